Background: an optimization exercise with open tools, aiming at small area, a short achievable clock period and few clock cycles per item. Do not read the settings as production practice.
RTL that was checked went through simulation tests only; none was proved equivalent to the original.
The runs stand in the order in which they began. Some may have run side by side, so a run need not build on the results above it, and the first need not be the original design.
Not every run is shown, and edits may drop behaviour that the tests do not exercise.
Function not checked in runs 2 to 6, 9, 10, 14 to 16, 18 and 19: the RTL went through the layout flow alone.
Power and IR drop assume default switching activity.

## flow/design.v

```verilog
module chirp_correlator (
    input  wire        clk,
    input  wire        rst,
    input  wire        shift_en,    
    input  wire [15:0] x,           
    input  wire [6:0]  k,           
    output reg         done,        
    output reg  [5:0]  best_idx,
    output reg  [27:0] best_amp
);
    localparam R = 16;
    function automatic signed [7:0] chirp(input integer n);
        case (n)
            0: chirp = 8'sd0;     1: chirp = 8'sd39;    2: chirp = 8'sd87;
            3: chirp = 8'sd119;   4: chirp = 8'sd92;    5: chirp = -8'sd9;
            6: chirp = -8'sd112;  7: chirp = -8'sd75;   8: chirp = 8'sd82;
            9: chirp = 8'sd86;   10: chirp = -8'sd97;  11: chirp = -8'sd35;
           12: chirp = 8'sd118;  13: chirp = -8'sd89;  14: chirp = 8'sd8;
           default: chirp = 8'sd63;
        endcase
    endfunction
    reg  [15:0] win [0:R-1];
    reg         w_valid;
    reg  [6:0]  w_k;
    integer i;
    always @(posedge clk) begin
        if (rst) begin
            w_valid <= 1'b0;
            w_k     <= 7'd0;
        end else begin
            w_valid <= shift_en;
            if (shift_en)
                w_k <= k;
        end
        if (shift_en) begin
            for (i = 0; i < R - 1; i = i + 1)
                win[i] <= win[i+1];
            win[R-1] <= x;
        end
    end
    reg signed [27:0] corr;
    always @(*) begin
        corr = 28'sd0;
        for (i = 0; i < R; i = i + 1)
            corr = corr + $signed(win[i]) * chirp(i);
    end
    wire [27:0] mag = corr[27] ? -corr : corr;
    wire        lag_ok = w_valid && (w_k >= 7'd15);
    wire [5:0]  lag    = w_k[5:0] - 6'd15;
    wire        last_lag = (w_k == 7'd78);
    always @(posedge clk) begin
        if (rst) begin
            done     <= 1'b0;
            best_idx <= 6'd0;
            best_amp <= 28'd0;
        end else begin
            done <= lag_ok && last_lag;
            if (lag_ok) begin
                if (w_k == 7'd15 || mag > best_amp) begin
                    best_idx <= lag;
                    best_amp <= mag;
                end
            end
        end
    end
endmodule
module chirp_radar_ranger (
    input  wire        clk,
    input  wire        rst,
    input  wire        key_valid,
    input  wire [7:0]  key_char,
    input  wire        in_valid,
    output wire        in_ready,
    input  wire [15:0] mic,
    input  wire [31:0] now,
    output reg         out_valid,
    input  wire        out_ready,
    output reg  [15:0] out_left,
    output reg         out_last,
    output reg         ev_valid,
    output reg         ev_kind,       
    output reg  [7:0]  ev_char,
    output reg  [5:0]  ev_index,
    output reg  [13:0] ev_dist,       
    output reg  [27:0] ev_amp
);
    localparam N          = 64;
    localparam R          = 16;
    localparam [31:0] TX_PERIOD = 32'd256;
    localparam [1:0]  ECHO_DELAY = 2'd1;
    localparam [6:0]  DIST_PER_LAG = 7'd85;    
    function automatic signed [7:0] chirp(input integer n);
        case (n)
            0: chirp = 8'sd0;     1: chirp = 8'sd39;    2: chirp = 8'sd87;
            3: chirp = 8'sd119;   4: chirp = 8'sd92;    5: chirp = -8'sd9;
            6: chirp = -8'sd112;  7: chirp = -8'sd75;   8: chirp = 8'sd82;
            9: chirp = 8'sd86;   10: chirp = -8'sd97;  11: chirp = -8'sd35;
           12: chirp = 8'sd118;  13: chirp = -8'sd89;  14: chirp = 8'sd8;
           default: chirp = 8'sd63;
        endcase
    endfunction
    reg        key_pend;
    reg  [7:0] key_q;
    reg  [5:0] cnt;             
    reg [31:0] next_tx;
    reg        armed;
    reg  [1:0] echo_cnt;
    reg  [5:0] zero_off;
    reg  [5:0] last_peak;
    reg        blk_tx;          
    reg        blk_det;         
    reg        blk_recal;       
    reg        busy;            
    reg  [3:0] tail;
    wire out_free = !out_valid || out_ready;
    assign in_ready = out_free && !busy;
    wire acc   = in_valid && in_ready;
    wire first = (cnt == 6'd0);
    wire last  = (cnt == N - 1);
    wire        fired     = (now >= next_tx);
    wire        arm_now   = fired ? 1'b1 : armed;
    wire [1:0]  ecnt_now  = fired ? ECHO_DELAY : echo_cnt;
    wire        det_now   = arm_now && (ecnt_now == 2'd0);
    wire        is_r      = (key_q == 8'h72);
    wire        cur_tx    = first ? fired   : blk_tx;
    wire        cur_det   = first ? det_now : blk_det;
    wire        c_done;
    wire [5:0]  c_idx;
    wire [27:0] c_amp;
    wire        c_shift = (acc && cur_det) || (busy && tail != 4'd0);
    wire [15:0] c_x     = busy ? 16'd0 : mic;
    wire [6:0]  c_k     = busy ? (7'd79 - {3'd0, tail}) : {1'b0, cnt};
    chirp_correlator u_corr (
        .clk      (clk),
        .rst      (rst),
        .shift_en (c_shift),
        .x        (c_x),
        .k        (c_k),
        .done     (c_done),
        .best_idx (c_idx),
        .best_amp (c_amp)
    );
    wire [6:0]  rel  = {1'b0, c_idx} - {1'b0, zero_off};
    wire [13:0] dist_v = $signed(rel) * $signed({1'b0, DIST_PER_LAG});
    always @(posedge clk) begin
        if (rst) begin
            key_pend  <= 1'b0;
            key_q     <= 8'd0;
            cnt       <= 6'd0;
            next_tx   <= 32'd0;
            armed     <= 1'b0;
            echo_cnt  <= 2'd0;
            zero_off  <= 6'd0;
            last_peak <= 6'd0;
            blk_tx    <= 1'b0;
            blk_det   <= 1'b0;
            blk_recal <= 1'b0;
            busy      <= 1'b0;
            tail      <= 4'd0;
            ev_valid  <= 1'b0;
            ev_kind   <= 1'b0;
            ev_char   <= 8'd0;
            ev_index  <= 6'd0;
            ev_dist   <= 14'd0;
            ev_amp    <= 28'd0;
        end else begin
            ev_valid <= 1'b0;
            if (acc) begin
                cnt <= cnt + 6'd1;
                if (first) begin
                    blk_tx  <= fired;
                    blk_det <= det_now;
                    if (fired)
                        next_tx <= now + TX_PERIOD;
                    if (det_now) begin
                        armed    <= 1'b0;
                        echo_cnt <= ecnt_now;
                    end else begin
                        armed    <= arm_now;
                        echo_cnt <= (arm_now && ecnt_now != 2'd0) ? ecnt_now - 2'd1
                                                                   : ecnt_now;
                    end
                    blk_recal <= key_pend && is_r;
                    if (key_pend && !is_r) begin
                        ev_valid <= 1'b1;
                        ev_kind  <= 1'b0;
                        ev_char  <= key_q;
                    end
                    if (key_pend && is_r && !det_now)
                        zero_off <= last_peak;
                end
                if (last && cur_det) begin
                    busy <= 1'b1;
                    tail <= R - 1;
                end
            end
            if (busy && tail != 4'd0)
                tail <= tail - 4'd1;
            if (c_done) begin
                busy      <= 1'b0;
                last_peak <= c_idx;
                ev_valid  <= 1'b1;
                ev_kind   <= 1'b1;
                ev_index  <= c_idx;
                ev_dist   <= dist_v;
                ev_amp    <= c_amp;
                if (blk_recal)
                    zero_off <= c_idx;
            end
            if (key_valid) begin
                key_pend <= 1'b1;
                key_q    <= key_char;
            end else if (acc && first) begin
                key_pend <= 1'b0;
            end
        end
    end
    wire [7:0] tx_sample = chirp(cnt);
    reg [15:0] left;
    always @(*) begin
        left = 16'd0;
        if (cur_tx && cnt < R)
            left = {{8{tx_sample[7]}}, tx_sample};
    end
    always @(posedge clk) begin
        if (rst) begin
            out_valid <= 1'b0;
            out_left  <= 16'd0;
            out_last  <= 1'b0;
        end else if (out_free) begin
            out_valid <= acc;
            if (acc) begin
                out_left <= left;
                out_last <= last;
            end
        end
    end
endmodule
```

## flow/config.mk

```make
export PLATFORM = sky130hd
export DESIGN_NAME = chirp_radar_ranger
export DESIGN_NICKNAME = chirp_radar_ranger
export VERILOG_FILES = /design/flow/design.v
export SDC_FILE = /design/flow/constraint.sdc
export NUM_CORES = 4
export LEC_CHECK = 0
export CAP_MARGIN = 20
export CORE_MARGIN = 2
export CORE_UTILIZATION = 40
export SLEW_MARGIN = 20
```

## flow/run.sh

```bash
#!/bin/bash
# synth_recipe.tcl (not shown) runs the flow's synth.tcl, then flattens the netlist and writes it again
# the make line also repeats each setting of config.mk as NAME=value (left out here)
make -C /OpenROAD-flow-scripts/flow DESIGN_CONFIG=/design/flow/config.mk WORK_HOME=/design/flow/orfs CLKGATE_MAP_FILE= SYNTH_SCRIPT=/design/flow/synth_recipe.tcl finish
```

## flow/constraint.sdc

```tcl
create_clock -name core_clock -period 13.0 [get_ports {clk}]
set_input_delay 2.6000 -clock core_clock [delete_from_list [all_inputs] [get_ports {clk}]]
set_output_delay 2.6000 -clock core_clock [all_outputs]
set_load 0.01 [all_outputs]
```

==> results of run 1 <==
[area by class of cell]
cell class,instances,area [sq um],share of cell area (%)
clock inverters,26,394,0.606
repair buffers,220,2040,3.14
diodes,4,10.0,0.0154
flip-flops and latches,423,10900,16.7
well taps,1917,2400,3.69
clock buffers,80,1620,2.49
inverters,1474,5530,8.51
multi-input cells,3892,42100,64.8
[stage by stage]
stage	area (sq um)	utilization (%)	TNS [ns]	cells	hold WS, ns
final	65000	44.6	0	8036	0.453
after global routing	65000	44.6	-2.83	8032	0.483
after CTS	64700	44.4	0	8013	0.455
after detailed placement	62700	43.0	0	7907	0.447
after global placement	62700	43.0	0	7907	0.442
after floorplan	58800	-	0	5864	0.426
[routing by layer]
metal | global-route usage [%] | wire, um
met1 | 27.5 | 67100
met2 | 31.2 | 65500
met5 | 0 | 11
met3 | 3.61 | 8890
met4 | 7.54 | 5990
[cells by family after synthesis]
| group | share of synthesized area, % |
|---|---|
| AOI/OAI and AO/OA | 8.74 |
| xor gates and xnor gates | 5.49 |
| adders and majority gates | 48.6 |
| buffers and inverters | 10.0 |
| DFF | 18.5 |
| muxes | 1.39 |
| and+or+nand+nor | 7.31 |
[tightest hold or removal path, stage by stage, from the launching register on]
cell     delay [ns]
dfxtp_1        0.31
nand2_1        0.05
a21oi_1        0.05
[Yosys cell counts, types with 6 or more instances]
master     instances  share of area (%)
o31a_1             9               0.13
a21o_1            88                1.1
a211oi_1          87                1.1
nor2_1           327                2.1
mux2i_1           75                1.3
nor2b_1           50               0.53
o211ai_1           8               0.10
a41oi_1           10               0.15
buf_2              7              0.060
nor4_1            10               0.11
xnor2_1          238                3.5
nand2_1          156                1.0
a31oi_1           18               0.19
and2_1            11               0.12
ha_1             944                 20
a31o_2             6              0.089
o21ai_0          125                1.1
a211o_1            9               0.13
a21oi_1          232                2.0
xor2_1           122                1.8
o21a_1            35               0.45
nand4_1           25               0.27
edfxtp_1         240                 12
a2111oi_0          7               0.10
o31ai_1           15               0.19
a21boi_0          11               0.14
fa_1             835                 28
or3_1             27               0.29
a22oi_1            8               0.10
mux2_2             6               0.11
nor3_1            85               0.72
o41ai_1            8               0.12
clkbuf_1          53               0.34
o21bai_1          28               0.36
dfxtp_1          183                6.2
nand3_1           74               0.63
and3_1            28               0.30
or2_2             26               0.28
buf_4              8               0.10
nand2b_1          37               0.39
inv_1           1473                9.4
[flip-flops by register name (all words and copies together), names as in the netlist, 6 cells and up, named ones only]
register	flops
cnt	6
ev_amp	28
ev_char	8
ev_dist	14
key_q	8
last_peak	6
next_tx	32
out_left	8
u_corr.best_amp	28
u_corr.best_idx	6
u_corr.w_k	7
u_corr.win	240
zero_off	6
[how the worst min path moves through the flow]
stage,from,to,cells after the start
after floorplan,u_corr.win[14][10]$_DFFE_PP_,u_corr.win[13][10]$_DFFE_PP_,0
after global placement,blk_recal$_SDFFE_PP0P_,blk_recal$_SDFFE_PP0P_,2
after detailed placement,blk_recal$_SDFFE_PP0P_,blk_recal$_SDFFE_PP0P_,2
after CTS,blk_recal$_SDFFE_PP0P_,blk_recal$_SDFFE_PP0P_,2
after global routing,blk_recal$_SDFFE_PP0P_,blk_recal$_SDFFE_PP0P_,2
final,blk_recal$_SDFFE_PP0P_,blk_recal$_SDFFE_PP0P_,2
[timing repair]
| item | 4_1_cts | 5_1_grt |
|---|---|---|
| resized for setup | 0 | 25 |
| endpoints found under the setup margin | 0 | 34 |
| setup buffers | 0 | 18 |
==> impl_results.md, run 1 <==
* Sequential area share after synthesis at 18.5%
* R2R Path End: u_corr.best_amp[15]$_SDFFE_PP0P_
* Slew HR at a little under a third
* Wire length per cell at 18.4 um
* Global Route Usage Sum at 20.0%
* GPL Wtd Cong at 0.914
* First-pass GRT wire length at about 230000 um
* Clock slew at reported path FFs at 0.06 ns
* Largest delay share family, worst path: adder cells
* Via density at 5.01
* Hold Buf Count CTS at 0
* DIE HEIGHT at between 300 and 400 um
* Synth cell types at between 90 and 100
* Period utilisation layout at between 90% and 100%
* Crit path capture: u_corr.best_amp[15]$_SDFFE_PP0P_
* Number of synthesized flops with an enable pin at 240
* GRT overflow at 0
* Worst slew pin tran at slightly above 1 ns
* Antenna Nets Post-Route at 0
* Crit. Startpoint: u_corr.win[15][7]$_SDFFCE_PP0P_
* Post-Syn Area at between 50000 and 60000 sq um
* CP Class: register to register
* Initial Util at about two fifths
* Hold crit path type: register to register
* Most common cell after layout, fill and taps aside: inv_1
* Synthesized netlist cell count at slightly below 6000
* Post-synthesis async set-or-reset flop share at 0%
* # port buffers at ~140
* R2R depth at 42
* Worst R2R Start: u_corr.win[15][7]$_SDFFCE_PP0P_
* First-pass DRT Iterations at 6
* Via count at about 40000
* Placeable Area at 146000 sq um
* Slowest stage delay, CP at around 0.6 ns
* Fillers at about 14000
* Fraction of layout cells with a size suffix above 1 at about 4.4%
* Vias in the first global route at 41800
* Root buffer cell: clkbuf_16
* CP Capture Type: register
* Fin nets at 7908
* CP max FO at 19
* Largest net degree at the start of global routing at 74
* Pre-CTS setup slack at 0.155 ns
* Clock Path Buffers at 3
* CP required at 13.55 ns
* Max-cap violation count at 0
* Drt initial violations at ~2200
* Levels on crit path at 42
* Fin crit period at about 13 ns
* Max Transition Viols Final at 0
* Total Die Area at roughly 150000 sq um
* Most used cell, CP: fa_1
* DIE WIDTH at roughly 390 um
* Slowest CP cell: xnor2_1
* Reg2reg setup slack at around 0.38 ns
* CTS Buf Count at 57
* Final setup fails at 0
* FP Rows at 140
* Fmax at roughly 0.08 GHz
* Syn_area_per_cell at approximately 10 sq um
* Ys flop type: edfxtp_1
* Layout area overhead at 10.6%
* Buf+Inv Stages, Crit Path at 6
* CP Data Arrival Time at approximately 13 ns
* Final HPWL from detailed placement at roughly 130000 um
* Syn. warnings at 3
* Most frequent cells in the layout: inv_1 (1473), ha_1 (944), fa_1 (834)
* Setup ws final at approximately 0.38 ns
* Yosys reg bits at around 420
* I/O Pins at ~140
* Clock tree sinks at between 400 and 500
* Final wirelength at 148000 um
* Status: timing/DRC/antenna clean
* # H-tree levels at 2
* Endpoints failing hold at 0
* Initial antenna violation count at 5
* RSZ-0062 raised after global routing: true
* CP startpoint kind: register
* Skew-Pair Late Insertion Delay at 0.70 ns
* Worst Skew at ~0.05 ns
* Remaining DRCs at 0
* CTS tree: built
Testbench counts, summed over its fixed seeds: cycles 34,952, items 32,768.
Power of run 1 is left out: the tool's default activity adds up to more than one toggle a clock period on the data nets, which glitch-free logic cannot reach.
==> inputs of run 2 (changes only) <==
==> flow/design.v (replaced) <==
module chirp_correlator (
    input  wire        clk,
    input  wire        rst,
    input  wire        shift_en,    
    input  wire [15:0] x,           
    input  wire        lag_v,       
    input  wire        lag_first,   
    input  wire        lag_last,    
    output reg         done,        
    output reg  [5:0]  best_idx,
    output reg  [27:0] best_amp
);
    reg [15:0] win [1:14];
    integer i;
    always @(posedge clk) begin
        if (shift_en) begin
            for (i = 1; i < 14; i = i + 1)
                win[i] <= win[i+1];
            win[14] <= x;
        end
    end
    wire [15:0] w1 = win[1];
    wire [15:0] w2 = win[2];
    wire [15:0] w3 = win[3];
    wire [15:0] w4 = win[4];
    wire [15:0] w5 = win[5];
    wire [15:0] w6 = win[6];
    wire [15:0] w7 = win[7];
    wire [15:0] w8 = win[8];
    wire [15:0] w9 = win[9];
    wire [15:0] w10 = win[10];
    wire [15:0] w11 = win[11];
    wire [15:0] w12 = win[12];
    wire [15:0] w13 = win[13];
    wire [15:0] w14 = win[14];
    wire [15:0] w15 = x;
    wire c2, c4, c6, c8, c10, c12, c14, c16, c18, c20, c22, c24, c26, c28, c30, c32, c34, c36, c38, c40, c42, c44, c46, c48, c50, c52, c54, c56, c58, c60, c62, c64, c66, c68, c70, c72, c74, c76, c78, c80, c82, c84, c86, c88, c90, c92, c94, c96, c98, c100, c102, c104, c106, c108, c110, c112, c114, c116, c118, c120, c122, c124, c126, c128, c130, c132, c134, c136, c138, c140, c142, c144, c146, c148, c150, c152, c154, c156, c158, c160, c162, c164, c166, c168, c170, c172, c174, c176, c178, c180, c182, c184, c186, c188, c190, c192, c194, c196, c198, c200, c202, c204, c206, c208, c210, c212, c214, c216, c218, c220, c222, c224, c226, c228, c230, c232, c234, c236, c238, c240, c242, c244, c246, c248, c250, c252, c254, c256, c258, c260, c262, c264, c266, c268, c270, c272, c274, c276, c278, c280, c282, c284, c286, c288, c290, c292, c294, c296, c298, c300, c302, c304, c306, c308, c310, c312, c314, c316, c318, c320, c322, c324, c326, c328, c330, c332, c334, c336, c338, c340, c342, c344, c346, c348, c350, c352, c354, c356, c358, c360, c362, c364, c366, c368, c370, c372, c374, c376, c378, c380, c382, c384, c386, c388, c390, c392, c394, c396, c398, c400, c402, c404, c406, c408, c410, c412, c414, c416, c418, c420, c422, c424, c426, c428, c430, c432, c434, c436, c438, c440, c442, c444, c446, c448, c450, c452, c454, c456, c458, c460, c462, c464, c466, c468, c470, c472, c474, c476, c478, c480, c482, c484, c486, c488, c490, c492, c494, c496, c498, c500, c502, c504, c506, c508, c510, c512, c514, c516, c518, c520, c522, c524, c526, c528, c530, c532, c534, c536, c538, c540, c542, c544, c546, c548, c550, c552, c554, c556, c558, c560, c562, c564, c566, c568, c570, c572, c574, c576, c578, c580, c582, c584, c586, c588, c590, c592, c594, c596, c598, c600, c602, c604, c606, c608, c610, c612, c614, c616, c618, c620, c622, c624, c626, c628, c630, c632, c634, c636, c638, c640, c642, c644, c646, c648, c650, c652, c654, c656, c658, c660, c662, c664, c666, c668, c670, c672, c674, c676, c678, c680, c682, c684, c686, c688, c690, c692, c694, c696, c698, c700, c702, c704, c706, c708, c710, c712, c714, c716, c718, c720, c722, c724, c726, c728, c730, c732, c734, c736, c738, c740, c742, c744, c746, c748, c750, c752, c754, c756, c758, c760, c762, c764, c766, c768, c770, c772, c774, c776, c778, c780, c782, c784, c786, c788, c790, c792, c794, c796, c798, c800, c802, c804, c806, c808, c810, c812, c814, c816, c818, c820, c822, c824, c826, c828, c830, c832, c834, c836, c838, c840, c842, c844, c846, c848, c850, c852, c854, c856, c858, c860, c862, c864, c866, c868, c870, c872, c874, c876, c878, c880, c882, c884, c886, c888, c890, c892, c894, c896, c898, c900, c902, c904, c906, c908, c910, c912, c914, c916, c918, c920, c922, c924, c926, c928, c930, c932, c934, c936, c938, c940, c942, c944, c946, c948, c950, c952, c954, c956, c958, c960, c962, c964, c966, c968, c970, c972, c974, c976, c978, c980, c982, c984, c986, c988, c990, c992, c994, c996, c998, c1000, c1002, c1004, c1006, c1008, c1010, c1012, c1014, c1016, c1018, c1020, c1022, c1024, c1026, c1028, c1030, c1032, c1034, c1036, c1038, c1040, c1042, c1044, c1046, c1048, c1050, c1052, c1054, c1056, c1058, c1060, c1062, c1064, c1066, c1068, c1070, c1072, c1074, c1076, c1078, c1080, c1082, c1084, c1086, c1088, c1090, c1092, c1094, c1096, c1098, c1100, c1102, c1104, c1106, c1108, c1110, c1112, c1114, c1116, c1118, c1120, c1122, c1124, c1126, c1128, c1130, c1132, c1134, c1136, c1138, c1140, c1142, c1144, c1146, c1148, c1150, c1152, c1154, c1156, c1158, c1160, c1162, c1164, c1166, c1168, c1170, c1172, c1174, c1176, c1178, c1180, c1182, c1184, c1186, c1188, c1190, c1192, c1194, c1196, c1198, c1200, c1202, c1204, c1206, c1208, c1210, c1212, c1214, c1216, c1218, c1220, c1222, c1224, c1226, c1228, c1230, c1232, c1234, c1236, c1238, c1240, c1242, c1244, c1246, c1248, c1250, c1252, c1254, c1256, c1258, c1260, c1262, c1264, c1266, c1268, c1270, c1272, c1274, c1276, c1278, c1280, c1282, c1284, c1286, c1288, c1290, c1292, c1294, c1296, c1298, c1300, c1302, c1304, c1306, c1308, c1310, c1312, c1314, c1316, c1318, c1320, c1322, c1324, c1326, c1328, c1330, c1332, c1334, c1336, c1338, c1340, c1342, c1344, c1346, c1348, c1350, c1352, c1354, c1356, c1358, c1360, c1362, c1364, c1366, c1368, c1370, c1372, c1374, c1376, s1, s3, s5, s7, s9, s11, s13, s15, s17, s19, s21, s23, s25, s27, s29, s31, s33, s35, s37, s39, s41, s43, s45, s47, s49, s51, s53, s55, s57, s59, s61, s63, s65, s67, s69, s71, s73, s75, s77, s79, s81, s83, s85, s87, s89, s91, s93, s95, s97, s99, s101, s103, s105, s107, s109, s111, s113, s115, s117, s119, s121, s123, s125, s127, s129, s131, s133, s135, s137, s139, s141, s143, s145, s147, s149, s151, s153, s155, s157, s159, s161, s163, s165, s167, s169, s171, s173, s175, s177, s179, s181, s183, s185, s187, s189, s191, s193, s195, s197, s199, s201, s203, s205, s207, s209, s211, s213, s215, s217, s219, s221, s223, s225, s227, s229, s231, s233, s235, s237, s239, s241, s243, s245, s247, s249, s251, s253, s255, s257, s259, s261, s263, s265, s267, s269, s271, s273, s275, s277, s279, s281, s283, s285, s287, s289, s291, s293, s295, s297, s299, s301, s303, s305, s307, s309, s311, s313, s315, s317, s319, s321, s323, s325, s327, s329, s331, s333, s335, s337, s339, s341, s343, s345, s347, s349, s351, s353, s355, s357, s359, s361, s363, s365, s367, s369, s371, s373, s375, s377, s379, s381, s383, s385, s387, s389, s391, s393, s395, s397, s399, s401, s403, s405, s407, s409, s411, s413, s415, s417, s419, s421, s423, s425, s427, s429, s431, s433, s435, s437, s439, s441, s443, s445, s447, s449, s451, s453, s455, s457, s459, s461, s463, s465, s467, s469, s471, s473, s475, s477, s479, s481, s483, s485, s487, s489, s491, s493, s495, s497, s499, s501, s503, s505, s507, s509, s511, s513, s515, s517, s519, s521, s523, s525, s527, s529, s531, s533, s535, s537, s539, s541, s543, s545, s547, s549, s551, s553, s555, s557, s559, s561, s563, s565, s567, s569, s571, s573, s575, s577, s579, s581, s583, s585, s587, s589, s591, s593, s595, s597, s599, s601, s603, s605, s607, s609, s611, s613, s615, s617, s619, s621, s623, s625, s627, s629, s631, s633, s635, s637, s639, s641, s643, s645, s647, s649, s651, s653, s655, s657, s659, s661, s663, s665, s667, s669, s671, s673, s675, s677, s679, s681, s683, s685, s687, s689, s691, s693, s695, s697, s699, s701, s703, s705, s707, s709, s711, s713, s715, s717, s719, s721, s723, s725, s727, s729, s731, s733, s735, s737, s739, s741, s743, s745, s747, s749, s751, s753, s755, s757, s759, s761, s763, s765, s767, s769, s771, s773, s775, s777, s779, s781, s783, s785, s787, s789, s791, s793, s795, s797, s799, s801, s803, s805, s807, s809, s811, s813, s815, s817, s819, s821, s823, s825, s827, s829, s831, s833, s835, s837, s839, s841, s843, s845, s847, s849, s851, s853, s855, s857, s859, s861, s863, s865, s867, s869, s871, s873, s875, s877, s879, s881, s883, s885, s887, s889, s891, s893, s895, s897, s899, s901, s903, s905, s907, s909, s911, s913, s915, s917, s919, s921, s923, s925, s927, s929, s931, s933, s935, s937, s939, s941, s943, s945, s947, s949, s951, s953, s955, s957, s959, s961, s963, s965, s967, s969, s971, s973, s975, s977, s979, s981, s983, s985, s987, s989, s991, s993, s995, s997, s999, s1001, s1003, s1005, s1007, s1009, s1011, s1013, s1015, s1017, s1019, s1021, s1023, s1025, s1027, s1029, s1031, s1033, s1035, s1037, s1039, s1041, s1043, s1045, s1047, s1049, s1051, s1053, s1055, s1057, s1059, s1061, s1063, s1065, s1067, s1069, s1071, s1073, s1075, s1077, s1079, s1081, s1083, s1085, s1087, s1089, s1091, s1093, s1095, s1097, s1099, s1101, s1103, s1105, s1107, s1109, s1111, s1113, s1115, s1117, s1119, s1121, s1123, s1125, s1127, s1129, s1131, s1133, s1135, s1137, s1139, s1141, s1143, s1145, s1147, s1149, s1151, s1153, s1155, s1157, s1159, s1161, s1163, s1165, s1167, s1169, s1171, s1173, s1175, s1177, s1179, s1181, s1183, s1185, s1187, s1189, s1191, s1193, s1195, s1197, s1199, s1201, s1203, s1205, s1207, s1209, s1211, s1213, s1215, s1217, s1219, s1221, s1223, s1225, s1227, s1229, s1231, s1233, s1235, s1237, s1239, s1241, s1243, s1245, s1247, s1249, s1251, s1253, s1255, s1257, s1259, s1261, s1263, s1265, s1267, s1269, s1271, s1273, s1275, s1277, s1279, s1281, s1283, s1285, s1287, s1289, s1291, s1293, s1295, s1297, s1299, s1301, s1303, s1305, s1307, s1309, s1311, s1313, s1315, s1317, s1319, s1321, s1323, s1325, s1327, s1329, s1331, s1333, s1335, s1337, s1339, s1341, s1343, s1345, s1347, s1349, s1351, s1353, s1355, s1357, s1359, s1361, s1363, s1365, s1367, s1369, s1371, s1373, s1375;
    csa_fa fs1 (.a(w1[4]), .b(w1[2]), .c(w2[0]), .s(s1), .co(c2));
    csa_fa fs3 (.a(w1[5]), .b(w1[3]), .c(w2[1]), .s(s3), .co(c4));
    assign s5 = w3[1] ^ w4[1];
    assign c6 = w3[1] & w4[1];
    csa_fa fs7 (.a(w1[6]), .b(w1[4]), .c(w2[2]), .s(s7), .co(c8));
    csa_fa fs9 (.a(w3[2]), .b(w4[2]), .c(w6[5]), .s(s9), .co(c10));
    assign s11 = ~w8[8];
    assign c12 = w8[8];
    csa_fa fs13 (.a(w1[7]), .b(w1[5]), .c(w2[3]), .s(s13), .co(c14));
    csa_fa fs15 (.a(w3[3]), .b(w4[3]), .c(w6[6]), .s(s15), .co(c16));
    assign s17 = w8[9] ^ w8[6];
    assign c18 = w8[9] & w8[6];
    csa_fa fs19 (.a(w1[8]), .b(w1[6]), .c(w2[4]), .s(s19), .co(c20));
    csa_fa fs21 (.a(w3[4]), .b(w4[4]), .c(w6[7]), .s(s21), .co(c22));
    assign s23 = w8[10] ^ w8[7];
    assign c24 = w8[10] & w8[7];
    csa_fa fs25 (.a(w1[9]), .b(w1[7]), .c(w2[5]), .s(s25), .co(c26));
    csa_fa fs27 (.a(w3[5]), .b(w4[5]), .c(w6[8]), .s(s27), .co(c28));
    assign s29 = w8[11] ^ w8[8];
    assign c30 = w8[11] & w8[8];
    csa_fa fs31 (.a(w1[10]), .b(w1[8]), .c(w2[6]), .s(s31), .co(c32));
    csa_fa fs33 (.a(w3[6]), .b(w4[6]), .c(w6[9]), .s(s33), .co(c34));
    assign s35 = w8[12] ^ w8[9];
    assign c36 = w8[12] & w8[9];
    csa_fa fs37 (.a(w1[11]), .b(w1[9]), .c(w2[7]), .s(s37), .co(c38));
    csa_fa fs39 (.a(w3[7]), .b(w4[7]), .c(w6[10]), .s(s39), .co(c40));
    assign s41 = w8[13] ^ w8[10];
    assign c42 = w8[13] & w8[10];
    csa_fa fs43 (.a(w1[15]), .b(w1[12]), .c(w1[10]), .s(s43), .co(c44));
    csa_fa fs45 (.a(w2[15]), .b(w2[8]), .c(w3[15]), .s(s45), .co(c46));
    csa_fa fs47 (.a(w3[8]), .b(w4[8]), .c(w5[15]), .s(s47), .co(c48));
    assign s49 = ~w1[1];
    assign c50 = w1[1];
    csa_fa fs51 (.a(w1[2]), .b(w1[0]), .c(w6[1]), .s(s51), .co(c52));
    csa_fa fs53 (.a(w8[4]), .b(w8[1]), .c(w9[4]), .s(s53), .co(c54));
    csa_fa fs55 (.a(w9[3]), .b(w9[1]), .c(w14[2]), .s(s55), .co(c56));
    csa_fa fs57 (.a(w1[3]), .b(w1[1]), .c(w6[2]), .s(s57), .co(c58));
    csa_fa fs59 (.a(w8[5]), .b(w8[2]), .c(w8[0]), .s(s59), .co(c60));
    csa_fa fs61 (.a(w9[5]), .b(w9[4]), .c(w9[2]), .s(s61), .co(c62));
    csa_fa fs63 (.a(w9[0]), .b(w14[3]), .c(w15[0]), .s(s63), .co(c64));
    csa_fa fs65 (.a(w1[6]), .b(w2[6]), .c(w2[3]), .s(s65), .co(c66));
    csa_fa fs67 (.a(w2[1]), .b(w3[6]), .c(w3[3]), .s(s67), .co(c68));
    csa_fa fs69 (.a(w4[4]), .b(w4[1]), .c(w5[6]), .s(s69), .co(c70));
    csa_fa fs71 (.a(w3[0]), .b(w4[0]), .c(w6[3]), .s(s71), .co(c72));
    csa_fa fs73 (.a(w8[6]), .b(w8[3]), .c(w8[1]), .s(s73), .co(c74));
    csa_fa fs75 (.a(w9[6]), .b(w9[5]), .c(w9[3]), .s(s75), .co(c76));
    csa_fa fs77 (.a(w9[1]), .b(w12[0]), .c(w14[4]), .s(s77), .co(c78));
    csa_fa fs79 (.a(w1[7]), .b(w2[7]), .c(w2[4]), .s(s79), .co(c80));
    csa_fa fs81 (.a(w2[2]), .b(w3[7]), .c(w3[4]), .s(s81), .co(c82));
    csa_fa fs83 (.a(w4[5]), .b(w4[2]), .c(w5[7]), .s(s83), .co(c84));
    csa_fa fs85 (.a(w5[4]), .b(w6[0]), .c(w7[7]), .s(s85), .co(c86));
    csa_fa fs87 (.a(w7[6]), .b(w7[4]), .c(w7[1]), .s(s87), .co(c88));
    csa_fa fs89 (.a(w10[7]), .b(w10[2]), .c(w10[1]), .s(s89), .co(c90));
    assign s91 = w15[1] ^ s1;
    assign c92 = w15[1] & s1;
    csa_fa fs93 (.a(w6[4]), .b(w8[7]), .c(w8[4]), .s(s93), .co(c94));
    csa_fa fs95 (.a(w8[2]), .b(w9[7]), .c(w9[6]), .s(s95), .co(c96));
    csa_fa fs97 (.a(w9[4]), .b(w9[2]), .c(w12[1]), .s(s97), .co(c98));
    csa_fa fs99 (.a(w14[5]), .b(w15[2]), .c(c2), .s(s99), .co(c100));
    csa_fa fs101 (.a(w1[8]), .b(w2[8]), .c(w2[5]), .s(s101), .co(c102));
    csa_fa fs103 (.a(w2[3]), .b(w3[8]), .c(w3[5]), .s(s103), .co(c104));
    csa_fa fs105 (.a(w4[6]), .b(w4[3]), .c(w5[8]), .s(s105), .co(c106));
    csa_fa fs107 (.a(w5[5]), .b(w6[1]), .c(w7[8]), .s(s107), .co(c108));
    csa_fa fs109 (.a(w7[7]), .b(w7[5]), .c(w7[2]), .s(s109), .co(c110));
    csa_fa fs111 (.a(w10[8]), .b(w10[3]), .c(w10[2]), .s(s111), .co(c112));
    csa_fa fs113 (.a(w11[8]), .b(w11[7]), .c(w11[3]), .s(s113), .co(c114));
    csa_fa fs115 (.a(w12[7]), .b(w12[5]), .c(w13[8]), .s(s115), .co(c116));
    assign s117 = s3 ^ s5;
    assign c118 = s3 & s5;
    csa_fa fs119 (.a(w8[5]), .b(w8[3]), .c(w9[8]), .s(s119), .co(c120));
    csa_fa fs121 (.a(w9[7]), .b(w9[5]), .c(w9[3]), .s(s121), .co(c122));
    csa_fa fs123 (.a(w12[2]), .b(w14[6]), .c(w15[3]), .s(s123), .co(c124));
    csa_fa fs125 (.a(c4), .b(c6), .c(s7), .s(s125), .co(c126));
    csa_fa fs127 (.a(w1[9]), .b(w2[9]), .c(w2[6]), .s(s127), .co(c128));
    csa_fa fs129 (.a(w2[4]), .b(w3[9]), .c(w3[6]), .s(s129), .co(c130));
    csa_fa fs131 (.a(w4[7]), .b(w4[4]), .c(w5[9]), .s(s131), .co(c132));
    csa_fa fs133 (.a(w5[6]), .b(w6[2]), .c(w7[9]), .s(s133), .co(c134));
    csa_fa fs135 (.a(w7[8]), .b(w7[6]), .c(w7[3]), .s(s135), .co(c136));
    csa_fa fs137 (.a(w10[9]), .b(w10[4]), .c(w10[3]), .s(s137), .co(c138));
    csa_fa fs139 (.a(w11[9]), .b(w11[8]), .c(w11[4]), .s(s139), .co(c140));
    csa_fa fs141 (.a(w12[8]), .b(w12[6]), .c(w13[9]), .s(s141), .co(c142));
    csa_fa fs143 (.a(w13[6]), .b(w13[5]), .c(w13[3]), .s(s143), .co(c144));
    assign s145 = s9 ^ s11;
    assign c146 = s9 & s11;
    csa_fa fs147 (.a(w8[4]), .b(w9[9]), .c(w9[8]), .s(s147), .co(c148));
    csa_fa fs149 (.a(w9[6]), .b(w9[4]), .c(w12[3]), .s(s149), .co(c150));
    csa_fa fs151 (.a(w14[7]), .b(w15[4]), .c(c8), .s(s151), .co(c152));
    csa_fa fs153 (.a(c10), .b(c12), .c(s13), .s(s153), .co(c154));
    csa_fa fs155 (.a(w1[10]), .b(w2[10]), .c(w2[7]), .s(s155), .co(c156));
    csa_fa fs157 (.a(w2[5]), .b(w3[10]), .c(w3[7]), .s(s157), .co(c158));
    csa_fa fs159 (.a(w4[8]), .b(w4[5]), .c(w5[10]), .s(s159), .co(c160));
    csa_fa fs161 (.a(w5[7]), .b(w6[3]), .c(w7[10]), .s(s161), .co(c162));
    csa_fa fs163 (.a(w7[9]), .b(w7[7]), .c(w7[4]), .s(s163), .co(c164));
    csa_fa fs165 (.a(w10[10]), .b(w10[5]), .c(w10[4]), .s(s165), .co(c166));
    csa_fa fs167 (.a(w11[10]), .b(w11[9]), .c(w11[5]), .s(s167), .co(c168));
    csa_fa fs169 (.a(w12[9]), .b(w12[7]), .c(w13[10]), .s(s169), .co(c170));
    csa_fa fs171 (.a(w13[7]), .b(w13[6]), .c(w13[4]), .s(s171), .co(c172));
    csa_fa fs173 (.a(s15), .b(s17), .c(~w15[10]), .s(s173), .co(c174));
    csa_fa fs175 (.a(w8[5]), .b(w9[10]), .c(w9[9]), .s(s175), .co(c176));
    csa_fa fs177 (.a(w9[7]), .b(w9[5]), .c(w12[4]), .s(s177), .co(c178));
    csa_fa fs179 (.a(w14[8]), .b(w15[5]), .c(c14), .s(s179), .co(c180));
    csa_fa fs181 (.a(c16), .b(c18), .c(s19), .s(s181), .co(c182));
    csa_fa fs183 (.a(w1[11]), .b(w2[11]), .c(w2[8]), .s(s183), .co(c184));
    csa_fa fs185 (.a(w2[6]), .b(w3[11]), .c(w3[8]), .s(s185), .co(c186));
    csa_fa fs187 (.a(w4[9]), .b(w4[6]), .c(w5[11]), .s(s187), .co(c188));
    csa_fa fs189 (.a(w5[8]), .b(w6[4]), .c(w7[11]), .s(s189), .co(c190));
    csa_fa fs191 (.a(w7[10]), .b(w7[8]), .c(w7[5]), .s(s191), .co(c192));
    csa_fa fs193 (.a(w10[11]), .b(w10[6]), .c(w10[5]), .s(s193), .co(c194));
    csa_fa fs195 (.a(w11[11]), .b(w11[10]), .c(w11[6]), .s(s195), .co(c196));
    csa_fa fs197 (.a(w12[10]), .b(w12[8]), .c(w13[11]), .s(s197), .co(c198));
    csa_fa fs199 (.a(w13[8]), .b(w13[7]), .c(w13[5]), .s(s199), .co(c200));
    csa_fa fs201 (.a(s21), .b(s23), .c(~w15[11]), .s(s201), .co(c202));
    csa_fa fs203 (.a(w8[6]), .b(w9[11]), .c(w9[10]), .s(s203), .co(c204));
    csa_fa fs205 (.a(w9[8]), .b(w9[6]), .c(w12[5]), .s(s205), .co(c206));
    csa_fa fs207 (.a(w14[9]), .b(w15[6]), .c(c20), .s(s207), .co(c208));
    csa_fa fs209 (.a(c22), .b(c24), .c(s25), .s(s209), .co(c210));
    csa_fa fs211 (.a(w1[12]), .b(w2[12]), .c(w2[9]), .s(s211), .co(c212));
    csa_fa fs213 (.a(w2[7]), .b(w3[12]), .c(w3[9]), .s(s213), .co(c214));
    csa_fa fs215 (.a(w4[10]), .b(w4[7]), .c(w5[12]), .s(s215), .co(c216));
    csa_fa fs217 (.a(w5[9]), .b(w6[5]), .c(w7[12]), .s(s217), .co(c218));
    csa_fa fs219 (.a(w7[11]), .b(w7[9]), .c(w7[6]), .s(s219), .co(c220));
    csa_fa fs221 (.a(w10[12]), .b(w10[7]), .c(w10[6]), .s(s221), .co(c222));
    csa_fa fs223 (.a(w11[12]), .b(w11[11]), .c(w11[7]), .s(s223), .co(c224));
    csa_fa fs225 (.a(w12[11]), .b(w12[9]), .c(w13[12]), .s(s225), .co(c226));
    csa_fa fs227 (.a(w13[9]), .b(w13[8]), .c(w13[6]), .s(s227), .co(c228));
    csa_fa fs229 (.a(s27), .b(s29), .c(~w15[12]), .s(s229), .co(c230));
    csa_fa fs231 (.a(w8[7]), .b(w9[12]), .c(w9[11]), .s(s231), .co(c232));
    csa_fa fs233 (.a(w9[9]), .b(w9[7]), .c(w12[6]), .s(s233), .co(c234));
    csa_fa fs235 (.a(w14[10]), .b(w15[7]), .c(c26), .s(s235), .co(c236));
    csa_fa fs237 (.a(c28), .b(c30), .c(s31), .s(s237), .co(c238));
    csa_fa fs239 (.a(w1[13]), .b(w2[13]), .c(w2[10]), .s(s239), .co(c240));
    csa_fa fs241 (.a(w2[8]), .b(w3[13]), .c(w3[10]), .s(s241), .co(c242));
    csa_fa fs243 (.a(w4[11]), .b(w4[8]), .c(w5[13]), .s(s243), .co(c244));
    csa_fa fs245 (.a(w5[10]), .b(w6[6]), .c(w7[13]), .s(s245), .co(c246));
    csa_fa fs247 (.a(w7[12]), .b(w7[10]), .c(w7[7]), .s(s247), .co(c248));
    csa_fa fs249 (.a(w10[13]), .b(w10[8]), .c(w10[7]), .s(s249), .co(c250));
    csa_fa fs251 (.a(w11[13]), .b(w11[12]), .c(w11[8]), .s(s251), .co(c252));
    csa_fa fs253 (.a(w12[12]), .b(w12[10]), .c(w13[13]), .s(s253), .co(c254));
    csa_fa fs255 (.a(w13[10]), .b(w13[9]), .c(w13[7]), .s(s255), .co(c256));
    csa_fa fs257 (.a(s33), .b(s35), .c(~w15[13]), .s(s257), .co(c258));
    csa_fa fs259 (.a(w8[8]), .b(w9[13]), .c(w9[12]), .s(s259), .co(c260));
    csa_fa fs261 (.a(w9[10]), .b(w9[8]), .c(w12[7]), .s(s261), .co(c262));
    csa_fa fs263 (.a(w14[11]), .b(w15[8]), .c(c32), .s(s263), .co(c264));
    csa_fa fs265 (.a(c34), .b(c36), .c(s37), .s(s265), .co(c266));
    csa_fa fs267 (.a(w1[14]), .b(w2[14]), .c(w2[11]), .s(s267), .co(c268));
    csa_fa fs269 (.a(w2[9]), .b(w3[14]), .c(w3[11]), .s(s269), .co(c270));
    csa_fa fs271 (.a(w4[12]), .b(w4[9]), .c(w5[14]), .s(s271), .co(c272));
    csa_fa fs273 (.a(w5[11]), .b(w6[7]), .c(w7[14]), .s(s273), .co(c274));
    csa_fa fs275 (.a(w7[13]), .b(w7[11]), .c(w7[8]), .s(s275), .co(c276));
    csa_fa fs277 (.a(w10[14]), .b(w10[9]), .c(w10[8]), .s(s277), .co(c278));
    csa_fa fs279 (.a(w11[14]), .b(w11[13]), .c(w11[9]), .s(s279), .co(c280));
    csa_fa fs281 (.a(w12[13]), .b(w12[11]), .c(w13[14]), .s(s281), .co(c282));
    csa_fa fs283 (.a(w13[11]), .b(w13[10]), .c(w13[8]), .s(s283), .co(c284));
    csa_fa fs285 (.a(s39), .b(s41), .c(~w15[14]), .s(s285), .co(c286));
    csa_fa fs287 (.a(w6[11]), .b(w7[15]), .c(w8[14]), .s(s287), .co(c288));
    csa_fa fs289 (.a(w8[11]), .b(w8[9]), .c(w9[14]), .s(s289), .co(c290));
    csa_fa fs291 (.a(w9[13]), .b(w9[11]), .c(w9[9]), .s(s291), .co(c292));
    csa_fa fs293 (.a(w10[15]), .b(w11[15]), .c(w12[8]), .s(s293), .co(c294));
    csa_fa fs295 (.a(w13[15]), .b(w14[12]), .c(w15[15]), .s(s295), .co(c296));
    csa_fa fs297 (.a(w15[9]), .b(c38), .c(c40), .s(s297), .co(c298));
    csa_fa fs299 (.a(c42), .b(s43), .c(s45), .s(s299), .co(c300));
    csa_fa fs301 (.a(w2[12]), .b(w2[10]), .c(w3[12]), .s(s301), .co(c302));
    csa_fa fs303 (.a(w4[13]), .b(w4[10]), .c(w5[12]), .s(s303), .co(c304));
    csa_fa fs305 (.a(w6[8]), .b(w7[14]), .c(w7[12]), .s(s305), .co(c306));
    csa_fa fs307 (.a(w7[9]), .b(w10[10]), .c(w10[9]), .s(s307), .co(c308));
    csa_fa fs309 (.a(w11[14]), .b(w11[10]), .c(w12[14]), .s(s309), .co(c310));
    csa_fa fs311 (.a(w12[12]), .b(w13[12]), .c(w13[11]), .s(s311), .co(c312));
    assign s313 = ~(s47 ^ ~w13[9]);
    assign c314 = s47 | ~w13[9];
    csa_fa fs315 (.a(w1[13]), .b(w1[11]), .c(w2[9]), .s(s315), .co(c316));
    csa_fa fs317 (.a(w3[9]), .b(w4[9]), .c(w6[12]), .s(s317), .co(c318));
    csa_fa fs319 (.a(w7[15]), .b(w8[12]), .c(w8[10]), .s(s319), .co(c320));
    csa_fa fs321 (.a(w9[14]), .b(w9[12]), .c(w9[10]), .s(s321), .co(c322));
    csa_fa fs323 (.a(w11[15]), .b(w12[15]), .c(w12[9]), .s(s323), .co(c324));
    csa_fa fs325 (.a(w14[13]), .b(w15[10]), .c(c44), .s(s325), .co(c326));
    csa_fa fs327 (.a(w2[13]), .b(w2[11]), .c(w3[13]), .s(s327), .co(c328));
    csa_fa fs329 (.a(w4[14]), .b(w4[11]), .c(w5[13]), .s(s329), .co(c330));
    csa_fa fs331 (.a(w6[9]), .b(w7[13]), .c(w7[10]), .s(s331), .co(c332));
    csa_fa fs333 (.a(w8[15]), .b(w9[15]), .c(w10[11]), .s(s333), .co(c334));
    csa_fa fs335 (.a(w10[10]), .b(w11[11]), .c(w12[13]), .s(s335), .co(c336));
    csa_fa fs337 (.a(w13[13]), .b(w13[12]), .c(w13[10]), .s(s337), .co(c338));
    csa_fa fs339 (.a(w1[14]), .b(w1[12]), .c(w2[10]), .s(s339), .co(c340));
    csa_fa fs341 (.a(w3[10]), .b(w4[15]), .c(w4[10]), .s(s341), .co(c342));
    csa_fa fs343 (.a(w6[13]), .b(w8[13]), .c(w8[11]), .s(s343), .co(c344));
    csa_fa fs345 (.a(w9[13]), .b(w9[11]), .c(w12[10]), .s(s345), .co(c346));
    csa_fa fs347 (.a(w2[14]), .b(w2[12]), .c(w3[14]), .s(s347), .co(c348));
    csa_fa fs349 (.a(w4[12]), .b(w5[14]), .c(w6[10]), .s(s349), .co(c350));
    csa_fa fs351 (.a(w7[14]), .b(w7[11]), .c(w9[15]), .s(s351), .co(c352));
    assign s353 = ~w14[14];
    assign c354 = w14[14];
    csa_fa fs355 (.a(w1[13]), .b(w2[15]), .c(w2[11]), .s(s355), .co(c356));
    csa_fa fs357 (.a(w3[15]), .b(w3[11]), .c(w4[11]), .s(s357), .co(c358));
    csa_fa fs359 (.a(w5[15]), .b(w6[14]), .c(w7[15]), .s(s359), .co(c360));
    csa_fa fs361 (.a(w8[14]), .b(w8[12]), .c(w9[14]), .s(s361), .co(c362));
    csa_fa fs363 (.a(w1[0]), .b(w8[2]), .c(w9[2]), .s(s363), .co(c364));
    csa_fa fs365 (.a(w1[3]), .b(w2[3]), .c(w2[0]), .s(s365), .co(c366));
    assign s367 = w9[1] ^ w14[0];
    assign c368 = w9[1] & w14[0];
    csa_fa fs369 (.a(w6[0]), .b(w8[3]), .c(w8[0]), .s(s369), .co(c370));
    csa_fa fs371 (.a(w9[3]), .b(w9[2]), .c(w9[0]), .s(s371), .co(c372));
    csa_fa fs373 (.a(w1[4]), .b(w2[4]), .c(w2[1]), .s(s373), .co(c374));
    csa_fa fs375 (.a(w3[4]), .b(w3[1]), .c(w4[2]), .s(s375), .co(c376));
    csa_fa fs377 (.a(w5[4]), .b(w5[1]), .c(w7[4]), .s(s377), .co(c378));
    csa_fa fs379 (.a(w7[3]), .b(w7[1]), .c(w10[4]), .s(s379), .co(c380));
    csa_fa fs381 (.a(c50), .b(s51), .c(s53), .s(s381), .co(c382));
    csa_fa fs383 (.a(w1[5]), .b(w2[5]), .c(w2[2]), .s(s383), .co(c384));
    csa_fa fs385 (.a(w2[0]), .b(w3[5]), .c(w3[2]), .s(s385), .co(c386));
    csa_fa fs387 (.a(w4[3]), .b(w4[0]), .c(w5[5]), .s(s387), .co(c388));
    csa_fa fs389 (.a(w5[2]), .b(w7[5]), .c(w7[4]), .s(s389), .co(c390));
    csa_fa fs391 (.a(w7[2]), .b(w10[5]), .c(w10[0]), .s(s391), .co(c392));
    csa_fa fs393 (.a(w11[5]), .b(w11[4]), .c(w11[0]), .s(s393), .co(c394));
    assign s395 = s55 ^ w12[4];
    assign c396 = s55 & ~w12[4];
    csa_fa fs397 (.a(c52), .b(c54), .c(c56), .s(s397), .co(c398));
    csa_fa fs399 (.a(s57), .b(s59), .c(s61), .s(s399), .co(c400));
    csa_fa fs401 (.a(w5[3]), .b(w7[6]), .c(w7[5]), .s(s401), .co(c402));
    csa_fa fs403 (.a(w7[3]), .b(w7[0]), .c(w10[6]), .s(s403), .co(c404));
    csa_fa fs405 (.a(w10[1]), .b(w10[0]), .c(w11[6]), .s(s405), .co(c406));
    csa_fa fs407 (.a(w11[5]), .b(w11[1]), .c(w12[5]), .s(s407), .co(c408));
    csa_fa fs409 (.a(w12[3]), .b(w13[6]), .c(w13[3]), .s(s409), .co(c410));
    csa_fa fs411 (.a(w13[2]), .b(w13[0]), .c(w15[6]), .s(s411), .co(c412));
    assign s413 = s63 ^ s65;
    assign c414 = s63 & ~s65;
    csa_fa fs415 (.a(c58), .b(c60), .c(c62), .s(s415), .co(c416));
    csa_fa fs417 (.a(c64), .b(s71), .c(s73), .s(s417), .co(c418));
    csa_fa fs419 (.a(s75), .b(s77), .c(s91), .s(s419), .co(c420));
    csa_fa fs421 (.a(w11[7]), .b(w11[6]), .c(w11[2]), .s(s421), .co(c422));
    csa_fa fs423 (.a(w12[6]), .b(w12[4]), .c(w13[7]), .s(s423), .co(c424));
    csa_fa fs425 (.a(w13[4]), .b(w13[3]), .c(w13[1]), .s(s425), .co(c426));
    csa_fa fs427 (.a(w15[7]), .b(c66), .c(c68), .s(s427), .co(c428));
    csa_fa fs429 (.a(c70), .b(s79), .c(s81), .s(s429), .co(c430));
    csa_fa fs431 (.a(s83), .b(s85), .c(s87), .s(s431), .co(c432));
    csa_fa fs433 (.a(c72), .b(c74), .c(c76), .s(s433), .co(c434));
    csa_fa fs435 (.a(c78), .b(c92), .c(s93), .s(s435), .co(c436));
    csa_fa fs437 (.a(s95), .b(s97), .c(s99), .s(s437), .co(c438));
    csa_fa fs439 (.a(w13[5]), .b(w13[4]), .c(w13[2]), .s(s439), .co(c440));
    csa_fa fs441 (.a(w15[8]), .b(c80), .c(c82), .s(s441), .co(c442));
    csa_fa fs443 (.a(c84), .b(c86), .c(c88), .s(s443), .co(c444));
    csa_fa fs445 (.a(c90), .b(s101), .c(s103), .s(s445), .co(c446));
    csa_fa fs447 (.a(s105), .b(s107), .c(s109), .s(s447), .co(c448));
    csa_fa fs449 (.a(s111), .b(s113), .c(s115), .s(s449), .co(c450));
    csa_fa fs451 (.a(c94), .b(c96), .c(c98), .s(s451), .co(c452));
    csa_fa fs453 (.a(c100), .b(c118), .c(s119), .s(s453), .co(c454));
    csa_fa fs455 (.a(s121), .b(s123), .c(s125), .s(s455), .co(c456));
    csa_fa fs457 (.a(w15[9]), .b(c102), .c(c104), .s(s457), .co(c458));
    csa_fa fs459 (.a(c106), .b(c108), .c(c110), .s(s459), .co(c460));
    csa_fa fs461 (.a(c112), .b(c114), .c(c116), .s(s461), .co(c462));
    csa_fa fs463 (.a(s127), .b(s129), .c(s131), .s(s463), .co(c464));
    csa_fa fs465 (.a(s133), .b(s135), .c(s137), .s(s465), .co(c466));
    csa_fa fs467 (.a(s139), .b(s141), .c(s143), .s(s467), .co(c468));
    csa_fa fs469 (.a(c120), .b(c122), .c(c124), .s(s469), .co(c470));
    csa_fa fs471 (.a(c126), .b(c146), .c(s147), .s(s471), .co(c472));
    csa_fa fs473 (.a(s149), .b(s151), .c(s153), .s(s473), .co(c474));
    csa_fa fs475 (.a(c128), .b(c130), .c(c132), .s(s475), .co(c476));
    csa_fa fs477 (.a(c134), .b(c136), .c(c138), .s(s477), .co(c478));
    csa_fa fs479 (.a(c140), .b(c142), .c(c144), .s(s479), .co(c480));
    csa_fa fs481 (.a(s155), .b(s157), .c(s159), .s(s481), .co(c482));
    csa_fa fs483 (.a(s161), .b(s163), .c(s165), .s(s483), .co(c484));
    csa_fa fs485 (.a(s167), .b(s169), .c(s171), .s(s485), .co(c486));
    csa_fa fs487 (.a(c148), .b(c150), .c(c152), .s(s487), .co(c488));
    csa_fa fs489 (.a(c154), .b(c174), .c(s175), .s(s489), .co(c490));
    csa_fa fs491 (.a(s177), .b(s179), .c(s181), .s(s491), .co(c492));
    csa_fa fs493 (.a(c156), .b(c158), .c(c160), .s(s493), .co(c494));
    csa_fa fs495 (.a(c162), .b(c164), .c(c166), .s(s495), .co(c496));
    csa_fa fs497 (.a(c168), .b(c170), .c(c172), .s(s497), .co(c498));
    csa_fa fs499 (.a(s183), .b(s185), .c(s187), .s(s499), .co(c500));
    csa_fa fs501 (.a(s189), .b(s191), .c(s193), .s(s501), .co(c502));
    csa_fa fs503 (.a(s195), .b(s197), .c(s199), .s(s503), .co(c504));
    csa_fa fs505 (.a(c176), .b(c178), .c(c180), .s(s505), .co(c506));
    csa_fa fs507 (.a(c182), .b(c202), .c(s203), .s(s507), .co(c508));
    csa_fa fs509 (.a(s205), .b(s207), .c(s209), .s(s509), .co(c510));
    csa_fa fs511 (.a(c184), .b(c186), .c(c188), .s(s511), .co(c512));
    csa_fa fs513 (.a(c190), .b(c192), .c(c194), .s(s513), .co(c514));
    csa_fa fs515 (.a(c196), .b(c198), .c(c200), .s(s515), .co(c516));
    csa_fa fs517 (.a(s211), .b(s213), .c(s215), .s(s517), .co(c518));
    csa_fa fs519 (.a(s217), .b(s219), .c(s221), .s(s519), .co(c520));
    csa_fa fs521 (.a(s223), .b(s225), .c(s227), .s(s521), .co(c522));
    csa_fa fs523 (.a(c204), .b(c206), .c(c208), .s(s523), .co(c524));
    csa_fa fs525 (.a(c210), .b(c230), .c(s231), .s(s525), .co(c526));
    csa_fa fs527 (.a(s233), .b(s235), .c(s237), .s(s527), .co(c528));
    csa_fa fs529 (.a(c212), .b(c214), .c(c216), .s(s529), .co(c530));
    csa_fa fs531 (.a(c218), .b(c220), .c(c222), .s(s531), .co(c532));
    csa_fa fs533 (.a(c224), .b(c226), .c(c228), .s(s533), .co(c534));
    csa_fa fs535 (.a(s239), .b(s241), .c(s243), .s(s535), .co(c536));
    csa_fa fs537 (.a(s245), .b(s247), .c(s249), .s(s537), .co(c538));
    csa_fa fs539 (.a(s251), .b(s253), .c(s255), .s(s539), .co(c540));
    csa_fa fs541 (.a(c232), .b(c234), .c(c236), .s(s541), .co(c542));
    csa_fa fs543 (.a(c238), .b(c258), .c(s259), .s(s543), .co(c544));
    csa_fa fs545 (.a(s261), .b(s263), .c(s265), .s(s545), .co(c546));
    csa_fa fs547 (.a(c240), .b(c242), .c(c244), .s(s547), .co(c548));
    csa_fa fs549 (.a(c246), .b(c248), .c(c250), .s(s549), .co(c550));
    csa_fa fs551 (.a(c252), .b(c254), .c(c256), .s(s551), .co(c552));
    csa_fa fs553 (.a(s267), .b(s269), .c(s271), .s(s553), .co(c554));
    csa_fa fs555 (.a(s273), .b(s275), .c(s277), .s(s555), .co(c556));
    csa_fa fs557 (.a(s279), .b(s281), .c(s283), .s(s557), .co(c558));
    csa_fa fs559 (.a(c260), .b(c262), .c(c264), .s(s559), .co(c560));
    csa_fa fs561 (.a(c266), .b(c286), .c(s287), .s(s561), .co(c562));
    csa_fa fs563 (.a(s289), .b(s291), .c(s293), .s(s563), .co(c564));
    csa_fa fs565 (.a(s295), .b(s297), .c(s299), .s(s565), .co(c566));
    csa_fa fs567 (.a(c268), .b(c270), .c(c272), .s(s567), .co(c568));
    csa_fa fs569 (.a(c274), .b(c276), .c(c278), .s(s569), .co(c570));
    csa_fa fs571 (.a(c280), .b(c282), .c(c284), .s(s571), .co(c572));
    csa_fa fs573 (.a(s301), .b(s303), .c(s305), .s(s573), .co(c574));
    csa_fa fs575 (.a(s307), .b(s309), .c(s311), .s(s575), .co(c576));
    csa_fa fs577 (.a(c46), .b(c48), .c(c288), .s(s577), .co(c578));
    csa_fa fs579 (.a(c290), .b(c292), .c(c294), .s(s579), .co(c580));
    csa_fa fs581 (.a(c296), .b(c298), .c(c300), .s(s581), .co(c582));
    csa_fa fs583 (.a(c314), .b(s315), .c(s317), .s(s583), .co(c584));
    csa_fa fs585 (.a(s319), .b(s321), .c(s323), .s(s585), .co(c586));
    csa_fa fs587 (.a(c302), .b(c304), .c(c306), .s(s587), .co(c588));
    csa_fa fs589 (.a(c308), .b(c310), .c(c312), .s(s589), .co(c590));
    csa_fa fs591 (.a(s327), .b(s329), .c(s331), .s(s591), .co(c592));
    csa_fa fs593 (.a(s333), .b(s335), .c(s337), .s(s593), .co(c594));
    csa_fa fs595 (.a(w15[11]), .b(c316), .c(c318), .s(s595), .co(c596));
    csa_fa fs597 (.a(c320), .b(c322), .c(c324), .s(s597), .co(c598));
    csa_fa fs599 (.a(c326), .b(s339), .c(s341), .s(s599), .co(c600));
    csa_fa fs601 (.a(s343), .b(s345), .c(s353), .s(s601), .co(c602));
    csa_fa fs603 (.a(w10[12]), .b(w10[11]), .c(w11[12]), .s(s603), .co(c604));
    csa_fa fs605 (.a(w12[14]), .b(w13[14]), .c(w13[13]), .s(s605), .co(c606));
    csa_fa fs607 (.a(w13[11]), .b(c328), .c(c330), .s(s607), .co(c608));
    csa_fa fs609 (.a(c332), .b(c334), .c(c336), .s(s609), .co(c610));
    csa_fa fs611 (.a(c338), .b(s347), .c(s349), .s(s611), .co(c612));
    csa_fa fs613 (.a(w9[12]), .b(w12[15]), .c(w12[11]), .s(s613), .co(c614));
    csa_fa fs615 (.a(w13[15]), .b(w15[12]), .c(c340), .s(s615), .co(c616));
    csa_fa fs617 (.a(c342), .b(c344), .c(c346), .s(s617), .co(c618));
    csa_fa fs619 (.a(c354), .b(s355), .c(s357), .s(s619), .co(c620));
    csa_fa fs621 (.a(w1[15]), .b(w2[13]), .c(w4[13]), .s(s621), .co(c622));
    csa_fa fs623 (.a(w6[11]), .b(w7[12]), .c(w10[13]), .s(s623), .co(c624));
    csa_fa fs625 (.a(w10[12]), .b(w11[13]), .c(w13[14]), .s(s625), .co(c626));
    csa_fa fs627 (.a(w13[12]), .b(w14[15]), .c(c348), .s(s627), .co(c628));
    csa_fa fs629 (.a(s359), .b(s361), .c(~c350), .s(s629), .co(c630));
    csa_fa fs631 (.a(w1[14]), .b(w2[12]), .c(w3[12]), .s(s631), .co(c632));
    csa_fa fs633 (.a(w4[12]), .b(w8[13]), .c(w9[13]), .s(s633), .co(c634));
    csa_fa fs635 (.a(w12[12]), .b(w13[15]), .c(w15[13]), .s(s635), .co(c636));
    csa_fa fs637 (.a(c356), .b(c358), .c(c360), .s(s637), .co(c638));
    csa_fa fs639 (.a(w2[14]), .b(w4[14]), .c(w6[15]), .s(s639), .co(c640));
    csa_fa fs641 (.a(w6[12]), .b(w7[13]), .c(w8[15]), .s(s641), .co(c642));
    csa_fa fs643 (.a(w9[15]), .b(w10[14]), .c(w10[13]), .s(s643), .co(c644));
    csa_fa fs645 (.a(w2[15]), .b(w2[13]), .c(w3[13]), .s(s645), .co(c646));
    csa_fa fs647 (.a(w4[15]), .b(w4[13]), .c(w8[14]), .s(s647), .co(c648));
    csa_fa fs649 (.a(w1[1]), .b(w2[1]), .c(w3[1]), .s(s649), .co(c650));
    csa_fa fs651 (.a(w8[1]), .b(w9[1]), .c(w9[0]), .s(s651), .co(c652));
    csa_fa fs653 (.a(w1[2]), .b(w2[2]), .c(w3[2]), .s(s653), .co(c654));
    csa_fa fs655 (.a(w3[3]), .b(w3[0]), .c(w4[1]), .s(s655), .co(c656));
    csa_fa fs657 (.a(w5[3]), .b(w5[0]), .c(w7[3]), .s(s657), .co(c658));
    csa_fa fs659 (.a(w7[2]), .b(w7[0]), .c(w10[3]), .s(s659), .co(c660));
    csa_fa fs661 (.a(w11[3]), .b(w11[2]), .c(w12[2]), .s(s661), .co(c662));
    csa_fa fs663 (.a(w14[1]), .b(s49), .c(c364), .s(s663), .co(c664));
    csa_fa fs665 (.a(c368), .b(s369), .c(s371), .s(s665), .co(c666));
    csa_fa fs667 (.a(w11[4]), .b(w11[3]), .c(w12[3]), .s(s667), .co(c668));
    csa_fa fs669 (.a(w12[1]), .b(w13[4]), .c(w13[1]), .s(s669), .co(c670));
    csa_fa fs671 (.a(w13[0]), .b(w15[4]), .c(c366), .s(s671), .co(c672));
    csa_fa fs673 (.a(c370), .b(c372), .c(s381), .s(s673), .co(c674));
    csa_fa fs675 (.a(w12[2]), .b(w13[5]), .c(w13[2]), .s(s675), .co(c676));
    csa_fa fs677 (.a(w13[1]), .b(w15[5]), .c(c374), .s(s677), .co(c678));
    csa_fa fs679 (.a(c376), .b(c378), .c(c380), .s(s679), .co(c680));
    csa_fa fs681 (.a(s383), .b(s385), .c(s387), .s(s681), .co(c682));
    assign s683 = s389 ^ s391;
    assign c684 = s389 | s391;
    csa_fa fs685 (.a(c382), .b(c396), .c(s397), .s(s685), .co(c686));
    csa_fa fs687 (.a(s67), .b(s69), .c(c384), .s(s687), .co(c688));
    csa_fa fs689 (.a(c386), .b(c388), .c(c390), .s(s689), .co(c690));
    csa_fa fs691 (.a(c392), .b(c394), .c(s401), .s(s691), .co(c692));
    csa_fa fs693 (.a(s403), .b(s405), .c(s407), .s(s693), .co(c694));
    csa_fa fs695 (.a(s409), .b(s411), .c(s413), .s(s695), .co(c696));
    csa_fa fs697 (.a(c398), .b(c400), .c(c414), .s(s697), .co(c698));
    csa_fa fs699 (.a(s415), .b(s417), .c(s419), .s(s699), .co(c700));
    csa_fa fs701 (.a(s89), .b(c402), .c(c404), .s(s701), .co(c702));
    csa_fa fs703 (.a(c406), .b(c408), .c(c410), .s(s703), .co(c704));
    csa_fa fs705 (.a(c412), .b(s421), .c(s423), .s(s705), .co(c706));
    csa_fa fs707 (.a(s425), .b(s427), .c(s429), .s(s707), .co(c708));
    csa_fa fs709 (.a(s117), .b(c416), .c(c418), .s(s709), .co(c710));
    csa_fa fs711 (.a(c420), .b(s433), .c(s435), .s(s711), .co(c712));
    csa_fa fs713 (.a(c422), .b(c424), .c(c426), .s(s713), .co(c714));
    csa_fa fs715 (.a(c428), .b(c430), .c(c432), .s(s715), .co(c716));
    csa_fa fs717 (.a(s439), .b(s441), .c(s443), .s(s717), .co(c718));
    csa_fa fs719 (.a(s445), .b(s447), .c(s449), .s(s719), .co(c720));
    csa_fa fs721 (.a(s145), .b(c434), .c(c436), .s(s721), .co(c722));
    csa_fa fs723 (.a(c438), .b(s451), .c(s453), .s(s723), .co(c724));
    csa_fa fs725 (.a(c440), .b(c442), .c(c444), .s(s725), .co(c726));
    csa_fa fs727 (.a(c446), .b(c448), .c(c450), .s(s727), .co(c728));
    csa_fa fs729 (.a(s457), .b(s459), .c(s461), .s(s729), .co(c730));
    csa_fa fs731 (.a(s463), .b(s465), .c(s467), .s(s731), .co(c732));
    csa_fa fs733 (.a(s173), .b(c452), .c(c454), .s(s733), .co(c734));
    csa_fa fs735 (.a(c456), .b(s469), .c(s471), .s(s735), .co(c736));
    csa_fa fs737 (.a(c458), .b(c460), .c(c462), .s(s737), .co(c738));
    csa_fa fs739 (.a(c464), .b(c466), .c(c468), .s(s739), .co(c740));
    csa_fa fs741 (.a(s475), .b(s477), .c(s479), .s(s741), .co(c742));
    csa_fa fs743 (.a(s481), .b(s483), .c(s485), .s(s743), .co(c744));
    csa_fa fs745 (.a(s201), .b(c470), .c(c472), .s(s745), .co(c746));
    csa_fa fs747 (.a(c474), .b(s487), .c(s489), .s(s747), .co(c748));
    csa_fa fs749 (.a(c476), .b(c478), .c(c480), .s(s749), .co(c750));
    csa_fa fs751 (.a(c482), .b(c484), .c(c486), .s(s751), .co(c752));
    csa_fa fs753 (.a(s493), .b(s495), .c(s497), .s(s753), .co(c754));
    csa_fa fs755 (.a(s499), .b(s501), .c(s503), .s(s755), .co(c756));
    csa_fa fs757 (.a(s229), .b(c488), .c(c490), .s(s757), .co(c758));
    csa_fa fs759 (.a(c492), .b(s505), .c(s507), .s(s759), .co(c760));
    csa_fa fs761 (.a(c494), .b(c496), .c(c498), .s(s761), .co(c762));
    csa_fa fs763 (.a(c500), .b(c502), .c(c504), .s(s763), .co(c764));
    csa_fa fs765 (.a(s511), .b(s513), .c(s515), .s(s765), .co(c766));
    csa_fa fs767 (.a(s517), .b(s519), .c(s521), .s(s767), .co(c768));
    csa_fa fs769 (.a(s257), .b(c506), .c(c508), .s(s769), .co(c770));
    csa_fa fs771 (.a(c510), .b(s523), .c(s525), .s(s771), .co(c772));
    csa_fa fs773 (.a(c512), .b(c514), .c(c516), .s(s773), .co(c774));
    csa_fa fs775 (.a(c518), .b(c520), .c(c522), .s(s775), .co(c776));
    csa_fa fs777 (.a(s529), .b(s531), .c(s533), .s(s777), .co(c778));
    csa_fa fs779 (.a(s535), .b(s537), .c(s539), .s(s779), .co(c780));
    csa_fa fs781 (.a(s285), .b(c524), .c(c526), .s(s781), .co(c782));
    csa_fa fs783 (.a(c528), .b(s541), .c(s543), .s(s783), .co(c784));
    csa_fa fs785 (.a(c530), .b(c532), .c(c534), .s(s785), .co(c786));
    csa_fa fs787 (.a(c536), .b(c538), .c(c540), .s(s787), .co(c788));
    csa_fa fs789 (.a(s547), .b(s549), .c(s551), .s(s789), .co(c790));
    csa_fa fs791 (.a(s553), .b(s555), .c(s557), .s(s791), .co(c792));
    csa_fa fs793 (.a(s313), .b(c542), .c(c544), .s(s793), .co(c794));
    csa_fa fs795 (.a(c546), .b(s559), .c(s561), .s(s795), .co(c796));
    csa_fa fs797 (.a(c548), .b(c550), .c(c552), .s(s797), .co(c798));
    csa_fa fs799 (.a(c554), .b(c556), .c(c558), .s(s799), .co(c800));
    csa_fa fs801 (.a(s567), .b(s569), .c(s571), .s(s801), .co(c802));
    csa_fa fs803 (.a(s563), .b(s565), .c(~s573), .s(s803), .co(c804));
    csa_fa fs805 (.a(s325), .b(c560), .c(c562), .s(s805), .co(c806));
    csa_fa fs807 (.a(c564), .b(c566), .c(s577), .s(s807), .co(c808));
    csa_fa fs809 (.a(s579), .b(s581), .c(s583), .s(s809), .co(c810));
    csa_fa fs811 (.a(c568), .b(c570), .c(c572), .s(s811), .co(c812));
    csa_fa fs813 (.a(c574), .b(c576), .c(s587), .s(s813), .co(c814));
    csa_fa fs815 (.a(s589), .b(s591), .c(s593), .s(s815), .co(c816));
    csa_fa fs817 (.a(c578), .b(c580), .c(c582), .s(s817), .co(c818));
    csa_fa fs819 (.a(c584), .b(c586), .c(s595), .s(s819), .co(c820));
    csa_fa fs821 (.a(s597), .b(s599), .c(s601), .s(s821), .co(c822));
    csa_fa fs823 (.a(s351), .b(c588), .c(c590), .s(s823), .co(c824));
    csa_fa fs825 (.a(c592), .b(c594), .c(s603), .s(s825), .co(c826));
    csa_fa fs827 (.a(s605), .b(s607), .c(s609), .s(s827), .co(c828));
    csa_fa fs829 (.a(c596), .b(c598), .c(c600), .s(s829), .co(c830));
    csa_fa fs831 (.a(c602), .b(s613), .c(s615), .s(s831), .co(c832));
    csa_fa fs833 (.a(s617), .b(s619), .c(s629), .s(s833), .co(c834));
    csa_fa fs835 (.a(c352), .b(c604), .c(c606), .s(s835), .co(c836));
    csa_fa fs837 (.a(c608), .b(c610), .c(c612), .s(s837), .co(c838));
    csa_fa fs839 (.a(s621), .b(s623), .c(s625), .s(s839), .co(c840));
    csa_fa fs841 (.a(c362), .b(c614), .c(c616), .s(s841), .co(c842));
    csa_fa fs843 (.a(c618), .b(c620), .c(c630), .s(s843), .co(c844));
    csa_fa fs845 (.a(s631), .b(s633), .c(s635), .s(s845), .co(c846));
    csa_fa fs847 (.a(w11[14]), .b(w13[13]), .c(c622), .s(s847), .co(c848));
    csa_fa fs849 (.a(c624), .b(c626), .c(c628), .s(s849), .co(c850));
    csa_fa fs851 (.a(s639), .b(s641), .c(s643), .s(s851), .co(c852));
    csa_fa fs853 (.a(w9[14]), .b(w10[15]), .c(w11[15]), .s(s853), .co(c854));
    csa_fa fs855 (.a(w12[13]), .b(w15[14]), .c(c632), .s(s855), .co(c856));
    csa_fa fs857 (.a(c634), .b(c636), .c(c638), .s(s857), .co(c858));
    csa_fa fs859 (.a(w1[15]), .b(w6[13]), .c(w7[14]), .s(s859), .co(c860));
    csa_fa fs861 (.a(w10[14]), .b(w13[14]), .c(c640), .s(s861), .co(c862));
    csa_fa fs863 (.a(s645), .b(s647), .c(~c642), .s(s863), .co(c864));
    csa_fa fs865 (.a(w2[14]), .b(w3[14]), .c(w4[14]), .s(s865), .co(c866));
    csa_fa fs867 (.a(w7[15]), .b(w10[15]), .c(w12[14]), .s(s867), .co(c868));
    csa_fa fs869 (.a(w13[15]), .b(c646), .c(c648), .s(s869), .co(c870));
    assign s871 = ~~w6[14];
    assign c872 = ~w6[14];
    assign s873 = ~~w1[0];
    assign c874 = ~w1[0];
    csa_fa fs875 (.a(w5[1]), .b(w7[1]), .c(w7[0]), .s(s875), .co(c876));
    csa_fa fs877 (.a(w10[1]), .b(w11[1]), .c(w11[0]), .s(s877), .co(c878));
    assign s879 = ~w8[0];
    assign c880 = w8[0];
    csa_fa fs881 (.a(w4[0]), .b(w5[2]), .c(w7[2]), .s(s881), .co(c882));
    csa_fa fs883 (.a(w7[1]), .b(w10[2]), .c(w11[2]), .s(s883), .co(c884));
    csa_fa fs885 (.a(w11[1]), .b(w12[1]), .c(w13[2]), .s(s885), .co(c886));
    assign s887 = s651 ^ w15[2];
    assign c888 = s651 & ~w15[2];
    csa_fa fs889 (.a(s363), .b(s367), .c(c652), .s(s889), .co(c890));
    csa_fa fs891 (.a(w12[0]), .b(w13[3]), .c(w13[0]), .s(s891), .co(c892));
    csa_fa fs893 (.a(w15[3]), .b(s365), .c(c654), .s(s893), .co(c894));
    csa_fa fs895 (.a(s655), .b(s657), .c(s659), .s(s895), .co(c896));
    csa_fa fs897 (.a(s373), .b(s375), .c(s377), .s(s897), .co(c898));
    csa_fa fs899 (.a(s379), .b(c656), .c(c658), .s(s899), .co(c900));
    csa_fa fs901 (.a(c660), .b(c662), .c(s667), .s(s901), .co(c902));
    csa_fa fs903 (.a(s663), .b(s665), .c(~s669), .s(s903), .co(c904));
    csa_fa fs905 (.a(c664), .b(c666), .c(s673), .s(s905), .co(c906));
    csa_fa fs907 (.a(s393), .b(s395), .c(c668), .s(s907), .co(c908));
    csa_fa fs909 (.a(c670), .b(c672), .c(s675), .s(s909), .co(c910));
    csa_fa fs911 (.a(s677), .b(s679), .c(s681), .s(s911), .co(c912));
    csa_fa fs913 (.a(s399), .b(c674), .c(s685), .s(s913), .co(c914));
    csa_fa fs915 (.a(c676), .b(c678), .c(c680), .s(s915), .co(c916));
    csa_fa fs917 (.a(c682), .b(c684), .c(s687), .s(s917), .co(c918));
    csa_fa fs919 (.a(s689), .b(s691), .c(s693), .s(s919), .co(c920));
    csa_fa fs921 (.a(c686), .b(s697), .c(s699), .s(s921), .co(c922));
    csa_fa fs923 (.a(s431), .b(c688), .c(c690), .s(s923), .co(c924));
    csa_fa fs925 (.a(c692), .b(c694), .c(c696), .s(s925), .co(c926));
    csa_fa fs927 (.a(s701), .b(s703), .c(s705), .s(s927), .co(c928));
    csa_fa fs929 (.a(s437), .b(c698), .c(c700), .s(s929), .co(c930));
    csa_fa fs931 (.a(c702), .b(c704), .c(c706), .s(s931), .co(c932));
    csa_fa fs933 (.a(c708), .b(s713), .c(s715), .s(s933), .co(c934));
    csa_fa fs935 (.a(s709), .b(s711), .c(~s717), .s(s935), .co(c936));
    csa_fa fs937 (.a(s455), .b(c710), .c(c712), .s(s937), .co(c938));
    csa_fa fs939 (.a(c714), .b(c716), .c(c718), .s(s939), .co(c940));
    csa_fa fs941 (.a(c720), .b(s725), .c(s727), .s(s941), .co(c942));
    csa_fa fs943 (.a(s721), .b(s723), .c(~s729), .s(s943), .co(c944));
    csa_fa fs945 (.a(s473), .b(c722), .c(c724), .s(s945), .co(c946));
    csa_fa fs947 (.a(c726), .b(c728), .c(c730), .s(s947), .co(c948));
    csa_fa fs949 (.a(c732), .b(s737), .c(s739), .s(s949), .co(c950));
    csa_fa fs951 (.a(s733), .b(s735), .c(~s741), .s(s951), .co(c952));
    csa_fa fs953 (.a(s491), .b(c734), .c(c736), .s(s953), .co(c954));
    csa_fa fs955 (.a(c738), .b(c740), .c(c742), .s(s955), .co(c956));
    csa_fa fs957 (.a(c744), .b(s749), .c(s751), .s(s957), .co(c958));
    csa_fa fs959 (.a(s745), .b(s747), .c(~s753), .s(s959), .co(c960));
    csa_fa fs961 (.a(s509), .b(c746), .c(c748), .s(s961), .co(c962));
    csa_fa fs963 (.a(c750), .b(c752), .c(c754), .s(s963), .co(c964));
    csa_fa fs965 (.a(c756), .b(s761), .c(s763), .s(s965), .co(c966));
    csa_fa fs967 (.a(s757), .b(s759), .c(~s765), .s(s967), .co(c968));
    csa_fa fs969 (.a(s527), .b(c758), .c(c760), .s(s969), .co(c970));
    csa_fa fs971 (.a(c762), .b(c764), .c(c766), .s(s971), .co(c972));
    csa_fa fs973 (.a(c768), .b(s773), .c(s775), .s(s973), .co(c974));
    csa_fa fs975 (.a(s769), .b(s771), .c(~s777), .s(s975), .co(c976));
    csa_fa fs977 (.a(s545), .b(c770), .c(c772), .s(s977), .co(c978));
    csa_fa fs979 (.a(c774), .b(c776), .c(c778), .s(s979), .co(c980));
    csa_fa fs981 (.a(c780), .b(s785), .c(s787), .s(s981), .co(c982));
    csa_fa fs983 (.a(s781), .b(s783), .c(~s789), .s(s983), .co(c984));
    csa_fa fs985 (.a(c782), .b(c784), .c(s793), .s(s985), .co(c986));
    csa_fa fs987 (.a(s575), .b(c786), .c(c788), .s(s987), .co(c988));
    csa_fa fs989 (.a(c790), .b(c792), .c(s797), .s(s989), .co(c990));
    csa_fa fs991 (.a(s795), .b(s803), .c(~s799), .s(s991), .co(c992));
    csa_fa fs993 (.a(s585), .b(c794), .c(c796), .s(s993), .co(c994));
    csa_fa fs995 (.a(c804), .b(s805), .c(s807), .s(s995), .co(c996));
    csa_fa fs997 (.a(c798), .b(c800), .c(c802), .s(s997), .co(c998));
    csa_fa fs999 (.a(s811), .b(s813), .c(s815), .s(s999), .co(c1000));
    csa_fa fs1001 (.a(c806), .b(c808), .c(c810), .s(s1001), .co(c1002));
    csa_fa fs1003 (.a(s817), .b(s819), .c(s821), .s(s1003), .co(c1004));
    csa_fa fs1005 (.a(s611), .b(c812), .c(c814), .s(s1005), .co(c1006));
    csa_fa fs1007 (.a(c816), .b(s823), .c(s825), .s(s1007), .co(c1008));
    csa_fa fs1009 (.a(c818), .b(c820), .c(c822), .s(s1009), .co(c1010));
    csa_fa fs1011 (.a(s829), .b(s831), .c(s833), .s(s1011), .co(c1012));
    csa_fa fs1013 (.a(s627), .b(c824), .c(c826), .s(s1013), .co(c1014));
    csa_fa fs1015 (.a(c828), .b(s835), .c(s837), .s(s1015), .co(c1016));
    csa_fa fs1017 (.a(s637), .b(c830), .c(c832), .s(s1017), .co(c1018));
    csa_fa fs1019 (.a(c834), .b(s841), .c(s843), .s(s1019), .co(c1020));
    csa_fa fs1021 (.a(c836), .b(c838), .c(c840), .s(s1021), .co(c1022));
    csa_fa fs1023 (.a(s847), .b(s849), .c(s851), .s(s1023), .co(c1024));
    csa_fa fs1025 (.a(c842), .b(c844), .c(c846), .s(s1025), .co(c1026));
    csa_fa fs1027 (.a(s853), .b(s855), .c(s857), .s(s1027), .co(c1028));
    csa_fa fs1029 (.a(c644), .b(c848), .c(c850), .s(s1029), .co(c1030));
    csa_fa fs1031 (.a(c852), .b(s859), .c(s861), .s(s1031), .co(c1032));
    csa_fa fs1033 (.a(c854), .b(c856), .c(c858), .s(s1033), .co(c1034));
    csa_fa fs1035 (.a(c864), .b(s865), .c(s867), .s(s1035), .co(c1036));
    csa_fa fs1037 (.a(w8[15]), .b(w9[15]), .c(w15[15]), .s(s1037), .co(c1038));
    csa_fa fs1039 (.a(s869), .b(s871), .c(~c860), .s(s1039), .co(c1040));
    csa_fa fs1041 (.a(w6[15]), .b(c866), .c(c868), .s(s1041), .co(c1042));
    csa_fa fs1043 (.a(w2[15]), .b(w3[15]), .c(w4[15]), .s(s1043), .co(c1044));
    assign s1045 = ~c870;
    assign c1046 = c870;
    csa_fa fs1047 (.a(w2[0]), .b(w3[0]), .c(w5[0]), .s(s1047), .co(c1048));
    assign s1049 = s873 ^ w7[0];
    assign c1050 = s873 & ~w7[0];
    csa_fa fs1051 (.a(w9[0]), .b(c874), .c(s879), .s(s1051), .co(c1052));
    csa_fa fs1053 (.a(w12[0]), .b(w13[1]), .c(w15[1]), .s(s1053), .co(c1054));
    assign s1055 = s649 ^ s875;
    assign c1056 = s649 | s875;
    csa_fa fs1057 (.a(c650), .b(s653), .c(c876), .s(s1057), .co(c1058));
    csa_fa fs1059 (.a(c878), .b(s881), .c(s883), .s(s1059), .co(c1060));
    csa_fa fs1061 (.a(~c880), .b(s885), .c(s887), .s(s1061), .co(c1062));
    csa_fa fs1063 (.a(s661), .b(c882), .c(c884), .s(s1063), .co(c1064));
    csa_fa fs1065 (.a(c886), .b(s891), .c(s893), .s(s1065), .co(c1066));
    csa_fa fs1067 (.a(c888), .b(s889), .c(~s895), .s(s1067), .co(c1068));
    csa_fa fs1069 (.a(s671), .b(c892), .c(c894), .s(s1069), .co(c1070));
    csa_fa fs1071 (.a(c896), .b(s897), .c(s899), .s(s1071), .co(c1072));
    csa_fa fs1073 (.a(c890), .b(s903), .c(~s901), .s(s1073), .co(c1074));
    csa_fa fs1075 (.a(s683), .b(c904), .c(s905), .s(s1075), .co(c1076));
    csa_fa fs1077 (.a(c898), .b(c900), .c(c902), .s(s1077), .co(c1078));
    csa_fa fs1079 (.a(s907), .b(s909), .c(s911), .s(s1079), .co(c1080));
    csa_fa fs1081 (.a(s695), .b(c908), .c(c910), .s(s1081), .co(c1082));
    csa_fa fs1083 (.a(c912), .b(s915), .c(s917), .s(s1083), .co(c1084));
    csa_fa fs1085 (.a(c906), .b(s913), .c(~s919), .s(s1085), .co(c1086));
    csa_fa fs1087 (.a(s707), .b(c916), .c(c918), .s(s1087), .co(c1088));
    csa_fa fs1089 (.a(c920), .b(s923), .c(s925), .s(s1089), .co(c1090));
    csa_fa fs1091 (.a(c914), .b(s921), .c(~s927), .s(s1091), .co(c1092));
    csa_fa fs1093 (.a(c922), .b(s929), .c(s935), .s(s1093), .co(c1094));
    csa_fa fs1095 (.a(s719), .b(c924), .c(c926), .s(s1095), .co(c1096));
    csa_fa fs1097 (.a(c928), .b(s931), .c(s933), .s(s1097), .co(c1098));
    csa_fa fs1099 (.a(c930), .b(c936), .c(s937), .s(s1099), .co(c1100));
    csa_fa fs1101 (.a(s731), .b(c932), .c(c934), .s(s1101), .co(c1102));
    csa_fa fs1103 (.a(~s943), .b(s939), .c(s941), .s(s1103), .co(c1104));
    csa_fa fs1105 (.a(c938), .b(c944), .c(s945), .s(s1105), .co(c1106));
    csa_fa fs1107 (.a(s743), .b(c940), .c(c942), .s(s1107), .co(c1108));
    csa_fa fs1109 (.a(~s951), .b(s947), .c(s949), .s(s1109), .co(c1110));
    csa_fa fs1111 (.a(c946), .b(c952), .c(s953), .s(s1111), .co(c1112));
    csa_fa fs1113 (.a(s755), .b(c948), .c(c950), .s(s1113), .co(c1114));
    csa_fa fs1115 (.a(~s959), .b(s955), .c(s957), .s(s1115), .co(c1116));
    csa_fa fs1117 (.a(c954), .b(c960), .c(s961), .s(s1117), .co(c1118));
    csa_fa fs1119 (.a(s767), .b(c956), .c(c958), .s(s1119), .co(c1120));
    csa_fa fs1121 (.a(~s967), .b(s963), .c(s965), .s(s1121), .co(c1122));
    csa_fa fs1123 (.a(c962), .b(c968), .c(s969), .s(s1123), .co(c1124));
    csa_fa fs1125 (.a(s779), .b(c964), .c(c966), .s(s1125), .co(c1126));
    csa_fa fs1127 (.a(~s975), .b(s971), .c(s973), .s(s1127), .co(c1128));
    csa_fa fs1129 (.a(c970), .b(c976), .c(s977), .s(s1129), .co(c1130));
    csa_fa fs1131 (.a(s791), .b(c972), .c(c974), .s(s1131), .co(c1132));
    csa_fa fs1133 (.a(~s983), .b(s979), .c(s981), .s(s1133), .co(c1134));
    csa_fa fs1135 (.a(c978), .b(c984), .c(s985), .s(s1135), .co(c1136));
    csa_fa fs1137 (.a(s801), .b(c980), .c(c982), .s(s1137), .co(c1138));
    csa_fa fs1139 (.a(~s991), .b(s987), .c(s989), .s(s1139), .co(c1140));
    csa_fa fs1141 (.a(s809), .b(c986), .c(c992), .s(s1141), .co(c1142));
    csa_fa fs1143 (.a(c988), .b(c990), .c(s997), .s(s1143), .co(c1144));
    csa_fa fs1145 (.a(s993), .b(s995), .c(~s999), .s(s1145), .co(c1146));
    csa_fa fs1147 (.a(c994), .b(c996), .c(s1001), .s(s1147), .co(c1148));
    csa_fa fs1149 (.a(s827), .b(c998), .c(c1000), .s(s1149), .co(c1150));
    csa_fa fs1151 (.a(~s1003), .b(s1005), .c(s1007), .s(s1151), .co(c1152));
    csa_fa fs1153 (.a(c1002), .b(c1004), .c(s1009), .s(s1153), .co(c1154));
    csa_fa fs1155 (.a(s839), .b(c1006), .c(c1008), .s(s1155), .co(c1156));
    csa_fa fs1157 (.a(~s1011), .b(s1013), .c(s1015), .s(s1157), .co(c1158));
    csa_fa fs1159 (.a(s845), .b(c1010), .c(c1012), .s(s1159), .co(c1160));
    csa_fa fs1161 (.a(c1014), .b(c1016), .c(s1021), .s(s1161), .co(c1162));
    csa_fa fs1163 (.a(s1017), .b(s1019), .c(~s1023), .s(s1163), .co(c1164));
    csa_fa fs1165 (.a(s863), .b(c1018), .c(c1020), .s(s1165), .co(c1166));
    csa_fa fs1167 (.a(c1022), .b(c1024), .c(s1029), .s(s1167), .co(c1168));
    csa_fa fs1169 (.a(s1025), .b(s1027), .c(~s1031), .s(s1169), .co(c1170));
    csa_fa fs1171 (.a(c1026), .b(c1028), .c(s1033), .s(s1171), .co(c1172));
    csa_fa fs1173 (.a(c862), .b(c1030), .c(c1032), .s(s1173), .co(c1174));
    csa_fa fs1175 (.a(s1035), .b(s1039), .c(~s1037), .s(s1175), .co(c1176));
    csa_fa fs1177 (.a(c872), .b(c1034), .c(c1036), .s(s1177), .co(c1178));
    csa_fa fs1179 (.a(c1040), .b(s1041), .c(s1045), .s(s1179), .co(c1180));
    csa_fa fs1181 (.a(w12[15]), .b(c1038), .c(s1043), .s(s1181), .co(c1182));
    csa_fa fs1183 (.a(p1_0_0), .b(p1_0_1), .c(p1_0_2), .s(s1183), .co(c1184));
    csa_fa fs1185 (.a(p1_1_2), .b(p1_1_3), .c(p1_1_5), .s(s1185), .co(c1186));
    assign s1187 = p1_1_0 ^ p1_1_1;
    assign c1188 = p1_1_0 | p1_1_1;
    csa_fa fs1189 (.a(p1_2_1), .b(p1_2_2), .c(p1_2_3), .s(s1189), .co(c1190));
    csa_fa fs1191 (.a(~p1_2_0), .b(p1_2_4), .c(p1_2_5), .s(s1191), .co(c1192));
    csa_fa fs1193 (.a(p1_3_0), .b(p1_3_1), .c(p1_3_2), .s(s1193), .co(c1194));
    csa_fa fs1195 (.a(~p1_3_5), .b(p1_3_3), .c(p1_3_4), .s(s1195), .co(c1196));
    csa_fa fs1197 (.a(p1_4_0), .b(p1_4_1), .c(p1_4_3), .s(s1197), .co(c1198));
    csa_fa fs1199 (.a(p1_4_2), .b(p1_4_5), .c(~p1_4_4), .s(s1199), .co(c1200));
    csa_fa fs1201 (.a(p1_5_0), .b(p1_5_1), .c(p1_5_4), .s(s1201), .co(c1202));
    csa_fa fs1203 (.a(p1_5_2), .b(p1_5_3), .c(~p1_5_5), .s(s1203), .co(c1204));
    csa_fa fs1205 (.a(p1_6_1), .b(p1_6_2), .c(p1_6_3), .s(s1205), .co(c1206));
    csa_fa fs1207 (.a(p1_6_0), .b(p1_6_5), .c(~p1_6_4), .s(s1207), .co(c1208));
    csa_fa fs1209 (.a(p1_7_0), .b(p1_7_1), .c(p1_7_3), .s(s1209), .co(c1210));
    csa_fa fs1211 (.a(p1_7_2), .b(p1_7_5), .c(~p1_7_4), .s(s1211), .co(c1212));
    csa_fa fs1213 (.a(p1_8_0), .b(p1_8_1), .c(p1_8_4), .s(s1213), .co(c1214));
    csa_fa fs1215 (.a(p1_8_2), .b(p1_8_3), .c(~p1_8_5), .s(s1215), .co(c1216));
    csa_fa fs1217 (.a(p1_9_1), .b(p1_9_2), .c(p1_9_4), .s(s1217), .co(c1218));
    csa_fa fs1219 (.a(p1_9_0), .b(p1_9_3), .c(~p1_9_5), .s(s1219), .co(c1220));
    csa_fa fs1221 (.a(p1_10_1), .b(p1_10_2), .c(p1_10_4), .s(s1221), .co(c1222));
    csa_fa fs1223 (.a(p1_10_0), .b(p1_10_3), .c(~p1_10_5), .s(s1223), .co(c1224));
    csa_fa fs1225 (.a(p1_11_1), .b(p1_11_2), .c(p1_11_4), .s(s1225), .co(c1226));
    csa_fa fs1227 (.a(p1_11_0), .b(p1_11_3), .c(~p1_11_5), .s(s1227), .co(c1228));
    csa_fa fs1229 (.a(p1_12_1), .b(p1_12_2), .c(p1_12_4), .s(s1229), .co(c1230));
    csa_fa fs1231 (.a(p1_12_0), .b(p1_12_3), .c(~p1_12_5), .s(s1231), .co(c1232));
    csa_fa fs1233 (.a(p1_13_1), .b(p1_13_2), .c(p1_13_4), .s(s1233), .co(c1234));
    csa_fa fs1235 (.a(p1_13_0), .b(p1_13_3), .c(~p1_13_5), .s(s1235), .co(c1236));
    csa_fa fs1237 (.a(p1_14_1), .b(p1_14_2), .c(p1_14_4), .s(s1237), .co(c1238));
    csa_fa fs1239 (.a(p1_14_0), .b(p1_14_3), .c(~p1_14_5), .s(s1239), .co(c1240));
    csa_fa fs1241 (.a(p1_15_1), .b(p1_15_2), .c(p1_15_4), .s(s1241), .co(c1242));
    csa_fa fs1243 (.a(p1_15_0), .b(p1_15_3), .c(~p1_15_5), .s(s1243), .co(c1244));
    csa_fa fs1245 (.a(p1_16_0), .b(p1_16_3), .c(p1_16_5), .s(s1245), .co(c1246));
    csa_fa fs1247 (.a(p1_16_1), .b(p1_16_2), .c(p1_16_4), .s(s1247), .co(c1248));
    csa_fa fs1249 (.a(p1_17_0), .b(p1_17_2), .c(p1_17_3), .s(s1249), .co(c1250));
    csa_fa fs1251 (.a(p1_17_1), .b(p1_17_4), .c(p1_17_5), .s(s1251), .co(c1252));
    csa_fa fs1253 (.a(p1_18_1), .b(p1_18_2), .c(p1_18_4), .s(s1253), .co(c1254));
    csa_fa fs1255 (.a(p1_18_0), .b(p1_18_3), .c(~p1_18_5), .s(s1255), .co(c1256));
    csa_fa fs1257 (.a(p1_19_0), .b(p1_19_3), .c(p1_19_5), .s(s1257), .co(c1258));
    csa_fa fs1259 (.a(p1_19_1), .b(p1_19_2), .c(p1_19_4), .s(s1259), .co(c1260));
    csa_fa fs1261 (.a(p1_20_0), .b(p1_20_2), .c(p1_20_3), .s(s1261), .co(c1262));
    csa_fa fs1263 (.a(~p1_20_5), .b(p1_20_1), .c(p1_20_4), .s(s1263), .co(c1264));
    csa_fa fs1265 (.a(p1_21_0), .b(p1_21_2), .c(p1_21_3), .s(s1265), .co(c1266));
    csa_fa fs1267 (.a(~p1_21_5), .b(p1_21_1), .c(p1_21_4), .s(s1267), .co(c1268));
    csa_fa fs1269 (.a(p1_22_0), .b(p1_22_2), .c(p1_22_3), .s(s1269), .co(c1270));
    csa_fa fs1271 (.a(~p1_22_4), .b(p1_22_1), .c(p1_22_5), .s(s1271), .co(c1272));
    csa_fa fs1273 (.a(p1_23_0), .b(p1_23_2), .c(p1_23_3), .s(s1273), .co(c1274));
    csa_fa fs1275 (.a(~p1_23_4), .b(p1_23_1), .c(p1_23_5), .s(s1275), .co(c1276));
    assign s1277 = p1_0_3 ^ p1_0_4;
    assign c1278 = p1_0_3 | p1_0_4;
    csa_fa fs1279 (.a(s1185), .b(s1187), .c(~p1_1_4), .s(s1279), .co(c1280));
    csa_fa fs1281 (.a(c1188), .b(s1189), .c(s1191), .s(s1281), .co(c1282));
    csa_fa fs1283 (.a(c1190), .b(c1192), .c(s1193), .s(s1283), .co(c1284));
    csa_fa fs1285 (.a(c1194), .b(c1196), .c(s1197), .s(s1285), .co(c1286));
    csa_fa fs1287 (.a(c1200), .b(s1203), .c(~c1198), .s(s1287), .co(c1288));
    csa_fa fs1289 (.a(c1204), .b(s1207), .c(~c1202), .s(s1289), .co(c1290));
    csa_fa fs1291 (.a(c1208), .b(s1211), .c(~c1206), .s(s1291), .co(c1292));
    csa_fa fs1293 (.a(c1212), .b(s1215), .c(~c1210), .s(s1293), .co(c1294));
    csa_fa fs1295 (.a(c1216), .b(s1219), .c(~c1214), .s(s1295), .co(c1296));
    csa_fa fs1297 (.a(c1220), .b(s1223), .c(~c1218), .s(s1297), .co(c1298));
    csa_fa fs1299 (.a(c1224), .b(s1227), .c(~c1222), .s(s1299), .co(c1300));
    csa_fa fs1301 (.a(c1228), .b(s1231), .c(~c1226), .s(s1301), .co(c1302));
    csa_fa fs1303 (.a(c1232), .b(s1235), .c(~c1230), .s(s1303), .co(c1304));
    csa_fa fs1305 (.a(c1236), .b(s1239), .c(~c1234), .s(s1305), .co(c1306));
    csa_fa fs1307 (.a(c1240), .b(s1243), .c(~c1238), .s(s1307), .co(c1308));
    csa_fa fs1309 (.a(c1244), .b(s1245), .c(~c1242), .s(s1309), .co(c1310));
    csa_fa fs1311 (.a(c1246), .b(s1249), .c(~c1248), .s(s1311), .co(c1312));
    csa_fa fs1313 (.a(c1250), .b(s1255), .c(~c1252), .s(s1313), .co(c1314));
    csa_fa fs1315 (.a(c1256), .b(s1257), .c(~c1254), .s(s1315), .co(c1316));
    csa_fa fs1317 (.a(c1258), .b(s1261), .c(~c1260), .s(s1317), .co(c1318));
    csa_fa fs1319 (.a(c1262), .b(s1265), .c(~c1264), .s(s1319), .co(c1320));
    csa_fa fs1321 (.a(c1266), .b(s1269), .c(~c1268), .s(s1321), .co(c1322));
    csa_fa fs1323 (.a(c1270), .b(s1273), .c(~c1272), .s(s1323), .co(c1324));
    assign s1325 = ~c1274;
    assign c1326 = c1274;
    assign s1327 = s1277 ^ p1_0_5;
    assign c1328 = s1277 & ~p1_0_5;
    csa_fa fs1329 (.a(~s1279), .b(c1184), .c(c1278), .s(s1329), .co(c1330));
    csa_fa fs1331 (.a(c1186), .b(c1280), .c(~s1281), .s(s1331), .co(c1332));
    csa_fa fs1333 (.a(s1195), .b(c1282), .c(s1283), .s(s1333), .co(c1334));
    csa_fa fs1335 (.a(~s1199), .b(c1284), .c(s1285), .s(s1335), .co(c1336));
    csa_fa fs1337 (.a(~s1287), .b(s1201), .c(c1286), .s(s1337), .co(c1338));
    csa_fa fs1339 (.a(c1288), .b(s1289), .c(~s1205), .s(s1339), .co(c1340));
    csa_fa fs1341 (.a(c1290), .b(s1291), .c(~s1209), .s(s1341), .co(c1342));
    csa_fa fs1343 (.a(c1292), .b(s1293), .c(~s1213), .s(s1343), .co(c1344));
    csa_fa fs1345 (.a(c1294), .b(s1295), .c(~s1217), .s(s1345), .co(c1346));
    csa_fa fs1347 (.a(c1296), .b(s1297), .c(~s1221), .s(s1347), .co(c1348));
    csa_fa fs1349 (.a(c1298), .b(s1299), .c(~s1225), .s(s1349), .co(c1350));
    csa_fa fs1351 (.a(c1300), .b(s1301), .c(~s1229), .s(s1351), .co(c1352));
    csa_fa fs1353 (.a(c1302), .b(s1303), .c(~s1233), .s(s1353), .co(c1354));
    csa_fa fs1355 (.a(c1304), .b(s1305), .c(~s1237), .s(s1355), .co(c1356));
    csa_fa fs1357 (.a(c1306), .b(s1307), .c(~s1241), .s(s1357), .co(c1358));
    csa_fa fs1359 (.a(c1308), .b(s1309), .c(~s1247), .s(s1359), .co(c1360));
    csa_fa fs1361 (.a(c1310), .b(s1311), .c(~s1251), .s(s1361), .co(c1362));
    csa_fa fs1363 (.a(c1312), .b(s1313), .c(~s1253), .s(s1363), .co(c1364));
    csa_fa fs1365 (.a(c1314), .b(s1315), .c(~s1259), .s(s1365), .co(c1366));
    csa_fa fs1367 (.a(c1316), .b(s1317), .c(~s1263), .s(s1367), .co(c1368));
    csa_fa fs1369 (.a(c1318), .b(s1319), .c(~s1267), .s(s1369), .co(c1370));
    csa_fa fs1371 (.a(c1320), .b(s1321), .c(~s1271), .s(s1371), .co(c1372));
    csa_fa fs1373 (.a(c1322), .b(s1323), .c(~s1275), .s(s1373), .co(c1374));
    csa_fa fs1375 (.a(c1324), .b(s1325), .c(~c1276), .s(s1375), .co(c1376));
    reg p1_0_0, p1_0_1, p1_0_2, p1_0_3, p1_0_4, p1_0_5, p1_1_0, p1_1_1, p1_1_2, p1_1_3, p1_1_4, p1_1_5, p1_2_0, p1_2_1, p1_2_2, p1_2_3, p1_2_4, p1_2_5, p1_3_0, p1_3_1, p1_3_2, p1_3_3, p1_3_4, p1_3_5, p1_4_0, p1_4_1, p1_4_2, p1_4_3, p1_4_4, p1_4_5, p1_5_0, p1_5_1, p1_5_2, p1_5_3, p1_5_4, p1_5_5, p1_6_0, p1_6_1, p1_6_2, p1_6_3, p1_6_4, p1_6_5, p1_7_0, p1_7_1, p1_7_2, p1_7_3, p1_7_4, p1_7_5, p1_8_0, p1_8_1, p1_8_2, p1_8_3, p1_8_4, p1_8_5, p1_9_0, p1_9_1, p1_9_2, p1_9_3, p1_9_4, p1_9_5, p1_10_0, p1_10_1, p1_10_2, p1_10_3, p1_10_4, p1_10_5, p1_11_0, p1_11_1, p1_11_2, p1_11_3, p1_11_4, p1_11_5, p1_12_0, p1_12_1, p1_12_2, p1_12_3, p1_12_4, p1_12_5, p1_13_0, p1_13_1, p1_13_2, p1_13_3, p1_13_4, p1_13_5, p1_14_0, p1_14_1, p1_14_2, p1_14_3, p1_14_4, p1_14_5, p1_15_0, p1_15_1, p1_15_2, p1_15_3, p1_15_4, p1_15_5, p1_16_0, p1_16_1, p1_16_2, p1_16_3, p1_16_4, p1_16_5, p1_17_0, p1_17_1, p1_17_2, p1_17_3, p1_17_4, p1_17_5, p1_18_0, p1_18_1, p1_18_2, p1_18_3, p1_18_4, p1_18_5, p1_19_0, p1_19_1, p1_19_2, p1_19_3, p1_19_4, p1_19_5, p1_20_0, p1_20_1, p1_20_2, p1_20_3, p1_20_4, p1_20_5, p1_21_0, p1_21_1, p1_21_2, p1_21_3, p1_21_4, p1_21_5, p1_22_0, p1_22_1, p1_22_2, p1_22_3, p1_22_4, p1_22_5, p1_23_0, p1_23_1, p1_23_2, p1_23_3, p1_23_4, p1_23_5;
    always @(posedge clk) begin
        p1_0_0 <= w10[0];
        p1_0_1 <= w11[0];
        p1_0_2 <= w13[0];
        p1_0_3 <= w15[0];
        p1_0_4 <= s1047;
        p1_0_5 <= s1049;
        p1_1_0 <= s877;
        p1_1_1 <= c1048;
        p1_1_2 <= c1050;
        p1_1_3 <= s1051;
        p1_1_4 <= s1053;
        p1_1_5 <= s1055;
        p1_2_0 <= c1052;
        p1_2_1 <= c1054;
        p1_2_2 <= c1056;
        p1_2_3 <= s1057;
        p1_2_4 <= s1059;
        p1_2_5 <= s1061;
        p1_3_0 <= c1058;
        p1_3_1 <= c1060;
        p1_3_2 <= c1062;
        p1_3_3 <= s1063;
        p1_3_4 <= s1065;
        p1_3_5 <= s1067;
        p1_4_0 <= c1064;
        p1_4_1 <= c1066;
        p1_4_2 <= c1068;
        p1_4_3 <= s1069;
        p1_4_4 <= s1071;
        p1_4_5 <= s1073;
        p1_5_0 <= c1070;
        p1_5_1 <= c1072;
        p1_5_2 <= c1074;
        p1_5_3 <= s1075;
        p1_5_4 <= s1077;
        p1_5_5 <= s1079;
        p1_6_0 <= c1076;
        p1_6_1 <= c1078;
        p1_6_2 <= c1080;
        p1_6_3 <= s1081;
        p1_6_4 <= s1083;
        p1_6_5 <= s1085;
        p1_7_0 <= c1082;
        p1_7_1 <= c1084;
        p1_7_2 <= c1086;
        p1_7_3 <= s1087;
        p1_7_4 <= s1089;
        p1_7_5 <= s1091;
        p1_8_0 <= c1088;
        p1_8_1 <= c1090;
        p1_8_2 <= c1092;
        p1_8_3 <= s1093;
        p1_8_4 <= s1095;
        p1_8_5 <= s1097;
        p1_9_0 <= c1094;
        p1_9_1 <= c1096;
        p1_9_2 <= c1098;
        p1_9_3 <= s1099;
        p1_9_4 <= s1101;
        p1_9_5 <= s1103;
        p1_10_0 <= c1100;
        p1_10_1 <= c1102;
        p1_10_2 <= c1104;
        p1_10_3 <= s1105;
        p1_10_4 <= s1107;
        p1_10_5 <= s1109;
        p1_11_0 <= c1106;
        p1_11_1 <= c1108;
        p1_11_2 <= c1110;
        p1_11_3 <= s1111;
        p1_11_4 <= s1113;
        p1_11_5 <= s1115;
        p1_12_0 <= c1112;
        p1_12_1 <= c1114;
        p1_12_2 <= c1116;
        p1_12_3 <= s1117;
        p1_12_4 <= s1119;
        p1_12_5 <= s1121;
        p1_13_0 <= c1118;
        p1_13_1 <= c1120;
        p1_13_2 <= c1122;
        p1_13_3 <= s1123;
        p1_13_4 <= s1125;
        p1_13_5 <= s1127;
        p1_14_0 <= c1124;
        p1_14_1 <= c1126;
        p1_14_2 <= c1128;
        p1_14_3 <= s1129;
        p1_14_4 <= s1131;
        p1_14_5 <= s1133;
        p1_15_0 <= c1130;
        p1_15_1 <= c1132;
        p1_15_2 <= c1134;
        p1_15_3 <= s1135;
        p1_15_4 <= s1137;
        p1_15_5 <= s1139;
        p1_16_0 <= c1136;
        p1_16_1 <= c1138;
        p1_16_2 <= c1140;
        p1_16_3 <= s1141;
        p1_16_4 <= s1143;
        p1_16_5 <= s1145;
        p1_17_0 <= c1142;
        p1_17_1 <= c1144;
        p1_17_2 <= c1146;
        p1_17_3 <= s1147;
        p1_17_4 <= s1149;
        p1_17_5 <= s1151;
        p1_18_0 <= c1148;
        p1_18_1 <= c1150;
        p1_18_2 <= c1152;
        p1_18_3 <= s1153;
        p1_18_4 <= s1155;
        p1_18_5 <= s1157;
        p1_19_0 <= c1154;
        p1_19_1 <= c1156;
        p1_19_2 <= c1158;
        p1_19_3 <= s1159;
        p1_19_4 <= s1161;
        p1_19_5 <= s1163;
        p1_20_0 <= c1160;
        p1_20_1 <= c1162;
        p1_20_2 <= c1164;
        p1_20_3 <= s1165;
        p1_20_4 <= s1167;
        p1_20_5 <= s1169;
        p1_21_0 <= c1166;
        p1_21_1 <= c1168;
        p1_21_2 <= c1170;
        p1_21_3 <= s1171;
        p1_21_4 <= s1173;
        p1_21_5 <= s1175;
        p1_22_0 <= c1172;
        p1_22_1 <= c1174;
        p1_22_2 <= c1176;
        p1_22_3 <= s1177;
        p1_22_4 <= s1179;
        p1_22_5 <= s1181;
        p1_23_0 <= c1042;
        p1_23_1 <= c1044;
        p1_23_2 <= c1046;
        p1_23_3 <= c1178;
        p1_23_4 <= c1180;
        p1_23_5 <= c1182;
    end
    reg [1:0] fv, ff, fl;
    always @(posedge clk) begin
        if (rst) begin
            fv <= 0; ff <= 0; fl <= 0;
        end else begin
            fv <= {fv[0:0], lag_v};
            ff <= {ff[0:0], lag_first};
            fl <= {fl[0:0], lag_last};
        end
    end
    wire [26:0] ra = {1'b1, c1326, c1374, c1372, c1370, c1368, c1366, c1364, c1362, c1360, c1358, c1356, c1354, c1352, c1350, c1348, c1346, c1344, c1342, c1340, ~c1338, ~c1336, ~c1334, c1332, ~c1330, c1328, ~s1183};
    wire [26:0] rb = {1'b0, c1376, s1375, s1373, s1371, s1369, s1367, s1365, s1363, s1361, s1359, s1357, s1355, s1353, s1351, s1349, s1347, s1345, s1343, s1341, s1339, ~s1337, ~s1335, ~s1333, s1331, ~s1329, ~s1327};
    reg  [26:0] corr;
    always @(posedge clk)
        corr <= ra + rb;
    wire        s   = corr[26];
    wire [25:0] w   = corr[25:0] ^ {26{s}};
    wire [25:0] mag = w + {25'd0, s};
    wire [26:0] cmp = {1'b0, w} + {1'b0, ~best_amp[25:0]} + {26'd0, s};
    wire        gt  = cmp[26];
    reg  [5:0]  lag;
    wire        cv = fv[1], cf = ff[1], cl = fl[1];
    always @(posedge clk) begin
        if (rst) begin
            done <= 1'b0;
        end else begin
            done <= cv && cl;
        end
        if (cv) begin
            lag <= cf ? 6'd1 : lag + 6'd1;
            if (cf || gt) begin
                best_idx <= cf ? 6'd0 : lag;
                best_amp <= {2'b00, mag};
            end
        end
    end
endmodule
module csa_fa (input wire a, input wire b, input wire c, output wire s, output wire co);
    assign s  = a ^ b ^ c;
    assign co = (a & b) | (a & c) | (b & c);
endmodule
module chirp_radar_ranger (
    input  wire        clk,
    input  wire        rst,
    input  wire        key_valid,
    input  wire [7:0]  key_char,
    input  wire        in_valid,
    output wire        in_ready,
    input  wire [15:0] mic,
    input  wire [31:0] now,
    output reg         out_valid,
    input  wire        out_ready,
    output wire [15:0] out_left,
    output reg         out_last,
    output reg         ev_valid,
    output reg         ev_kind,       
    output reg  [7:0]  ev_char,
    output reg  [5:0]  ev_index,
    output reg  [13:0] ev_dist,       
    output reg  [27:0] ev_amp
);
    localparam N          = 64;
    localparam R          = 16;
    localparam [23:0] TX_PERIOD_HI = 24'd1;    
    function automatic [7:0] chirp(input [3:0] n);
        case (n)
            4'd0: chirp = 8'sd0;     4'd1: chirp = 8'sd39;    4'd2: chirp = 8'sd87;
            4'd3: chirp = 8'sd119;   4'd4: chirp = 8'sd92;    4'd5: chirp = -8'sd9;
            4'd6: chirp = -8'sd112;  4'd7: chirp = -8'sd75;   4'd8: chirp = 8'sd82;
            4'd9: chirp = 8'sd86;   4'd10: chirp = -8'sd97;  4'd11: chirp = -8'sd35;
           4'd12: chirp = 8'sd118;  4'd13: chirp = -8'sd89;  4'd14: chirp = 8'sd8;
           default: chirp = 8'sd63;
        endcase
    endfunction
    reg        rdy;             
    reg  [5:0] icnt;            
    assign in_ready = rdy;
    wire acc = in_valid && rdy;
    reg        v0;
    reg [15:0] mic0;
    reg [31:0] now0;
    reg  [5:0] cnt0;
    reg        k0v;
    reg  [7:0] k0c;
    reg        key_pend;
    reg  [7:0] key_q;
    reg [31:0] next_tx;
    reg        armed;           
    reg  [5:0] zero_off;
    reg  [5:0] last_peak;
    reg        blk_tx;          
    reg        blk_det;         
    reg        busy;            
    reg        recal_q;         
    reg        warn_q;          
    reg  [3:0] tail;            
    reg        rep_v;           
    reg  [6:0] rep_rel;
    wire first0 = (cnt0 == 6'd0);
    wire last0  = (cnt0 == N - 1);
    wire step   = v0 && first0;
    wire fired   = (now0 >= next_tx);
    wire det_now = armed && !fired;
    wire is_r    = (key_q == 8'h72);
    wire cur_det = first0 ? det_now : blk_det;
    wire       tx_now  = step ? fired : blk_tx;
    wire [7:0] left_nx = (tx_now && icnt < R) ? chirp(icnt[3:0]) : 8'd0;
    wire       last_nx = (icnt == N - 1);
    reg  [7:0] left_q;
    reg  [7:0] sk_left;
    reg        sk_last;
    assign out_left = {{8{left_q[7]}}, left_q};
    wire main_free = !out_valid || out_ready;
    always @(posedge clk) begin
        if (rst) begin
            rdy       <= 1'b0;
            out_valid <= 1'b0;
            icnt      <= 6'd0;
        end else begin
            rdy <= 1'b1;
            if (!rdy) begin
                if (main_free && out_valid) begin
                    left_q   <= sk_left;
                    out_last <= sk_last;
                end else if (out_valid) begin
                    rdy <= 1'b0;
                end
            end else if (acc) begin
                icnt <= icnt + 6'd1;
                if (main_free) begin
                    out_valid <= 1'b1;
                    left_q    <= left_nx;
                    out_last  <= last_nx;
                end else begin
                    sk_left <= left_nx;
                    sk_last <= last_nx;
                    rdy     <= 1'b0;
                end
            end else if (main_free) begin
                out_valid <= 1'b0;
            end
        end
    end
    always @(posedge clk) begin
        if (rst) begin
            v0  <= 1'b0;
            k0v <= 1'b0;
        end else begin
            v0  <= acc;
            k0v <= key_valid;
        end
        k0c <= key_char;
        if (acc) begin
            mic0 <= mic;
            now0 <= now;
            cnt0 <= icnt;
        end
    end
    wire        c_done;
    wire [5:0]  c_idx;
    wire [27:0] c_amp;
    wire        in_tail = (tail != 4'd0);
    wire        c_shift = (v0 && cur_det) || in_tail;
    wire [15:0] c_x     = in_tail ? 16'd0 : mic0;
    wire        c_lag   = (v0 && cur_det && cnt0 >= R - 1) || in_tail;
    wire        c_first = !in_tail && (cnt0 == R - 1);
    wire        c_last  = (tail == 4'd1);
    chirp_correlator u_corr (
        .clk       (clk),
        .rst       (rst),
        .shift_en  (c_shift),
        .x         (c_x),
        .lag_v     (c_lag),
        .lag_first (c_first),
        .lag_last  (c_last),
        .done      (c_done),
        .best_idx  (c_idx),
        .best_amp  (c_amp)
    );
    always @(posedge clk) begin
        if (rst) begin
            key_pend  <= 1'b0;
            key_q     <= 8'd0;
            next_tx   <= 32'd0;
            armed     <= 1'b0;
            zero_off  <= 6'd0;
            last_peak <= 6'd0;
            blk_tx    <= 1'b0;
            blk_det   <= 1'b0;
            busy      <= 1'b0;
            recal_q   <= 1'b0;
            warn_q    <= 1'b0;
            tail      <= 4'd0;
            rep_v     <= 1'b0;
            ev_valid  <= 1'b0;
        end else begin
            ev_valid <= 1'b0;
            rep_v    <= 1'b0;
            if (step) begin
                blk_tx  <= fired;
                blk_det <= det_now;
                armed   <= fired;
                if (fired)
                    next_tx <= {now0[31:8] + TX_PERIOD_HI, now0[7:0]};
                if (det_now)
                    busy <= 1'b1;
                if (key_pend && !is_r) begin
                    ev_char <= key_q;
                    if (busy)
                        warn_q <= 1'b1;
                    else begin
                        ev_valid <= 1'b1;
                        ev_kind  <= 1'b0;
                    end
                end
                if (key_pend && is_r) begin
                    if ((busy && !rep_v) || det_now)
                        recal_q <= 1'b1;
                    else
                        zero_off <= rep_v ? c_idx : last_peak;
                end
            end
            if (v0 && last0 && cur_det)
                tail <= R - 1;
            else if (in_tail)
                tail <= tail - 4'd1;
            if (c_done) begin
                rep_v   <= 1'b1;
                rep_rel <= {1'b0, c_idx} - {1'b0, zero_off};
            end
            if (rep_v) begin
                busy      <= 1'b0;
                last_peak <= c_idx;
                ev_valid  <= 1'b1;
                ev_kind   <= 1'b1;
                ev_index  <= c_idx;
                ev_amp    <= c_amp;
                ev_dist   <= {{7{rep_rel[6]}}, rep_rel} * 14'd85;
                if (recal_q) begin
                    zero_off <= c_idx;
                    recal_q  <= 1'b0;
                end
            end
            if (warn_q && !rep_v && !busy) begin
                ev_valid <= 1'b1;
                ev_kind  <= 1'b0;
                warn_q   <= 1'b0;
            end
            if (k0v) begin
                key_pend <= 1'b1;
                key_q    <= k0c;
            end else if (step) begin
                key_pend <= 1'b0;
            end
        end
    end
endmodule
--- a/flow/config.mk
+++ b/flow/config.mk
@@ -10,2 +10,3 @@
 export CORE_UTILIZATION = 40
 export SLEW_MARGIN = 20
+export SYNTH_HIERARCHICAL = 1
==> run 2 against run 1 <==
  * Die area fell by 33%
  * Cell area fell by 32%
  * First-iteration DRC count fell by 34%
  * Global-route usage fell by 0.64 points
  * Count of clock-buffer cells in the layout rose by 26
  * Wire length fell by 36%
==> impl_results.md, run 2 <==
* Status: timing/DRC/antenna clean (unchanged)
* DIE HEIGHT at 316 um (was 387 um)
* CP max FO at 163 (was 19)
* Final setup fails at 0 (unchanged)
* Syn_area_per_cell at 15.3 sq um (was 10.0 sq um)
* Synthesized netlist cell count at 2550 (was 5864)
* Synth cell types at 81 (was 92)
* DIE WIDTH at 316 um (was 387 um)
* Placeable Area at 96600 sq um (was 146000 sq um)
* Metal2 WL at 46400 um (was 65500 um)
* Worst R2R Start: now0[25]$_DFFE_PP_ (was u_corr.win[15][7]$_SDFFCE_PP0P_)
* # H-tree levels at 3 (was 2)
* First-pass DRT Iterations at 5 (was 6)
* Post-CTS Resized at 0 (unchanged)
* Final HPWL from detailed placement at 74900 um (was 126000 um)
* CP Data Arrival Time at 5.01 ns (was 13.18 ns)
* FP Rows at 114 (was 140)
* Largest net degree at the start of global routing at 164 (was 74)
* Max reg flops at 224 (was 240)
* Fillers at 8321 (was 13800)
* Initial antenna violation count at 3 (was 5)
* Vias in the first global route at 22900 (was 41800)
* Antenna Nets Post-Route at 0 (unchanged)
* CP Class: register to register (unchanged)
* Largest reg by FF count: u_corr.win (unchanged)
* Yosys top cell area share at 34.4% (was 28.4%)
* Post-Syn Area at 38900 sq um (was 58800 sq um)
* Endpoints failing hold at 0 (unchanged)
* Total Die Area at 99800 sq um (was 150000 sq um)
* CTS Buf Count at 76 (was 57)
* CP required at 13.27 ns (was 13.55 ns)
* CP Capture Type: register (unchanged)
* Clock tree sinks at 667 (was 423)
* # port buffers at 137 (unchanged)
* Yosys reg bits at 667 (was 423)
* Total setup buffers inserted after CTS at 0 (unchanged)
* Number of synthesized flops with an enable pin at 398 (was 240)
* Wire length per cell at 23.2 um (was 18.4 um)
* Flip-flop and latch area at 17300 sq um (was 10900 sq um)
* Setup tns final at 0 ns (unchanged)
* Footprint of the multi-input gates at 20400 sq um (was 42100 sq um)
* Fmax at 0.211 GHz (was 0.0792 GHz)
* Max Transition Viols Final at 0 (unchanged)
* Period utilisation layout at 36.5% (was 97.1%)
* Post-synthesis async set-or-reset flop share at 0% (unchanged)
* Slew HR at 33.4% (was 31.8%)
* Drt initial violations at 1458 (was 2196)
* Root buffer cell: clkbuf_16 (unchanged)
* GRT overflow at 0 (unchanged)
* Layout area overhead at 13.9% (was 10.6%)
* Initial Util at 40.3% (about the same)
* Hold Path Origin: u_corr.ff[0]$_SDFF_PP0_ (was blk_recal$_SDFFE_PP0P_)
* Reg2reg setup slack at 8.26 ns (was 0.38 ns)
* Max Used Layer: met5 (unchanged)
* Most common cell after layout, fill and taps aside: fa_1 (was inv_1)
* Most frequent cells in the layout: fa_1 (669), edfxtp_1 (398), dfxtp_1 (268) (was inv_1 (1473), ha_1 (944), fa_1 (834))
* Synth top area cells: fa_1 (34%), edfxtp_1 (31%), dfxtp_1 (14%) (was fa_1 (28%), ha_1 (20%), edfxtp_1 (12%))
* Hold Buf Count CTS at 0 (unchanged)
* Worst Skew at 0.0461 ns (was 0.0501 ns)
* Biggest area consumer among synthesized cells: fa_1 (unchanged)
* CP startpoint kind: register (unchanged)
* Global Route Usage Sum at 19.3% (was 20.0%)
* Fin nets at 3610 (was 7908)
* I/O Pins at 138 (unchanged)
* GPL Wtd Cong at 0.940 (was 0.914)
* Hold crit path type: register to register (unchanged)
* Ys flop type: edfxtp_1 (unchanged)
* Max-cap violation count at 0 (unchanged)
* Metal-1 WL at 39600 um (was 67100 um)
* Worst slew pin tran at 1.00 ns (was 1.02 ns)
* Fin crit period at 4.74 ns (was 12.62 ns)
* Sequential area share after synthesis at 44.6% (was 18.5%)
* Remaining DRCs at 0 (unchanged)
* Clock Path Buffers at 3 (unchanged)
* RSZ-0062 raised after global routing: false (was true)
* Skew-Pair Late Insertion Delay at 0.66 ns (was 0.70 ns)
* Met3 WL at 5510 um (was 8890 um)
* Via density at 5.11 (was 5.01)
* Post-synth top cells: fa_1 (669), edfxtp_1 (398), dfxtp_1 (269) (was inv_1 (1473), ha_1 (944), fa_1 (835))
* Crit. Startpoint: now0[25]$_DFFE_PP_ (was u_corr.win[15][7]$_SDFFCE_PP0P_)
* CTS tree: built (unchanged)
* Final wirelength at 94300 um (was 148000 um)
* Fraction of layout cells with a size suffix above 1 at 6.59% (was 4.43%)
* Cell with the most instances after synthesis: fa_1 (was inv_1)
* Syn. warnings at 9 (was 3)
* Via count at 20800 (was 40200)
* Clock slew at reported path FFs at 0.07 ns (was 0.06 ns)
* Largest registers: u_corr.win (224), next_tx (32), now0 (32) (was u_corr.win (240), next_tx (32))
* First-pass GRT wire length at 142000 um (was 233000 um)
-- run 2: changes by cell type in the layout (fill, tap and decap cells not counted), moves of 61 or more --
cell      before  now
a211oi_1      85    6
a21oi_1      230   72
buf_4         79    8
dfxtp_1      182  268
edfxtp_1     240  398
fa_1         834  669
ha_1         944  153
inv_1       1473  246
nand2_1      156   68
nor2_1       326  100
nor3_1        84   23
o21ai_0      125   41
xnor2_1      237   60
xor2_1       122   54
-- run 2: cells by family after synthesis --
family	after synthesis	share of synthesized area [%]
flops	667	44.6
fa+ha+maj	822	39.4
buf+inv	294	3.07
xor+xnor	114	2.57
mux	32	0.839
simple gates	377	5.09
compound gates	243	4.51
other cells	1	0.00964
-- run 2: path summary, 6_finish.rpt --
kind / end / cells past startpoint
hold reg to reg: u_corr.ff[1]$_SDFF_PP0_ / 1
setup reg to reg: u_corr.win[11][14]$_DFFE_PP_ / 10
setup / recovery: u_corr.win[11][14]$_DFFE_PP_ / 10
hold / removal: u_corr.ff[1]$_SDFF_PP0_ / 1
-- run 2: area by class of cell --
cell class,count,area share [%]
Antenna cell,1,0.00565
Clock buffer,106,5.11
Clock inverter,35,0.763
Inverter,247,2.09
Multi-Input combinational cell,1590,46.0
Sequential cell,667,39.1
Tap cell,1276,3.60
Timing Repair Buffer,145,3.25
-- run 2: stage by stage --
step                      worst slack (ns)  hold WS (ns)  area (sq um)  cells  utilization (%)
after floorplan                       1.18         0.404         38900   2551                -
final                                 8.26         0.441         44300   4067             45.9
after global routing                  8.01         0.453         44300   4066             45.9
after global placement                7.72         0.419         41700   3925             43.2
after detailed placement              7.61         0.419         41700   3925             43.2
after CTS                             8.27         0.442         44300   4066             45.9
-- run 2: metal layers --
layer  up-vias  track usage, %
met5         -               0
met4         2            5.96
met3       190            3.38
met2       732            32.5
met1     10900            25.7
li1       8925               -
-- run 2: modules after synthesis, one instance, submodules excluded --
module              flip-flops and latches  cells
chirp_correlator                       440   1038
chirp_radar_ranger                     227    852
csa_fa                                   0      1
-- run 2: critical path, stage by stage, from the launching register on --
cell	delay [ns]
edfxtp_1	0.46
ha_1	0.36
a21o_1	0.19
a221o_1	0.34
a221o_1	0.40
o21bai_4	0.21
nor2_2	0.44
nand3_1	0.18
o211ai_1	0.15
buf_4	0.69
buf_12	0.64
Power of run 2 is left out for the same reason.
==> inputs of run 3 (changes only) <==
--- a/flow/design.v
+++ b/flow/design.v
@@ -9,5 +9,5 @@
     output reg         done,        
     output reg  [5:0]  best_idx,
-    output reg  [27:0] best_amp
+    output wire [27:0] best_amp
 );
     reg [15:0] win [1:14];
@@ -917,5 +917,7 @@
     wire [25:0] w   = corr[25:0] ^ {26{s}};
     wire [25:0] mag = w + {25'd0, s};
-    wire [26:0] cmp = {1'b0, w} + {1'b0, ~best_amp[25:0]} + {26'd0, s};
+    reg  [25:0] amp;
+    assign best_amp = {2'b00, amp};
+    wire [26:0] cmp = {1'b0, w} + {1'b0, ~amp} + {26'd0, s};
     wire        gt  = cmp[26];
     reg  [5:0]  lag;
@@ -931,5 +933,5 @@
             if (cf || gt) begin
                 best_idx <= cf ? 6'd0 : lag;
-                best_amp <= {2'b00, mag};
+                amp      <= mag;
             end
         end
@@ -956,21 +958,11 @@
     output reg         ev_kind,       
     output reg  [7:0]  ev_char,
-    output reg  [5:0]  ev_index,
+    output wire [5:0]  ev_index,
     output reg  [13:0] ev_dist,       
-    output reg  [27:0] ev_amp
+    output wire [27:0] ev_amp
 );
     localparam N          = 64;
     localparam R          = 16;
     localparam [23:0] TX_PERIOD_HI = 24'd1;    
-    function automatic [7:0] chirp(input [3:0] n);
-        case (n)
-            4'd0: chirp = 8'sd0;     4'd1: chirp = 8'sd39;    4'd2: chirp = 8'sd87;
-            4'd3: chirp = 8'sd119;   4'd4: chirp = 8'sd92;    4'd5: chirp = -8'sd9;
-            4'd6: chirp = -8'sd112;  4'd7: chirp = -8'sd75;   4'd8: chirp = 8'sd82;
-            4'd9: chirp = 8'sd86;   4'd10: chirp = -8'sd97;  4'd11: chirp = -8'sd35;
-           4'd12: chirp = 8'sd118;  4'd13: chirp = -8'sd89;  4'd14: chirp = 8'sd8;
-           default: chirp = 8'sd63;
-        endcase
-    endfunction
     reg        rdy;             
     reg  [5:0] icnt;            
@@ -980,5 +972,4 @@
     reg [15:0] mic0;
     reg [31:0] now0;
-    reg  [5:0] cnt0;
     reg        k0v;
     reg  [7:0] k0c;
@@ -997,6 +988,7 @@
     reg        rep_v;           
     reg  [6:0] rep_rel;
-    wire first0 = (cnt0 == 6'd0);
-    wire last0  = (cnt0 == N - 1);
+    wire first0 = (icnt == 6'd1);
+    wire last0  = (icnt == 6'd0);
+    wire lagok0 = (icnt >= R) || (icnt == 6'd0);      
     wire step   = v0 && first0;
     wire fired   = (now0 >= next_tx);
@@ -1005,5 +997,16 @@
     wire cur_det = first0 ? det_now : blk_det;
     wire       tx_now  = step ? fired : blk_tx;
-    wire [7:0] left_nx = (tx_now && icnt < R) ? chirp(icnt[3:0]) : 8'd0;
+    reg  [7:0] chirp_n;         
+    always @(*) begin
+        case (icnt[3:0])
+            4'd0:  chirp_n = 8'sd0;     4'd1:  chirp_n = 8'sd39;    4'd2:  chirp_n = 8'sd87;
+            4'd3:  chirp_n = 8'sd119;   4'd4:  chirp_n = 8'sd92;    4'd5:  chirp_n = -8'sd9;
+            4'd6:  chirp_n = -8'sd112;  4'd7:  chirp_n = -8'sd75;   4'd8:  chirp_n = 8'sd82;
+            4'd9:  chirp_n = 8'sd86;    4'd10: chirp_n = -8'sd97;   4'd11: chirp_n = -8'sd35;
+            4'd12: chirp_n = 8'sd118;   4'd13: chirp_n = -8'sd89;   4'd14: chirp_n = 8'sd8;
+            default: chirp_n = 8'sd63;
+        endcase
+    end
+    wire [7:0] left_nx = (tx_now && icnt < R) ? chirp_n : 8'd0;
     wire       last_nx = (icnt == N - 1);
     reg  [7:0] left_q;
@@ -1050,10 +1053,7 @@
             k0v <= key_valid;
         end
-        k0c <= key_char;
-        if (acc) begin
-            mic0 <= mic;
-            now0 <= now;
-            cnt0 <= icnt;
-        end
+        k0c  <= key_char;
+        mic0 <= mic;
+        now0 <= now;
     end
     wire        c_done;
@@ -1061,9 +1061,11 @@
     wire [27:0] c_amp;
     wire        in_tail = (tail != 4'd0);
-    wire        c_shift = (v0 && cur_det) || in_tail;
+    wire        c_shift = (v0 && (first0 || blk_det)) || in_tail;
     wire [15:0] c_x     = in_tail ? 16'd0 : mic0;
-    wire        c_lag   = (v0 && cur_det && cnt0 >= R - 1) || in_tail;
-    wire        c_first = !in_tail && (cnt0 == R - 1);
+    wire        c_lag   = (v0 && !first0 && blk_det && lagok0) || in_tail;
+    wire        c_first = !in_tail && (icnt == R);
     wire        c_last  = (tail == 4'd1);
+    assign ev_index = c_idx;
+    assign ev_amp   = c_amp;
     chirp_correlator u_corr (
         .clk       (clk),
@@ -1121,5 +1123,5 @@
                 end
             end
-            if (v0 && last0 && cur_det)
+            if (v0 && last0 && blk_det)
                 tail <= R - 1;
             else if (in_tail)
@@ -1134,6 +1136,4 @@
                 ev_valid  <= 1'b1;
                 ev_kind   <= 1'b1;
-                ev_index  <= c_idx;
-                ev_amp    <= c_amp;
                 ev_dist   <= {{7{rep_rel[6]}}, rep_rel} * 14'd85;
                 if (recal_q) begin
==> run 3 against run 2 <==
  * Synthesized cell count about the same
  * Global-route usage increased by 0.85 points
  * Die area decreased by 4.1%
  * Core utilization increased by 0.30 points
  * Clock skew decreased by 0.0091 ns
  * Count of clock-buffer cells in the layout increased by 1
  * Non-clock buffer count decreased by 2
  * Cell area decreased by 4.2%
  * Flip-flop and latch count decreased by 40
  * Register-to-register slack improved by 0.54 ns
  * First-iteration DRC count increased by 17%
  * Fmax increased by 7.6%
  * Critical path type is now input port to register
  * Largest cell class unchanged
==> impl_results.md, run 3 <==
* Footprint of the multi-input gates at 20400 sq um (about the same)
* Final HPWL from detailed placement at 74000 um (was 74900 um)
* DIE HEIGHT at 309 um (was 316 um)
* Largest net degree at the start of global routing at 168 (was 164)
* Skew-Pair Late Insertion Delay at 0.63 ns (was 0.66 ns)
* Layout area overhead at 13.9% (about the same)
* Period utilisation layout at 33.9% (was 36.5%)
* Via density at 5.11 (about the same)
* Final setup fails at 0 (unchanged)
* Total setup buffers inserted after CTS at 0 (unchanged)
* CP max FO at 12 (was 163)
* CTS tree: built (unchanged)
* Status: timing/DRC/antenna clean (unchanged)
* Vias in the first global route at 22600 (was 22900)
* CP Capture Type: register (unchanged)
* Initial Util at 40.5% (was 40.3%)
* Total Die Area at 95600 sq um (was 99800 sq um)
* # port buffers at 135 (was 137)
* Slowest CP cell: a21oi_1 (was buf_4)
* Root buffer cell: clkbuf_16 (unchanged)
* GRT overflow at 0 (unchanged)
* Post-Syn Area at 37300 sq um (was 38900 sq um)
* CP Class: input port to register (was register to register)
* Met1 Track Usage GR at 26.7% (was 25.7%)
* Largest delay share family, worst path: compound AO/OA/AOI/OAI gates (was buffers and inverters)
* Global Route Usage Sum at 20.2% (was 19.3%)
* Fillers at 8020 (was 8321)
* Max-cap violation count at 0 (unchanged)
* Wire length per cell at 23.2 um (about the same)
* Hold Buf Count CTS at 0 (unchanged)
* Clock slew at reported path FFs at 0.06 ns (was 0.07 ns)
* Final wirelength at 93400 um (was 94300 um)
* R2R depth at 8 (was 10)
* Endpoints failing hold at 0 (unchanged)
* CP startpoint kind: input port (was register)
* Yosys top cell area share at 35.9% (was 34.4%)
* GPL Wtd Cong at 0.882 (was 0.940)
* Busiest layer in global routing: met2 (unchanged)
* # H-tree levels at 3 (unchanged)
* First-pass GRT wire length at 142000 um (about the same)
* Fin cells at 4016 (was 4067)
* Reg2reg setup slack at 8.80 ns (was 8.26 ns)
* Worst Skew at 0.0371 ns (was 0.0461 ns)
* Largest registers: u_corr.win (224), next_tx (32), now0 (32) (unchanged)
* RSZ-0062 raised after global routing: false (unchanged)
* Clock tree sinks at 627 (was 667)
* Via count at 20500 (was 20800)
* First-pass DRT Iterations at 7 (was 5)
* Remaining DRCs at 0 (unchanged)
* Most frequent cells in the layout: fa_1 (669), dfxtp_1 (316), edfxtp_1 (310) (was fa_1 (669), edfxtp_1 (398), dfxtp_1 (268))
* Initial antenna violation count at 1 (was 3)
* Max reg flops at 224 (unchanged)
* Biggest area consumer among synthesized cells: fa_1 (unchanged)
* Placeable Area at 91900 sq um (was 96600 sq um)
* Yosys reg bits at 627 (was 667)
* Syn. warnings at 9 (unchanged)
* Syn_area_per_cell at 14.6 sq um (was 15.3 sq um)
* Hold path depth at 2 (was 1)
* Hold Path Origin: u_corr.fl[1]$_SDFF_PP0_ (was u_corr.ff[0]$_SDFF_PP0_)
* Grt met2 use at 34.3% (was 32.5%)
* Clock Path Buffers at 3 (unchanged)
* Post-synthesis async set-or-reset flop share at 0% (unchanged)
* Hold Path Sink: u_corr.done$_SDFF_PP0_ (was u_corr.ff[1]$_SDFF_PP0_)
* Synth top area cells: fa_1 (36%), edfxtp_1 (25%), dfxtp_1 (17%) (was fa_1 (34%), edfxtp_1 (31%), dfxtp_1 (14%))
* Slowest stage delay, CP at 0.63 ns (was 0.69 ns)
* Ys flop type: dfxtp_1 (was edfxtp_1)
* Sequential area share after synthesis at 42.0% (was 44.6%)
* Drt initial violations at 1702 (was 1458)
* Grt met3 use at 3.27% (was 3.38%)
* Slew HR at 31.5% (was 33.4%)
* Fin crit period at 4.41 ns (was 4.74 ns)
* Fraction of layout cells with a size suffix above 1 at 5.95% (was 6.59%)
* Synth cell types at 83 (was 81)
* Synthesized netlist cell count at 2549 (was 2550)
* Worst path cell trace: clkdlybuf4s50_1 > nand2_1 > or3_1 > a21oi_1 > mux2_2 > o221ai_1 (was ha_1 > a21o_1 > a221o_1 > a221o_1 > o21bai_4 > nor2_2 > nand3_1 > o211ai_1 > buf_4 > buf_12)
* Pre-CTS setup slack at 7.99 ns (was 7.61 ns)
* Worst slew pin tran at 1.03 ns (was 1.00 ns)
* CTS Buf Count at 73 (was 76)
* Fin nets at 3598 (was 3610)
* Setup ws final at 8.59 ns (was 8.26 ns)
* I/O Pins at 138 (unchanged)
* R2R Path End: u_corr.amp[18]$_DFFE_PP_ (was u_corr.win[11][14]$_DFFE_PP_)
* Cell with the most instances after synthesis: fa_1 (unchanged)
* Worst R2R Start: u_corr.corr[26]$_DFF_P_ (was now0[25]$_DFFE_PP_)
* Flip-flop and latch area at 15700 sq um (was 17300 sq um)
* CP required at 13.52 ns (was 13.27 ns)
* Post-CTS Resized at 0 (unchanged)
* Cell count after placement at 3881 (was 3925)
* Largest reg by FF count: u_corr.win (unchanged)
* Buf+Inv Stages, Crit Path at 1 (was 2)
* Post-synth top cells: fa_1 (669), dfxtp_1 (317), edfxtp_1 (310) (was fa_1 (669), edfxtp_1 (398), dfxtp_1 (269))
* CP Data Arrival Time at 4.93 ns (was 5.01 ns)
* Fmax at 0.227 GHz (was 0.211 GHz)
* Hold crit path type: register to register (unchanged)
* FP Rows at 111 (was 114)
* Setup tns final at 0 ns (unchanged)
* Number of synthesized flops with an enable pin at 310 (was 398)
* Most common cell after layout, fill and taps aside: fa_1 (unchanged)
* DIE WIDTH at 309 um (was 316 um)
* Max Transition Viols Final at 0 (unchanged)
* Antenna Nets Post-Route at 0 (unchanged)
-- run 3: worst max-delay path by stage --
| stage | slack (ns) | from | cells after the start | to |
|---|---|---|---|---|
| after CTS | 8.64 | u_corr.best_idx[5]$_SDFFCE_PP0P_ | 1 | ev_index[5] |
| after floorplan | 4.89 | icnt[1]$_SDFFE_PP0P_ | 4 | u_corr.win[10][0]$_DFFE_PP_ |
| final | 8.59 | in_valid | 6 | chirp_n[1]$_DFF_P_ |
| after global placement | 8.06 | in_valid | 6 | chirp_n[1]$_DFF_P_ |
| after global routing | 8.44 | in_valid | 6 | chirp_n[1]$_DFF_P_ |
| after detailed placement | 7.99 | in_valid | 6 | chirp_n[1]$_DFF_P_ |
-- run 3: tightest hold or removal path: cells and delay by family, from the launching register on --
kind	cells	cell delay, ns
flip-flops	1	0.30
AND/OR/NAND/NOR	2	0.08
-- run 3: through the flow --
step                instance area (sq um)  hold WS, ns  utilization (%)
floorplan                           37300        0.404                -
global placement                    40000        0.425             43.5
detailed placement                  40000        0.419             43.5
CTS                                 42400        0.434             46.2
global route                        42400        0.456             46.2
finish                              42500        0.421             46.2
-- run 3: final cells by class --
cell class                      instances  area share, %
Tap cell                             1243           3.66
Inverter                              247           2.18
Antenna cell                            1        0.00589
Clock inverter                         27          0.613
Timing Repair Buffer                  143           3.34
Clock buffer                          107           5.26
Multi-Input combinational cell       1621           48.1
Sequential cell                       627           36.9
-- run 3: kinds of logic after synthesis --
family          after synthesis  synth area share [%]
compound gates              261                  4.62
other cells                   1                0.0101
mux                          22                 0.604
xor+xnor                    114                  2.68
flops                       627                  42.0
fa+ha+maj                   824                  41.1
simple gates                398                  5.62
buf+inv                     302                  3.31
-- run 3: layer usage --
metal	share of wire (%)	up-vias
met4	2.6	0
met1	42	10800
met2	49	672
met3	6.0	141
met5	0	-
li1	-	8898
-- run 3: per-module statistics from Yosys (local to each module, per instance) --
module	cells inside	flip-flops and latches	cell area, sq um
chirp_correlator	1038	440	15300
csa_fa	1	0	20.0
chirp_radar_ranger	851	187	8730
Power of run 3 is left out for the same reason.
==> inputs of run 4 (changes only) <==
==> flow/flow/run.sh (new file) <==
#!/bin/bash
# The standard layout (standard.sh: standard synthesis, floorplan,
# placement, CTS, routing) at the design's clock period and constraints,
# with the resizer's setup repair asked to leave a margin of slack so that
# it works the paths down towards the period the design can reach.
set -euo pipefail
MARGIN=$(cat flow/margin.txt)
bash standard.sh SETUP_SLACK_MARGIN=$MARGIN finish > standard_make.log 2>&1
==> flow/flow/margin.txt (new file) <==
9.0
==> flow/standard.sh (new file) <==
#!/bin/bash
# synth_recipe.tcl (not shown) runs the flow's synth.tcl, then flattens the netlist and writes it again
# the make line also repeats each setting of config.mk as NAME=value (left out here)
make -C /OpenROAD-flow-scripts/flow DESIGN_CONFIG=/design/flow/config.mk WORK_HOME=/design/flow/orfs CLKGATE_MAP_FILE= SYNTH_SCRIPT=/design/flow/synth_recipe.tcl "${@:-finish}"
removed: flow/run.sh
==> run 4 against run 3 <==
  * Still clean
  * Non-clock buffer count is 26 higher
  * Cell area rose by 0.18%
  * Die area stayed put
  * Synthesized area unchanged
  * Setup slack improved by 0.42 ns
  * Via count up 1.2%
  * Final cell count grew 0.67%
  * Count of clock-buffer cells in the layout unchanged
  * Global-route usage up 0.35 points
  * Synthesized cell count is the same
  * Hold slack better by 0.013 ns
  * Flip-flop and latch count did not move
==> impl_results.md, run 4 <==
* Status: timing/DRC/antenna clean (unchanged)
* Most common cell after layout, fill and taps aside: fa_1 (unchanged)
* CP max FO at 5 (was 12)
* Largest reg by FF count: u_corr.win (unchanged)
* Clock tree sinks at 627 (unchanged)
* CTS tree: built (unchanged)
* Initial Util at 40.5% (unchanged)
* Skew-Pair Late Insertion Delay at 0.65 ns (was 0.63 ns)
* Root buffer cell: clkbuf_16 (unchanged)
* Final setup fails at 0 (unchanged)
* GRT overflow at 0 (unchanged)
* Drt initial violations at 1636 (was 1702)
* Placed Instance Area at 40000 sq um (about the same)
* Worst slew pin tran at 0.879 ns (was 1.03 ns)
* Largest net degree at the start of global routing at 73 (was 168)
* Placeable Area at 91900 sq um (unchanged)
* Fillers at 8063 (was 8020)
* I/O Pins at 138 (unchanged)
* Number of synthesized flops with an enable pin at 310 (unchanged)
* Clock Path Buffers at 3 (unchanged)
* Via density at 5.14 (was 5.11)
* Synthesized netlist cell count at 2549 (unchanged)
* Vias in the first global route at 22900 (was 22600)
* Post-Syn Area at 37300 sq um (unchanged)
* Slew HR at 41.3% (was 31.5%)
* Ys flop type: dfxtp_1 (unchanged)
* Post-synthesis async set-or-reset flop share at 0% (unchanged)
* Syn_area_per_cell at 14.6 sq um (unchanged)
* DIE HEIGHT at 309 um (unchanged)
* Period utilisation layout at 30.6% (was 33.9%)
* Layout area overhead at 14.1% (was 13.9%)
* Via count at 20800 (was 20500)
* Global Route Usage Sum at 20.5% (was 20.2%)
* Mux cell area share after synthesis at 0.604% (unchanged)
* CP Data Arrival Time at 1.38 ns (was 4.93 ns)
* Cell with the most instances after synthesis: fa_1 (unchanged)
* CTS Buf Count at 74 (was 73)
* Remaining DRCs at 0 (unchanged)
* Fin nets at 3625 (was 3598)
* CP Class: register to output pin (was input port to register)
* CP required at 10.40 ns (was 13.52 ns)
* FP Rows at 111 (unchanged)
* Antenna fix cells at 0 (was 1)
* Setup tns final at 0 ns (unchanged)
* Fraction of layout cells with a size suffix above 1 at 8.39% (was 5.95%)
* Pre-CTS setup slack at 7.95 ns (was 7.99 ns)
* Post-synthesis xor/xnor area fraction at 2.68% (unchanged)
* Design area at 42500 sq um (about the same)
* Adder-Cell Fraction of Synth Area at 41.1% (unchanged)
* Max reg flops at 224 (unchanged)
* Sequential area share after synthesis at 42.0% (unchanged)
* # H-tree levels at 3 (unchanged)
* Synth top area cells: fa_1 (36%), edfxtp_1 (25%), dfxtp_1 (17%) (unchanged)
* First-pass DRT Iterations at 5 (was 7)
* Largest registers: u_corr.win (224), next_tx (32), now0 (32) (unchanged)
* Largest family of logic cells by synthesized area: adder cells (unchanged)
* Initial antenna violation count at 1 (unchanged)
* Biggest area consumer among synthesized cells: fa_1 (unchanged)
* Fmax at 0.251 GHz (was 0.227 GHz)
* First-pass GRT wire length at 144000 um (was 142000 um)
* GPL Wtd Cong at 0.902 (was 0.882)
* Yosys reg bits at 627 (unchanged)
* Hold crit path type: register to register (unchanged)
* Most frequent cells in the layout: fa_1 (669), dfxtp_1 (315), edfxtp_1 (310) (was fa_1 (669), dfxtp_1 (316), edfxtp_1 (310))
* Max-cap violation count at 0 (unchanged)
* CP Capture Type: output pin (was register)
* Total Die Area at 95600 sq um (unchanged)
* CP startpoint kind: register (was input port)
* Hold Buf Count CTS at 0 (unchanged)
* Setup ws final at 9.02 ns (was 8.59 ns)
* Final HPWL from detailed placement at 75100 um (was 74000 um)
* Post-synth top cells: fa_1 (669), dfxtp_1 (317), edfxtp_1 (310) (unchanged)
* RSZ-0062 raised after global routing: true (was false)
* Antenna Nets Post-Route at 0 (unchanged)
* Yosys top cell area share at 35.9% (unchanged)
* Syn. warnings at 9 (unchanged)
* Worst Skew at 0.0308 ns (was 0.0371 ns)
* Synth cell types at 83 (unchanged)
* Endpoints failing hold at 0 (unchanged)
* Clock slew at reported path FFs at 0.06 ns (about the same)
* Simple-gate share of the synthesized area at 5.62% (unchanged)
* Wire length per cell at 23.6 um (was 23.2 um)
* # port buffers at 135 (unchanged)
* Fin crit period at 3.98 ns (was 4.41 ns)
* Final wirelength at 95200 um (was 93400 um)
* Compound-Gate Fraction of Synth Area at 4.62% (unchanged)
* DIE WIDTH at 309 um (unchanged)
* Max Transition Viols Final at 0 (unchanged)
-- run 4: changes by cell type in the layout (fill, tap and decap cells not counted), sizes merged --
cell	delta
clkdlybuf4s15	+20
buf	+43
inv	-3
clkinv	+6
dlygate4sd2	+32
clkbuf	+6
diode	-1
clkinvlp	-1
clkdlybuf4s50	-75
-- run 4: timing repair --
item / 4_1_cts / 5_1_grt
endpoints found under the setup margin: 224 / 129
endpoints found under the hold margin: 0 / 0
resized for setup: 172 / 30
pin swaps: 1 / 2
setup buffers: 14 / 10
-- run 4: final cells by class --
type                       instances  area [sq um]  share of cell area [%]
timing repair buffer             169          1500                    3.52
tap                             1243          1560                    3.66
multi-input combinational       1621         20500                    48.2
sequential                       627         15700                    36.8
clock buffer                     107          2110                    4.96
inverter                         247           927                    2.18
clock inverter                    29           290                   0.683
-- run 4: logic make-up (layout without fill, tap and decap cells) --
family	Yosys count	count (layout)
AO/OA/AOI/OAI	261	261
buffers and inverters	302	552
multiplexers	22	22
other	1	2
XOR/XNOR	114	114
flip-flops	627	627
adder cells (fa/ha/maj)	824	824
AND/OR/NAND/NOR	398	398
-- run 4: worst paths after layout --
check | start | endpoint | slack (ns) | cells after the start
max | left_q[7]$_DFFE_PP_ | out_left[12] | 9.02 | 3
min | u_corr.fl[1]$_SDFF_PP0_ | u_corr.done$_SDFF_PP0_ | 0.43 | 2
max reg2reg | tail[0]$_SDFFE_PP0P_ | u_corr.p1_14_5$_DFF_P_ | 9.04 | 11
min reg2reg | u_corr.fl[1]$_SDFF_PP0_ | u_corr.done$_SDFF_PP0_ | 0.43 | 2
-- run 4: worst max-delay path, stage by stage, from the launching register on --
cell,delay (ns)
edfxtp_1,0.39
buf_6,0.13
buf_6,0.11
buf_2,0.13
-- run 4: per-layer routing --
layer | track usage, % | wire length (um) | up-vias
li1 | - | - | 8957
met2 | 34.4 | 46700 | 711
met1 | 27.1 | 40000 | 10900
met5 | 0 | 17 | -
met4 | 5.71 | 2470 | 2
met3 | 4.24 | 6110 | 160
-- run 4: through the flow --
step	hold slack, ns	util [%]	std cells
after floorplan	0.404	-	2550
after global placement	0.425	43.5	3883
after detailed placement	0.420	43.5	3883
after CTS	0.433	46.1	4033
after global routing	0.450	46.3	4043
final	0.434	46.3	4043
-- run 4: modules after synthesis (local to each module, per instance) --
module	times used	cells inside
chirp_correlator	1	1038
csa_fa	660	1
chirp_radar_ranger	1	851
Power of run 4 is left out for the same reason.
==> inputs of run 5 (changes only) <==
--- a/flow/design.v
+++ b/flow/design.v
@@ -925,14 +925,15 @@
     always @(posedge clk) begin
         if (rst) begin
-            done <= 1'b0;
+            done     <= 1'b0;
+            best_idx <= 6'd0;        
         end else begin
             done <= cv && cl;
+            if (cv && (cf || gt))
+                best_idx <= cf ? 6'd0 : lag;
         end
         if (cv) begin
             lag <= cf ? 6'd1 : lag + 6'd1;
-            if (cf || gt) begin
-                best_idx <= cf ? 6'd0 : lag;
-                amp      <= mag;
-            end
+            if (cf || gt)
+                amp <= mag;
         end
     end
@@ -979,5 +980,4 @@
     reg        armed;           
     reg  [5:0] zero_off;
-    reg  [5:0] last_peak;
     reg        blk_tx;          
     reg        blk_det;         
@@ -986,6 +986,5 @@
     reg        warn_q;          
     reg  [3:0] tail;            
-    reg        rep_v;           
-    reg  [6:0] rep_rel;
+    reg        tail_act;        
     wire first0 = (icnt == 6'd1);
     wire last0  = (icnt == 6'd0);
@@ -995,5 +994,4 @@
     wire det_now = armed && !fired;
     wire is_r    = (key_q == 8'h72);
-    wire cur_det = first0 ? det_now : blk_det;
     wire       tx_now  = step ? fired : blk_tx;
     reg  [7:0] chirp_n;         
@@ -1054,5 +1052,5 @@
         end
         k0c  <= key_char;
-        mic0 <= mic;
+        mic0 <= tail_nx ? 16'd0 : mic;
         now0 <= now;
     end
@@ -1060,7 +1058,8 @@
     wire [5:0]  c_idx;
     wire [27:0] c_amp;
-    wire        in_tail = (tail != 4'd0);
+    wire        in_tail = tail_act;
+    wire        tail_go = v0 && last0 && blk_det;
+    wire        tail_nx = tail_go || (tail_act && tail != 4'd1);
     wire        c_shift = (v0 && (first0 || blk_det)) || in_tail;
-    wire [15:0] c_x     = in_tail ? 16'd0 : mic0;
     wire        c_lag   = (v0 && !first0 && blk_det && lagok0) || in_tail;
     wire        c_first = !in_tail && (icnt == R);
@@ -1068,9 +1067,11 @@
     assign ev_index = c_idx;
     assign ev_amp   = c_amp;
+    wire [6:0]  rel   = {1'b0, c_idx} - {1'b0, zero_off};
+    wire [13:0] rel14 = {{7{rel[6]}}, rel};
     chirp_correlator u_corr (
         .clk       (clk),
         .rst       (rst),
         .shift_en  (c_shift),
-        .x         (c_x),
+        .x         (mic0),
         .lag_v     (c_lag),
         .lag_first (c_first),
@@ -1087,5 +1088,4 @@
             armed     <= 1'b0;
             zero_off  <= 6'd0;
-            last_peak <= 6'd0;
             blk_tx    <= 1'b0;
             blk_det   <= 1'b0;
@@ -1094,9 +1094,8 @@
             warn_q    <= 1'b0;
             tail      <= 4'd0;
-            rep_v     <= 1'b0;
+            tail_act  <= 1'b0;
             ev_valid  <= 1'b0;
         end else begin
             ev_valid <= 1'b0;
-            rep_v    <= 1'b0;
             if (step) begin
                 blk_tx  <= fired;
@@ -1117,24 +1116,20 @@
                 end
                 if (key_pend && is_r) begin
-                    if ((busy && !rep_v) || det_now)
+                    if ((busy && !c_done) || det_now)
                         recal_q <= 1'b1;
                     else
-                        zero_off <= rep_v ? c_idx : last_peak;
+                        zero_off <= c_idx;
                 end
             end
-            if (v0 && last0 && blk_det)
+            tail_act <= tail_nx;
+            if (tail_go)
                 tail <= R - 1;
             else if (in_tail)
                 tail <= tail - 4'd1;
             if (c_done) begin
-                rep_v   <= 1'b1;
-                rep_rel <= {1'b0, c_idx} - {1'b0, zero_off};
-            end
-            if (rep_v) begin
                 busy      <= 1'b0;
-                last_peak <= c_idx;
                 ev_valid  <= 1'b1;
                 ev_kind   <= 1'b1;
-                ev_dist   <= {{7{rep_rel[6]}}, rep_rel} * 14'd85;
+                ev_dist   <= rel14 * 14'd85;
                 if (recal_q) begin
                     zero_off <= c_idx;
@@ -1142,5 +1137,5 @@
                 end
             end
-            if (warn_q && !rep_v && !busy) begin
+            if (warn_q && !busy) begin
                 ev_valid <= 1'b1;
                 ev_kind  <= 1'b0;
==> flow/flow/margin.txt (replaced) <==
9.3
==> run 5 against run 4 <==
  * Via count decreased by 2.3%
  * Cell area increased by 1.1%
  * Wire length decreased by 2.6%
  * Flip-flop and latch count decreased by 13
  * Synthesized area decreased by 2.2%
  * Critical path type is now register to register
  * Fmax decreased by 6.6%
  * Non-clock buffer count increased by 88
  * Clock skew decreased by 0.0096 ns
  * Sequential share of layout area decreased by 1.2 points
  * First-iteration DRC count decreased by 9.2%
  * Hold slack improved by 0.0016 ns
==> impl_results.md, run 5 <==
* CP Capture Type: register (was output pin)
* Largest registers: u_corr.win (224), next_tx (32), now0 (32) (unchanged)
* Placeable Area at 90100 sq um (was 91900 sq um)
* Via count at 20300 (was 20800)
* Max-cap violation count at 0 (unchanged)
* First-pass DRT Iterations at 7 (was 5)
* Final setup fails at 0 (unchanged)
* Cell with the most instances after synthesis: fa_1 (unchanged)
* Largest reg by FF count: u_corr.win (unchanged)
* Clock Path Buffers at 3 (unchanged)
* Max reg flops at 224 (unchanged)
* FP Rows at 110 (was 111)
* CP max FO at 2 (was 5)
* Endpoints failing hold at 0 (unchanged)
* Synth top area cells: fa_1 (37%), edfxtp_1 (24%), dfxtp_1 (17%) (was fa_1 (36%), edfxtp_1 (25%), dfxtp_1 (17%))
* Compound-Gate Fraction of Synth Area at 4.54% (was 4.62%)
* Global Route Usage Sum at 20.2% (was 20.5%)
* Antenna fix cells at 0 (unchanged)
* Fin cells at 3996 (was 4043)
* CTS Buf Count at 70 (was 74)
* CP required at 13.37 ns (was 10.40 ns)
* Fmax at 0.234 GHz (was 0.251 GHz)
* Sequential area share after synthesis at 41.9% (was 42.0%)
* Largest net degree at the start of global routing at 78 (was 73)
* Biggest area consumer among synthesized cells: fa_1 (unchanged)
* Hold crit path type: register to register (unchanged)
* Initial antenna violation count at 6 (was 1)
* RSZ-0062 raised after global routing: true (unchanged)
* Max Transition Viols Final at 0 (unchanged)
* Worst slew pin tran at 1.01 ns (was 0.879 ns)
* Syn_area_per_cell at 14.7 sq um (was 14.6 sq um)
* GPL Wtd Cong at 0.879 (was 0.902)
* Mux cell area share after synthesis at 0.694% (was 0.604%)
* Drt initial violations at 1485 (was 1636)
* Initial Util at 40.4% (was 40.5%)
* Most common cell after layout, fill and taps aside: fa_1 (unchanged)
* Status: timing/DRC/antenna clean (unchanged)
* CP Class: register to register (was register to output pin)
* CP Data Arrival Time at 4.64 ns (was 1.38 ns)
* Post-Syn Area at 36400 sq um (was 37300 sq um)
* Adder-Cell Fraction of Synth Area at 41.9% (was 41.1%)
* Power per cell area at 247 nW/um^2
* Fin crit period at 4.27 ns (was 3.98 ns)
* Cell count after placement at 3747 (was 3883)
* Root buffer cell: clkbuf_16 (unchanged)
* Period utilisation layout at 32.8% (was 30.6%)
* Final HPWL from detailed placement at 71800 um (was 75100 um)
* Post-synthesis async set-or-reset flop share at 0% (unchanged)
* Syn. warnings at 9 (unchanged)
* GRT overflow at 0 (unchanged)
* Final wirelength at 92800 um (was 95200 um)
* VDD IR max at 432 uV
* Vias in the first global route at 22400 (was 22900)
* # H-tree levels at 3 (unchanged)
* Yosys top cell area share at 36.7% (was 35.9%)
* Fin nets at 3643 (was 3625)
* Synth cell types at 76 (was 83)
* Post-synth top cells: fa_1 (668), dfxtp_1 (317), edfxtp_1 (297) (was fa_1 (669), dfxtp_1 (317), edfxtp_1 (310))
* DIE WIDTH at 306 um (was 309 um)
* Number of synthesized flops with an enable pin at 297 (was 310)
* CTS tree: built (unchanged)
* # port buffers at 135 (unchanged)
* First-pass GRT wire length at 139000 um (was 144000 um)
* Total Die Area at 93500 sq um (was 95600 sq um)
* Skew-Pair Late Insertion Delay at 0.62 ns (was 0.65 ns)
* Wire length per cell at 23.2 um (was 23.6 um)
* I/O Pins at 138 (unchanged)
* DIE HEIGHT at 306 um (was 309 um)
* End-of-flow core utilization at 47.7% (was 46.3%)
* Most frequent cells in the layout: fa_1 (638), dfxtp_1 (305), edfxtp_1 (297) (was fa_1 (669), dfxtp_1 (315), edfxtp_1 (310))
* Setup tns final at 0 ns (unchanged)
* Antenna Nets Post-Route at 0 (unchanged)
* Largest family of logic cells by synthesized area: adder cells (unchanged)
* Layout area overhead at 17.9% (was 14.1%)
* Hold Buf Count CTS at 0 (unchanged)
* Clock slew at reported path FFs at 0.06 ns (about the same)
* Fraction of layout cells with a size suffix above 1 at 16.5% (was 8.39%)
* Remaining DRCs at 0 (unchanged)
* Worst Skew at 0.0211 ns (was 0.0308 ns)
* Ys flop type: dfxtp_1 (unchanged)
* P_leak at between 15 and 20 nW
* Via density at 5.08 (was 5.14)
* CP startpoint kind: register (unchanged)
* Design area at 43000 sq um (was 42500 sq um)
* Simple-gate share of the synthesized area at 4.85% (was 5.62%)
* Clock tree sinks at 614 (was 627)
* Yosys reg bits at 614 (was 627)
* Synthesized netlist cell count at 2479 (was 2549)
* Slew HR at 32.5% (was 41.3%)
* Post-synthesis xor/xnor area fraction at 2.81% (was 2.68%)
* Placed Instance Area at 39300 sq um (was 40000 sq um)
run 5: cell count changes in the layout (fill, tap and decap cells not counted), moves of 17 or more:
cell           previous run  this run
dlygate4sd2_1            32         0
buf_6                     6        42
ha_1                    154       136
and2_1                    5        22
buf_4                    24       104
a311oi_1                  2        20
fa_1                    669       638
buf_2                    20        49
fa_2                      0        30
nor3_1                   50        20
run 5: report_power, final:
group	leakage, nW	switching, W	internal [W]
clock network	1.22	0.000828	0.00128
registers	5.34	0.000140	0.00233
logic	10.0	0.00318	0.00284
run 5: critical path, cell delays in order, from the launching register on:
cell      delay, ns
dfxtp_4        0.34
inv_2          0.06
ha_4           0.13
inv_4          0.03
fa_2           0.33
a21o_1         0.17
a21oi_2        0.15
o21bai_1       0.09
a21oi_2        0.19
fa_1           0.47
fa_2           0.56
ha_4           0.20
ha_4           0.21
buf_4          0.13
buf_6          0.11
a21o_1         0.18
a21oi_4        0.18
o21ai_2        0.09
a21oi_2        0.15
o21ai_1        0.08
xor2_1         0.16
run 5: Yosys stat by module, one instance, submodules excluded:
| module | cells inside | times used | flops+latches | cell area [sq um] |
|---|---|---|---|---|
| chirp_correlator | 1031 | 1 | 440 | 15200 |
| chirp_radar_ranger | 788 | 1 | 174 | 8020 |
| csa_fa | 1 | 660 | 0 | 20.0 |
run 5: cells by family after synthesis:
| logic type | count (synthesis) |
|---|---|
| adders and majority gates | 820 |
| DFF | 614 |
| and+or+nand+nor | 343 |
| buffers and inverters | 303 |
| AOI/OAI and AO/OA | 256 |
| xor gates and xnor gates | 117 |
| muxes | 25 |
| other | 1 |
run 5: final cells by class:
cell class / instances / area, sq um
flip-flops and latches: 614 / 15300
clock buffers: 103 / 2140
clock inverters: 27 / 365
fillers: 7608 / 47200
well taps: 1176 / 1470
multi-input cells: 1566 / 20600
inverters: 253 / 956
repair buffers: 257 / 2130
run 5: path summary, 6_finish.rpt:
kind                                               end                            start  cells after the start  slack [ns]
worst max-delay path             ev_dist[12]$_DFFE_PP_  u_corr.best_idx[0]$_SDFFE_PP0P_                     20        8.73
worst min-delay path            u_corr.done$_SDFF_PP0_          u_corr.fl[1]$_SDFF_PP0_                      2        0.44
worst max register to register   ev_dist[12]$_DFFE_PP_  u_corr.best_idx[0]$_SDFFE_PP0P_                     20        8.73
worst min register to register  u_corr.done$_SDFF_PP0_          u_corr.fl[1]$_SDFF_PP0_                      2        0.44
run 5: repair_timing:
action | in CTS | in global routing
setup endpoints to repair | 329 | 144
pin swaps | 51 | 60
gates cloned | 2 | 1
resized for setup | 384 | 86
setup buffers | 86 | 30
run 5: layer usage:
layer	part of all wire, %	up-vias	track usage, %
li1	-	8827	-
met1	42	10600	27.0
met2	47	702	32.4
met3	7.6	162	5.13
met4	3.2	2	6.70
met5	0.014	-	0
run 5: metrics by stage:
step           hold slack (ns)  worst slack (ns)  power, W
2_1_floorplan            0.361              8.93   0.00621
3_3_place_gp             0.425              8.25   0.00725
3_5_place_dp             0.425              8.28   0.00735
4_1_cts                  0.438              8.66    0.0101
5_1_grt                  0.458              8.59    0.0114
6_report                 0.435              8.73    0.0106
==> inputs of run 6 (changes only) <==
==> flow/flow/margin.txt (replaced) <==
9.7
==> run 6 against run 5 <==
  * Via count rose by 1.0%
  * Hold slack got worse by 0.0038 ns
  * Clock skew rose by 0.0048 ns
  * Global-route usage is 0.24 points lower
  * Synthesized cell count unchanged
  * Wire length fell by 0.45%
  * Core utilization is 0.50 points higher
  * Critical path type unchanged
  * Largest cell class unchanged
==> impl_results.md, run 6 <==
* Via count at 20500 (was 20300)
* Max Transition Viols Final at 0 (unchanged)
* CTS tree: built (unchanged)
* Power per cell area at 258 nW/um^2 (was 247 nW/um^2)
* Worst slew pin tran at 0.918 ns (was 1.01 ns)
* Initial antenna violation count at 1 (was 6)
* Slew HR at 38.8% (was 32.5%)
* Most common cell after layout, fill and taps aside: fa_1 (unchanged)
* Endpoints failing hold at 0 (unchanged)
* VDD IR max at 470 uV (was 432 uV)
* Remaining DRCs at 0 (unchanged)
* Worst Skew at 0.0260 ns (was 0.0211 ns)
* Ys flop type: dfxtp_1 (unchanged)
* Root buffer cell: clkbuf_16 (unchanged)
* Sw Share at 39.9% (was 39.1%)
* Hold Path Origin: u_corr.fl[1]$_SDFF_PP0_ (unchanged)
* Largest net degree at the start of global routing at 83 (was 78)
* R2R depth at 19 (was 20)
* Cell count after placement at 3746 (was 3747)
* Skew-Pair Late Insertion Delay at 0.63 ns (was 0.62 ns)
* Syn_area_per_cell at 14.7 sq um (unchanged)
* Initial Util at 40.4% (unchanged)
* First-pass DRT Iterations at 5 (was 7)
* CP Capture Type: register (unchanged)
* Status: timing/DRC/antenna clean (unchanged)
* Syn. warnings at 9 (unchanged)
* Total Die Area at 93500 sq um (unchanged)
* RSZ-0062 raised after global routing: true (unchanged)
* Worst R2R Start: u_corr.best_idx[0]$_SDFFE_PP0P_ (unchanged)
* Internal power at 0.00674 W (was 0.00645 W)
* First-pass GRT wire length at 139000 um (about the same)
* CP Class: register to register (unchanged)
* Hold crit path type: register to register (unchanged)
* Period utilisation layout at 32.6% (was 32.8%)
* CTS Buf Count at 71 (was 70)
* Setup ws final at 8.77 ns (was 8.73 ns)
* Final wirelength at 92400 um (was 92800 um)
* CP startpoint kind: register (unchanged)
* Hold Buf Count CTS at 0 (unchanged)
* Reg2reg setup slack at 8.77 ns (was 8.73 ns)
* Synth top area cells: fa_1 (37%), edfxtp_1 (24%), dfxtp_1 (17%) (unchanged)
* Post-synth top cells: fa_1 (668), dfxtp_1 (317), edfxtp_1 (297) (unchanged)
* Placeable Area at 90100 sq um (unchanged)
* DIE WIDTH at 306 um (unchanged)
* Final HPWL from detailed placement at 71600 um (was 71800 um)
* I/O Pins at 138 (unchanged)
* Antenna Nets Post-Route at 0 (unchanged)
* Yosys reg bits at 614 (unchanged)
* Max-cap violation count at 0 (unchanged)
* Vias in the first global route at 22300 (was 22400)
* Combinational Power Share at 60.2% (was 56.9%)
* Drt initial violations at 1429 (was 1485)
* CP max FO at 3 (was 2)
* Final setup fails at 0 (unchanged)
* P_leak at 16.5 nW (was 16.6 nW)
* Post-Syn Area at 36400 sq um (unchanged)
* CP Data Arrival Time at 4.59 ns (was 4.64 ns)
* Clock slew at reported path FFs at 0.06 ns (about the same)
* Yosys top cell area share at 36.7% (unchanged)
* Fin crit period at 4.23 ns (was 4.27 ns)
* Synthesized netlist cell count at 2479 (unchanged)
* Clock share of power at 17.9% (was 19.9%)
* Setup tns final at 0 ns (unchanged)
* Clock Path Buffers at 3 (unchanged)
* GRT overflow at 0 (unchanged)
* GPL Wtd Cong at 0.888 (was 0.879)
* Layout area overhead at 19.2% (was 17.9%)
* Post-synthesis async set-or-reset flop share at 0% (unchanged)
* R2R Path End: ev_dist[11]$_DFFE_PP_ (was ev_dist[12]$_DFFE_PP_)
* Wire length per cell at 23.1 um (was 23.2 um)
* Global Route Usage Sum at 20.0% (was 20.2%)
* Flop pwr share at 22.0% (was 23.3%)
* Largest registers: u_corr.win (224), next_tx (32), now0 (32) (unchanged)
* # H-tree levels at 3 (unchanged)
* CP required at 13.36 ns (was 13.37 ns)
* Number of synthesized flops with an enable pin at 297 (unchanged)
* Hold path depth at 2 (unchanged)
* Via density at 5.12 (was 5.08)
* Fraction of layout cells with a size suffix above 1 at 21.3% (was 16.5%)
* Largest reg by FF count: u_corr.win (unchanged)
* Sequential area share after synthesis at 41.9% (unchanged)
* Cell with the most instances after synthesis: fa_1 (unchanged)
* DIE HEIGHT at 306 um (unchanged)
* # port buffers at 135 (unchanged)
* Clock tree sinks at 614 (unchanged)
* Hold Path Sink: u_corr.done$_SDFF_PP0_ (unchanged)
* Biggest area consumer among synthesized cells: fa_1 (unchanged)
* Max reg flops at 224 (unchanged)
* FP Rows at 110 (unchanged)
* Synth cell types at 76 (unchanged)
* Fmax at 0.236 GHz (was 0.234 GHz)
* Most frequent cells in the layout: fa_1 (542), dfxtp_1 (302), edfxtp_1 (297) (was fa_1 (638), dfxtp_1 (305), edfxtp_1 (297))
* Total power at 0.0112 W (was 0.0106 W)
* Pre-CTS setup slack at 8.16 ns (was 8.28 ns)
* Switching power at 0.00448 W (was 0.00415 W)
* Fin cells at 4007 (was 3996)
* Fin nets at 3652 (was 3643)
-- run 6: cell count changes in the layout (fill, tap and decap cells not counted), sizes merged --
cell	change
nand2	-1
clkbuf	-2
clkinv	+6
inv	+2
diode	+1
bufinv	-5
buf	+10
-- run 6: what timing repair did --
action                                  CTS  global route
pin swaps                                83            98
endpoints found under the setup margin  287           307
gates cloned                              2             0
hold endpoints to repair                  0             0
setup buffers                            84            42
gates resized for setup                 454           106
-- run 6: worst max path at each step --
stage                                          startpoint  cells past startpoint  slack [ns]                     to
after floorplan           u_corr.best_idx[0]$_SDFFE_PP0P_                     19        8.93  ev_dist[13]$_DFFE_PP_
after global placement                           in_valid                      8        8.23     chirp_n[1]$_DFF_P_
after detailed placement                         in_valid                      8        8.16     chirp_n[1]$_DFF_P_
after CTS                                  rdy$_SDFF_PP0_                      1        8.70               in_ready
after global routing      u_corr.best_idx[0]$_SDFFE_PP0P_                     20        8.60  ev_dist[11]$_DFFE_PP_
final                     u_corr.best_idx[0]$_SDFFE_PP0P_                     19        8.77  ev_dist[11]$_DFFE_PP_
-- run 6: logic make-up after synthesis --
kind of cell / synth area share, %
adder cells (fa/ha/maj): 41.9
flip-flops: 41.9
AND/OR/NAND/NOR: 4.85
buffers and inverters: 3.29
AO/OA/AOI/OAI: 4.54
XOR/XNOR: 2.81
multiplexers: 0.694
other: 0.0103
-- run 6: area by class of cell --
class / instances / area (sq um)
multi-input combinational: 1565 / 21000
tap: 1176 / 1470
clock inverter: 30 / 263
clock buffer: 102 / 2120
fill: 7666 / 46700
antenna: 1 / 2.50
inverter: 253 / 953
timing repair buffer: 266 / 2290
sequential: 614 / 15300
-- run 6: power groups by stage --
stage / Clock (W) / Sequential, W / Combinational, W
after floorplan: 0 / 0.00247 / 0.00404
after global placement: 0 / 0.00251 / 0.00507
after detailed placement: 0 / 0.00251 / 0.00519
after CTS: 0.00205 / 0.00247 / 0.00588
after global routing: 0.00213 / 0.00249 / 0.00739
final: 0.00201 / 0.00247 / 0.00675
-- run 6: metal layers --
metal	global-route usage [%]	vias to the layer above	wire (um)
met5	0	-	8
met4	5.06	2	1950
met3	4.40	133	7080
met2	32.4	699	44200
met1	27.5	10800	39200
li1	-	8838	-
-- run 6: worst max-delay path, cell delays in order (launching register included) --
cell and delay [ns]:
dfxtp_4 0.34, inv_2 0.06, ha_4 0.12, inv_2 0.03
fa_2 0.34, a21o_1 0.17, a21oi_2 0.14, o21bai_1 0.09
a21oi_2 0.23, fa_1 0.47, fa_1 0.48, ha_4 0.30
ha_4 0.19, and3b_1 0.17, o21a_1 0.19, o21ai_2 0.15
a21boi_2 0.09, o21ai_2 0.16, nor2b_4 0.17, xnor2_1 0.07
-- run 6: stage by stage --
step / util (%) / cell area, sq um / hold slack, ns
after global routing: 48.2 / 43400 / 0.435
after CTS: 47.4 / 42700 / 0.431
final: 48.2 / 43400 / 0.431
after detailed placement: 43.8 / 39500 / 0.415
after global placement: 43.8 / 39500 / 0.415
after floorplan: - / 36900 / 0.361
-- run 6: Yosys stat by module, one instance, submodules excluded --
| module | copies in the design | area, sq um | cells inside |
|---|---|---|---|
| chirp_radar_ranger | 1 | 8020 | 788 |
| csa_fa | 660 | 20.0 | 1 |
| chirp_correlator | 1 | 15200 | 1031 |
==> inputs of run 7 (changes only) <==
--- a/flow/design.v
+++ b/flow/design.v
@@ -987,4 +987,6 @@
     reg  [3:0] tail;            
     reg        tail_act;        
+    reg        rep_v;           
+    reg  [6:0] rep_rel;         
     wire first0 = (icnt == 6'd1);
     wire last0  = (icnt == 6'd0);
@@ -1067,6 +1069,4 @@
     assign ev_index = c_idx;
     assign ev_amp   = c_amp;
-    wire [6:0]  rel   = {1'b0, c_idx} - {1'b0, zero_off};
-    wire [13:0] rel14 = {{7{rel[6]}}, rel};
     chirp_correlator u_corr (
         .clk       (clk),
@@ -1095,7 +1095,9 @@
             tail      <= 4'd0;
             tail_act  <= 1'b0;
+            rep_v     <= 1'b0;
             ev_valid  <= 1'b0;
         end else begin
             ev_valid <= 1'b0;
+            rep_v    <= 1'b0;
             if (step) begin
                 blk_tx  <= fired;
@@ -1116,5 +1118,5 @@
                 end
                 if (key_pend && is_r) begin
-                    if ((busy && !c_done) || det_now)
+                    if ((busy && !rep_v) || det_now)
                         recal_q <= 1'b1;
                     else
@@ -1128,8 +1130,12 @@
                 tail <= tail - 4'd1;
             if (c_done) begin
+                rep_v   <= 1'b1;
+                rep_rel <= {1'b0, c_idx} - {1'b0, zero_off};
+            end
+            if (rep_v) begin
                 busy      <= 1'b0;
                 ev_valid  <= 1'b1;
                 ev_kind   <= 1'b1;
-                ev_dist   <= rel14 * 14'd85;
+                ev_dist   <= {{7{rep_rel[6]}}, rep_rel} * 14'd85;
                 if (recal_q) begin
                     zero_off <= c_idx;
==> flow/flow/margin.txt (replaced) <==
9.3
--- a/flow/config.mk
+++ b/flow/config.mk
@@ -6,4 +6,5 @@
 export NUM_CORES = 4
 export LEC_CHECK = 0
+export ABC_AREA = 1
 export CAP_MARGIN = 20
 export CORE_MARGIN = 2
==> run 7 against run 6 <==
  * Final cell count grew 9.5%
  * Non-clock buffer count shrank 46
  * Largest power group unchanged
  * Global-route usage is essentially flat
  * Hold slack lost 0.026 ns
  * Flip-flop and latch count grew 8
==> impl_results.md, run 7 <==
* Status: timing/DRC/antenna clean (unchanged)
* Max Transition Viols Final at 0 (unchanged)
* Ys flop type: dfxtp_1 (unchanged)
* # port buffers at 135 (unchanged)
* CP startpoint kind: register (unchanged)
* Worst path cell trace: buf_6 > buf_6 (was inv_2 > ha_4 > inv_2 > fa_2 > a21o_1 > a21oi_2 > o21bai_1 > a21oi_2 > fa_1 > fa_1 > ha_4 > ha_4 > and3b_1 > o21a_1 > o21ai_2 > a21boi_2 > o21ai_2 > nor2b_4 > xnor2_1)
* P_leak at 17.5 nW (was 16.5 nW)
* Largest reg by FF count: u_corr.win (unchanged)
* DIE HEIGHT at 310 um (was 306 um)
* GPL Wtd Cong at 0.928 (was 0.888)
* Slowest stage delay, CP at 0.41 ns (was 0.48 ns)
* CP Capture Type: output pin (was register)
* Remaining DRCs at 0 (unchanged)
* Worst Skew at 0.0335 ns (was 0.0260 ns)
* Hold Buf Count CTS at 0 (unchanged)
* Syn. warnings at 9 (unchanged)
* Final HPWL from detailed placement at 73400 um (was 71600 um)
* Most frequent cells in the layout: fa_1 (651), inv_1 (384), dfxtp_1 (308) (was fa_1 (542), dfxtp_1 (302), edfxtp_1 (297))
* Hold crit path type: register to register (unchanged)
* CP Class: register to output pin (was register to register)
* Clock Path Buffers at 3 (unchanged)
* Final wirelength at 93100 um (was 92400 um)
* Synth cell types at 53 (was 76)
* Wire length per cell at 21.2 um (was 23.1 um)
* Clock slew at reported path FFs at 0.06 ns (about the same)
* Synth top area cells: fa_1 (36%), edfxtp_1 (24%), dfxtp_1 (17%) (was fa_1 (37%), edfxtp_1 (24%), dfxtp_1 (17%))
* Yosys top cell area share at 35.7% (was 36.7%)
* Total Die Area at 96200 sq um (was 93500 sq um)
* CTS tree: built (unchanged)
* Initial antenna violation count at 2 (was 1)
* Via density at 4.86 (was 5.12)
* Via count at 21300 (was 20500)
* FP Rows at 112 (was 110)
* Biggest area consumer among synthesized cells: fa_1 (unchanged)
* Global Route Usage Sum at 20.0% (about the same)
* Fin crit period at 3.90 ns (was 4.23 ns)
* Fraction of layout cells with a size suffix above 1 at 12.5% (was 21.3%)
* CP required at 10.40 ns (was 13.36 ns)
* # H-tree levels at 3 (unchanged)
* Post-synth top cells: fa_1 (669), inv_1 (385), dfxtp_1 (318) (was fa_1 (668), dfxtp_1 (317), edfxtp_1 (297))
* Cell count after placement at 4174 (was 3746)
* Largest net degree at the start of global routing at 75 (was 83)
* Slew HR at 34.4% (was 38.8%)
* RSZ-0062 raised after global routing: true (unchanged)
* Antenna fix cells at 0 (was 1)
* Largest registers: u_corr.win (224), next_tx (32), now0 (32) (unchanged)
* First-pass DRT Iterations at 5 (unchanged)
* First-pass GRT wire length at 141000 um (was 139000 um)
* GRT overflow at 0 (unchanged)
* Syn_area_per_cell at 13.3 sq um (was 14.7 sq um)
* CTS Buf Count at 73 (was 71)
* Period utilisation layout at 30.0% (was 32.6%)
* Buf+Inv Stages, Crit Path at 2 (unchanged)
* Layout area overhead at 15.9% (was 19.2%)
* DIE WIDTH at 310 um (was 306 um)
* Synthesized netlist cell count at 2816 (was 2479)
* Fin cells at 4389 (was 4007)
* Max-cap violation count at 0 (unchanged)
* Yosys reg bits at 622 (was 614)
* Number of synthesized flops with an enable pin at 304 (was 297)
* Largest delay share family, worst path: flip-flops (was adder cells)
* Fmax at 0.256 GHz (was 0.236 GHz)
* Power per cell area at 227 nW/um^2 (was 258 nW/um^2)
* I/O Pins at 138 (unchanged)
* Most used cell, CP: buf_6 (was ha_4)
* Post-synthesis async set-or-reset flop share at 0% (unchanged)
* VDD IR max at 364 uV (was 470 uV)
* Initial Util at 40.3% (was 40.4%)
* Slowest CP cell: edfxtp_1 (was fa_1)
* Max reg flops at 224 (unchanged)
* Vias in the first global route at 22900 (was 22300)
* Skew-Pair Late Insertion Delay at 0.64 ns (was 0.63 ns)
* Sequential area share after synthesis at 41.3% (was 41.9%)
* Worst slew pin tran at 0.984 ns (was 0.918 ns)
* Root buffer cell: clkbuf_16 (unchanged)
* Final setup fails at 0 (unchanged)
* Setup tns final at 0 ns (unchanged)
* Cell with the most instances after synthesis: fa_1 (unchanged)
* Pre-CTS setup slack at 8.16 ns (about the same)
* Post-Syn Area at 37500 sq um (was 36400 sq um)
* Clock tree sinks at 622 (was 614)
* Endpoints failing hold at 0 (unchanged)
* Antenna Nets Post-Route at 0 (unchanged)
* Setup ws final at 9.10 ns (was 8.77 ns)
* Fin nets at 3960 (was 3652)
* CP Data Arrival Time at 1.30 ns (was 4.59 ns)
* Placeable Area at 93000 sq um (was 90100 sq um)
* Most common cell after layout, fill and taps aside: fa_1 (unchanged)
* CP max FO at 5 (was 3)
* Drt initial violations at 1456 (was 1429)
[run 7: cell types whose count changed after synthesis, moves of 23 or more]
cell / delta
and2_1: -23
inv_1: +134
nand2_1: +198
nor2b_1: -23
nor2_1: +94
nand3_1: +27
o21ai_1: +35
mux2i_1: -23
[run 7: final timing paths]
kind,from,cells after the start,end,slack (ns)
min reg2reg,u_corr.fl[0]$_SDFF_PP0_,2,u_corr.fl[1]$_SDFF_PP0_,0.41
max,left_q[7]$_DFFE_PP_,2,out_left[9],9.10
max reg2reg,u_corr.win[2][15]$_DFFE_PP_,7,u_corr.p1_15_5$_DFF_P_,9.31
min,u_corr.fl[0]$_SDFF_PP0_,2,u_corr.fl[1]$_SDFF_PP0_,0.41
[run 7: what timing repair did]
item | 4_1_cts | 5_1_grt
hold endpoints to repair | 0 | 0
setup buffers | 49 | 31
pin swaps | 6 | 16
gates resized for setup | 365 | 56
endpoints found under the setup margin | 121 | 136
[run 7: worst register-to-register path: cells and delay by family (launching register included)]
family	cells	cell delay, ns
buf+inv	1	0.07
flops	1	0.49
fa+ha+maj	6	2.99
[run 7: where the power goes]
part	leakage [nW]	total (W)	switching [W]	internal, W
Clock	1.24	0.00215	0.000858	0.00129
Combinational	10.9	0.00524	0.00328	0.00196
Sequential	5.42	0.00247	0.000136	0.00234
[run 7: per-layer routing]
layer / share of wire, % / wire length, um / GRT usage, %
met1: 41 / 37900 / 25.9
met2: 49 / 45700 / 33.8
met3: 7.0 / 6520 / 4.18
met4: 3.1 / 2880 / 6.30
met5: 0.014 / 13 / 0
[run 7: layout make-up]
cell class	count	area (sq um)
fillers	8433	49600
multi-input cells	1765	20500
flip-flops and latches	622	15500
clock buffers	100	2110
repair buffers	220	1860
well taps	1254	1570
inverters	393	1480
clock inverters	35	429
[run 7: logic make-up after synthesis]
group | Yosys count | share of synthesized area (%)
simple gates | 606 | 7.29
flops | 622 | 41.3
xor+xnor | 104 | 2.55
buf+inv | 430 | 4.62
compound gates | 229 | 3.29
other cells | 1 | 0.0100
fa+ha+maj | 824 | 40.9
[run 7: modules after synthesis, one instance, submodules excluded]
| module | flops+latches | cells inside |
|---|---|---|
| csa_fa | 0 | 1 |
| chirp_correlator | 440 | 1241 |
| chirp_radar_ranger | 182 | 915 |
[run 7: stage by stage]
stage               total power [W]  hold slack [ns]  cell area [sq um]  util [%]
floorplan                   0.00633            0.361              37600         -
global placement            0.00768            0.392              40300      43.3
detailed placement          0.00774            0.399              40300      43.3
CTS                         0.00992            0.409              43000      46.2
global route                 0.0108            0.428              43400      46.7
finish                      0.00986            0.406              43400      46.7
Testbench counts for the RTL of run 7, summed over its fixed seeds: cycles 32,776, items 32,768.
==> inputs of run 8 (changes only) <==
--- a/flow/config.mk
+++ b/flow/config.mk
@@ -6,5 +6,4 @@
 export NUM_CORES = 4
 export LEC_CHECK = 0
-export ABC_AREA = 1
 export CAP_MARGIN = 20
 export CORE_MARGIN = 2
==> run 8 against run 7 <==
  * Still clean on timing, DRC and antenna
  * Sequential share of layout area up 0.58 points
  * Critical path depth unchanged
  * Clock power down 5%
  * Cell area down 1.6%
  * Critical path type unchanged
  * Global-route usage down 0.27 points
  * Combinational power up 9.9%
  * Highest routed layer unchanged
  * Via count down 6.4%
  * Fmax up 0.13%
  * Register-to-register slack worse by 0.08 ns
  * Hold slack better by 0.025 ns
  * Die area down 1.9%
==> impl_results.md, run 8 <==
* CP required at 10.40 ns (about the same)
* Final wirelength at 91300 um (was 93100 um)
* First-pass GRT wire length at 137000 um (was 141000 um)
* GRT overflow at 0 (unchanged)
* Fin crit period at 3.89 ns (was 3.90 ns)
* Post-Syn Area at 36800 sq um (was 37500 sq um)
* Wire length per cell at 23.0 um (was 21.2 um)
* Fin cells at 3962 (was 4389)
* Flop pwr share at 24.2% (was 25.1%)
* Period utilisation layout at 30.0% (about the same)
* Global Route Usage Sum at 19.7% (was 20.0%)
* Clock tree sinks at 622 (unchanged)
* Remaining DRCs at 0 (unchanged)
* CTS tree: built (unchanged)
* Antenna Nets Post-Route at 0 (unchanged)
* Placeable Area at 91400 sq um (was 93000 sq um)
* DIE HEIGHT at 307 um (was 310 um)
* Cell with the most instances after synthesis: fa_1 (unchanged)
* Number of synthesized flops with an enable pin at 304 (unchanged)
* Post-synthesis async set-or-reset flop share at 0% (unchanged)
* Sequential area share after synthesis at 42.1% (was 41.3%)
* Layout area overhead at 16.3% (was 15.9%)
* Switching power at 0.00412 W (was 0.00427 W)
* Vias in the first global route at 22100 (was 22900)
* Fin Hold WS at 0.430 ns (was 0.406 ns)
* Ys flop type: dfxtp_1 (unchanged)
* CP Data Arrival Time at 1.29 ns (was 1.30 ns)
* # H-tree levels at 3 (unchanged)
* Sw Share at 40.0% (was 43.3%)
* First-pass DRT Iterations at 7 (was 5)
* Clock Path Buffers at 3 (unchanged)
* Largest reg by FF count: u_corr.win (unchanged)
* CP startpoint kind: register (unchanged)
* Syn_area_per_cell at 14.9 sq um (was 13.3 sq um)
* Post-synth top cells: fa_1 (669), dfxtp_1 (318), edfxtp_1 (304) (was fa_1 (669), inv_1 (385), dfxtp_1 (318))
* Root buffer cell: clkbuf_16 (unchanged)
* Via density at 5.04 (was 4.86)
* Final HPWL from detailed placement at 71200 um (was 73400 um)
* Status: timing/DRC/antenna clean (unchanged)
* Fraction of layout cells with a size suffix above 1 at 15.3% (was 12.5%)
* Most common cell after layout, fill and taps aside: fa_1 (unchanged)
* GPL Wtd Cong at 0.889 (was 0.928)
* Synth cell types at 76 (was 53)
* CTS Buf Count at 72 (was 73)
* Max Transition Viols Final at 0 (unchanged)
* Fmax at 0.257 GHz (was 0.256 GHz)
* CP Capture Type: output pin (unchanged)
* Skew-Pair Late Insertion Delay at 0.63 ns (was 0.64 ns)
* FP Rows at 111 (was 112)
* Total Die Area at 94400 sq um (was 96200 sq um)
* Synth top area cells: fa_1 (36%), edfxtp_1 (25%), dfxtp_1 (17%) (was fa_1 (36%), edfxtp_1 (24%), dfxtp_1 (17%))
* Fin nets at 3601 (was 3960)
* Biggest area consumer among synthesized cells: fa_1 (unchanged)
* Yosys reg bits at 622 (unchanged)
* Worst Skew at 0.0352 ns (was 0.0335 ns)
* Hold Buf Count CTS at 0 (unchanged)
* VDD IR max at 398 uV (was 364 uV)
* Max-cap violation count at 0 (unchanged)
* Synthesized netlist cell count at 2460 (was 2816)
* I/O Pins at 138 (unchanged)
* Largest registers: u_corr.win (224), next_tx (32), now0 (32) (unchanged)
* Yosys top cell area share at 36.4% (was 35.7%)
* Drt initial violations at 1399 (was 1456)
* Most frequent cells in the layout: fa_1 (636), dfxtp_1 (307), edfxtp_1 (304) (was fa_1 (651), inv_1 (384), dfxtp_1 (308))
* Clock slew at reported path FFs at 0.06 ns (about the same)
* Hold crit path type: register to register (unchanged)
* Slew HR at 38.8% (was 34.4%)
* Internal power at 0.00619 W (was 0.00559 W)
* Syn. warnings at 9 (unchanged)
* Endpoints failing hold at 0 (unchanged)
* Combinational Power Share at 55.9% (was 53.1%)
* Max reg flops at 224 (unchanged)
* CP max FO at 5 (unchanged)
* Power per cell area at 241 nW/um^2 (was 227 nW/um^2)
* Cell count after placement at 3741 (was 4174)
* Via count at 20000 (was 21300)
* P_leak at 16.3 nW (was 17.5 nW)
* Setup tns final at 0 ns (unchanged)
* Worst slew pin tran at 0.918 ns (was 0.984 ns)
* CP Class: register to output pin (unchanged)
* Initial Util at 40.2% (was 40.3%)
* DIE WIDTH at 307 um (was 310 um)
* Largest net degree at the start of global routing at 81 (was 75)
* Clock share of power at 19.9% (was 21.8%)
* Initial antenna violation count at 5 (was 2)
* Final setup fails at 0 (unchanged)
* End-of-flow core utilization at 46.8% (was 46.7%)
* RSZ-0062 raised after global routing: true (unchanged)
* # port buffers at 135 (unchanged)
==> run 8: Yosys stat by module, one instance, submodules excluded <==
module | copies in the design | area (sq um) | flops+latches | cells
chirp_correlator | 1 | 15200 | 440 | 1031
chirp_radar_ranger | 1 | 8340 | 182 | 769
csa_fa | 660 | 20.0 | 0 | 1
==> run 8: cell families after synthesis <==
kind of cell	synth area share (%)
buf+inv	3.28
other cells	0.0102
simple gates	4.68
mux	1.12
xor+xnor	2.81
fa+ha+maj	41.7
flops	42.1
compound gates	4.25
==> run 8: final timing paths <==
check / startpoint / end / slack (ns) / cells past startpoint
min: u_corr.fl[1]$_SDFF_PP0_ / u_corr.done$_SDFF_PP0_ / 0.43 / 2
min reg2reg: u_corr.fl[1]$_SDFF_PP0_ / u_corr.done$_SDFF_PP0_ / 0.43 / 2
max reg2reg: u_corr.win[2][8]$_DFFE_PP_ / u_corr.p1_15_5$_DFF_P_ / 9.23 / 7
max: left_q[7]$_DFFE_PP_ / out_left[14] / 9.11 / 2
==> run 8: timing repair <==
action                                  CTS  global route
pin swaps                                40            42
setup buffers                            64            22
endpoints found under the hold margin     0             0
resized for setup                       412            48
gates cloned                              0             1
endpoints found under the setup margin  160           214
==> run 8: routing by layer <==
| metal | wire length [um] | track usage (%) | vias up |
|---|---|---|---|
| li1 | - | - | 8667 |
| met1 | 38100 | 25.7 | 10500 |
| met2 | 43800 | 32.5 | 677 |
| met3 | 6930 | 5.37 | 165 |
| met4 | 2500 | 5.71 | 4 |
| met5 | 23 | 0 | - |
==> run 8: through the flow <==
stage	setup slack [ns]	area [sq um]	total power, W
2_1_floorplan	9.07	36900	0.00622
3_3_place_gp	8.46	39500	0.00724
3_5_place_dp	8.39	39500	0.00734
4_1_cts	9.04	42400	0.0100
5_1_grt	9.04	42700	0.0111
6_report	9.11	42800	0.0103
==> run 8: cell type report <==
class	count	area (sq um)
Multi-Input combinational cell	1542	20500
Inverter	252	955
Antenna cell	2	5.00
Clock inverter	28	302
Fill cell	7886	48600
Tap cell	1186	1480
Timing Repair Buffer	226	1880
Sequential cell	622	15500
Clock buffer	104	2100
==> run 8: power groups by stage <==
stage          Combinational [W]  Sequential, W  Clock [W]
3_3_place_gp             0.00470        0.00253          0
2_1_floorplan            0.00372        0.00250          0
4_1_cts                  0.00543        0.00249    0.00211
5_1_grt                  0.00643        0.00251    0.00218
3_5_place_dp             0.00480        0.00254          0
6_report                 0.00576        0.00249    0.00205
==> run 8: worst max-delay path, cell delays in order, from the launching register on <==
cell	delay, ns
edfxtp_1	0.41
buf_6	0.16
buf_6	0.11
==> inputs of run 9 (changes only) <==
--- a/flow/design.v
+++ b/flow/design.v
@@ -651,251 +651,205 @@
     csa_fa fs1179 (.a(c1040), .b(s1041), .c(s1045), .s(s1179), .co(c1180));
     csa_fa fs1181 (.a(w12[15]), .b(c1038), .c(s1043), .s(s1181), .co(c1182));
-    csa_fa fs1183 (.a(p1_0_0), .b(p1_0_1), .c(p1_0_2), .s(s1183), .co(c1184));
-    csa_fa fs1185 (.a(p1_1_2), .b(p1_1_3), .c(p1_1_5), .s(s1185), .co(c1186));
-    assign s1187 = p1_1_0 ^ p1_1_1;
-    assign c1188 = p1_1_0 | p1_1_1;
-    csa_fa fs1189 (.a(p1_2_1), .b(p1_2_2), .c(p1_2_3), .s(s1189), .co(c1190));
-    csa_fa fs1191 (.a(~p1_2_0), .b(p1_2_4), .c(p1_2_5), .s(s1191), .co(c1192));
-    csa_fa fs1193 (.a(p1_3_0), .b(p1_3_1), .c(p1_3_2), .s(s1193), .co(c1194));
-    csa_fa fs1195 (.a(~p1_3_5), .b(p1_3_3), .c(p1_3_4), .s(s1195), .co(c1196));
-    csa_fa fs1197 (.a(p1_4_0), .b(p1_4_1), .c(p1_4_3), .s(s1197), .co(c1198));
-    csa_fa fs1199 (.a(p1_4_2), .b(p1_4_5), .c(~p1_4_4), .s(s1199), .co(c1200));
-    csa_fa fs1201 (.a(p1_5_0), .b(p1_5_1), .c(p1_5_4), .s(s1201), .co(c1202));
-    csa_fa fs1203 (.a(p1_5_2), .b(p1_5_3), .c(~p1_5_5), .s(s1203), .co(c1204));
-    csa_fa fs1205 (.a(p1_6_1), .b(p1_6_2), .c(p1_6_3), .s(s1205), .co(c1206));
-    csa_fa fs1207 (.a(p1_6_0), .b(p1_6_5), .c(~p1_6_4), .s(s1207), .co(c1208));
-    csa_fa fs1209 (.a(p1_7_0), .b(p1_7_1), .c(p1_7_3), .s(s1209), .co(c1210));
-    csa_fa fs1211 (.a(p1_7_2), .b(p1_7_5), .c(~p1_7_4), .s(s1211), .co(c1212));
-    csa_fa fs1213 (.a(p1_8_0), .b(p1_8_1), .c(p1_8_4), .s(s1213), .co(c1214));
-    csa_fa fs1215 (.a(p1_8_2), .b(p1_8_3), .c(~p1_8_5), .s(s1215), .co(c1216));
-    csa_fa fs1217 (.a(p1_9_1), .b(p1_9_2), .c(p1_9_4), .s(s1217), .co(c1218));
-    csa_fa fs1219 (.a(p1_9_0), .b(p1_9_3), .c(~p1_9_5), .s(s1219), .co(c1220));
-    csa_fa fs1221 (.a(p1_10_1), .b(p1_10_2), .c(p1_10_4), .s(s1221), .co(c1222));
-    csa_fa fs1223 (.a(p1_10_0), .b(p1_10_3), .c(~p1_10_5), .s(s1223), .co(c1224));
-    csa_fa fs1225 (.a(p1_11_1), .b(p1_11_2), .c(p1_11_4), .s(s1225), .co(c1226));
-    csa_fa fs1227 (.a(p1_11_0), .b(p1_11_3), .c(~p1_11_5), .s(s1227), .co(c1228));
-    csa_fa fs1229 (.a(p1_12_1), .b(p1_12_2), .c(p1_12_4), .s(s1229), .co(c1230));
-    csa_fa fs1231 (.a(p1_12_0), .b(p1_12_3), .c(~p1_12_5), .s(s1231), .co(c1232));
-    csa_fa fs1233 (.a(p1_13_1), .b(p1_13_2), .c(p1_13_4), .s(s1233), .co(c1234));
-    csa_fa fs1235 (.a(p1_13_0), .b(p1_13_3), .c(~p1_13_5), .s(s1235), .co(c1236));
-    csa_fa fs1237 (.a(p1_14_1), .b(p1_14_2), .c(p1_14_4), .s(s1237), .co(c1238));
-    csa_fa fs1239 (.a(p1_14_0), .b(p1_14_3), .c(~p1_14_5), .s(s1239), .co(c1240));
-    csa_fa fs1241 (.a(p1_15_1), .b(p1_15_2), .c(p1_15_4), .s(s1241), .co(c1242));
-    csa_fa fs1243 (.a(p1_15_0), .b(p1_15_3), .c(~p1_15_5), .s(s1243), .co(c1244));
-    csa_fa fs1245 (.a(p1_16_0), .b(p1_16_3), .c(p1_16_5), .s(s1245), .co(c1246));
-    csa_fa fs1247 (.a(p1_16_1), .b(p1_16_2), .c(p1_16_4), .s(s1247), .co(c1248));
-    csa_fa fs1249 (.a(p1_17_0), .b(p1_17_2), .c(p1_17_3), .s(s1249), .co(c1250));
-    csa_fa fs1251 (.a(p1_17_1), .b(p1_17_4), .c(p1_17_5), .s(s1251), .co(c1252));
-    csa_fa fs1253 (.a(p1_18_1), .b(p1_18_2), .c(p1_18_4), .s(s1253), .co(c1254));
-    csa_fa fs1255 (.a(p1_18_0), .b(p1_18_3), .c(~p1_18_5), .s(s1255), .co(c1256));
-    csa_fa fs1257 (.a(p1_19_0), .b(p1_19_3), .c(p1_19_5), .s(s1257), .co(c1258));
-    csa_fa fs1259 (.a(p1_19_1), .b(p1_19_2), .c(p1_19_4), .s(s1259), .co(c1260));
-    csa_fa fs1261 (.a(p1_20_0), .b(p1_20_2), .c(p1_20_3), .s(s1261), .co(c1262));
-    csa_fa fs1263 (.a(~p1_20_5), .b(p1_20_1), .c(p1_20_4), .s(s1263), .co(c1264));
-    csa_fa fs1265 (.a(p1_21_0), .b(p1_21_2), .c(p1_21_3), .s(s1265), .co(c1266));
-    csa_fa fs1267 (.a(~p1_21_5), .b(p1_21_1), .c(p1_21_4), .s(s1267), .co(c1268));
-    csa_fa fs1269 (.a(p1_22_0), .b(p1_22_2), .c(p1_22_3), .s(s1269), .co(c1270));
-    csa_fa fs1271 (.a(~p1_22_4), .b(p1_22_1), .c(p1_22_5), .s(s1271), .co(c1272));
-    csa_fa fs1273 (.a(p1_23_0), .b(p1_23_2), .c(p1_23_3), .s(s1273), .co(c1274));
-    csa_fa fs1275 (.a(~p1_23_4), .b(p1_23_1), .c(p1_23_5), .s(s1275), .co(c1276));
-    assign s1277 = p1_0_3 ^ p1_0_4;
-    assign c1278 = p1_0_3 | p1_0_4;
-    csa_fa fs1279 (.a(s1185), .b(s1187), .c(~p1_1_4), .s(s1279), .co(c1280));
-    csa_fa fs1281 (.a(c1188), .b(s1189), .c(s1191), .s(s1281), .co(c1282));
-    csa_fa fs1283 (.a(c1190), .b(c1192), .c(s1193), .s(s1283), .co(c1284));
-    csa_fa fs1285 (.a(c1194), .b(c1196), .c(s1197), .s(s1285), .co(c1286));
-    csa_fa fs1287 (.a(c1200), .b(s1203), .c(~c1198), .s(s1287), .co(c1288));
-    csa_fa fs1289 (.a(c1204), .b(s1207), .c(~c1202), .s(s1289), .co(c1290));
-    csa_fa fs1291 (.a(c1208), .b(s1211), .c(~c1206), .s(s1291), .co(c1292));
-    csa_fa fs1293 (.a(c1212), .b(s1215), .c(~c1210), .s(s1293), .co(c1294));
-    csa_fa fs1295 (.a(c1216), .b(s1219), .c(~c1214), .s(s1295), .co(c1296));
-    csa_fa fs1297 (.a(c1220), .b(s1223), .c(~c1218), .s(s1297), .co(c1298));
-    csa_fa fs1299 (.a(c1224), .b(s1227), .c(~c1222), .s(s1299), .co(c1300));
-    csa_fa fs1301 (.a(c1228), .b(s1231), .c(~c1226), .s(s1301), .co(c1302));
-    csa_fa fs1303 (.a(c1232), .b(s1235), .c(~c1230), .s(s1303), .co(c1304));
-    csa_fa fs1305 (.a(c1236), .b(s1239), .c(~c1234), .s(s1305), .co(c1306));
-    csa_fa fs1307 (.a(c1240), .b(s1243), .c(~c1238), .s(s1307), .co(c1308));
-    csa_fa fs1309 (.a(c1244), .b(s1245), .c(~c1242), .s(s1309), .co(c1310));
-    csa_fa fs1311 (.a(c1246), .b(s1249), .c(~c1248), .s(s1311), .co(c1312));
-    csa_fa fs1313 (.a(c1250), .b(s1255), .c(~c1252), .s(s1313), .co(c1314));
-    csa_fa fs1315 (.a(c1256), .b(s1257), .c(~c1254), .s(s1315), .co(c1316));
-    csa_fa fs1317 (.a(c1258), .b(s1261), .c(~c1260), .s(s1317), .co(c1318));
-    csa_fa fs1319 (.a(c1262), .b(s1265), .c(~c1264), .s(s1319), .co(c1320));
-    csa_fa fs1321 (.a(c1266), .b(s1269), .c(~c1268), .s(s1321), .co(c1322));
-    csa_fa fs1323 (.a(c1270), .b(s1273), .c(~c1272), .s(s1323), .co(c1324));
-    assign s1325 = ~c1274;
-    assign c1326 = c1274;
-    assign s1327 = s1277 ^ p1_0_5;
-    assign c1328 = s1277 & ~p1_0_5;
-    csa_fa fs1329 (.a(~s1279), .b(c1184), .c(c1278), .s(s1329), .co(c1330));
-    csa_fa fs1331 (.a(c1186), .b(c1280), .c(~s1281), .s(s1331), .co(c1332));
-    csa_fa fs1333 (.a(s1195), .b(c1282), .c(s1283), .s(s1333), .co(c1334));
-    csa_fa fs1335 (.a(~s1199), .b(c1284), .c(s1285), .s(s1335), .co(c1336));
-    csa_fa fs1337 (.a(~s1287), .b(s1201), .c(c1286), .s(s1337), .co(c1338));
-    csa_fa fs1339 (.a(c1288), .b(s1289), .c(~s1205), .s(s1339), .co(c1340));
-    csa_fa fs1341 (.a(c1290), .b(s1291), .c(~s1209), .s(s1341), .co(c1342));
-    csa_fa fs1343 (.a(c1292), .b(s1293), .c(~s1213), .s(s1343), .co(c1344));
-    csa_fa fs1345 (.a(c1294), .b(s1295), .c(~s1217), .s(s1345), .co(c1346));
-    csa_fa fs1347 (.a(c1296), .b(s1297), .c(~s1221), .s(s1347), .co(c1348));
-    csa_fa fs1349 (.a(c1298), .b(s1299), .c(~s1225), .s(s1349), .co(c1350));
-    csa_fa fs1351 (.a(c1300), .b(s1301), .c(~s1229), .s(s1351), .co(c1352));
-    csa_fa fs1353 (.a(c1302), .b(s1303), .c(~s1233), .s(s1353), .co(c1354));
-    csa_fa fs1355 (.a(c1304), .b(s1305), .c(~s1237), .s(s1355), .co(c1356));
-    csa_fa fs1357 (.a(c1306), .b(s1307), .c(~s1241), .s(s1357), .co(c1358));
-    csa_fa fs1359 (.a(c1308), .b(s1309), .c(~s1247), .s(s1359), .co(c1360));
-    csa_fa fs1361 (.a(c1310), .b(s1311), .c(~s1251), .s(s1361), .co(c1362));
-    csa_fa fs1363 (.a(c1312), .b(s1313), .c(~s1253), .s(s1363), .co(c1364));
-    csa_fa fs1365 (.a(c1314), .b(s1315), .c(~s1259), .s(s1365), .co(c1366));
-    csa_fa fs1367 (.a(c1316), .b(s1317), .c(~s1263), .s(s1367), .co(c1368));
-    csa_fa fs1369 (.a(c1318), .b(s1319), .c(~s1267), .s(s1369), .co(c1370));
-    csa_fa fs1371 (.a(c1320), .b(s1321), .c(~s1271), .s(s1371), .co(c1372));
-    csa_fa fs1373 (.a(c1322), .b(s1323), .c(~s1275), .s(s1373), .co(c1374));
-    csa_fa fs1375 (.a(c1324), .b(s1325), .c(~c1276), .s(s1375), .co(c1376));
-    reg p1_0_0, p1_0_1, p1_0_2, p1_0_3, p1_0_4, p1_0_5, p1_1_0, p1_1_1, p1_1_2, p1_1_3, p1_1_4, p1_1_5, p1_2_0, p1_2_1, p1_2_2, p1_2_3, p1_2_4, p1_2_5, p1_3_0, p1_3_1, p1_3_2, p1_3_3, p1_3_4, p1_3_5, p1_4_0, p1_4_1, p1_4_2, p1_4_3, p1_4_4, p1_4_5, p1_5_0, p1_5_1, p1_5_2, p1_5_3, p1_5_4, p1_5_5, p1_6_0, p1_6_1, p1_6_2, p1_6_3, p1_6_4, p1_6_5, p1_7_0, p1_7_1, p1_7_2, p1_7_3, p1_7_4, p1_7_5, p1_8_0, p1_8_1, p1_8_2, p1_8_3, p1_8_4, p1_8_5, p1_9_0, p1_9_1, p1_9_2, p1_9_3, p1_9_4, p1_9_5, p1_10_0, p1_10_1, p1_10_2, p1_10_3, p1_10_4, p1_10_5, p1_11_0, p1_11_1, p1_11_2, p1_11_3, p1_11_4, p1_11_5, p1_12_0, p1_12_1, p1_12_2, p1_12_3, p1_12_4, p1_12_5, p1_13_0, p1_13_1, p1_13_2, p1_13_3, p1_13_4, p1_13_5, p1_14_0, p1_14_1, p1_14_2, p1_14_3, p1_14_4, p1_14_5, p1_15_0, p1_15_1, p1_15_2, p1_15_3, p1_15_4, p1_15_5, p1_16_0, p1_16_1, p1_16_2, p1_16_3, p1_16_4, p1_16_5, p1_17_0, p1_17_1, p1_17_2, p1_17_3, p1_17_4, p1_17_5, p1_18_0, p1_18_1, p1_18_2, p1_18_3, p1_18_4, p1_18_5, p1_19_0, p1_19_1, p1_19_2, p1_19_3, p1_19_4, p1_19_5, p1_20_0, p1_20_1, p1_20_2, p1_20_3, p1_20_4, p1_20_5, p1_21_0, p1_21_1, p1_21_2, p1_21_3, p1_21_4, p1_21_5, p1_22_0, p1_22_1, p1_22_2, p1_22_3, p1_22_4, p1_22_5, p1_23_0, p1_23_1, p1_23_2, p1_23_3, p1_23_4, p1_23_5;
+    csa_fa fs1183 (.a(w10[0]), .b(w11[0]), .c(w13[0]), .s(s1183), .co(c1184));
+    csa_fa fs1185 (.a(c1050), .b(s1051), .c(s1055), .s(s1185), .co(c1186));
+    assign s1187 = s877 ^ c1048;
+    assign c1188 = s877 | c1048;
+    csa_fa fs1189 (.a(c1054), .b(c1056), .c(s1057), .s(s1189), .co(c1190));
+    csa_fa fs1191 (.a(~c1052), .b(s1059), .c(s1061), .s(s1191), .co(c1192));
+    csa_fa fs1193 (.a(c1058), .b(c1060), .c(c1062), .s(s1193), .co(c1194));
+    csa_fa fs1195 (.a(~s1067), .b(s1063), .c(s1065), .s(s1195), .co(c1196));
+    csa_fa fs1197 (.a(c1064), .b(c1066), .c(s1069), .s(s1197), .co(c1198));
+    csa_fa fs1199 (.a(c1068), .b(s1073), .c(~s1071), .s(s1199), .co(c1200));
+    csa_fa fs1201 (.a(c1070), .b(c1072), .c(s1077), .s(s1201), .co(c1202));
+    csa_fa fs1203 (.a(c1074), .b(s1075), .c(~s1079), .s(s1203), .co(c1204));
+    csa_fa fs1205 (.a(c1078), .b(c1080), .c(s1081), .s(s1205), .co(c1206));
+    csa_fa fs1207 (.a(c1076), .b(s1085), .c(~s1083), .s(s1207), .co(c1208));
+    csa_fa fs1209 (.a(c1082), .b(c1084), .c(s1087), .s(s1209), .co(c1210));
+    csa_fa fs1211 (.a(c1086), .b(s1091), .c(~s1089), .s(s1211), .co(c1212));
+    csa_fa fs1213 (.a(c1088), .b(c1090), .c(s1095), .s(s1213), .co(c1214));
+    csa_fa fs1215 (.a(c1092), .b(s1093), .c(~s1097), .s(s1215), .co(c1216));
+    csa_fa fs1217 (.a(c1096), .b(c1098), .c(s1101), .s(s1217), .co(c1218));
+    csa_fa fs1219 (.a(c1094), .b(s1099), .c(~s1103), .s(s1219), .co(c1220));
+    csa_fa fs1221 (.a(c1102), .b(c1104), .c(s1107), .s(s1221), .co(c1222));
+    csa_fa fs1223 (.a(c1100), .b(s1105), .c(~s1109), .s(s1223), .co(c1224));
+    csa_fa fs1225 (.a(c1108), .b(c1110), .c(s1113), .s(s1225), .co(c1226));
+    csa_fa fs1227 (.a(c1106), .b(s1111), .c(~s1115), .s(s1227), .co(c1228));
+    csa_fa fs1229 (.a(c1114), .b(c1116), .c(s1119), .s(s1229), .co(c1230));
+    csa_fa fs1231 (.a(c1112), .b(s1117), .c(~s1121), .s(s1231), .co(c1232));
+    csa_fa fs1233 (.a(c1120), .b(c1122), .c(s1125), .s(s1233), .co(c1234));
+    csa_fa fs1235 (.a(c1118), .b(s1123), .c(~s1127), .s(s1235), .co(c1236));
+    csa_fa fs1237 (.a(c1126), .b(c1128), .c(s1131), .s(s1237), .co(c1238));
+    csa_fa fs1239 (.a(c1124), .b(s1129), .c(~s1133), .s(s1239), .co(c1240));
+    csa_fa fs1241 (.a(c1132), .b(c1134), .c(s1137), .s(s1241), .co(c1242));
+    csa_fa fs1243 (.a(c1130), .b(s1135), .c(~s1139), .s(s1243), .co(c1244));
+    csa_fa fs1245 (.a(c1136), .b(s1141), .c(s1145), .s(s1245), .co(c1246));
+    csa_fa fs1247 (.a(c1138), .b(c1140), .c(s1143), .s(s1247), .co(c1248));
+    csa_fa fs1249 (.a(c1142), .b(c1146), .c(s1147), .s(s1249), .co(c1250));
+    csa_fa fs1251 (.a(c1144), .b(s1149), .c(s1151), .s(s1251), .co(c1252));
+    csa_fa fs1253 (.a(c1150), .b(c1152), .c(s1155), .s(s1253), .co(c1254));
+    csa_fa fs1255 (.a(c1148), .b(s1153), .c(~s1157), .s(s1255), .co(c1256));
+    csa_fa fs1257 (.a(c1154), .b(s1159), .c(s1163), .s(s1257), .co(c1258));
+    csa_fa fs1259 (.a(c1156), .b(c1158), .c(s1161), .s(s1259), .co(c1260));
+    csa_fa fs1261 (.a(c1160), .b(c1164), .c(s1165), .s(s1261), .co(c1262));
+    csa_fa fs1263 (.a(~s1169), .b(c1162), .c(s1167), .s(s1263), .co(c1264));
+    csa_fa fs1265 (.a(c1166), .b(c1170), .c(s1171), .s(s1265), .co(c1266));
+    csa_fa fs1267 (.a(~s1175), .b(c1168), .c(s1173), .s(s1267), .co(c1268));
+    csa_fa fs1269 (.a(c1172), .b(c1176), .c(s1177), .s(s1269), .co(c1270));
+    csa_fa fs1271 (.a(~s1179), .b(c1174), .c(s1181), .s(s1271), .co(c1272));
+    csa_fa fs1273 (.a(c1042), .b(c1046), .c(c1178), .s(s1273), .co(c1274));
+    csa_fa fs1275 (.a(~c1180), .b(c1044), .c(c1182), .s(s1275), .co(c1276));
+    assign s1277 = p1_0_0 ^ p1_0_1;
+    assign c1278 = p1_0_0 | p1_0_1;
+    csa_fa fs1279 (.a(p1_1_2), .b(p1_1_3), .c(~p1_1_0), .s(s1279), .co(c1280));
+    csa_fa fs1281 (.a(p1_2_1), .b(p1_2_2), .c(p1_2_3), .s(s1281), .co(c1282));
+    csa_fa fs1283 (.a(p1_3_0), .b(p1_3_1), .c(p1_3_2), .s(s1283), .co(c1284));
+    csa_fa fs1285 (.a(p1_4_0), .b(p1_4_1), .c(p1_4_2), .s(s1285), .co(c1286));
+    csa_fa fs1287 (.a(p1_5_1), .b(p1_5_3), .c(~p1_5_0), .s(s1287), .co(c1288));
+    csa_fa fs1289 (.a(p1_6_1), .b(p1_6_3), .c(~p1_6_0), .s(s1289), .co(c1290));
+    csa_fa fs1291 (.a(p1_7_1), .b(p1_7_3), .c(~p1_7_0), .s(s1291), .co(c1292));
+    csa_fa fs1293 (.a(p1_8_1), .b(p1_8_3), .c(~p1_8_0), .s(s1293), .co(c1294));
+    csa_fa fs1295 (.a(p1_9_1), .b(p1_9_3), .c(~p1_9_0), .s(s1295), .co(c1296));
+    csa_fa fs1297 (.a(p1_10_1), .b(p1_10_3), .c(~p1_10_0), .s(s1297), .co(c1298));
+    csa_fa fs1299 (.a(p1_11_1), .b(p1_11_3), .c(~p1_11_0), .s(s1299), .co(c1300));
+    csa_fa fs1301 (.a(p1_12_1), .b(p1_12_3), .c(~p1_12_0), .s(s1301), .co(c1302));
+    csa_fa fs1303 (.a(p1_13_1), .b(p1_13_3), .c(~p1_13_0), .s(s1303), .co(c1304));
+    csa_fa fs1305 (.a(p1_14_1), .b(p1_14_3), .c(~p1_14_0), .s(s1305), .co(c1306));
+    csa_fa fs1307 (.a(p1_15_1), .b(p1_15_3), .c(~p1_15_0), .s(s1307), .co(c1308));
+    csa_fa fs1309 (.a(p1_16_1), .b(p1_16_2), .c(~p1_16_0), .s(s1309), .co(c1310));
+    csa_fa fs1311 (.a(p1_17_0), .b(p1_17_2), .c(~p1_17_1), .s(s1311), .co(c1312));
+    csa_fa fs1313 (.a(p1_18_0), .b(p1_18_3), .c(~p1_18_1), .s(s1313), .co(c1314));
+    csa_fa fs1315 (.a(p1_19_1), .b(p1_19_2), .c(~p1_19_0), .s(s1315), .co(c1316));
+    csa_fa fs1317 (.a(p1_20_0), .b(p1_20_2), .c(~p1_20_1), .s(s1317), .co(c1318));
+    csa_fa fs1319 (.a(p1_21_0), .b(p1_21_2), .c(~p1_21_1), .s(s1319), .co(c1320));
+    csa_fa fs1321 (.a(p1_22_0), .b(p1_22_2), .c(~p1_22_1), .s(s1321), .co(c1322));
+    csa_fa fs1323 (.a(p1_23_0), .b(p1_23_2), .c(~p1_23_1), .s(s1323), .co(c1324));
+    assign s1325 = ~p1_24_1;
+    assign c1326 = p1_24_1;
+    assign s1327 = s1277 ^ p1_0_2;
+    assign c1328 = s1277 & ~p1_0_2;
+    csa_fa fs1329 (.a(~s1279), .b(p1_1_1), .c(c1278), .s(s1329), .co(c1330));
+    csa_fa fs1331 (.a(p1_2_0), .b(c1280), .c(~s1281), .s(s1331), .co(c1332));
+    csa_fa fs1333 (.a(p1_3_3), .b(c1282), .c(s1283), .s(s1333), .co(c1334));
+    csa_fa fs1335 (.a(~p1_4_3), .b(c1284), .c(s1285), .s(s1335), .co(c1336));
+    csa_fa fs1337 (.a(~s1287), .b(p1_5_2), .c(c1286), .s(s1337), .co(c1338));
+    csa_fa fs1339 (.a(c1288), .b(s1289), .c(~p1_6_2), .s(s1339), .co(c1340));
+    csa_fa fs1341 (.a(c1290), .b(s1291), .c(~p1_7_2), .s(s1341), .co(c1342));
+    csa_fa fs1343 (.a(c1292), .b(s1293), .c(~p1_8_2), .s(s1343), .co(c1344));
+    csa_fa fs1345 (.a(c1294), .b(s1295), .c(~p1_9_2), .s(s1345), .co(c1346));
+    csa_fa fs1347 (.a(c1296), .b(s1297), .c(~p1_10_2), .s(s1347), .co(c1348));
+    csa_fa fs1349 (.a(c1298), .b(s1299), .c(~p1_11_2), .s(s1349), .co(c1350));
+    csa_fa fs1351 (.a(c1300), .b(s1301), .c(~p1_12_2), .s(s1351), .co(c1352));
+    csa_fa fs1353 (.a(c1302), .b(s1303), .c(~p1_13_2), .s(s1353), .co(c1354));
+    csa_fa fs1355 (.a(c1304), .b(s1305), .c(~p1_14_2), .s(s1355), .co(c1356));
+    csa_fa fs1357 (.a(c1306), .b(s1307), .c(~p1_15_2), .s(s1357), .co(c1358));
+    csa_fa fs1359 (.a(c1308), .b(s1309), .c(~p1_16_3), .s(s1359), .co(c1360));
+    csa_fa fs1361 (.a(c1310), .b(s1311), .c(~p1_17_3), .s(s1361), .co(c1362));
+    csa_fa fs1363 (.a(c1312), .b(s1313), .c(~p1_18_2), .s(s1363), .co(c1364));
+    csa_fa fs1365 (.a(c1314), .b(s1315), .c(~p1_19_3), .s(s1365), .co(c1366));
+    csa_fa fs1367 (.a(c1316), .b(s1317), .c(~p1_20_3), .s(s1367), .co(c1368));
+    csa_fa fs1369 (.a(c1318), .b(s1319), .c(~p1_21_3), .s(s1369), .co(c1370));
+    csa_fa fs1371 (.a(c1320), .b(s1321), .c(~p1_22_3), .s(s1371), .co(c1372));
+    csa_fa fs1373 (.a(c1322), .b(s1323), .c(~p1_23_3), .s(s1373), .co(c1374));
+    csa_fa fs1375 (.a(c1324), .b(s1325), .c(~p1_24_2), .s(s1375), .co(c1376));
+    reg p1_0_0, p1_0_1, p1_0_2, p1_0_3, p1_1_0, p1_1_1, p1_1_2, p1_1_3, p1_2_0, p1_2_1, p1_2_2, p1_2_3, p1_3_0, p1_3_1, p1_3_2, p1_3_3, p1_4_0, p1_4_1, p1_4_2, p1_4_3, p1_5_0, p1_5_1, p1_5_2, p1_5_3, p1_6_0, p1_6_1, p1_6_2, p1_6_3, p1_7_0, p1_7_1, p1_7_2, p1_7_3, p1_8_0, p1_8_1, p1_8_2, p1_8_3, p1_9_0, p1_9_1, p1_9_2, p1_9_3, p1_10_0, p1_10_1, p1_10_2, p1_10_3, p1_11_0, p1_11_1, p1_11_2, p1_11_3, p1_12_0, p1_12_1, p1_12_2, p1_12_3, p1_13_0, p1_13_1, p1_13_2, p1_13_3, p1_14_0, p1_14_1, p1_14_2, p1_14_3, p1_15_0, p1_15_1, p1_15_2, p1_15_3, p1_16_0, p1_16_1, p1_16_2, p1_16_3, p1_17_0, p1_17_1, p1_17_2, p1_17_3, p1_18_0, p1_18_1, p1_18_2, p1_18_3, p1_19_0, p1_19_1, p1_19_2, p1_19_3, p1_20_0, p1_20_1, p1_20_2, p1_20_3, p1_21_0, p1_21_1, p1_21_2, p1_21_3, p1_22_0, p1_22_1, p1_22_2, p1_22_3, p1_23_0, p1_23_1, p1_23_2, p1_23_3, p1_24_1, p1_24_2;
     always @(posedge clk) begin
-        p1_0_0 <= w10[0];
-        p1_0_1 <= w11[0];
-        p1_0_2 <= w13[0];
-        p1_0_3 <= w15[0];
-        p1_0_4 <= s1047;
-        p1_0_5 <= s1049;
-        p1_1_0 <= s877;
-        p1_1_1 <= c1048;
-        p1_1_2 <= c1050;
-        p1_1_3 <= s1051;
-        p1_1_4 <= s1053;
-        p1_1_5 <= s1055;
-        p1_2_0 <= c1052;
-        p1_2_1 <= c1054;
-        p1_2_2 <= c1056;
-        p1_2_3 <= s1057;
-        p1_2_4 <= s1059;
-        p1_2_5 <= s1061;
-        p1_3_0 <= c1058;
-        p1_3_1 <= c1060;
-        p1_3_2 <= c1062;
-        p1_3_3 <= s1063;
-        p1_3_4 <= s1065;
-        p1_3_5 <= s1067;
-        p1_4_0 <= c1064;
-        p1_4_1 <= c1066;
-        p1_4_2 <= c1068;
-        p1_4_3 <= s1069;
-        p1_4_4 <= s1071;
-        p1_4_5 <= s1073;
-        p1_5_0 <= c1070;
-        p1_5_1 <= c1072;
-        p1_5_2 <= c1074;
-        p1_5_3 <= s1075;
-        p1_5_4 <= s1077;
-        p1_5_5 <= s1079;
-        p1_6_0 <= c1076;
-        p1_6_1 <= c1078;
-        p1_6_2 <= c1080;
-        p1_6_3 <= s1081;
-        p1_6_4 <= s1083;
-        p1_6_5 <= s1085;
-        p1_7_0 <= c1082;
-        p1_7_1 <= c1084;
-        p1_7_2 <= c1086;
-        p1_7_3 <= s1087;
-        p1_7_4 <= s1089;
-        p1_7_5 <= s1091;
-        p1_8_0 <= c1088;
-        p1_8_1 <= c1090;
-        p1_8_2 <= c1092;
-        p1_8_3 <= s1093;
-        p1_8_4 <= s1095;
-        p1_8_5 <= s1097;
-        p1_9_0 <= c1094;
-        p1_9_1 <= c1096;
-        p1_9_2 <= c1098;
-        p1_9_3 <= s1099;
-        p1_9_4 <= s1101;
-        p1_9_5 <= s1103;
-        p1_10_0 <= c1100;
-        p1_10_1 <= c1102;
-        p1_10_2 <= c1104;
-        p1_10_3 <= s1105;
-        p1_10_4 <= s1107;
-        p1_10_5 <= s1109;
-        p1_11_0 <= c1106;
-        p1_11_1 <= c1108;
-        p1_11_2 <= c1110;
-        p1_11_3 <= s1111;
-        p1_11_4 <= s1113;
-        p1_11_5 <= s1115;
-        p1_12_0 <= c1112;
-        p1_12_1 <= c1114;
-        p1_12_2 <= c1116;
-        p1_12_3 <= s1117;
-        p1_12_4 <= s1119;
-        p1_12_5 <= s1121;
-        p1_13_0 <= c1118;
-        p1_13_1 <= c1120;
-        p1_13_2 <= c1122;
-        p1_13_3 <= s1123;
-        p1_13_4 <= s1125;
-        p1_13_5 <= s1127;
-        p1_14_0 <= c1124;
-        p1_14_1 <= c1126;
-        p1_14_2 <= c1128;
-        p1_14_3 <= s1129;
-        p1_14_4 <= s1131;
-        p1_14_5 <= s1133;
-        p1_15_0 <= c1130;
-        p1_15_1 <= c1132;
-        p1_15_2 <= c1134;
-        p1_15_3 <= s1135;
-        p1_15_4 <= s1137;
-        p1_15_5 <= s1139;
-        p1_16_0 <= c1136;
-        p1_16_1 <= c1138;
-        p1_16_2 <= c1140;
-        p1_16_3 <= s1141;
-        p1_16_4 <= s1143;
-        p1_16_5 <= s1145;
-        p1_17_0 <= c1142;
-        p1_17_1 <= c1144;
-        p1_17_2 <= c1146;
-        p1_17_3 <= s1147;
-        p1_17_4 <= s1149;
-        p1_17_5 <= s1151;
-        p1_18_0 <= c1148;
-        p1_18_1 <= c1150;
-        p1_18_2 <= c1152;
-        p1_18_3 <= s1153;
-        p1_18_4 <= s1155;
-        p1_18_5 <= s1157;
-        p1_19_0 <= c1154;
-        p1_19_1 <= c1156;
-        p1_19_2 <= c1158;
-        p1_19_3 <= s1159;
-        p1_19_4 <= s1161;
-        p1_19_5 <= s1163;
-        p1_20_0 <= c1160;
-        p1_20_1 <= c1162;
-        p1_20_2 <= c1164;
-        p1_20_3 <= s1165;
-        p1_20_4 <= s1167;
-        p1_20_5 <= s1169;
-        p1_21_0 <= c1166;
-        p1_21_1 <= c1168;
-        p1_21_2 <= c1170;
-        p1_21_3 <= s1171;
-        p1_21_4 <= s1173;
-        p1_21_5 <= s1175;
-        p1_22_0 <= c1172;
-        p1_22_1 <= c1174;
-        p1_22_2 <= c1176;
-        p1_22_3 <= s1177;
-        p1_22_4 <= s1179;
-        p1_22_5 <= s1181;
-        p1_23_0 <= c1042;
-        p1_23_1 <= c1044;
-        p1_23_2 <= c1046;
-        p1_23_3 <= c1178;
-        p1_23_4 <= c1180;
-        p1_23_5 <= c1182;
+        p1_0_0 <= w15[0];
+        p1_0_1 <= s1047;
+        p1_0_2 <= s1049;
+        p1_0_3 <= s1183;
+        p1_1_0 <= s1053;
+        p1_1_1 <= c1184;
+        p1_1_2 <= s1185;
+        p1_1_3 <= s1187;
+        p1_2_0 <= c1186;
+        p1_2_1 <= c1188;
+        p1_2_2 <= s1189;
+        p1_2_3 <= s1191;
+        p1_3_0 <= c1190;
+        p1_3_1 <= c1192;
+        p1_3_2 <= s1193;
+        p1_3_3 <= s1195;
+        p1_4_0 <= c1194;
+        p1_4_1 <= c1196;
+        p1_4_2 <= s1197;
+        p1_4_3 <= s1199;
+        p1_5_0 <= c1198;
+        p1_5_1 <= c1200;
+        p1_5_2 <= s1201;
+        p1_5_3 <= s1203;
+        p1_6_0 <= c1202;
+        p1_6_1 <= c1204;
+        p1_6_2 <= s1205;
+        p1_6_3 <= s1207;
+        p1_7_0 <= c1206;
+        p1_7_1 <= c1208;
+        p1_7_2 <= s1209;
+        p1_7_3 <= s1211;
+        p1_8_0 <= c1210;
+        p1_8_1 <= c1212;
+        p1_8_2 <= s1213;
+        p1_8_3 <= s1215;
+        p1_9_0 <= c1214;
+        p1_9_1 <= c1216;
+        p1_9_2 <= s1217;
+        p1_9_3 <= s1219;
+        p1_10_0 <= c1218;
+        p1_10_1 <= c1220;
+        p1_10_2 <= s1221;
+        p1_10_3 <= s1223;
+        p1_11_0 <= c1222;
+        p1_11_1 <= c1224;
+        p1_11_2 <= s1225;
+        p1_11_3 <= s1227;
+        p1_12_0 <= c1226;
+        p1_12_1 <= c1228;
+        p1_12_2 <= s1229;
+        p1_12_3 <= s1231;
+        p1_13_0 <= c1230;
+        p1_13_1 <= c1232;
+        p1_13_2 <= s1233;
+        p1_13_3 <= s1235;
+        p1_14_0 <= c1234;
+        p1_14_1 <= c1236;
+        p1_14_2 <= s1237;
+        p1_14_3 <= s1239;
+        p1_15_0 <= c1238;
+        p1_15_1 <= c1240;
+        p1_15_2 <= s1241;
+        p1_15_3 <= s1243;
+        p1_16_0 <= c1242;
+        p1_16_1 <= c1244;
+        p1_16_2 <= s1245;
+        p1_16_3 <= s1247;
+        p1_17_0 <= c1246;
+        p1_17_1 <= c1248;
+        p1_17_2 <= s1249;
+        p1_17_3 <= s1251;
+        p1_18_0 <= c1250;
+        p1_18_1 <= c1252;
+        p1_18_2 <= s1253;
+        p1_18_3 <= s1255;
+        p1_19_0 <= c1254;
+        p1_19_1 <= c1256;
+        p1_19_2 <= s1257;
+        p1_19_3 <= s1259;
+        p1_20_0 <= c1258;
+        p1_20_1 <= c1260;
+        p1_20_2 <= s1261;
+        p1_20_3 <= s1263;
+        p1_21_0 <= c1262;
+        p1_21_1 <= c1264;
+        p1_21_2 <= s1265;
+        p1_21_3 <= s1267;
+        p1_22_0 <= c1266;
+        p1_22_1 <= c1268;
+        p1_22_2 <= s1269;
+        p1_22_3 <= s1271;
+        p1_23_0 <= c1270;
+        p1_23_1 <= c1272;
+        p1_23_2 <= s1273;
+        p1_23_3 <= s1275;
+        p1_24_1 <= c1274;
+        p1_24_2 <= c1276;
     end
     reg [1:0] fv, ff, fl;
@@ -909,5 +863,5 @@
         end
     end
-    wire [26:0] ra = {1'b1, c1326, c1374, c1372, c1370, c1368, c1366, c1364, c1362, c1360, c1358, c1356, c1354, c1352, c1350, c1348, c1346, c1344, c1342, c1340, ~c1338, ~c1336, ~c1334, c1332, ~c1330, c1328, ~s1183};
+    wire [26:0] ra = {1'b1, c1326, c1374, c1372, c1370, c1368, c1366, c1364, c1362, c1360, c1358, c1356, c1354, c1352, c1350, c1348, c1346, c1344, c1342, c1340, ~c1338, ~c1336, ~c1334, c1332, ~c1330, c1328, ~p1_0_3};
     wire [26:0] rb = {1'b0, c1376, s1375, s1373, s1371, s1369, s1367, s1365, s1363, s1361, s1359, s1357, s1355, s1353, s1351, s1349, s1347, s1345, s1343, s1341, s1339, ~s1337, ~s1335, ~s1333, s1331, ~s1329, ~s1327};
     reg  [26:0] corr;
@@ -972,7 +926,4 @@
     reg        v0;
     reg [15:0] mic0;
-    reg [31:0] now0;
-    reg        k0v;
-    reg  [7:0] k0c;
     reg        key_pend;
     reg  [7:0] key_q;
@@ -989,12 +940,11 @@
     reg        rep_v;           
     reg  [6:0] rep_rel;         
-    wire first0 = (icnt == 6'd1);
     wire last0  = (icnt == 6'd0);
     wire lagok0 = (icnt >= R) || (icnt == 6'd0);      
-    wire step   = v0 && first0;
-    wire fired   = (now0 >= next_tx);
+    wire step   = acc && (icnt == 6'd0);
+    wire fired   = (now >= next_tx);
     wire det_now = armed && !fired;
     wire is_r    = (key_q == 8'h72);
-    wire       tx_now  = step ? fired : blk_tx;
+    wire       tx_now  = blk_tx;
     reg  [7:0] chirp_n;         
     always @(*) begin
@@ -1046,14 +996,9 @@
     end
     always @(posedge clk) begin
-        if (rst) begin
-            v0  <= 1'b0;
-            k0v <= 1'b0;
-        end else begin
-            v0  <= acc;
-            k0v <= key_valid;
-        end
-        k0c  <= key_char;
+        if (rst)
+            v0 <= 1'b0;
+        else
+            v0 <= acc;
         mic0 <= tail_nx ? 16'd0 : mic;
-        now0 <= now;
     end
     wire        c_done;
@@ -1063,6 +1008,6 @@
     wire        tail_go = v0 && last0 && blk_det;
     wire        tail_nx = tail_go || (tail_act && tail != 4'd1);
-    wire        c_shift = (v0 && (first0 || blk_det)) || in_tail;
-    wire        c_lag   = (v0 && !first0 && blk_det && lagok0) || in_tail;
+    wire        c_shift = (v0 && blk_det) || in_tail;
+    wire        c_lag   = (v0 && blk_det && lagok0) || in_tail;
     wire        c_first = !in_tail && (icnt == R);
     wire        c_last  = (tail == 4'd1);
@@ -1105,5 +1050,5 @@
                 armed   <= fired;
                 if (fired)
-                    next_tx <= {now0[31:8] + TX_PERIOD_HI, now0[7:0]};
+                    next_tx <= {now[31:8] + TX_PERIOD_HI, now[7:0]};
                 if (det_now)
                     busy <= 1'b1;
@@ -1148,7 +1093,7 @@
                 warn_q   <= 1'b0;
             end
-            if (k0v) begin
+            if (key_valid) begin
                 key_pend <= 1'b1;
-                key_q    <= k0c;
+                key_q    <= key_char;
             end else if (step) begin
                 key_pend <= 1'b0;
==> flow/flow/run.sh (replaced) <==
#!/bin/bash
# The standard layout (standard.sh: the standard synthesis,
# floorplan, placement, CTS, routing) at the design's clock period and
# constraints, with two settings passed on to ORFS:
#  - SETUP_SLACK_MARGIN: the resizer's setup repair aims for this much
#    slack, so it works the paths down towards the period the design can
#    reach rather than stopping once the design's period is met;
#  - BUFFER_PORTS_ARGS: the cell used for the buffer every port gets.
# The make output goes to standard_make.log; ORFS's own logs are kept under
# orfs/logs.
set -euo pipefail
MARGIN=$(cat flow/margin.txt)
PORTBUF=$(cat flow/portbuf.txt)
bash standard.sh "SETUP_SLACK_MARGIN=$MARGIN" "BUFFER_PORTS_ARGS=-buffer_cell $PORTBUF" finish > standard_make.log 2>&1
==> flow/flow/portbuf.txt (new file) <==
sky130_fd_sc_hd__buf_2
--- a/flow/config.mk
+++ b/flow/config.mk
@@ -9,4 +9,6 @@
 export CORE_MARGIN = 2
 export CORE_UTILIZATION = 40
+export CTS_CLUSTER_DIAMETER = 80
+export CTS_CLUSTER_SIZE = 24
 export SLEW_MARGIN = 20
 export SYNTH_HIERARCHICAL = 1
==> run 9 against run 8 <==
  * Still clean on timing, DRC and antenna
  * Wire length fell by 0.61%
  * Via count fell by 1.8%
  * Fmax fell by 8.5%
  * Synthesized area fell by 4.7%
  * Setup slack got worse by 0.36 ns
  * Clock power fell by about 40%
  * Highest routed layer is now met4
==> impl_results.md, run 9 <==
* Status: timing/DRC/antenna clean (unchanged)
* Post-Syn Area at 35000 sq um (was 36800 sq um)
* Final HPWL from detailed placement at 70400 um (was 71200 um)
* CP Capture Type: register (was output pin)
* Post-synth top cells: fa_1 (669), edfxtp_1 (304), inv_1 (250) (was fa_1 (669), dfxtp_1 (318), edfxtp_1 (304))
* Hold path depth at 2 (unchanged)
* Fmax at 0.235 GHz (was 0.257 GHz)
* Setup ws final at 8.74 ns (was 9.11 ns)
* Yosys reg bits at 534 (was 622)
* Number of synthesized flops with an enable pin at 304 (unchanged)
* First-pass GRT wire length at 138000 um (was 137000 um)
* Vias in the first global route at 21700 (was 22100)
* Crit. Startpoint: u_corr.win[1][10]$_DFFE_PP_ (was left_q[7]$_DFFE_PP_)
* CP Data Arrival Time at 4.79 ns (was 1.29 ns)
* Clock tree sinks at 534 (was 622)
* Period utilisation layout at 32.8% (was 30.0%)
* CP max FO at 2 (was 5)
* Initial antenna violation count at 2 (was 5)
* Design area at 41100 sq um (was 42800 sq um)
* Biggest area consumer among synthesized cells: fa_1 (unchanged)
* CP startpoint kind: register (unchanged)
* Worst Skew at 0.0239 ns (was 0.0352 ns)
* Largest registers: u_corr.win (224), next_tx (32), u_corr.corr (27) (was u_corr.win (224), next_tx (32), now0 (32))
* Slew HR at 25.6% (was 38.8%)
* Cell with the most instances after synthesis: fa_1 (unchanged)
* Fin crit period at 4.26 ns (was 3.89 ns)
* Fin nets at 3530 (was 3601)
* CTS tree: built (unchanged)
* Max Transition Viols Final at 0 (unchanged)
* Final wirelength at 90800 um (was 91300 um)
* P_leak at 15.6 nW (was 16.3 nW)
* Power per cell area at 133 nW/um^2 (was 241 nW/um^2)
* Root buffer cell: clkbuf_16 (unchanged)
* DIE WIDTH at 300 um (was 307 um)
* Via density at 5.12 (was 5.04)
* Via count at 19600 (was 20000)
* Initial Util at 40.4% (was 40.2%)
* Post-synthesis async set-or-reset flop share at 0% (unchanged)
* Total Die Area at 90000 sq um (was 94400 sq um)
* Synthesized netlist cell count at 2373 (was 2460)
* Layout area overhead at 17.5% (was 16.3%)
* Syn_area_per_cell at 14.8 sq um (was 14.9 sq um)
* First-pass DRT Iterations at 5 (was 7)
* # port buffers at 135 (unchanged)
* Hold Buf Count CTS at 0 (unchanged)
* Max-cap violation count at 0 (unchanged)
* Worst slew pin tran at 1.12 ns (was 0.918 ns)
* Synth cell types at 76 (unchanged)
* VDD IR max at 149 uV (was 398 uV)
* Setup tns final at 0 ns (unchanged)
* GRT overflow at 0 (unchanged)
* R2R Path End: u_corr.p1_15_3$_DFF_P_ (was u_corr.p1_15_5$_DFF_P_)
* Drt initial violations at 1548 (was 1399)
* Reg2reg setup slack at 8.74 ns (was 9.23 ns)
* Antenna Nets Post-Route at 0 (unchanged)
* Endpoints failing hold at 0 (unchanged)
* Remaining DRCs at 0 (unchanged)
* Synth top area cells: fa_1 (38%), edfxtp_1 (26%), dfxtp_1 (13%) (was fa_1 (36%), edfxtp_1 (25%), dfxtp_1 (17%))
* Clock Path Buffers at 3 (unchanged)
* Hold crit path type: register to register (unchanged)
* Syn. warnings at 9 (unchanged)
* CP required at 13.54 ns (was 10.40 ns)
* Worst R2R Start: u_corr.win[1][10]$_DFFE_PP_ (was u_corr.win[2][8]$_DFFE_PP_)
* RSZ-0062 raised after global routing: true (unchanged)
* Sequential area share after synthesis at 39.2% (was 42.1%)
* Largest net degree at the start of global routing at 102 (was 81)
* FP Rows at 108 (was 111)
* DIE HEIGHT at 300 um (was 307 um)
* Crit path capture: u_corr.p1_15_3$_DFF_P_ (was out_left[14])
* # H-tree levels at 2 (was 3)
* CTS Buf Count at 36 (was 72)
* Largest reg by FF count: u_corr.win (unchanged)
* Pre-CTS setup slack at 7.69 ns (was 8.39 ns)
* Ys flop type: edfxtp_1 (was dfxtp_1)
* R2R depth at 9 (was 7)
* Most frequent cells in the layout: fa_1 (543), edfxtp_1 (304), inv_1 (233) (was fa_1 (636), dfxtp_1 (307), edfxtp_1 (304))
* Placeable Area at 86800 sq um (was 91400 sq um)
* Fraction of layout cells with a size suffix above 1 at 24.9% (was 15.3%)
* Global Route Usage Sum at 20.6% (was 19.7%)
* Placed Instance Area at 37500 sq um (was 39500 sq um)
* Skew-Pair Late Insertion Delay at 0.60 ns (was 0.63 ns)
* Yosys top cell area share at 38.2% (was 36.4%)
* Clock slew at reported path FFs at 0.09 ns (was 0.06 ns)
* Max reg flops at 224 (unchanged)
* Final setup fails at 0 (unchanged)
* I/O Pins at 138 (unchanged)
* Fillers at 7530 (was 7886)
* CP Class: register to register (was register to output pin)
* Most common cell after layout, fill and taps aside: fa_1 (unchanged)
* GPL Wtd Cong at 0.927 (was 0.889)
* Wire length per cell at 23.7 um (was 23.0 um)
==> run 9: changes by cell type after synthesis, moves of 4 or more <==
| cell | change |
|---|---|
| a21o_1 | -6 |
| and3_1 | -5 |
| dfxtp_1 | -88 |
| nand2_1 | -5 |
| nand2b_1 | +12 |
| nand4_1 | +7 |
| nor2_1 | +5 |
| xnor2_1 | -4 |
==> run 9: cell type report <==
cell class              instances  area (sq um)  share of cell area (%)
repair buffers                276          2350                    5.72
multi-input cells            1548         21400                    52.0
inverters                     250           946                    2.30
clock inverters                24           292                   0.709
well taps                    1155          1450                    3.51
diodes                          1          2.50                 0.00608
clock buffers                  42           933                    2.27
flip-flops and latches        534         13800                    33.5
==> run 9: timing repair <==
| action | in CTS | in global routing |
|---|---|---|
| gates resized for setup | 255 | 92 |
| pin swaps | 64 | 58 |
| cloned | 8 | 0 |
| endpoints found under the setup margin | 220 | 201 |
| setup buffers | 104 | 25 |
==> run 9: modules after synthesis, one instance, submodules excluded <==
module | cells | area [sq um]
chirp_correlator | 985 | 14300
chirp_radar_ranger | 728 | 7530
csa_fa | 1 | 20.0
==> run 9: critical path, cell delays in order (launching register included) <==
cell and delay, ns:
edfxtp_1 0.47, fa_2 0.61, fa_2 0.45, fa_2 0.54
fa_2 0.44, fa_2 0.54, inv_2 0.06, fa_2 0.53
inv_2 0.04, fa_2 0.51
==> run 9: worst min path at each step <==
stage	startpoint	end	slack [ns]
2_1_floorplan	mic0[0]$_SDFF_PP0_	u_corr.p1_0_0$_DFF_P_	0.36
3_3_place_gp	u_corr.ff[0]$_SDFF_PP0_	u_corr.ff[1]$_SDFF_PP0_	0.42
3_5_place_dp	u_corr.fv[0]$_SDFF_PP0_	u_corr.fv[1]$_SDFF_PP0_	0.42
4_1_cts	u_corr.fl[1]$_SDFF_PP0_	u_corr.done$_SDFF_PP0_	0.43
5_1_grt	u_corr.fl[1]$_SDFF_PP0_	u_corr.done$_SDFF_PP0_	0.45
6_report	u_corr.fl[1]$_SDFF_PP0_	u_corr.done$_SDFF_PP0_	0.43
==> run 9: cell families after synthesis <==
group           count (synthesis)  share of synthesized area [%]
simple gates                  355                           5.22
xor+xnor                      117                           2.93
buf+inv                       293                           3.39
compound gates                207                           4.25
mux                            43                           1.27
flops                         534                           39.2
other cells                     1                         0.0107
fa+ha+maj                     823                           43.7
==> run 9: report_power, final <==
group	internal [W]	total [W]	leakage, nW	switching [W]
clock	0.000561	0.00124	0.600	0.000683
combinational	0.000959	0.00218	10.3	0.00122
sequential	0.00194	0.00204	4.66	0.0000932
==> run 9: metrics by stage <==
stage               hold WS (ns)  power (W)  util, %  instances
CTS                        0.427    0.00544     46.8       3804
finish                     0.428    0.00546     47.4       3830
global route               0.452    0.00583     47.4       3830
global placement           0.423    0.00403     43.2       3626
floorplan                  0.361    0.00361        -       2374
detailed placement         0.424    0.00409     43.2       3626
==> run 9: per-layer routing <==
| layer | share of wire (%) | up-vias | global-route usage (%) |
|---|---|---|---|
| met5 | 0 | - | 0 |
| met4 | 2.2 | 0 | 5.07 |
| met3 | 6.3 | 116 | 3.32 |
| met2 | 48 | 666 | 34.1 |
| met1 | 43 | 10400 | 28.6 |
| li1 | - | 8408 | - |
==> inputs of run 10 (changes only) <==
--- a/flow/config.mk
+++ b/flow/config.mk
@@ -9,6 +9,6 @@
 export CORE_MARGIN = 2
 export CORE_UTILIZATION = 40
-export CTS_CLUSTER_DIAMETER = 80
-export CTS_CLUSTER_SIZE = 24
+export CTS_CLUSTER_DIAMETER = 60
+export CTS_CLUSTER_SIZE = 30
 export SLEW_MARGIN = 20
 export SYNTH_HIERARCHICAL = 1
==> run 10 against run 9 <==
  * Die area unchanged
  * Clock skew up 0.0093 ns
  * Fmax down 0.69%
  * Largest cell class unchanged
  * Register-to-register slack worse by 0.03 ns
==> impl_results.md, run 10 <==
* CP Data Arrival Time at 4.85 ns (was 4.79 ns)
* Remaining DRCs at 0 (unchanged)
* Antenna Nets Post-Route at 0 (unchanged)
* Simple-gate share of the synthesized area at 5.22% (unchanged)
* Largest registers: u_corr.win (224), next_tx (32), u_corr.corr (27) (unchanged)
* Fraction of layout cells with a size suffix above 1 at 26.2% (was 24.9%)
* Vias in the first global route at 22000 (was 21700)
* Syn_area_per_cell at 14.8 sq um (unchanged)
* Synthesized netlist cell count at 2373 (unchanged)
* R2R depth at 10 (was 9)
* Mux cell area share after synthesis at 1.27% (unchanged)
* First-pass DRT Iterations at 5 (unchanged)
* Endpoints failing hold at 0 (unchanged)
* Total Die Area at 90000 sq um (unchanged)
* Number of synthesized flops with an enable pin at 304 (unchanged)
* Largest net degree at the start of global routing at 102 (unchanged)
* # port buffers at 135 (unchanged)
* Synth cell types at 76 (unchanged)
* Hold Buf Count CTS at 0 (unchanged)
* Placeable Area at 86800 sq um (unchanged)
* Final wirelength at 90900 um (was 90800 um)
* Clock slew at reported path FFs at 0.08 ns (was 0.09 ns)
* Drt initial violations at 1452 (was 1548)
* Synth top area cells: fa_1 (38%), edfxtp_1 (26%), dfxtp_1 (13%) (unchanged)
* Final setup fails at 0 (unchanged)
* GPL Wtd Cong at 0.927 (unchanged)
* Max-cap violation count at 0 (unchanged)
* CP Capture Type: register (unchanged)
* Busiest layer in global routing: met2 (unchanged)
* Fmax at 0.233 GHz (was 0.235 GHz)
* Via count at 19800 (was 19600)
* Most frequent cells in the layout: fa_1 (544), edfxtp_1 (304), inv_1 (232) (was fa_1 (543), edfxtp_1 (304), inv_1 (233))
* P_leak at 15.9 nW (was 15.6 nW)
* CP required at 13.57 ns (was 13.54 ns)
* R2R Path End: u_corr.p1_15_3$_DFF_P_ (unchanged)
* Slew HR at 25.8% (was 25.6%)
* Biggest area consumer among synthesized cells: fa_1 (unchanged)
* Power per cell area at 140 nW/um^2 (was 133 nW/um^2)
* CTS tree: built (unchanged)
* Initial antenna violation count at 4 (was 2)
* Via density at 5.12 (about the same)
* DIE HEIGHT at 300 um (unchanged)
* Yosys reg bits at 534 (unchanged)
* Compound-Gate Fraction of Synth Area at 4.25% (unchanged)
* VDD IR max at 163 uV (was 149 uV)
* Cell with the most instances after synthesis: fa_1 (unchanged)
* Grt met3 use at 3.64% (was 3.32%)
* Fin crit period at 4.29 ns (was 4.26 ns)
* Clock tree sinks at 534 (unchanged)
* Setup tns final at 0 ns (unchanged)
* Worst R2R Start: u_corr.win[1][10]$_DFFE_PP_ (unchanged)
* Status: timing/DRC/antenna clean (unchanged)
* Hold crit path type: register to register (unchanged)
* Worst Skew at 0.0333 ns (was 0.0239 ns)
* CTS Buf Count at 53 (was 36)
* Global Route Usage Sum at 20.7% (was 20.6%)
* Root buffer cell: clkbuf_16 (unchanged)
* Reg2reg setup slack at 8.71 ns (was 8.74 ns)
* Period utilisation layout at 33.0% (was 32.8%)
* Post-Syn Area at 35000 sq um (unchanged)
* Met1 Track Usage GR at 28.4% (was 28.6%)
* Adder-Cell Fraction of Synth Area at 43.7% (unchanged)
* Clock Path Buffers at 3 (unchanged)
* Yosys top cell area share at 38.2% (unchanged)
* Syn. warnings at 9 (unchanged)
* CP Class: register to register (unchanged)
* Fin nets at 3559 (was 3530)
* Largest family of logic cells by synthesized area: adder cells (unchanged)
* Worst slew pin tran at 1.11 ns (was 1.12 ns)
* GRT overflow at 0 (unchanged)
* Total power at 0.00587 W (was 0.00546 W)
* FP Rows at 108 (unchanged)
* CP max FO at 2 (unchanged)
* Post-synthesis xor/xnor area fraction at 2.93% (unchanged)
* Most common cell after layout, fill and taps aside: fa_1 (unchanged)
* Skew-Pair Late Insertion Delay at 0.64 ns (was 0.60 ns)
* # H-tree levels at 2 (unchanged)
* Grt met2 use at 34.1% (about the same)
* Max Transition Viols Final at 0 (unchanged)
* Max reg flops at 224 (unchanged)
* DIE WIDTH at 300 um (unchanged)
* Post-synth top cells: fa_1 (669), edfxtp_1 (304), inv_1 (250) (unchanged)
* Ys flop type: edfxtp_1 (unchanged)
* Post-synthesis async set-or-reset flop share at 0% (unchanged)
* Largest reg by FF count: u_corr.win (unchanged)
* Crit path capture: u_corr.p1_15_3$_DFF_P_ (unchanged)
* I/O Pins at 138 (unchanged)
* Crit. Startpoint: u_corr.win[1][10]$_DFFE_PP_ (unchanged)
* Sequential area share after synthesis at 39.2% (unchanged)
* Wire length per cell at 23.5 um (was 23.7 um)
* Layout area overhead at 19.8% (was 17.5%)
* First-pass GRT wire length at 138000 um (about the same)
* Initial Util at 40.4% (unchanged)
* CP startpoint kind: register (unchanged)
* Final HPWL from detailed placement at 70400 um (unchanged)
* RSZ-0062 raised after global routing: true (unchanged)
run 10: worst max-delay path: stages, from the launching register on:
cell,delay (ns)
edfxtp_1,0.48
buf_4,0.19
fa_1,0.42
fa_2,0.36
fa_2,0.57
fa_2,0.47
fa_2,0.59
inv_2,0.06
fa_2,0.53
inv_2,0.04
fa_2,0.51
run 10: cells by family (layout without fill, tap and decap cells):
group                    count (synthesis)  in the layout
adder cells (fa/ha/maj)                823            823
flip-flops                             534            534
AND/OR/NAND/NOR                        355            356
buffers and inverters                  293            638
AO/OA/AOI/OAI                          207            207
XOR/XNOR                               117            117
multiplexers                            43             43
other                                    1              3
run 10: timing repair:
action                                 in CTS  in global routing
cloned                                      8                  1
pin swaps                                  86                 83
setup buffers                             106                 34
endpoints found under the hold margin       0                  0
setup endpoints to repair                 220                200
resized for setup                         254                 93
run 10: cell type report:
type | instances | area [sq um]
clock buffers | 61 | 1430
repair buffers | 288 | 2450
well taps | 1155 | 1450
inverters | 250 | 948
diodes | 1 | 2.50
multi-input cells | 1548 | 21400
flip-flops and latches | 534 | 13800
fillers | 7428 | 44800
clock inverters | 39 | 488
run 10: metal layers:
layer	share of wire (%)	wire length, um
met1	43	38800
met2	48	43900
met3	6.4	5810
met4	2.6	2350
met5	0.014	13
run 10: power by group:
part           switching [W]  internal [W]
sequential         0.0000927       0.00195
clock               0.000789      0.000871
combinational        0.00121      0.000958
total                0.00209       0.00377
run 10: Yosys stat by module (local to each module, per instance):
module	copies in the design	flip-flops and latches	cell area, sq um	cells inside
chirp_correlator	1	394	14300	985
csa_fa	660	0	20.0	1
chirp_radar_ranger	1	140	7530	728
run 10: how the worst min path moves through the flow:
stage	start	to	slack, ns	cells after the start
floorplan	mic0[0]$_SDFF_PP0_	u_corr.p1_0_0$_DFF_P_	0.36	0
CTS	u_corr.fl[1]$_SDFF_PP0_	u_corr.done$_SDFF_PP0_	0.44	2
global route	u_corr.fl[1]$_SDFF_PP0_	u_corr.done$_SDFF_PP0_	0.47	2
detailed placement	u_corr.fv[0]$_SDFF_PP0_	u_corr.fv[1]$_SDFF_PP0_	0.42	1
finish	u_corr.fl[1]$_SDFF_PP0_	u_corr.done$_SDFF_PP0_	0.44	2
global placement	u_corr.ff[0]$_SDFF_PP0_	u_corr.ff[1]$_SDFF_PP0_	0.42	1
run 10: through the flow:
stage                     setup slack, ns  instances  util [%]  cell area (sq um)  hold slack (ns)
after floorplan                      8.61       2374         -              35600            0.361
after global placement               7.78       3626      43.2              37500            0.423
after detailed placement             7.69       3626      43.2              37500            0.424
after CTS                            8.73       3840      47.6              41300            0.439
after global routing                 8.68       3876      48.4              42000            0.468
final                                8.71       3876      48.4              42000            0.437
==> inputs of run 11 (changes only) <==
==> flow/design.v: back to that of run 7 <==
==> flow/flow/margin.txt (replaced) <==
8.9
--- a/flow/config.mk
+++ b/flow/config.mk
@@ -9,6 +9,6 @@
 export CORE_MARGIN = 2
 export CORE_UTILIZATION = 40
-export CTS_CLUSTER_DIAMETER = 60
-export CTS_CLUSTER_SIZE = 30
+export CTS_CLUSTER_DIAMETER = 80
+export CTS_CLUSTER_SIZE = 24
 export SLEW_MARGIN = 20
 export SYNTH_HIERARCHICAL = 1
==> run 11 against run 10 <==
  * Die area is 4.9% higher
  * Final cell count is 1.5% lower
  * Fmax is 7.7% higher
  * Cell area is 3.9% lower
  * Combinational power is 130% higher
  * Power is 53% higher
  * Synthesized area is 5.0% higher
  * Synthesized cell count is 3.7% higher
  * Clock skew hardly changed
  * Sequential share of layout area is 5.6 points higher
  * Hold slack worse by 0.0089 ns
  * Global-route usage is 1.7 points lower
  * Critical path type unchanged
  * Largest cell class unchanged
==> impl_results.md, run 11 <==
* Total Die Area at 94400 sq um (was 90000 sq um)
* Grt met2 use at 30.4% (was 34.1%)
* Skew-Pair Late Insertion Delay at 0.62 ns (was 0.64 ns)
* Design area at 40300 sq um (was 42000 sq um)
* Yosys top cell area share at 36.4% (was 38.2%)
* Cell with the most instances after synthesis: fa_1 (unchanged)
* End-of-flow core utilization at 44.1% (was 48.4%)
* Layout area overhead at 9.67% (was 19.8%)
* # port buffers at 135 (unchanged)
* Fraction of layout cells with a size suffix above 1 at 10.7% (was 26.2%)
* CP startpoint kind: register (unchanged)
* First-pass GRT wire length at 132000 um (was 138000 um)
* # H-tree levels at 2 (unchanged)
* Final wirelength at 87400 um (was 90900 um)
* Number of synthesized flops with an enable pin at 304 (unchanged)
* RSZ-0062 raised after global routing: true (unchanged)
* Post-synth top cells: fa_1 (669), dfxtp_1 (318), edfxtp_1 (304) (was fa_1 (669), edfxtp_1 (304), inv_1 (250))
* Via density at 5.06 (was 5.12)
* Worst Skew at 0.0331 ns (was 0.0333 ns)
* Pre-CTS setup slack at 8.09 ns (was 7.69 ns)
* Status: timing/DRC/antenna clean (unchanged)
* Clock tree sinks at 622 (was 534)
* Busiest layer in global routing: met2 (unchanged)
* Worst slew pin tran at 1.05 ns (was 1.11 ns)
* R2R depth at 13 (was 10)
* Largest reg by FF count: u_corr.win (unchanged)
* Most frequent cells in the layout: fa_1 (668), dfxtp_1 (316), edfxtp_1 (304) (was fa_1 (544), edfxtp_1 (304), inv_1 (232))
* Footprint of the multi-input gates at 20200 sq um (was 21400 sq um)
* Initial antenna violation count at 5 (was 4)
* Largest net degree at the start of global routing at 77 (was 102)
* CTS Buf Count at 41 (was 53)
* Setup ws final at 9.02 ns (was 8.71 ns)
* Syn_area_per_cell at 14.9 sq um (was 14.8 sq um)
* Synth top area cells: fa_1 (36%), edfxtp_1 (25%), dfxtp_1 (17%) (was fa_1 (38%), edfxtp_1 (26%), dfxtp_1 (13%))
* Final HPWL from detailed placement at 70800 um (was 70400 um)
* CP Data Arrival Time at 4.47 ns (was 4.85 ns)
* Root buffer cell: clkbuf_16 (unchanged)
* Largest registers: u_corr.win (224), next_tx (32), now0 (32) (was u_corr.win (224), next_tx (32), u_corr.corr (27))
* Final setup fails at 0 (unchanged)
* Power per cell area at 223 nW/um^2 (was 140 nW/um^2)
* Hold Path Origin: u_corr.fl[1]$_SDFF_PP0_ (unchanged)
* Slew HR at 29.8% (was 25.8%)
* Period utilisation layout at 30.6% (was 33.0%)
* Post-Syn Area at 36800 sq um (was 35000 sq um)
* Synthesized netlist cell count at 2460 (was 2373)
* FP Rows at 111 (was 108)
* Met1 Track Usage GR at 24.8% (was 28.4%)
* Placed Instance Area at 38800 sq um (was 37500 sq um)
* Hold path depth at 2 (unchanged)
* Max reg flops at 224 (unchanged)
* Fmax at 0.251 GHz (was 0.233 GHz)
* Antenna Nets Post-Route at 0 (unchanged)
* Yosys reg bits at 622 (was 534)
* Post-synthesis async set-or-reset flop share at 0% (unchanged)
* Via count at 19300 (was 19800)
* CP max FO at 3 (was 2)
* Ys flop type: dfxtp_1 (was edfxtp_1)
* Worst R2R Start: u_corr.p1_1_2$_DFF_P_ (was u_corr.win[1][10]$_DFFE_PP_)
* Fillers at 8086 (was 7428)
* Grt met3 use at 5.95% (was 3.64%)
* P_leak at 15.4 nW (was 15.9 nW)
* Setup tns final at 0 ns (unchanged)
* Max-cap violation count at 0 (unchanged)
* Most common cell after layout, fill and taps aside: fa_1 (unchanged)
* Crit. Startpoint: u_corr.p1_1_2$_DFF_P_ (was u_corr.win[1][10]$_DFFE_PP_)
* Hold Buf Count CTS at 0 (unchanged)
* Clock slew at reported path FFs at 0.09 ns (was 0.08 ns)
* GPL Wtd Cong at 0.900 (was 0.927)
* First-pass DRT Iterations at 5 (unchanged)
* Placeable Area at 91400 sq um (was 86800 sq um)
* CP Class: register to register (unchanged)
* Max Transition Viols Final at 0 (unchanged)
* CTS tree: built (unchanged)
* Drt initial violations at 1433 (was 1452)
* Vias in the first global route at 21400 (was 22000)
* Syn. warnings at 9 (unchanged)
* Sequential area share after synthesis at 42.1% (was 39.2%)
* Total setup buffers inserted after CTS at 0 (was 106)
* GRT overflow at 0 (unchanged)
* VDD IR max at 386 uV (was 163 uV)
* I/O Pins at 138 (unchanged)
* Synth cell types at 76 (unchanged)
* Hold crit path type: register to register (unchanged)
* Fin nets at 3483 (was 3559)
* Flip-flop and latch area at 15500 sq um (was 13800 sq um)
* Total power at 0.00898 W (was 0.00587 W)
* CP required at 13.49 ns (was 13.57 ns)
* Fin crit period at 3.98 ns (was 4.29 ns)
* Biggest area consumer among synthesized cells: fa_1 (unchanged)
* CP Capture Type: register (unchanged)
* DIE WIDTH at 307 um (was 300 um)
* Wire length per cell at 22.9 um (was 23.5 um)
* Clock Path Buffers at 3 (unchanged)
* Remaining DRCs at 0 (unchanged)
* Initial Util at 40.2% (was 40.4%)
* DIE HEIGHT at 307 um (was 300 um)
* Endpoints failing hold at 0 (unchanged)
* Global Route Usage Sum at 18.9% (was 20.7%)
-- run 11: cells by family after synthesis --
family,Yosys count,share of synthesized area [%]
AOI/OAI and AO/OA,217,4.25
xor gates and xnor gates,118,2.81
adders and majority gates,824,41.7
buffers and inverters,298,3.28
DFF,622,42.1
muxes,40,1.12
other,1,0.0102
and+or+nand+nor,340,4.68
-- run 11: modules after synthesis, one instance, submodules excluded --
module	copies in the design	cell area, sq um	cells inside	flops+latches
chirp_correlator	1	15200	1031	440
chirp_radar_ranger	1	8340	769	182
csa_fa	660	20.0	1	0
-- run 11: worst paths after layout --
path / slack, ns / to
worst min register to register: 0.43 / u_corr.done$_SDFF_PP0_
worst min-delay path: 0.43 / u_corr.done$_SDFF_PP0_
worst max register to register: 9.02 / u_corr.corr[25]$_DFF_P_
worst max-delay path: 9.02 / u_corr.corr[25]$_DFF_P_
-- run 11: critical path, cell delays in order, from the launching register on --
cell and delay (ns):
dfxtp_1 0.32, fa_1 0.50, fa_1 0.55, inv_1 0.06, fa_1 0.53, inv_1 0.07
ha_1 0.33, a211oi_2 0.28, o211ai_1 0.18, nand3_2 0.16, o21ai_2 0.11, a31o_2 0.30
a221o_1 0.34, xor2_1 0.14
-- run 11: metal layers --
| layer | up-vias | wire length (um) |
|---|---|---|
| li1 | 8409 | - |
| met1 | 10100 | 36200 |
| met2 | 663 | 40800 |
| met3 | 138 | 7930 |
| met4 | 6 | 2390 |
| met5 | - | 32 |
-- run 11: cell type report --
cell class | count | area share (%)
Antenna cell | 1 | 0.00621
Clock inverter | 24 | 0.825
Multi-Input combinational cell | 1541 | 50.0
Sequential cell | 622 | 38.4
Timing Repair Buffer | 140 | 1.78
Inverter | 252 | 2.35
Clock buffer | 52 | 2.88
Tap cell | 1186 | 3.68
-- run 11: metrics by stage --
| step | hold WS [ns] | cells |
|---|---|---|
| CTS | 0.431 | 3817 |
| global placement | 0.419 | 3741 |
| global route | 0.442 | 3817 |
| floorplan | 0.361 | 2461 |
| finish | 0.428 | 3818 |
| detailed placement | 0.417 | 3741 |
-- run 11: what timing repair did --
action / in CTS / in global routing
pin swaps: 1 / 1
resized for setup: 7 / 11
setup endpoints to repair: 26 / 48
-- run 11: report_power, final --
part	internal [W]	switching [W]	total, W
registers	0.00235	0.000138	0.00249
logic	0.00220	0.00281	0.00501
clock network	0.000713	0.000775	0.00149
Testbench counts for the RTL of run 11, summed over its fixed seeds: cycles 32,776, items 32,768.
==> inputs of run 12 (changes only) <==
==> flow/flow/margin.txt (replaced) <==
9.1
==> run 12 against run 11 <==
  * Still clean on timing, DRC and antenna
  * Count of clock-buffer cells in the layout is 1 lower
  * Critical path depth is 12 lower
  * Clock skew is 0.0036 ns higher
  * Sequential power hardly changed
  * Critical endpoint is now ev_amp[17]
  * Highest routed layer unchanged
==> impl_results.md, run 12 <==
* Status: timing/DRC/antenna clean (unchanged)
* Remaining DRCs at 0 (unchanged)
* Hold Buf Count CTS at 0 (unchanged)
* Worst path cell trace: buf_2 (was fa_1 > fa_1 > inv_1 > fa_1 > inv_1 > ha_1 > a211oi_2 > o211ai_1 > nand3_2 > o21ai_2 > a31o_2 > a221o_1 > xor2_1)
* Worst R2R Start: u_corr.win[1][10]$_DFFE_PP_ (was u_corr.p1_1_2$_DFF_P_)
* Setup tns final at 0 ns (unchanged)
* Skew-Pair Late Insertion Delay at 0.61 ns (was 0.62 ns)
* Via count at 19500 (was 19300)
* Slew HR at 35.0% (was 29.8%)
* CP Capture Type: output pin (was register)
* Endpoints failing hold at 0 (unchanged)
* Flip-flop and latch area at 15500 sq um (about the same)
* Largest delay share family, worst path: flip-flops (was adder cells)
* Max Transition Viols Final at 0 (unchanged)
* Post-synth top cells: fa_1 (669), dfxtp_1 (318), edfxtp_1 (304) (unchanged)
* Largest registers: u_corr.win (224), next_tx (32), now0 (32) (unchanged)
* Most common cell after layout, fill and taps aside: fa_1 (unchanged)
* Vias in the first global route at 21600 (was 21400)
* Largest reg by FF count: u_corr.win (unchanged)
* Biggest area consumer among synthesized cells: fa_1 (unchanged)
* Power per cell area at 232 nW/um^2 (was 223 nW/um^2)
* R2R depth at 7 (was 13)
* Synthesized netlist cell count at 2460 (unchanged)
* DIE HEIGHT at 307 um (unchanged)
* Metal2 WL at 42200 um (was 40800 um)
* Drt initial violations at 1253 (was 1433)
* Metal-1 WL at 35800 um (was 36200 um)
* Max reg flops at 224 (unchanged)
* FP Rows at 111 (unchanged)
* Reg2reg setup slack at 9.16 ns (was 9.02 ns)
* Root buffer cell: clkbuf_16 (unchanged)
* Period utilisation layout at 29.8% (was 30.6%)
* Fmax at 0.258 GHz (was 0.251 GHz)
* Post-Syn Area at 36800 sq um (unchanged)
* Initial Util at 40.2% (unchanged)
* Yosys top cell area share at 36.4% (unchanged)
* Levels on crit path at 1 (was 13)
* Crit path capture: ev_amp[17] (was u_corr.corr[25]$_DFF_P_)
* Hold crit path type: register to register (unchanged)
* DIE WIDTH at 307 um (unchanged)
* R2R Path End: u_corr.p1_15_5$_DFF_P_ (was u_corr.corr[25]$_DFF_P_)
* Synth top area cells: fa_1 (36%), edfxtp_1 (25%), dfxtp_1 (17%) (unchanged)
* CP max FO at 2 (was 3)
* Max-cap violation count at 0 (unchanged)
* RSZ-0062 raised after global routing: true (unchanged)
* Layout area overhead at 10.8% (was 9.67%)
* Crit. Startpoint: u_corr.amp[17]$_DFFE_PP_ (was u_corr.p1_1_2$_DFF_P_)
* Slowest CP cell: edfxtp_1 (was fa_1)
* Placeable Area at 91400 sq um (unchanged)
* # port buffers at 135 (unchanged)
* Met3 WL at 7460 um (was 7930 um)
* CP required at 10.40 ns (was 13.49 ns)
* Syn. warnings at 9 (unchanged)
* Sequential area share after synthesis at 42.1% (unchanged)
* Synth cell types at 76 (unchanged)
* Most frequent cells in the layout: fa_1 (666), dfxtp_1 (314), edfxtp_1 (304) (was fa_1 (668), dfxtp_1 (316), edfxtp_1 (304))
* Final setup fails at 0 (unchanged)
* Yosys reg bits at 622 (unchanged)
* Number of synthesized flops with an enable pin at 304 (unchanged)
* Worst slew pin tran at 0.974 ns (was 1.05 ns)
* Footprint of the multi-input gates at 20300 sq um (was 20200 sq um)
* Fin nets at 3529 (was 3483)
* GRT overflow at 0 (unchanged)
* Total Die Area at 94400 sq um (unchanged)
* CTS tree: built (unchanged)
* Fraction of layout cells with a size suffix above 1 at 12.8% (was 10.7%)
* Final HPWL from detailed placement at 71100 um (was 70800 um)
* End-of-flow core utilization at 44.6% (was 44.1%)
* Slowest stage delay, CP at 0.48 ns (was 0.55 ns)
* GPL Wtd Cong at 0.907 (was 0.900)
* Ys flop type: dfxtp_1 (unchanged)
* Cell with the most instances after synthesis: fa_1 (unchanged)
* Via density at 5.04 (was 5.06)
* Worst Skew at 0.0367 ns (was 0.0331 ns)
* Largest net degree at the start of global routing at 80 (was 77)
* VDD IR max at 488 uV (was 386 uV)
* CP Class: register to output pin (was register to register)
* Clock slew at reported path FFs at 0.09 ns (about the same)
* CP startpoint kind: register (unchanged)
* First-pass DRT Iterations at 7 (was 5)
* I/O Pins at 138 (unchanged)
* Buf+Inv Stages, Crit Path at 1 (was 2)
* Clock tree sinks at 622 (unchanged)
* Clock Path Buffers at 3 (unchanged)
* # H-tree levels at 2 (unchanged)
* P_leak at 15.6 nW (was 15.4 nW)
* Global Route Usage Sum at 19.0% (was 18.9%)
* First-pass GRT wire length at 132000 um (about the same)
* Syn_area_per_cell at 14.9 sq um (unchanged)
* CTS Buf Count at 40 (was 41)
* Wire length per cell at 22.8 um (was 22.9 um)
* CP Data Arrival Time at 1.27 ns (was 4.47 ns)
* Max Used Layer: met5 (unchanged)
* Final wirelength at 88100 um (was 87400 um)
* Antenna Nets Post-Route at 0 (unchanged)
* Fillers at 8064 (was 8086)
* Fin crit period at 3.87 ns (was 3.98 ns)
* Initial antenna violation count at 5 (unchanged)
* Post-synthesis async set-or-reset flop share at 0% (unchanged)
## run 12: timing repair
| action | in CTS | in global routing |
|---|---|---|
| pin swaps | 8 | 19 |
| setup buffers | 11 | 34 |
| gates cloned | 0 | 1 |
| resized for setup | 21 | 22 |
| setup endpoints to repair | 57 | 40 |
## run 12: logic make-up after synthesis
kind of cell               share of synthesized area, %
adders and majority gates                          41.7
muxes                                              1.12
and+or+nand+nor                                    4.68
other                                            0.0102
AOI/OAI and AO/OA                                  4.25
DFF                                                42.1
xor gates and xnor gates                           2.81
buffers and inverters                              3.28
## run 12: final cells by class
type / instances / area share (%)
inverter: 252 / 2.33
tap: 1186 / 3.64
clock buffer: 51 / 2.74
clock inverter: 23 / 0.713
timing repair buffer: 186 / 2.61
sequential: 622 / 38.1
antenna: 1 / 0.00614
multi-input combinational: 1542 / 49.9
## run 12: per-module statistics from Yosys (local to each module, per instance)
module | cell area, sq um | cells inside
chirp_correlator | 15200 | 1031
chirp_radar_ranger | 8340 | 769
csa_fa | 20.0 | 1
## run 12: layer usage
layer / vias up / track usage, %
li1: 8496 / -
met3: 141 / 5.71
met4: 6 / 5.43
met5: - / 0
met1: 10200 / 24.4
met2: 641 / 31.2
## run 12: how the worst min path moves through the flow
stage,startpoint,cells after the start,slack [ns],endpoint
after floorplan,mic0[0]$_SDFF_PP0_,0,0.36,u_corr.p1_0_3$_DFF_P_
after detailed placement,u_corr.fl[1]$_SDFF_PP0_,2,0.41,u_corr.done$_SDFF_PP0_
final,u_corr.fl[1]$_SDFF_PP0_,2,0.42,u_corr.done$_SDFF_PP0_
after CTS,u_corr.fl[1]$_SDFF_PP0_,2,0.42,u_corr.done$_SDFF_PP0_
after global placement,u_corr.fl[1]$_SDFF_PP0_,2,0.41,u_corr.done$_SDFF_PP0_
after global routing,u_corr.fl[1]$_SDFF_PP0_,2,0.44,u_corr.done$_SDFF_PP0_
## run 12: per-stage QoR
| step | cell area, sq um | cells | total power (W) | hold WS (ns) | worst slack (ns) |
|---|---|---|---|---|---|
| final | 40700 | 3863 | 0.00944 | 0.422 | 9.13 |
| after global routing | 40700 | 3862 | 0.0102 | 0.439 | 9.09 |
| after CTS | 40400 | 3827 | 0.00912 | 0.424 | 9.04 |
| after detailed placement | 38800 | 3742 | 0.00734 | 0.412 | 8.39 |
| after global placement | 38800 | 3742 | 0.00722 | 0.413 | 8.48 |
| after floorplan | 36900 | 2461 | 0.00620 | 0.361 | 9.04 |
## run 12: power breakdown
| part | switching [W] | leakage [nW] | internal (W) |
|---|---|---|---|
| sequential | 0.000136 | 5.39 | 0.00235 |
| clock | 0.000753 | 0.683 | 0.000674 |
| combinational | 0.00306 | 9.56 | 0.00246 |
| total | 0.00395 | 15.6 | 0.00549 |
## run 12: tightest hold or removal path, stage by stage, from the launching register on
cell,delay [ns]
dfxtp_1,0.31
nand2_1,0.05
nor2_1,0.03
==> inputs of run 13 (changes only) <==
--- a/flow/config.mk
+++ b/flow/config.mk
@@ -8,5 +8,5 @@
 export CAP_MARGIN = 20
 export CORE_MARGIN = 2
-export CORE_UTILIZATION = 40
+export CORE_UTILIZATION = 60
 export CTS_CLUSTER_DIAMETER = 80
 export CTS_CLUSTER_SIZE = 24
==> run 13 against run 12 <==
  * First-iteration DRC count is 6.0% higher
  * Count of clock-buffer cells in the layout stayed put
  * Synthesized area stayed put
  * Clock skew is 0.0047 ns lower
  * Critical endpoint is now u_corr.p1_15_5$_DFF_P_
  * Largest power group unchanged
==> impl_results.md, run 13 <==
* CP Data Arrival Time at 4.39 ns (was 1.27 ns)
* Yosys top cell area share at 36.4% (unchanged)
* # port buffers at 135 (unchanged)
* Largest net degree at the start of global routing at 96 (was 80)
* Global Route Usage Sum at 28.2% (was 19.0%)
* CP max FO at 3 (was 2)
* CTS tree: built (unchanged)
* Max Transition Viols Final at 0 (unchanged)
* Final setup fails at 0 (unchanged)
* Placeable Area at 60500 sq um (was 91400 sq um)
* Hold crit path type: register to register (unchanged)
* VDD IR max at 435 uV (was 488 uV)
* Fin crit period at 3.85 ns (was 3.87 ns)
* Worst Skew at 0.0321 ns (was 0.0367 ns)
* Mux cell area share after synthesis at 1.12% (unchanged)
* Max reg flops at 224 (unchanged)
* Buf+Inv Stages, Crit Path at 1 (unchanged)
* Slowest stage delay, CP at 0.61 ns (was 0.48 ns)
* Fraction of layout cells with a size suffix above 1 at 12.9% (was 12.8%)
* Syn_area_per_cell at 14.9 sq um (unchanged)
* Root buffer cell: clkbuf_16 (unchanged)
* Drt initial violations at 1328 (was 1253)
* Cell count after placement at 3337 (was 3742)
* Period utilisation layout at 29.6% (was 29.8%)
* Fin nets at 3544 (was 3529)
* Most common cell after layout, fill and taps aside: fa_1 (unchanged)
* Synth top area cells: fa_1 (36%), edfxtp_1 (25%), dfxtp_1 (17%) (unchanged)
* Largest family of logic cells by synthesized area: adder cells (unchanged)
* Largest delay share family, worst path: adder cells (was flip-flops)
* Sequential area share after synthesis at 42.1% (unchanged)
* Clock slew at reported path FFs at 0.09 ns (about the same)
* Yosys reg bits at 622 (unchanged)
* FP Rows at 90 (was 111)
* Final wirelength at 85500 um (was 88100 um)
* Post-synthesis xor/xnor area fraction at 2.81% (unchanged)
* Initial antenna violation count at 4 (was 5)
* Total Die Area at 63300 sq um (was 94400 sq um)
* Slew HR at 35.6% (was 35.0%)
* Via count at 19600 (was 19500)
* Largest registers: u_corr.win (224), next_tx (32), now0 (32) (unchanged)
* Largest reg by FF count: u_corr.win (unchanged)
* Post-synthesis async set-or-reset flop share at 0% (unchanged)
* CP startpoint kind: register (unchanged)
* Remaining DRCs at 0 (unchanged)
* Worst slew pin tran at 0.966 ns (was 0.974 ns)
* Most used cell, CP: fa_1
* Fmax at 0.260 GHz (was 0.258 GHz)
* Endpoints failing hold at 0 (unchanged)
* Simple-gate share of the synthesized area at 4.68% (unchanged)
* Vias in the first global route at 21400 (was 21600)
* Slowest CP cell: fa_1 (was edfxtp_1)
* Power per cell area at 228 nW/um^2 (was 232 nW/um^2)
* Skew-Pair Late Insertion Delay at 0.60 ns (was 0.61 ns)
* Fin cells at 3471 (was 3863)
* CTS Buf Count at 39 (was 40)
* I/O Pins at 138 (unchanged)
* RSZ-0062 raised after global routing: true (unchanged)
* Compound-Gate Fraction of Synth Area at 4.25% (unchanged)
* Clock tree sinks at 622 (unchanged)
* Post-Syn Area at 36800 sq um (unchanged)
* Number of synthesized flops with an enable pin at 304 (unchanged)
* Via density at 5.64 (was 5.04)
* P_leak at 15.7 nW (was 15.6 nW)
* Initial Util at 60.8% (was 40.2%)
* Footprint of the multi-input gates at 20300 sq um (about the same)
* First-pass GRT wire length at 129000 um (was 132000 um)
* CP required at 13.54 ns (was 10.40 ns)
* Fillers at 4324 (was 8064)
* Flip-flop and latch area at 15500 sq um (about the same)
* Layout area overhead at 9.47% (was 10.8%)
* Adder-Cell Fraction of Synth Area at 41.7% (unchanged)
* Most frequent cells in the layout: fa_1 (667), dfxtp_1 (315), edfxtp_1 (304) (was fa_1 (666), dfxtp_1 (314), edfxtp_1 (304))
* GRT overflow at 0 (unchanged)
* Final HPWL from detailed placement at 68700 um (was 71100 um)
* Post-synth top cells: fa_1 (669), dfxtp_1 (318), edfxtp_1 (304) (unchanged)
* Clock Path Buffers at 3 (unchanged)
* Syn. warnings at 9 (unchanged)
* Worst path cell trace: fa_1 > fa_1 > fa_1 > fa_1 > fa_1 > inv_1 > fa_1 (was buf_2)
* GPL Wtd Cong at 0.925 (was 0.907)
* Antenna fix cells at 0 (was 1)
* Ys flop type: dfxtp_1 (unchanged)
* Setup tns final at 0 ns (unchanged)
* DIE HEIGHT at 252 um (was 307 um)
* # H-tree levels at 2 (unchanged)
* Synth cell types at 76 (unchanged)
* Max-cap violation count at 0 (unchanged)
* Biggest area consumer among synthesized cells: fa_1 (unchanged)
* Status: timing/DRC/antenna clean (unchanged)
* CP Capture Type: register (was output pin)
* DIE WIDTH at 252 um (was 307 um)
* CP Class: register to register (was register to output pin)
* Wire length per cell at 24.6 um (was 22.8 um)
* First-pass DRT Iterations at 5 (was 7)
* Cell with the most instances after synthesis: fa_1 (unchanged)
* Antenna Nets Post-Route at 0 (unchanged)
* Synthesized netlist cell count at 2460 (unchanged)
## run 13: changes by cell type in the layout (fill, tap and decap cells not counted), sizes merged
cell      change
diode         -1
buf          +16
clkinvlp      +1
clkinv        +2
inv           -6
## run 13: final cells by class
class | instances | share of cell area (%)
inverter | 252 | 2.36
clock inverter | 20 | 0.634
sequential | 622 | 38.5
tap | 782 | 2.43
clock buffer | 51 | 2.67
multi-input combinational | 1542 | 50.4
timing repair buffer | 202 | 2.96
## run 13: Yosys stat by module, one instance, submodules excluded
module	copies in the design	flops+latches	cell area (sq um)
chirp_radar_ranger	1	182	8340
chirp_correlator	1	440	15200
csa_fa	660	0	20.0
## run 13: tightest hold or removal path, cell delays in order, from the launching register on
cell	delay [ns]
dfxtp_1	0.30
nand2_1	0.06
nor2_1	0.04
## run 13: report_power, final
| part | internal [W] | switching, W |
|---|---|---|
| Clock | 0.000641 | 0.000731 |
| Combinational | 0.00243 | 0.00289 |
| Sequential | 0.00235 | 0.000133 |
## run 13: through the flow
step / area (sq um) / utilization, % / worst slack (ns) / power [W] / hold slack, ns
floorplan: 36900 / - / 9.04 / 0.00620 / 0.361
global placement: 38300 / 63.3 / 8.52 / 0.00718 / 0.421
detailed placement: 38300 / 63.3 / 8.45 / 0.00728 / 0.420
CTS: 39800 / 65.8 / 9.02 / 0.00896 / 0.433
global route: 40200 / 66.6 / 9.08 / 0.00996 / 0.452
finish: 40200 / 66.6 / 9.15 / 0.00917 / 0.434
## run 13: timing repair
item | CTS | global route
pin swaps | 6 | 16
hold buffers | 0 | 0
gates cloned | 0 | 1
setup buffers | 14 | 48
resized for setup | 17 | 22
setup endpoints to repair | 48 | 119
## run 13: kinds of logic (layout without fill, tap and decap cells)
family	count (synthesis)	count (layout)
xor+xnor	118	118
simple gates	340	341
compound gates	217	217
buf+inv	298	525
mux	40	40
other cells	1	2
fa+ha+maj	824	824
flops	622	622
## run 13: path summary, 6_finish.rpt
kind / startpoint / endpoint / slack [ns] / cells past startpoint
max: u_corr.win[1][10]$_DFFE_PP_ / u_corr.p1_15_5$_DFF_P_ / 9.15 / 7
min: u_corr.fl[1]$_SDFF_PP0_ / u_corr.done$_SDFF_PP0_ / 0.43 / 2
max reg2reg: u_corr.win[1][10]$_DFFE_PP_ / u_corr.p1_15_5$_DFF_P_ / 9.15 / 7
min reg2reg: u_corr.fl[1]$_SDFF_PP0_ / u_corr.done$_SDFF_PP0_ / 0.43 / 2
## run 13: routing by layer
layer  share of wire, %  vias to the layer above  GRT usage, %
met4                2.6                        2          7.18
met5              0.015                        -             0
li1                   -                     8527             -
met1                 40                    10200          37.8
met2                 48                      700          45.5
met3                9.3                      134          8.64
--- run 14: outline of the changes from run 13 ---
flow/design.v: 1158 -> 1151 lines; modules unchanged: 2
  chirp_correlator: edited, 940 -> 933 lines, shown in part
==> module chirp_correlator as of run 14, first 36 of 933 lines <==
module chirp_correlator (
    input  wire        clk,
    input  wire        rst,
    input  wire        shift_en,    
    input  wire [15:0] x,           
    input  wire        lag_v,       
    input  wire        lag_first,   
    input  wire        lag_last,    
    output reg         done,        
    output reg  [5:0]  best_idx,
    output wire [27:0] best_amp
);
    reg [15:0] win [1:14];
    integer i;
    always @(posedge clk) begin
        if (shift_en) begin
            for (i = 1; i < 14; i = i + 1)
                win[i] <= win[i+1];
            win[14] <= x;
        end
    end
    wire [15:0] w1 = win[1];
    wire [15:0] w2 = win[2];
    wire [15:0] w3 = win[3];
    wire [15:0] w4 = win[4];
    wire [15:0] w5 = win[5];
    wire [15:0] w6 = win[6];
    wire [15:0] w7 = win[7];
    wire [15:0] w8 = win[8];
    wire [15:0] w9 = win[9];
    wire [15:0] w10 = win[10];
    wire [15:0] w11 = win[11];
    wire [15:0] w12 = win[12];
    wire [15:0] w13 = win[13];
    wire [15:0] w14 = win[14];
    wire [15:0] w15 = x;
--- a/flow/config.mk
+++ b/flow/config.mk
@@ -8,5 +8,5 @@
 export CAP_MARGIN = 20
 export CORE_MARGIN = 2
-export CORE_UTILIZATION = 60
+export CORE_UTILIZATION = 40
 export CTS_CLUSTER_DIAMETER = 80
 export CTS_CLUSTER_SIZE = 24
==> run 14 against run 13 <==
  * Still clean on timing, DRC and antenna
  * Global-route usage fell by 8.6 points
  * Setup slack got worse by 0.044 ns
  * Power shrank 2.1%
  * Die area up 48%
  * Register-to-register slack lost 0.04 ns
  * Wire length up 4.5%
  * Critical path depth shrank 1
  * Flip-flop and latch count stayed put
  * Hold slack lost 0.0058 ns
  * Core utilization fell by 22 points
  * First-iteration DRC count up 4.4%
  * Critical path type unchanged
  * Critical endpoint is now u_corr.p1_14_4$_DFF_P_
  * Largest cell class unchanged
  * Largest power group unchanged
==> impl_results.md, run 14 <==
* Yosys reg bits at 622 (unchanged)
* Via density at 5.11 (was 5.64)
* Sequential area share after synthesis at 42.3% (was 42.1%)
* Post-synthesis xor/xnor area fraction at 2.70% (was 2.81%)
* Wire length per cell at 23.5 um (was 24.6 um)
* Skew-Pair Late Insertion Delay at 0.61 ns (was 0.60 ns)
* Fin nets at 3475 (was 3544)
* P_leak at 15.3 nW (was 15.7 nW)
* Grt met3 use at 3.26% (was 8.64%)
* Number of synthesized flops with an enable pin at 304 (unchanged)
* Adder-Cell Fraction of Synth Area at 41.8% (was 41.7%)
* Syn. warnings at 9 (unchanged)
* First-pass GRT wire length at 136000 um (was 129000 um)
* I/O Pins at 138 (unchanged)
* Combinational Power Share at 56.5% (was 58.0%)
* Fin crit period at 3.89 ns (was 3.85 ns)
* CP Data Arrival Time at 4.33 ns (was 4.39 ns)
* Worst Skew at 0.0538 ns (was 0.0321 ns)
* Max-cap violation count at 0 (unchanged)
* Power per cell area at 222 nW/um^2 (was 228 nW/um^2)
* DIE WIDTH at 306 um (was 252 um)
* Yosys top cell area share at 36.6% (was 36.4%)
* Total Die Area at 93900 sq um (was 63300 sq um)
* Most frequent cells in the layout: fa_1 (667), dfxtp_1 (316), edfxtp_1 (304) (was fa_1 (667), dfxtp_1 (315), edfxtp_1 (304))
* Initial Util at 40.5% (was 60.8%)
* Worst path cell trace: fa_1 > fa_1 > fa_2 > fa_1 > fa_1 > fa_1 (was fa_1 > fa_1 > fa_1 > fa_1 > fa_1 > inv_1 > fa_1)
* Largest registers: u_corr.win (224), next_tx (32), now0 (32) (unchanged)
* Synth cell types at 80 (was 76)
* Setup tns final at 0 ns (unchanged)
* Layout area overhead at 10.3% (was 9.47%)
* CP startpoint kind: register (unchanged)
* Mux cell area share after synthesis at 1.07% (was 1.12%)
* CP Capture Type: register (unchanged)
* Fraction of layout cells with a size suffix above 1 at 12.0% (was 12.9%)
* Post-synthesis async set-or-reset flop share at 0% (unchanged)
* Largest family of logic cells by synthesized area: adder cells (unchanged)
* VDD IR max at 315 uV (was 435 uV)
* Biggest area consumer among synthesized cells: fa_1 (unchanged)
* RSZ-0062 raised after global routing: true (unchanged)
* GPL Wtd Cong at 0.933 (was 0.925)
* CP required at 13.43 ns (was 13.54 ns)
* Slowest CP cell: fa_2 (was fa_1)
* Internal power at 0.00529 W (was 0.00542 W)
* End-of-flow core utilization at 44.7% (was 66.6%)
* Ys flop type: dfxtp_1 (unchanged)
* Via count at 19400 (was 19600)
* Clock share of power at 15.8% (was 15.0%)
* DIE HEIGHT at 306 um (was 252 um)
* Synthesized netlist cell count at 2424 (was 2460)
* GRT overflow at 0 (unchanged)
* Flop pwr share at 27.7% (was 27.1%)
* Clock tree sinks at 622 (unchanged)
* Placeable Area at 90300 sq um (was 60500 sq um)
* Antenna Nets Post-Route at 0 (unchanged)
* Max Transition Viols Final at 0 (unchanged)
* Max reg flops at 224 (unchanged)
* Hold crit path type: register to register (unchanged)
* Syn_area_per_cell at 15.1 sq um (was 14.9 sq um)
* Vias in the first global route at 21600 (was 21400)
* CTS Buf Count at 39 (unchanged)
* Final wirelength at 89300 um (was 85500 um)
* Global Route Usage Sum at 19.5% (was 28.2%)
* Period utilisation layout at 29.9% (was 29.6%)
* Slew HR at 38.5% (was 35.6%)
* Sw Share at 41.1% (was 41.0%)
* Slowest stage delay, CP at 0.61 ns (about the same)
* Switching power at 0.00369 W (was 0.00376 W)
* Fmax at 0.257 GHz (was 0.260 GHz)
* # port buffers at 135 (unchanged)
* Post-Syn Area at 36600 sq um (was 36800 sq um)
* CP max FO at 4 (was 3)
* FP Rows at 110 (was 90)
* Clock slew at reported path FFs at 0.10 ns (was 0.09 ns)
* Compound-Gate Fraction of Synth Area at 4.47% (was 4.25%)
* CP Class: register to register (unchanged)
* Most used cell, CP: fa_1 (unchanged)
* Cell with the most instances after synthesis: fa_1 (unchanged)
* Final HPWL from detailed placement at 72900 um (was 68700 um)
* Hold Buf Count CTS at 0 (unchanged)
* Most common cell after layout, fill and taps aside: fa_1 (unchanged)
* Met1 Track Usage GR at 25.4% (was 37.8%)
* Endpoints failing hold at 0 (unchanged)
* Simple-gate share of the synthesized area at 4.79% (was 4.68%)
* Drt initial violations at 1387 (was 1328)
* Synth top area cells: fa_1 (37%), edfxtp_1 (25%), dfxtp_1 (17%) (was fa_1 (36%), edfxtp_1 (25%), dfxtp_1 (17%))
* Root buffer cell: clkbuf_16 (unchanged)
* Final setup fails at 0 (unchanged)
* First-pass DRT Iterations at 5 (unchanged)
* Worst slew pin tran at 0.923 ns (was 0.966 ns)
* Clock Path Buffers at 3 (unchanged)
* Remaining DRCs at 0 (unchanged)
* Status: timing/DRC/antenna clean (unchanged)
* # H-tree levels at 2 (unchanged)
* Post-synth top cells: fa_1 (669), dfxtp_1 (318), edfxtp_1 (304) (unchanged)
* Largest net degree at the start of global routing at 96 (unchanged)
* CTS tree: built (unchanged)
* Largest reg by FF count: u_corr.win (unchanged)
* Initial antenna violation count at 5 (was 4)
* Grt met2 use at 33.9% (was 45.5%)
* Busiest layer in global routing: met2 (unchanged)
==> run 14: layer usage <==
layer / part of all wire [%] / routed length (um)
met2: 49 / 44200
met1: 41 / 36900
met3: 6.2 / 5570
met5: 0.041 / 37
met4: 2.9 / 2610
==> run 14: path summary, 6_finish.rpt <==
kind	start	endpoint	depth (start not counted)	slack, ns
worst max-delay path	u_corr.win[3][14]$_DFFE_PP_	u_corr.p1_14_4$_DFF_P_	6	9.11
worst max register to register	u_corr.win[3][14]$_DFFE_PP_	u_corr.p1_14_4$_DFF_P_	6	9.11
worst min register to register	u_corr.fl[1]$_SDFF_PP0_	u_corr.done$_SDFF_PP0_	2	0.43
worst min-delay path	u_corr.fl[1]$_SDFF_PP0_	u_corr.done$_SDFF_PP0_	2	0.43
==> run 14: area by class of cell <==
class | count | area (sq um)
clock buffer | 48 | 1070
clock inverter | 23 | 322
tap | 1176 | 1470
inverter | 212 | 800
fill | 7951 | 49900
timing repair buffer | 174 | 985
antenna | 2 | 5.00
sequential | 622 | 15500
multi-input combinational | 1545 | 20200
==> run 14: logic make-up after synthesis <==
family,count (synthesis)
other,1
buffers and inverters,258
AND/OR/NAND/NOR,345
multiplexers,38
XOR/XNOR,113
adder cells (fa/ha/maj),820
AO/OA/AOI/OAI,227
flip-flops,622
==> run 14: Yosys stat by module (local to each module, per instance) <==
module              cells  copies in the design  flops+latches  area [sq um]
chirp_correlator      995                     1            440         15000
chirp_radar_ranger    769                     1            182          8340
csa_fa                  1                   660              0          20.0
==> run 14: power by group through the flow <==
stage	combinational, W	clock (W)	sequential [W]
final	0.00507	0.00142	0.00249
after global routing	0.00580	0.00153	0.00251
after floorplan	0.00374	0	0.00249
after detailed placement	0.00480	0	0.00253
after global placement	0.00469	0	0.00253
after CTS	0.00497	0.00147	0.00249
==> run 14: repair_timing <==
item,4_1_cts,5_1_grt
pin swaps,3,12
setup endpoints to repair,25,44
setup buffers,10,23
gates resized for setup,12,21
==> run 14: critical path: cells and delay by family, from the launching register on <==
kind | cells | cell delay (ns)
flops | 1 | 0.57
fa+ha+maj | 6 | 3.13
==> run 14: per-stage QoR <==
step	setup slack [ns]	power [W]	cells	cell area, sq um	hold WS, ns
floorplan	9.04	0.00623	2425	36700	0.369
global placement	8.28	0.00721	3696	38600	0.409
detailed placement	8.27	0.00733	3696	38600	0.419
CTS	9.03	0.00893	3777	40100	0.436
global route	9.06	0.00984	3800	40400	0.448
finish	9.11	0.00898	3802	40400	0.428
==> inputs of run 15 (changes only) <==
==> flow/flow/portbuf.txt (replaced) <==
sky130_fd_sc_hd__buf_1
--- a/flow/config.mk
+++ b/flow/config.mk
@@ -9,6 +9,6 @@
 export CORE_MARGIN = 2
 export CORE_UTILIZATION = 40
-export CTS_CLUSTER_DIAMETER = 80
-export CTS_CLUSTER_SIZE = 24
+export CTS_CLUSTER_DIAMETER = 90
+export CTS_CLUSTER_SIZE = 30
 export SLEW_MARGIN = 20
 export SYNTH_HIERARCHICAL = 1
==> run 15 against run 14 <==
  * Die area unchanged
  * Critical path depth decreased by 5
  * Core utilization decreased by 0.47 points
  * Critical path type is now register to output pin
  * Flip-flop and latch count unchanged
  * Hold slack improved by 0.0039 ns
  * Cell area decreased by 1.0%
  * Count of clock-buffer cells in the layout decreased by 9
==> impl_results.md, run 15 <==
* CP Capture Type: output pin (was register)
* DIE HEIGHT at 306 um (unchanged)
* Biggest area consumer among synthesized cells: fa_1 (unchanged)
* Cell with the most instances after synthesis: fa_1 (unchanged)
* Max-cap violation count at 0 (unchanged)
* Metal-1 WL at 37400 um (was 36900 um)
* Met3 WL at 5530 um (was 5570 um)
* Worst slew pin tran at 1.02 ns (was 0.923 ns)
* # H-tree levels at 2 (unchanged)
* Fraction of layout cells with a size suffix above 1 at 6.24% (was 12.0%)
* Max Transition Viols Final at 0 (unchanged)
* Sw Share at 41.4% (was 41.1%)
* Yosys reg bits at 622 (unchanged)
* Largest registers: u_corr.win (224), next_tx (32), now0 (32) (unchanged)
* Post-synth top cells: fa_1 (669), dfxtp_1 (318), edfxtp_1 (304) (unchanged)
* Skew-Pair Late Insertion Delay at 0.61 ns (about the same)
* Max Used Layer: met4 (was met5)
* Slowest stage delay, CP at 0.49 ns (was 0.61 ns)
* Number of synthesized flops with an enable pin at 304 (unchanged)
* Post-synthesis async set-or-reset flop share at 0% (unchanged)
* Final setup fails at 0 (unchanged)
* Fin Hold WS at 0.432 ns (was 0.428 ns)
* Remaining DRCs at 0 (unchanged)
* P_leak at 14.8 nW (was 15.3 nW)
* Switching power at 0.00367 W (was 0.00369 W)
* Final HPWL from detailed placement at 72500 um (was 72900 um)
* Synth top area cells: fa_1 (37%), edfxtp_1 (25%), dfxtp_1 (17%) (unchanged)
* DIE WIDTH at 306 um (unchanged)
* Initial Util at 40.5% (unchanged)
* Initial antenna violation count at 1 (was 5)
* Via count at 19100 (was 19400)
* Fin nets at 3453 (was 3475)
* Synthesized netlist cell count at 2424 (unchanged)
* Hold Path Sink: u_corr.done$_SDFF_PP0_ (unchanged)
* Flop pwr share at 28.1% (was 27.7%)
* Largest net degree at the start of global routing at 112 (was 96)
* Placeable Area at 90300 sq um (unchanged)
* Crit. Startpoint: u_corr.amp[6]$_DFFE_PP_ (was u_corr.win[3][14]$_DFFE_PP_)
* Fillers at 8008 (was 7951)
* Status: timing/DRC/antenna clean (unchanged)
* Max reg flops at 224 (unchanged)
* Power per cell area at 222 nW/um^2 (about the same)
* Clock share of power at 15.1% (was 15.8%)
* CP startpoint kind: register (unchanged)
* Antenna fix cells at 0 (was 2)
* Most frequent cells in the layout: fa_1 (668), dfxtp_1 (316), edfxtp_1 (304) (was fa_1 (667), dfxtp_1 (316), edfxtp_1 (304))
* Drt initial violations at 1554 (was 1387)
* Combinational Power Share at 56.9% (was 56.5%)
* Hold crit path type: register to register (unchanged)
* Endpoints failing hold at 0 (unchanged)
* FP Rows at 110 (unchanged)
* Period utilisation layout at 29.8% (was 29.9%)
* Setup tns final at 0 ns (unchanged)
* Hold Path Origin: u_corr.fl[1]$_SDFF_PP0_ (unchanged)
* Worst Skew at 0.0549 ns (was 0.0538 ns)
* Synth cell types at 80 (unchanged)
* Antenna Nets Post-Route at 0 (unchanged)
* Yosys top cell area share at 36.6% (unchanged)
* Internal power at 0.00519 W (was 0.00529 W)
* Clock tree sinks at 622 (unchanged)
* CTS tree: built (unchanged)
* Sequential area share after synthesis at 42.3% (unchanged)
* Slowest CP cell: edfxtp_1 (was fa_2)
* Global Route Usage Sum at 19.5% (about the same)
* GPL Wtd Cong at 0.954 (was 0.933)
* VDD IR max at 346 uV (was 315 uV)
* Syn. warnings at 9 (unchanged)
* First-pass DRT Iterations at 5 (unchanged)
* Slew HR at 31.7% (was 38.5%)
* Fmax at 0.258 GHz (was 0.257 GHz)
* Worst path cell trace: clkbuf_2 (was fa_1 > fa_1 > fa_2 > fa_1 > fa_1 > fa_1)
* Syn_area_per_cell at 15.1 sq um (unchanged)
* Fin crit period at 3.88 ns (was 3.89 ns)
* Wire length per cell at 23.5 um (about the same)
* Clock slew at reported path FFs at 0.11 ns (was 0.10 ns)
* Largest delay share family, worst path: flip-flops (was adder cells)
* Footprint of the multi-input gates at 20200 sq um (about the same)
* R2R depth at 6 (unchanged)
* Vias in the first global route at 21400 (was 21600)
* RSZ-0062 raised after global routing: true (unchanged)
* I/O Pins at 138 (unchanged)
* R2R Path End: u_corr.p1_15_4$_DFF_P_ (was u_corr.p1_14_4$_DFF_P_)
* First-pass GRT wire length at 136000 um (about the same)
* GRT overflow at 0 (unchanged)
* Root buffer cell: clkbuf_16 (unchanged)
* Reg2reg setup slack at 9.15 ns (was 9.11 ns)
* Via density at 5.07 (was 5.11)
* CP required at 10.40 ns (was 13.43 ns)
* CTS Buf Count at 34 (was 39)
* Hold path depth at 2 (unchanged)
* Metal2 WL at 43600 um (was 44200 um)
* # port buffers at 135 (unchanged)
* Buf+Inv Stages, Crit Path at 1 (was 0)
* CP Data Arrival Time at 1.28 ns (was 4.33 ns)
* Clock Path Buffers at 3 (unchanged)
* Final wirelength at 88600 um (was 89300 um)
* Worst R2R Start: u_corr.win[2][10]$_DFFE_PP_ (was u_corr.win[3][14]$_DFFE_PP_)
* Largest reg by FF count: u_corr.win (unchanged)
* Most common cell after layout, fill and taps aside: fa_1 (unchanged)
* Ys flop type: dfxtp_1 (unchanged)
* CP max FO at 2 (was 4)
* Flip-flop and latch area at 15500 sq um (unchanged)
* Layout area overhead at 9.19% (was 10.3%)
* Post-Syn Area at 36600 sq um (unchanged)
* Total Die Area at 93900 sq um (unchanged)
* Hold Buf Count CTS at 0 (unchanged)
* CP Class: register to output pin (was register to register)
[run 15: cell type report]
class | instances | area share [%]
Multi-Input combinational cell | 1545 | 50.6
Sequential cell | 622 | 38.8
Tap cell | 1176 | 3.68
Clock buffer | 39 | 2.34
Inverter | 212 | 2.00
Timing Repair Buffer | 157 | 1.73
Clock inverter | 23 | 0.855
[run 15: tightest hold or removal path: stages, from the launching register on]
cell and delay (ns):
dfxtp_1 0.31, nand2_1 0.05, nor2_1 0.04
[run 15: worst max-delay path by stage]
stage                              end  slack (ns)  cells after the start
6_report                     ev_amp[6]        9.12                      1
5_1_grt        u_corr.corr[16]$_DFF_P_        9.04                     13
4_1_cts                       in_ready        9.02                      1
3_5_place_dp     ev_kind$_SDFFCE_PP0P_        8.35                      5
3_3_place_gp     ev_kind$_SDFFCE_PP0P_        8.39                      5
2_1_floorplan       chirp_n[4]$_DFF_P_        9.04                      8
[run 15: cell families after synthesis]
family,count (synthesis),share of synthesized area (%)
adders and majority gates,820,41.8
xor gates and xnor gates,113,2.70
and+or+nand+nor,345,4.79
other,1,0.0102
muxes,38,1.07
DFF,622,42.3
AOI/OAI and AO/OA,227,4.47
buffers and inverters,258,2.86
[run 15: metal layers]
layer / track usage [%] / vias up
li1: - / 8342
met1: 25.9 / 10100
met2: 32.9 / 566
met3: 3.96 / 105
met4: 4.82 / 0
met5: 0 / -
[run 15: through the flow]
| stage | setup slack (ns) | total power (W) | util, % | instance area (sq um) | instances |
|---|---|---|---|---|---|
| 6_report | 9.12 | 0.00886 | 44.3 | 40000 | 3774 |
| 3_3_place_gp | 8.39 | 0.00722 | 42.6 | 38500 | 3696 |
| 3_5_place_dp | 8.35 | 0.00733 | 42.6 | 38500 | 3696 |
| 5_1_grt | 9.04 | 0.00969 | 44.3 | 40000 | 3774 |
| 2_1_floorplan | 9.04 | 0.00623 | - | 36700 | 2425 |
| 4_1_cts | 9.02 | 0.00882 | 44.1 | 39800 | 3761 |
[run 15: timing repair]
item / 4_1_cts / 5_1_grt
gates resized for setup: 15 / 25
endpoints found under the setup margin: 18 / 40
pin swaps: 5 / 14
setup buffers: 3 / 13
[run 15: power groups by stage]
stage	Clock (W)	Sequential, W	Combinational [W]
after global routing	0.00145	0.00251	0.00573
after global placement	0	0.00253	0.00469
final	0.00134	0.00249	0.00504
after detailed placement	0	0.00254	0.00480
after floorplan	0	0.00249	0.00374
after CTS	0.00139	0.00249	0.00495
[run 15: Yosys stat by module, one instance, submodules excluded]
module | flops+latches | cells | times used
chirp_correlator | 440 | 995 | 1
chirp_radar_ranger | 182 | 769 | 1
csa_fa | 0 | 1 | 660
==> inputs of run 16 (changes only) <==
==> flow/design.v (replaced) <==
module chirp_correlator (
    input  wire        clk,
    input  wire        rst,
    input  wire        shift_en,    
    input  wire [15:0] x,           
    input  wire        lag_v,       
    input  wire        lag_first,   
    input  wire        lag_last,    
    output reg         done,        
    output reg  [5:0]  best_idx,
    output wire [27:0] best_amp
);
    reg [15:0] win [1:14];
    integer i;
    always @(posedge clk) begin
        if (shift_en) begin
            for (i = 1; i < 14; i = i + 1)
                win[i] <= win[i+1];
            win[14] <= x;
        end
    end
    wire [15:0] w1 = win[1];
    wire [15:0] w2 = win[2];
    wire [15:0] w3 = win[3];
    wire [15:0] w4 = win[4];
    wire [15:0] w5 = win[5];
    wire [15:0] w6 = win[6];
    wire [15:0] w7 = win[7];
    wire [15:0] w8 = win[8];
    wire [15:0] w9 = win[9];
    wire [15:0] w10 = win[10];
    wire [15:0] w11 = win[11];
    wire [15:0] w12 = win[12];
    wire [15:0] w13 = win[13];
    wire [15:0] w14 = win[14];
    wire [15:0] w15 = x;
    wire c2, c4, c6, c8, c10, c12, c14, c16, c18, c20, c22, c24, c26, c28, c30, c32, c34, c36, c38, c40, c42, c44, c46, c48, c50, c52, c54, c56, c58, c60, c62, c64, c66, c68, c70, c72, c74, c76, c78, c80, c82, c84, c86, c88, c90, c92, c94, c96, c98, c100, c102, c104, c106, c108, c110, c112, c114, c116, c118, c120, c122, c124, c126, c128, c130, c132, c134, c136, c138, c140, c142, c144, c146, c148, c150, c152, c154, c156, c158, c160, c162, c164, c166, c168, c170, c172, c174, c176, c178, c180, c182, c184, c186, c188, c190, c192, c194, c196, c198, c200, c202, c204, c206, c208, c210, c212, c214, c216, c218, c220, c222, c224, c226, c228, c230, c232, c234, c236, c238, c240, c242, c244, c246, c248, c250, c252, c254, c256, c258, c260, c262, c264, c266, c268, c270, c272, c274, c276, c278, c280, c282, c284, c286, c288, c290, c292, c294, c296, c298, c300, c302, c304, c306, c308, c310, c312, c314, c316, c318, c320, c322, c324, c326, c328, c330, c332, c334, c336, c338, c340, c342, c344, c346, c348, c350, c352, c354, c356, c358, c360, c362, c364, c366, c368, c370, c372, c374, c376, c378, c380, c382, c384, c386, c388, c390, c392, c394, c396, c398, c400, c402, c404, c406, c408, c410, c412, c414, c416, c418, c420, c422, c424, c426, c428, c430, c432, c434, c436, c438, c440, c442, c444, c446, c448, c450, c452, c454, c456, c458, c460, c462, c464, c466, c468, c470, c472, c474, c476, c478, c480, c482, c484, c486, c488, c490, c492, c494, c496, c498, c500, c502, c504, c506, c508, c510, c512, c514, c516, c518, c520, c522, c524, c526, c528, c530, c532, c534, c536, c538, c540, c542, c544, c546, c548, c550, c552, c554, c556, c558, c560, c562, c564, c566, c568, c570, c572, c574, c576, c578, c580, c582, c584, c586, c588, c590, c592, c594, c596, c598, c600, c602, c604, c606, c608, c610, c612, c614, c616, c618, c620, c622, c624, c626, c628, c630, c632, c634, c636, c638, c640, c642, c644, c646, c648, c650, c652, c654, c656, c658, c660, c662, c664, c666, c668, c670, c672, c674, c676, c678, c680, c682, c684, c686, c688, c690, c692, c694, c696, c698, c700, c702, c704, c706, c708, c710, c712, c714, c716, c718, c720, c722, c724, c726, c728, c730, c732, c734, c736, c738, c740, c742, c744, c746, c748, c750, c752, c754, c756, c758, c760, c762, c764, c766, c768, c770, c772, c774, c776, c778, c780, c782, c784, c786, c788, c790, c792, c794, c796, c798, c800, c802, c804, c806, c808, c810, c812, c814, c816, c818, c820, c822, c824, c826, c828, c830, c832, c834, c836, c838, c840, c842, c844, c846, c848, c850, c852, c854, c856, c858, c860, c862, c864, c866, c868, c870, c872, c874, c876, c878, c880, c882, c884, c886, c888, c890, c892, c894, c896, c898, c900, c902, c904, c906, c908, c910, c912, c914, c916, c918, c920, c922, c924, c926, c928, c930, c932, c934, c936, c938, c940, c942, c944, c946, c948, c950, c952, c954, c956, c958, c960, c962, c964, c966, c968, c970, c972, c974, c976, c978, c980, c982, c984, c986, c988, c990, c992, c994, c996, c998, c1000, c1002, c1004, c1006, c1008, c1010, c1012, c1014, c1016, c1018, c1020, c1022, c1024, c1026, c1028, c1030, c1032, c1034, c1036, c1038, c1040, c1042, c1044, c1046, c1048, c1050, c1052, c1054, c1056, c1058, c1060, c1062, c1064, c1066, c1068, c1070, c1072, c1074, c1076, c1078, c1080, c1082, c1084, c1086, c1088, c1090, c1092, c1094, c1096, c1098, c1100, c1102, c1104, c1106, c1108, c1110, c1112, c1114, c1116, c1118, c1120, c1122, c1124, c1126, c1128, c1130, c1132, c1134, c1136, c1138, c1140, c1142, c1144, c1146, c1148, c1150, c1152, c1154, c1156, c1158, c1160, c1162, c1164, c1166, c1168, c1170, c1172, c1174, c1176, c1178, c1180, c1182, c1184, c1186, c1188, c1190, c1192, c1194, c1196, c1198, c1200, c1202, c1204, c1206, c1208, c1210, c1212, c1214, c1216, c1218, c1220, c1222, c1224, c1226, c1228, c1230, c1232, c1234, c1236, c1238, c1240, c1242, c1244, c1246, c1248, c1250, c1252, c1254, c1256, c1258, c1260, c1262, c1264, c1266, c1268, c1270, c1272, c1274, c1276, c1278, c1280, c1282, c1284, c1286, c1288, c1290, c1292, c1294, c1296, c1298, c1300, c1302, c1304, c1306, c1308, c1310, c1312, c1314, c1316, c1318, c1320, c1322, c1324, c1326, c1328, c1330, c1332, c1334, c1336, c1338, c1340, c1342, c1344, s1, s3, s5, s7, s9, s11, s13, s15, s17, s19, s21, s23, s25, s27, s29, s31, s33, s35, s37, s39, s41, s43, s45, s47, s49, s51, s53, s55, s57, s59, s61, s63, s65, s67, s69, s71, s73, s75, s77, s79, s81, s83, s85, s87, s89, s91, s93, s95, s97, s99, s101, s103, s105, s107, s109, s111, s113, s115, s117, s119, s121, s123, s125, s127, s129, s131, s133, s135, s137, s139, s141, s143, s145, s147, s149, s151, s153, s155, s157, s159, s161, s163, s165, s167, s169, s171, s173, s175, s177, s179, s181, s183, s185, s187, s189, s191, s193, s195, s197, s199, s201, s203, s205, s207, s209, s211, s213, s215, s217, s219, s221, s223, s225, s227, s229, s231, s233, s235, s237, s239, s241, s243, s245, s247, s249, s251, s253, s255, s257, s259, s261, s263, s265, s267, s269, s271, s273, s275, s277, s279, s281, s283, s285, s287, s289, s291, s293, s295, s297, s299, s301, s303, s305, s307, s309, s311, s313, s315, s317, s319, s321, s323, s325, s327, s329, s331, s333, s335, s337, s339, s341, s343, s345, s347, s349, s351, s353, s355, s357, s359, s361, s363, s365, s367, s369, s371, s373, s375, s377, s379, s381, s383, s385, s387, s389, s391, s393, s395, s397, s399, s401, s403, s405, s407, s409, s411, s413, s415, s417, s419, s421, s423, s425, s427, s429, s431, s433, s435, s437, s439, s441, s443, s445, s447, s449, s451, s453, s455, s457, s459, s461, s463, s465, s467, s469, s471, s473, s475, s477, s479, s481, s483, s485, s487, s489, s491, s493, s495, s497, s499, s501, s503, s505, s507, s509, s511, s513, s515, s517, s519, s521, s523, s525, s527, s529, s531, s533, s535, s537, s539, s541, s543, s545, s547, s549, s551, s553, s555, s557, s559, s561, s563, s565, s567, s569, s571, s573, s575, s577, s579, s581, s583, s585, s587, s589, s591, s593, s595, s597, s599, s601, s603, s605, s607, s609, s611, s613, s615, s617, s619, s621, s623, s625, s627, s629, s631, s633, s635, s637, s639, s641, s643, s645, s647, s649, s651, s653, s655, s657, s659, s661, s663, s665, s667, s669, s671, s673, s675, s677, s679, s681, s683, s685, s687, s689, s691, s693, s695, s697, s699, s701, s703, s705, s707, s709, s711, s713, s715, s717, s719, s721, s723, s725, s727, s729, s731, s733, s735, s737, s739, s741, s743, s745, s747, s749, s751, s753, s755, s757, s759, s761, s763, s765, s767, s769, s771, s773, s775, s777, s779, s781, s783, s785, s787, s789, s791, s793, s795, s797, s799, s801, s803, s805, s807, s809, s811, s813, s815, s817, s819, s821, s823, s825, s827, s829, s831, s833, s835, s837, s839, s841, s843, s845, s847, s849, s851, s853, s855, s857, s859, s861, s863, s865, s867, s869, s871, s873, s875, s877, s879, s881, s883, s885, s887, s889, s891, s893, s895, s897, s899, s901, s903, s905, s907, s909, s911, s913, s915, s917, s919, s921, s923, s925, s927, s929, s931, s933, s935, s937, s939, s941, s943, s945, s947, s949, s951, s953, s955, s957, s959, s961, s963, s965, s967, s969, s971, s973, s975, s977, s979, s981, s983, s985, s987, s989, s991, s993, s995, s997, s999, s1001, s1003, s1005, s1007, s1009, s1011, s1013, s1015, s1017, s1019, s1021, s1023, s1025, s1027, s1029, s1031, s1033, s1035, s1037, s1039, s1041, s1043, s1045, s1047, s1049, s1051, s1053, s1055, s1057, s1059, s1061, s1063, s1065, s1067, s1069, s1071, s1073, s1075, s1077, s1079, s1081, s1083, s1085, s1087, s1089, s1091, s1093, s1095, s1097, s1099, s1101, s1103, s1105, s1107, s1109, s1111, s1113, s1115, s1117, s1119, s1121, s1123, s1125, s1127, s1129, s1131, s1133, s1135, s1137, s1139, s1141, s1143, s1145, s1147, s1149, s1151, s1153, s1155, s1157, s1159, s1161, s1163, s1165, s1167, s1169, s1171, s1173, s1175, s1177, s1179, s1181, s1183, s1185, s1187, s1189, s1191, s1193, s1195, s1197, s1199, s1201, s1203, s1205, s1207, s1209, s1211, s1213, s1215, s1217, s1219, s1221, s1223, s1225, s1227, s1229, s1231, s1233, s1235, s1237, s1239, s1241, s1243, s1245, s1247, s1249, s1251, s1253, s1255, s1257, s1259, s1261, s1263, s1265, s1267, s1269, s1271, s1273, s1275, s1277, s1279, s1281, s1283, s1285, s1287, s1289, s1291, s1293, s1295, s1297, s1299, s1301, s1303, s1305, s1307, s1309, s1311, s1313, s1315, s1317, s1319, s1321, s1323, s1325, s1327, s1329, s1331, s1333, s1335, s1337, s1339, s1341, s1343;
    csa_fa fs1 (.a(w1[0]), .b(w2[0]), .c(w3[0]), .s(s1), .co(c2));
    csa_fa fs3 (.a(w5[0]), .b(w7[0]), .c(w10[0]), .s(s3), .co(c4));
    csa_fa fs5 (.a(w11[0]), .b(w13[0]), .c(w15[0]), .s(s5), .co(c6));
    csa_fa fs7 (.a(s1), .b(s3), .c(s5), .s(s7), .co(c8));
    csa_fa fs9 (.a(w1[1]), .b(w2[1]), .c(w3[1]), .s(s9), .co(c10));
    csa_fa fs11 (.a(w5[1]), .b(w7[1]), .c(w7[0]), .s(s11), .co(c12));
    csa_fa fs13 (.a(w10[1]), .b(w11[1]), .c(w11[0]), .s(s13), .co(c14));
    csa_fa fs15 (.a(w12[0]), .b(w13[1]), .c(w15[1]), .s(s15), .co(c16));
    csa_fa fs17 (.a(c2), .b(c4), .c(c6), .s(s17), .co(c18));
    csa_fa fs19 (.a(s9), .b(s11), .c(s13), .s(s19), .co(c20));
    csa_fa fs21 (.a(w8[0]), .b(w9[0]), .c(~s15), .s(s21), .co(c22));
    csa_fa fs23 (.a(c8), .b(s17), .c(s19), .s(s23), .co(c24));
    csa_fa fs25 (.a(w1[2]), .b(w2[2]), .c(w3[2]), .s(s25), .co(c26));
    csa_fa fs27 (.a(w4[0]), .b(w5[2]), .c(w7[2]), .s(s27), .co(c28));
    csa_fa fs29 (.a(w7[1]), .b(w10[2]), .c(w11[2]), .s(s29), .co(c30));
    csa_fa fs31 (.a(w11[1]), .b(w12[1]), .c(w13[2]), .s(s31), .co(c32));
    csa_fa fs33 (.a(w8[1]), .b(w9[1]), .c(w9[0]), .s(s33), .co(c34));
    csa_fa fs35 (.a(w15[2]), .b(c10), .c(c12), .s(s35), .co(c36));
    csa_fa fs37 (.a(c14), .b(c16), .c(s25), .s(s37), .co(c38));
    csa_fa fs39 (.a(s27), .b(s29), .c(s31), .s(s39), .co(c40));
    csa_fa fs41 (.a(c18), .b(c20), .c(s35), .s(s41), .co(c42));
    csa_fa fs43 (.a(~s33), .b(s37), .c(s39), .s(s43), .co(c44));
    csa_fa fs45 (.a(c24), .b(s41), .c(s43), .s(s45), .co(c46));
    csa_fa fs47 (.a(w1[3]), .b(w2[3]), .c(w2[0]), .s(s47), .co(c48));
    csa_fa fs49 (.a(w3[3]), .b(w3[0]), .c(w4[1]), .s(s49), .co(c50));
    csa_fa fs51 (.a(w5[3]), .b(w5[0]), .c(w7[3]), .s(s51), .co(c52));
    csa_fa fs53 (.a(w7[2]), .b(w7[0]), .c(w10[3]), .s(s53), .co(c54));
    csa_fa fs55 (.a(w11[3]), .b(w11[2]), .c(w12[2]), .s(s55), .co(c56));
    csa_fa fs57 (.a(w12[0]), .b(w13[3]), .c(w13[0]), .s(s57), .co(c58));
    assign s59 = ~(w15[3] ^ ~w1[0]);
    assign c60 = w15[3] | ~w1[0];
    csa_fa fs61 (.a(w8[2]), .b(w9[2]), .c(w9[1]), .s(s61), .co(c62));
    csa_fa fs63 (.a(c26), .b(c28), .c(c30), .s(s63), .co(c64));
    csa_fa fs65 (.a(c32), .b(s47), .c(s49), .s(s65), .co(c66));
    csa_fa fs67 (.a(s51), .b(s53), .c(s55), .s(s67), .co(c68));
    csa_fa fs69 (.a(w14[0]), .b(c34), .c(s61), .s(s69), .co(c70));
    csa_fa fs71 (.a(s57), .b(s59), .c(c36), .s(s71), .co(c72));
    csa_fa fs73 (.a(c38), .b(c40), .c(s63), .s(s73), .co(c74));
    csa_fa fs75 (.a(s65), .b(s67), .c(~s69), .s(s75), .co(c76));
    csa_fa fs77 (.a(c42), .b(c44), .c(s71), .s(s77), .co(c78));
    csa_fa fs79 (.a(s73), .b(s75), .c(c46), .s(s79), .co(c80));
    csa_fa fs81 (.a(w1[4]), .b(w2[4]), .c(w2[1]), .s(s81), .co(c82));
    csa_fa fs83 (.a(w3[4]), .b(w3[1]), .c(w4[2]), .s(s83), .co(c84));
    csa_fa fs85 (.a(w5[4]), .b(w5[1]), .c(w7[4]), .s(s85), .co(c86));
    csa_fa fs87 (.a(w7[3]), .b(w7[1]), .c(w10[4]), .s(s87), .co(c88));
    csa_fa fs89 (.a(w11[4]), .b(w11[3]), .c(w12[3]), .s(s89), .co(c90));
    csa_fa fs91 (.a(w12[1]), .b(w13[4]), .c(w13[1]), .s(s91), .co(c92));
    csa_fa fs93 (.a(w1[1]), .b(w6[0]), .c(w8[3]), .s(s93), .co(c94));
    csa_fa fs95 (.a(w8[0]), .b(w9[3]), .c(w9[2]), .s(s95), .co(c96));
    csa_fa fs97 (.a(w13[0]), .b(w15[4]), .c(~w9[0]), .s(s97), .co(c98));
    csa_fa fs99 (.a(c48), .b(c50), .c(c52), .s(s99), .co(c100));
    csa_fa fs101 (.a(c54), .b(c56), .c(c58), .s(s101), .co(c102));
    csa_fa fs103 (.a(c60), .b(s81), .c(s83), .s(s103), .co(c104));
    csa_fa fs105 (.a(s85), .b(s87), .c(s89), .s(s105), .co(c106));
    csa_fa fs107 (.a(w14[1]), .b(c62), .c(s93), .s(s107), .co(c108));
    csa_fa fs109 (.a(s91), .b(s97), .c(~s95), .s(s109), .co(c110));
    csa_fa fs111 (.a(c64), .b(c66), .c(c68), .s(s111), .co(c112));
    csa_fa fs113 (.a(s99), .b(s101), .c(s103), .s(s113), .co(c114));
    csa_fa fs115 (.a(s105), .b(s109), .c(~c70), .s(s115), .co(c116));
    csa_fa fs117 (.a(c72), .b(c74), .c(c76), .s(s117), .co(c118));
    csa_fa fs119 (.a(s111), .b(s113), .c(s115), .s(s119), .co(c120));
    csa_fa fs121 (.a(c78), .b(s117), .c(s119), .s(s121), .co(c122));
    csa_fa fs123 (.a(~s107), .b(c80), .c(s121), .s(s123), .co(c124));
    csa_fa fs125 (.a(w1[5]), .b(w2[5]), .c(w2[2]), .s(s125), .co(c126));
    csa_fa fs127 (.a(w2[0]), .b(w3[5]), .c(w3[2]), .s(s127), .co(c128));
    csa_fa fs129 (.a(w4[3]), .b(w4[0]), .c(w5[5]), .s(s129), .co(c130));
    csa_fa fs131 (.a(w5[2]), .b(w7[5]), .c(w7[4]), .s(s131), .co(c132));
    csa_fa fs133 (.a(w7[2]), .b(w10[5]), .c(w10[0]), .s(s133), .co(c134));
    csa_fa fs135 (.a(w11[5]), .b(w11[4]), .c(w11[0]), .s(s135), .co(c136));
    csa_fa fs137 (.a(w12[4]), .b(w12[2]), .c(w13[5]), .s(s137), .co(c138));
    csa_fa fs139 (.a(w13[2]), .b(w13[1]), .c(w15[5]), .s(s139), .co(c140));
    assign s141 = ~(~w1[2] ^ ~w1[0]);
    assign c142 = ~w1[2] | ~w1[0];
    csa_fa fs143 (.a(w6[1]), .b(w8[4]), .c(w8[1]), .s(s143), .co(c144));
    csa_fa fs145 (.a(w9[4]), .b(w9[3]), .c(w9[1]), .s(s145), .co(c146));
    csa_fa fs147 (.a(c82), .b(c84), .c(c86), .s(s147), .co(c148));
    csa_fa fs149 (.a(c88), .b(c90), .c(c92), .s(s149), .co(c150));
    csa_fa fs151 (.a(c98), .b(s125), .c(s127), .s(s151), .co(c152));
    csa_fa fs153 (.a(s129), .b(s131), .c(s133), .s(s153), .co(c154));
    csa_fa fs155 (.a(s135), .b(s137), .c(s139), .s(s155), .co(c156));
    csa_fa fs157 (.a(w14[2]), .b(c94), .c(c96), .s(s157), .co(c158));
    csa_fa fs159 (.a(~s141), .b(s143), .c(s145), .s(s159), .co(c160));
    csa_fa fs161 (.a(c100), .b(c102), .c(c104), .s(s161), .co(c162));
    csa_fa fs163 (.a(c106), .b(c110), .c(s147), .s(s163), .co(c164));
    csa_fa fs165 (.a(s149), .b(s151), .c(s153), .s(s165), .co(c166));
    csa_fa fs167 (.a(c108), .b(s157), .c(s159), .s(s167), .co(c168));
    csa_fa fs169 (.a(s155), .b(c112), .c(c114), .s(s169), .co(c170));
    csa_fa fs171 (.a(c116), .b(s161), .c(s163), .s(s171), .co(c172));
    csa_fa fs173 (.a(s165), .b(c118), .c(c120), .s(s173), .co(c174));
    csa_fa fs175 (.a(~s167), .b(s169), .c(s171), .s(s175), .co(c176));
    csa_fa fs177 (.a(c122), .b(s173), .c(s175), .s(s177), .co(c178));
    csa_fa fs179 (.a(w1[6]), .b(w2[6]), .c(w2[3]), .s(s179), .co(c180));
    csa_fa fs181 (.a(w2[1]), .b(w3[6]), .c(w3[3]), .s(s181), .co(c182));
    csa_fa fs183 (.a(w4[4]), .b(w4[1]), .c(w5[6]), .s(s183), .co(c184));
    csa_fa fs185 (.a(w5[3]), .b(w7[6]), .c(w7[5]), .s(s185), .co(c186));
    csa_fa fs187 (.a(w7[3]), .b(w7[0]), .c(w10[6]), .s(s187), .co(c188));
    csa_fa fs189 (.a(w10[1]), .b(w10[0]), .c(w11[6]), .s(s189), .co(c190));
    csa_fa fs191 (.a(w11[5]), .b(w11[1]), .c(w12[5]), .s(s191), .co(c192));
    csa_fa fs193 (.a(w12[3]), .b(w13[6]), .c(w13[3]), .s(s193), .co(c194));
    csa_fa fs195 (.a(w13[2]), .b(w13[0]), .c(w15[6]), .s(s195), .co(c196));
    csa_fa fs197 (.a(w1[3]), .b(w1[1]), .c(w6[2]), .s(s197), .co(c198));
    csa_fa fs199 (.a(w8[5]), .b(w8[2]), .c(w8[0]), .s(s199), .co(c200));
    csa_fa fs201 (.a(w9[5]), .b(w9[4]), .c(w9[2]), .s(s201), .co(c202));
    csa_fa fs203 (.a(w9[0]), .b(w14[3]), .c(w15[0]), .s(s203), .co(c204));
    csa_fa fs205 (.a(c126), .b(c128), .c(c130), .s(s205), .co(c206));
    csa_fa fs207 (.a(c132), .b(c134), .c(c136), .s(s207), .co(c208));
    csa_fa fs209 (.a(c138), .b(c140), .c(c142), .s(s209), .co(c210));
    csa_fa fs211 (.a(s179), .b(s181), .c(s183), .s(s211), .co(c212));
    csa_fa fs213 (.a(s185), .b(s187), .c(s189), .s(s213), .co(c214));
    csa_fa fs215 (.a(s191), .b(s193), .c(s195), .s(s215), .co(c216));
    csa_fa fs217 (.a(c144), .b(c146), .c(s197), .s(s217), .co(c218));
    csa_fa fs219 (.a(s199), .b(s201), .c(s203), .s(s219), .co(c220));
    csa_fa fs221 (.a(c148), .b(c150), .c(c152), .s(s221), .co(c222));
    csa_fa fs223 (.a(c154), .b(c156), .c(s205), .s(s223), .co(c224));
    csa_fa fs225 (.a(s207), .b(s209), .c(s211), .s(s225), .co(c226));
    csa_fa fs227 (.a(c158), .b(c160), .c(s217), .s(s227), .co(c228));
    csa_fa fs229 (.a(s213), .b(s215), .c(~s219), .s(s229), .co(c230));
    csa_fa fs231 (.a(c162), .b(c164), .c(c166), .s(s231), .co(c232));
    csa_fa fs233 (.a(s221), .b(s223), .c(s225), .s(s233), .co(c234));
    csa_fa fs235 (.a(~s229), .b(c168), .c(s227), .s(s235), .co(c236));
    csa_fa fs237 (.a(c170), .b(c172), .c(s231), .s(s237), .co(c238));
    csa_fa fs239 (.a(s233), .b(c174), .c(c176), .s(s239), .co(c240));
    csa_fa fs241 (.a(w1[7]), .b(w2[7]), .c(w2[4]), .s(s241), .co(c242));
    csa_fa fs243 (.a(w2[2]), .b(w3[7]), .c(w3[4]), .s(s243), .co(c244));
    csa_fa fs245 (.a(w4[5]), .b(w4[2]), .c(w5[7]), .s(s245), .co(c246));
    csa_fa fs247 (.a(w5[4]), .b(w6[0]), .c(w7[7]), .s(s247), .co(c248));
    csa_fa fs249 (.a(w7[6]), .b(w7[4]), .c(w7[1]), .s(s249), .co(c250));
    csa_fa fs251 (.a(w10[7]), .b(w10[2]), .c(w10[1]), .s(s251), .co(c252));
    csa_fa fs253 (.a(w11[7]), .b(w11[6]), .c(w11[2]), .s(s253), .co(c254));
    csa_fa fs255 (.a(w12[6]), .b(w12[4]), .c(w13[7]), .s(s255), .co(c256));
    csa_fa fs257 (.a(w13[4]), .b(w13[3]), .c(w13[1]), .s(s257), .co(c258));
    csa_fa fs259 (.a(w1[4]), .b(w1[2]), .c(w2[0]), .s(s259), .co(c260));
    csa_fa fs261 (.a(w3[0]), .b(w4[0]), .c(w6[3]), .s(s261), .co(c262));
    csa_fa fs263 (.a(w8[6]), .b(w8[3]), .c(w8[1]), .s(s263), .co(c264));
    csa_fa fs265 (.a(w9[6]), .b(w9[5]), .c(w9[3]), .s(s265), .co(c266));
    csa_fa fs267 (.a(w9[1]), .b(w12[0]), .c(w14[4]), .s(s267), .co(c268));
    csa_fa fs269 (.a(w15[7]), .b(c180), .c(c182), .s(s269), .co(c270));
    csa_fa fs271 (.a(c184), .b(c186), .c(c188), .s(s271), .co(c272));
    csa_fa fs273 (.a(c190), .b(c192), .c(c194), .s(s273), .co(c274));
    csa_fa fs275 (.a(c196), .b(s241), .c(s243), .s(s275), .co(c276));
    csa_fa fs277 (.a(s245), .b(s247), .c(s249), .s(s277), .co(c278));
    csa_fa fs279 (.a(s251), .b(s253), .c(s255), .s(s279), .co(c280));
    csa_fa fs281 (.a(w15[1]), .b(c198), .c(c200), .s(s281), .co(c282));
    csa_fa fs283 (.a(c202), .b(c204), .c(s259), .s(s283), .co(c284));
    csa_fa fs285 (.a(s261), .b(s263), .c(s265), .s(s285), .co(c286));
    csa_fa fs287 (.a(s257), .b(c206), .c(c208), .s(s287), .co(c288));
    csa_fa fs289 (.a(c210), .b(c212), .c(c214), .s(s289), .co(c290));
    csa_fa fs291 (.a(c216), .b(s269), .c(s271), .s(s291), .co(c292));
    csa_fa fs293 (.a(s273), .b(s275), .c(s277), .s(s293), .co(c294));
    csa_fa fs295 (.a(s267), .b(c218), .c(c220), .s(s295), .co(c296));
    csa_fa fs297 (.a(s281), .b(s283), .c(s285), .s(s297), .co(c298));
    csa_fa fs299 (.a(s279), .b(c222), .c(c224), .s(s299), .co(c300));
    csa_fa fs301 (.a(c226), .b(c230), .c(s287), .s(s301), .co(c302));
    csa_fa fs303 (.a(s289), .b(s291), .c(s293), .s(s303), .co(c304));
    csa_fa fs305 (.a(c228), .b(s295), .c(s297), .s(s305), .co(c306));
    csa_fa fs307 (.a(c232), .b(c234), .c(s299), .s(s307), .co(c308));
    csa_fa fs309 (.a(s301), .b(s303), .c(~c236), .s(s309), .co(c310));
    csa_fa fs311 (.a(c238), .b(s307), .c(s309), .s(s311), .co(c312));
    csa_fa fs313 (.a(w1[8]), .b(w2[8]), .c(w2[5]), .s(s313), .co(c314));
    csa_fa fs315 (.a(w2[3]), .b(w3[8]), .c(w3[5]), .s(s315), .co(c316));
    csa_fa fs317 (.a(w4[6]), .b(w4[3]), .c(w5[8]), .s(s317), .co(c318));
    csa_fa fs319 (.a(w5[5]), .b(w6[1]), .c(w7[8]), .s(s319), .co(c320));
    csa_fa fs321 (.a(w7[7]), .b(w7[5]), .c(w7[2]), .s(s321), .co(c322));
    csa_fa fs323 (.a(w10[8]), .b(w10[3]), .c(w10[2]), .s(s323), .co(c324));
    csa_fa fs325 (.a(w11[8]), .b(w11[7]), .c(w11[3]), .s(s325), .co(c326));
    csa_fa fs327 (.a(w12[7]), .b(w12[5]), .c(w13[8]), .s(s327), .co(c328));
    csa_fa fs329 (.a(w13[5]), .b(w13[4]), .c(w13[2]), .s(s329), .co(c330));
    assign s331 = ~(w15[8] ^ ~w1[5]);
    assign c332 = w15[8] | ~w1[5];
    csa_fa fs333 (.a(w1[3]), .b(w2[1]), .c(w3[1]), .s(s333), .co(c334));
    csa_fa fs335 (.a(w4[1]), .b(w6[4]), .c(w8[7]), .s(s335), .co(c336));
    csa_fa fs337 (.a(w8[4]), .b(w8[2]), .c(w9[7]), .s(s337), .co(c338));
    csa_fa fs339 (.a(w9[6]), .b(w9[4]), .c(w9[2]), .s(s339), .co(c340));
    csa_fa fs341 (.a(w12[1]), .b(w14[5]), .c(w15[2]), .s(s341), .co(c342));
    csa_fa fs343 (.a(c242), .b(c244), .c(c246), .s(s343), .co(c344));
    csa_fa fs345 (.a(c248), .b(c250), .c(c252), .s(s345), .co(c346));
    csa_fa fs347 (.a(c254), .b(c256), .c(c258), .s(s347), .co(c348));
    csa_fa fs349 (.a(s313), .b(s315), .c(s317), .s(s349), .co(c350));
    csa_fa fs351 (.a(s319), .b(s321), .c(s323), .s(s351), .co(c352));
    csa_fa fs353 (.a(s325), .b(s327), .c(s329), .s(s353), .co(c354));
    csa_fa fs355 (.a(c260), .b(c262), .c(c264), .s(s355), .co(c356));
    csa_fa fs357 (.a(c266), .b(c268), .c(s333), .s(s357), .co(c358));
    csa_fa fs359 (.a(s335), .b(s337), .c(s339), .s(s359), .co(c360));
    csa_fa fs361 (.a(s331), .b(c270), .c(c272), .s(s361), .co(c362));
    csa_fa fs363 (.a(c274), .b(c276), .c(c278), .s(s363), .co(c364));
    csa_fa fs365 (.a(c280), .b(s343), .c(s345), .s(s365), .co(c366));
    csa_fa fs367 (.a(s347), .b(s349), .c(s351), .s(s367), .co(c368));
    csa_fa fs369 (.a(s341), .b(c282), .c(c284), .s(s369), .co(c370));
    csa_fa fs371 (.a(c286), .b(s355), .c(s357), .s(s371), .co(c372));
    csa_fa fs373 (.a(s353), .b(c288), .c(c290), .s(s373), .co(c374));
    csa_fa fs375 (.a(c292), .b(c294), .c(s361), .s(s375), .co(c376));
    csa_fa fs377 (.a(s363), .b(s365), .c(s367), .s(s377), .co(c378));
    csa_fa fs379 (.a(s359), .b(c296), .c(c298), .s(s379), .co(c380));
    csa_fa fs381 (.a(c300), .b(c302), .c(c304), .s(s381), .co(c382));
    csa_fa fs383 (.a(s373), .b(s375), .c(s377), .s(s383), .co(c384));
    csa_fa fs385 (.a(s369), .b(s371), .c(c306), .s(s385), .co(c386));
    csa_fa fs387 (.a(c308), .b(c310), .c(s381), .s(s387), .co(c388));
    csa_fa fs389 (.a(s379), .b(~s383), .c(s385), .s(s389), .co(c390));
    csa_fa fs391 (.a(w1[9]), .b(w2[9]), .c(w2[6]), .s(s391), .co(c392));
    csa_fa fs393 (.a(w2[4]), .b(w3[9]), .c(w3[6]), .s(s393), .co(c394));
    csa_fa fs395 (.a(w4[7]), .b(w4[4]), .c(w5[9]), .s(s395), .co(c396));
    csa_fa fs397 (.a(w5[6]), .b(w6[2]), .c(w7[9]), .s(s397), .co(c398));
    csa_fa fs399 (.a(w7[8]), .b(w7[6]), .c(w7[3]), .s(s399), .co(c400));
    csa_fa fs401 (.a(w10[9]), .b(w10[4]), .c(w10[3]), .s(s401), .co(c402));
    csa_fa fs403 (.a(w11[9]), .b(w11[8]), .c(w11[4]), .s(s403), .co(c404));
    csa_fa fs405 (.a(w12[8]), .b(w12[6]), .c(w13[9]), .s(s405), .co(c406));
    csa_fa fs407 (.a(w13[6]), .b(w13[5]), .c(w13[3]), .s(s407), .co(c408));
    assign s409 = ~(w15[9] ^ ~w1[6]);
    assign c410 = w15[9] | ~w1[6];
    csa_fa fs411 (.a(w1[4]), .b(w2[2]), .c(w3[2]), .s(s411), .co(c412));
    csa_fa fs413 (.a(w4[2]), .b(w6[5]), .c(w8[8]), .s(s413), .co(c414));
    csa_fa fs415 (.a(w8[5]), .b(w8[3]), .c(w9[8]), .s(s415), .co(c416));
    csa_fa fs417 (.a(w9[7]), .b(w9[5]), .c(w9[3]), .s(s417), .co(c418));
    csa_fa fs419 (.a(w12[2]), .b(w14[6]), .c(w15[3]), .s(s419), .co(c420));
    csa_fa fs421 (.a(c314), .b(c316), .c(c318), .s(s421), .co(c422));
    csa_fa fs423 (.a(c320), .b(c322), .c(c324), .s(s423), .co(c424));
    csa_fa fs425 (.a(c326), .b(c328), .c(c330), .s(s425), .co(c426));
    csa_fa fs427 (.a(c332), .b(s391), .c(s393), .s(s427), .co(c428));
    csa_fa fs429 (.a(s395), .b(s397), .c(s399), .s(s429), .co(c430));
    csa_fa fs431 (.a(s401), .b(s403), .c(s405), .s(s431), .co(c432));
    csa_fa fs433 (.a(c334), .b(c336), .c(c338), .s(s433), .co(c434));
    csa_fa fs435 (.a(c340), .b(c342), .c(s411), .s(s435), .co(c436));
    csa_fa fs437 (.a(s413), .b(s415), .c(s417), .s(s437), .co(c438));
    csa_fa fs439 (.a(s407), .b(s409), .c(~s419), .s(s439), .co(c440));
    csa_fa fs441 (.a(c344), .b(c346), .c(c348), .s(s441), .co(c442));
    csa_fa fs443 (.a(c350), .b(c352), .c(c354), .s(s443), .co(c444));
    csa_fa fs445 (.a(s421), .b(s423), .c(s425), .s(s445), .co(c446));
    csa_fa fs447 (.a(s427), .b(s429), .c(s431), .s(s447), .co(c448));
    csa_fa fs449 (.a(c356), .b(c358), .c(c360), .s(s449), .co(c450));
    csa_fa fs451 (.a(s433), .b(s435), .c(s437), .s(s451), .co(c452));
    csa_fa fs453 (.a(s439), .b(c362), .c(c364), .s(s453), .co(c454));
    csa_fa fs455 (.a(c366), .b(c368), .c(s441), .s(s455), .co(c456));
    csa_fa fs457 (.a(s443), .b(s445), .c(s447), .s(s457), .co(c458));
    csa_fa fs459 (.a(c370), .b(c372), .c(s449), .s(s459), .co(c460));
    csa_fa fs461 (.a(c374), .b(c376), .c(c378), .s(s461), .co(c462));
    csa_fa fs463 (.a(s453), .b(s455), .c(s457), .s(s463), .co(c464));
    csa_fa fs465 (.a(s451), .b(c380), .c(s459), .s(s465), .co(c466));
    csa_fa fs467 (.a(c382), .b(c384), .c(s461), .s(s467), .co(c468));
    csa_fa fs469 (.a(~s463), .b(c386), .c(s465), .s(s469), .co(c470));
    csa_fa fs471 (.a(w1[10]), .b(w2[10]), .c(w2[7]), .s(s471), .co(c472));
    csa_fa fs473 (.a(w2[5]), .b(w3[10]), .c(w3[7]), .s(s473), .co(c474));
    csa_fa fs475 (.a(w4[8]), .b(w4[5]), .c(w5[10]), .s(s475), .co(c476));
    csa_fa fs477 (.a(w5[7]), .b(w6[3]), .c(w7[10]), .s(s477), .co(c478));
    csa_fa fs479 (.a(w7[9]), .b(w7[7]), .c(w7[4]), .s(s479), .co(c480));
    csa_fa fs481 (.a(w10[10]), .b(w10[5]), .c(w10[4]), .s(s481), .co(c482));
    csa_fa fs483 (.a(w11[10]), .b(w11[9]), .c(w11[5]), .s(s483), .co(c484));
    csa_fa fs485 (.a(w12[9]), .b(w12[7]), .c(w13[10]), .s(s485), .co(c486));
    csa_fa fs487 (.a(w13[7]), .b(w13[6]), .c(w13[4]), .s(s487), .co(c488));
    csa_fa fs489 (.a(w1[7]), .b(w1[5]), .c(w2[3]), .s(s489), .co(c490));
    csa_fa fs491 (.a(w3[3]), .b(w4[3]), .c(w6[6]), .s(s491), .co(c492));
    csa_fa fs493 (.a(w8[9]), .b(w8[6]), .c(w8[4]), .s(s493), .co(c494));
    csa_fa fs495 (.a(w9[9]), .b(w9[8]), .c(w9[6]), .s(s495), .co(c496));
    csa_fa fs497 (.a(w9[4]), .b(w12[3]), .c(w14[7]), .s(s497), .co(c498));
    csa_fa fs499 (.a(w15[10]), .b(c392), .c(c394), .s(s499), .co(c500));
    csa_fa fs501 (.a(c396), .b(c398), .c(c400), .s(s501), .co(c502));
    csa_fa fs503 (.a(c402), .b(c404), .c(c406), .s(s503), .co(c504));
    csa_fa fs505 (.a(c408), .b(c410), .c(s471), .s(s505), .co(c506));
    csa_fa fs507 (.a(s473), .b(s475), .c(s477), .s(s507), .co(c508));
    csa_fa fs509 (.a(s479), .b(s481), .c(s483), .s(s509), .co(c510));
    csa_fa fs511 (.a(w15[4]), .b(c412), .c(c414), .s(s511), .co(c512));
    csa_fa fs513 (.a(c416), .b(c418), .c(c420), .s(s513), .co(c514));
    csa_fa fs515 (.a(s489), .b(s491), .c(s493), .s(s515), .co(c516));
    csa_fa fs517 (.a(s485), .b(s487), .c(~s495), .s(s517), .co(c518));
    csa_fa fs519 (.a(c422), .b(c424), .c(c426), .s(s519), .co(c520));
    csa_fa fs521 (.a(c428), .b(c430), .c(c432), .s(s521), .co(c522));
    csa_fa fs523 (.a(c440), .b(s499), .c(s501), .s(s523), .co(c524));
    csa_fa fs525 (.a(s503), .b(s505), .c(s507), .s(s525), .co(c526));
    csa_fa fs527 (.a(s497), .b(c434), .c(c436), .s(s527), .co(c528));
    csa_fa fs529 (.a(c438), .b(s511), .c(s513), .s(s529), .co(c530));
    csa_fa fs531 (.a(s509), .b(s517), .c(~s515), .s(s531), .co(c532));
    csa_fa fs533 (.a(c442), .b(c444), .c(c446), .s(s533), .co(c534));
    csa_fa fs535 (.a(c448), .b(s519), .c(s521), .s(s535), .co(c536));
    csa_fa fs537 (.a(s523), .b(s525), .c(s531), .s(s537), .co(c538));
    csa_fa fs539 (.a(c450), .b(c452), .c(s527), .s(s539), .co(c540));
    csa_fa fs541 (.a(c454), .b(c456), .c(c458), .s(s541), .co(c542));
    csa_fa fs543 (.a(s533), .b(s535), .c(s537), .s(s543), .co(c544));
    csa_fa fs545 (.a(s529), .b(c460), .c(s539), .s(s545), .co(c546));
    csa_fa fs547 (.a(c462), .b(c464), .c(s541), .s(s547), .co(c548));
    csa_fa fs549 (.a(~s543), .b(c466), .c(s545), .s(s549), .co(c550));
    csa_fa fs551 (.a(w1[11]), .b(w2[11]), .c(w2[8]), .s(s551), .co(c552));
    csa_fa fs553 (.a(w2[6]), .b(w3[11]), .c(w3[8]), .s(s553), .co(c554));
    csa_fa fs555 (.a(w4[9]), .b(w4[6]), .c(w5[11]), .s(s555), .co(c556));
    csa_fa fs557 (.a(w5[8]), .b(w6[4]), .c(w7[11]), .s(s557), .co(c558));
    csa_fa fs559 (.a(w7[10]), .b(w7[8]), .c(w7[5]), .s(s559), .co(c560));
    csa_fa fs561 (.a(w10[11]), .b(w10[6]), .c(w10[5]), .s(s561), .co(c562));
    csa_fa fs563 (.a(w11[11]), .b(w11[10]), .c(w11[6]), .s(s563), .co(c564));
    csa_fa fs565 (.a(w12[10]), .b(w12[8]), .c(w13[11]), .s(s565), .co(c566));
    csa_fa fs567 (.a(w13[8]), .b(w13[7]), .c(w13[5]), .s(s567), .co(c568));
    csa_fa fs569 (.a(w1[8]), .b(w1[6]), .c(w2[4]), .s(s569), .co(c570));
    csa_fa fs571 (.a(w3[4]), .b(w4[4]), .c(w6[7]), .s(s571), .co(c572));
    csa_fa fs573 (.a(w8[10]), .b(w8[7]), .c(w8[5]), .s(s573), .co(c574));
    csa_fa fs575 (.a(w9[10]), .b(w9[9]), .c(w9[7]), .s(s575), .co(c576));
    csa_fa fs577 (.a(w9[5]), .b(w12[4]), .c(w14[8]), .s(s577), .co(c578));
    csa_fa fs579 (.a(w15[11]), .b(c472), .c(c474), .s(s579), .co(c580));
    csa_fa fs581 (.a(c476), .b(c478), .c(c480), .s(s581), .co(c582));
    csa_fa fs583 (.a(c482), .b(c484), .c(c486), .s(s583), .co(c584));
    csa_fa fs585 (.a(c488), .b(s551), .c(s553), .s(s585), .co(c586));
    csa_fa fs587 (.a(s555), .b(s557), .c(s559), .s(s587), .co(c588));
    csa_fa fs589 (.a(s561), .b(s563), .c(s565), .s(s589), .co(c590));
    csa_fa fs591 (.a(w15[5]), .b(c490), .c(c492), .s(s591), .co(c592));
    csa_fa fs593 (.a(c494), .b(c496), .c(c498), .s(s593), .co(c594));
    csa_fa fs595 (.a(s569), .b(s571), .c(s573), .s(s595), .co(c596));
    csa_fa fs597 (.a(~s567), .b(s575), .c(s577), .s(s597), .co(c598));
    csa_fa fs599 (.a(c500), .b(c502), .c(c504), .s(s599), .co(c600));
    csa_fa fs601 (.a(c506), .b(c508), .c(c510), .s(s601), .co(c602));
    csa_fa fs603 (.a(c518), .b(s579), .c(s581), .s(s603), .co(c604));
    csa_fa fs605 (.a(s583), .b(s585), .c(s587), .s(s605), .co(c606));
    csa_fa fs607 (.a(c512), .b(c514), .c(c516), .s(s607), .co(c608));
    csa_fa fs609 (.a(s591), .b(s593), .c(s595), .s(s609), .co(c610));
    csa_fa fs611 (.a(s589), .b(c520), .c(c522), .s(s611), .co(c612));
    csa_fa fs613 (.a(c524), .b(c526), .c(c532), .s(s613), .co(c614));
    csa_fa fs615 (.a(s599), .b(s601), .c(s603), .s(s615), .co(c616));
    csa_fa fs617 (.a(s597), .b(c528), .c(c530), .s(s617), .co(c618));
    csa_fa fs619 (.a(~s605), .b(s607), .c(s609), .s(s619), .co(c620));
    csa_fa fs621 (.a(c534), .b(c536), .c(c538), .s(s621), .co(c622));
    csa_fa fs623 (.a(s611), .b(s613), .c(s615), .s(s623), .co(c624));
    csa_fa fs625 (.a(c540), .b(s617), .c(s619), .s(s625), .co(c626));
    csa_fa fs627 (.a(c542), .b(c544), .c(s621), .s(s627), .co(c628));
    csa_fa fs629 (.a(~s623), .b(c546), .c(s625), .s(s629), .co(c630));
    csa_fa fs631 (.a(w1[12]), .b(w2[12]), .c(w2[9]), .s(s631), .co(c632));
    csa_fa fs633 (.a(w2[7]), .b(w3[12]), .c(w3[9]), .s(s633), .co(c634));
    csa_fa fs635 (.a(w4[10]), .b(w4[7]), .c(w5[12]), .s(s635), .co(c636));
    csa_fa fs637 (.a(w5[9]), .b(w6[5]), .c(w7[12]), .s(s637), .co(c638));
    csa_fa fs639 (.a(w7[11]), .b(w7[9]), .c(w7[6]), .s(s639), .co(c640));
    csa_fa fs641 (.a(w10[12]), .b(w10[7]), .c(w10[6]), .s(s641), .co(c642));
    csa_fa fs643 (.a(w11[12]), .b(w11[11]), .c(w11[7]), .s(s643), .co(c644));
    csa_fa fs645 (.a(w12[11]), .b(w12[9]), .c(w13[12]), .s(s645), .co(c646));
    csa_fa fs647 (.a(w13[9]), .b(w13[8]), .c(w13[6]), .s(s647), .co(c648));
    csa_fa fs649 (.a(w1[9]), .b(w1[7]), .c(w2[5]), .s(s649), .co(c650));
    csa_fa fs651 (.a(w3[5]), .b(w4[5]), .c(w6[8]), .s(s651), .co(c652));
    csa_fa fs653 (.a(w8[11]), .b(w8[8]), .c(w8[6]), .s(s653), .co(c654));
    csa_fa fs655 (.a(w9[11]), .b(w9[10]), .c(w9[8]), .s(s655), .co(c656));
    csa_fa fs657 (.a(w9[6]), .b(w12[5]), .c(w14[9]), .s(s657), .co(c658));
    csa_fa fs659 (.a(w15[12]), .b(c552), .c(c554), .s(s659), .co(c660));
    csa_fa fs661 (.a(c556), .b(c558), .c(c560), .s(s661), .co(c662));
    csa_fa fs663 (.a(c562), .b(c564), .c(c566), .s(s663), .co(c664));
    csa_fa fs665 (.a(c568), .b(s631), .c(s633), .s(s665), .co(c666));
    csa_fa fs667 (.a(s635), .b(s637), .c(s639), .s(s667), .co(c668));
    csa_fa fs669 (.a(s641), .b(s643), .c(s645), .s(s669), .co(c670));
    csa_fa fs671 (.a(w15[6]), .b(c570), .c(c572), .s(s671), .co(c672));
    csa_fa fs673 (.a(c574), .b(c576), .c(c578), .s(s673), .co(c674));
    csa_fa fs675 (.a(s649), .b(s651), .c(s653), .s(s675), .co(c676));
    csa_fa fs677 (.a(~s647), .b(s655), .c(s657), .s(s677), .co(c678));
    csa_fa fs679 (.a(c580), .b(c582), .c(c584), .s(s679), .co(c680));
    csa_fa fs681 (.a(c586), .b(c588), .c(c590), .s(s681), .co(c682));
    csa_fa fs683 (.a(s659), .b(s661), .c(s663), .s(s683), .co(c684));
    csa_fa fs685 (.a(s665), .b(s667), .c(s669), .s(s685), .co(c686));
    csa_fa fs687 (.a(c592), .b(c594), .c(c596), .s(s687), .co(c688));
    csa_fa fs689 (.a(c598), .b(s671), .c(s673), .s(s689), .co(c690));
    csa_fa fs691 (.a(c600), .b(c602), .c(c604), .s(s691), .co(c692));
    csa_fa fs693 (.a(c606), .b(s679), .c(s681), .s(s693), .co(c694));
    csa_fa fs695 (.a(s675), .b(s677), .c(c608), .s(s695), .co(c696));
    csa_fa fs697 (.a(c610), .b(s687), .c(s689), .s(s697), .co(c698));
    csa_fa fs699 (.a(s683), .b(s685), .c(c612), .s(s699), .co(c700));
    csa_fa fs701 (.a(c614), .b(c616), .c(s691), .s(s701), .co(c702));
    csa_fa fs703 (.a(c618), .b(c620), .c(s695), .s(s703), .co(c704));
    csa_fa fs705 (.a(s693), .b(c622), .c(c624), .s(s705), .co(c706));
    csa_fa fs707 (.a(s697), .b(c626), .c(s703), .s(s707), .co(c708));
    csa_fa fs709 (.a(w1[13]), .b(w2[13]), .c(w2[10]), .s(s709), .co(c710));
    csa_fa fs711 (.a(w2[8]), .b(w3[13]), .c(w3[10]), .s(s711), .co(c712));
    csa_fa fs713 (.a(w4[11]), .b(w4[8]), .c(w5[13]), .s(s713), .co(c714));
    csa_fa fs715 (.a(w5[10]), .b(w6[6]), .c(w7[13]), .s(s715), .co(c716));
    csa_fa fs717 (.a(w7[12]), .b(w7[10]), .c(w7[7]), .s(s717), .co(c718));
    csa_fa fs719 (.a(w10[13]), .b(w10[8]), .c(w10[7]), .s(s719), .co(c720));
    csa_fa fs721 (.a(w11[13]), .b(w11[12]), .c(w11[8]), .s(s721), .co(c722));
    csa_fa fs723 (.a(w12[12]), .b(w12[10]), .c(w13[13]), .s(s723), .co(c724));
    csa_fa fs725 (.a(w13[10]), .b(w13[9]), .c(w13[7]), .s(s725), .co(c726));
    csa_fa fs727 (.a(w1[10]), .b(w1[8]), .c(w2[6]), .s(s727), .co(c728));
    csa_fa fs729 (.a(w3[6]), .b(w4[6]), .c(w6[9]), .s(s729), .co(c730));
    csa_fa fs731 (.a(w8[12]), .b(w8[9]), .c(w8[7]), .s(s731), .co(c732));
    csa_fa fs733 (.a(w9[12]), .b(w9[11]), .c(w9[9]), .s(s733), .co(c734));
    csa_fa fs735 (.a(w9[7]), .b(w12[6]), .c(w14[10]), .s(s735), .co(c736));
    csa_fa fs737 (.a(w15[13]), .b(c632), .c(c634), .s(s737), .co(c738));
    csa_fa fs739 (.a(c636), .b(c638), .c(c640), .s(s739), .co(c740));
    csa_fa fs741 (.a(c642), .b(c644), .c(c646), .s(s741), .co(c742));
    csa_fa fs743 (.a(c648), .b(s709), .c(s711), .s(s743), .co(c744));
    csa_fa fs745 (.a(s713), .b(s715), .c(s717), .s(s745), .co(c746));
    csa_fa fs747 (.a(s719), .b(s721), .c(s723), .s(s747), .co(c748));
    csa_fa fs749 (.a(w15[7]), .b(c650), .c(c652), .s(s749), .co(c750));
    csa_fa fs751 (.a(c654), .b(c656), .c(c658), .s(s751), .co(c752));
    csa_fa fs753 (.a(s727), .b(s729), .c(s731), .s(s753), .co(c754));
    csa_fa fs755 (.a(~s725), .b(s733), .c(s735), .s(s755), .co(c756));
    csa_fa fs757 (.a(c660), .b(c662), .c(c664), .s(s757), .co(c758));
    csa_fa fs759 (.a(c666), .b(c668), .c(c670), .s(s759), .co(c760));
    csa_fa fs761 (.a(s737), .b(s739), .c(s741), .s(s761), .co(c762));
    csa_fa fs763 (.a(s743), .b(s745), .c(s747), .s(s763), .co(c764));
    csa_fa fs765 (.a(c672), .b(c674), .c(c676), .s(s765), .co(c766));
    csa_fa fs767 (.a(c678), .b(s749), .c(s751), .s(s767), .co(c768));
    csa_fa fs769 (.a(c680), .b(c682), .c(c684), .s(s769), .co(c770));
    csa_fa fs771 (.a(c686), .b(s757), .c(s759), .s(s771), .co(c772));
    csa_fa fs773 (.a(s753), .b(s755), .c(c688), .s(s773), .co(c774));
    csa_fa fs775 (.a(c690), .b(s765), .c(s767), .s(s775), .co(c776));
    csa_fa fs777 (.a(s761), .b(s763), .c(c692), .s(s777), .co(c778));
    csa_fa fs779 (.a(c694), .b(s769), .c(s771), .s(s779), .co(c780));
    csa_fa fs781 (.a(c696), .b(c698), .c(s773), .s(s781), .co(c782));
    csa_fa fs783 (.a(c700), .b(c702), .c(s777), .s(s783), .co(c784));
    csa_fa fs785 (.a(s775), .b(c704), .c(s781), .s(s785), .co(c786));
    csa_fa fs787 (.a(w1[14]), .b(w2[14]), .c(w2[11]), .s(s787), .co(c788));
    csa_fa fs789 (.a(w2[9]), .b(w3[14]), .c(w3[11]), .s(s789), .co(c790));
    csa_fa fs791 (.a(w4[12]), .b(w4[9]), .c(w5[14]), .s(s791), .co(c792));
    csa_fa fs793 (.a(w5[11]), .b(w6[7]), .c(w7[14]), .s(s793), .co(c794));
    csa_fa fs795 (.a(w7[13]), .b(w7[11]), .c(w7[8]), .s(s795), .co(c796));
    csa_fa fs797 (.a(w10[14]), .b(w10[9]), .c(w10[8]), .s(s797), .co(c798));
    csa_fa fs799 (.a(w11[14]), .b(w11[13]), .c(w11[9]), .s(s799), .co(c800));
    csa_fa fs801 (.a(w12[13]), .b(w12[11]), .c(w13[14]), .s(s801), .co(c802));
    csa_fa fs803 (.a(w13[11]), .b(w13[10]), .c(w13[8]), .s(s803), .co(c804));
    csa_fa fs805 (.a(w1[11]), .b(w1[9]), .c(w2[7]), .s(s805), .co(c806));
    csa_fa fs807 (.a(w3[7]), .b(w4[7]), .c(w6[10]), .s(s807), .co(c808));
    csa_fa fs809 (.a(w8[13]), .b(w8[10]), .c(w8[8]), .s(s809), .co(c810));
    csa_fa fs811 (.a(w9[13]), .b(w9[12]), .c(w9[10]), .s(s811), .co(c812));
    csa_fa fs813 (.a(w9[8]), .b(w12[7]), .c(w14[11]), .s(s813), .co(c814));
    csa_fa fs815 (.a(w15[14]), .b(c710), .c(c712), .s(s815), .co(c816));
    csa_fa fs817 (.a(c714), .b(c716), .c(c718), .s(s817), .co(c818));
    csa_fa fs819 (.a(c720), .b(c722), .c(c724), .s(s819), .co(c820));
    csa_fa fs821 (.a(c726), .b(s787), .c(s789), .s(s821), .co(c822));
    csa_fa fs823 (.a(s791), .b(s793), .c(s795), .s(s823), .co(c824));
    csa_fa fs825 (.a(s797), .b(s799), .c(s801), .s(s825), .co(c826));
    csa_fa fs827 (.a(w15[8]), .b(c728), .c(c730), .s(s827), .co(c828));
    csa_fa fs829 (.a(c732), .b(c734), .c(c736), .s(s829), .co(c830));
    csa_fa fs831 (.a(s805), .b(s807), .c(s809), .s(s831), .co(c832));
    csa_fa fs833 (.a(~s803), .b(s811), .c(s813), .s(s833), .co(c834));
    csa_fa fs835 (.a(c738), .b(c740), .c(c742), .s(s835), .co(c836));
    csa_fa fs837 (.a(c744), .b(c746), .c(c748), .s(s837), .co(c838));
    csa_fa fs839 (.a(s815), .b(s817), .c(s819), .s(s839), .co(c840));
    csa_fa fs841 (.a(s821), .b(s823), .c(s825), .s(s841), .co(c842));
    csa_fa fs843 (.a(c750), .b(c752), .c(c754), .s(s843), .co(c844));
    csa_fa fs845 (.a(c756), .b(s827), .c(s829), .s(s845), .co(c846));
    csa_fa fs847 (.a(c758), .b(c760), .c(c762), .s(s847), .co(c848));
    csa_fa fs849 (.a(c764), .b(s835), .c(s837), .s(s849), .co(c850));
    csa_fa fs851 (.a(s831), .b(s833), .c(c766), .s(s851), .co(c852));
    csa_fa fs853 (.a(c768), .b(s843), .c(s845), .s(s853), .co(c854));
    csa_fa fs855 (.a(s839), .b(s841), .c(c770), .s(s855), .co(c856));
    csa_fa fs857 (.a(c772), .b(s847), .c(s849), .s(s857), .co(c858));
    csa_fa fs859 (.a(c774), .b(c776), .c(s851), .s(s859), .co(c860));
    csa_fa fs861 (.a(c778), .b(c780), .c(s855), .s(s861), .co(c862));
    csa_fa fs863 (.a(s853), .b(c782), .c(s859), .s(s863), .co(c864));
    csa_fa fs865 (.a(w2[12]), .b(w2[10]), .c(w3[12]), .s(s865), .co(c866));
    csa_fa fs867 (.a(w4[13]), .b(w4[10]), .c(w5[12]), .s(s867), .co(c868));
    csa_fa fs869 (.a(w6[8]), .b(w7[14]), .c(w7[12]), .s(s869), .co(c870));
    csa_fa fs871 (.a(w7[9]), .b(w10[10]), .c(w10[9]), .s(s871), .co(c872));
    csa_fa fs873 (.a(w11[14]), .b(w11[10]), .c(w12[14]), .s(s873), .co(c874));
    csa_fa fs875 (.a(w12[12]), .b(w13[12]), .c(w13[11]), .s(s875), .co(c876));
    assign s877 = ~(w13[9] ^ ~w1[15]);
    assign c878 = w13[9] | ~w1[15];
    csa_fa fs879 (.a(w1[12]), .b(w1[10]), .c(w2[15]), .s(s879), .co(c880));
    csa_fa fs881 (.a(w2[8]), .b(w3[15]), .c(w3[8]), .s(s881), .co(c882));
    csa_fa fs883 (.a(w4[8]), .b(w5[15]), .c(w6[11]), .s(s883), .co(c884));
    csa_fa fs885 (.a(w7[15]), .b(w8[14]), .c(w8[11]), .s(s885), .co(c886));
    csa_fa fs887 (.a(w8[9]), .b(w9[14]), .c(w9[13]), .s(s887), .co(c888));
    csa_fa fs889 (.a(w9[11]), .b(w9[9]), .c(w10[15]), .s(s889), .co(c890));
    csa_fa fs891 (.a(w11[15]), .b(w12[8]), .c(w13[15]), .s(s891), .co(c892));
    csa_fa fs893 (.a(w14[12]), .b(w15[15]), .c(w15[9]), .s(s893), .co(c894));
    csa_fa fs895 (.a(c788), .b(c790), .c(c792), .s(s895), .co(c896));
    csa_fa fs897 (.a(c794), .b(c796), .c(c798), .s(s897), .co(c898));
    csa_fa fs899 (.a(c800), .b(c802), .c(c804), .s(s899), .co(c900));
    csa_fa fs901 (.a(s865), .b(s867), .c(s869), .s(s901), .co(c902));
    csa_fa fs903 (.a(s871), .b(s873), .c(s875), .s(s903), .co(c904));
    csa_fa fs905 (.a(c806), .b(c808), .c(c810), .s(s905), .co(c906));
    csa_fa fs907 (.a(c812), .b(c814), .c(s879), .s(s907), .co(c908));
    csa_fa fs909 (.a(s881), .b(s883), .c(s885), .s(s909), .co(c910));
    csa_fa fs911 (.a(s887), .b(s889), .c(s891), .s(s911), .co(c912));
    csa_fa fs913 (.a(s877), .b(c816), .c(c818), .s(s913), .co(c914));
    csa_fa fs915 (.a(c820), .b(c822), .c(c824), .s(s915), .co(c916));
    csa_fa fs917 (.a(c826), .b(s895), .c(s897), .s(s917), .co(c918));
    csa_fa fs919 (.a(s899), .b(s901), .c(s903), .s(s919), .co(c920));
    csa_fa fs921 (.a(s893), .b(c828), .c(c830), .s(s921), .co(c922));
    csa_fa fs923 (.a(c832), .b(c834), .c(s905), .s(s923), .co(c924));
    csa_fa fs925 (.a(s907), .b(s909), .c(s911), .s(s925), .co(c926));
    csa_fa fs927 (.a(c836), .b(c838), .c(c840), .s(s927), .co(c928));
    csa_fa fs929 (.a(c842), .b(s913), .c(s915), .s(s929), .co(c930));
    csa_fa fs931 (.a(c844), .b(c846), .c(s921), .s(s931), .co(c932));
    csa_fa fs933 (.a(s917), .b(s919), .c(~s923), .s(s933), .co(c934));
    csa_fa fs935 (.a(c848), .b(c850), .c(s927), .s(s935), .co(c936));
    csa_fa fs937 (.a(s925), .b(c852), .c(c854), .s(s937), .co(c938));
    csa_fa fs939 (.a(s929), .b(s933), .c(~s931), .s(s939), .co(c940));
    csa_fa fs941 (.a(c856), .b(c858), .c(s935), .s(s941), .co(c942));
    csa_fa fs943 (.a(~s939), .b(c860), .c(s937), .s(s943), .co(c944));
    csa_fa fs945 (.a(w2[13]), .b(w2[11]), .c(w3[13]), .s(s945), .co(c946));
    csa_fa fs947 (.a(w4[14]), .b(w4[11]), .c(w5[13]), .s(s947), .co(c948));
    csa_fa fs949 (.a(w6[9]), .b(w7[13]), .c(w7[10]), .s(s949), .co(c950));
    csa_fa fs951 (.a(w8[15]), .b(w9[15]), .c(w10[11]), .s(s951), .co(c952));
    csa_fa fs953 (.a(w10[10]), .b(w11[11]), .c(w12[13]), .s(s953), .co(c954));
    csa_fa fs955 (.a(w13[13]), .b(w13[12]), .c(w13[10]), .s(s955), .co(c956));
    csa_fa fs957 (.a(w1[13]), .b(w1[11]), .c(w2[9]), .s(s957), .co(c958));
    csa_fa fs959 (.a(w3[9]), .b(w4[9]), .c(w6[12]), .s(s959), .co(c960));
    csa_fa fs961 (.a(w7[15]), .b(w8[12]), .c(w8[10]), .s(s961), .co(c962));
    csa_fa fs963 (.a(w9[14]), .b(w9[12]), .c(w9[10]), .s(s963), .co(c964));
    csa_fa fs965 (.a(w11[15]), .b(w12[15]), .c(w12[9]), .s(s965), .co(c966));
    csa_fa fs967 (.a(c866), .b(c868), .c(c870), .s(s967), .co(c968));
    csa_fa fs969 (.a(c872), .b(c874), .c(c876), .s(s969), .co(c970));
    csa_fa fs971 (.a(c878), .b(s945), .c(s947), .s(s971), .co(c972));
    csa_fa fs973 (.a(s949), .b(s951), .c(s953), .s(s973), .co(c974));
    csa_fa fs975 (.a(w14[13]), .b(w15[10]), .c(c880), .s(s975), .co(c976));
    csa_fa fs977 (.a(c882), .b(c884), .c(c886), .s(s977), .co(c978));
    csa_fa fs979 (.a(c888), .b(c890), .c(c892), .s(s979), .co(c980));
    csa_fa fs981 (.a(c894), .b(s957), .c(s959), .s(s981), .co(c982));
    csa_fa fs983 (.a(s961), .b(s963), .c(s965), .s(s983), .co(c984));
    csa_fa fs985 (.a(s955), .b(c896), .c(c898), .s(s985), .co(c986));
    csa_fa fs987 (.a(c900), .b(c902), .c(c904), .s(s987), .co(c988));
    csa_fa fs989 (.a(s967), .b(s969), .c(s971), .s(s989), .co(c990));
    csa_fa fs991 (.a(c906), .b(c908), .c(c910), .s(s991), .co(c992));
    csa_fa fs993 (.a(c912), .b(s975), .c(s977), .s(s993), .co(c994));
    csa_fa fs995 (.a(s979), .b(s981), .c(s983), .s(s995), .co(c996));
    csa_fa fs997 (.a(s973), .b(c914), .c(c916), .s(s997), .co(c998));
    csa_fa fs999 (.a(c918), .b(c920), .c(s985), .s(s999), .co(c1000));
    csa_fa fs1001 (.a(c922), .b(c924), .c(c926), .s(s1001), .co(c1002));
    csa_fa fs1003 (.a(s991), .b(s993), .c(s995), .s(s1003), .co(c1004));
    csa_fa fs1005 (.a(s987), .b(s989), .c(c928), .s(s1005), .co(c1006));
    csa_fa fs1007 (.a(c930), .b(c934), .c(s997), .s(s1007), .co(c1008));
    csa_fa fs1009 (.a(c932), .b(s1001), .c(s1003), .s(s1009), .co(c1010));
    csa_fa fs1011 (.a(s999), .b(c936), .c(c940), .s(s1011), .co(c1012));
    csa_fa fs1013 (.a(s1005), .b(s1007), .c(~c938), .s(s1013), .co(c1014));
    csa_fa fs1015 (.a(w2[14]), .b(w2[12]), .c(w3[14]), .s(s1015), .co(c1016));
    csa_fa fs1017 (.a(w4[12]), .b(w5[14]), .c(w6[10]), .s(s1017), .co(c1018));
    csa_fa fs1019 (.a(w7[14]), .b(w7[11]), .c(w9[15]), .s(s1019), .co(c1020));
    csa_fa fs1021 (.a(w10[12]), .b(w10[11]), .c(w11[12]), .s(s1021), .co(c1022));
    csa_fa fs1023 (.a(w12[14]), .b(w13[14]), .c(w13[13]), .s(s1023), .co(c1024));
    assign s1025 = ~(w13[11] ^ ~w1[14]);
    assign c1026 = w13[11] | ~w1[14];
    csa_fa fs1027 (.a(w1[12]), .b(w2[10]), .c(w3[10]), .s(s1027), .co(c1028));
    csa_fa fs1029 (.a(w4[15]), .b(w4[10]), .c(w6[13]), .s(s1029), .co(c1030));
    csa_fa fs1031 (.a(w8[13]), .b(w8[11]), .c(w9[13]), .s(s1031), .co(c1032));
    csa_fa fs1033 (.a(w9[11]), .b(w12[10]), .c(w14[14]), .s(s1033), .co(c1034));
    csa_fa fs1035 (.a(c946), .b(c948), .c(c950), .s(s1035), .co(c1036));
    csa_fa fs1037 (.a(c952), .b(c954), .c(c956), .s(s1037), .co(c1038));
    csa_fa fs1039 (.a(s1015), .b(s1017), .c(s1019), .s(s1039), .co(c1040));
    csa_fa fs1041 (.a(s1021), .b(s1023), .c(s1025), .s(s1041), .co(c1042));
    csa_fa fs1043 (.a(w15[11]), .b(c958), .c(c960), .s(s1043), .co(c1044));
    csa_fa fs1045 (.a(c962), .b(c964), .c(c966), .s(s1045), .co(c1046));
    csa_fa fs1047 (.a(s1027), .b(s1029), .c(s1031), .s(s1047), .co(c1048));
    csa_fa fs1049 (.a(c968), .b(c970), .c(c972), .s(s1049), .co(c1050));
    csa_fa fs1051 (.a(c974), .b(s1035), .c(s1037), .s(s1051), .co(c1052));
    csa_fa fs1053 (.a(s1033), .b(c976), .c(c978), .s(s1053), .co(c1054));
    csa_fa fs1055 (.a(c980), .b(c982), .c(c984), .s(s1055), .co(c1056));
    csa_fa fs1057 (.a(s1043), .b(s1045), .c(s1047), .s(s1057), .co(c1058));
    csa_fa fs1059 (.a(s1039), .b(s1041), .c(c986), .s(s1059), .co(c1060));
    csa_fa fs1061 (.a(c988), .b(c990), .c(s1049), .s(s1061), .co(c1062));
    csa_fa fs1063 (.a(c992), .b(c994), .c(c996), .s(s1063), .co(c1064));
    csa_fa fs1065 (.a(s1053), .b(s1055), .c(s1057), .s(s1065), .co(c1066));
    csa_fa fs1067 (.a(s1051), .b(c998), .c(c1000), .s(s1067), .co(c1068));
    csa_fa fs1069 (.a(c1002), .b(c1004), .c(s1063), .s(s1069), .co(c1070));
    csa_fa fs1071 (.a(s1059), .b(s1061), .c(~s1065), .s(s1071), .co(c1072));
    csa_fa fs1073 (.a(c1006), .b(c1008), .c(s1067), .s(s1073), .co(c1074));
    csa_fa fs1075 (.a(~s1071), .b(c1010), .c(s1069), .s(s1075), .co(c1076));
    csa_fa fs1077 (.a(w1[15]), .b(w2[13]), .c(w4[13]), .s(s1077), .co(c1078));
    csa_fa fs1079 (.a(w6[11]), .b(w7[12]), .c(w10[13]), .s(s1079), .co(c1080));
    csa_fa fs1081 (.a(w10[12]), .b(w11[13]), .c(w13[14]), .s(s1081), .co(c1082));
    csa_fa fs1083 (.a(w1[13]), .b(w2[15]), .c(w2[11]), .s(s1083), .co(c1084));
    csa_fa fs1085 (.a(w3[15]), .b(w3[11]), .c(w4[11]), .s(s1085), .co(c1086));
    csa_fa fs1087 (.a(w5[15]), .b(w6[14]), .c(w7[15]), .s(s1087), .co(c1088));
    csa_fa fs1089 (.a(w8[14]), .b(w8[12]), .c(w9[14]), .s(s1089), .co(c1090));
    csa_fa fs1091 (.a(w9[12]), .b(w12[15]), .c(w12[11]), .s(s1091), .co(c1092));
    csa_fa fs1093 (.a(w13[12]), .b(w14[15]), .c(~w13[15]), .s(s1093), .co(c1094));
    csa_fa fs1095 (.a(c1016), .b(c1018), .c(c1020), .s(s1095), .co(c1096));
    csa_fa fs1097 (.a(c1022), .b(c1024), .c(c1026), .s(s1097), .co(c1098));
    csa_fa fs1099 (.a(s1077), .b(s1079), .c(s1081), .s(s1099), .co(c1100));
    csa_fa fs1101 (.a(w15[12]), .b(c1028), .c(c1030), .s(s1101), .co(c1102));
    csa_fa fs1103 (.a(c1032), .b(c1034), .c(s1083), .s(s1103), .co(c1104));
    csa_fa fs1105 (.a(s1085), .b(s1087), .c(s1089), .s(s1105), .co(c1106));
    csa_fa fs1107 (.a(s1093), .b(c1036), .c(c1038), .s(s1107), .co(c1108));
    csa_fa fs1109 (.a(c1040), .b(c1042), .c(s1095), .s(s1109), .co(c1110));
    csa_fa fs1111 (.a(s1091), .b(c1044), .c(c1046), .s(s1111), .co(c1112));
    csa_fa fs1113 (.a(c1048), .b(s1101), .c(s1103), .s(s1113), .co(c1114));
    csa_fa fs1115 (.a(s1097), .b(s1099), .c(~s1105), .s(s1115), .co(c1116));
    csa_fa fs1117 (.a(c1050), .b(c1052), .c(s1107), .s(s1117), .co(c1118));
    csa_fa fs1119 (.a(c1054), .b(c1056), .c(c1058), .s(s1119), .co(c1120));
    csa_fa fs1121 (.a(s1109), .b(s1115), .c(~s1111), .s(s1121), .co(c1122));
    csa_fa fs1123 (.a(c1060), .b(c1062), .c(s1117), .s(s1123), .co(c1124));
    csa_fa fs1125 (.a(s1113), .b(c1064), .c(c1066), .s(s1125), .co(c1126));
    csa_fa fs1127 (.a(s1121), .b(c1068), .c(c1072), .s(s1127), .co(c1128));
    csa_fa fs1129 (.a(s1119), .b(c1070), .c(s1125), .s(s1129), .co(c1130));
    csa_fa fs1131 (.a(w2[14]), .b(w4[14]), .c(w6[15]), .s(s1131), .co(c1132));
    csa_fa fs1133 (.a(w6[12]), .b(w7[13]), .c(w8[15]), .s(s1133), .co(c1134));
    csa_fa fs1135 (.a(w9[15]), .b(w10[14]), .c(w10[13]), .s(s1135), .co(c1136));
    csa_fa fs1137 (.a(w1[14]), .b(w2[12]), .c(w3[12]), .s(s1137), .co(c1138));
    csa_fa fs1139 (.a(w4[12]), .b(w8[13]), .c(w9[13]), .s(s1139), .co(c1140));
    csa_fa fs1141 (.a(w12[12]), .b(w13[15]), .c(w15[13]), .s(s1141), .co(c1142));
    csa_fa fs1143 (.a(w11[14]), .b(w13[13]), .c(c1078), .s(s1143), .co(c1144));
    csa_fa fs1145 (.a(c1080), .b(c1082), .c(c1094), .s(s1145), .co(c1146));
    csa_fa fs1147 (.a(s1131), .b(s1133), .c(s1135), .s(s1147), .co(c1148));
    csa_fa fs1149 (.a(c1084), .b(c1086), .c(c1088), .s(s1149), .co(c1150));
    csa_fa fs1151 (.a(c1090), .b(c1092), .c(s1137), .s(s1151), .co(c1152));
    csa_fa fs1153 (.a(c1096), .b(c1098), .c(c1100), .s(s1153), .co(c1154));
    csa_fa fs1155 (.a(s1143), .b(s1145), .c(s1147), .s(s1155), .co(c1156));
    csa_fa fs1157 (.a(s1139), .b(s1141), .c(c1102), .s(s1157), .co(c1158));
    csa_fa fs1159 (.a(c1104), .b(c1106), .c(s1149), .s(s1159), .co(c1160));
    csa_fa fs1161 (.a(c1108), .b(c1110), .c(c1116), .s(s1161), .co(c1162));
    csa_fa fs1163 (.a(s1151), .b(c1112), .c(c1114), .s(s1163), .co(c1164));
    csa_fa fs1165 (.a(s1153), .b(s1155), .c(~s1157), .s(s1165), .co(c1166));
    csa_fa fs1167 (.a(c1118), .b(c1122), .c(s1161), .s(s1167), .co(c1168));
    csa_fa fs1169 (.a(s1159), .b(c1120), .c(s1163), .s(s1169), .co(c1170));
    csa_fa fs1171 (.a(s1165), .b(c1124), .c(s1167), .s(s1171), .co(c1172));
    csa_fa fs1173 (.a(w1[15]), .b(w6[13]), .c(w7[14]), .s(s1173), .co(c1174));
    csa_fa fs1175 (.a(w2[15]), .b(w2[13]), .c(w3[13]), .s(s1175), .co(c1176));
    csa_fa fs1177 (.a(w4[15]), .b(w4[13]), .c(w8[14]), .s(s1177), .co(c1178));
    csa_fa fs1179 (.a(w9[14]), .b(w10[15]), .c(w11[15]), .s(s1179), .co(c1180));
    csa_fa fs1181 (.a(w10[14]), .b(w13[14]), .c(~w12[13]), .s(s1181), .co(c1182));
    csa_fa fs1183 (.a(c1132), .b(c1134), .c(c1136), .s(s1183), .co(c1184));
    csa_fa fs1185 (.a(w15[14]), .b(c1138), .c(c1140), .s(s1185), .co(c1186));
    csa_fa fs1187 (.a(c1142), .b(s1175), .c(s1177), .s(s1187), .co(c1188));
    csa_fa fs1189 (.a(s1173), .b(s1181), .c(~s1179), .s(s1189), .co(c1190));
    csa_fa fs1191 (.a(c1144), .b(c1146), .c(c1148), .s(s1191), .co(c1192));
    csa_fa fs1193 (.a(c1150), .b(c1152), .c(s1185), .s(s1193), .co(c1194));
    csa_fa fs1195 (.a(s1183), .b(s1189), .c(~s1187), .s(s1195), .co(c1196));
    csa_fa fs1197 (.a(c1154), .b(c1156), .c(s1191), .s(s1197), .co(c1198));
    csa_fa fs1199 (.a(c1158), .b(c1160), .c(s1193), .s(s1199), .co(c1200));
    csa_fa fs1201 (.a(s1195), .b(c1162), .c(c1166), .s(s1201), .co(c1202));
    csa_fa fs1203 (.a(~s1197), .b(c1164), .c(s1199), .s(s1203), .co(c1204));
    csa_fa fs1205 (.a(c1168), .b(s1201), .c(~c1170), .s(s1205), .co(c1206));
    csa_fa fs1207 (.a(w6[14]), .b(w8[15]), .c(w9[15]), .s(s1207), .co(c1208));
    assign s1209 = ~(w15[15] ^ ~w2[14]);
    assign c1210 = w15[15] | ~w2[14];
    csa_fa fs1211 (.a(w3[14]), .b(w4[14]), .c(w7[15]), .s(s1211), .co(c1212));
    csa_fa fs1213 (.a(w10[15]), .b(w12[14]), .c(w13[15]), .s(s1213), .co(c1214));
    csa_fa fs1215 (.a(c1174), .b(c1182), .c(s1207), .s(s1215), .co(c1216));
    csa_fa fs1217 (.a(c1176), .b(c1178), .c(c1180), .s(s1217), .co(c1218));
    csa_fa fs1219 (.a(~s1209), .b(s1211), .c(s1213), .s(s1219), .co(c1220));
    csa_fa fs1221 (.a(c1184), .b(c1190), .c(s1215), .s(s1221), .co(c1222));
    csa_fa fs1223 (.a(c1186), .b(c1188), .c(s1217), .s(s1223), .co(c1224));
    csa_fa fs1225 (.a(c1192), .b(c1196), .c(s1221), .s(s1225), .co(c1226));
    csa_fa fs1227 (.a(s1219), .b(c1194), .c(s1223), .s(s1227), .co(c1228));
    csa_fa fs1229 (.a(c1198), .b(s1225), .c(~c1200), .s(s1229), .co(c1230));
    csa_fa fs1231 (.a(~s1227), .b(c1202), .c(s1229), .s(s1231), .co(c1232));
    csa_fa fs1233 (.a(w2[15]), .b(w3[15]), .c(w4[15]), .s(s1233), .co(c1234));
    assign s1235 = ~(w12[15] ^ ~w6[15]);
    assign c1236 = w12[15] | ~w6[15];
    csa_fa fs1237 (.a(c1208), .b(c1210), .c(s1233), .s(s1237), .co(c1238));
    csa_fa fs1239 (.a(~s1235), .b(c1212), .c(c1214), .s(s1239), .co(c1240));
    csa_fa fs1241 (.a(c1218), .b(c1220), .c(s1239), .s(s1241), .co(c1242));
    csa_fa fs1243 (.a(c1216), .b(s1237), .c(c1222), .s(s1243), .co(c1244));
    csa_fa fs1245 (.a(c1224), .b(s1241), .c(c1228), .s(s1245), .co(c1246));
    csa_fa fs1247 (.a(c1226), .b(s1243), .c(c1230), .s(s1247), .co(c1248));
    csa_fa fs1249 (.a(c1234), .b(c1236), .c(c1238), .s(s1249), .co(c1250));
    csa_fa fs1251 (.a(c1240), .b(~s1249), .c(c1242), .s(s1251), .co(c1252));
    csa_fa fs1253 (.a(~c1244), .b(s1251), .c(c1246), .s(s1253), .co(c1254));
    assign s1255 = ~(c1250 ^ ~c1252);
    assign c1256 = c1250 | ~c1252;
    csa_fa fs1257 (.a(p1_12_0), .b(p1_12_1), .c(p1_12_2), .s(s1257), .co(c1258));
    csa_fa fs1259 (.a(p1_13_0), .b(p1_13_1), .c(p1_13_2), .s(s1259), .co(c1260));
    csa_fa fs1261 (.a(p1_14_0), .b(p1_14_1), .c(p1_14_2), .s(s1261), .co(c1262));
    assign s1263 = p1_15_0 ^ p1_15_1;
    assign c1264 = p1_15_0 & p1_15_1;
    csa_fa fs1265 (.a(p1_16_1), .b(p1_16_2), .c(p1_16_3), .s(s1265), .co(c1266));
    assign s1267 = p1_17_0 ^ p1_17_1;
    assign c1268 = p1_17_0 & p1_17_1;
    csa_fa fs1269 (.a(p1_18_0), .b(p1_18_1), .c(p1_18_2), .s(s1269), .co(c1270));
    csa_fa fs1271 (.a(p1_19_0), .b(p1_19_1), .c(p1_19_4), .s(s1271), .co(c1272));
    assign s1273 = p1_6_1 ^ p1_6_2;
    assign c1274 = p1_6_1 & p1_6_2;
    assign s1275 = p1_7_1 ^ p1_7_2;
    assign c1276 = p1_7_1 & p1_7_2;
    assign s1277 = p1_8_0 ^ p1_8_1;
    assign c1278 = p1_8_0 & p1_8_1;
    csa_fa fs1279 (.a(p1_9_0), .b(p1_9_1), .c(~p1_9_2), .s(s1279), .co(c1280));
    csa_fa fs1281 (.a(p1_10_0), .b(p1_10_1), .c(~p1_10_2), .s(s1281), .co(c1282));
    csa_fa fs1283 (.a(p1_11_0), .b(p1_11_1), .c(~p1_11_2), .s(s1283), .co(c1284));
    csa_fa fs1285 (.a(p1_12_3), .b(s1257), .c(~p1_12_4), .s(s1285), .co(c1286));
    csa_fa fs1287 (.a(c1258), .b(s1259), .c(~p1_13_3), .s(s1287), .co(c1288));
    csa_fa fs1289 (.a(c1260), .b(s1261), .c(~p1_14_3), .s(s1289), .co(c1290));
    csa_fa fs1291 (.a(c1262), .b(s1263), .c(~p1_15_2), .s(s1291), .co(c1292));
    csa_fa fs1293 (.a(c1264), .b(s1265), .c(~p1_16_0), .s(s1293), .co(c1294));
    csa_fa fs1295 (.a(p1_17_2), .b(c1266), .c(s1267), .s(s1295), .co(c1296));
    csa_fa fs1297 (.a(c1268), .b(s1269), .c(~p1_18_3), .s(s1297), .co(c1298));
    csa_fa fs1299 (.a(p1_19_2), .b(p1_19_3), .c(c1270), .s(s1299), .co(c1300));
    csa_fa fs1301 (.a(p1_20_1), .b(p1_20_2), .c(~p1_20_0), .s(s1301), .co(c1302));
    assign s1303 = p1_21_1 ^ p1_21_2;
    assign c1304 = p1_21_1 & p1_21_2;
    assign s1305 = p1_22_1 ^ p1_22_2;
    assign c1306 = p1_22_1 & p1_22_2;
    assign s1307 = p1_6_3 ^ s1273;
    assign c1308 = p1_6_3 & s1273;
    csa_fa fs1309 (.a(c1274), .b(s1275), .c(~p1_7_0), .s(s1309), .co(c1310));
    csa_fa fs1311 (.a(c1276), .b(s1277), .c(~p1_8_2), .s(s1311), .co(c1312));
    csa_fa fs1313 (.a(c1278), .b(s1279), .c(~p1_9_3), .s(s1313), .co(c1314));
    csa_fa fs1315 (.a(c1280), .b(s1281), .c(~p1_10_3), .s(s1315), .co(c1316));
    csa_fa fs1317 (.a(c1282), .b(s1283), .c(~p1_11_3), .s(s1317), .co(c1318));
    csa_fa fs1319 (.a(c1284), .b(s1285), .c(~p1_12_5), .s(s1319), .co(c1320));
    csa_fa fs1321 (.a(c1286), .b(s1287), .c(~p1_13_4), .s(s1321), .co(c1322));
    csa_fa fs1323 (.a(c1288), .b(s1289), .c(~p1_14_4), .s(s1323), .co(c1324));
    csa_fa fs1325 (.a(c1290), .b(s1291), .c(~p1_15_3), .s(s1325), .co(c1326));
    csa_fa fs1327 (.a(c1292), .b(s1293), .c(~p1_16_4), .s(s1327), .co(c1328));
    csa_fa fs1329 (.a(c1294), .b(s1295), .c(~p1_17_3), .s(s1329), .co(c1330));
    csa_fa fs1331 (.a(c1296), .b(s1297), .c(~p1_18_4), .s(s1331), .co(c1332));
    csa_fa fs1333 (.a(c1298), .b(s1299), .c(~s1271), .s(s1333), .co(c1334));
    csa_fa fs1335 (.a(c1300), .b(s1301), .c(~c1272), .s(s1335), .co(c1336));
    csa_fa fs1337 (.a(c1302), .b(s1303), .c(~p1_21_0), .s(s1337), .co(c1338));
    csa_fa fs1339 (.a(c1304), .b(s1305), .c(~p1_22_0), .s(s1339), .co(c1340));
    csa_fa fs1341 (.a(p1_23_0), .b(c1306), .c(~p1_23_1), .s(s1341), .co(c1342));
    assign s1343 = p1_24_1 ^ p1_24_0;
    assign c1344 = p1_24_1 & ~p1_24_0;
    reg p1_0_0, p1_1_0, p1_1_1, p1_2_0, p1_2_1, p1_3_0, p1_3_1, p1_4_0, p1_5_0, p1_5_1, p1_6_0, p1_6_1, p1_6_2, p1_6_3, p1_7_0, p1_7_1, p1_7_2, p1_8_0, p1_8_1, p1_8_2, p1_9_0, p1_9_1, p1_9_2, p1_9_3, p1_10_0, p1_10_1, p1_10_2, p1_10_3, p1_11_0, p1_11_1, p1_11_2, p1_11_3, p1_12_0, p1_12_1, p1_12_2, p1_12_3, p1_12_4, p1_12_5, p1_13_0, p1_13_1, p1_13_2, p1_13_3, p1_13_4, p1_14_0, p1_14_1, p1_14_2, p1_14_3, p1_14_4, p1_15_0, p1_15_1, p1_15_2, p1_15_3, p1_16_0, p1_16_1, p1_16_2, p1_16_3, p1_16_4, p1_17_0, p1_17_1, p1_17_2, p1_17_3, p1_18_0, p1_18_1, p1_18_2, p1_18_3, p1_18_4, p1_19_0, p1_19_1, p1_19_2, p1_19_3, p1_19_4, p1_20_0, p1_20_1, p1_20_2, p1_21_0, p1_21_1, p1_21_2, p1_22_0, p1_22_1, p1_22_2, p1_23_0, p1_23_1, p1_24_0, p1_24_1, p1_25_0;
    always @(posedge clk) begin
        p1_0_0 <= s7;
        p1_1_0 <= s21;
        p1_1_1 <= s23;
        p1_2_0 <= c22;
        p1_2_1 <= s45;
        p1_3_0 <= s77;
        p1_3_1 <= s79;
        p1_4_0 <= s123;
        p1_5_0 <= c124;
        p1_5_1 <= s177;
        p1_6_0 <= s235;
        p1_6_1 <= s237;
        p1_6_2 <= c178;
        p1_6_3 <= s239;
        p1_7_0 <= s305;
        p1_7_1 <= c240;
        p1_7_2 <= s311;
        p1_8_0 <= c312;
        p1_8_1 <= s387;
        p1_8_2 <= s389;
        p1_9_0 <= c388;
        p1_9_1 <= s467;
        p1_9_2 <= c390;
        p1_9_3 <= s469;
        p1_10_0 <= c468;
        p1_10_1 <= s547;
        p1_10_2 <= c470;
        p1_10_3 <= s549;
        p1_11_0 <= c548;
        p1_11_1 <= s627;
        p1_11_2 <= c550;
        p1_11_3 <= s629;
        p1_12_0 <= s699;
        p1_12_1 <= s701;
        p1_12_2 <= c628;
        p1_12_3 <= s705;
        p1_12_4 <= c630;
        p1_12_5 <= s707;
        p1_13_0 <= s779;
        p1_13_1 <= c706;
        p1_13_2 <= s783;
        p1_13_3 <= c708;
        p1_13_4 <= s785;
        p1_14_0 <= s857;
        p1_14_1 <= c784;
        p1_14_2 <= s861;
        p1_14_3 <= c786;
        p1_14_4 <= s863;
        p1_15_0 <= c862;
        p1_15_1 <= s941;
        p1_15_2 <= c864;
        p1_15_3 <= s943;
        p1_16_0 <= s1009;
        p1_16_1 <= c942;
        p1_16_2 <= s1011;
        p1_16_3 <= s1013;
        p1_16_4 <= c944;
        p1_17_0 <= c1012;
        p1_17_1 <= c1014;
        p1_17_2 <= s1073;
        p1_17_3 <= s1075;
        p1_18_0 <= s1123;
        p1_18_1 <= c1074;
        p1_18_2 <= s1127;
        p1_18_3 <= c1076;
        p1_18_4 <= s1129;
        p1_19_0 <= c1126;
        p1_19_1 <= s1169;
        p1_19_2 <= c1128;
        p1_19_3 <= s1171;
        p1_19_4 <= c1130;
        p1_20_0 <= s1203;
        p1_20_1 <= c1172;
        p1_20_2 <= s1205;
        p1_21_0 <= c1204;
        p1_21_1 <= c1206;
        p1_21_2 <= s1231;
        p1_22_0 <= s1245;
        p1_22_1 <= c1232;
        p1_22_2 <= s1247;
        p1_23_0 <= c1248;
        p1_23_1 <= s1253;
        p1_24_0 <= c1254;
        p1_24_1 <= s1255;
        p1_25_0 <= c1256;
    end
    reg [1:0] fv, ff, fl;
    always @(posedge clk) begin
        if (rst) begin
            fv <= 0; ff <= 0; fl <= 0;
        end else begin
            fv <= {fv[0:0], lag_v};
            ff <= {ff[0:0], lag_first};
            fl <= {fl[0:0], lag_last};
        end
    end
    wire [26:0] ra = {1'b1, p1_25_0, c1342, c1340, c1338, c1336, c1334, c1332, c1330, c1328, c1326, c1324, c1322, c1320, c1318, c1316, c1314, c1312, c1310, c1308, ~p1_6_0, p1_5_0, p1_4_0, p1_3_0, ~p1_2_0, ~p1_1_0, p1_0_0};
    wire [26:0] rb = {1'b0, c1344, ~s1343, s1341, s1339, s1337, s1335, s1333, s1331, s1329, s1327, s1325, s1323, s1321, s1319, s1317, s1315, s1313, s1311, s1309, s1307, p1_5_1, 1'b0, p1_3_1, p1_2_1, p1_1_1, 1'b0};
    reg  [26:0] corr;
    always @(posedge clk)
        corr <= ra + rb;
    wire        s   = corr[26];
    wire [25:0] w   = corr[25:0] ^ {26{s}};
    wire [25:0] mag = w + {25'd0, s};
    reg  [25:0] amp;
    assign best_amp = {2'b00, amp};
    wire [25:0] nw  = corr[25:0] ^ {26{~s}};
    wire [26:0] cmp = {1'b0, amp} + {1'b0, nw} + {26'd0, ~s};
    wire        gt  = ~cmp[26];
    reg  [5:0]  lag;
    wire        cv = fv[1], cf = ff[1], cl = fl[1];
    always @(posedge clk) begin
        if (rst) begin
            done     <= 1'b0;
            best_idx <= 6'd0;        
        end else begin
            done <= cv && cl;
            if (cv && (cf || gt))
                best_idx <= cf ? 6'd0 : lag;
        end
        if (cv) begin
            lag <= cf ? 6'd1 : lag + 6'd1;
            if (cf || gt)
                amp <= mag;
        end
    end
endmodule
module csa_fa (input wire a, input wire b, input wire c, output wire s, output wire co);
    assign s  = a ^ b ^ c;
    assign co = (a & b) | (a & c) | (b & c);
endmodule
module chirp_radar_ranger (
    input  wire        clk,
    input  wire        rst,
    input  wire        key_valid,
    input  wire [7:0]  key_char,
    input  wire        in_valid,
    output wire        in_ready,
    input  wire [15:0] mic,
    input  wire [31:0] now,
    output reg         out_valid,
    input  wire        out_ready,
    output wire [15:0] out_left,
    output reg         out_last,
    output reg         ev_valid,
    output reg         ev_kind,       
    output reg  [7:0]  ev_char,
    output wire [5:0]  ev_index,
    output reg  [13:0] ev_dist,       
    output wire [27:0] ev_amp
);
    localparam N          = 64;
    localparam R          = 16;
    localparam [23:0] TX_PERIOD_HI = 24'd1;    
    reg        rdy;             
    reg  [5:0] icnt;            
    assign in_ready = rdy;
    wire acc = in_valid && rdy;
    reg        v0;
    reg [15:0] mic0;
    reg [31:0] now0;
    reg        k0v;
    reg  [7:0] k0c;
    reg        key_pend;
    reg  [7:0] key_q;
    reg [31:0] next_tx;
    reg        armed;           
    reg  [5:0] zero_off;
    reg        blk_tx;          
    reg        blk_det;         
    reg        busy;            
    reg        recal_q;         
    reg        warn_q;          
    reg  [3:0] tail;            
    reg        tail_act;        
    reg        rep_v;           
    reg  [6:0] rep_rel;         
    wire first0 = (icnt == 6'd1);
    wire last0  = (icnt == 6'd0);
    wire lagok0 = (icnt >= R) || (icnt == 6'd0);      
    wire step   = v0 && first0;
    wire fired   = (now0 >= next_tx);
    wire det_now = armed && !fired;
    wire is_r    = (key_q == 8'h72);
    wire       tx_now  = step ? fired : blk_tx;
    reg  [7:0] chirp_n;         
    always @(*) begin
        case (icnt[3:0])
            4'd0:  chirp_n = 8'sd0;     4'd1:  chirp_n = 8'sd39;    4'd2:  chirp_n = 8'sd87;
            4'd3:  chirp_n = 8'sd119;   4'd4:  chirp_n = 8'sd92;    4'd5:  chirp_n = -8'sd9;
            4'd6:  chirp_n = -8'sd112;  4'd7:  chirp_n = -8'sd75;   4'd8:  chirp_n = 8'sd82;
            4'd9:  chirp_n = 8'sd86;    4'd10: chirp_n = -8'sd97;   4'd11: chirp_n = -8'sd35;
            4'd12: chirp_n = 8'sd118;   4'd13: chirp_n = -8'sd89;   4'd14: chirp_n = 8'sd8;
            default: chirp_n = 8'sd63;
        endcase
    end
    wire [7:0] left_nx = (tx_now && icnt < R) ? chirp_n : 8'd0;
    wire       last_nx = (icnt == N - 1);
    reg  [7:0] left_q;
    reg  [7:0] sk_left;
    reg        sk_last;
    assign out_left = {{8{left_q[7]}}, left_q};
    wire main_free = !out_valid || out_ready;
    always @(posedge clk) begin
        if (rst) begin
            rdy       <= 1'b0;
            out_valid <= 1'b0;
            icnt      <= 6'd0;
        end else begin
            rdy <= 1'b1;
            if (!rdy) begin
                if (main_free && out_valid) begin
                    left_q   <= sk_left;
                    out_last <= sk_last;
                end else if (out_valid) begin
                    rdy <= 1'b0;
                end
            end else if (acc) begin
                icnt <= icnt + 6'd1;
                if (main_free) begin
                    out_valid <= 1'b1;
                    left_q    <= left_nx;
                    out_last  <= last_nx;
                end else begin
                    sk_left <= left_nx;
                    sk_last <= last_nx;
                    rdy     <= 1'b0;
                end
            end else if (main_free) begin
                out_valid <= 1'b0;
            end
        end
    end
    always @(posedge clk) begin
        if (rst) begin
            v0  <= 1'b0;
            k0v <= 1'b0;
        end else begin
            v0  <= acc;
            k0v <= key_valid;
        end
        k0c  <= key_char;
        mic0 <= tail_nx ? 16'd0 : mic;
        now0 <= now;
    end
    wire        c_done;
    wire [5:0]  c_idx;
    wire [27:0] c_amp;
    wire        in_tail = tail_act;
    wire        tail_go = v0 && last0 && blk_det;
    wire        tail_nx = tail_go || (tail_act && tail != 4'd1);
    wire        c_shift = (v0 && (first0 || blk_det)) || in_tail;
    wire        c_lag   = (v0 && !first0 && blk_det && lagok0) || in_tail;
    wire        c_first = !in_tail && (icnt == R);
    wire        c_last  = (tail == 4'd1);
    assign ev_index = c_idx;
    assign ev_amp   = c_amp;
    chirp_correlator u_corr (
        .clk       (clk),
        .rst       (rst),
        .shift_en  (c_shift),
        .x         (mic0),
        .lag_v     (c_lag),
        .lag_first (c_first),
        .lag_last  (c_last),
        .done      (c_done),
        .best_idx  (c_idx),
        .best_amp  (c_amp)
    );
    always @(posedge clk) begin
        if (rst) begin
            key_pend  <= 1'b0;
            key_q     <= 8'd0;
            next_tx   <= 32'd0;
            armed     <= 1'b0;
            zero_off  <= 6'd0;
            blk_tx    <= 1'b0;
            blk_det   <= 1'b0;
            busy      <= 1'b0;
            recal_q   <= 1'b0;
            warn_q    <= 1'b0;
            tail      <= 4'd0;
            tail_act  <= 1'b0;
            rep_v     <= 1'b0;
            ev_valid  <= 1'b0;
        end else begin
            ev_valid <= 1'b0;
            rep_v    <= 1'b0;
            if (step) begin
                blk_tx  <= fired;
                blk_det <= det_now;
                armed   <= fired;
                if (fired)
                    next_tx <= {now0[31:8] + TX_PERIOD_HI, now0[7:0]};
                if (det_now)
                    busy <= 1'b1;
                if (key_pend && !is_r) begin
                    ev_char <= key_q;
                    if (busy)
                        warn_q <= 1'b1;
                    else begin
                        ev_valid <= 1'b1;
                        ev_kind  <= 1'b0;
                    end
                end
                if (key_pend && is_r) begin
                    if ((busy && !rep_v) || det_now)
                        recal_q <= 1'b1;
                    else
                        zero_off <= c_idx;
                end
            end
            tail_act <= tail_nx;
            if (tail_go)
                tail <= R - 1;
            else if (in_tail)
                tail <= tail - 4'd1;
            if (c_done) begin
                rep_v   <= 1'b1;
                rep_rel <= {1'b0, c_idx} - {1'b0, zero_off};
            end
            if (rep_v) begin
                busy      <= 1'b0;
                ev_valid  <= 1'b1;
                ev_kind   <= 1'b1;
                ev_dist   <= {{7{rep_rel[6]}}, rep_rel} * 14'd85;
                if (recal_q) begin
                    zero_off <= c_idx;
                    recal_q  <= 1'b0;
                end
            end
            if (warn_q && !busy) begin
                ev_valid <= 1'b1;
                ev_kind  <= 1'b0;
                warn_q   <= 1'b0;
            end
            if (k0v) begin
                key_pend <= 1'b1;
                key_q    <= k0c;
            end else if (step) begin
                key_pend <= 1'b0;
            end
        end
    end
endmodule
==> flow/flow/portbuf.txt (replaced) <==
sky130_fd_sc_hd__buf_2
--- a/flow/config.mk
+++ b/flow/config.mk
@@ -9,6 +9,6 @@
 export CORE_MARGIN = 2
 export CORE_UTILIZATION = 40
-export CTS_CLUSTER_DIAMETER = 90
-export CTS_CLUSTER_SIZE = 30
+export CTS_CLUSTER_DIAMETER = 80
+export CTS_CLUSTER_SIZE = 24
 export SLEW_MARGIN = 20
 export SYNTH_HIERARCHICAL = 1
==> run 16 against run 15 <==
  * Clock power is essentially flat
  * Cell area shrank 1.3%
  * Final cell count down 0.74%
  * Synthesized cell count down 3.5%
  * Synthesized area shrank 3.6%
  * Sequential power shrank 8.4%
  * Hold slack worse by 0.098 ns
  * Non-clock buffer count is 77 higher
  * Sequential share of layout area is 2.5 points lower
  * Global-route usage down 0.19 points
  * Core utilization is 1.0 points higher
  * First-iteration DRC count is 9.8% lower
  * Critical endpoint is now u_corr.p1_11_3$_DFF_P_
  * Largest power group unchanged
==> impl_results.md, run 16 <==
* Status: timing/DRC/antenna clean (unchanged)
* Sequential area share after synthesis at 40.6% (was 42.3%)
* Reg2reg setup slack at 9.10 ns (was 9.15 ns)
* Post-synthesis async set-or-reset flop share at 0% (unchanged)
* First-pass GRT wire length at 129000 um (was 136000 um)
* Largest registers: u_corr.win (224), next_tx (32), now0 (32) (unchanged)
* Placeable Area at 87200 sq um (was 90300 sq um)
* Post-Syn Area at 35300 sq um (was 36600 sq um)
* Fin nets at 3437 (was 3453)
* Number of synthesized flops with an enable pin at 304 (unchanged)
* Switching power at 0.00320 W (was 0.00367 W)
* Crit path capture: u_corr.p1_11_3$_DFF_P_ (was ev_amp[6])
* Biggest area consumer among synthesized cells: fa_1 (unchanged)
* Synthesized netlist cell count at 2339 (was 2424)
* Vias in the first global route at 20800 (was 21400)
* Antenna fix cells at 0 (unchanged)
* CTS Buf Count at 38 (was 34)
* Flop pwr share at 29.4% (was 28.1%)
* DIE HEIGHT at 301 um (was 306 um)
* Worst slew pin tran at 0.952 ns (was 1.02 ns)
* Synth top area cells: fa_1 (38%), edfxtp_1 (26%), dfxtp_1 (15%) (was fa_1 (37%), edfxtp_1 (25%), dfxtp_1 (17%))
* Largest reg by FF count: u_corr.win (unchanged)
* Buf+Inv Stages, Crit Path at 1 (unchanged)
* Via count at 19000 (was 19100)
* Wire length per cell at 22.7 um (was 23.5 um)
* Initial Util at 40.5% (about the same)
* Internal power at 0.00456 W (was 0.00519 W)
* Global Route Usage Sum at 19.3% (was 19.5%)
* CP Data Arrival Time at 4.37 ns (was 1.28 ns)
* Fin crit period at 3.90 ns (was 3.88 ns)
* Max-cap violation count at 0 (unchanged)
* # H-tree levels at 2 (unchanged)
* Max Transition Viols Final at 0 (unchanged)
* Yosys reg bits at 563 (was 622)
* Clock share of power at 17.3% (was 15.1%)
* Final wirelength at 85200 um (was 88600 um)
* Worst R2R Start: u_corr.win[7][10]$_DFFE_PP_ (was u_corr.win[2][10]$_DFFE_PP_)
* Crit. Startpoint: u_corr.win[7][10]$_DFFE_PP_ (was u_corr.amp[6]$_DFFE_PP_)
* Skew-Pair Late Insertion Delay at 0.60 ns (was 0.61 ns)
* DIE WIDTH at 301 um (was 306 um)
* Clock slew at reported path FFs at 0.09 ns (was 0.11 ns)
* CP startpoint kind: register (unchanged)
* Layout area overhead at 11.8% (was 9.19%)
* Synth cell types at 79 (was 80)
* Fin cells at 3746 (was 3774)
* Most common cell after layout, fill and taps aside: fa_1 (unchanged)
* Largest net degree at the start of global routing at 89 (was 112)
* Largest delay share family, worst path: adder cells (was flip-flops)
* CP required at 13.47 ns (was 10.40 ns)
* Sw Share at 41.2% (was 41.4%)
* Via density at 5.08 (was 5.07)
* Combinational Power Share at 53.3% (was 56.9%)
* GPL Wtd Cong at 0.940 (was 0.954)
* Levels on crit path at 7 (was 1)
* Post-synth top cells: fa_1 (663), edfxtp_1 (304), dfxtp_1 (259) (was fa_1 (669), dfxtp_1 (318), edfxtp_1 (304))
* GRT overflow at 0 (unchanged)
* P_leak at 14.8 nW (about the same)
* Max reg flops at 224 (unchanged)
* Total power at 0.00775 W (was 0.00886 W)
* Worst Skew at 0.0291 ns (was 0.0549 ns)
* First-pass DRT Iterations at 5 (unchanged)
* Worst path cell trace: fa_1 > fa_1 > fa_1 > inv_1 > fa_1 > fa_1 > fa_1 (was clkbuf_2)
* Fraction of layout cells with a size suffix above 1 at 14.5% (was 6.24%)
* Most frequent cells in the layout: fa_1 (656), edfxtp_1 (304), dfxtp_1 (256) (was fa_1 (668), dfxtp_1 (316), edfxtp_1 (304))
* FP Rows at 108 (was 110)
* I/O Pins at 138 (unchanged)
* Yosys top cell area share at 37.6% (was 36.6%)
* Root buffer cell: clkbuf_16 (unchanged)
* CTS tree: built (unchanged)
* Slowest CP cell: fa_1 (was edfxtp_1)
* Clock Path Buffers at 3 (unchanged)
* Most used cell, CP: fa_1
* Initial antenna violation count at 1 (unchanged)
* Final setup fails at 0 (unchanged)
* Hold Buf Count CTS at 0 (unchanged)
* # port buffers at 135 (unchanged)
* CP max FO at 5 (was 2)
* Syn. warnings at 9 (unchanged)
* Hold crit path type: register to register (unchanged)
* CP Capture Type: register (was output pin)
* Clock tree sinks at 563 (was 622)
* Syn_area_per_cell at 15.1 sq um (about the same)
* Power per cell area at 196 nW/um^2 (was 222 nW/um^2)
* VDD IR max at 299 uV (was 346 uV)
* Period utilisation layout at 30.0% (was 29.8%)
* Antenna Nets Post-Route at 0 (unchanged)
* CP Class: register to register (was register to output pin)
* Cell with the most instances after synthesis: fa_1 (unchanged)
* Cell count after placement at 3583 (was 3696)
* Remaining DRCs at 0 (unchanged)
* Total Die Area at 90600 sq um (was 93900 sq um)
* Setup tns final at 0 ns (unchanged)
* R2R Path End: u_corr.p1_11_3$_DFF_P_ (was u_corr.p1_15_4$_DFF_P_)
* Drt initial violations at 1401 (was 1554)
* Ys flop type: edfxtp_1 (was dfxtp_1)
* Endpoints failing hold at 0 (unchanged)
* Final HPWL from detailed placement at 68600 um (was 72500 um)
* Slowest stage delay, CP at 0.63 ns (was 0.49 ns)
* Fmax at 0.257 GHz (was 0.258 GHz)
* R2R depth at 7 (was 6)
* Slew HR at 36.6% (was 31.7%)
* RSZ-0062 raised after global routing: true (unchanged)
[run 16: cell types whose count changed after synthesis, sizes merged, moves of 7 or more]
cell / previous run / this run
dfxtp: 318 / 259
nand4: 10 / 17
nand2b: 20 / 10
nor3b: 2 / 17
inv: 211 / 186
[run 16: per-module statistics from Yosys (local to each module, per instance)]
module / cells / flops+latches
chirp_correlator: 916 / 381
chirp_radar_ranger: 769 / 182
csa_fa: 1 / 0
[run 16: power by group through the flow]
stage,sequential (W),clock [W],combinational [W]
floorplan,0.00229,0,0.00315
global placement,0.00232,0,0.00406
detailed placement,0.00233,0,0.00409
CTS,0.00229,0.00138,0.00413
global route,0.00230,0.00145,0.00466
finish,0.00228,0.00134,0.00413
[run 16: repair_timing]
action	in CTS	in global routing
setup buffers	31	63
pin swaps	0	8
resized for setup	13	19
endpoints found under the setup margin	66	67
[run 16: cells by family after synthesis]
group,count (synthesis),share of synthesized area [%]
adder cells (fa/ha/maj),814,43.0
buffers and inverters,239,2.77
other,1,0.0106
flip-flops,563,40.6
XOR/XNOR,116,2.93
AND/OR/NAND/NOR,352,5.17
multiplexers,41,1.22
AO/OA/AOI/OAI,213,4.36
[run 16: per-layer routing]
metal | up-vias | part of all wire [%] | track usage, %
li1 | 8264 | - | -
met5 | - | 0 | 0
met2 | 615 | 47 | 30.4
met3 | 116 | 7.7 | 4.88
met1 | 10100 | 42 | 26.4
met4 | 0 | 2.9 | 5.97
[run 16: layout make-up]
type	instances	area (sq um)
multi-input cells	1538	20100
clock buffers	44	1020
clock inverters	25	319
fillers	7656	47700
repair buffers	234	1530
flip-flops and latches	563	14300
well taps	1155	1450
inverters	187	706
[run 16: worst min path at each step]
stage	startpoint	end	slack (ns)	depth (start not counted)
5_1_grt	u_corr.p1_0_0$_DFF_P_	u_corr.corr[0]$_DFF_P_	0.35	0
2_1_floorplan	u_corr.p1_0_0$_DFF_P_	u_corr.corr[0]$_DFF_P_	0.31	0
3_3_place_gp	u_corr.p1_0_0$_DFF_P_	u_corr.corr[0]$_DFF_P_	0.32	0
4_1_cts	u_corr.p1_0_0$_DFF_P_	u_corr.corr[0]$_DFF_P_	0.34	0
6_report	u_corr.p1_0_0$_DFF_P_	u_corr.corr[0]$_DFF_P_	0.33	0
3_5_place_dp	u_corr.p1_0_0$_DFF_P_	u_corr.corr[0]$_DFF_P_	0.32	0
[run 16: through the flow]
stage	instance area, sq um	hold slack (ns)	setup slack, ns	util, %
2_1_floorplan	35400	0.310	9.04	-
3_3_place_gp	37200	0.316	8.30	42.7
3_5_place_dp	37200	0.315	8.17	42.7
4_1_cts	38900	0.338	9.06	44.6
5_1_grt	39400	0.348	9.03	45.3
6_report	39400	0.335	9.10	45.3
## Run 17: large edit since run 16, in outline
flow/design.v: 1074 -> 1080 lines; modules unchanged: 2
  chirp_correlator: edited, 856 -> 862 lines, shown in part
==> module chirp_correlator as of run 17, first 36 of 862 lines <==
module chirp_correlator (
    input  wire        clk,
    input  wire        rst,
    input  wire        shift_en,    
    input  wire [15:0] x,           
    input  wire        lag_v,       
    input  wire        lag_first,   
    input  wire        lag_last,    
    output reg         done,        
    output reg  [5:0]  best_idx,
    output wire [27:0] best_amp
);
    reg [15:0] win [1:14];
    integer i;
    always @(posedge clk) begin
        if (shift_en) begin
            for (i = 1; i < 14; i = i + 1)
                win[i] <= win[i+1];
            win[14] <= x;
        end
    end
    wire [15:0] w1 = win[1];
    wire [15:0] w2 = win[2];
    wire [15:0] w3 = win[3];
    wire [15:0] w4 = win[4];
    wire [15:0] w5 = win[5];
    wire [15:0] w6 = win[6];
    wire [15:0] w7 = win[7];
    wire [15:0] w8 = win[8];
    wire [15:0] w9 = win[9];
    wire [15:0] w10 = win[10];
    wire [15:0] w11 = win[11];
    wire [15:0] w12 = win[12];
    wire [15:0] w13 = win[13];
    wire [15:0] w14 = win[14];
    wire [15:0] w15 = x;
==> flow/flow/portbuf.txt (replaced) <==
sky130_fd_sc_hd__buf_1
--- a/flow/config.mk
+++ b/flow/config.mk
@@ -9,6 +9,6 @@
 export CORE_MARGIN = 2
 export CORE_UTILIZATION = 40
-export CTS_CLUSTER_DIAMETER = 80
-export CTS_CLUSTER_SIZE = 24
+export CTS_CLUSTER_DIAMETER = 90
+export CTS_CLUSTER_SIZE = 30
 export SLEW_MARGIN = 20
 export SYNTH_HIERARCHICAL = 1
==> run 17 against run 16 <==
  * Still clean
  * Synthesized cell count up 2.7%
  * Register-to-register slack better by 0.04 ns
  * Wire length up 4.0%
  * Sequential share of layout area up 0.70 points
  * Clock skew up 0.0070 ns
  * Non-clock buffer count down 29
  * Flip-flop and latch count up 4
  * Critical path type is now register to output pin
  * Largest power group unchanged
==> impl_results.md, run 17 <==
* Status: timing/DRC/antenna clean (unchanged)
* Layout area overhead at 10.4% (was 11.8%)
* CTS tree: built (unchanged)
* Fin Hold WS at 0.389 ns (was 0.335 ns)
* Via count at 19200 (was 19000)
* Fraction of layout cells with a size suffix above 1 at 7.75% (was 14.5%)
* Fmax at 0.254 GHz (was 0.257 GHz)
* Final setup fails at 0 (unchanged)
* Sequential area share after synthesis at 40.8% (was 40.6%)
* R2R depth at 8 (was 7)
* Placed Instance Area at 37100 sq um (was 37200 sq um)
* Cell with the most instances after synthesis: fa_1 (unchanged)
* Total Die Area at 90600 sq um (about the same)
* Yosys reg bits at 567 (was 563)
* Max reg flops at 224 (unchanged)
* Max Transition Viols Final at 0 (unchanged)
* Post-Syn Area at 35300 sq um (about the same)
* GPL Wtd Cong at 0.970 (was 0.940)
* Design area at 38900 sq um (was 39400 sq um)
* Power per cell area at 193 nW/um^2 (was 196 nW/um^2)
* DIE HEIGHT at 301 um (about the same)
* Crit. Startpoint: left_q[7]$_DFFE_PP_ (was u_corr.win[7][10]$_DFFE_PP_)
* Final HPWL from detailed placement at 71900 um (was 68600 um)
* CTS Buf Count at 31 (was 38)
* P_leak at 14.7 nW (was 14.8 nW)
* CP Class: register to output pin (was register to register)
* Hold Path Origin: u_corr.p1_0_0$_DFF_P_ (unchanged)
* Largest registers: u_corr.win (224), next_tx (32), now0 (32) (unchanged)
* CP required at 10.40 ns (was 13.47 ns)
* Global Route Usage Sum at 19.9% (was 19.3%)
* Reg2reg setup slack at 9.14 ns (was 9.10 ns)
* Biggest area consumer among synthesized cells: fa_1 (unchanged)
* Wire length per cell at 23.5 um (was 22.7 um)
* Via density at 5.09 (was 5.08)
* Pre-CTS setup slack at 8.01 ns (was 8.17 ns)
* Worst slew pin tran at 0.994 ns (was 0.952 ns)
* Clock slew at reported path FFs at 0.10 ns (was 0.09 ns)
* Placeable Area at 87000 sq um (was 87200 sq um)
* Period utilisation layout at 30.2% (was 30.0%)
* Final wirelength at 88600 um (was 85200 um)
* Flip-flop and latch area at 14400 sq um (was 14300 sq um)
* Largest net degree at the start of global routing at 77 (was 89)
* Post-synth top cells: fa_1 (662), edfxtp_1 (304), dfxtp_1 (263) (was fa_1 (663), edfxtp_1 (304), dfxtp_1 (259))
* CP startpoint kind: register (unchanged)
* Yosys top cell area share at 37.6% (about the same)
* Ys flop type: edfxtp_1 (unchanged)
* GRT overflow at 0 (unchanged)
* Number of synthesized flops with an enable pin at 304 (unchanged)
* Initial Util at 40.5% (about the same)
* Max-cap violation count at 0 (unchanged)
* Footprint of the multi-input gates at 19800 sq um (was 20100 sq um)
* Antenna fix cells at 0 (unchanged)
* Synth top area cells: fa_1 (38%), edfxtp_1 (26%), dfxtp_1 (15%) (unchanged)
* CP max FO at 9 (was 5)
* Largest reg by FF count: u_corr.win (unchanged)
* Vias in the first global route at 21000 (was 20800)
* Clock Path Buffers at 3 (unchanged)
* Skew-Pair Late Insertion Delay at 0.64 ns (was 0.60 ns)
* CP Capture Type: output pin (was register)
* Setup tns final at 0 ns (unchanged)
* Crit path capture: out_left[9] (was u_corr.p1_11_3$_DFF_P_)
* # H-tree levels at 1 (was 2)
* DIE WIDTH at 301 um (about the same)
* CP Data Arrival Time at 1.33 ns (was 4.37 ns)
* Syn. warnings at 9 (unchanged)
* # port buffers at 135 (unchanged)
* Synthesized netlist cell count at 2401 (was 2339)
* Slew HR at 33.8% (was 36.6%)
* First-pass DRT Iterations at 7 (was 5)
* Endpoints failing hold at 0 (unchanged)
* Worst R2R Start: u_corr.win[9][8]$_DFFE_PP_ (was u_corr.win[7][10]$_DFFE_PP_)
* Post-synthesis async set-or-reset flop share at 0% (unchanged)
* Setup ws final at 9.07 ns (was 9.10 ns)
* Synth cell types at 69 (was 79)
* VDD IR max at 244 uV (was 299 uV)
* Most common cell after layout, fill and taps aside: fa_1 (unchanged)
* Drt initial violations at 1601 (was 1401)
* I/O Pins at 138 (unchanged)
* Syn_area_per_cell at 14.7 sq um (was 15.1 sq um)
* Worst Skew at 0.0361 ns (was 0.0291 ns)
* FP Rows at 108 (unchanged)
* R2R Path End: u_corr.p1_17_3$_DFF_P_ (was u_corr.p1_11_3$_DFF_P_)
* Clock tree sinks at 567 (was 563)
* Initial antenna violation count at 1 (unchanged)
* First-pass GRT wire length at 133000 um (was 129000 um)
* Remaining DRCs at 0 (unchanged)
* Root buffer cell: clkbuf_16 (unchanged)
* RSZ-0062 raised after global routing: true (unchanged)
* Hold path depth at 0 (unchanged)
* Hold Buf Count CTS at 0 (unchanged)
* Most frequent cells in the layout: fa_1 (660), edfxtp_1 (304), inv_1 (260) (was fa_1 (656), edfxtp_1 (304), dfxtp_1 (256))
* Fillers at 7709 (was 7656)
* Antenna Nets Post-Route at 0 (unchanged)
* Fin crit period at 3.93 ns (was 3.90 ns)
* Hold crit path type: register to register (unchanged)
* Fin nets at 3471 (was 3437)
-- run 17: layout make-up --
| type | instances | area share, % |
|---|---|---|
| clock buffer | 35 | 2.09 |
| clock inverter | 22 | 0.961 |
| inverter | 264 | 2.56 |
| multi-input combinational | 1527 | 50.8 |
| sequential | 567 | 37.0 |
| tap | 1155 | 3.71 |
| timing repair buffer | 205 | 2.91 |
-- run 17: report_power, final --
group | switching [W] | internal (W) | leakage (nW)
Combinational | 0.00215 | 0.00185 | 9.23
Clock | 0.000687 | 0.000541 | 0.566
Sequential | 0.000135 | 0.00217 | 4.94
-- run 17: how the worst min path moves through the flow --
stage / to / slack (ns)
3_3_place_gp: u_corr.corr[0]$_DFF_P_ / 0.32
3_5_place_dp: u_corr.corr[0]$_DFF_P_ / 0.33
6_report: u_corr.corr[0]$_DFF_P_ / 0.39
4_1_cts: u_corr.corr[0]$_DFF_P_ / 0.39
2_1_floorplan: u_corr.corr[0]$_DFF_P_ / 0.31
5_1_grt: u_corr.corr[0]$_DFF_P_ / 0.40
-- run 17: repair_timing --
item | 4_1_cts | 5_1_grt
gates cloned | 1 | 0
setup endpoints to repair | 190 | 142
pin swaps | 2 | 8
setup buffers | 13 | 52
gates resized for setup | 31 | 22
-- run 17: metal layers --
metal,vias up,wire length (um),part of all wire (%),global-route usage (%)
li1,8293,-,-,-
met1,10100,36600,41,26.8
met2,705,42800,48,33.2
met3,118,6630,7.5,3.92
met4,0,2560,2.9,5.02
met5,-,0,0,0
-- run 17: cell families (layout without fill, tap and decap cells) --
logic type	after synthesis	in the layout	synth area share, %
adder cells (fa/ha/maj)	814	814	43.0
flip-flops	567	567	40.8
AND/OR/NAND/NOR	340	341	4.82
buffers and inverters	309	526	3.46
AO/OA/AOI/OAI	227	227	4.25
XOR/XNOR	115	115	2.86
multiplexers	28	28	0.805
other	1	2	0.0106
-- run 17: critical path, cell delays in order (launching register included) --
cell	delay, ns
edfxtp_1	0.42
buf_12	0.16
clkbuf_2	0.12
-- run 17: metrics by stage --
stage	total power [W]	util, %	instances
6_report	0.00753	44.7	3775
2_1_floorplan	0.00535	-	2402
4_1_cts	0.00751	44.2	3723
5_1_grt	0.00821	44.7	3775
3_5_place_dp	0.00623	42.7	3652
3_3_place_gp	0.00615	42.6	3651
-- run 17: Yosys stat by module, one instance, submodules excluded --
| module | flops+latches | area (sq um) | times used | cells inside |
|---|---|---|---|---|
| chirp_correlator | 385 | 14000 | 1 | 951 |
| chirp_radar_ranger | 182 | 8200 | 1 | 796 |
| csa_fa | 0 | 20.0 | 654 | 1 |
Testbench counts for the RTL of run 17, summed over its fixed seeds: cycles 32,776, items 32,768.
--- run 18: outline of the changes from run 17 ---
flow/design.v: 1080 -> 1081 lines; modules unchanged: 2
  chirp_correlator: edited, 862 -> 863 lines, shown in part
==> module chirp_correlator, changes in run 18, first 28 of 1014 lines <==
@@ -69,11 +69,11 @@
     csa_fa fs61 (.a(w8[2]), .b(w9[2]), .c(w9[1]), .s(s61), .co(c62));
     csa_fa fs63 (.a(s59), .b(c26), .c(c28), .s(s63), .co(c64));
-    csa_fa fs65 (.a(~w14[0]), .b(c30), .c(c32), .s(s65), .co(c66));
-    csa_fa fs67 (.a(s47), .b(s49), .c(s51), .s(s67), .co(c68));
-    csa_fa fs69 (.a(s53), .b(s55), .c(s57), .s(s69), .co(c70));
-    csa_fa fs71 (.a(c34), .b(s61), .c(~c36), .s(s71), .co(c72));
+    csa_fa fs65 (.a(c30), .b(c32), .c(s47), .s(s65), .co(c66));
+    csa_fa fs67 (.a(s49), .b(s51), .c(s53), .s(s67), .co(c68));
+    csa_fa fs69 (.a(w14[0]), .b(c34), .c(s61), .s(s69), .co(c70));
+    csa_fa fs71 (.a(s55), .b(s57), .c(c36), .s(s71), .co(c72));
     csa_fa fs73 (.a(c38), .b(c40), .c(s63), .s(s73), .co(c74));
-    csa_fa fs75 (.a(s65), .b(s67), .c(s69), .s(s75), .co(c76));
-    csa_fa fs77 (.a(c42), .b(s73), .c(~s71), .s(s77), .co(c78));
+    csa_fa fs75 (.a(s65), .b(s67), .c(~s69), .s(s75), .co(c76));
+    csa_fa fs77 (.a(c42), .b(s71), .c(s73), .s(s77), .co(c78));
     csa_fa fs79 (.a(c44), .b(s75), .c(c46), .s(s79), .co(c80));
     csa_fa fs81 (.a(w1[4]), .b(w2[4]), .c(w2[1]), .s(s81), .co(c82));
@@ -93,10 +93,10 @@
     csa_fa fs109 (.a(~s93), .b(s95), .c(s97), .s(s109), .co(c110));
     csa_fa fs111 (.a(c64), .b(c66), .c(c68), .s(s111), .co(c112));
-    csa_fa fs113 (.a(c70), .b(s99), .c(s101), .s(s113), .co(c114));
-    csa_fa fs115 (.a(~s103), .b(s105), .c(s107), .s(s115), .co(c116));
-    csa_fa fs117 (.a(s109), .b(~c74), .c(c72), .s(s117), .co(c118));
-    csa_fa fs119 (.a(c76), .b(s111), .c(s113), .s(s119), .co(c120));
-    csa_fa fs121 (.a(s115), .b(c78), .c(s119), .s(s121), .co(c122));
-    csa_fa fs123 (.a(~s117), .b(c80), .c(s121), .s(s123), .co(c124));
+    csa_fa fs113 (.a(s99), .b(s101), .c(s105), .s(s113), .co(c114));
==> run 18 against run 17 <==
  * Still clean on timing, DRC and antenna
  * Global-route usage shrank 0.77 points
  * Core utilization is essentially flat
  * Synthesized cell count shrank 1.9%
  * Synthesized area grew 0.20%
  * Power grew 11%
  * Count of clock-buffer cells in the layout grew 1
  * Sequential share of layout area shrank 0.34 points
  * Via count grew 0.87%
  * Critical endpoint is now out_left[12]
==> impl_results.md, run 18 <==
* Status: timing/DRC/antenna clean (unchanged)
* Max Transition Viols Final at 0 (unchanged)
* CP required at 10.40 ns (about the same)
* Largest net degree at the start of global routing at 99 (was 77)
* Slowest CP cell: edfxtp_1 (unchanged)
* Final HPWL from detailed placement at 69600 um (was 71900 um)
* Post-synth top cells: fa_1 (662), edfxtp_1 (304), dfxtp_1 (264) (was fa_1 (662), edfxtp_1 (304), dfxtp_1 (263))
* Fraction of layout cells with a size suffix above 1 at 10.9% (was 7.75%)
* Fin crit period at 3.91 ns (was 3.93 ns)
* Mux cell area share after synthesis at 1.14% (was 0.805%)
* Remaining DRCs at 0 (unchanged)
* Via density at 5.14 (was 5.09)
* Skew-Pair Late Insertion Delay at 0.65 ns (was 0.64 ns)
* Antenna fix cells at 0 (unchanged)
* Synth top area cells: fa_1 (38%), edfxtp_1 (26%), dfxtp_1 (15%) (unchanged)
* Slew HR at 43.2% (was 33.8%)
* Clock slew at reported path FFs at 0.11 ns (was 0.10 ns)
* Slowest stage delay, CP at 0.39 ns (was 0.42 ns)
* Largest family of logic cells by synthesized area: adder cells (unchanged)
* Fin nets at 3459 (was 3471)
* Pre-CTS setup slack at 8.18 ns (was 8.01 ns)
* Cell count after placement at 3617 (was 3652)
* Adder-Cell Fraction of Synth Area at 42.9% (was 43.0%)
* Root buffer cell: clkbuf_16 (unchanged)
* Via count at 19400 (was 19200)
* Yosys top cell area share at 37.5% (was 37.6%)
* RSZ-0062 raised after global routing: true (unchanged)
* Largest registers: u_corr.win (224), next_tx (32), now0 (32) (unchanged)
* Final setup fails at 0 (unchanged)
* FP Rows at 109 (was 108)
* Max-cap violation count at 0 (unchanged)
* Layout area overhead at 11.4% (was 10.4%)
* Clock tree sinks at 568 (was 567)
* VDD IR max at 325 uV (was 244 uV)
* Number of synthesized flops with an enable pin at 304 (unchanged)
* Post-synthesis async set-or-reset flop share at 0% (unchanged)
* Clock Path Buffers at 3 (unchanged)
* CP max FO at 5 (was 9)
* P_leak at 14.7 nW (about the same)
* CP Capture Type: output pin (unchanged)
* CP Data Arrival Time at 1.31 ns (was 1.33 ns)
* GPL Wtd Cong at 0.938 (was 0.970)
* Global Route Usage Sum at 19.1% (was 19.9%)
* Setup ws final at 9.09 ns (was 9.07 ns)
* Total Die Area at 90700 sq um (was 90600 sq um)
* I/O Pins at 138 (unchanged)
* Syn_area_per_cell at 15.0 sq um (was 14.7 sq um)
* Synthesized netlist cell count at 2356 (was 2401)
* Worst path cell trace: buf_4 > clkbuf_2 (was buf_12 > clkbuf_2)
* Most frequent cells in the layout: fa_1 (650), edfxtp_1 (304), dfxtp_1 (254) (was fa_1 (660), edfxtp_1 (304), inv_1 (260))
* Setup tns final at 0 ns (unchanged)
* Antenna Nets Post-Route at 0 (unchanged)
* DIE HEIGHT at 301 um (about the same)
* Syn. warnings at 9 (unchanged)
* Period utilisation layout at 30.1% (was 30.2%)
* Fmax at 0.256 GHz (was 0.254 GHz)
* CP Class: register to output pin (unchanged)
* Placeable Area at 88000 sq um (was 87000 sq um)
* # port buffers at 135 (unchanged)
* Worst slew pin tran at 0.847 ns (was 0.994 ns)
* # H-tree levels at 1 (unchanged)
* Fin Hold WS at 0.345 ns (was 0.389 ns)
* Most common cell after layout, fill and taps aside: fa_1 (unchanged)
* Fillers at 7803 (was 7709)
* First-pass GRT wire length at 130000 um (was 133000 um)
* Endpoints failing hold at 0 (unchanged)
* Final wirelength at 86100 um (was 88600 um)
* Initial antenna violation count at 1 (unchanged)
* Simple-gate share of the synthesized area at 5.31% (was 4.82%)
* Biggest area consumer among synthesized cells: fa_1 (unchanged)
* Synth cell types at 81 (was 69)
* Sequential area share after synthesis at 40.8% (about the same)
* CTS tree: built (unchanged)
* Power per cell area at 213 nW/um^2 (was 193 nW/um^2)
* Compound-Gate Fraction of Synth Area at 4.30% (was 4.25%)
* Largest reg by FF count: u_corr.win (unchanged)
* Vias in the first global route at 21100 (was 21000)
* CTS Buf Count at 31 (unchanged)
* Max reg flops at 224 (unchanged)
* CP startpoint kind: register (unchanged)
* Wire length per cell at 22.8 um (was 23.5 um)
* Hold crit path type: register to register (unchanged)
* Ys flop type: edfxtp_1 (unchanged)
* Yosys reg bits at 568 (was 567)
* GRT overflow at 0 (unchanged)
* First-pass DRT Iterations at 7 (unchanged)
* Post-synthesis xor/xnor area fraction at 2.78% (was 2.86%)
* Initial Util at 40.2% (was 40.5%)
* Worst Skew at 0.0352 ns (was 0.0361 ns)
* Fin cells at 3774 (was 3775)
* Drt initial violations at 1467 (was 1601)
* DIE WIDTH at 301 um (about the same)
* Post-Syn Area at 35300 sq um (about the same)
* Cell with the most instances after synthesis: fa_1 (unchanged)
==> run 18: cell types whose count changed after synthesis, moves of 6 or more <==
cell	previous run	this run
a21o_1	32	19
xnor2_1	82	67
nand3_1	33	42
a211oi_1	31	4
mux2i_1	25	38
nand4_1	15	21
inv_1	262	196
a211oi_2	0	23
o21ai_0	30	23
xor2_1	33	45
==> run 18: layer usage <==
layer / vias to the layer above / global-route usage, % / wire, um
li1: 8333 / - / -
met1: 10300 / 25.8 / 35400
met2: 680 / 32.6 / 42400
met3: 113 / 2.70 / 5800
met4: 2 / 4.75 / 2450
met5: - / 0 / 18
==> run 18: repair_timing <==
item                                    in CTS  in global routing
hold buffers                                 0                  0
setup buffers                               28                 71
endpoints found under the setup margin     173                195
pin swaps                                    1                 20
gates resized for setup                     53                 42
cloned                                       0                  0
==> run 18: path summary, 6_finish.rpt <==
kind | from | endpoint | slack (ns) | cells after the start
setup / recovery | left_q[7]$_DFFE_PP_ | out_left[12] | 9.09 | 2
hold / removal | u_corr.p1_0_0$_DFF_P_ | u_corr.corr[0]$_DFF_P_ | 0.35 | 0
setup reg to reg | u_corr.win[13][6]$_DFFE_PP_ | u_corr.p1_14_4$_DFF_P_ | 9.12 | 8
hold reg to reg | u_corr.p1_0_0$_DFF_P_ | u_corr.corr[0]$_DFF_P_ | 0.35 | 0
==> run 18: area by class of cell <==
cell class | instances | area (sq um) | area share (%)
clock buffer | 36 | 816 | 2.07
clock inverter | 22 | 347 | 0.880
inverter | 197 | 743 | 1.89
multi-input combinational | 1548 | 20200 | 51.3
sequential | 568 | 14400 | 36.7
tap | 1165 | 1460 | 3.70
timing repair buffer | 238 | 1360 | 3.45
==> run 18: where the power goes <==
group          switching [W]  internal, W  total, W  leakage [nW]
logic                0.00260      0.00223   0.00484          9.15
clock network       0.000687     0.000522   0.00121         0.559
registers           0.000164      0.00218   0.00235          4.95
==> run 18: stage by stage <==
| step | utilization [%] | area [sq um] | power [W] |
|---|---|---|---|
| after detailed placement | 42.2 | 37100 | 0.00672 |
| final | 44.7 | 39400 | 0.00839 |
| after CTS | 43.9 | 38600 | 0.00801 |
| after floorplan | - | 35400 | 0.00573 |
| after global placement | 42.2 | 37100 | 0.00664 |
| after global routing | 44.7 | 39400 | 0.00911 |
==> run 18: modules after synthesis, one instance, submodules excluded <==
module / cells inside / times used / flip-flops and latches
csa_fa: 1 / 654 / 0
chirp_correlator: 928 / 1 / 386
chirp_radar_ranger: 774 / 1 / 182
==> run 18: cells by family after synthesis <==
kind of cell,Yosys count
and+or+nand+nor,370
AOI/OAI and AO/OA,210
other,1
adders and majority gates,814
buffers and inverters,241
DFF,568
muxes,40
xor gates and xnor gates,112
==> run 18: critical path, delay by kind of cell (launching register included) <==
family | cells | cell delay [ns]
flops | 1 | 0.39
buf+inv | 2 | 0.28
==> inputs of run 19 (changes only) <==
--- a/flow/design.v
+++ b/flow/design.v
@@ -920,15 +920,7 @@
     wire is_r    = (key_q == 8'h72);
     wire       tx_now  = step ? fired : blk_tx;
-    reg  [7:0] chirp_n;         
-    always @(*) begin
-        case (icnt[3:0])
-            4'd0:  chirp_n = 8'sd0;     4'd1:  chirp_n = 8'sd39;    4'd2:  chirp_n = 8'sd87;
-            4'd3:  chirp_n = 8'sd119;   4'd4:  chirp_n = 8'sd92;    4'd5:  chirp_n = -8'sd9;
-            4'd6:  chirp_n = -8'sd112;  4'd7:  chirp_n = -8'sd75;   4'd8:  chirp_n = 8'sd82;
-            4'd9:  chirp_n = 8'sd86;    4'd10: chirp_n = -8'sd97;   4'd11: chirp_n = -8'sd35;
-            4'd12: chirp_n = 8'sd118;   4'd13: chirp_n = -8'sd89;   4'd14: chirp_n = 8'sd8;
-            default: chirp_n = 8'sd63;
-        endcase
-    end
+    localparam [127:0] CHIRP_TAB = {8'h3F, 8'h08, 8'hA7, 8'h76, 8'hDD, 8'h9F, 8'h56, 8'h52,
+                                    8'hB5, 8'h90, 8'hF7, 8'h5C, 8'h77, 8'h57, 8'h27, 8'h00};
+    wire [7:0] chirp_n = CHIRP_TAB[{icnt[3:0], 3'b000} +: 8];      
     wire [7:0] left_nx = (tx_now && icnt < R) ? chirp_n : 8'd0;
     wire       last_nx = (icnt == N - 1);
==> run 19 against run 18 <==
  * Wire length rose by 1.3%
  * Global-route usage is 0.32 points higher
  * Hold slack got worse by 0.011 ns
  * Count of clock-buffer cells in the layout fell by 2
  * Setup slack got worse by 0.031 ns
  * Largest cell class unchanged
  * Largest power group unchanged
==> impl_results.md, run 19 <==
* Clock Path Buffers at 3 (unchanged)
* Total power at 0.00827 W (was 0.00839 W)
* Max-cap violation count at 0 (unchanged)
* Final HPWL from detailed placement at 70000 um (was 69600 um)
* Slew HR at 49.4% (was 43.2%)
* Remaining DRCs at 0 (unchanged)
* First-pass GRT wire length at 130000 um (about the same)
* First-pass DRT Iterations at 5 (was 7)
* Synthesized netlist cell count at 2349 (was 2356)
* Layout area overhead at 11.9% (was 11.4%)
* Most frequent cells in the layout: fa_1 (657), edfxtp_1 (304), dfxtp_1 (247) (was fa_1 (650), edfxtp_1 (304), dfxtp_1 (254))
* Yosys reg bits at 560 (was 568)
* Post-synthesis async set-or-reset flop share at 0% (unchanged)
* # H-tree levels at 1 (unchanged)
* Reg2reg setup slack at 9.15 ns (was 9.12 ns)
* DIE WIDTH at 300 um (was 301 um)
* Drt initial violations at 1249 (was 1467)
* Worst slew pin tran at 0.758 ns (was 0.847 ns)
* Wire length per cell at 23.1 um (was 22.8 um)
* Power per cell area at 211 nW/um^2 (was 213 nW/um^2)
* CP Class: register to output pin (unchanged)
* Hold crit path type: register to register (unchanged)
* Syn_area_per_cell at 14.9 sq um (was 15.0 sq um)
* Clock slew at reported path FFs at 0.10 ns (was 0.11 ns)
* I/O Pins at 138 (unchanged)
* Root buffer cell: clkbuf_16 (unchanged)
* Vias in the first global route at 21100 (about the same)
* Period utilisation layout at 30.3% (was 30.1%)
* Biggest area consumer among synthesized cells: fa_1 (unchanged)
* P_leak at 14.4 nW (was 14.7 nW)
* Number of synthesized flops with an enable pin at 304 (unchanged)
* Hold Buf Count CTS at 0 (unchanged)
* CP Data Arrival Time at 1.34 ns (was 1.31 ns)
* Antenna fix cells at 0 (unchanged)
* Sequential area share after synthesis at 40.7% (was 40.8%)
* Setup tns final at 0 ns (unchanged)
* Syn. warnings at 9 (unchanged)
* CP max FO at 9 (was 5)
* Worst Skew at 0.0284 ns (was 0.0352 ns)
* Hold path depth at 0 (unchanged)
* # port buffers at 135 (unchanged)
* Placeable Area at 86800 sq um (was 88000 sq um)
* Pre-CTS setup slack at 8.34 ns (was 8.18 ns)
* Largest reg by FF count: u_corr.win (unchanged)
* Via count at 19300 (was 19400)
* Total Die Area at 89800 sq um (was 90700 sq um)
* Hold Path Sink: u_corr.corr[0]$_DFF_P_ (unchanged)
* Post-Syn Area at 35000 sq um (was 35300 sq um)
* Cell with the most instances after synthesis: fa_1 (unchanged)
* Hold Path Origin: u_corr.p1_0_0$_DFF_P_ (unchanged)
* Largest net degree at the start of global routing at 78 (was 99)
* Antenna Nets Post-Route at 0 (unchanged)
* Status: timing/DRC/antenna clean (unchanged)
* Synth top area cells: fa_1 (38%), edfxtp_1 (26%), dfxtp_1 (15%) (unchanged)
* Max Transition Viols Final at 0 (unchanged)
* Via density at 5.12 (was 5.14)
* DIE HEIGHT at 300 um (was 301 um)
* Worst R2R Start: u_corr.win[11][10]$_DFFE_PP_ (was u_corr.win[13][6]$_DFFE_PP_)
* Post-synth top cells: fa_1 (663), edfxtp_1 (304), dfxtp_1 (256) (was fa_1 (662), edfxtp_1 (304), dfxtp_1 (264))
* Largest registers: u_corr.win (224), next_tx (32), now0 (32) (unchanged)
* VDD IR max at 310 uV (was 325 uV)
* CP startpoint kind: register (unchanged)
* Max reg flops at 224 (unchanged)
* FP Rows at 108 (was 109)
* Global Route Usage Sum at 19.5% (was 19.1%)
* Fin nets at 3465 (was 3459)
* Fin crit period at 3.94 ns (was 3.91 ns)
* GPL Wtd Cong at 0.930 (was 0.938)
* Setup ws final at 9.06 ns (was 9.09 ns)
* R2R depth at 8 (unchanged)
* Fraction of layout cells with a size suffix above 1 at 9.82% (was 10.9%)
* Ys flop type: edfxtp_1 (unchanged)
* Synth cell types at 79 (was 81)
* Most common cell after layout, fill and taps aside: fa_1 (unchanged)
* CP required at 10.40 ns (about the same)
* Initial Util at 40.3% (was 40.2%)
* Yosys top cell area share at 37.9% (was 37.5%)
* Final wirelength at 87200 um (was 86100 um)
* RSZ-0062 raised after global routing: true (unchanged)
* Clock tree sinks at 560 (was 568)
* Fin Hold WS at 0.334 ns (was 0.345 ns)
* Endpoints failing hold at 0 (unchanged)
* Skew-Pair Late Insertion Delay at 0.64 ns (was 0.65 ns)
* CP Capture Type: output pin (unchanged)
* R2R Path End: u_corr.p1_11_2$_DFF_P_ (was u_corr.p1_14_4$_DFF_P_)
* CTS Buf Count at 30 (was 31)
* Fmax at 0.254 GHz (was 0.256 GHz)
* Final setup fails at 0 (unchanged)
* Initial antenna violation count at 8 (was 1)
* GRT overflow at 0 (unchanged)
* CTS tree: built (unchanged)
## run 19: cell types whose count changed after synthesis, moves of 13 or more
cell | before | now
a211oi_1 | 4 | 29
a211oi_2 | 23 | 0
nand2_1 | 84 | 97
nor2_1 | 95 | 108
xor2_1 | 45 | 32
## run 19: metal layers
layer  track usage, %  part of all wire [%]  up-vias
met1             25.5                    41    10100
met4             6.04                   3.4        8
li1                 -                     -     8356
met2             33.1                    49      668
met5                0                 0.053        -
met3             3.44                   6.3      131
## run 19: how the worst max path moves through the flow
stage | startpoint | end | slack, ns | cells past startpoint
6_report | left_q[7]$_DFFE_PP_ | out_left[12] | 9.06 | 2
3_5_place_dp | rst | left_q[5]$_DFFE_PP_ | 8.34 | 5
3_3_place_gp | rst | left_q[7]$_DFFE_PP_ | 8.40 | 5
4_1_cts | left_q[7]$_DFFE_PP_ | out_left[12] | 9.00 | 2
2_1_floorplan | rst | ev_dist[0]$_DFFE_PP_ | 9.21 | 3
5_1_grt | left_q[7]$_DFFE_PP_ | out_left[14] | 8.99 | 2
## run 19: cell families after synthesis
family	count (synthesis)	synth area share, %
adder cells (fa/ha/maj)	812	43.3
flip-flops	560	40.7
AND/OR/NAND/NOR	389	5.54
buffers and inverters	227	2.61
AO/OA/AOI/OAI	214	4.03
XOR/XNOR	110	2.75
multiplexers	36	1.03
other	1	0.0107
## run 19: per-module statistics from Yosys (local to each module, per instance)
module              area (sq um)  cells inside  times used  flops+latches
chirp_correlator           13900           928           1            386
chirp_radar_ranger          7960           767           1            174
csa_fa                      20.0             1         654              0
## run 19: cell type report
type                    instances  area [sq um]
fillers                      7698         47600
multi-input cells            1564         20000
flip-flops and latches        560         14300
repair buffers                250          1560
well taps                    1155          1450
clock buffers                  34           797
inverters                     186           702
clock inverters                22           352
## run 19: stage by stage
stage	std cells	utilization [%]	cell area [sq um]
final	3771	45.1	39100
after global routing	3771	45.1	39100
after CTS	3688	44.2	38300
after detailed placement	3605	42.4	36800
after global placement	3604	42.4	36800
after floorplan	2350	-	35000
## run 19: worst max-delay path: stages (launching register included)
cell	delay (ns)
edfxtp_1	0.42
buf_12	0.16
clkbuf_2	0.12
## run 19: timing repair
item | in CTS | in global routing
gates cloned | 0 | 1
pin swaps | 1 | 10
resized for setup | 47 | 46
setup buffers | 27 | 82
setup endpoints to repair | 234 | 227
## run 19: power by group
group          internal, W  switching, W
sequential         0.00215      0.000165
combinational      0.00216       0.00257
clock             0.000530      0.000683
total              0.00485       0.00342
==> inputs of run 20 (changes only) <==
--- a/flow/design.v
+++ b/flow/design.v
@@ -901,4 +901,5 @@
     reg  [7:0] key_q;
     reg [31:0] next_tx;
+    reg        nt_set;          
     reg        armed;           
     reg  [5:0] zero_off;
@@ -916,5 +917,5 @@
     wire lagok0 = (icnt >= R) || (icnt == 6'd0);      
     wire step   = v0 && first0;
-    wire fired   = (now0 >= next_tx);
+    wire fired   = !nt_set || (now0 >= next_tx);      
     wire det_now = armed && !fired;
     wire is_r    = (key_q == 8'h72);
@@ -999,6 +1000,5 @@
         if (rst) begin
             key_pend  <= 1'b0;
-            key_q     <= 8'd0;
-            next_tx   <= 32'd0;
+            nt_set    <= 1'b0;
             armed     <= 1'b0;
             zero_off  <= 6'd0;
@@ -1019,6 +1019,8 @@
                 blk_det <= det_now;
                 armed   <= fired;
-                if (fired)
+                if (fired) begin
                     next_tx <= {now0[31:8] + TX_PERIOD_HI, now0[7:0]};
+                    nt_set  <= 1'b1;
+                end
                 if (det_now)
                     busy <= 1'b1;
--- a/flow/config.mk
+++ b/flow/config.mk
@@ -13,2 +13,3 @@
 export SLEW_MARGIN = 20
 export SYNTH_HIERARCHICAL = 1
+export TNS_END_PERCENT = 5
==> run 20 against run 19 <==
  * Power is 4.6% lower
  * Cell area is 3.1% lower
  * Fmax is 2.8% lower
  * Combinational power is 8.2% lower
  * Wire length is 4.8% lower
  * Hold slack better by 0.012 ns
  * Still clean
==> impl_results.md, run 20 <==
* Yosys reg bits at 561 (was 560)
* RSZ-0062 raised after global routing: true (unchanged)
* Hold path depth at 0 (unchanged)
* Initial antenna violation count at 1 (was 8)
* Worst path cell trace: fa_1 > fa_1 > inv_1 > fa_1 > fa_1 > fa_1 > inv_1 > fa_1 (was buf_12 > clkbuf_2)
* Fillers at 7720 (was 7698)
* Cell count after placement at 3515 (was 3605)
* Design area at 37900 sq um (was 39100 sq um)
* Yosys top cell area share at 38.1% (was 37.9%)
* CTS Buf Count at 30 (unchanged)
* First-pass GRT wire length at 126000 um (was 130000 um)
* Fin Hold WS at 0.346 ns (was 0.334 ns)
* Antenna fix cells at 0 (unchanged)
* Busiest layer in global routing: met2 (unchanged)
* Final setup fails at 0 (unchanged)
* Synth top area cells: fa_1 (38%), edfxtp_1 (30%), dfxtp_1 (12%) (was fa_1 (38%), edfxtp_1 (26%), dfxtp_1 (15%))
* Largest reg by FF count: u_corr.win (unchanged)
* Status: timing/DRC/antenna clean (unchanged)
* Hold Buf Count CTS at 0 (unchanged)
* Antenna Nets Post-Route at 0 (unchanged)
* Syn_area_per_cell at 15.5 sq um (was 14.9 sq um)
* Largest net degree at the start of global routing at 147 (was 78)
* Post-Syn Area at 34800 sq um (was 35000 sq um)
* Most used cell, CP: fa_1
* Fraction of layout cells with a size suffix above 1 at 4.34% (was 9.82%)
* CP Capture Type: register (was output pin)
* # H-tree levels at 1 (unchanged)
* Slowest stage delay, CP at 0.77 ns (was 0.42 ns)
* Fin crit period at 4.05 ns (was 3.94 ns)
* FP Rows at 108 (unchanged)
* Sequential area share after synthesis at 42.1% (was 40.7%)
* Clock slew at reported path FFs at 0.11 ns (was 0.10 ns)
* Met1 Track Usage GR at 26.3% (was 25.5%)
* Period utilisation layout at 31.2% (was 30.3%)
* Post-synth top cells: fa_1 (662), edfxtp_1 (344), dfxtp_1 (217) (was fa_1 (663), edfxtp_1 (304), dfxtp_1 (256))
* Layout area overhead at 8.91% (was 11.9%)
* Initial Util at 40.3% (about the same)
* CP startpoint kind: register (unchanged)
* Slew HR at 25.5% (was 49.4%)
* Via count at 18300 (was 19300)
* GPL Wtd Cong at 0.940 (was 0.930)
* Hold crit path type: register to register (unchanged)
* Total Die Area at 89400 sq um (was 89800 sq um)
* Grt met2 use at 31.4% (was 33.1%)
* Fin cells at 3576 (was 3771)
* Largest delay share family, worst path: adder cells (was flip-flops)
* Most common cell after layout, fill and taps aside: fa_1 (unchanged)
* Fmax at 0.247 GHz (was 0.254 GHz)
* Worst slew pin tran at 1.12 ns (was 0.758 ns)
* CP Class: register to register (was register to output pin)
* Grt met3 use at 2.36% (was 3.44%)
* Vias in the first global route at 20000 (was 21100)
* Root buffer cell: clkbuf_16 (unchanged)
* CP Data Arrival Time at 4.60 ns (was 1.34 ns)
* Placed Instance Area at 36700 sq um (was 36800 sq um)
* Via density at 5.11 (was 5.12)
* Most frequent cells in the layout: fa_1 (661), edfxtp_1 (344), dfxtp_1 (214) (was fa_1 (657), edfxtp_1 (304), dfxtp_1 (247))
* Buf+Inv Stages, Crit Path at 2 (unchanged)
* Cell with the most instances after synthesis: fa_1 (unchanged)
* Worst Skew at 0.0448 ns (was 0.0284 ns)
* Syn. warnings at 9 (unchanged)
* Footprint of the multi-input gates at 19400 sq um (was 20000 sq um)
* Largest registers: u_corr.win (224), next_tx (32), now0 (32) (unchanged)
* # port buffers at 135 (unchanged)
* Flip-flop and latch area at 14700 sq um (was 14300 sq um)
* VDD IR max at 299 uV (was 310 uV)
* Slowest CP cell: edfxtp_1 (unchanged)
* First-pass DRT Iterations at 5 (unchanged)
* Levels on crit path at 8 (was 2)
* Wire length per cell at 23.2 um (was 23.1 um)
* Max Transition Viols Final at 0 (unchanged)
* GRT overflow at 0 (unchanged)
* CTS tree: built (unchanged)
* Placeable Area at 86500 sq um (was 86800 sq um)
* Setup tns final at 0 ns (unchanged)
* Ys flop type: edfxtp_1 (unchanged)
* Biggest area consumer among synthesized cells: fa_1 (unchanged)
* Skew-Pair Late Insertion Delay at 0.65 ns (was 0.64 ns)
* CP required at 13.54 ns (was 10.40 ns)
* Endpoints failing hold at 0 (unchanged)
* Post-synthesis async set-or-reset flop share at 0% (unchanged)
* DIE WIDTH at 299 um (was 300 um)
* Final wirelength at 83000 um (was 87200 um)
* Max reg flops at 224 (unchanged)
* Remaining DRCs at 0 (unchanged)
* I/O Pins at 138 (unchanged)
* Fin nets at 3269 (was 3465)
* Drt initial violations at 1490 (was 1249)
* Number of synthesized flops with an enable pin at 344 (was 304)
* Power per cell area at 208 nW/um^2 (was 211 nW/um^2)
* Clock tree sinks at 561 (was 560)
* DIE HEIGHT at 299 um (was 300 um)
* Max-cap violation count at 0 (unchanged)
* Global Route Usage Sum at 18.8% (was 19.5%)
* CP max FO at 5 (was 9)
* Synthesized netlist cell count at 2247 (was 2349)
* Synth cell types at 75 (was 79)
* P_leak at 14.0 nW (was 14.4 nW)
* R2R depth at 8 (unchanged)
* Final HPWL from detailed placement at 67700 um (was 70000 um)
* Clock Path Buffers at 3 (unchanged)
==> run 20: kinds of logic after synthesis <==
| family | count (synthesis) | share of synthesized area (%) |
|---|---|---|
| AO/OA/AOI/OAI | 184 | 3.43 |
| XOR/XNOR | 110 | 2.77 |
| adder cells (fa/ha/maj) | 811 | 43.4 |
| buffers and inverters | 214 | 2.45 |
| flip-flops | 561 | 42.1 |
| multiplexers | 27 | 0.809 |
| other | 1 | 0.0108 |
| AND/OR/NAND/NOR | 339 | 4.96 |
==> run 20: final cells by class <==
cell class	count	share of cell area (%)
Clock inverter	21	0.825
Multi-Input combinational cell	1473	51.1
Timing Repair Buffer	143	1.53
Tap cell	1155	3.81
Sequential cell	561	38.7
Inverter	188	1.87
Clock buffer	35	2.17
==> run 20: timing repair <==
item | 4_1_cts | 5_1_grt
setup buffers | 0 | 5
gates resized for setup | 4 | 13
pin swaps | 0 | 1
endpoints found under the setup margin | 82 | 104
==> run 20: final timing paths <==
check	startpoint	end	slack (ns)
setup / recovery	u_corr.win[13][4]$_DFFE_PP_	u_corr.p1_11_2$_DFF_P_	8.95
hold / removal	u_corr.p1_0_0$_DFF_P_	u_corr.corr[0]$_DFF_P_	0.35
setup reg to reg	u_corr.win[13][4]$_DFFE_PP_	u_corr.p1_11_2$_DFF_P_	8.95
hold reg to reg	u_corr.p1_0_0$_DFF_P_	u_corr.corr[0]$_DFF_P_	0.35
==> run 20: Yosys stat by module (local to each module, per instance) <==
module	cells	area, sq um	flops+latches
chirp_correlator	928	13900	386
csa_fa	1	20.0	0
chirp_radar_ranger	665	7790	175
==> run 20: metrics by stage <==
stage / power (W) / worst slack, ns / util [%]
2_1_floorplan: 0.00568 / 8.46 / -
3_3_place_gp: 0.00660 / 7.98 / 42.4
3_5_place_dp: 0.00668 / 7.91 / 42.4
4_1_cts: 0.00791 / 8.92 / 43.7
5_1_grt: 0.00858 / 8.91 / 43.8
6_report: 0.00789 / 8.95 / 43.8
==> run 20: worst reg2reg max path, delay by kind of cell, from the launching register on <==
family	cells	cell delay, ns
adders and majority gates	6	3.02
buffers and inverters	2	0.17
DFF	1	0.77
==> run 20: layer usage <==
metal	share of wire [%]	routed length, um	vias to the layer above
li1	-	-	7835
met4	2.6	2140	0
met2	49	40700	581
met5	0	0	-
met3	5.7	4720	93
met1	43	35400	9769
==> run 20: where the power goes <==
part           total [W]  switching [W]  internal (W)
registers        0.00234       0.000164       0.00218
logic            0.00435        0.00245       0.00190
clock network    0.00120       0.000684      0.000520
total            0.00789        0.00330       0.00459
Testbench counts for the RTL of run 20, summed over its fixed seeds: cycles 32,776, items 32,768.
==> inputs of run 21 (changes only) <==
--- a/flow/config.mk
+++ b/flow/config.mk
@@ -13,3 +13,2 @@
 export SLEW_MARGIN = 20
 export SYNTH_HIERARCHICAL = 1
-export TNS_END_PERCENT = 5
==> run 21 against run 20 <==
  * Combinational power is 5.5% higher
  * Core utilization is 0.86 points higher
  * Critical endpoint is now out_left[15]
  * Cell area is 2.0% higher
  * Clock skew is 0.011 ns lower
  * Setup slack better by 0.15 ns
  * Die area stayed put
  * Synthesized cell count stayed put
  * Hold slack better by 0.0021 ns
  * Highest routed layer is now met5
==> impl_results.md, run 21 <==
* Status: timing/DRC/antenna clean (unchanged)
* CP Class: register to output pin (was register to register)
* Yosys top cell area share at 38.1% (unchanged)
* Clock tree sinks at 561 (unchanged)
* First-pass GRT wire length at 127000 um (was 126000 um)
* Skew-Pair Late Insertion Delay at 0.65 ns (about the same)
* Max Transition Viols Final at 0 (unchanged)
* First-pass DRT Iterations at 5 (unchanged)
* Root buffer cell: clkbuf_16 (unchanged)
* DIE WIDTH at 299 um (unchanged)
* Clock Path Buffers at 3 (unchanged)
* Clock slew at reported path FFs at 0.11 ns (about the same)
* Fin cells at 3646 (was 3576)
* Syn. warnings at 9 (unchanged)
* Number of synthesized flops with an enable pin at 344 (unchanged)
* CP Data Arrival Time at 1.30 ns (was 4.60 ns)
* Setup tns final at 0 ns (unchanged)
* Post-synth top cells: fa_1 (662), edfxtp_1 (344), dfxtp_1 (217) (unchanged)
* End-of-flow core utilization at 44.7% (was 43.8%)
* FP Rows at 108 (unchanged)
* Flip-flop and latch area at 14700 sq um (about the same)
* Hold Path Origin: u_corr.p1_0_0$_DFF_P_ (unchanged)
* # port buffers at 135 (unchanged)
* CP required at 10.40 ns (was 13.54 ns)
* Final HPWL from detailed placement at 68200 um (was 67700 um)
* Initial antenna violation count at 5 (was 1)
* R2R Path End: u_corr.p1_16_3$_DFF_P_ (was u_corr.p1_11_2$_DFF_P_)
* Max reg flops at 224 (unchanged)
* Worst R2R Start: u_corr.win[3][8]$_DFFE_PP_ (was u_corr.win[13][4]$_DFFE_PP_)
* Final wirelength at 84000 um (was 83000 um)
* Worst slew pin tran at 0.992 ns (was 1.12 ns)
* Hold path depth at 0 (unchanged)
* Fin nets at 3338 (was 3269)
* Slew HR at 33.8% (was 25.5%)
* Remaining DRCs at 0 (unchanged)
* CP startpoint kind: register (unchanged)
* Vias in the first global route at 20500 (was 20000)
* Hold crit path type: register to register (unchanged)
* R2R depth at 7 (was 8)
* Synth cell types at 75 (unchanged)
* Via density at 5.04 (was 5.11)
* Layout area overhead at 11.0% (was 8.91%)
* Largest reg by FF count: u_corr.win (unchanged)
* Largest delay share family, worst path: flip-flops (was adder cells)
* Worst path cell trace: buf_6 > buf_2 (was fa_1 > fa_1 > inv_1 > fa_1 > fa_1 > fa_1 > inv_1 > fa_1)
* Wire length per cell at 23.0 um (was 23.2 um)
* Fmax at 0.256 GHz (was 0.247 GHz)
* Slowest CP cell: edfxtp_1 (unchanged)
* Yosys reg bits at 561 (unchanged)
* GRT overflow at 0 (unchanged)
* Synthesized netlist cell count at 2247 (unchanged)
* Antenna Nets Post-Route at 0 (unchanged)
* Drt initial violations at 1386 (was 1490)
* Worst Skew at 0.0337 ns (was 0.0448 ns)
* DIE HEIGHT at 299 um (unchanged)
* Pre-CTS setup slack at 8.16 ns (was 7.91 ns)
* Power per cell area at 211 nW/um^2 (was 208 nW/um^2)
* Buf+Inv Stages, Crit Path at 2 (unchanged)
* Final setup fails at 0 (unchanged)
* Largest net degree at the start of global routing at 153 (was 147)
* Synth top area cells: fa_1 (38%), edfxtp_1 (30%), dfxtp_1 (12%) (unchanged)
* Cell count after placement at 3516 (was 3515)
* RSZ-0062 raised after global routing: true (unchanged)
* Most common cell after layout, fill and taps aside: fa_1 (unchanged)
* Fillers at 7704 (was 7720)
* Reg2reg setup slack at 9.13 ns (was 8.95 ns)
* I/O Pins at 138 (unchanged)
* P_leak at 14.4 nW (was 14.0 nW)
* Most frequent cells in the layout: fa_1 (658), edfxtp_1 (344), dfxtp_1 (208) (was fa_1 (661), edfxtp_1 (344), dfxtp_1 (214))
* Biggest area consumer among synthesized cells: fa_1 (unchanged)
* Via count at 18400 (was 18300)
* CTS tree: built (unchanged)
* Post-synthesis async set-or-reset flop share at 0% (unchanged)
* Setup ws final at 9.10 ns (was 8.95 ns)
* Slowest stage delay, CP at 0.39 ns (was 0.77 ns)
* Largest registers: u_corr.win (224), next_tx (32), now0 (32) (unchanged)
* Fraction of layout cells with a size suffix above 1 at 8.63% (was 4.34%)
* Max-cap violation count at 0 (unchanged)
* Fin Hold WS at 0.349 ns (was 0.346 ns)
* VDD IR max at 313 uV (was 299 uV)
* Hold Path Sink: u_corr.corr[0]$_DFF_P_ (unchanged)
* CP max FO at 9 (was 5)
* Period utilisation layout at 30.0% (was 31.2%)
* Ys flop type: edfxtp_1 (unchanged)
* Placeable Area at 86500 sq um (unchanged)
* CP Capture Type: output pin (was register)
* CTS Buf Count at 30 (unchanged)
* Fin crit period at 3.90 ns (was 4.05 ns)
* Global Route Usage Sum at 19.2% (was 18.8%)
* Post-Syn Area at 34800 sq um (unchanged)
* Sequential area share after synthesis at 42.1% (unchanged)
* Initial Util at 40.3% (unchanged)
* Syn_area_per_cell at 15.5 sq um (unchanged)
* Total Die Area at 89400 sq um (unchanged)
* # H-tree levels at 1 (unchanged)
* Footprint of the multi-input gates at 19500 sq um (was 19400 sq um)
* Cell with the most instances after synthesis: fa_1 (unchanged)
* GPL Wtd Cong at 0.923 (was 0.940)
* Endpoints failing hold at 0 (unchanged)
run 21: cell counts after synthesis:
No cell type changed its count.
run 21: power breakdown:
part	internal [W]	leakage, nW	total, W	switching, W
logic	0.00207	8.88	0.00459	0.00253
clock network	0.000538	0.562	0.00121	0.000671
registers	0.00218	4.94	0.00234	0.000163
run 21: metrics by stage:
step / instance area (sq um) / total power [W]
4_1_cts: 38100 / 0.00795
2_1_floorplan: 34900 / 0.00568
6_report: 38700 / 0.00814
3_3_place_gp: 36700 / 0.00659
3_5_place_dp: 36700 / 0.00665
5_1_grt: 38700 / 0.00884
run 21: Yosys stat by module (local to each module, per instance):
module / area, sq um / cells / copies in the design
chirp_radar_ranger: 7790 / 665 / 1
csa_fa: 20.0 / 1 / 654
chirp_correlator: 13900 / 928 / 1
run 21: worst max path at each step:
stage                         from                    end  cells after the start
6_report       left_q[7]$_DFFE_PP_           out_left[15]                      2
5_1_grt        left_q[7]$_DFFE_PP_           out_left[15]                      2
4_1_cts        left_q[7]$_DFFE_PP_           out_left[15]                      2
3_5_place_dp                   rst  ev_kind$_SDFFCE_PP0P_                      4
3_3_place_gp                   rst  ev_kind$_SDFFCE_PP0P_                      4
2_1_floorplan                  rst   next_tx[0]$_DFFE_PP_                      2
run 21: metal layers:
layer  vias to the layer above  global-route usage (%)  routed length [um]
met5                         -                       0                  44
met4                         6                    6.04                2800
met3                       122                    3.84                5410
met2                       576                    31.2               40200
met1                      9698                    26.0               35600
li1                       7960                       -                   -
run 21: cell type report:
type	instances	share of cell area (%)
repair buffers	212	3.00
clock buffers	36	2.22
multi-input cells	1473	50.4
well taps	1155	3.74
flip-flops and latches	561	38.0
diodes	1	0.00647
inverters	188	1.84
clock inverters	20	0.845
run 21: kinds of logic after synthesis:
| group | count (synthesis) | share of synthesized area (%) |
|---|---|---|
| adder cells (fa/ha/maj) | 811 | 43.4 |
| flip-flops | 561 | 42.1 |
| AND/OR/NAND/NOR | 339 | 4.96 |
| buffers and inverters | 214 | 2.45 |
| AO/OA/AOI/OAI | 184 | 3.43 |
| XOR/XNOR | 110 | 2.77 |
| multiplexers | 27 | 0.809 |
| other | 1 | 0.0108 |
run 21: repair_timing:
item                                    in CTS  in global routing
endpoints found under the setup margin      79                 63
hold buffers                                 0                  0
gates resized for setup                     41                 27
pin swaps                                    1                  7
setup buffers                               12                 61
==> inputs of run 22 (changes only) <==
--- a/flow/config.mk
+++ b/flow/config.mk
@@ -13,2 +13,3 @@
 export SLEW_MARGIN = 20
 export SYNTH_HIERARCHICAL = 1
+export TNS_END_PERCENT = 40
==> run 22 against run 21 <==
  * Cell area is 0.47% lower
  * Via count is 0.60% higher
  * Setup slack worse by 0.023 ns
  * Wire length is 0.46% lower
  * Critical endpoint is now ev_amp[10]
  * Final cell count is 0.49% lower
==> impl_results.md, run 22 <==
* CP startpoint kind: register (unchanged)
* CTS Buf Count at 30 (unchanged)
* Total Die Area at 89400 sq um (unchanged)
* Via density at 5.09 (was 5.04)
* FP Rows at 108 (unchanged)
* Max Used Layer: met4 (was met5)
* Post-synth top cells: fa_1 (662), edfxtp_1 (344), dfxtp_1 (217) (unchanged)
* Worst slew pin tran at 1.07 ns (was 0.992 ns)
* CP Capture Type: output pin (unchanged)
* Antenna Nets Post-Route at 0 (unchanged)
* Slowest CP cell: edfxtp_1 (unchanged)
* Wire length per cell at 23.1 um (was 23.0 um)
* Period utilisation layout at 30.2% (was 30.0%)
* Antenna fix cells at 0 (was 1)
* Drt initial violations at 1485 (was 1386)
* Remaining DRCs at 0 (unchanged)
* Largest delay share family, worst path: flip-flops (unchanged)
* Slowest stage delay, CP at 0.51 ns (was 0.39 ns)
* Slew HR at 28.4% (was 33.8%)
* Status: timing/DRC/antenna clean (unchanged)
* I/O Pins at 138 (unchanged)
* Total power at 0.00820 W (was 0.00814 W)
* Largest reg by FF count: u_corr.win (unchanged)
* GPL Wtd Cong at 0.940 (was 0.923)
* Fin crit period at 3.93 ns (was 3.90 ns)
* Yosys top cell area share at 38.1% (unchanged)
* Max reg flops at 224 (unchanged)
* # H-tree levels at 1 (unchanged)
* Clock tree sinks at 561 (unchanged)
* Clock Path Buffers at 3 (unchanged)
* # port buffers at 135 (unchanged)
* Final HPWL from detailed placement at 67700 um (was 68200 um)
* Yosys reg bits at 561 (unchanged)
* Root buffer cell: clkbuf_16 (unchanged)
* Via count at 18500 (was 18400)
* Metal-1 WL at 35900 um (was 35600 um)
* Post-synthesis async set-or-reset flop share at 0% (unchanged)
* Buf+Inv Stages, Crit Path at 1 (was 2)
* Worst path cell trace: buf_1 (was buf_6 > buf_2)
* Syn_area_per_cell at 15.5 sq um (unchanged)
* P_leak at 14.2 nW (was 14.4 nW)
* Setup ws final at 9.07 ns (was 9.10 ns)
* Power per cell area at 213 nW/um^2 (was 211 nW/um^2)
* Max-cap violation count at 0 (unchanged)
* Initial antenna violation count at 1 (was 5)
* Hold crit path type: register to register (unchanged)
* Biggest area consumer among synthesized cells: fa_1 (unchanged)
* Fin nets at 3321 (was 3338)
* CP max FO at 2 (was 9)
* Number of synthesized flops with an enable pin at 344 (unchanged)
* GRT overflow at 0 (unchanged)
* Largest registers: u_corr.win (224), next_tx (32), now0 (32) (unchanged)
* Most frequent cells in the layout: fa_1 (657), edfxtp_1 (344), dfxtp_1 (214) (was fa_1 (658), edfxtp_1 (344), dfxtp_1 (208))
* Fin Hold WS at 0.347 ns (was 0.349 ns)
* DIE HEIGHT at 299 um (unchanged)
* CTS tree: built (unchanged)
* RSZ-0062 raised after global routing: true (unchanged)
* Max Transition Viols Final at 0 (unchanged)
* Largest net degree at the start of global routing at 147 (was 153)
* Vias in the first global route at 20000 (was 20500)
* Final setup fails at 0 (unchanged)
* Fmax at 0.255 GHz (was 0.256 GHz)
* Pre-CTS setup slack at 7.91 ns (was 8.16 ns)
* VDD IR max at 353 uV (was 313 uV)
* Most common cell after layout, fill and taps aside: fa_1 (unchanged)
* First-pass GRT wire length at 126000 um (was 127000 um)
* Setup tns final at 0 ns (unchanged)
* Sequential area share after synthesis at 42.1% (unchanged)
* Metal2 WL at 41100 um (was 40200 um)
* Post-Syn Area at 34800 sq um (unchanged)
* CP Data Arrival Time at 1.33 ns (was 1.30 ns)
* Ys flop type: edfxtp_1 (unchanged)
* Synth top area cells: fa_1 (38%), edfxtp_1 (30%), dfxtp_1 (12%) (unchanged)
* Design area at 38500 sq um (was 38700 sq um)
* Final wirelength at 83600 um (was 84000 um)
* DIE WIDTH at 299 um (unchanged)
* Endpoints failing hold at 0 (unchanged)
* Initial Util at 40.3% (unchanged)
* Layout area overhead at 10.5% (was 11.0%)
* Global Route Usage Sum at 18.8% (was 19.2%)
* CP required at 10.40 ns (about the same)
* Met3 WL at 4400 um (was 5410 um)
* CP Class: register to output pin (unchanged)
* Clock slew at reported path FFs at 0.11 ns (about the same)
* Synthesized netlist cell count at 2247 (unchanged)
* Fraction of layout cells with a size suffix above 1 at 6.87% (was 8.63%)
* Skew-Pair Late Insertion Delay at 0.65 ns (about the same)
* Cell with the most instances after synthesis: fa_1 (unchanged)
* Synth cell types at 75 (unchanged)
* First-pass DRT Iterations at 5 (unchanged)
* Placeable Area at 86500 sq um (unchanged)
* Syn. warnings at 9 (unchanged)
* Placed Instance Area at 36700 sq um (about the same)
* Worst Skew at 0.0468 ns (was 0.0337 ns)
run 22: cell counts after synthesis:
Identical to the previous run, type by type.
run 22: final timing paths:
check                                            startpoint                      to  slack [ns]  cells after the start
worst max-delay path               u_corr.amp[10]$_DFFE_PP_              ev_amp[10]        9.07                      1
worst min-delay path                  u_corr.p1_0_0$_DFF_P_  u_corr.corr[0]$_DFF_P_        0.35                      0
worst max register to register  u_corr.win[11][5]$_DFFE_PP_   u_corr.p1_8_2$_DFF_P_        9.13                      7
worst min register to register        u_corr.p1_0_0$_DFF_P_  u_corr.corr[0]$_DFF_P_        0.35                      0
run 22: layout make-up:
class / instances / area, sq um
timing repair buffer: 195 / 1020
clock inverter: 21 / 313
inverter: 188 / 709
sequential: 561 / 14700
fill: 7676 / 48000
clock buffer: 35 / 822
multi-input combinational: 1473 / 19500
tap: 1155 / 1450
run 22: timing repair:
action	4_1_cts	5_1_grt
setup endpoints to repair	82	104
pin swaps	0	10
setup buffers	0	57
gates resized for setup	4	37
hold buffers	0	0
run 22: kinds of logic (layout without fill, tap and decap cells):
family | after synthesis | count (layout) | share of synthesized area [%]
simple gates | 339 | 339 | 4.96
other cells | 1 | 2 | 0.0108
flops | 561 | 561 | 42.1
fa+ha+maj | 811 | 811 | 43.4
compound gates | 184 | 184 | 3.43
mux | 27 | 27 | 0.809
xor+xnor | 110 | 110 | 2.77
buf+inv | 214 | 439 | 2.45
run 22: where the power goes:
group | switching, W | internal [W] | leakage (nW) | total, W
Sequential | 0.000161 | 0.00218 | 4.94 | 0.00234
Combinational | 0.00257 | 0.00209 | 8.75 | 0.00466
Clock | 0.000682 | 0.000520 | 0.553 | 0.00120
run 22: metrics by stage:
step           utilization, %  std cells
2_1_floorplan               -       2248
6_report                 44.5       3628
4_1_cts                  43.7       3571
3_3_place_gp             42.4       3515
5_1_grt                  44.5       3628
3_5_place_dp             42.4       3515
run 22: modules after synthesis (local to each module, per instance):
module              cells  area (sq um)  copies in the design  flip-flops and latches
chirp_correlator      928         13900                     1                     386
csa_fa                  1          20.0                   654                       0
chirp_radar_ranger    665          7790                     1                     175
run 22: metal layers:
metal	vias up	GRT usage, %
met4	0	4.75
met3	98	2.36
met5	-	0
met2	566	31.4
met1	9865	26.3
li1	7944	-
==> inputs of run 23 (changes only) <==
==> flow/flow/margin.txt (replaced) <==
9.2
--- a/flow/config.mk
+++ b/flow/config.mk
@@ -13,3 +13,2 @@
 export SLEW_MARGIN = 20
 export SYNTH_HIERARCHICAL = 1
-export TNS_END_PERCENT = 40
==> run 23 against run 22 <==
  * Count of clock-buffer cells in the layout shrank 1
  * Critical endpoint is now out_left[12]
  * Clock skew shrank 0.0069 ns
  * Combinational power grew 12%
  * Synthesized cell count is the same
  * Setup slack gained 0.022 ns
  * Largest power group unchanged
  * Core utilization grew 1.7 points
  * Power grew 6.4%
  * Die area is the same
  * Global-route usage grew 0.73 points
==> impl_results.md, run 23 <==
* Hold Buf Count CTS at 0 (unchanged)
* Power per cell area at 218 nW/um^2 (was 213 nW/um^2)
* Placeable Area at 86500 sq um (unchanged)
* Worst slew pin tran at 1.21 ns (was 1.07 ns)
* Wire length per cell at 23.0 um (was 23.1 um)
* Layout area overhead at 14.8% (was 10.5%)
* Max-cap violation count at 0 (unchanged)
* Endpoints failing hold at 0 (unchanged)
* Final wirelength at 86500 um (was 83600 um)
* Ys flop type: edfxtp_1 (unchanged)
* Fin nets at 3454 (was 3321)
* CP Capture Type: output pin (unchanged)
* Clock tree sinks at 561 (unchanged)
* Slew HR at 18.7% (was 28.4%)
* Vias in the first global route at 20900 (was 20000)
* Setup ws final at 9.10 ns (was 9.07 ns)
* Sw Share at 41.2% (was 41.7%)
* GPL Wtd Cong at 0.921 (was 0.940)
* Antenna Nets Post-Route at 0 (unchanged)
* Pre-CTS setup slack at 8.23 ns (was 7.91 ns)
* Placed Instance Area at 36700 sq um (about the same)
* # H-tree levels at 1 (unchanged)
* Skew-Pair Late Insertion Delay at 0.66 ns (was 0.65 ns)
* Switching power at 0.00359 W (was 0.00342 W)
* Clock share of power at 13.5% (was 14.7%)
* CTS Buf Count at 30 (unchanged)
* Internal power at 0.00514 W (was 0.00478 W)
* CTS tree: built (unchanged)
* Sequential area share after synthesis at 42.1% (unchanged)
* I/O Pins at 138 (unchanged)
* Largest registers: u_corr.win (224), next_tx (32), now0 (32) (unchanged)
* Max reg flops at 224 (unchanged)
* CP Data Arrival Time at 1.30 ns (was 1.33 ns)
* CP Class: register to output pin (unchanged)
* Total Die Area at 89400 sq um (unchanged)
* First-pass DRT Iterations at 6 (was 5)
* Cell with the most instances after synthesis: fa_1 (unchanged)
* Combinational Power Share at 59.7% (was 56.8%)
* CP max FO at 5 (was 2)
* Largest net degree at the start of global routing at 85 (was 147)
* Flop pwr share at 26.7% (was 28.5%)
* Clock Path Buffers at 3 (unchanged)
* Worst Skew at 0.0400 ns (was 0.0468 ns)
* Fillers at 7545 (was 7676)
* Crit. Startpoint: left_q[7]$_DFFE_PP_ (was u_corr.amp[10]$_DFFE_PP_)
* Via density at 5.03 (was 5.09)
* CP required at 10.40 ns (about the same)
* Most common cell after layout, fill and taps aside: fa_1 (unchanged)
* Syn_area_per_cell at 15.5 sq um (unchanged)
* Design area at 40000 sq um (was 38500 sq um)
* Via count at 18900 (was 18500)
* Setup tns final at 0 ns (unchanged)
* Total power at 0.00873 W (was 0.00820 W)
* Antenna fix cells at 0 (unchanged)
* Synthesized netlist cell count at 2247 (unchanged)
* Hold Path Origin: u_corr.p1_0_0$_DFF_P_ (unchanged)
* First-pass GRT wire length at 130000 um (was 126000 um)
* Post-synthesis async set-or-reset flop share at 0% (unchanged)
* Syn. warnings at 9 (unchanged)
* Yosys reg bits at 561 (unchanged)
* CP startpoint kind: register (unchanged)
* # port buffers at 135 (unchanged)
* Root buffer cell: clkbuf_16 (unchanged)
* Yosys top cell area share at 38.1% (unchanged)
* Synth cell types at 75 (unchanged)
* Final HPWL from detailed placement at 68200 um (was 67700 um)
* Worst R2R Start: u_corr.win[13][12]$_DFFE_PP_ (was u_corr.win[11][5]$_DFFE_PP_)
* Max Transition Viols Final at 0 (unchanged)
* Largest reg by FF count: u_corr.win (unchanged)
* Initial antenna violation count at 8 (was 1)
* Post-Syn Area at 34800 sq um (unchanged)
* Remaining DRCs at 0 (unchanged)
* Most frequent cells in the layout: fa_1 (626), edfxtp_1 (344), dfxtp_1 (206) (was fa_1 (657), edfxtp_1 (344), dfxtp_1 (214))
* End-of-flow core utilization at 46.2% (was 44.5%)
* Period utilisation layout at 30.0% (was 30.2%)
* Clock slew at reported path FFs at 0.11 ns (about the same)
* RSZ-0062 raised after global routing: true (unchanged)
* Fraction of layout cells with a size suffix above 1 at 15.9% (was 6.87%)
* Number of synthesized flops with an enable pin at 344 (unchanged)
* Biggest area consumer among synthesized cells: fa_1 (unchanged)
* Initial Util at 40.3% (unchanged)
* DIE WIDTH at 299 um (unchanged)
* Synth top area cells: fa_1 (38%), edfxtp_1 (30%), dfxtp_1 (12%) (unchanged)
* Fin crit period at 3.90 ns (was 3.93 ns)
* Final setup fails at 0 (unchanged)
* P_leak at 15.1 nW (was 14.2 nW)
* VDD IR max at 403 uV (was 353 uV)
* GRT overflow at 0 (unchanged)
* Post-synth top cells: fa_1 (662), edfxtp_1 (344), dfxtp_1 (217) (unchanged)
* Hold crit path type: register to register (unchanged)
* Status: timing/DRC/antenna clean (unchanged)
* Fmax at 0.256 GHz (was 0.255 GHz)
* DIE HEIGHT at 299 um (unchanged)
* Drt initial violations at 1483 (was 1485)
* Global Route Usage Sum at 19.6% (was 18.8%)
* FP Rows at 108 (unchanged)
run 23: cell types whose count changed in the layout (fill, tap and decap cells not counted), moves of 8 or more:
cell / change
buf_1: -60
buf_2: +8
buf_4: +123
buf_6: +34
clkbuf_2: +26
dfxtp_1: -8
fa_1: -31
fa_2: +31
run 23: modules after synthesis, one instance, submodules excluded:
module              flip-flops and latches  cell area [sq um]  cells
chirp_correlator                       386              13900    928
chirp_radar_ranger                     175               7790    665
csa_fa                                   0               20.0      1
run 23: layout make-up:
cell class                      count  area [sq um]  share of cell area (%)
Clock inverter                     22           292                   0.729
Timing Repair Buffer              327          2290                    5.74
Clock buffer                       34           830                    2.08
Sequential cell                   561         14700                    36.8
Tap cell                         1155          1450                    3.62
Inverter                          188           709                    1.78
Multi-Input combinational cell   1474         19700                    49.3
run 23: critical path, stage by stage (launching register included):
cell	delay [ns]
edfxtp_1	0.39
buf_4	0.16
clkbuf_2	0.12
run 23: repair_timing:
item,CTS,global route
pin swaps,13,40
resized for setup,119,98
setup buffers,134,53
setup endpoints to repair,200,117
cloned,1,0
run 23: per-stage QoR:
step           hold WS (ns)  std cells
6_report              0.345       3761
5_1_grt               0.360       3761
4_1_cts               0.350       3708
3_5_place_dp          0.320       3517
3_3_place_gp          0.322       3517
2_1_floorplan         0.310       2248
run 23: power groups by stage:
stage	Sequential, W	Clock (W)	Combinational (W)
floorplan	0.00231	0	0.00336
global placement	0.00238	0	0.00421
detailed placement	0.00239	0	0.00430
CTS	0.00234	0.00121	0.00471
global route	0.00236	0.00127	0.00580
finish	0.00233	0.00118	0.00521
run 23: path summary, 6_finish.rpt:
check,to,cells past startpoint,slack (ns)
worst min register to register,u_corr.corr[0]$_DFF_P_,0,0.34
worst max-delay path,out_left[12],2,9.10
worst min-delay path,u_corr.corr[0]$_DFF_P_,0,0.34
worst max register to register,u_corr.p1_21_1$_DFF_P_,7,9.20
run 23: kinds of logic (layout without fill, tap and decap cells):
group | after synthesis | count (layout) | share of synthesized area [%]
fa+ha+maj | 811 | 811 | 43.4
flops | 561 | 561 | 42.1
simple gates | 339 | 340 | 4.96
buf+inv | 214 | 571 | 2.45
compound gates | 184 | 184 | 3.43
xor+xnor | 110 | 110 | 2.77
mux | 27 | 27 | 0.809
other cells | 1 | 2 | 0.0108
run 23: metal layers:
metal / GRT usage [%] / share of wire [%]
met1: 26.1 / 41
met2: 32.1 / 48
met3: 4.46 / 7.4
met4: 5.76 / 3.2
met5: 0 / 0.11
==> inputs of run 24 (changes only) <==
==> flow/flow/margin.txt (replaced) <==
9.1
--- a/flow/config.mk
+++ b/flow/config.mk
@@ -9,6 +9,6 @@
 export CORE_MARGIN = 2
 export CORE_UTILIZATION = 40
-export CTS_CLUSTER_DIAMETER = 90
-export CTS_CLUSTER_SIZE = 30
+export CTS_CLUSTER_DIAMETER = 100
+export CTS_CLUSTER_SIZE = 36
 export SLEW_MARGIN = 20
 export SYNTH_HIERARCHICAL = 1
==> run 24 against run 23 <==
  * Still clean on timing, DRC and antenna
  * Sequential power about the same
  * Power decreased by 6.3%
  * First-iteration DRC count decreased by 2.9%
  * Largest cell class unchanged
  * Largest power group unchanged
==> impl_results.md, run 24 <==
* Largest net degree at the start of global routing at 153 (was 85)
* Clock tree sinks at 561 (unchanged)
* CP required at 10.40 ns (about the same)
* Total power at 0.00818 W (was 0.00873 W)
* Endpoints failing hold at 0 (unchanged)
* Most frequent cells in the layout: fa_1 (659), edfxtp_1 (344), dfxtp_1 (208) (was fa_1 (626), edfxtp_1 (344), dfxtp_1 (206))
* Design area at 38700 sq um (was 40000 sq um)
* GPL Wtd Cong at 0.923 (was 0.921)
* Vias in the first global route at 20500 (was 20900)
* Initial Util at 40.3% (unchanged)
* Via count at 18600 (was 18900)
* Biggest area consumer among synthesized cells: fa_1 (unchanged)
* I/O Pins at 138 (unchanged)
* Synth cell types at 75 (unchanged)
* VDD IR max at 340 uV (was 403 uV)
* Antenna Nets Post-Route at 0 (unchanged)
* CP Data Arrival Time at 1.28 ns (was 1.30 ns)
* RSZ-0062 raised after global routing: true (unchanged)
* Antenna fix cells at 0 (unchanged)
* FP Rows at 108 (unchanged)
* Largest reg by FF count: u_corr.win (unchanged)
* Root buffer cell: clkbuf_16 (unchanged)
* # H-tree levels at 1 (unchanged)
* Syn. warnings at 9 (unchanged)
* Final setup fails at 0 (unchanged)
* Worst slew pin tran at 1.13 ns (was 1.21 ns)
* Met3 WL at 4550 um (was 6390 um)
* Via density at 5.09 (was 5.03)
* CP startpoint kind: register (unchanged)
* CP max FO at 9 (was 5)
* Fraction of layout cells with a size suffix above 1 at 8.94% (was 15.9%)
* CP Capture Type: output pin (unchanged)
* Power per cell area at 211 nW/um^2 (was 218 nW/um^2)
* Yosys reg bits at 561 (unchanged)
* Max Used Layer: met5 (unchanged)
* Metal-1 WL at 36500 um (was 35500 um)
* Layout area overhead at 11.1% (was 14.8%)
* Hold crit path type: register to register (unchanged)
* Synth top area cells: fa_1 (38%), edfxtp_1 (30%), dfxtp_1 (12%) (unchanged)
* Final HPWL from detailed placement at 68200 um (about the same)
* CP Class: register to output pin (unchanged)
* Most common cell after layout, fill and taps aside: fa_1 (unchanged)
* Syn_area_per_cell at 15.5 sq um (unchanged)
* Cell count after placement at 3516 (was 3517)
* Skew-Pair Late Insertion Delay at 0.65 ns (was 0.66 ns)
* Setup tns final at 0 ns (unchanged)
* Remaining DRCs at 0 (unchanged)
* Post-synthesis async set-or-reset flop share at 0% (unchanged)
* Placeable Area at 86500 sq um (unchanged)
* Clock Path Buffers at 3 (unchanged)
* Metal2 WL at 40500 um (was 41700 um)
* Fin nets at 3344 (was 3454)
* Synthesized netlist cell count at 2247 (unchanged)
* Total Die Area at 89400 sq um (unchanged)
* Fin cells at 3649 (was 3761)
* P_leak at 14.4 nW (was 15.1 nW)
* CTS tree: built (unchanged)
* Cell with the most instances after synthesis: fa_1 (unchanged)
* # port buffers at 135 (unchanged)
* Max reg flops at 224 (unchanged)
* Max Transition Viols Final at 0 (unchanged)
* Number of synthesized flops with an enable pin at 344 (unchanged)
* Clock slew at reported path FFs at 0.12 ns (was 0.11 ns)
* Fin crit period at 3.88 ns (was 3.90 ns)
* Placed Instance Area at 36700 sq um (about the same)
* Final wirelength at 84200 um (was 86500 um)
* Ys flop type: edfxtp_1 (unchanged)
* Global Route Usage Sum at 19.2% (was 19.6%)
* Status: timing/DRC/antenna clean (unchanged)
* Largest registers: u_corr.win (224), next_tx (32), now0 (32) (unchanged)
* First-pass GRT wire length at 128000 um (was 130000 um)
* Sequential area share after synthesis at 42.1% (unchanged)
* First-pass DRT Iterations at 5 (was 6)
* Post-synth top cells: fa_1 (662), edfxtp_1 (344), dfxtp_1 (217) (unchanged)
* Max-cap violation count at 0 (unchanged)
* Worst Skew at 0.0408 ns (was 0.0400 ns)
* Initial antenna violation count at 4 (was 8)
* DIE WIDTH at 299 um (unchanged)
* GRT overflow at 0 (unchanged)
* Slew HR at 24.5% (was 18.7%)
* Period utilisation layout at 29.8% (was 30.0%)
* Wire length per cell at 23.1 um (was 23.0 um)
* CTS Buf Count at 28 (was 30)
* Post-Syn Area at 34800 sq um (unchanged)
* DIE HEIGHT at 299 um (unchanged)
* Fmax at 0.258 GHz (was 0.256 GHz)
* Drt initial violations at 1440 (was 1483)
* Yosys top cell area share at 38.1% (unchanged)
## run 24: cell counts after synthesis
Identical to the previous run, type by type.
## run 24: per-module statistics from Yosys (local to each module, per instance)
module / cells / cell area [sq um] / times used / flip-flops and latches
chirp_correlator: 928 / 13900 / 1 / 386
chirp_radar_ranger: 665 / 7790 / 1 / 175
csa_fa: 1 / 20.0 / 654 / 0
## run 24: layout make-up
type                            instances  area, sq um
Tap cell                             1155         1450
Multi-Input combinational cell       1473        19500
Timing Repair Buffer                  220         1230
Fill cell                            7704        47800
Inverter                              188          709
Clock buffer                           29          726
Sequential cell                       561        14700
Clock inverter                         23          394
## run 24: worst max-delay path, cell delays in order, from the launching register on
cell and delay [ns]:
edfxtp_1 0.39, buf_6 0.14, buf_2 0.13
## run 24: timing repair
action | in CTS | in global routing
endpoints found under the setup margin | 78 | 73
endpoints found under the hold margin | 0 | 0
hold buffers | 0 | 0
setup buffers | 13 | 68
gates resized for setup | 40 | 37
cloned | 0 | 0
pin swaps | 1 | 7
## run 24: metrics by stage
stage                     setup slack (ns)  hold slack [ns]  utilization, %
final                                 9.12            0.353            44.7
after global routing                  9.06            0.363            44.7
after CTS                             9.07            0.360            43.9
after detailed placement              8.16            0.319            42.4
after global placement                8.20            0.324            42.4
after floorplan                       9.07            0.310               -
## run 24: kinds of logic (layout without fill, tap and decap cells)
family                   Yosys count  after routing  share of synthesized area (%)
AO/OA/AOI/OAI                    184            184                           3.43
XOR/XNOR                         110            110                           2.77
adder cells (fa/ha/maj)          811            811                           43.4
buffers and inverters            214            460                           2.45
flip-flops                       561            561                           42.1
multiplexers                      27             27                          0.809
other                              1              2                         0.0108
AND/OR/NAND/NOR                  339            339                           4.96
## run 24: worst paths after layout
path | from | endpoint | slack [ns] | cells after the start
worst max register to register | u_corr.win[13][6]$_DFFE_PP_ | u_corr.p1_11_2$_DFF_P_ | 9.13 | 8
worst max-delay path | left_q[7]$_DFFE_PP_ | out_left[15] | 9.12 | 2
worst min register to register | u_corr.p1_0_0$_DFF_P_ | u_corr.corr[0]$_DFF_P_ | 0.35 | 0
worst min-delay path | u_corr.p1_0_0$_DFF_P_ | u_corr.corr[0]$_DFF_P_ | 0.35 | 0
## run 24: layer usage
metal | global-route usage (%) | vias to the layer above
met3 | 3.08 | 120
li1 | - | 7966
met5 | 0 | -
met2 | 31.5 | 545
met1 | 26.7 | 9945
met4 | 5.37 | 4
## run 24: power by group
part           total (W)  leakage, nW  switching [W]  internal, W
logic            0.00467         8.94        0.00256      0.00211
clock network    0.00117        0.526       0.000698     0.000470
registers        0.00234         4.94       0.000164      0.00218
total            0.00818         14.4        0.00342      0.00476
==> inputs of run 25 (changes only) <==
--- a/flow/design.v
+++ b/flow/design.v
@@ -896,8 +896,7 @@
     reg [15:0] mic0;
     reg [31:0] now0;
-    reg        k0v;
-    reg  [7:0] k0c;
-    reg        key_pend;
+    reg        key_pend;        
     reg  [7:0] key_q;
+    reg        key0;            
     reg [31:0] next_tx;
     reg        nt_set;          
@@ -919,5 +918,5 @@
     wire fired   = !nt_set || (now0 >= next_tx);      
     wire det_now = armed && !fired;
-    wire is_r    = (key_q == 8'h72);
+    wire is_r    = (ev_char == 8'h72);
     wire       tx_now  = step ? fired : blk_tx;
     localparam [127:0] CHIRP_TAB = {8'h3F, 8'h08, 8'hA7, 8'h76, 8'hDD, 8'h9F, 8'h56, 8'h52,
@@ -962,12 +961,8 @@
     end
     always @(posedge clk) begin
-        if (rst) begin
-            v0  <= 1'b0;
-            k0v <= 1'b0;
-        end else begin
-            v0  <= acc;
-            k0v <= key_valid;
-        end
-        k0c  <= key_char;
+        if (rst)
+            v0 <= 1'b0;
+        else
+            v0 <= acc;
         mic0 <= tail_nx ? 16'd0 : mic;
         now0 <= now;
@@ -1025,6 +1020,5 @@
                 if (det_now)
                     busy <= 1'b1;
-                if (key_pend && !is_r) begin
-                    ev_char <= key_q;
+                if (key0 && !is_r) begin
                     if (busy)
                         warn_q <= 1'b1;
@@ -1034,5 +1028,5 @@
                     end
                 end
-                if (key_pend && is_r) begin
+                if (key0 && is_r) begin
                     if ((busy && !rep_v) || det_now)
                         recal_q <= 1'b1;
@@ -1065,8 +1059,12 @@
                 warn_q   <= 1'b0;
             end
-            if (k0v) begin
+            if (acc && icnt == 6'd0) begin
+                key0    <= key_pend;
+                ev_char <= key_q;
+            end
+            if (key_valid) begin
                 key_pend <= 1'b1;
-                key_q    <= k0c;
-            end else if (step) begin
+                key_q    <= key_char;
+            end else if (acc && icnt == 6'd0) begin
                 key_pend <= 1'b0;
             end
--- a/flow/config.mk
+++ b/flow/config.mk
@@ -9,6 +9,6 @@
 export CORE_MARGIN = 2
 export CORE_UTILIZATION = 40
-export CTS_CLUSTER_DIAMETER = 100
-export CTS_CLUSTER_SIZE = 36
+export CTS_CLUSTER_DIAMETER = 90
+export CTS_CLUSTER_SIZE = 30
 export SLEW_MARGIN = 20
 export SYNTH_HIERARCHICAL = 1
==> run 25 against run 24 <==
  * Non-clock buffer count is 28 lower
  * Largest power group unchanged
  * Final cell count is 0.58% lower
  * Critical path type is now register to register
  * Cell area is 0.55% lower
  * Combinational power rose by 4.9%
  * Highest routed layer unchanged
  * Fmax grew 0.40%
  * Wire length grew 0.44%
  * Register-to-register slack hardly changed
  * Flip-flop and latch count down 8
  * Still clean
  * Largest cell class unchanged
==> impl_results.md, run 25 <==
* Syn_area_per_cell at 15.5 sq um (about the same)
* Synthesized netlist cell count at 2248 (was 2247)
* Footprint of the multi-input gates at 19600 sq um (was 19500 sq um)
* DIE WIDTH at 299 um (about the same)
* Slowest CP cell: fa_1 (was edfxtp_1)
* Initial antenna violation count at 5 (was 4)
* Status: timing/DRC/antenna clean (unchanged)
* Largest reg by FF count: u_corr.win (unchanged)
* Most frequent cells in the layout: fa_1 (658), edfxtp_1 (345), dfxtp_1 (201) (was fa_1 (659), edfxtp_1 (344), dfxtp_1 (208))
* Final setup fails at 0 (unchanged)
* CP required at 13.47 ns (was 10.40 ns)
* CP Capture Type: register (was output pin)
* End-of-flow core utilization at 44.5% (was 44.7%)
* Biggest area consumer among synthesized cells: fa_1 (unchanged)
* Largest delay share family, worst path: adder cells (was flip-flops)
* GRT overflow at 0 (unchanged)
* Slowest stage delay, CP at 0.56 ns (was 0.39 ns)
* Cell with the most instances after synthesis: fa_1 (unchanged)
* Slew HR at 40.8% (was 24.5%)
* Synth cell types at 77 (was 75)
* Fraction of layout cells with a size suffix above 1 at 7.61% (was 8.94%)
* Clock slew at reported path FFs at 0.10 ns (was 0.12 ns)
* Simple-gate share of the synthesized area at 5.15% (was 4.96%)
* Root buffer cell: clkbuf_16 (unchanged)
* DIE HEIGHT at 299 um (about the same)
* Hold Buf Count CTS at 0 (unchanged)
* Period utilisation layout at 29.7% (was 29.8%)
* Fmax at 0.259 GHz (was 0.258 GHz)
* Setup tns final at 0 ns (unchanged)
* Hold Path Origin: u_corr.p1_0_0$_DFF_P_ (unchanged)
* Met1 Track Usage GR at 26.3% (was 26.7%)
* # H-tree levels at 2 (was 1)
* I/O Pins at 138 (unchanged)
* CTS Buf Count at 34 (was 28)
* Fillers at 7637 (was 7704)
* Via density at 5.13 (was 5.09)
* CP Data Arrival Time at 4.33 ns (was 1.28 ns)
* # port buffers at 135 (unchanged)
* Drt initial violations at 1536 (was 1440)
* Syn. warnings at 9 (unchanged)
* FP Rows at 108 (unchanged)
* Vias in the first global route at 20200 (was 20500)
* Ys flop type: edfxtp_1 (unchanged)
* Power per cell area at 219 nW/um^2 (was 211 nW/um^2)
* Max-cap violation count at 0 (unchanged)
* Final wirelength at 84600 um (was 84200 um)
* Most common cell after layout, fill and taps aside: fa_1 (unchanged)
* Clock Path Buffers at 3 (unchanged)
* Yosys reg bits at 553 (was 561)
* Initial Util at 40.2% (was 40.3%)
* RSZ-0062 raised after global routing: true (unchanged)
* Placeable Area at 86500 sq um (unchanged)
* Adder-Cell Fraction of Synth Area at 43.4% (about the same)
* Post-Syn Area at 34800 sq um (about the same)
* Setup ws final at 9.14 ns (was 9.12 ns)
* Worst Skew at 0.0344 ns (was 0.0408 ns)
* Fin Hold WS at 0.352 ns (was 0.353 ns)
* Yosys top cell area share at 38.1% (about the same)
* Wire length per cell at 23.3 um (was 23.1 um)
* Grt met2 use at 30.6% (was 31.5%)
* CP startpoint kind: register (unchanged)
* VDD IR max at 335 uV (was 340 uV)
* First-pass GRT wire length at 127000 um (was 128000 um)
* Flip-flop and latch area at 14500 sq um (was 14700 sq um)
* CTS tree: built (unchanged)
* Compound-Gate Fraction of Synth Area at 3.52% (was 3.43%)
* Number of synthesized flops with an enable pin at 345 (was 344)
* Post-synthesis async set-or-reset flop share at 0% (unchanged)
* Clock tree sinks at 553 (was 561)
* Largest family of logic cells by synthesized area: adder cells (unchanged)
* Remaining DRCs at 0 (unchanged)
* CP max FO at 5 (was 9)
* Mux cell area share after synthesis at 0.877% (was 0.809%)
* CP Class: register to register (was register to output pin)
* Largest net degree at the start of global routing at 81 (was 153)
* Post-synth top cells: fa_1 (662), edfxtp_1 (345), dfxtp_1 (208) (was fa_1 (662), edfxtp_1 (344), dfxtp_1 (217))
* Pre-CTS setup slack at 8.70 ns (was 8.16 ns)
* Most used cell, CP: fa_1
* Max reg flops at 224 (unchanged)
* Via count at 18600 (about the same)
* Fin nets at 3319 (was 3344)
* Sequential area share after synthesis at 41.7% (was 42.1%)
* Global Route Usage Sum at 19.2% (about the same)
* Worst slew pin tran at 0.883 ns (was 1.13 ns)
* Total Die Area at 89400 sq um (about the same)
* Busiest layer in global routing: met2 (unchanged)
* Endpoints failing hold at 0 (unchanged)
* Layout area overhead at 10.6% (was 11.1%)
* Synth top area cells: fa_1 (38%), edfxtp_1 (30%), dfxtp_1 (12%) (unchanged)
* Final HPWL from detailed placement at 68900 um (was 68200 um)
* Post-synthesis xor/xnor area fraction at 2.77% (about the same)
* P_leak at 14.2 nW (was 14.4 nW)
* Crit. Startpoint: u_corr.win[2][6]$_DFFE_PP_ (was left_q[7]$_DFFE_PP_)
* Skew-Pair Late Insertion Delay at 0.59 ns (was 0.65 ns)
* Worst R2R Start: u_corr.win[2][6]$_DFFE_PP_ (was u_corr.win[13][6]$_DFFE_PP_)
* Largest registers: u_corr.win (224), next_tx (32), now0 (32) (unchanged)
* GPL Wtd Cong at 0.938 (was 0.923)
* Antenna Nets Post-Route at 0 (unchanged)
* Max Transition Viols Final at 0 (unchanged)
* Buf+Inv Stages, Crit Path at 1 (was 2)
* First-pass DRT Iterations at 5 (unchanged)
* Hold crit path type: register to register (unchanged)
* Grt met3 use at 5.34% (was 3.08%)
* Worst path cell trace: buf_4 > fa_1 > fa_1 > fa_1 > fa_1 > fa_1 > fa_1 (was buf_6 > buf_2)
* Fin crit period at 3.86 ns (was 3.88 ns)
==> run 25: what timing repair did <==
action	4_1_cts	5_1_grt
setup endpoints to repair	120	108
setup buffers	9	40
gates resized for setup	15	38
pin swaps	2	8
==> run 25: layout make-up <==
class / instances / area share [%]
tap: 1155 / 3.76
timing repair buffer: 192 / 2.51
inverter: 190 / 1.85
multi-input combinational: 1476 / 51.0
clock buffer: 37 / 2.30
sequential: 553 / 37.8
antenna: 1 / 0.00650
clock inverter: 24 / 0.803
==> run 25: cell families (layout without fill, tap and decap cells) <==
group | count (synthesis) | in the layout
and+or+nand+nor | 341 | 341
muxes | 28 | 28
other | 1 | 3
AOI/OAI and AO/OA | 184 | 184
buffers and inverters | 220 | 443
DFF | 553 | 553
adders and majority gates | 811 | 811
xor gates and xnor gates | 110 | 110
==> run 25: final timing paths <==
check                           end  slack (ns)  depth (start not counted)
max           u_corr.p1_8_2$_DFF_P_        9.14                          7
min          u_corr.corr[0]$_DFF_P_        0.35                          0
max reg2reg   u_corr.p1_8_2$_DFF_P_        9.14                          7
min reg2reg  u_corr.corr[0]$_DFF_P_        0.35                          0
==> run 25: power breakdown <==
part | switching, W | total, W | internal, W
sequential | 0.000141 | 0.00229 | 0.00215
combinational | 0.00262 | 0.00490 | 0.00228
clock | 0.000690 | 0.00123 | 0.000544
==> run 25: per-module statistics from Yosys (local to each module, per instance) <==
module              copies in the design  cells  area [sq um]  flip-flops and latches
chirp_correlator                       1    928         13900                     386
chirp_radar_ranger                     1    666          7780                     167
csa_fa                               654      1          20.0                       0
==> run 25: worst reg2reg max path, cell delays in order, from the launching register on <==
cell	delay (ns)
edfxtp_1	0.54
buf_4	0.20
fa_1	0.53
fa_1	0.52
fa_1	0.56
fa_1	0.45
fa_1	0.46
fa_1	0.47
==> run 25: stage by stage <==
| stage | total power [W] | std cells | cell area [sq um] |
|---|---|---|---|
| 3_3_place_gp | 0.00658 | 3517 | 36700 |
| 4_1_cts | 0.00800 | 3587 | 38000 |
| 2_1_floorplan | 0.00566 | 2249 | 34900 |
| 6_report | 0.00843 | 3628 | 38500 |
| 5_1_grt | 0.00918 | 3627 | 38500 |
| 3_5_place_dp | 0.00668 | 3517 | 36700 |
==> run 25: per-layer routing <==
layer | share of wire, % | up-vias
li1 | - | 7933
met1 | 42 | 9881
met2 | 47 | 694
met3 | 8.6 | 90
met4 | 2.1 | 4
met5 | 0.038 | -
Testbench counts for the RTL of run 25, summed over its fixed seeds: cycles 32,776, items 32,768.
==> inputs of run 26 (changes only) <==
==> flow/flow/margin.txt (replaced) <==
9.15
==> run 26 against run 25 <==
  * Count of clock-buffer cells in the layout unchanged
  * Core utilization up 0.59 points
  * Synthesized cell count unchanged
  * Fmax up 0.22%
  * Flip-flop and latch count unchanged
  * Global-route usage up 0.057 points
  * Largest power group unchanged
  * Highest routed layer unchanged
==> impl_results.md, run 26 <==
* CP startpoint kind: register (unchanged)
* Yosys reg bits at 553 (unchanged)
* Power per cell area at 215 nW/um^2 (was 219 nW/um^2)
* Slew HR at 27.6% (was 40.8%)
* Synthesized netlist cell count at 2248 (unchanged)
* Pre-CTS setup slack at 8.70 ns (unchanged)
* Reg2reg setup slack at 9.19 ns (was 9.14 ns)
* Via density at 5.12 (was 5.13)
* Syn. warnings at 9 (unchanged)
* Post-Syn Area at 34800 sq um (unchanged)
* Largest net degree at the start of global routing at 81 (unchanged)
* Fin nets at 3379 (was 3319)
* Setup tns final at 0 ns (unchanged)
* Post-synth top cells: fa_1 (662), edfxtp_1 (345), dfxtp_1 (208) (unchanged)
* I/O Pins at 138 (unchanged)
* Fraction of layout cells with a size suffix above 1 at 10.9% (was 7.61%)
* Flip-flop and latch area at 14500 sq um (about the same)
* Metal-1 WL at 35700 um (was 35900 um)
* Remaining DRCs at 0 (unchanged)
* Hold Buf Count CTS at 0 (unchanged)
* Setup ws final at 9.15 ns (was 9.14 ns)
* Worst R2R Start: u_corr.win[13][6]$_DFFE_PP_ (was u_corr.win[2][6]$_DFFE_PP_)
* Post-synthesis async set-or-reset flop share at 0% (unchanged)
* Final wirelength at 85300 um (was 84600 um)
* Worst path cell trace: buf_2 > buf_1 (was buf_4 > fa_1 > fa_1 > fa_1 > fa_1 > fa_1 > fa_1)
* Fmax at 0.260 GHz (was 0.259 GHz)
* Hold Path Sink: u_corr.corr[0]$_DFF_P_ (unchanged)
* Met3 WL at 7710 um (was 7240 um)
* Synth cell types at 77 (unchanged)
* Max Used Layer: met5 (unchanged)
* Initial Util at 40.2% (unchanged)
* Skew-Pair Late Insertion Delay at 0.59 ns (about the same)
* Slowest CP cell: edfxtp_1 (was fa_1)
* Most frequent cells in the layout: fa_1 (649), edfxtp_1 (345), dfxtp_1 (199) (was fa_1 (658), edfxtp_1 (345), dfxtp_1 (201))
* Slowest stage delay, CP at 0.39 ns (was 0.56 ns)
* Synth top area cells: fa_1 (38%), edfxtp_1 (30%), dfxtp_1 (12%) (unchanged)
* Hold path depth at 0 (unchanged)
* GRT overflow at 0 (unchanged)
* GPL Wtd Cong at 0.938 (unchanged)
* Clock Path Buffers at 3 (unchanged)
* CP Data Arrival Time at 1.25 ns (was 4.33 ns)
* Endpoints failing hold at 0 (unchanged)
* Most common cell after layout, fill and taps aside: fa_1 (unchanged)
* Antenna Nets Post-Route at 0 (unchanged)
* Global Route Usage Sum at 19.3% (was 19.2%)
* # H-tree levels at 2 (unchanged)
* CP required at 10.40 ns (was 13.47 ns)
* Number of synthesized flops with an enable pin at 345 (unchanged)
* # port buffers at 135 (unchanged)
* Biggest area consumer among synthesized cells: fa_1 (unchanged)
* Cell with the most instances after synthesis: fa_1 (unchanged)
* Footprint of the multi-input gates at 19600 sq um (about the same)
* First-pass DRT Iterations at 5 (unchanged)
* Via count at 18900 (was 18600)
* Yosys top cell area share at 38.1% (unchanged)
* R2R depth at 9 (was 7)
* Final HPWL from detailed placement at 68900 um (unchanged)
* P_leak at 14.5 nW (was 14.2 nW)
* Root buffer cell: clkbuf_16 (unchanged)
* R2R Path End: u_corr.p1_11_2$_DFF_P_ (was u_corr.p1_8_2$_DFF_P_)
* CP Capture Type: output pin (was register)
* Placeable Area at 86500 sq um (unchanged)
* Layout area overhead at 12.0% (was 10.6%)
* FP Rows at 108 (unchanged)
* Clock tree sinks at 553 (unchanged)
* Status: timing/DRC/antenna clean (unchanged)
* Largest reg by FF count: u_corr.win (unchanged)
* Initial antenna violation count at 5 (unchanged)
* Ys flop type: edfxtp_1 (unchanged)
* Crit. Startpoint: left_q[7]$_DFFE_PP_ (was u_corr.win[2][6]$_DFFE_PP_)
* Final setup fails at 0 (unchanged)
* Drt initial violations at 1611 (was 1536)
* Syn_area_per_cell at 15.5 sq um (unchanged)
* CTS tree: built (unchanged)
* Max reg flops at 224 (unchanged)
* DIE HEIGHT at 299 um (unchanged)
* Worst slew pin tran at 1.08 ns (was 0.883 ns)
* Vias in the first global route at 20300 (was 20200)
* Max-cap violation count at 0 (unchanged)
* CP max FO at 4 (was 5)
* Sequential area share after synthesis at 41.7% (unchanged)
* Worst Skew at 0.0355 ns (was 0.0344 ns)
* Wire length per cell at 23.1 um (was 23.3 um)
* CTS Buf Count at 34 (unchanged)
* Largest registers: u_corr.win (224), next_tx (32), now0 (32) (unchanged)
* Total Die Area at 89400 sq um (unchanged)
* DIE WIDTH at 299 um (unchanged)
* Fillers at 7618 (was 7637)
* Hold crit path type: register to register (unchanged)
* RSZ-0062 raised after global routing: true (unchanged)
* Fin crit period at 3.85 ns (was 3.86 ns)
* Clock slew at reported path FFs at 0.10 ns (about the same)
* First-pass GRT wire length at 128000 um (was 127000 um)
* VDD IR max at 365 uV (was 335 uV)
* Max Transition Viols Final at 0 (unchanged)
* CP Class: register to output pin (was register to register)
* Period utilisation layout at 29.6% (was 29.7%)
* Hold Path Origin: u_corr.p1_0_0$_DFF_P_ (unchanged)
* Metal2 WL at 39900 um (was 39600 um)
run 26: changes by cell type in the layout (fill, tap and decap cells not counted), moves of 4 or more:
cell / before / now
buf_1: 128 / 117
buf_2: 2 / 6
buf_4: 53 / 112
clkbuf_2: 6 / 11
fa_1: 658 / 649
fa_2: 4 / 13
run 26: area by class of cell:
cell class                      count  area share [%]
Multi-Input combinational cell   1476            50.4
Sequential cell                   553            37.3
Timing Repair Buffer              252            3.72
Tap cell                         1155            3.71
Clock buffer                       37            2.27
Inverter                          190            1.83
Clock inverter                     24           0.793
Antenna cell                        1         0.00642
run 26: how the worst max path moves through the flow:
stage / end / slack, ns / depth (start not counted)
after floorplan: next_tx[0]$_DFFE_PP_ / 9.07 / 2
after global placement: u_corr.win[1][11]$_DFFE_PP_ / 8.85 / 6
after detailed placement: u_corr.win[2][11]$_DFFE_PP_ / 8.70 / 6
after CTS: out_left[10] / 9.11 / 2
after global routing: out_left[10] / 9.04 / 2
final: out_left[10] / 9.15 / 2
run 26: routing by layer:
layer	vias to the layer above	track usage, %
met1	9941	26.3
li1	8054	-
met5	-	0
met3	100	5.32
met4	4	4.73
met2	790	30.6
run 26: metrics by stage:
step / total power [W] / util, % / std cells / cell area [sq um] / hold WS, ns
final: 0.00839 / 45.1 / 3688 / 39000 / 0.353
after global routing: 0.00913 / 45.1 / 3687 / 39000 / 0.357
after CTS: 0.00801 / 44.2 / 3611 / 38200 / 0.351
after detailed placement: 0.00668 / 42.4 / 3517 / 36700 / 0.326
after global placement: 0.00658 / 42.4 / 3517 / 36700 / 0.318
after floorplan: 0.00566 / - / 2249 / 34900 / 0.310
run 26: kinds of logic (layout without fill, tap and decap cells):
| family | Yosys count | after routing | share of synthesized area (%) |
|---|---|---|---|
| AOI/OAI and AO/OA | 184 | 184 | 3.52 |
| xor gates and xnor gates | 110 | 110 | 2.77 |
| adders and majority gates | 811 | 811 | 43.4 |
| buffers and inverters | 220 | 503 | 2.52 |
| DFF | 553 | 553 | 41.7 |
| muxes | 28 | 28 | 0.877 |
| other | 1 | 3 | 0.0108 |
| and+or+nand+nor | 341 | 341 | 5.15 |
run 26: Yosys stat by module, one instance, submodules excluded:
module / copies in the design / cells
chirp_correlator: 1 / 928
chirp_radar_ranger: 1 / 666
csa_fa: 654 / 1
run 26: critical path, delay by kind of cell, from the launching register on:
kind	cells	cell delay (ns)
buffers and inverters	2	0.29
flip-flops	1	0.39
run 26: where the power goes:
group / leakage (nW) / switching, W / internal, W / total [W]
clock: 0.582 / 0.000692 / 0.000544 / 0.00124
sequential: 4.85 / 0.000140 / 0.00215 / 0.00229
combinational: 9.04 / 0.00264 / 0.00222 / 0.00486
run 26: repair_timing:
item	CTS	global route
resized for setup	28	59
endpoints found under the setup margin	143	157
pin swaps	2	18
setup buffers	33	76

afterwards: timing with drivers on the ports:
Ports are ideal in the flow. The routed layouts listed here were re-timed in OpenROAD. Step 1, drivers: a clkbuf_16 drives clk and a buf_2 each remaining input, both assumed. Step 2 moves the port delays by t, midway between the first and last clock arrival at a register: inputs arrive t later, outputs are due t later. That takes back most of the time a late clock gives input paths. Three values: no drivers, after step 1, after step 2; two values: the first two.
run | t (ns) | setup slack, ns | worst slew at a driven data input, ns | pins driven straight from the clock port
run 1 | 0.745 | 0.377 / 0.377 / 0.377 | 0.08 | 1
run 2 | 0.701 | 8.258 / 8.258 / 7.690 | 0.05 | 1
run 3 | 0.680 | 8.594 / 8.618 / 7.950 | 0.07 | 1
run 4 | 0.699 | 9.017 / 8.950 / 8.445 | 0.08 | 1
run 5 | 0.677 | 8.734 / 8.734 / 8.734 | 0.05 | 1
run 6 | 0.685 | 8.768 / 8.768 / 8.768 | 0.09 | 1
run 7 | 0.692 | 9.101 / 9.035 / 8.759 | 0.07 | 1
run 8 | 0.689 | 9.106 / 9.034 / 8.754 | 0.08 | 1
run 9 | 0.662 | 8.742 / 8.742 / 8.115 | 0.07 | 1
run 10 | 0.691 | 8.713 / 8.713 / 8.179 | 0.07 | 1
run 11 | 0.663 | 9.018 / 9.018 / 8.431 | 0.08 | 1
run 12 | 0.655 | 9.129 / 9.065 / 8.643 | 0.08 | 1
run 13 | 0.649 | 9.151 / 9.095 / 8.731 | 0.04 | 1
run 14 | 0.654 | 9.107 / 9.059 / 8.647 | 0.08 | 1
run 15 | 0.653 | 9.123 / 9.057 / 8.622 | 0.07 | 1
run 16 | 0.647 | 9.104 / 9.055 / 8.505 | 0.07 | 1
run 17 | 0.692 | 9.068 / 9.003 / 8.652 | 0.05 | 1
run 18 | 0.699 | 9.090 / 9.025 / 8.610 | 0.06 | 1
run 19 | 0.699 | 9.059 / 8.993 / 8.638 | 0.04 | 1
run 20 | 0.696 | 8.946 / 8.946 / 8.511 | 0.04 | 1
run 21 | 0.693 | 9.097 / 9.033 / 8.700 | 0.04 | 1
run 22 | 0.696 | 9.073 / 9.008 / 8.506 | 0.04 | 1
run 23 | 0.705 | 9.096 / 9.033 / 8.648 | 0.05 | 1
run 24 | 0.687 | 9.123 / 9.054 / 8.693 | 0.04 | 1
run 25 | 0.637 | 9.138 / 9.083 / 8.879 | 0.06 | 1
run 26 | 0.637 | 9.147 / 9.084 / 8.888 | 0.06 | 1
After both steps every run listed still meets setup and hold. The setup slack of run 3, which loses most, moves by +0.024 ns with the drivers and by -0.644 ns with both steps.
